Background: an optimization exercise with open tools, aiming at small area, a short achievable clock period and few clock cycles. Do not read the settings as production practice.
Where RTL was checked, it was by simulation tests only, not by an equivalence proof against the original.
Runs are listed by start time; runs that overlapped did not see each other's results, and the first one shown may already differ from the original design.
The series may have gaps, and a smaller design here may also do less where the tests do not look.
Function not checked in runs 2 to 4, 6 to 8, 10, 18, 19, 21, 22, 30, 32 and 38 to 40: the RTL went through the layout flow alone.

==> design/flow/design.v <==
module sctp_enc (
    input  wire        clk,
    input  wire        rst,
    input  wire        cmd_valid,
    output wire        cmd_ready,
    input  wire [3:0]  cmd_op,
    input  wire [63:0] cmd_arg,
    input  wire [3:0]  cmd_cnt,
    input  wire        cmd_last,
    output reg         out_valid,
    input  wire        out_ready,
    output reg  [63:0] out_data,
    output reg  [3:0]  out_cnt,
    output reg         out_last,
    output reg         out_fault
);
    localparam [3:0] OP_DATA = 4'd14;
    localparam [2:0] M_NONE = 3'd0;    
    localparam [2:0] M_FIX  = 3'd1;    
    localparam [2:0] M_ULEB = 3'd2;    
    localparam [2:0] M_SLEB = 3'd3;    
    reg        busy;        
    reg        hdr_pend;    
    reg [7:0]  hdr;
    reg [2:0]  mode;
    reg [63:0] sreg;        
    reg [3:0]  nleft;       
    reg        lastcmd;     
    reg        faulted;     
    reg [63:0] pk_data;     
    reg [3:0]  pk_cnt;
    assign cmd_ready = !busy;
    function [3:0] fixed_width(input [3:0] t);
        case (t)
            4'd0, 4'd1:   fixed_width = 4'd1;
            4'd2, 4'd3:   fixed_width = 4'd2;
            4'd4, 4'd5:   fixed_width = 4'd4;
            4'd10:        fixed_width = 4'd4;
            default:      fixed_width = 4'd8;
        endcase
    endfunction
    reg [7:0]  pay_byte;
    reg        pay_end;
    reg [63:0] pay_rest;
    always @(*) begin
        pay_byte = sreg[7:0];
        pay_rest = sreg >> 8;
        pay_end  = 1'b1;
        case (mode)
            M_FIX: begin
                pay_byte = sreg[7:0];
                pay_rest = sreg >> 8;
                pay_end  = (nleft == 4'd1);
            end
            M_ULEB: begin
                pay_rest = sreg >> 7;
                pay_end  = (pay_rest == 64'd0);
                pay_byte = {!pay_end, sreg[6:0]};
            end
            M_SLEB: begin
                pay_rest = $signed(sreg) >>> 7;
                pay_end  = ((pay_rest == 64'd0) && !sreg[6]) ||
                           ((pay_rest == {64{1'b1}}) && sreg[6]);
                pay_byte = {!pay_end, sreg[6:0]};
            end
            default: ;
        endcase
    end
    wire       slot_free = !out_valid || out_ready;
    wire       has_pay   = (mode != M_NONE);
    wire       emit      = busy && slot_free && (hdr_pend || has_pay);
    wire [7:0] ebyte     = hdr_pend ? hdr : pay_byte;
    wire       cmd_done  = hdr_pend ? !has_pay : pay_end;
    wire       idle_end  = busy && slot_free && !hdr_pend && !has_pay;
    always @(posedge clk) begin
        if (rst) begin
            busy      <= 1'b0;
            hdr_pend  <= 1'b0;
            hdr       <= 8'd0;
            mode      <= M_NONE;
            sreg      <= 64'd0;
            nleft     <= 4'd0;
            lastcmd   <= 1'b0;
            faulted   <= 1'b0;
            pk_data   <= 64'd0;
            pk_cnt    <= 4'd0;
            out_valid <= 1'b0;
            out_data  <= 64'd0;
            out_cnt   <= 4'd0;
            out_last  <= 1'b0;
            out_fault <= 1'b0;
        end else begin
            if (out_valid && out_ready)
                out_valid <= 1'b0;
            if (cmd_valid && cmd_ready) begin
                busy     <= 1'b1;
                lastcmd  <= cmd_last;
                sreg     <= cmd_arg;
                hdr_pend <= 1'b0;
                mode     <= M_NONE;
                nleft    <= 4'd0;
                if (!faulted) begin
                    case (cmd_op)
                        4'd8: begin
                            hdr_pend <= 1'b1; hdr <= 8'h08; mode <= M_ULEB;
                        end
                        4'd9: begin
                            hdr_pend <= 1'b1; hdr <= 8'h09; mode <= M_SLEB;
                        end
                        4'd12: begin
                            if (cmd_arg[7:0] > 8'd15) begin
                                faulted <= 1'b1;           
                            end else begin
                                hdr_pend <= 1'b1; hdr <= {cmd_arg[3:0], 4'd12};
                            end
                        end
                        4'd13: begin
                            hdr_pend <= 1'b1;
                            if (cmd_arg < 64'd15) begin
                                hdr <= {cmd_arg[3:0], 4'd13};
                            end else begin
                                hdr  <= 8'hFD;
                                mode <= M_ULEB;
                            end
                        end
                        4'd15: begin
                            hdr_pend <= 1'b1; hdr <= 8'h0F;
                        end
                        OP_DATA: begin
                            if (cmd_cnt != 4'd0) begin
                                mode  <= M_FIX;
                                nleft <= (cmd_cnt > 4'd8) ? 4'd8 : cmd_cnt;
                            end
                        end
                        default: begin                     
                            hdr_pend <= 1'b1;
                            hdr      <= {4'd0, cmd_op};
                            mode     <= M_FIX;
                            nleft    <= fixed_width(cmd_op);
                        end
                    endcase
                end
            end
            else if (emit) begin
                if (hdr_pend) begin
                    hdr_pend <= 1'b0;
                end else begin
                    sreg  <= pay_rest;
                    nleft <= nleft - 4'd1;
                end
                if (cmd_done) begin
                    busy <= 1'b0;
                    mode <= M_NONE;
                end
                if (pk_cnt == 4'd7 || (cmd_done && lastcmd)) begin
                    out_valid <= 1'b1;
                    out_data  <= pk_data;
                    out_data[pk_cnt[2:0]*8 +: 8] <= ebyte;
                    out_cnt   <= pk_cnt + 4'd1;
                    out_last  <= cmd_done && lastcmd;
                    out_fault <= (cmd_done && lastcmd) ? faulted : 1'b0;
                    pk_cnt    <= 4'd0;
                    pk_data   <= 64'd0;
                    if (cmd_done && lastcmd)
                        faulted <= 1'b0;
                end else begin
                    pk_data[pk_cnt[2:0]*8 +: 8] <= ebyte;
                    pk_cnt <= pk_cnt + 4'd1;
                end
            end
            else if (idle_end) begin
                busy <= 1'b0;
                if (lastcmd) begin
                    out_valid <= 1'b1;
                    out_data  <= pk_data;
                    out_cnt   <= pk_cnt;
                    out_last  <= 1'b1;
                    out_fault <= faulted;
                    pk_cnt    <= 4'd0;
                    pk_data   <= 64'd0;
                    faulted   <= 1'b0;
                end
            end
        end
    end
endmodule
==> design/flow/run.sh <==
#!/bin/bash
# synth_recipe.tcl (not shown) runs the flow's synth.tcl, then flattens the netlist and writes it again
# the make line also repeats each setting of config.mk as NAME=value (left out here)
make -C /OpenROAD-flow-scripts/flow DESIGN_CONFIG=/design/flow/config.mk WORK_HOME=/design/flow/orfs CLKGATE_MAP_FILE= SYNTH_SCRIPT=/design/flow/synth_recipe.tcl finish
==> design/flow/config.mk <==
export PLATFORM = sky130hd
export DESIGN_NAME = sctp_enc
export DESIGN_NICKNAME = sctp_enc
export VERILOG_FILES = /design/flow/design.v
export SDC_FILE = /design/flow/constraint.sdc
export NUM_CORES = 4
export LEC_CHECK = 0
export CAP_MARGIN = 20
export CORE_MARGIN = 2
export CORE_UTILIZATION = 40
export SLEW_MARGIN = 20
==> design/flow/constraint.sdc <==
create_clock -name core_clock -period 4.5 [get_ports {clk}]
set_input_delay 0.9000 -clock core_clock [delete_from_list [all_inputs] [get_ports {clk}]]
set_output_delay 0.9000 -clock core_clock [all_outputs]
set_load 0.01 [all_outputs]
==> results of run 1 <==
[cells in the mapped netlist (3+ instances only)]
master / number
sky130_fd_sc_hd__a21oi_1: 79
sky130_fd_sc_hd__a221oi_1: 60
sky130_fd_sc_hd__a22o_1: 42
sky130_fd_sc_hd__a31o_2: 5
sky130_fd_sc_hd__a31oi_1: 11
sky130_fd_sc_hd__a32o_1: 8
sky130_fd_sc_hd__a32oi_1: 6
sky130_fd_sc_hd__and2_1: 5
sky130_fd_sc_hd__buf_1: 10
sky130_fd_sc_hd__buf_2: 9
sky130_fd_sc_hd__buf_8: 6
sky130_fd_sc_hd__clkbuf_1: 65
sky130_fd_sc_hd__dfxtp_1: 221
sky130_fd_sc_hd__ha_1: 7
sky130_fd_sc_hd__inv_1: 14
sky130_fd_sc_hd__mux2i_1: 65
sky130_fd_sc_hd__nand2_1: 161
sky130_fd_sc_hd__nand2b_1: 4
sky130_fd_sc_hd__nand3_1: 21
sky130_fd_sc_hd__nand4_1: 24
sky130_fd_sc_hd__nor2_1: 121
sky130_fd_sc_hd__nor2b_1: 5
sky130_fd_sc_hd__nor3_1: 69
sky130_fd_sc_hd__nor3b_1: 3
sky130_fd_sc_hd__nor4_1: 41
sky130_fd_sc_hd__nor4_2: 4
sky130_fd_sc_hd__o211ai_1: 58
sky130_fd_sc_hd__o21ai_0: 17
sky130_fd_sc_hd__o21bai_1: 8
sky130_fd_sc_hd__o2bb2ai_1: 17
sky130_fd_sc_hd__o41ai_2: 5
sky130_fd_sc_hd__or2_2: 3
sky130_fd_sc_hd__or3_1: 4
sky130_fd_sc_hd__xnor2_1: 3
[final cells by class]
type | count | area (µm²) | area share, %
Multi-Input combinational cell | 895 | 5628 | 42.81
Clock inverter | 9 | 147.6 | 1.123
Sequential cell | 221 | 4428 | 33.68
Clock buffer | 35 | 764.5 | 5.815
Inverter | 14 | 52.55 | 0.3997
Timing Repair Buffer | 175 | 1707 | 12.98
Tap cell | 335 | 419.2 | 3.188
[worst max-delay path: cells and delay by family (launching register included)]
kind | cells | cell delay (ns)
AOI/OAI and AO/OA | 3 | 0.65
buffers and inverters | 3 | 0.75
DFF | 1 | 0.44
and+or+nand+nor | 2 | 0.18
adders and majority gates | 3 | 1.23
[state kept, by name, indices dropped and copies added (netlist names), 2 cells and up]
signal and flops:
pk_cnt 4, mode 2, hdr 8, out_cnt 4, pk_data 64, out_data 64, sreg 64, nleft 4
[worst max-delay path by stage]
stage / from / endpoint
finish: pk_cnt[0] / out_data[55]
global route: pk_cnt[0] / out_data[63]
CTS: pk_cnt[0] / out_data[22]
detailed placement: cmd_arg[6] / mode[1]
global placement: cmd_arg[6] / mode[1]
floorplan: pk_cnt[0] / out_data[44]
[layer usage]
metal	up-vias	wire length [µm]
li1	4844	-
met4	0	647
met5	-	0
met3	42	1731
met1	4808	16080
met2	300	13850
[cell families after synthesis]
logic type                 count (synthesis)  synth area share [%]
buffers and inverters                    106                 4.640
AOI/OAI and AO/OA                        343                 24.81
adders and majority gates                  7                0.8328
xor gates and xnor gates                   3                0.2499
DFF                                      221                 42.07
muxes                                     66                 6.294
and+or+nand+nor                          476                 21.11
[stage by stage]
step	instance area, µm²	instances	util, %	hold slack (ns)	setup WS (ns)
after floorplan	10520	1222	-	0.4316	1.314
after detailed placement	12230	1640	47.22	0.4473	0.6281
final	13150	1684	50.74	0.4603	1.126
after CTS	13150	1684	50.74	0.4585	1.151
after global routing	13150	1684	50.74	0.4786	0.8392
after global placement	12230	1640	47.22	0.4388	0.6323
==> impl.org, run 1 <==
** Status
- Outcome :: complete, no violations

** GRT
- The number of global-route vias before repair came to 9232.
- The first global-routing pass estimated 52070 µm of wire.
- Global routing finished with a remaining overflow of 0.
- Met1 usage :: 34.56%
- Maximum number of pins on one net before global-route repair :: 119
- Total global routing track utilization :: 22.73%
- Met2 usage in global routing :: 34.08%
- The global routing stage identified its most utilized layer as met1.
- In the global route stage, met3 resource usage came out at 2.884%.
- Antenna violations before repair :: 0

** Cells and area
- The area growth from synthesis to layout is 25.01%.
- Commonest non-fill, non-tap cell in the layout :: sky130_fd_sc_hd__dfxtp_1
- Filler cell count :: 2486
- Diodes inserted :: 0
- Commonest cells after routing, fill and taps aside :: 220 x sky130_fd_sc_hd__dfxtp_1, 161 x sky130_fd_sc_hd__nand2_1, 147 x sky130_fd_sc_hd__clkdlybuf4s50_1
- At the end of the flow, the number of nets in the layout was 1416.
- Fraction of layout instances using a drive strength above 1 :: 7.709%

** Clock tree
- The number of setup buffers added after CTS is 0.
- TritonCTS clock tree :: built
- At the later pin of the worst-skew pair, clock insertion delay measures 0.52 ns.
- In this run the number of H-tree levels came out at 1.
- CTS resizes :: 0
- Clock-pin slew reported for the worst setup and hold paths after clock tree synthesis :: 0.06 ns
- Number of sinks on the clock net :: 221
- After clock tree synthesis, the flow added hold-fix buffers numbering 0.
- The longest clock path from root to sink contains 3 buffers.
- Number of clock buffers inserted by TritonCTS :: 25
- The tree is rooted in a sky130_fd_sc_hd__clkbuf_16.

** Floorplan
- The floorplan step set the die height to 166.1 µm.
- Top Ports :: 149
- Once the floorplan was initialized, standard cells occupied 40.59% of the core.
- The die covers 0.02760 mm².
- In this run the horizontal extent of the chip is 166.1 µm.
- Standard cell core area :: 0.02591 mm²
- The floorplan has 59 rows.

** Timing
- The number of hold-slack violations in the final timing report was 0.
- Fin crit period :: 3.374 ns
- Final worst path period share :: 74.99%
- The clock arrives with 0.01254 ns of skew.
- The final max-slew violation count was 0.
- Max_slew headroom :: 30.96%
- Upper clock frequency limit :: 0.2964 GHz
- Slew at the pin with the worst max-slew slack :: 1.036 ns
- Setup repair after global routing left no endpoint under its margin.
- Summed over all failing endpoints, the final setup total negative slack is 0 ns.
- Final setup violation count :: 0

** Drt
- For this block, the via count after detailed routing is 9994.
- After detailed routing, the number of vias per cell comes to 5.935.
- Initial DRC count :: 786
- WL per Instance :: 19.18 µm
- After detailed routing, the number of remaining DRC violations is 0.
- WL final :: 32300 µm
- For this run, the detailed router's first-pass iteration total came to 4.
- Antenna-violating nets left :: 0

** Worst setup path
- The cell that appears most often on the critical path is sky130_fd_sc_hd__ha_1.
- Worst reg2reg path depth :: 11
- Data arrives at the worst endpoint at 3.77 ns.
- R2r startpoint :: pk_cnt[0]
- STA classifies the critical path endpoint as a flip-flop.
- The slowest stage of the critical path belongs to the cell sky130_fd_sc_hd__ha_1.
- Startpoint types :: flip-flop
- Crit Reg-Reg Endpoint :: out_data[55]
- Required time worst endpoint :: 4.89 ns
- WS Path Type :: reg -> reg
- Reg-to-reg setup timing slack :: 1.13 ns
- Along the worst path, the maximum fanout reaches 16.
- The critical path goes through inv_1, ha_1, ha_1, inv_1, ha_1, nor3b_1, o21ai_0, o22ai_1, buf_4, a221oi_1, nor2_1.
- CP peak stage delay :: 0.62 ns

** Logic synthesis
- Yosys mapped the design onto 66 distinct sky130hd cell types.
- Sequential elements use 42.07% of the synthesized area.
- In this run, synthesis produced a sequential element count of 221.
- For this run, the number of Yosys warnings is 1.
- Post-synthesis average cell area :: 8.606 µm²
- Post-Syn Instances :: 1222
- After synthesis, the largest area contributor takes up 42.07% of total cell area.
- Most area-consuming cells after synthesis :: sky130_fd_sc_hd__dfxtp_1 42%, sky130_fd_sc_hd__mux2i_1 6.2%, sky130_fd_sc_hd__nand2_1 5.7%
- For this run, the leading register cell type out of synthesis is sky130_fd_sc_hd__dfxtp_1.
- Counting every net in the synthesized netlist gives 1306.
- Syn Std Cell Area :: 0.01052 mm²
- Number of synthesized flops with an enable pin :: 0
- The synthesized design spends more area on one cell type than any other, namely sky130_fd_sc_hd__dfxtp_1.
- Share of synthesized flip-flops with an asynchronous set or reset :: 0%

** Placed design
- Routability cong. :: 0.8773
- Port Buf Inserts :: 148
- Sum of net half-perimeters after detailed placement :: 22170 µm

** Worst hold path
- The worst hold path terminates at hdr[5].
- The worst hold path begins at hdr[5].
- Counting instances, the worst hold path has a depth of 2.
- The path class of the tightest hold or removal check is reg -> reg.

** Flow run
- Max cap viols :: 0
Testbench counts, summed over its fixed seeds: cycles 85,350.
Power of run 1 is not shown: the default activity estimate is doubtful for this run.
==> inputs of run 2 (changes only) <==
==> design/flow/design.v (replaced) <==
module sctp_enc (
    input  wire        clk,
    input  wire        rst,
    input  wire        cmd_valid,
    output wire        cmd_ready,
    input  wire [3:0]  cmd_op,
    input  wire [63:0] cmd_arg,
    input  wire [3:0]  cmd_cnt,
    input  wire        cmd_last,
    output wire        out_valid,
    input  wire        out_ready,
    output wire [63:0] out_data,
    output wire [3:0]  out_cnt,
    output wire        out_last,
    output wire        out_fault
);
    reg [143:0] A;           
    reg [4:0]   k;           
    reg         last_pend;   
    reg         fault_pend;  
    reg         faulted;     
    reg         ev;          
    reg  [87:0] eS;          
    reg  [3:0]  en;          
    reg         elast;       
    reg         efault;      
    wire ge8  = k[4] | k[3];
    wire le8  = !k[4] && (!k[3] || k[2:0] == 3'd0);
    wire ol   = last_pend && le8;
    assign out_valid = ge8 || last_pend;
    assign out_last  = ol;
    assign out_cnt   = ol ? k[3:0] : 4'd8;
    assign out_data  = A[63:0];
    assign out_fault = fault_pend;
    wire take = out_valid && out_ready;
    wire rdy_free = !last_pend && !ge8;
    wire rdy_take = (!last_pend && !k[4] && k[3]) || ol;
    wire merge = ev && (rdy_free || (rdy_take && out_ready));
    assign cmd_ready = !ev || rdy_free || (rdy_take && out_ready);
    wire accept = cmd_valid && cmd_ready;
    wire [2:0] off = last_pend ? 3'd0 : k[2:0];
    wire [3:0]  op = cmd_op;
    wire [63:0] a  = cmd_arg;
    wire big     = (a[63:4] != 60'd0) || (a[3:0] == 4'hF);    
    wire is_data = (op == 4'd14);
    wire is_sleb = (op == 4'd9);
    wire is_leb  = (op == 4'd8) || is_sleb || (op == 4'd13 && big);
    wire is_fix  = !op[3] || (op[3:1] == 3'b101);
    wire bad_short = (op == 4'd12) && (a[7:4] != 4'd0);
    reg [8:0] cu, cs;
    integer m;
    always @(*) begin
        for (m = 0; m < 9; m = m + 1) begin
            cu[m] = |(a >> (7*m + 7));
            cs[m] = (|(a >> (7*m + 6))) && !(&(a | ~({64{1'b1}} >> (7*m + 6) << (7*m + 6))));
        end
    end
    wire [8:0] c = is_sleb ? cs : cu;
    reg [3:0] nleb;          
    integer q;
    always @(*) begin
        nleb = 4'd0;
        for (q = 0; q < 9; q = q + 1)
            if (c[q]) nleb = q + 1;
    end
    reg [3:0] hi;
    always @(*) begin
        if (op == 4'd12 || (op == 4'd13 && !big)) hi = a[3:0];
        else if (op == 4'd13)                     hi = 4'hF;
        else                                      hi = 4'h0;
    end
    reg [87:0] S;
    integer i;
    always @(*) begin
        S[7:0] = is_data ? a[7:0] : {hi, op};
        for (i = 1; i < 11; i = i + 1) begin
            if (is_leb) begin
                if (i < 10) S[8*i +: 8] = {c[i-1], a[7*(i-1) +: 7]};
                else        S[8*i +: 8] = {1'b0, {6{is_sleb & a[63]}}, a[63]};
            end else if (is_data) begin
                S[8*i +: 8] = (i < 8) ? a[8*i +: 8] : 8'h00;
            end else begin
                S[8*i +: 8] = (i < 9) ? a[8*(i-1) +: 8] : 8'h00;
            end
        end
    end
    reg [3:0] n;
    always @(*) begin
        if (faulted || bad_short)  n = 4'd0;
        else if (is_data)          n = cmd_cnt[3] ? 4'd8 : cmd_cnt;
        else if (is_leb)           n = nleb + 4'd2;
        else if (is_fix) begin
            case ({op[3], op[2:0]})
                4'b0000, 4'b0001: n = 4'd2;
                4'b0010, 4'b0011: n = 4'd3;
                4'b0100, 4'b0101,
                4'b1010:          n = 4'd5;
                default:          n = 4'd9;
            endcase
        end else                   n = 4'd1;
    end
    wire [143:0] sh = {56'd0, eS} << {off, 3'b000};
    integer j;
    always @(posedge clk) begin
        for (j = 0; j < 18; j = j + 1) begin
            if (merge && j >= off)
                A[8*j +: 8] <= sh[8*j +: 8];
            else if (take && j < 10)
                A[8*j +: 8] <= A[8*j + 64 +: 8];
        end
        if (merge && elast)
            fault_pend <= efault;
        if (cmd_ready) begin
            eS     <= S;
            en     <= n;
            elast  <= cmd_last;
            efault <= faulted || bad_short;
        end
        if (rst) begin
            k         <= 5'd0;
            last_pend <= 1'b0;
            faulted   <= 1'b0;
            ev        <= 1'b0;
        end else begin
            if (cmd_ready)
                ev <= cmd_valid;
            if (accept)
                faulted <= !cmd_last && (faulted || bad_short);
            if (merge) begin
                k         <= {2'b00, off} + {1'b0, en};
                last_pend <= elast;
            end else if (take) begin
                if (ol) begin
                    k         <= 5'd0;
                    last_pend <= 1'b0;
                end else begin
                    k         <= k - 5'd8;
                end
            end
        end
    end
endmodule
==> run 2 against run 1 <==
Still clean. Setup slack worse by 0.69 ns. Routed wire length up 26%. Critical path depth up 4. Design area up 23%. Hold slack worse by 0.043 ns. Register-to-register slack better by 0.05 ns. Die area up 29%. Clock skew up 0.0019 ns. Synthesized area up 30%. Utilization down 2.6 points. Flip-flop and latch count up 14. Via count up 6.9%.
==> impl.org, run 2 <==
** Status
- The flow ran to the end and the layout has no timing, DRC or antenna violations.

** Cells and area
- The footprint of the multi-input gates was 0.005874 mm² (+4.4%).
- The storage element area came to 0.006977 mm² (+58%).
- The number of fillers in the final layout is 3093 (+24%).
- Post-route cell area :: 0.01619 mm² (+23%)
- Syn-to-layout area delta :: 18.31%
- The library cells used most frequently in the layout, excluding fill and tap cells, are 269 x sky130_fd_sc_hd__nand2_1, 227 x sky130_fd_sc_hd__edfxtp_1, 151 x sky130_fd_sc_hd__mux2i_1.
- Leaving out fill and tap cells, the most frequent cell in the layout is sky130_fd_sc_hd__nand2_1.
- Final Core Density :: 48.15% (-2.6 points)
- Number of flip-flops under the largest register name :: 138
- A holds more flip-flops than any other register.
- Fraction of layout instances using a drive strength above 1 :: 9.933% (+2.2 points)
- The net count of the finished layout was 1558 (+10%).
- Diodes inserted :: 0 (unchanged)

** Logic synthesis
- Post-synth top area share :: 49.82% (+7.8 points)
- Sequential area share after synthesis :: 50.99% (+8.9 points)
- The fraction of synthesis flops using an asynchronous set or reset pin is 0% (unchanged).
- sky130_fd_sc_hd__edfxtp_1 takes more of the synthesized area than any other cell.
- FF+latch count, synth :: 235 (+6.3%)
- Net Count, Synth :: 1468 (+12%)
- Number of synthesized flops with an enable pin :: 227 (+227)
- Yosys instantiated no cell more often than sky130_fd_sc_hd__nand2_1.
- Most area-consuming cells after synthesis :: sky130_fd_sc_hd__edfxtp_1 50%, sky130_fd_sc_hd__mux2i_1 11%, sky130_fd_sc_hd__nand2_1 7.4%
- The number of distinct library cells after synthesis was 61 (-7.6%).
- Synth top cells by count :: 269 x sky130_fd_sc_hd__nand2_1, 227 x sky130_fd_sc_hd__edfxtp_1, 151 x sky130_fd_sc_hd__mux2i_1
- For this run, the leading register cell type out of synthesis is sky130_fd_sc_hd__edfxtp_1.
- Syn Std Cell Area :: 0.01368 mm² (+30%)
- Number of warnings printed during yosys synthesis :: 9 (+8)
- Post-Syn Instances :: 1383 (+13%)
- Post-synthesis average cell area :: 9.893 µm² (+15%)

** Clock tree
- Clock-pin slew reported for the worst setup and hold paths after clock tree synthesis :: 0.06 ns (about the same)
- TritonCTS built the clock tree.
- The sink count of the clock tree is 235 (+6.3%).
- The number of H-tree branching levels came to 1 (unchanged).
- The number of buffers on the longest clock path was 3 (unchanged).
- Clk Tree Root Cell :: sky130_fd_sc_hd__clkbuf_16
- The number of buffers added by the clock tree synthesis step was 25 (unchanged).
- Number of hold buffers added after cts :: 0 (unchanged)
- CTS resizes :: 0 (unchanged)
- The clock insertion delay at the later pin of the skew report was 0.53 ns (about the same).
- Setup repair bufs after CTS :: 0 (unchanged)

** Floorplan
- Number of rows in the core area :: 67 (+14%)
- The floorplan die height came to 188.9 µm (+14%).
- The full die area came to 0.03570 mm² (+29%).
- Initial standard-cell utilization of the core :: 40.70% (+0.11 points)
- The I/O pin count was 149 (unchanged).
- The horizontal die dimension was 188.9 µm (+14%).
- The area inside the core boundary came to 0.03362 mm² (+30%).

** GRT
- Wire length of the first global-routing pass :: 61760 µm (+19%)
- Total global routing track utilization :: 22.52% (-0.21 points)
- Vias in the first global route :: 10199 (+10%)
- Antenna violations before repair :: 0 (unchanged)
- Maximum number of pins on one net before global-route repair :: 117 (-1.7%)
- Total congestion overflow :: 0 (unchanged)

** Drt
- The count of antenna-violating nets left after detailed routing is 0 (unchanged).
- Via density per instance :: 5.514 (-7.1%)
- Number of iterations in the first detailed-routing pass :: 8 (+4)
- Overall via count from detail_route :: 10687 (+6.9%)
- WL final :: 40600 µm (+26%)
- The detailed-route DRC error count is 0 (unchanged).
- The routed length per placed instance came to 20.95 µm (+9.2%).
- The number of violations reported at the end of detailed-routing iteration 0 was 1080 (+37%).

** Timing
- The portion of the clock cycle consumed by the worst path in the final layout came to 90.24% (+15 points).
- Max_slew headroom :: 36.97% (+6.0 points)
- The shortest period the worst path allows came to 4.061 ns (+0.6866 ns).
- The setup clock skew after layout was 0.01446 ns (+0.001917 ns).
- The upper clock frequency limit is 0.2462 GHz (-17%).
- The final max-slew violation count came to 0 (unchanged).
- The number of hold-slack violations in the final timing report was 0 (unchanged).
- Slew at the pin with the worst max-slew slack :: 0.9454 ns (-0.09020 ns)
- Final setup violation count :: 0 (unchanged)
- Setup repair after global routing missed its margin :: no
- Worst hold slack :: 0.4178 ns (-0.04251 ns)
- The final critical-path setup slack was 0.4391 ns (-0.6866 ns).

** Flow run
- Max cap viols :: 0 (unchanged)

** Worst setup path
- Reg-to-reg setup timing slack :: 1.18 ns (+0.05 ns)
- STA classifies the critical path endpoint as a flip-flop.
- Startpoint types :: input pin
- The worst path arrival time is 4.34 ns (+0.57 ns).
- Critical path peak fanout :: 3 (-13)
- The critical path is of the in -> reg type.
- Required time worst endpoint :: 4.77 ns (-0.12 ns)

** Placed design
- The sum of net half-perimeters after detailed placement was 30560 µm (+38%).
- The number of buffers added on ports is 148 (unchanged).
- The total placed instance area came to 0.01543 mm² (+26%).
- Setup slack at placement :: -0.07328 ns (-0.7013 ns)
- Routability cong. :: 0.9726 (+11%)

** Worst hold path
- Worst hold path type :: reg -> reg
-- run 2: cell count changes after synthesis, moves of 42 or more --
cell,previous run,this run
sky130_fd_sc_hd__mux2i_1,65,151
sky130_fd_sc_hd__o21ai_0,17,84
sky130_fd_sc_hd__nand2_1,161,269
sky130_fd_sc_hd__buf_4,1,64
sky130_fd_sc_hd__a221oi_1,60,0
sky130_fd_sc_hd__edfxtp_1,0,227
sky130_fd_sc_hd__o211ai_1,58,1
sky130_fd_sc_hd__a22o_1,42,0
sky130_fd_sc_hd__dfxtp_1,221,8
sky130_fd_sc_hd__nor3_1,69,14
-- run 2: kinds of logic after synthesis --
logic type	after synthesis	share of synthesized area, %
DFF	235	50.99
buffers and inverters	161	6.356
muxes	179	13.35
adders and majority gates	8	0.7864
AOI/OAI and AO/OA	268	11.27
xor gates and xnor gates	4	0.2561
and+or+nand+nor	528	16.99
-- run 2: worst max-delay path, stage by stage --
cell and delay [ns]:
sky130_fd_sc_hd__clkdlybuf4s50_1 0.43, sky130_fd_sc_hd__or4_1 0.55, sky130_fd_sc_hd__or4_4 0.44, sky130_fd_sc_hd__buf_4 0.16
sky130_fd_sc_hd__nor4_1 0.26, sky130_fd_sc_hd__buf_4 0.18, sky130_fd_sc_hd__nor4b_1 0.26, sky130_fd_sc_hd__a311oi_1 0.10
sky130_fd_sc_hd__o21ai_0 0.19, sky130_fd_sc_hd__a31oi_1 0.12, sky130_fd_sc_hd__ha_1 0.30, sky130_fd_sc_hd__nand2b_1 0.09
sky130_fd_sc_hd__a21oi_1 0.07, sky130_fd_sc_hd__o21ai_0 0.18, sky130_fd_sc_hd__a21oi_1 0.09
-- run 2: metrics by stage --
step / instances / setup TNS, ns
final: 1938 / 0
after global routing: 1938 / 0
after CTS: 1938 / 0
after detailed placement: 1894 / -0.07328
after global placement: 1894 / -0.04335
after floorplan: 1383 / 0
-- run 2: layout make-up --
| class | count | share of cell area, % |
|---|---|---|
| multi-input cells | 987 | 36.29 |
| repair buffers | 209 | 12.14 |
| inverters | 15 | 0.3556 |
| well taps | 448 | 3.463 |
| clock inverters | 15 | 0.6957 |
| flip-flops and latches | 235 | 43.10 |
| clock buffers | 29 | 3.958 |
-- run 2: layer usage --
metal	GRT usage, %	wire, µm
met3	2.113	2645
met1	33.53	18840
met4	7.422	1268
met5	0	0
met2	34.46	17840
-- run 2: path summary, 6_finish.rpt --
path,end,startpoint,depth (start not counted)
setup / recovery,en[2],cmd_arg[37],15
hold / removal,fault_pend,efault,0
setup reg to reg,A[75],last_pend,7
hold reg to reg,fault_pend,efault,0
Power of run 2 is not shown: the default activity estimate is doubtful for this run.
==> inputs of run 3 (changes only) <==
--- a/design/flow/design.v
+++ b/design/flow/design.v
@@ -23,3 +23,4 @@
     reg  [87:0] eS;          
-    reg  [3:0]  en;          
+    reg         e_leb;       
+    reg  [3:0]  enb;         
     reg         elast;       
@@ -43,7 +44,7 @@
     wire [63:0] a  = cmd_arg;
-    wire big     = (a[63:4] != 60'd0) || (a[3:0] == 4'hF);    
-    wire is_data = (op == 4'd14);
-    wire is_sleb = (op == 4'd9);
-    wire is_leb  = (op == 4'd8) || is_sleb || (op == 4'd13 && big);
-    wire is_fix  = !op[3] || (op[3:1] == 3'b101);
+    wire big      = (a[63:4] != 60'd0) || (a[3:0] == 4'hF);    
+    wire is_data  = (op == 4'd14);
+    wire is_sleb  = (op == 4'd9);
+    wire leb_op   = (op == 4'd8) || is_sleb || (op == 4'd13);
+    wire is_fix   = !op[3] || (op[3:1] == 3'b101);
     wire bad_short = (op == 4'd12) && (a[7:4] != 4'd0);
@@ -54,3 +55,4 @@
             cu[m] = |(a >> (7*m + 7));
-            cs[m] = (|(a >> (7*m + 6))) && !(&(a | ~({64{1'b1}} >> (7*m + 6) << (7*m + 6))));
+            cs[m] = a[63] ? !(&(a >> (7*m + 6) | ~({64{1'b1}} >> (7*m + 6))))
+                          : |(a >> (7*m + 6));
         end
@@ -58,9 +60,2 @@
     wire [8:0] c = is_sleb ? cs : cu;
-    reg [3:0] nleb;          
-    integer q;
-    always @(*) begin
-        nleb = 4'd0;
-        for (q = 0; q < 9; q = q + 1)
-            if (c[q]) nleb = q + 1;
-    end
     reg [3:0] hi;
@@ -75,29 +70,32 @@
         S[7:0] = is_data ? a[7:0] : {hi, op};
-        for (i = 1; i < 11; i = i + 1) begin
-            if (is_leb) begin
-                if (i < 10) S[8*i +: 8] = {c[i-1], a[7*(i-1) +: 7]};
-                else        S[8*i +: 8] = {1'b0, {6{is_sleb & a[63]}}, a[63]};
-            end else if (is_data) begin
-                S[8*i +: 8] = (i < 8) ? a[8*i +: 8] : 8'h00;
-            end else begin
-                S[8*i +: 8] = (i < 9) ? a[8*(i-1) +: 8] : 8'h00;
-            end
+        for (i = 1; i < 9; i = i + 1) begin
+            if (leb_op)                S[8*i +: 8] = {c[i-1], a[7*(i-1) +: 7]};
+            else if (is_data && i < 8) S[8*i +: 8] = a[8*i +: 8];
+            else                       S[8*i +: 8] = a[8*(i-1) +: 8];
         end
+        S[79:72] = {c[8], a[62:56]};
+        S[87:80] = {1'b0, {6{is_sleb & a[63]}}, a[63]};
     end
-    reg [3:0] n;
+    wire leb = !faulted && ((op == 4'd8) || is_sleb || (op == 4'd13 && big));
+    reg [3:0] nb;
     always @(*) begin
-        if (faulted || bad_short)  n = 4'd0;
-        else if (is_data)          n = cmd_cnt[3] ? 4'd8 : cmd_cnt;
-        else if (is_leb)           n = nleb + 4'd2;
+        if (faulted || bad_short)  nb = 4'd0;
+        else if (is_data)          nb = cmd_cnt[3] ? 4'd8 : cmd_cnt;
         else if (is_fix) begin
             case ({op[3], op[2:0]})
-                4'b0000, 4'b0001: n = 4'd2;
-                4'b0010, 4'b0011: n = 4'd3;
+                4'b0000, 4'b0001: nb = 4'd2;
+                4'b0010, 4'b0011: nb = 4'd3;
                 4'b0100, 4'b0101,
-                4'b1010:          n = 4'd5;
-                default:          n = 4'd9;
+                4'b1010:          nb = 4'd5;
+                default:          nb = 4'd9;
             endcase
-        end else                   n = 4'd1;
+        end else                   nb = 4'd1;
     end
-    wire [143:0] sh = {56'd0, eS} << {off, 3'b000};
+    wire [8:0] ec = {eS[79], eS[71], eS[63], eS[55], eS[47], eS[39], eS[31], eS[23], eS[15]};
+    wire [3:0] ecnt = {ec[7], ec[3] & !ec[7], (ec[1] & !ec[3]) | (ec[5] & !ec[7]),
+                       (ec[0] & !ec[1]) | (ec[2] & !ec[3]) | (ec[4] & !ec[5]) | (ec[6] & !ec[7]) | ec[8]};
+    wire [3:0] en = e_leb ? ecnt + 4'd2 : enb;
+    wire [95:0]  sh1 = off[0] ? {eS, eS[7:0]}   : {eS[87:80], eS};
+    wire [111:0] sh2 = off[1] ? {sh1, sh1[15:0]} : {sh1[95:80], sh1};
+    wire [143:0] sh  = off[2] ? {sh2, sh2[31:0]} : {sh2[111:80], sh2};
     integer j;
@@ -114,3 +112,4 @@
             eS     <= S;
-            en     <= n;
+            e_leb  <= leb;
+            enb    <= nb;
             elast  <= cmd_last;
--- a/design/flow/config.mk
+++ b/design/flow/config.mk
@@ -10,2 +10,3 @@
 export CORE_UTILIZATION = 40
+export SETUP_SLACK_MARGIN = 2.0
 export SLEW_MARGIN = 20
==> run 3 against run 2 <==
Still clean on timing, DRC and antenna. Flip-flop and latch count up 1. Routed wire length up 7.9%. Critical path depth shrank 10. Largest cell class unchanged.
==> impl.org, run 3 <==
** Status
- Outcome :: complete, no violations

** Placed design
- The number of buffers added on ports came to 148 (unchanged).
- The sum of net half-perimeters after detailed placement is 31150 µm (+1.9%).
- The routability-driven placement congestion ratio is 0.9653 (-0.75%).

** Cells and area
- Nets@finish :: 1475 (-5.3%)
- Commonest non-fill, non-tap cell in the layout :: sky130_fd_sc_hd__nand2_1
- The number of antenna repair diodes came to 0 (unchanged).
- Commonest cells after routing, fill and taps aside :: 270 x sky130_fd_sc_hd__nand2_1, 228 x sky130_fd_sc_hd__edfxtp_1, 105 x sky130_fd_sc_hd__nor2_1
- Compared with the post-synthesis result, the final layout area differs by 21.91%.
- The proportion of layout cells with a drive suffix above 1 came to 19.03% (+9.1 points).
- Sequential cell area in the final layout :: 0.007022 mm² (+0.65%)
- Multi-input gate area :: 0.006107 mm² (+4.0%)
- Number of flip-flops under the largest register name :: 82 (-41%)
- Register bank with the most flops :: eS
- Filler cell count :: 3033 (-1.9%)

** Logic synthesis
- Post-synthesis average cell area :: 10.59 µm² (+7.1%)
- Syn Std Cell Area :: 0.01370 mm² (+0.10%)
- The number of distinct library cells after synthesis was 66 (+8.2%).
- Share of synthesized flip-flops with an asynchronous set or reset :: 0% (unchanged)
- Post-synth top area share :: 49.99% (+0.17 points)
- The number of enable flip-flop cells after synthesis is 228 (+0.44%).
- Most area-consuming cells after synthesis :: sky130_fd_sc_hd__edfxtp_1 50%, sky130_fd_sc_hd__nand2_1 7.5%, sky130_fd_sc_hd__mux2i_1 7.2%
- Sequential area share after synthesis :: 51.16% (+0.17 points)
- Top FF cell, synth :: sky130_fd_sc_hd__edfxtp_1
- Post-Syn Instances :: 1293 (-6.5%)
- Number of warnings printed during yosys synthesis :: 10 (+1)
- The synthesized design spends more area on one cell type than any other, namely sky130_fd_sc_hd__edfxtp_1.
- Yosys instantiated no cell more often than sky130_fd_sc_hd__nand2_1.
- The number of nets in the synthesized netlist came to 1378 (-6.1%).
- Synth top cells by count :: 275 x sky130_fd_sc_hd__nand2_1, 228 x sky130_fd_sc_hd__edfxtp_1, 107 x sky130_fd_sc_hd__nor2_1
- The count of state elements after synthesis was 236 (+0.43%).

** Timing
- The setup clock skew after layout was 0.01384 ns (-0.0006198 ns).
- Fin crit period :: 2.710 ns (-1.351 ns)
- Final setup violation count :: 0 (unchanged)
- The aggregate negative setup slack came to 0 ns (unchanged).
- Setup repair after global routing could not meet its margin everywhere.
- Slew at the pin with the worst max-slew slack :: 0.7866 ns (-0.1588 ns)
- Total count of hold-check failures in the final report :: 0 (unchanged)
- Max_slew headroom :: 47.50% (+11 points)
- Total count of max-transition violations in the final report :: 0 (unchanged)
- The portion of the clock cycle consumed by the worst path in the final layout was 60.22% (-30 points).
- Upper clock frequency limit :: 0.3690 GHz (+50%)

** Worst setup path
- The required arrival time at the worst endpoint is 3.60 ns (-1.17 ns).
- For this design, the slowest cell found on the critical path is sky130_fd_sc_hd__or3_4.
- Critical path peak fanout :: 3 (unchanged)
- Traced cell by cell, the critical path runs through buf_2, nand3b_1, a21oi_4, or3_4, buf_6.
- The total buffers and inverters traversed by the critical path is 2 (-1).
- The worst setup path is captured at an output pin.
- The critical path starts at out_ready.
- CP top delay family :: simple AND/OR/NAND/NOR gates
- The slack of the worst reg-to-reg path came to 2.03 ns (+0.85 ns).
- The worst setup path is launched from an input pin.
- The setup path with the least slack is of type in -> out.
- The worst path arrival time is 1.81 ns (-2.53 ns).
- The delay of the slowest cell on the worst path came to 0.43 ns (-0.12 ns).
- The count of cell instances traversed by the critical path is 5 (-10).
- The worst register-to-register path begins at last_pend.
- In this run the critical register-to-register path is captured at A[91].
- The depth of the worst register-to-register path was 7 (unchanged).

** Floorplan
- The initial core utilization came to 40.74% (+0.041 points).
- The full die area was 0.03574 mm² (+0.10%).
- The number of core rows was 67 (unchanged).
- Standard cell core area :: 0.03362 mm² (unchanged)
- The floorplan die height was 189.0 µm (about the same).
- The I/O pin count was 149 (unchanged).
- Overall die width :: 189.0 µm (about the same)

** Clock tree
- The clock insertion delay at the later pin of the skew report is 0.52 ns (about the same).
- Number of clock buffers inserted by TritonCTS :: 25 (unchanged)
- TritonCTS clock tree :: built
- Number of sinks on the clock net :: 236 (+0.43%)
- Clk Tree Root Cell :: sky130_fd_sc_hd__clkbuf_16
- Number of H-tree branching levels :: 1 (unchanged)
- The clock transition at the register clock pins on the worst setup and hold paths after CTS came to 0.06 ns (about the same).
- Longest Clk Path Bufs :: 3 (unchanged)

** Drt
- The aggregate routed wire length is 43800 µm (+7.9%).
- Initial DRC count :: 1135 (+5.1%)
- Via density per instance :: 5.803 (+5.2%)
- Number of iterations in the first detailed-routing pass :: 5 (-3)
- WL per Instance :: 23.60 µm (+13%)
- The count of antenna-violating nets left after detailed routing came to 0 (unchanged).
- The detailed-route DRC error count was 0 (unchanged).
- Overall via count from detail_route :: 10771 (+0.79%)

** Worst hold path
- The worst hold path terminates at fault_pend.
- The min-delay analysis places its worst path in the category reg -> reg.
- Origin of the worst min-delay path :: efault
- Worst hold path stage count :: 0 (unchanged)

** GRT
- The number of global-route vias before repair came to 10146 (-0.52%).
- Total global routing track utilization :: 23.65% (+1.1 points)
- Total congestion overflow :: 0 (unchanged)
- The initial antenna violation count is 0 (unchanged).
- The largest net degree at the start of global routing was 80 (-32%).
- Wire length of the first global-routing pass :: 64040 µm (+3.7%)

** Flow run
- Max cap viols :: 0 (unchanged)
[run 3: repair_timing]
action	4_1_cts	5_1_grt
setup buffers	33	5
pin swaps	22	17
endpoints found under the hold margin	0	0
resized for setup	132	71
endpoints found under the setup margin	303	189
hold buffers	0	0
gates cloned	5	4
[run 3: logic make-up after synthesis]
group	Yosys count	share of synthesized area, %
AOI/OAI and AO/OA	217	10.04
and+or+nand+nor	485	15.74
adders and majority gates	8	0.7857
muxes	168	15.22
buffers and inverters	176	6.861
DFF	236	51.16
xor gates and xnor gates	3	0.1919
[run 3: worst max path at each step]
stage                 to  slack, ns
2_1_floorplan  cmd_ready       1.60
3_5_place_dp   cmd_ready       0.96
3_3_place_gp   cmd_ready       0.98
5_1_grt        cmd_ready       1.75
6_report       cmd_ready       1.79
4_1_cts        cmd_ready       1.74
[run 3: cell type report]
cell class | instances | share of cell area (%)
clock buffer | 32 | 3.964
clock inverter | 13 | 0.7794
inverter | 31 | 0.8318
multi-input combinational | 887 | 36.58
sequential | 236 | 42.06
tap | 448 | 3.357
timing repair buffer | 208 | 12.40
timing repair inverter | 1 | 0.02998
[run 3: layer usage]
metal  part of all wire (%)  GRT usage, %  up-vias  wire length (µm)
li1                       -             -     4905                 -
met2                     46         37.22      560             19940
met5                      0             0        -                 0
met3                    7.6         2.502       92              3330
met4                    3.8         8.353        0              1645
met1                     43         34.00     5214             18880
[run 3: per-stage QoR]
stage          utilization (%)  area (µm²)  hold WS [ns]  setup WS (ns)  cells
2_1_floorplan                -       13750        0.4003          1.600   1293
3_3_place_gp             45.20       15190        0.4160         0.9816   1764
3_5_place_dp             45.20       15190        0.4084         0.9561   1764
4_1_cts                  48.76       16390        0.4227          1.744   1847
5_1_grt                  49.67       16700        0.4358          1.747   1856
6_report                 49.67       16700        0.4201          1.790   1856
Power of run 3 is not shown: the default activity estimate is doubtful for this run.
==> inputs of run 4 (changes only) <==
==> design/flow/flow/run.sh (new file) <==
#!/bin/bash
# Standard ORFS flow, with the ports buffered by buf_2 cells.
export BUFFER_PORTS_ARGS="-buffer_cell sky130_fd_sc_hd__buf_2"
bash standard.sh > standard.log 2>&1
==> design/flow/standard.sh (new file) <==
#!/bin/bash
# synth_recipe.tcl (not shown) runs the flow's synth.tcl, then flattens the netlist and writes it again
# the make line also repeats each setting of config.mk as NAME=value (left out here)
make -C /OpenROAD-flow-scripts/flow DESIGN_CONFIG=/design/flow/config.mk WORK_HOME=/design/flow/orfs CLKGATE_MAP_FILE= SYNTH_SCRIPT=/design/flow/synth_recipe.tcl "${@:-finish}"
removed: design/flow/run.sh
==> run 4 against run 3 <==
Still clean. First-iteration DRC count is 8.0% higher. Routed wire length is 2.6% lower. Cell count is 0.75% lower. Synthesized cell count stayed put. Sequential share of layout area is 2.5 points higher. Non-clock buffer count is 14 lower. Largest cell class unchanged. Highest routed layer unchanged.
==> impl.org, run 4 <==
** Flow run
- The number of violations of the max-capacitance limit was 0 (unchanged).

** Logic synthesis
- The number of nets in the synthesized netlist came to 1378 (unchanged).
- Post-synth top area share :: 49.99% (unchanged)
- Post-synthesis average cell area :: 10.59 µm² (unchanged)
- In the post-synthesis netlist, the biggest area contributors are sky130_fd_sc_hd__edfxtp_1 50%, sky130_fd_sc_hd__nand2_1 7.5%, sky130_fd_sc_hd__mux2i_1 7.2%.
- Post-Syn Instances :: 1293 (unchanged)
- Top FF cell, synth :: sky130_fd_sc_hd__edfxtp_1
- Count of cell types in the netlist :: 66 (unchanged)
- The biggest area contributor in the post-synthesis netlist is sky130_fd_sc_hd__edfxtp_1.
- The count of state elements after synthesis was 236 (unchanged).
- In the post-synthesis netlist, the cell with the most instances is sky130_fd_sc_hd__nand2_1.
- The fraction of synthesis flops using an asynchronous set or reset pin is 0% (unchanged).
- Syn Std Cell Area :: 0.01370 mm² (unchanged)
- Sequential area share after synthesis :: 51.16% (unchanged)
- The number of enable flip-flop cells after synthesis came to 228 (unchanged).
- Number of warnings printed during yosys synthesis :: 10 (unchanged)
- Synth top cells by count :: 275 x sky130_fd_sc_hd__nand2_1, 228 x sky130_fd_sc_hd__edfxtp_1, 107 x sky130_fd_sc_hd__nor2_1

** Worst hold path
- The startpoint identified for the worst hold timing path is efault.
- The hold-critical path depth was 0 (unchanged).
- Worst hold path type :: reg -> reg
- Hold-critical path endpoint :: fault_pend

** Floorplan
- Top Ports :: 149 (unchanged)
- Initial standard-cell utilization of the core :: 40.74% (unchanged)
- Standard cell core area :: 0.03362 mm² (unchanged)
- The number of core rows came to 67 (unchanged).
- The floorplan die height is 189.0 µm (unchanged).
- The horizontal die dimension is 189.0 µm (unchanged).
- The full die area was 0.03574 mm² (unchanged).

** Drt
- DRC violations left :: 0 (unchanged)
- WL final :: 42650 µm (-2.6%)
- The routed length per placed instance is 23.16 µm (-1.9%).
- Antenna-violating nets left :: 0 (unchanged)
- Initial DRC count :: 1226 (+8.0%)
- The first-pass iteration count of the detailed router is 5 (unchanged).
- Via density per instance :: 5.818 (+0.25%)
- Overall via count from detail_route :: 10716 (-0.51%)

** Timing
- Setup repair after global routing missed its margin :: yes
- The portion of the clock cycle consumed by the worst path in the final layout came to 61.55% (+1.3 points).
- The aggregate negative setup slack was 0 ns (unchanged).
- Fin crit period :: 2.770 ns (+0.05977 ns)
- The number of hold-slack violations in the final timing report was 0 (unchanged).
- Slew at the pin with the worst max-slew slack :: 0.8254 ns (+0.03881 ns)
- The upper clock frequency limit was 0.3611 GHz (-2.2%).
- The final max-slew violation count was 0 (unchanged).
- The setup clock skew after layout is 0.01321 ns (-0.0006305 ns).
- The setup violation total in the final timing report came to 0 (unchanged).
- Max_slew headroom :: 44.96% (-2.5 points)

** Clock tree
- The number of H-tree branching levels is 1 (unchanged).
- The number of buffers added by the clock tree synthesis step is 25 (unchanged).
- Clock tree synthesis selected as its root buffer the cell sky130_fd_sc_hd__clkbuf_16.
- Insertion delay of the later-clocked pin in the worst-skew pair :: 0.54 ns (+0.02 ns)
- The number of buffers on the longest clock path was 3 (unchanged).
- The sink count of the clock tree is 236 (unchanged).
- Clock-pin slew reported for the worst setup and hold paths after clock tree synthesis :: 0.07 ns (about the same)
- TritonCTS clock tree :: built
- Number of hold buffers added after cts :: 0 (unchanged)

** GRT
- The initial antenna violation count was 0 (unchanged).
- Wire length of the first global-routing pass :: 62740 µm (-2.0%)
- The total global-route track usage is 23.28% (-0.38 points).
- The final global-route overflow total came to 0 (unchanged).
- The number of global-route vias before repair was 9773 (-3.7%).
- Maximum number of pins on one net before global-route repair :: 74 (-7.5%)
- The layer flagged by global routing as most heavily used is met2.
- The met1 usage in global routing was 34.17% (+0.17 points).
- Met3 track demand over resource in global routing :: 2.873% (+0.37 points)
- Met2 usage in global routing :: 35.53% (-1.7 points)

** Worst setup path
- The worst setup path is launched from a flip-flop.
- The critical path goes through inv_2, ha_4, inv_4, a21oi_4, or3_4, buf_6.
- CP peak stage delay :: 0.47 ns (+0.04 ns)
- The depth of the worst register-to-register path is 5 (-2).
- The worst path arrival time is 1.87 ns (+0.06 ns).
- R2r startpoint :: last_pend
- The critical path is of the reg -> out type.
- The required arrival time at the worst endpoint is 3.60 ns (about the same).
- Reg-to-reg setup timing slack :: 2.04 ns (about the same)
- Critical path capture point type :: output pin
- For this design, the slowest cell found on the critical path is sky130_fd_sc_hd__or3_4.
- Crit Reg-Reg Endpoint :: A[91]
- Critical path peak fanout :: 3 (unchanged)

** Cells and area
- Compared with the post-synthesis result, the final layout area differs by 15.22%.
- The proportion of layout cells with a drive suffix above 1 was 26.33% (+7.3 points).
- The net count of the finished layout was 1460 (-1.0%).
- Post-route cell area :: 0.01578 mm² (-5.5%)
- Number of flip-flops under the largest register name :: 82 (unchanged)
- The number of antenna repair diodes came to 0 (unchanged).
- The number of fillers in the final layout came to 3145 (+3.7%).
- Counting flops per register, the top entry is eS.
- Commonest cells after routing, fill and taps aside :: 270 x sky130_fd_sc_hd__nand2_1, 228 x sky130_fd_sc_hd__edfxtp_1, 142 x sky130_fd_sc_hd__buf_2
- Commonest non-fill, non-tap cell in the layout :: sky130_fd_sc_hd__nand2_1

** Placed design
- The total placed instance area was 0.01439 mm² (-5.3%).
- Sum of net half-perimeters after detailed placement :: 30790 µm (-1.1%)
- The number of buffers added on ports came to 148 (unchanged).
- Routability cong. :: 0.9660 (about the same)

** Status
- The run finished with no timing, DRC or antenna violations.
run 4: cell counts after synthesis:
Identical to the previous run, type by type.
run 4: logic make-up (layout without fill, tap and decap cells):
group,count (synthesis),after routing,synth area share [%]
simple gates,485,488,15.74
flops,236,236,51.16
compound gates,217,218,10.04
buf+inv,176,273,6.861
mux,168,168,15.22
fa+ha+maj,8,8,0.7857
xor+xnor,3,3,0.1919
run 4: per-stage QoR:
step	std cells	utilization [%]	setup WS, ns	hold WS [ns]
2_1_floorplan	1293	-	1.600	0.4003
3_3_place_gp	1761	42.81	1.462	0.4126
3_5_place_dp	1761	42.81	1.444	0.4389
4_1_cts	1822	46.08	1.745	0.4537
5_1_grt	1842	46.94	1.694	0.4559
6_report	1842	46.94	1.730	0.4470
run 4: layer usage:
metal,part of all wire (%),vias to the layer above
li1,-,4868
met1,44,5168
met2,44,590
met3,8.0,90
met4,4.0,0
met5,0,-
run 4: worst max path at each step:
stage,startpoint,slack [ns],to
after floorplan,out_ready,1.60,cmd_ready
after global placement,cmd_op[2],1.46,eS[51]
after detailed placement,cmd_op[2],1.44,eS[50]
after CTS,k[4],1.75,cmd_ready
after global routing,k[3],1.69,cmd_ready
final,k[4],1.73,cmd_ready
run 4: repair_timing:
action / CTS / global route
cloned: 5 / 1
endpoints found under the setup margin: 211 / 153
pin swaps: 5 / 12
resized for setup: 34 / 34
setup buffers: 10 / 19
run 4: cell type report:
type / instances / area [µm²] / area share (%)
inverter: 31 / 128.9 / 0.8167
tap: 448 / 560.5 / 3.552
multi-input combinational: 885 / 5986 / 37.93
sequential: 236 / 7027 / 44.53
clock inverter: 18 / 244.0 / 1.546
clock buffer: 28 / 636.9 / 4.036
timing repair buffer: 194 / 1185 / 7.509
timing repair inverter: 2 / 12.51 / 0.07929
run 4: worst max-delay path, delay by kind of cell, from the launching register on:
| family | cells | cell delay, ns |
|---|---|---|
| adders and majority gates | 1 | 0.16 |
| DFF | 1 | 0.38 |
| and+or+nand+nor | 1 | 0.47 |
| AOI/OAI and AO/OA | 1 | 0.05 |
| buffers and inverters | 3 | 0.25 |
Power of run 4 is not shown: the default activity estimate is doubtful for this run.
==> inputs of run 5 (changes only) <==
--- a/design/flow/design.v
+++ b/design/flow/design.v
@@ -27,17 +27,17 @@
     reg         efault;      
-    wire ge8  = k[4] | k[3];
-    wire le8  = !k[4] && (!k[3] || k[2:0] == 3'd0);
-    wire ol   = last_pend && le8;
-    assign out_valid = ge8 || last_pend;
+    reg         ov;          
+    reg         ol;          
+    reg         rfree;       
+    reg         rtake;       
+    reg         rx;          
+    reg  [2:0]  off;         
+    assign out_valid = ov;
     assign out_last  = ol;
-    assign out_cnt   = ol ? k[3:0] : 4'd8;
+    assign out_cnt   = {!ol | k[3], k[2:0] & {3{ol}}};
     assign out_data  = A[63:0];
     assign out_fault = fault_pend;
-    wire take = out_valid && out_ready;
-    wire rdy_free = !last_pend && !ge8;
-    wire rdy_take = (!last_pend && !k[4] && k[3]) || ol;
-    wire merge = ev && (rdy_free || (rdy_take && out_ready));
-    assign cmd_ready = !ev || rdy_free || (rdy_take && out_ready);
+    wire take = ov && out_ready;
+    wire merge = ev && (rfree || (rtake && out_ready));
+    assign cmd_ready = rx || (rtake && out_ready);
     wire accept = cmd_valid && cmd_ready;
-    wire [2:0] off = last_pend ? 3'd0 : k[2:0];
     wire [3:0]  op = cmd_op;
@@ -100,2 +100,21 @@
     wire [143:0] sh  = off[2] ? {sh2, sh2[31:0]} : {sh2[111:80], sh2};
+    reg [4:0] nk;
+    reg       nlp, nev;
+    always @(*) begin
+        nk  = k;
+        nlp = last_pend;
+        nev = cmd_ready ? cmd_valid : ev;
+        if (merge) begin
+            nk  = {2'b00, off} + {1'b0, en};
+            nlp = elast;
+        end else if (take) begin
+            if (ol) begin
+                nk  = 5'd0;
+                nlp = 1'b0;
+            end else begin
+                nk  = k - 5'd8;
+            end
+        end
+    end
+    wire nle8 = !nk[4] && (!nk[3] || nk[2:0] == 3'd0);
     integer j;
@@ -122,18 +141,20 @@
             ev        <= 1'b0;
+            ov        <= 1'b0;
+            ol        <= 1'b0;
+            rfree     <= 1'b1;
+            rtake     <= 1'b0;
+            rx        <= 1'b1;
+            off       <= 3'd0;
         end else begin
-            if (cmd_ready)
-                ev <= cmd_valid;
             if (accept)
                 faulted <= !cmd_last && (faulted || bad_short);
-            if (merge) begin
-                k         <= {2'b00, off} + {1'b0, en};
-                last_pend <= elast;
-            end else if (take) begin
-                if (ol) begin
-                    k         <= 5'd0;
-                    last_pend <= 1'b0;
-                end else begin
-                    k         <= k - 5'd8;
-                end
-            end
+            ev        <= nev;
+            k         <= nk;
+            last_pend <= nlp;
+            ov        <= nk[4] || nk[3] || nlp;
+            ol        <= nlp && nle8;
+            rfree     <= !nlp && !nk[4] && !nk[3];
+            rtake     <= (!nlp && !nk[4] && nk[3]) || (nlp && nle8);
+            rx        <= !nev || (!nlp && !nk[4] && !nk[3]);
+            off       <= nlp ? 3'd0 : nk[2:0];
         end
--- a/design/flow/config.mk
+++ b/design/flow/config.mk
@@ -10,3 +10,3 @@
 export CORE_UTILIZATION = 40
-export SETUP_SLACK_MARGIN = 2.0
+export SETUP_SLACK_MARGIN = 2.4
 export SLEW_MARGIN = 20
==> run 5 against run 4 <==
Setup slack improved by 0.22 ns. First-iteration DRC count fell by 10%. Critical path depth rose by 4. Sequential share of layout area fell by 0.64 points. Critical endpoint is now rx. Largest cell class unchanged. Highest routed layer unchanged.
==> impl.org, run 5 <==
** Clock tree
- The sink count of the clock tree came to 244 (+3.4%).
- The clock insertion delay at the later pin of the skew report came to 0.53 ns (about the same).
- Number of clock buffers inserted by TritonCTS :: 26 (+4.0%)
- The number of buffers on the longest clock path was 3 (unchanged).
- The clock transition at the register clock pins on the worst setup and hold paths after CTS came to 0.06 ns (about the same).
- Number of H-tree branching levels :: 1 (unchanged)
- TritonCTS clock tree :: built
- Clk Tree Root Cell :: sky130_fd_sc_hd__clkbuf_16

** Logic synthesis
- In the synthesized netlist the dominant register cell turns out to be sky130_fd_sc_hd__edfxtp_1.
- Share of synthesized flip-flops with an asynchronous set or reset :: 0% (unchanged)
- Most area-hungry cell type in the Yosys netlist :: sky130_fd_sc_hd__edfxtp_1
- Number of synthesized flops with an enable pin :: 228 (unchanged)
- Count of cell types in the netlist :: 67 (+1.5%)
- The synthesized area per cell is 9.996 µm² (-5.6%).
- The number of nets in the synthesized netlist was 1447 (+5.0%).
- In the post-synthesis netlist, the biggest area contributors are sky130_fd_sc_hd__edfxtp_1 50%, sky130_fd_sc_hd__nand2_1 7.6%, sky130_fd_sc_hd__mux2i_1 6.7%.
- Sequential area share after synthesis :: 52.60% (+1.4 points)
- The most common cell in the synthesized netlist is sky130_fd_sc_hd__nand2_1.
- Synth top cells by count :: 275 x sky130_fd_sc_hd__nand2_1, 228 x sky130_fd_sc_hd__edfxtp_1, 136 x sky130_fd_sc_hd__nor2_1
- The count of state elements after synthesis was 244 (+3.4%).
- Syn Std Cell Area :: 0.01362 mm² (-0.52%)
- Post-synth top area share :: 50.25% (+0.26 points)
- The count of synthesis-stage warnings from yosys was 10 (unchanged).
- Post-Syn Instances :: 1363 (+5.4%)

** Worst setup path
- WS Path Type :: reg -> reg
- Startpoint types :: flip-flop
- The depth of the worst register-to-register path is 10 (+5).
- The required arrival time at the worst endpoint came to 4.97 ns (+1.37 ns).
- Arrival time at the worst endpoint :: 3.02 ns (+1.15 ns)
- STA classifies the critical path endpoint as a flip-flop.
- Reg-to-reg setup timing slack :: 1.95 ns (-0.09 ns)
- Critical path peak fanout :: 4 (+1)

** Cells and area
- Leaving out fill and tap cells, the most frequent cell in the layout is sky130_fd_sc_hd__nand2_1.
- Relative to the synthesized area, the layout overhead comes to 20.01%.
- eS holds more flip-flops than any other register.
- The final design utilization is 48.76% (+1.8 points).
- Number of flip-flops under the largest register name :: 82 (unchanged)
- Diodes inserted :: 0 (unchanged)
- The number of fillers in the final layout is 3075 (-2.2%).
- The proportion of layout cells with a drive suffix above 1 was 26.47% (+0.14 points).
- Commonest cells after routing, fill and taps aside :: 265 x sky130_fd_sc_hd__nand2_1, 228 x sky130_fd_sc_hd__edfxtp_1, 134 x sky130_fd_sc_hd__buf_2
- The net count of the finished layout is 1547 (+6.0%).

** Drt
- The first-pass iteration count of the detailed router was 6 (+1).
- DRC violations left :: 0 (unchanged)
- Wl on met1 :: 17790 µm (-4.2%)
- Initial DRC count :: 1098 (-10%)
- Routed wire length on met3 :: 3270 µm (-4.6%)
- Overall via count from detail_route :: 10766 (+0.47%)
- WL per Instance :: 20.90 µm (-9.8%)
- The vias per cell is 5.581 (-4.1%).
- Highest routing layer actually used :: met4
- Routed met2 length :: 17560 µm (-7.4%)
- Antenna-violating nets left :: 0 (unchanged)
- The aggregate routed wire length is 40310 µm (-5.5%).

** Placed design
- The routability-driven placement congestion ratio came to 0.9194 (-4.8%).
- The number of buffers added on ports was 148 (unchanged).
- Sum of net half-perimeters after detailed placement :: 29090 µm (-5.5%)

** Floorplan
- The horizontal die dimension came to 188.6 µm (-0.26%).
- Standard cell core area :: 0.03353 mm² (-0.25%)
- The initial core utilization is 40.63% (-0.11 points).
- Die Area :: 0.03555 mm² (-0.51%)
- The I/O pin count is 149 (unchanged).
- The floorplan die height is 188.6 µm (-0.26%).
- The number of core rows was 67 (unchanged).

** GRT
- Total congestion overflow :: 0 (unchanged)
- The initial antenna violation count is 1 (+1).
- Vias in the first global route :: 9752 (-0.21%)
- The largest net degree at the start of global routing was 72 (-2.7%).
- The total global-route track usage was 22.03% (-1.2 points).
- The global-route wire length before repair came to 60130 µm (-4.2%).

** Timing
- Worst clock skew :: 0.02183 ns (+0.008628 ns)
- Setup repair after global routing missed its margin :: yes
- The worst relative slew slack was 47.07% (+2.1 points).
- Total count of hold-check failures in the final report :: 0 (unchanged)
- The shortest period the worst path allows came to 2.553 ns (-0.2166 ns).
- Total count of max-transition violations in the final report :: 0 (unchanged)
- The post-route worst hold slack is 0.4177 ns (-0.02926 ns).
- The upper clock frequency limit was 0.3917 GHz (+8.5%).
- Final setup violation count :: 0 (unchanged)
- The aggregate negative setup slack is 0 ns (unchanged).
- The portion of the clock cycle consumed by the worst path in the final layout came to 56.73% (-4.8 points).
- The transition time of the tightest slew-check pin is 0.7920 ns (-0.03342 ns).

** Worst hold path
- Worst hold path stage count :: 0 (unchanged)
- The worst hold path belongs to the class reg -> reg.

** Status
- Outcome :: complete, no violations

** Flow run
- The number of violations of the max-capacitance limit was 0 (unchanged).
run 5: final cells by class:
cell class	instances	area, µm²	area share, %
Timing Repair inverter	1	8.758	0.05357
Inverter	21	117.6	0.7193
Clock inverter	14	103.9	0.6351
Multi-Input combinational cell	955	6202	37.93
Sequential cell	244	7177	43.89
Timing Repair Buffer	214	1486	9.091
Clock buffer	32	694.4	4.247
Tap cell	448	560.5	3.428
run 5: metrics by stage:
| step | cells | area, µm² | setup WS (ns) |
|---|---|---|---|
| 6_report | 1929 | 16350 | 1.947 |
| 3_3_place_gp | 1828 | 14600 | 1.434 |
| 4_1_cts | 1899 | 15790 | 1.930 |
| 3_5_place_dp | 1828 | 14600 | 1.368 |
| 5_1_grt | 1929 | 16350 | 1.817 |
| 2_1_floorplan | 1363 | 14070 | 1.360 |
run 5: what timing repair did:
action,4_1_cts,5_1_grt
gates cloned,3,1
endpoints found under the setup margin,313,118
resized for setup,37,78
pin swaps,22,34
hold buffers,0,0
setup buffers,22,29
run 5: worst max-delay path, stage by stage, from the launching register on:
cell and delay (ns):
sky130_fd_sc_hd__edfxtp_1 0.46, sky130_fd_sc_hd__a22oi_2 0.25, sky130_fd_sc_hd__inv_1 0.07, sky130_fd_sc_hd__ha_1 0.27, sky130_fd_sc_hd__mux2_4 0.29, sky130_fd_sc_hd__ha_4 0.28
sky130_fd_sc_hd__a21oi_2 0.05, sky130_fd_sc_hd__xor2_1 0.14, sky130_fd_sc_hd__a22oi_2 0.26, sky130_fd_sc_hd__nor4bb_4 0.29, sky130_fd_sc_hd__nand2b_1 0.14
run 5: cells by family (layout without fill, tap and decap cells):
group | count (synthesis) | after routing | synth area share [%]
fa+ha+maj | 7 | 7 | 0.6979
xor+xnor | 5 | 5 | 0.3215
mux | 144 | 144 | 11.31
simple gates | 515 | 515 | 16.38
flops | 244 | 244 | 52.60
compound gates | 283 | 284 | 12.19
buf+inv | 165 | 282 | 6.493
run 5: final timing paths:
| kind | start | end |
|---|---|---|
| worst max-delay path | eS[23] | rx |
| worst min register to register | efault | fault_pend |
| worst min-delay path | efault | fault_pend |
| worst max register to register | eS[23] | rx |
run 5: routing by layer:
metal  vias to the layer above  GRT usage [%]
met5                         -              0
met4                         0          8.474
li1                       5081              -
met2                       495          33.00
met1                      5105          32.71
met3                        85          2.459
Testbench counts for the RTL of run 5, summed over its fixed seeds: cycles 15,241.
Power of run 5 is not shown: the default activity estimate is doubtful for this run.
==> inputs of run 6 (changes only) <==
--- a/design/flow/design.v
+++ b/design/flow/design.v
@@ -100,17 +100,53 @@
     wire [143:0] sh  = off[2] ? {sh2, sh2[31:0]} : {sh2[111:80], sh2};
+    wire [11:0] tb;
+    genvar g;
+    generate
+        for (g = 0; g < 12; g = g + 1) begin : g_tb
+            assign tb[g] = (enb >= g);
+        end
+    endgenerate
+    wire [11:0] T = e_leb ? {ec, 3'b111} : tb;
+    wire m_ge8  = T[4'd8 - {1'b0, off}];                   
+    wire m_gt8  = T[4'd9 - {1'b0, off}];                   
+    wire m_ge16 = (off == 3'd5) ? T[11] : (off == 3'd6) ? T[10] :
+                  (off == 3'd7) ? T[9] : 1'b0;             
+    wire [4:0] m_k = e_leb ? ({2'b00, off} + 5'd2) + {1'b0, ecnt}
+                           : {2'b00, off} + {1'b0, enb};
+    wire t_ge8 = k[4];
+    wire t_le8 = !k[4] || (k[3:0] == 4'd0);
     reg [4:0] nk;
-    reg       nlp, nev;
+    reg [2:0] noff;
+    reg       nlp, nov, nol, nfree, ntake;
+    wire      nev = cmd_ready ? cmd_valid : ev;
     always @(*) begin
-        nk  = k;
-        nlp = last_pend;
-        nev = cmd_ready ? cmd_valid : ev;
+        nk    = k;
+        noff  = off;
+        nlp   = last_pend;
+        nov   = ov;
+        nol   = ol;
+        nfree = rfree;
+        ntake = rtake;
         if (merge) begin
-            nk  = {2'b00, off} + {1'b0, en};
-            nlp = elast;
+            nk    = m_k;
+            noff  = elast ? 3'd0 : m_k[2:0];
+            nlp   = elast;
+            nov   = m_ge8 || elast;
+            nol   = elast && !m_gt8;
+            nfree = !elast && !m_ge8;
+            ntake = elast ? !m_gt8 : (m_ge8 && !m_ge16);
         end else if (take) begin
             if (ol) begin
-                nk  = 5'd0;
-                nlp = 1'b0;
+                nk    = 5'd0;
+                noff  = 3'd0;
+                nlp   = 1'b0;
+                nov   = 1'b0;
+                nol   = 1'b0;
+                nfree = 1'b1;
+                ntake = 1'b0;
             end else begin
-                nk  = k - 5'd8;
+                nk    = k - 5'd8;
+                nov   = t_ge8 || last_pend;
+                nol   = last_pend && t_le8;
+                nfree = !last_pend && !t_ge8;
+                ntake = last_pend ? t_le8 : t_ge8;
             end
@@ -118,3 +154,2 @@
     end
-    wire nle8 = !nk[4] && (!nk[3] || nk[2:0] == 3'd0);
     integer j;
@@ -153,8 +188,8 @@
             last_pend <= nlp;
-            ov        <= nk[4] || nk[3] || nlp;
-            ol        <= nlp && nle8;
-            rfree     <= !nlp && !nk[4] && !nk[3];
-            rtake     <= (!nlp && !nk[4] && nk[3]) || (nlp && nle8);
-            rx        <= !nev || (!nlp && !nk[4] && !nk[3]);
-            off       <= nlp ? 3'd0 : nk[2:0];
+            ov        <= nov;
+            ol        <= nol;
+            rfree     <= nfree;
+            rtake     <= ntake;
+            rx        <= !nev || nfree;
+            off       <= noff;
         end
--- a/design/flow/config.mk
+++ b/design/flow/config.mk
@@ -10,3 +10,3 @@
 export CORE_UTILIZATION = 40
-export SETUP_SLACK_MARGIN = 2.4
+export SETUP_SLACK_MARGIN = 2.2
 export SLEW_MARGIN = 20
==> run 6 against run 5 <==
Register-to-register slack improved by 0.16 ns. Cell count is 6.9% higher. Utilization shrank 1.5 points. Synthesized cell count increased by 10%. Setup slack got worse by 0.24 ns. Design area increased by 2.8%. Via count grew 9.4%.
==> impl.org, run 6 <==
** Clock tree
- The clock insertion delay at the later pin of the skew report is 0.56 ns (+0.03 ns).
- The clock transition at the register clock pins on the worst setup and hold paths after CTS was 0.06 ns (about the same).
- Number of H-tree branching levels :: 1 (unchanged)
- The sink count of the clock tree came to 244 (unchanged).
- Number of hold buffers added after cts :: 0 (unchanged)
- TritonCTS built the clock tree.
- The number of buffers added by the clock tree synthesis step was 26 (unchanged).
- The tree is rooted in a sky130_fd_sc_hd__clkbuf_16.
- Longest Clk Path Bufs :: 3 (unchanged)

** Timing
- The transition time of the tightest slew-check pin came to 0.9162 ns (+0.1242 ns).
- The number of hold-slack violations in the final timing report is 0 (unchanged).
- The upper clock frequency limit came to 0.3576 GHz (-8.7%).
- The shortest period the worst path allows came to 2.797 ns (+0.2438 ns).
- The aggregate negative setup slack came to 0 ns (unchanged).
- Setup repair after global routing could not meet its margin everywhere.
- Final worst path period share :: 62.15% (+5.4 points)
- Final setup violation count :: 0 (unchanged)
- Worst clock skew :: 0.02917 ns (+0.007333 ns)
- The worst relative slew slack was 38.51% (-8.6 points).
- Total count of max-transition violations in the final report :: 0 (unchanged)

** Status
- Outcome :: complete, no violations

** Logic synthesis
- Among all cell types in the netlist, the one instantiated most often is sky130_fd_sc_hd__nand2_1.
- Yosys attributes the largest share of cell area to sky130_fd_sc_hd__edfxtp_1 47%, sky130_fd_sc_hd__nand2_1 7.7%, sky130_fd_sc_hd__mux2_2 5.1%.
- The sequential share of the synthesized area came to 49.49% (-3.1 points).
- Number of warnings printed during yosys synthesis :: 10 (unchanged)
- Ranked by instance count, the synthesized netlist is headed by 298 x sky130_fd_sc_hd__nand2_1, 228 x sky130_fd_sc_hd__edfxtp_1, 166 x sky130_fd_sc_hd__nor2_1.
- Summed over all instances, the cell type with the most area after synthesis is sky130_fd_sc_hd__edfxtp_1.
- FF+latch count, synth :: 244 (unchanged)
- The number of distinct library cells after synthesis was 66 (-1.5%).
- The fraction of synthesis flops using an asynchronous set or reset pin was 0% (unchanged).
- Post-synth top area share :: 47.28% (-3.0 points)
- Syn Std Cell Area :: 0.01448 mm² (+6.3%)
- Number of synthesized flops with an enable pin :: 228 (unchanged)
- Post-Syn Instances :: 1501 (+10%)
- The synthesized area per cell was 9.647 µm² (-3.5%).
- The number of nets in the synthesized netlist came to 1600 (+11%).
- The most used flip-flop cell after synthesis is sky130_fd_sc_hd__edfxtp_1.

** Worst setup path
- The delay of the slowest cell on the worst path was 0.52 ns (+0.06 ns).
- Required time worst endpoint :: 4.77 ns (-0.20 ns)
- The worst path arrival time came to 3.06 ns (+0.04 ns).
- STA classifies the critical path endpoint as a flip-flop.
- Worst path slowest cell :: sky130_fd_sc_hd__or4_4
- The worst register-to-register path ends at off[2].
- The count of cell instances traversed by the critical path came to 7 (-3).
- Most frequent cell on the critical path :: sky130_fd_sc_hd__or4_4
- Worst setup path startpoint :: cmd_arg[35]
- End of the critical path :: e_leb
- The worst register-to-register path begins at eS[23].
- Combined buffer and inverter count along the critical path :: 1 (unchanged)
- Critical path peak fanout :: 3 (-1)
- Critical Path, Cell by Cell :: buf_8, or4_4, or4_4, or4_4, or3_4, nor4_2, nor3_1
- The depth of the worst register-to-register path came to 10 (unchanged).
- Reg-to-reg setup timing slack :: 2.11 ns (+0.16 ns)
- Startpoint types :: input pin
- The setup path with the least slack is of type in -> reg.
- Grouping stages by cell kind, the critical path spends the most delay in simple AND/OR/NAND/NOR gates.

** Cells and area
- The area of all placed cells without fillers came to 0.01681 mm² (+2.8%).
- The number of antenna repair diodes is 0 (unchanged).
- Number of flip-flops under the largest register name :: 82 (unchanged)
- Fraction of layout instances using a drive strength above 1 :: 24.61% (-1.9 points)
- Leaving out fill and tap cells, the most frequent cells in the layout are 288 x sky130_fd_sc_hd__nand2_1, 228 x sky130_fd_sc_hd__edfxtp_1, 162 x sky130_fd_sc_hd__nor2_1.
- The register with the most flip-flops in the final layout is eS.
- The library cell used most frequently in the layout, excluding fill and tap cells, is sky130_fd_sc_hd__nand2_1.
- The net count of the finished layout was 1680 (+8.6%).
- The final design utilization was 47.26% (-1.5 points).
- Compared with the post-synthesis result, the final layout area differs by 16.09%.

** Drt
- Number of iterations in the first detailed-routing pass :: 6 (unchanged)
- The vias per cell was 5.710 (+2.3%).
- The total via count in the routed design came to 11774 (+9.4%).
- The aggregate routed wire length was 45530 µm (+13%).
- DRC violations left :: 0 (unchanged)
- The count of antenna-violating nets left after detailed routing was 0 (unchanged).
- WL per Instance :: 22.08 µm (+5.7%)
- The number of violations reported at the end of detailed-routing iteration 0 was 1364 (+24%).

** Floorplan
- Die Area :: 0.03774 mm² (+6.1%)
- Initial standard-cell utilization of the core :: 40.71% (+0.079 points)
- The area inside the core boundary came to 0.03557 mm² (+6.1%).
- Top Ports :: 149 (unchanged)
- The number of core rows came to 69 (+3.0%).
- Die height :: 194.3 µm (+3.0%)
- The horizontal die dimension is 194.3 µm (+3.0%).

** GRT
- Antenna violations before repair :: 0 (-1)
- The final global-route overflow total is 0 (unchanged).
- Vias in the first global route :: 10925 (+12%)
- Total global routing track utilization :: 23.67% (+1.6 points)
- The largest net degree at the start of global routing came to 121 (+68%).
- The global-route wire length before repair was 68760 µm (+14%).

** Placed design
- Routability cong. :: 0.9258 (+0.70%)
- Area after detailed placement :: 0.01525 mm² (+4.5%)
- Port Buf Inserts :: 148 (unchanged)
- Sum of net half-perimeters after detailed placement :: 33630 µm (+16%)

** Worst hold path
- Origin of the worst min-delay path :: efault
- The worst hold path belongs to the class reg -> reg.

** Flow run
- The number of violations of the max-capacitance limit was 0 (unchanged).
run 6: changes by cell type in the layout (fill, tap and decap cells not counted), sizes merged, moves of 7 or more:
cell	change
o21a	-7
nor2	+30
or4	+7
nor2b	+9
ha	+14
nand2	+23
a31oi	+23
inv	+7
mux2i	-21
clkinv	-7
mux2	+16
a22oi	-14
run 6: timing repair:
item	CTS	global route
pin swaps	14	11
endpoints found under the hold margin	0	0
setup endpoints to repair	176	101
setup buffers	33	8
gates resized for setup	52	37
run 6: worst reg2reg max path: cells and delay by family, from the launching register on:
family                   cells  cell delay [ns]
AO/OA/AOI/OAI                3             0.58
adder cells (fa/ha/maj)      3             0.84
buffers and inverters        2             0.28
flip-flops                   1             0.45
AND/OR/NAND/NOR              2             0.13
run 6: worst min-delay path by stage:
stage	endpoint	slack, ns	depth (start not counted)
2_1_floorplan	fault_pend	0.40	0
6_report	fault_pend	0.42	0
4_1_cts	fault_pend	0.42	0
3_5_place_dp	fault_pend	0.40	0
3_3_place_gp	fault_pend	0.40	0
5_1_grt	fault_pend	0.45	0
run 6: layout make-up:
class / instances / area, µm²
fill: 3382 / 18760
clock inverter: 18 / 281.5
clock buffer: 30 / 665.6
inverter: 25 / 125.1
sequential: 244 / 7179
multi-input combinational: 1077 / 6671
tap: 461 / 576.8
timing repair buffer: 207 / 1310
run 6: cells by family after synthesis:
family                     count (synthesis)  share of synthesized area [%]
AOI/OAI and AO/OA                        320                          13.18
buffers and inverters                    180                          6.325
xor gates and xnor gates                   2                         0.1210
DFF                                      244                          49.49
adders and majority gates                 24                          2.143
muxes                                    145                          11.37
and+or+nand+nor                          586                          17.37
run 6: stage by stage:
step	setup WS [ns]	hold slack, ns	std cells
floorplan	1.240	0.4003	1501
global placement	0.9964	0.4040	1973
detailed placement	0.9914	0.4045	1973
CTS	1.728	0.4186	2054
global route	1.689	0.4471	2062
finish	1.703	0.4171	2062
run 6: per-layer routing:
| metal | track usage (%) | wire length, µm |
|---|---|---|
| met1 | 35.94 | 20740 |
| met2 | 36.13 | 20330 |
| met5 | 0 | 0 |
| met3 | 2.487 | 3331 |
| met4 | 5.892 | 1130 |
Power of run 6 is not shown: the default activity estimate is doubtful for this run.
==> inputs of run 7 (changes only) <==
--- a/design/flow/config.mk
+++ b/design/flow/config.mk
@@ -9,3 +9,3 @@
 export CORE_MARGIN = 2
-export CORE_UTILIZATION = 40
+export CORE_UTILIZATION = 60
 export SETUP_SLACK_MARGIN = 2.2
==> run 7 against run 6 <==
Count of clock-buffer cells in the layout is 4 lower. Synthesized area stayed put. Setup slack better by 0.079 ns. Synthesized cell count stayed put. Global-route usage is 9.9 points higher. Clock skew is 0.013 ns lower. Utilization is 24 points higher. Flip-flop and latch count stayed put. Register-to-register slack better by 0.04 ns. Hold slack better by 0.031 ns.
==> impl.org, run 7 <==
** Drt
- Number of iterations in the first detailed-routing pass :: 6 (unchanged)
- The detailed router used layers up to and including met5.
- The total via count in the routed design is 12262 (+4.1%).
- The routed length per placed instance is 22.53 µm (+2.0%).
- Antenna-violating nets left :: 0 (unchanged)
- The number of violations reported at the end of detailed-routing iteration 0 came to 1657 (+21%).
- Routed wire length on met3 :: 4752 µm (+43%)
- Routed met2 length :: 19230 µm (-5.4%)
- DRC violations left :: 0 (unchanged)
- The aggregate routed wire length is 43670 µm (-4.1%).
- The vias per cell came to 6.327 (+11%).
- The total routed wire length on the met1 layer came to 18200 µm (-12%).

** Timing
- Max_slew headroom :: 44.88% (+6.4 points)
- The shortest period the worst path allows was 2.717 ns (-0.07925 ns).
- The final critical-path setup slack was 1.783 ns (+0.07925 ns).
- The final max-slew violation count is 0 (unchanged).
- The setup violation total in the final timing report is 0 (unchanged).
- Final worst path period share :: 60.39% (-1.8 points)
- The upper clock frequency limit is 0.3680 GHz (+2.9%).
- The aggregate negative setup slack came to 0 ns (unchanged).
- The transition time of the tightest slew-check pin came to 0.8268 ns (-0.08942 ns).
- Worst clock skew :: 0.01623 ns (-0.01294 ns)
- Setup repair after global routing could not meet its margin everywhere.
- The number of hold-slack violations in the final timing report was 0 (unchanged).

** Logic synthesis
- The sequential share of the synthesized area was 49.49% (unchanged).
- The count of state elements after synthesis is 244 (unchanged).
- Post-synth top area share :: 47.28% (unchanged)
- Top FF cell, synth :: sky130_fd_sc_hd__edfxtp_1
- Among all cell types in the netlist, the one instantiated most often is sky130_fd_sc_hd__nand2_1.
- Syn Std Cell Area :: 0.01448 mm² (unchanged)
- Post-synthesis average cell area :: 9.647 µm² (unchanged)
- Most area-consuming cells after synthesis :: sky130_fd_sc_hd__edfxtp_1 47%, sky130_fd_sc_hd__nand2_1 7.7%, sky130_fd_sc_hd__mux2_2 5.1%
- The count of synthesis-stage warnings from yosys is 10 (unchanged).
- Synth top cells by count :: 298 x sky130_fd_sc_hd__nand2_1, 228 x sky130_fd_sc_hd__edfxtp_1, 166 x sky130_fd_sc_hd__nor2_1
- Post-Syn Instances :: 1501 (unchanged)
- Most area-hungry cell type in the Yosys netlist :: sky130_fd_sc_hd__edfxtp_1
- The number of nets in the synthesized netlist is 1600 (unchanged).
- Count of cell types in the netlist :: 66 (unchanged)
- The fraction of synthesis flops using an asynchronous set or reset pin is 0% (unchanged).
- The number of enable flip-flop cells after synthesis came to 228 (unchanged).

** Cells and area
- Nets@finish :: 1699 (+1.1%)
- From synthesis to final layout, the design area changed by 15.42%.
- Counting flops per register, the top entry is eS.
- Commonest non-fill, non-tap cell in the layout :: sky130_fd_sc_hd__nand2_1
- Diodes inserted :: 0 (unchanged)
- The number of flip-flops in the largest register came to 82 (unchanged).
- Commonest cells after routing, fill and taps aside :: 289 x sky130_fd_sc_hd__nand2_1, 228 x sky130_fd_sc_hd__edfxtp_1, 163 x sky130_fd_sc_hd__nor2_1
- Fraction of layout instances using a drive strength above 1 :: 25.39% (+0.78 points)

** GRT
- The final global-route overflow total came to 0 (unchanged).
- Vias in the first global route :: 10891 (-0.31%)
- Antenna violations before repair :: 1 (+1)
- The global-route wire length before repair came to 65610 µm (-4.6%).
- The largest net degree at the start of global routing is 87 (-28%).
- The total global-route track usage was 33.55% (+9.9 points).

** Floorplan
- The number of core rows came to 56 (-19%).
- Die Area :: 0.02539 mm² (-33%)
- Overall die width :: 159.4 µm (-18%)
- Top Ports :: 149 (unchanged)
- Standard cell core area :: 0.02361 mm² (-34%)
- Die height :: 159.4 µm (-18%)
- The initial core utilization came to 61.32% (+21 points).

** Clock tree
- Number of sinks on the clock net :: 244 (unchanged)
- The tree is rooted in a sky130_fd_sc_hd__clkbuf_16.
- The clock transition at the register clock pins on the worst setup and hold paths after CTS was 0.06 ns (about the same).
- Longest Clk Path Bufs :: 3 (unchanged)
- Number of clock buffers inserted by TritonCTS :: 25 (-3.8%)
- TritonCTS clock tree :: built
- Number of H-tree branching levels :: 1 (unchanged)
- The clock insertion delay at the later pin of the skew report came to 0.54 ns (-0.02 ns).

** Worst hold path
- The tightest min-delay check is of the reg -> reg type.
- Worst hold path stage count :: 0 (unchanged)

** Placed design
- Routability cong. :: 0.9525 (+2.9%)
- Sum of net half-perimeters after detailed placement :: 30620 µm (-9.0%)
- Setup slack at placement :: 0.9853 ns (-0.006130 ns)
- The number of buffers added on ports came to 148 (unchanged).

** Worst setup path
- Critical path peak fanout :: 3 (unchanged)
- The depth of the worst register-to-register path is 11 (+1).
- The worst path arrival time is 2.99 ns (-0.07 ns).
- The worst setup path is launched from an input pin.
- By startpoint and endpoint, the worst setup path is classified as in -> reg.
- STA classifies the critical path endpoint as a flip-flop.
- The required arrival time at the worst endpoint is 4.78 ns (about the same).

** Flow run
- Max cap viols :: 0 (unchanged)

** Status
- The run finished with no timing, DRC or antenna violations.
## run 7: cell counts after synthesis
No cell type changed its count.
## run 7: final cells by class
cell class                      count  area, µm²
Sequential cell                   244       7179
Fill cell                        1832       6900
Multi-Input combinational cell   1077       6709
Timing Repair Buffer              225       1464
Clock buffer                       26      629.4
Tap cell                          319      399.1
Clock inverter                     20      170.2
Inverter                           25      143.9
Timing Repair inverter              2      17.52
## run 7: timing repair
item | in CTS | in global routing
endpoints found under the setup margin | 199 | 73
pin swaps | 17 | 19
resized for setup | 52 | 33
cloned | 2 | 0
setup buffers | 43 | 16
hold buffers | 0 | 0
## run 7: logic make-up (layout without fill, tap and decap cells)
family / Yosys count / count (layout) / synth area share, %
flip-flops: 244 / 244 / 49.49
AO/OA/AOI/OAI: 320 / 320 / 13.18
multiplexers: 145 / 145 / 11.37
XOR/XNOR: 2 / 2 / 0.1210
adder cells (fa/ha/maj): 24 / 24 / 2.143
AND/OR/NAND/NOR: 586 / 586 / 17.37
buffers and inverters: 180 / 298 / 6.325
## run 7: stage by stage
step	instance area [µm²]	instances	util, %	hold slack, ns
2_1_floorplan	14690	1501	-	0.4003
3_3_place_gp	15070	1831	63.84	0.4469
3_5_place_dp	15080	1831	63.85	0.4325
4_1_cts	16460	1922	69.69	0.4545
5_1_grt	16710	1938	70.78	0.4568
6_report	16710	1938	70.78	0.4485
## run 7: path summary, 6_finish.rpt
path	startpoint	slack (ns)	end
worst min register to register	efault	0.45	fault_pend
worst max register to register	eS[31]	2.15	off[2]
worst max-delay path	cmd_arg[38]	1.78	eS[23]
worst min-delay path	efault	0.45	fault_pend
## run 7: layer usage
metal	GRT usage [%]	up-vias
li1	-	5594
met1	50.03	5729
met2	50.49	832
met3	5.600	105
met4	10.79	2
met5	0	-
## run 7: critical path, stage by stage
cell                       delay (ns)
sky130_fd_sc_hd__buf_8           0.09
sky130_fd_sc_hd__or4_4           0.53
sky130_fd_sc_hd__or4_4           0.44
sky130_fd_sc_hd__or4_4           0.45
sky130_fd_sc_hd__buf_4           0.15
sky130_fd_sc_hd__buf_6           0.11
sky130_fd_sc_hd__o31ai_2         0.18
sky130_fd_sc_hd__o211ai_1        0.14
Power of run 7 is not shown: the default activity estimate is doubtful for this run.
==> inputs of run 8 (changes only) <==
--- a/design/flow/design.v
+++ b/design/flow/design.v
@@ -16,3 +16,4 @@
 );
-    reg [143:0] A;           
+    reg [135:0] A;           
+    reg [1:0]   A17;
     reg [4:0]   k;           
@@ -23,3 +24,5 @@
     reg  [87:0] eS;          
-    reg         e_leb;       
+    reg         e_lop;       
+    reg         e_13;        
+    reg         e_pbig;      
     reg  [3:0]  enb;         
@@ -44,23 +47,17 @@
     wire [63:0] a  = cmd_arg;
-    wire big      = (a[63:4] != 60'd0) || (a[3:0] == 4'hF);    
-    wire is_data  = (op == 4'd14);
-    wire is_sleb  = (op == 4'd9);
-    wire leb_op   = (op == 4'd8) || is_sleb || (op == 4'd13);
-    wire is_fix   = !op[3] || (op[3:1] == 3'b101);
+    wire is_data   = (op == 4'd14);
+    wire is_sleb   = (op == 4'd9);
+    wire leb_op    = (op == 4'd8) || is_sleb || (op == 4'd13);
+    wire is_fix    = !op[3] || (op[3:1] == 3'b101);
     wire bad_short = (op == 4'd12) && (a[7:4] != 4'd0);
-    reg [8:0] cu, cs;
+    reg [8:0] v;
     integer m;
     always @(*) begin
-        for (m = 0; m < 9; m = m + 1) begin
-            cu[m] = |(a >> (7*m + 7));
-            cs[m] = a[63] ? !(&(a >> (7*m + 6) | ~({64{1'b1}} >> (7*m + 6))))
-                          : |(a >> (7*m + 6));
-        end
-    end
-    wire [8:0] c = is_sleb ? cs : cu;
-    reg [3:0] hi;
-    always @(*) begin
-        if (op == 4'd12 || (op == 4'd13 && !big)) hi = a[3:0];
-        else if (op == 4'd13)                     hi = 4'hF;
-        else                                      hi = 4'h0;
+        for (m = 0; m < 8; m = m + 1) begin
+            if (is_sleb)
+                v[m] = (a[7*m + 6 +: 7] != {7{a[63]}});
+            else
+                v[m] = (a[7*m + 7 +: 7] != 7'd0);
+        end
+        v[8] = is_sleb ? (a[62] != a[63]) : a[63];
     end
@@ -69,5 +66,5 @@
     always @(*) begin
-        S[7:0] = is_data ? a[7:0] : {hi, op};
+        S[7:0] = is_data ? a[7:0] : {(op[3:1] == 3'b110) ? a[3:0] : 4'h0, op};
         for (i = 1; i < 9; i = i + 1) begin
-            if (leb_op)                S[8*i +: 8] = {c[i-1], a[7*(i-1) +: 7]};
+            if (leb_op)                S[8*i +: 8] = {v[i-1], a[7*(i-1) +: 7]};
             else if (is_data && i < 8) S[8*i +: 8] = a[8*i +: 8];
@@ -75,6 +72,5 @@
         end
-        S[79:72] = {c[8], a[62:56]};
+        S[79:72] = {v[8], a[62:56]};
         S[87:80] = {1'b0, {6{is_sleb & a[63]}}, a[63]};
     end
-    wire leb = !faulted && ((op == 4'd8) || is_sleb || (op == 4'd13 && big));
     reg [3:0] nb;
@@ -93,7 +89,22 @@
     end
-    wire [8:0] ec = {eS[79], eS[71], eS[63], eS[55], eS[47], eS[39], eS[31], eS[23], eS[15]};
+    wire [8:0] evb = {eS[79], eS[71], eS[63], eS[55], eS[47], eS[39], eS[31], eS[23], eS[15]};
+    reg  [8:0] ec;
+    integer q;
+    always @(*) begin
+        for (q = 0; q < 9; q = q + 1)
+            ec[q] = |(evb >> q);
+    end
+    wire ebig = e_pbig || ec[0];             
+    reg [87:0] eX;
+    integer r;
+    always @(*) begin
+        eX = eS;
+        eX[7:4] = eS[7:4] | {4{e_13 & ebig}};
+        for (r = 0; r < 9; r = r + 1)
+            eX[8*r + 15] = e_lop ? ec[r] : eS[8*r + 15];
+    end
+    wire       t2   = !e_13 || ebig;
     wire [3:0] ecnt = {ec[7], ec[3] & !ec[7], (ec[1] & !ec[3]) | (ec[5] & !ec[7]),
                        (ec[0] & !ec[1]) | (ec[2] & !ec[3]) | (ec[4] & !ec[5]) | (ec[6] & !ec[7]) | ec[8]};
-    wire [3:0] en = e_leb ? ecnt + 4'd2 : enb;
-    wire [95:0]  sh1 = off[0] ? {eS, eS[7:0]}   : {eS[87:80], eS};
+    wire [95:0]  sh1 = off[0] ? {eX, eX[7:0]}   : {eX[87:80], eX};
     wire [111:0] sh2 = off[1] ? {sh1, sh1[15:0]} : {sh1[95:80], sh1};
@@ -107,3 +118,3 @@
     endgenerate
-    wire [11:0] T = e_leb ? {ec, 3'b111} : tb;
+    wire [11:0] T = e_lop ? {ec, t2, 2'b11} : tb;
     wire m_ge8  = T[4'd8 - {1'b0, off}];                   
@@ -112,3 +123,3 @@
                   (off == 3'd7) ? T[9] : 1'b0;             
-    wire [4:0] m_k = e_leb ? ({2'b00, off} + 5'd2) + {1'b0, ecnt}
+    wire [4:0] m_k = e_lop ? ({2'b00, off} + {4'd0, t2} + 5'd1) + {1'b0, ecnt}
                            : {2'b00, off} + {1'b0, enb};
@@ -156,8 +167,12 @@
     always @(posedge clk) begin
-        for (j = 0; j < 18; j = j + 1) begin
+        for (j = 0; j < 17; j = j + 1) begin
             if (merge && j >= off)
                 A[8*j +: 8] <= sh[8*j +: 8];
-            else if (take && j < 10)
+            else if (take && j < 9)
                 A[8*j +: 8] <= A[8*j + 64 +: 8];
-        end
+            else if (take && j == 9)
+                A[8*j +: 8] <= {1'b0, {6{A17[1]}}, A17[0]};
+        end
+        if (merge)
+            A17 <= sh[137:136];
         if (merge && elast)
@@ -166,3 +181,5 @@
             eS     <= S;
-            e_leb  <= leb;
+            e_lop  <= leb_op && !faulted;
+            e_13   <= (op == 4'd13);
+            e_pbig <= (a[6:4] != 3'd0) || (a[3:0] == 4'hF);
             enb    <= nb;
--- a/design/flow/config.mk
+++ b/design/flow/config.mk
@@ -9,3 +9,3 @@
 export CORE_MARGIN = 2
-export CORE_UTILIZATION = 60
+export CORE_UTILIZATION = 40
 export SETUP_SLACK_MARGIN = 2.2
==> run 8 against run 7 <==
Synthesized cell count is 1.4% higher. Utilization is 23 points lower. Routed wire length rose by 5.1%. Count of clock-buffer cells in the layout is 2 higher. Cell count rose by 7.9%. Global-route usage fell by 9.9 points. Hold slack worse by 0.028 ns. Fmax shrank 1.1%. Flip-flop and latch count increased by 2. Critical path depth up 5.
==> impl.org, run 8 <==
** Clock tree
- Number of sinks on the clock net :: 246 (+0.82%)
- Insertion delay of the later-clocked pin in the worst-skew pair :: 0.54 ns (about the same)
- Number of hold buffers added after cts :: 0 (unchanged)
- Number of H-tree branching levels :: 1 (unchanged)
- Clock-pin slew reported for the worst setup and hold paths after clock tree synthesis :: 0.07 ns (about the same)
- Longest Clk Path Bufs :: 3 (unchanged)
- Clk Tree Root Cell :: sky130_fd_sc_hd__clkbuf_16
- TritonCTS built the clock tree.
- The number of buffers added by the clock tree synthesis step was 26 (+4.0%).

** Placed design
- The sum of net half-perimeters after detailed placement is 33470 µm (+9.3%).
- Port Buf Inserts :: 148 (unchanged)
- The routability-driven placement congestion ratio came to 0.9213 (-3.3%).

** Logic synthesis
- The count of synthesis-stage warnings from yosys came to 10 (unchanged).
- Synth top cells by count :: 293 x sky130_fd_sc_hd__nand2_1, 230 x sky130_fd_sc_hd__edfxtp_1, 170 x sky130_fd_sc_hd__nor2_1
- Most area-hungry cell type in the Yosys netlist :: sky130_fd_sc_hd__edfxtp_1
- Post-synth top area share :: 47.50% (+0.22 points)
- Most area-consuming cells after synthesis :: sky130_fd_sc_hd__edfxtp_1 48%, sky130_fd_sc_hd__nand2_1 7.6%, sky130_fd_sc_hd__mux2i_1 4.9%
- Net Count, Synth :: 1620 (+1.3%)
- The basic-gate share of the synthesized area counting and, or, nand and nor cells came to 16.67% (-0.70 points).
- The sequential share of the synthesized area is 49.71% (+0.21 points).
- By area, the combinational part of the netlist is dominated by simple AND/OR/NAND/NOR gates.
- The number of distinct library cells after synthesis is 65 (-1.5%).
- The mapped cell area came to 0.01454 mm² (+0.41%).
- Top FF cell, synth :: sky130_fd_sc_hd__edfxtp_1
- Share of synthesized flip-flops with an asynchronous set or reset :: 0% (unchanged)
- The fraction of synthesized cell area in xor and xnor cells was 0.3012% (+0.18 points).
- The number of cells produced by synthesis came to 1522 (+1.4%).
- Post-synthesis average cell area :: 9.553 µm² (-0.98%)
- Number of synthesized flops with an enable pin :: 230 (+0.88%)
- Yosys instantiated no cell more often than sky130_fd_sc_hd__nand2_1.
- Multiplexer fraction of the synthesized cell area :: 9.380% (-2.0 points)
- The post-synthesis adder-cell area fraction came to 1.910% (-0.23 points).
- The count of state elements after synthesis came to 246 (+0.82%).
- Synthesized-area fraction occupied by ao, oa, aoi and oai cells :: 15.46% (+2.3 points)

** Timing
- Upper clock frequency limit :: 0.3639 GHz (-1.1%)
- The final max-slew violation count was 0 (unchanged).
- The setup violation total in the final timing report is 0 (unchanged).
- The setup clock skew after layout is 0.01368 ns (-0.002549 ns).
- The number of hold-slack violations in the final timing report is 0 (unchanged).
- The shortest period the worst path allows was 2.748 ns (+0.03054 ns).
- Sum Neg Setup Slack :: 0 ns (unchanged)
- Setup repair after global routing could not meet its margin everywhere.
- The portion of the clock cycle consumed by the worst path in the final layout was 61.07% (+0.68 points).
- Max_slew headroom :: 38.71% (-6.2 points)
- The transition time of the tightest slew-check pin was 0.9174 ns (+0.09057 ns).

** Cells and area
- The library cell used most frequently in the layout, excluding fill and tap cells, is sky130_fd_sc_hd__nand2_1.
- Syn-to-layout area delta :: 17.92%
- Register bank with the most flops :: A
- The number of fillers in the final layout came to 3325 (+81%).
- The number of flip-flops in the largest register came to 136 (+66%).
- The proportion of layout cells with a drive suffix above 1 is 24.98% (-0.40 points).
- The net count of the finished layout was 1708 (+0.53%).
- The top cell types in the final layout, fill and taps aside, are 285 x sky130_fd_sc_hd__nand2_1, 230 x sky130_fd_sc_hd__edfxtp_1, 160 x sky130_fd_sc_hd__nor2_1.

** Worst setup path
- WS Path Type :: reg -> reg
- Startpoint types :: flip-flop
- Arrival time at the worst endpoint :: 3.21 ns (+0.22 ns)
- The maximum fanout encountered on the critical timing path was 2 (-1).
- The required arrival time at the worst endpoint is 4.97 ns (+0.19 ns).
- The worst setup path is captured at a flip-flop.

** Drt
- WL per Instance :: 21.96 µm (-2.5%)
- The count of antenna-violating nets left after detailed routing came to 0 (unchanged).
- Via density per instance :: 5.813 (-8.1%)
- WL final :: 45920 µm (+5.1%)
- The detailed-route DRC error count is 0 (unchanged).
- The number of violations reported at the end of detailed-routing iteration 0 came to 1394 (-16%).
- Overall via count from detail_route :: 12155 (-0.87%)
- The first-pass iteration count of the detailed router came to 6 (unchanged).

** Floorplan
- Overall die width :: 194.7 µm (+22%)
- Die Area :: 0.03789 mm² (+49%)
- Die height :: 194.7 µm (+22%)
- Number of rows in the core area :: 69 (+23%)
- Standard cell core area :: 0.03566 mm² (+51%)
- The I/O pin count came to 149 (unchanged).
- Initial standard-cell utilization of the core :: 40.78% (-21 points)

** GRT
- The initial antenna violation count is 0 (-1).
- The final global-route overflow total was 0 (unchanged).
- The total global-route track usage came to 23.67% (-9.9 points).
- The number of global-route vias before repair was 11127 (+2.2%).
- Maximum number of pins on one net before global-route repair :: 103 (+18%)
- Wire length of the first global-routing pass :: 68500 µm (+4.4%)

** Flow run
- Max cap viols :: 0 (unchanged)

** Status
- Outcome :: complete, no violations

** Worst hold path
- The worst hold path belongs to the class reg -> reg.
==> run 8: worst paths after layout <==
path,startpoint,end,slack [ns],cells after the start
hold reg to reg,efault,fault_pend,0.42,0
hold / removal,efault,fault_pend,0.42,0
setup / recovery,eS[63],off[2],1.75,13
setup reg to reg,eS[63],off[2],1.75,13
==> run 8: cell families (layout without fill, tap and decap cells) <==
family,after synthesis,in the layout
xor gates and xnor gates,5,5
DFF,246,246
buffers and inverters,186,293
muxes,127,127
adders and majority gates,21,21
AOI/OAI and AO/OA,366,366
other,0,1
and+or+nand+nor,571,571
==> run 8: per-layer routing <==
| metal | vias up | routed length (µm) | global-route usage, % | part of all wire, % |
|---|---|---|---|---|
| met3 | 79 | 4175 | 3.470 | 9.1 |
| met2 | 631 | 20030 | 35.56 | 44 |
| li1 | 5641 | - | - | - |
| met1 | 5804 | 20080 | 34.92 | 44 |
| met5 | - | 0 | 0 | 0 |
| met4 | 0 | 1638 | 8.006 | 3.6 |
==> run 8: layout make-up <==
type	count	area [µm²]	share of cell area (%)
tap	461	576.8	3.364
inverter	25	111.4	0.6495
clock buffer	28	679.4	3.963
sequential	246	7239	42.23
timing repair buffer	221	1453	8.473
multi-input combinational	1090	6859	40.01
antenna	1	2.502	0.01460
clock inverter	19	222.7	1.299
==> run 8: timing repair <==
| action | 4_1_cts | 5_1_grt |
|---|---|---|
| setup endpoints to repair | 178 | 147 |
| setup buffers | 47 | 8 |
| resized for setup | 66 | 44 |
| gates cloned | 0 | 1 |
| pin swaps | 26 | 26 |
==> run 8: metrics by stage <==
step | hold WS, ns | instances | setup slack, ns | util [%] | cell area (µm²)
floorplan | 0.4003 | 1522 | 1.340 | - | 14710
global placement | 0.4263 | 1987 | 1.405 | 42.88 | 15290
detailed placement | 0.4173 | 1987 | 1.302 | 42.88 | 15290
CTS | 0.4258 | 2081 | 1.790 | 47.25 | 16850
global route | 0.4232 | 2090 | 1.642 | 48.08 | 17140
finish | 0.4209 | 2091 | 1.752 | 48.08 | 17140
==> run 8: worst max-delay path: stages, from the launching register on <==
cell	delay, ns
sky130_fd_sc_hd__edfxtp_1	0.40
sky130_fd_sc_hd__or4_4	0.58
sky130_fd_sc_hd__nor4_4	0.17
sky130_fd_sc_hd__nor3_2	0.07
sky130_fd_sc_hd__ha_2	0.26
sky130_fd_sc_hd__inv_2	0.07
sky130_fd_sc_hd__ha_4	0.13
sky130_fd_sc_hd__inv_2	0.03
sky130_fd_sc_hd__fa_2	0.35
sky130_fd_sc_hd__xnor2_1	0.15
sky130_fd_sc_hd__nor2_1	0.07
sky130_fd_sc_hd__a211oi_2	0.20
sky130_fd_sc_hd__a22oi_1	0.10
sky130_fd_sc_hd__nor2_1	0.09
Power of run 8 is not shown: the default activity estimate is doubtful for this run.
==> inputs of run 9 (changes only) <==
==> design/flow/design.v: back to that of run 5 <==
--- a/design/flow/config.mk
+++ b/design/flow/config.mk
@@ -10,3 +10,4 @@
 export CORE_UTILIZATION = 40
-export SETUP_SLACK_MARGIN = 2.2
+export CTS_BUF_LIST = sky130_fd_sc_hd__clkbuf_4 sky130_fd_sc_hd__clkbuf_8
+export SETUP_SLACK_MARGIN = 2.0
 export SLEW_MARGIN = 20
==> run 9 against run 8 <==
Clock skew is 0.0051 ns higher. Fmax is 3.4% higher. Design area is 9.5% lower. Global-route usage is 1.5 points lower. Non-clock buffer count is 38 lower. Die area is 6.2% lower. Synthesized area is 6.3% lower. Register-to-register slack better by 0.09 ns. Via count is 13% lower. Largest cell class unchanged.
==> impl.org, run 9 <==
** Logic synthesis
- In the synthesized netlist, the cells that appear most often are 275 x sky130_fd_sc_hd__nand2_1, 228 x sky130_fd_sc_hd__edfxtp_1, 136 x sky130_fd_sc_hd__nor2_1.
- Most area-hungry cell type in the Yosys netlist :: sky130_fd_sc_hd__edfxtp_1
- FF+latch count, synth :: 244 (-0.81%)
- Sequential area share after synthesis :: 52.60% (+2.9 points)
- The number of enable flip-flop cells after synthesis was 228 (-0.87%).
- The number of distinct library cells after synthesis came to 67 (+3.1%).
- The synthesized area per cell is 9.996 µm² (+4.6%).
- Syn Std Cell Area :: 0.01362 mm² (-6.3%)
- The count of synthesis-stage warnings from yosys is 10 (unchanged).
- The share of Yosys cell area claimed by the top area cell type came to 50.25% (+2.7 points).
- The fraction of synthesis flops using an asynchronous set or reset pin was 0% (unchanged).
- By instance count, the leading cell after synthesis is sky130_fd_sc_hd__nand2_1.
- The number of nets in the synthesized netlist was 1447 (-11%).
- Post-Syn Instances :: 1363 (-10%)
- Most area-consuming cells after synthesis :: sky130_fd_sc_hd__edfxtp_1 50%, sky130_fd_sc_hd__nand2_1 7.6%, sky130_fd_sc_hd__mux2i_1 6.7%
- Top FF cell, synth :: sky130_fd_sc_hd__edfxtp_1

** Drt
- DRC violations left :: 0 (unchanged)
- The number of violations reported at the end of detailed-routing iteration 0 came to 1056 (-24%).
- Overall via count from detail_route :: 10586 (-13%)
- Number of iterations in the first detailed-routing pass :: 5 (-1)
- Antenna-violating nets left :: 0 (unchanged)
- The vias per cell came to 5.496 (-5.4%).
- The aggregate routed wire length is 39710 µm (-14%).
- WL per Instance :: 20.62 µm (-6.1%)

** Timing
- Upper clock frequency limit :: 0.3765 GHz (+3.4%)
- Max_slew headroom :: 41.18% (+2.5 points)
- The post-route worst hold slack came to 0.4350 ns (+0.01401 ns).
- Sum Neg Setup Slack :: 0 ns (unchanged)
- Total count of hold-check failures in the final report :: 0 (unchanged)
- The setup clock skew after layout came to 0.01883 ns (+0.005146 ns).
- The transition time of the tightest slew-check pin came to 0.8785 ns (-0.03892 ns).
- The shortest period the worst path allows came to 2.656 ns (-0.09157 ns).
- Setup repair after global routing missed its margin :: yes
- Final worst path period share :: 59.03% (-2.0 points)
- Final setup violation count :: 0 (unchanged)
- The final max-slew violation count was 0 (unchanged).

** Flow run
- Max cap viols :: 0 (unchanged)

** Clock tree
- Insertion delay of the later-clocked pin in the worst-skew pair :: 0.55 ns (about the same)
- Longest Clk Path Bufs :: 3 (unchanged)
- Clk Tree Root Cell :: sky130_fd_sc_hd__clkbuf_8
- TritonCTS clock tree :: built
- Clock-pin slew reported for the worst setup and hold paths after clock tree synthesis :: 0.07 ns (about the same)
- Number of clock buffers inserted by TritonCTS :: 41 (+58%)
- Number of sinks on the clock net :: 244 (-0.81%)
- Number of H-tree branching levels :: 2 (+1)
- Number of hold buffers added after cts :: 0 (unchanged)

** GRT
- The final global-route overflow total is 0 (unchanged).
- Total global routing track utilization :: 22.17% (-1.5 points)
- Wire length of the first global-routing pass :: 60130 µm (-12%)
- Antenna violations before repair :: 0 (unchanged)
- Vias in the first global route :: 9907 (-11%)
- The largest net degree at the start of global routing is 67 (-35%).

** Worst hold path
- The tightest min-delay check is of the reg -> reg type.

** Worst setup path
- The required arrival time at the worst endpoint came to 4.99 ns (+0.02 ns).
- The worst path arrival time is 3.15 ns (-0.06 ns).
- The worst setup path is captured at a flip-flop.
- The slack of the worst reg-to-reg path is 1.84 ns (+0.09 ns).
- Critical path peak fanout :: 4 (+2)
- WS Path Type :: reg -> reg
- Startpoint types :: flip-flop

** Cells and area
- Ranked by flip-flop count, first place goes to eS.
- Commonest non-fill, non-tap cell in the layout :: sky130_fd_sc_hd__nand2_1
- The library cells used most frequently in the layout, excluding fill and tap cells, are 272 x sky130_fd_sc_hd__nand2_1, 228 x sky130_fd_sc_hd__edfxtp_1, 146 x sky130_fd_sc_hd__buf_2.
- Relative to the synthesized area, the layout overhead comes to 13.89%.
- Final Core Density :: 46.28% (-1.8 points)
- The net count of the finished layout was 1530 (-10%).
- The proportion of layout cells with a drive suffix above 1 came to 23.07% (-1.9 points).
- Diodes inserted :: 0 (-1)
- The number of flip-flops in the largest register was 82 (-40%).

** Floorplan
- The area inside the core boundary came to 0.03353 mm² (-6.0%).
- Initial standard-cell utilization of the core :: 40.63% (-0.15 points)
- The horizontal die dimension came to 188.6 µm (-3.1%).
- The full die area is 0.03555 mm² (-6.2%).
- Die height :: 188.6 µm (-3.1%)
- Top Ports :: 149 (unchanged)
- The number of core rows came to 67 (-2.9%).

** Placed design
- Sum of net half-perimeters after detailed placement :: 29370 µm (-12%)
- The routability-driven placement congestion ratio is 0.9068 (-1.6%).
- The number of buffers added on ports is 148 (unchanged).

** Status
- The flow ran to the end and the layout has no timing, DRC or antenna violations.
## run 9: cell types whose count changed after synthesis, sizes merged, moves of 12 or more
cell / delta
a211oi: -17
a21o: -12
a21oi: -14
clkbuf: -21
ha: -13
mux2i: +20
nand2: -18
nor2: -34
o21ai: -12
## run 9: path summary, 6_finish.rpt
kind | start | end | depth (start not counted)
worst min register to register | efault | fault_pend | 0
worst min-delay path | efault | fault_pend | 0
worst max register to register | eS[39] | rx | 11
worst max-delay path | eS[39] | rx | 11
## run 9: through the flow
stage                     setup slack [ns]  instance area (µm²)  cells
after global routing                 1.732                15520   1926
after detailed placement             1.106                14370   1834
after CTS                            1.832                15410   1922
final                                1.844                15520   1926
after floorplan                      1.360                13700   1363
after global placement               1.195                14370   1834
## run 9: kinds of logic (layout without fill, tap and decap cells)
group / Yosys count / after routing / synth area share (%)
DFF: 244 / 244 / 52.60
buffers and inverters: 165 / 280 / 6.493
muxes: 144 / 144 / 11.31
and+or+nand+nor: 515 / 515 / 16.38
xor gates and xnor gates: 5 / 5 / 0.3215
AOI/OAI and AO/OA: 283 / 283 / 12.19
adders and majority gates: 7 / 7 / 0.6979
## run 9: worst max-delay path, stage by stage (launching register included)
cell                       delay (ns)
sky130_fd_sc_hd__edfxtp_1        0.41
sky130_fd_sc_hd__inv_2           0.07
sky130_fd_sc_hd__a22oi_2         0.24
sky130_fd_sc_hd__inv_1           0.08
sky130_fd_sc_hd__ha_1            0.28
sky130_fd_sc_hd__mux2_4          0.28
sky130_fd_sc_hd__ha_4            0.28
sky130_fd_sc_hd__a21oi_2         0.05
sky130_fd_sc_hd__xor2_1          0.15
sky130_fd_sc_hd__a22oi_2         0.29
sky130_fd_sc_hd__nor4bb_4        0.33
sky130_fd_sc_hd__nand2b_1        0.15
## run 9: area by class of cell
class                   instances  area [µm²]
clock buffers                  66       789.5
clock inverters                 9       67.56
fillers                      3190       18010
inverters                      21       82.58
multi-input cells             954        5776
flip-flops and latches        244        7172
well taps                     448       560.5
repair buffers                183        1065
repair inverters                1       5.005
## run 9: repair_timing
item | in CTS | in global routing
setup buffers | 12 | 4
resized for setup | 15 | 12
cloned | 1 | 0
endpoints found under the setup margin | 97 | 74
pin swaps | 6 | 3
## run 9: routing by layer
layer | routed length (µm) | share of wire [%] | global-route usage [%]
met1 | 18030 | 45 | 32.89
met5 | 0 | 0 | 0
met2 | 17070 | 43 | 32.90
met4 | 1442 | 3.6 | 8.744
met3 | 3159 | 8.0 | 2.850
Testbench counts for the RTL of run 9, summed over its fixed seeds: cycles 15,241.
Power of run 9 is not shown: the default activity estimate is doubtful for this run.
==> inputs of run 10 (changes only) <==
--- a/design/flow/design.v
+++ b/design/flow/design.v
@@ -16,3 +16,4 @@
 );
-    reg [143:0] A;           
+    reg [135:0] A;           
+    reg [1:0]   A17;
     reg [4:0]   k;           
@@ -23,4 +24,4 @@
     reg  [87:0] eS;          
-    reg         e_leb;       
-    reg  [3:0]  enb;         
+    reg         e_lop;       
+    reg  [3:0]  en;          
     reg         elast;       
@@ -44,18 +45,26 @@
     wire [63:0] a  = cmd_arg;
-    wire big      = (a[63:4] != 60'd0) || (a[3:0] == 4'hF);    
-    wire is_data  = (op == 4'd14);
-    wire is_sleb  = (op == 4'd9);
-    wire leb_op   = (op == 4'd8) || is_sleb || (op == 4'd13);
-    wire is_fix   = !op[3] || (op[3:1] == 3'b101);
+    wire is_data   = (op == 4'd14);
+    wire is_sleb   = (op == 4'd9);
+    wire leb_op    = (op == 4'd8) || is_sleb || (op == 4'd13);
+    wire is_fix    = !op[3] || (op[3:1] == 3'b101);
     wire bad_short = (op == 4'd12) && (a[7:4] != 4'd0);
-    reg [8:0] cu, cs;
+    reg [8:0] v;
     integer m;
     always @(*) begin
-        for (m = 0; m < 9; m = m + 1) begin
-            cu[m] = |(a >> (7*m + 7));
-            cs[m] = a[63] ? !(&(a >> (7*m + 6) | ~({64{1'b1}} >> (7*m + 6))))
-                          : |(a >> (7*m + 6));
-        end
-    end
-    wire [8:0] c = is_sleb ? cs : cu;
+        for (m = 0; m < 8; m = m + 1) begin
+            if (is_sleb)
+                v[m] = (a[7*m + 6 +: 7] != {7{a[63]}});
+            else
+                v[m] = (a[7*m + 7 +: 7] != 7'd0);
+        end
+        v[8] = is_sleb ? (a[62] != a[63]) : a[63];
+    end
+    reg [3:0] ngrp;
+    integer p;
+    always @(*) begin
+        ngrp = 4'd0;
+        for (p = 0; p < 9; p = p + 1)
+            if (v[p]) ngrp = p + 1;
+    end
+    wire big = (|v) || (a[6:4] != 3'd0) || (a[3:0] == 4'hF);
     reg [3:0] hi;
@@ -71,3 +80,3 @@
         for (i = 1; i < 9; i = i + 1) begin
-            if (leb_op)                S[8*i +: 8] = {c[i-1], a[7*(i-1) +: 7]};
+            if (leb_op)                S[8*i +: 8] = {v[i-1], a[7*(i-1) +: 7]};
             else if (is_data && i < 8) S[8*i +: 8] = a[8*i +: 8];
@@ -75,6 +84,5 @@
         end
-        S[79:72] = {c[8], a[62:56]};
+        S[79:72] = {v[8], a[62:56]};
         S[87:80] = {1'b0, {6{is_sleb & a[63]}}, a[63]};
     end
-    wire leb = !faulted && ((op == 4'd8) || is_sleb || (op == 4'd13 && big));
     reg [3:0] nb;
@@ -83,2 +91,4 @@
         else if (is_data)          nb = cmd_cnt[3] ? 4'd8 : cmd_cnt;
+        else if (leb_op && (op != 4'd13 || big))
+                                   nb = ngrp + 4'd2;
         else if (is_fix) begin
@@ -93,24 +103,60 @@
     end
-    wire [8:0] ec = {eS[79], eS[71], eS[63], eS[55], eS[47], eS[39], eS[31], eS[23], eS[15]};
-    wire [3:0] ecnt = {ec[7], ec[3] & !ec[7], (ec[1] & !ec[3]) | (ec[5] & !ec[7]),
-                       (ec[0] & !ec[1]) | (ec[2] & !ec[3]) | (ec[4] & !ec[5]) | (ec[6] & !ec[7]) | ec[8]};
-    wire [3:0] en = e_leb ? ecnt + 4'd2 : enb;
-    wire [95:0]  sh1 = off[0] ? {eS, eS[7:0]}   : {eS[87:80], eS};
+    wire [8:0] evb = {eS[79], eS[71], eS[63], eS[55], eS[47], eS[39], eS[31], eS[23], eS[15]};
+    reg  [8:0] ec;
+    integer q;
+    always @(*) begin
+        for (q = 0; q < 9; q = q + 1)
+            ec[q] = |(evb >> q);
+    end
+    reg [87:0] eX;
+    integer r;
+    always @(*) begin
+        eX = eS;
+        for (r = 0; r < 9; r = r + 1)
+            eX[8*r + 15] = e_lop ? ec[r] : eS[8*r + 15];
+    end
+    wire [95:0]  sh1 = off[0] ? {eX, eX[7:0]}   : {eX[87:80], eX};
     wire [111:0] sh2 = off[1] ? {sh1, sh1[15:0]} : {sh1[95:80], sh1};
     wire [143:0] sh  = off[2] ? {sh2, sh2[31:0]} : {sh2[111:80], sh2};
+    wire [4:0] m_k   = {2'b00, off} + {1'b0, en};   
+    wire       m_ge8  = m_k[4] || m_k[3];
+    wire       m_gt8  = m_k[4] || (m_k[3] && m_k[2:0] != 3'd0);
+    wire       m_ge16 = m_k[4];
+    wire t_ge8 = k[4];
+    wire t_le8 = !k[4] || (k[3:0] == 4'd0);
     reg [4:0] nk;
-    reg       nlp, nev;
-    always @(*) begin
-        nk  = k;
-        nlp = last_pend;
-        nev = cmd_ready ? cmd_valid : ev;
+    reg [2:0] noff;
+    reg       nlp, nov, nol, nfree, ntake;
+    wire      nev = cmd_ready ? cmd_valid : ev;
+    always @(*) begin
+        nk    = k;
+        noff  = off;
+        nlp   = last_pend;
+        nov   = ov;
+        nol   = ol;
+        nfree = rfree;
+        ntake = rtake;
         if (merge) begin
-            nk  = {2'b00, off} + {1'b0, en};
-            nlp = elast;
+            nk    = m_k;
+            noff  = elast ? 3'd0 : m_k[2:0];
+            nlp   = elast;
+            nov   = m_ge8 || elast;
+            nol   = elast && !m_gt8;
+            nfree = !elast && !m_ge8;
+            ntake = elast ? !m_gt8 : (m_ge8 && !m_ge16);
         end else if (take) begin
             if (ol) begin
-                nk  = 5'd0;
-                nlp = 1'b0;
+                nk    = 5'd0;
+                noff  = 3'd0;
+                nlp   = 1'b0;
+                nov   = 1'b0;
+                nol   = 1'b0;
+                nfree = 1'b1;
+                ntake = 1'b0;
             end else begin
-                nk  = k - 5'd8;
+                nk    = k - 5'd8;
+                nov   = t_ge8 || last_pend;
+                nol   = last_pend && t_le8;
+                nfree = !last_pend && !t_ge8;
+                ntake = last_pend ? t_le8 : t_ge8;
             end
@@ -118,11 +164,14 @@
     end
-    wire nle8 = !nk[4] && (!nk[3] || nk[2:0] == 3'd0);
     integer j;
     always @(posedge clk) begin
-        for (j = 0; j < 18; j = j + 1) begin
+        for (j = 0; j < 17; j = j + 1) begin
             if (merge && j >= off)
                 A[8*j +: 8] <= sh[8*j +: 8];
-            else if (take && j < 10)
+            else if (take && j < 9)
                 A[8*j +: 8] <= A[8*j + 64 +: 8];
-        end
+            else if (take && j == 9)
+                A[8*j +: 8] <= {1'b0, {6{A17[1]}}, A17[0]};
+        end
+        if (merge)
+            A17 <= sh[137:136];
         if (merge && elast)
@@ -131,4 +180,4 @@
             eS     <= S;
-            e_leb  <= leb;
-            enb    <= nb;
+            e_lop  <= leb_op;
+            en     <= nb;
             elast  <= cmd_last;
@@ -153,8 +202,8 @@
             last_pend <= nlp;
-            ov        <= nk[4] || nk[3] || nlp;
-            ol        <= nlp && nle8;
-            rfree     <= !nlp && !nk[4] && !nk[3];
-            rtake     <= (!nlp && !nk[4] && nk[3]) || (nlp && nle8);
-            rx        <= !nev || (!nlp && !nk[4] && !nk[3]);
-            off       <= nlp ? 3'd0 : nk[2:0];
+            ov        <= nov;
+            ol        <= nol;
+            rfree     <= nfree;
+            rtake     <= ntake;
+            rx        <= !nev || nfree;
+            off       <= noff;
         end
--- a/design/flow/config.mk
+++ b/design/flow/config.mk
@@ -10,4 +10,3 @@
 export CORE_UTILIZATION = 40
-export CTS_BUF_LIST = sky130_fd_sc_hd__clkbuf_4 sky130_fd_sc_hd__clkbuf_8
-export SETUP_SLACK_MARGIN = 2.0
+export SETUP_SLACK_MARGIN = 2.2
 export SLEW_MARGIN = 20
==> run 10 against run 9 <==
Utilization grew 1.9 points. Critical path depth shrank 1. First-iteration DRC count grew 3.8%. Die area grew 2.5%. Global-route usage grew 1.4 points. Setup slack gained 0.037 ns. Sequential share of layout area shrank 3.0 points. Highest routed layer unchanged.
==> impl.org, run 10 <==
** Status
- Outcome :: complete, no violations

** Logic synthesis
- The number of distinct library cells after synthesis came to 62 (-7.5%).
- The count of synthesis-stage warnings from yosys was 10 (unchanged).
- The mapped cell area is 0.01397 mm² (+2.5%).
- For this run, the leading register cell type out of synthesis is sky130_fd_sc_hd__edfxtp_1.
- Synthesized-area fraction occupied by ao, oa, aoi and oai cells :: 13.25% (+1.1 points)
- The fraction of synthesis flops using an asynchronous set or reset pin came to 0% (unchanged).
- The fraction of synthesized cell area in xor and xnor cells came to 0.3135% (-0.0079 points).
- Post-synthesis average cell area :: 10.44 µm² (+4.4%)
- Synth top cells by count :: 228 x sky130_fd_sc_hd__edfxtp_1, 193 x sky130_fd_sc_hd__nand2_1, 127 x sky130_fd_sc_hd__o21ai_0
- Adder-cell area share of the yosys netlist :: 0.5017% (-0.20 points)
- Number of synthesized flops with an enable pin :: 228 (unchanged)
- Most area-consuming cells after synthesis :: sky130_fd_sc_hd__edfxtp_1 49%, sky130_fd_sc_hd__mux2i_1 9.0%, sky130_fd_sc_hd__mux2_2 6.4%
- The largest total area in the synthesized netlist belongs to sky130_fd_sc_hd__edfxtp_1.
- Sequential area share after synthesis :: 51.31% (-1.3 points)
- The portion of netlist area occupied by mux cells was 15.57% (+4.3 points).
- Main combinational cell family by area after synthesis :: multiplexers
- Post-Syn Instances :: 1338 (-1.8%)
- In the post-synthesis netlist, the cell with the most instances is sky130_fd_sc_hd__edfxtp_1.
- FF+latch count, synth :: 244 (unchanged)
- The basic-gate share of the synthesized area counting and, or, nand and nor cells came to 12.76% (-3.6 points).
- Post-synth top area share :: 49.02% (-1.2 points)
- Net Count, Synth :: 1420 (-1.9%)

** Timing
- The final max-slew violation count came to 0 (unchanged).
- Setup repair after global routing could not meet its margin everywhere.
- The shortest period the worst path allows came to 2.620 ns (-0.03686 ns).
- The aggregate negative setup slack came to 0 ns (unchanged).
- The portion of the clock cycle consumed by the worst path in the final layout is 58.21% (-0.82 points).
- Max_slew headroom :: 33.52% (-7.7 points)
- Upper clock frequency limit :: 0.3817 GHz (+1.4%)
- The setup violation total in the final timing report came to 0 (unchanged).
- The setup clock skew after layout came to 0.01300 ns (-0.005828 ns).
- Post-route worst setup slack :: 1.880 ns (+0.03686 ns)
- The number of hold-slack violations in the final timing report was 0 (unchanged).
- Slew at the pin with the worst max-slew slack :: 0.9919 ns (+0.1134 ns)

** Cells and area
- Compared with the post-synthesis result, the final layout area differs by 18.81%.
- Nets@finish :: 1522 (-0.52%)
- The proportion of layout cells with a drive suffix above 1 came to 29.66% (+6.6 points).
- The number of flip-flops in the largest register was 136 (+66%).
- Commonest cells after routing, fill and taps aside :: 228 x sky130_fd_sc_hd__edfxtp_1, 190 x sky130_fd_sc_hd__nand2_1, 132 x sky130_fd_sc_hd__buf_2
- Commonest non-fill, non-tap cell in the layout :: sky130_fd_sc_hd__edfxtp_1
- Register bank with the most flops :: A
- The number of antenna repair diodes is 0 (unchanged).

** Worst setup path
- STA classifies the critical path endpoint as a flip-flop.
- Required time worst endpoint :: 4.78 ns (-0.21 ns)
- The worst setup path is of the in -> reg kind.
- The worst path arrival time is 2.90 ns (-0.25 ns).
- CP peak stage delay :: 0.52 ns (+0.11 ns)
- For this design, the slowest cell found on the critical path is sky130_fd_sc_hd__or4_4.
- The total buffers and inverters traversed by the critical path came to 1 (-1).
- Startpoint types :: input pin
- The cell family contributing the most delay on the critical path is simple AND/OR/NAND/NOR gates.
- Critical path peak fanout :: 2 (-2)
- The signal on the critical path passes through buf_8, or4_4, a211oi_2, o22ai_2, or2_1, a21oi_2, ha_2, xnor2_2, a32oi_2, nor3_2.

** GRT
- Vias in the first global route :: 10163 (+2.6%)
- Maximum number of pins on one net before global-route repair :: 78 (+16%)
- Total congestion overflow :: 0 (unchanged)
- Wire length of the first global-routing pass :: 64280 µm (+6.9%)
- The initial antenna violation count was 0 (unchanged).
- The total global-route track usage was 23.60% (+1.4 points).

** Drt
- The vias per cell is 5.680 (+3.3%).
- The count of antenna-violating nets left after detailed routing is 0 (unchanged).
- WL final :: 43850 µm (+10%)
- The total via count in the routed design is 10878 (+2.8%).
- Number of iterations in the first detailed-routing pass :: 5 (unchanged)
- WL per Instance :: 22.90 µm (+11%)
- The number of violations reported at the end of detailed-routing iteration 0 came to 1096 (+3.8%).
- The detailed-route DRC error count was 0 (unchanged).

** Flow run
- The number of violations of the max-capacitance limit was 0 (unchanged).

** Floorplan
- The horizontal die dimension is 190.9 µm (+1.2%).
- Die Area :: 0.03643 mm² (+2.5%)
- The I/O pin count was 149 (unchanged).
- The area inside the core boundary is 0.03446 mm² (+2.8%).
- The floorplan die height came to 190.9 µm (+1.2%).
- The initial core utilization came to 40.53% (-0.097 points).
- The number of core rows was 68 (+1.5%).

** Clock tree
- Number of clock buffers inserted by TritonCTS :: 26 (-37%)
- The count of hold buffers inserted by post-cts repair was 0 (unchanged).
- The clock transition at the register clock pins on the worst setup and hold paths after CTS was 0.06 ns (about the same).
- The clock insertion delay at the later pin of the skew report came to 0.54 ns (about the same).
- The number of H-tree branching levels is 1 (-1).
- Longest Clk Path Bufs :: 3 (unchanged)
- Number of sinks on the clock net :: 244 (unchanged)
- Clk Tree Root Cell :: sky130_fd_sc_hd__clkbuf_16
- TritonCTS clock tree :: built

** Placed design
- Port Buf Inserts :: 148 (unchanged)
- The routability-driven placement congestion ratio came to 0.9069 (about the same).
- The sum of net half-perimeters after detailed placement came to 31240 µm (+6.4%).
- The worst setup slack before clock tree synthesis is 1.071 ns (-0.03446 ns).

** Worst hold path
- Worst hold path type :: reg -> reg
==> run 10: cell count changes after synthesis, sizes merged, moves of 10 or more <==
cell / change
mux2i: +34
a211oi: +10
mux2: +30
a31oi: -38
o21ai: +51
o22ai: +13
nor2: -34
nand2: -82
==> run 10: final timing paths <==
path / endpoint / slack (ns) / from / depth (start not counted)
worst max register to register: A[39] / 2.21 / eS[55] / 6
worst max-delay path: en[3] / 1.88 / cmd_arg[57] / 10
worst min-delay path: fault_pend / 0.43 / efault / 0
worst min register to register: fault_pend / 0.43 / efault / 0
==> run 10: layout make-up <==
type | count | area [µm²]
clock inverters | 18 | 147.6
fillers | 3156 | 17860
repair buffers | 223 | 1572
clock buffers | 30 | 686.9
multi-input cells | 931 | 6379
flip-flops and latches | 244 | 7176
inverters | 14 | 65.06
well taps | 455 | 569.3
==> run 10: worst reg2reg max path, delay by kind of cell (launching register included) <==
kind | cells | cell delay, ns
compound gates | 2 | 0.39
flops | 1 | 0.40
mux | 2 | 0.52
simple gates | 2 | 0.72
==> run 10: stage by stage <==
stage,area [µm²],cells,utilization [%],hold WS [ns]
after global placement,14800,1812,42.95,0.4073
after detailed placement,14800,1812,42.95,0.4093
final,16590,1915,48.16,0.4296
after floorplan,14160,1338,-,0.4003
after global routing,16590,1915,48.16,0.4535
after CTS,16240,1889,47.13,0.4237
==> run 10: logic make-up after synthesis <==
family,after synthesis
AND/OR/NAND/NOR,396
multiplexers,206
adder cells (fa/ha/maj),5
XOR/XNOR,5
flip-flops,244
buffers and inverters,165
AO/OA/AOI/OAI,317
==> run 10: repair_timing <==
| action | CTS | global route |
|---|---|---|
| endpoints found under the hold margin | 0 | 0 |
| endpoints found under the setup margin | 204 | 109 |
| cloned | 2 | 1 |
| pin swaps | 31 | 26 |
| setup buffers | 27 | 25 |
| gates resized for setup | 82 | 33 |
==> run 10: per-layer routing <==
layer  part of all wire, %  vias up  GRT usage, %
li1                      -     5057             -
met3                   7.2       87         2.558
met5                     0        -             0
met1                    44     5224         34.63
met2                    44      510         35.86
met4                   4.1        0         8.855
Power of run 10 is not shown: the default activity estimate is doubtful for this run.
==> inputs of run 11 (changes only) <==
==> design/flow/design.v: back to that of run 5 <==
==> design/flow/flow/run.sh (replaced) <==
#!/bin/bash
# Standard ORFS flow, with the ports buffered by buf_1 cells.
export BUFFER_PORTS_ARGS="-buffer_cell sky130_fd_sc_hd__buf_1"
bash standard.sh > standard.log 2>&1
--- a/design/flow/config.mk
+++ b/design/flow/config.mk
@@ -10,3 +10,3 @@
 export CORE_UTILIZATION = 40
-export SETUP_SLACK_MARGIN = 2.2
+export SETUP_SLACK_MARGIN = 2.0
 export SLEW_MARGIN = 20
==> run 11 against run 10 <==
Hold slack lost 0.0089 ns. Via count decreased by 4.2%. Routed wire length shrank 10%. Sequential share of layout area up 3.3 points.
==> impl.org, run 11 <==
** Floorplan
- Overall die width :: 188.6 µm (-1.2%)
- Top Ports :: 149 (unchanged)
- The floorplan die height came to 188.6 µm (-1.2%).
- The initial core utilization came to 40.63% (+0.097 points).
- Number of rows in the core area :: 67 (-1.5%)
- Standard cell core area :: 0.03353 mm² (-2.7%)
- The full die area came to 0.03555 mm² (-2.4%).

** Drt
- Number of iterations in the first detailed-routing pass :: 5 (unchanged)
- The routed length per placed instance is 20.81 µm (-9.1%).
- The detailed-route DRC error count is 0 (unchanged).
- Via density per instance :: 5.504 (-3.1%)
- Overall via count from detail_route :: 10425 (-4.2%)
- The count of antenna-violating nets left after detailed routing came to 0 (unchanged).
- WL final :: 39410 µm (-10%)
- Initial DRC count :: 1165 (+6.3%)

** Cells and area
- Fraction of layout instances using a drive strength above 1 :: 11.83% (-18 points)
- The area of all placed cells without fillers came to 0.01540 mm² (-7.2%).
- The number of antenna repair diodes was 0 (unchanged).
- Number of flip-flops under the largest register name :: 82 (-40%)
- The net count of the finished layout was 1513 (-0.59%).
- The area growth from synthesis to layout is 13.07%.
- The library cell used most frequently in the layout, excluding fill and tap cells, is sky130_fd_sc_hd__nand2_1.
- The register with the most flip-flops in the final layout is eS.
- The library cells used most frequently in the layout, excluding fill and tap cells, are 272 x sky130_fd_sc_hd__nand2_1, 228 x sky130_fd_sc_hd__edfxtp_1, 140 x sky130_fd_sc_hd__buf_1.

** Clock tree
- The number of buffers added by the clock tree synthesis step is 26 (unchanged).
- The count of hold buffers inserted by post-cts repair was 0 (unchanged).
- The clock transition at the register clock pins on the worst setup and hold paths after CTS came to 0.06 ns (about the same).
- Clk Tree Root Cell :: sky130_fd_sc_hd__clkbuf_16
- Number of sinks on the clock net :: 244 (unchanged)
- The number of buffers on the longest clock path came to 3 (unchanged).
- TritonCTS built the clock tree.
- The number of H-tree branching levels came to 1 (unchanged).
- Insertion delay of the later-clocked pin in the worst-skew pair :: 0.54 ns (about the same)

** Timing
- The final max-slew violation count is 0 (unchanged).
- Upper clock frequency limit :: 0.3925 GHz (+2.8%)
- Slew at the pin with the worst max-slew slack :: 0.8372 ns (-0.1547 ns)
- The setup clock skew after layout is 0.02249 ns (+0.009492 ns).
- The shortest period the worst path allows came to 2.548 ns (-0.07198 ns).
- Setup repair after global routing missed its margin :: yes
- The number of hold-slack violations in the final timing report was 0 (unchanged).
- The setup violation total in the final timing report is 0 (unchanged).
- Max_slew headroom :: 43.46% (+9.9 points)
- Final worst path period share :: 56.61% (-1.6 points)
- The aggregate negative setup slack is 0 ns (unchanged).

** Logic synthesis
- For this run, the leading register cell type out of synthesis is sky130_fd_sc_hd__edfxtp_1.
- Share of synthesized flip-flops with an asynchronous set or reset :: 0% (unchanged)
- Most area-consuming cells after synthesis :: sky130_fd_sc_hd__edfxtp_1 50%, sky130_fd_sc_hd__nand2_1 7.6%, sky130_fd_sc_hd__mux2i_1 6.7%
- Syn Std Cell Area :: 0.01362 mm² (-2.5%)
- The number of nets in the synthesized netlist was 1447 (+1.9%).
- Ranked by instance count, the synthesized netlist is headed by 275 x sky130_fd_sc_hd__nand2_1, 228 x sky130_fd_sc_hd__edfxtp_1, 136 x sky130_fd_sc_hd__nor2_1.
- The number of enable flip-flop cells after synthesis came to 228 (unchanged).
- Count of cell types in the netlist :: 67 (+8.1%)
- sky130_fd_sc_hd__nand2_1 is the most common cell in the netlist.
- Sequential area share after synthesis :: 52.60% (+1.3 points)
- The synthesized area per cell was 9.996 µm² (-4.2%).
- Number of warnings printed during yosys synthesis :: 10 (unchanged)
- FF+latch count, synth :: 244 (unchanged)
- Post-synth top area share :: 50.25% (+1.2 points)
- sky130_fd_sc_hd__edfxtp_1 takes more of the synthesized area than any other cell.
- Post-Syn Instances :: 1363 (+1.9%)

** Status
- Outcome :: complete, no violations

** Worst setup path
- In this run the critical register-to-register path is launched from eS[23].
- STA classifies the critical path endpoint as a flip-flop.
- Arrival time at the worst endpoint :: 2.98 ns (+0.08 ns)
- The required arrival time at the worst endpoint is 4.93 ns (+0.15 ns).
- STA classifies the critical path startpoint as a flip-flop.
- The worst setup path is of the reg -> reg kind.
- The depth of the worst register-to-register path is 12 (+6).
- Critical path peak fanout :: 4 (+2)
- Crit Reg-Reg Endpoint :: rfree
- Reg-to-reg setup timing slack :: 1.95 ns (-0.26 ns)

** Worst hold path
- The path class of the tightest hold or removal check is reg -> reg.
- In this run the most critical hold path is launched from efault.
- Worst hold path stage count :: 0 (unchanged)
- Hold-critical path endpoint :: fault_pend

** GRT
- Vias in the first global route :: 9668 (-4.9%)
- The total global-route track usage is 21.77% (-1.8 points).
- Total congestion overflow :: 0 (unchanged)
- Maximum number of pins on one net before global-route repair :: 61 (-22%)
- Antenna violations before repair :: 0 (unchanged)
- Wire length of the first global-routing pass :: 59570 µm (-7.3%)

** Placed design
- The number of buffers added on ports is 148 (unchanged).
- Sum of net half-perimeters after detailed placement :: 29650 µm (-5.1%)
- The total placed instance area came to 0.01417 mm² (-4.2%).
- Routability cong. :: 0.9071 (about the same)

** Flow run
- Max cap viols :: 0 (unchanged)
==> run 11: cell count changes after synthesis, moves of 11 or more <==
cell                      previous run  this run
sky130_fd_sc_hd__nor2_1            101       136
sky130_fd_sc_hd__mux2_2             80        42
sky130_fd_sc_hd__mux2i_1           125        91
sky130_fd_sc_hd__a31oi_1             7        46
sky130_fd_sc_hd__o22ai_1            12         1
sky130_fd_sc_hd__nand2_1           193       275
sky130_fd_sc_hd__o21ai_0           127        54
sky130_fd_sc_hd__o21ai_1             5        27
==> run 11: cell type report <==
| cell class | instances | area [µm²] |
|---|---|---|
| clock inverter | 10 | 136.4 |
| tap | 448 | 560.5 |
| timing repair buffer | 182 | 892.1 |
| multi-input combinational | 954 | 5811 |
| fill | 3233 | 18130 |
| sequential | 244 | 7172 |
| clock buffer | 35 | 748.2 |
| inverter | 21 | 85.08 |
==> run 11: timing repair <==
action / 4_1_cts / 5_1_grt
gates cloned: 0 / 0
pin swaps: 3 / 11
setup endpoints to repair: 81 / 112
resized for setup: 18 / 34
setup buffers: 7 / 8
==> run 11: kinds of logic after synthesis <==
| kind of cell | after synthesis | synth area share (%) |
|---|---|---|
| AND/OR/NAND/NOR | 515 | 16.38 |
| AO/OA/AOI/OAI | 283 | 12.19 |
| flip-flops | 244 | 52.60 |
| buffers and inverters | 165 | 6.493 |
| multiplexers | 144 | 11.31 |
| adder cells (fa/ha/maj) | 7 | 0.6979 |
| XOR/XNOR | 5 | 0.3215 |
==> run 11: how the worst max path moves through the flow <==
stage | from | end | slack, ns | cells past startpoint
after floorplan | out_ready | cmd_ready | 1.36 | 3
after global placement | cmd_op[3] | eS[39] | 1.27 | 6
after detailed placement | out_ready | out_data[20] | 1.24 | 6
after CTS | eS[39] | rfree | 2.01 | 11
after global routing | eS[39] | rx | 1.81 | 11
final | eS[23] | rfree | 1.95 | 12
==> run 11: critical path: stages (launching register included) <==
cell	delay [ns]
sky130_fd_sc_hd__edfxtp_1	0.45
sky130_fd_sc_hd__buf_4	0.19
sky130_fd_sc_hd__inv_1	0.05
sky130_fd_sc_hd__a222oi_1	0.09
sky130_fd_sc_hd__a31oi_1	0.19
sky130_fd_sc_hd__ha_1	0.19
sky130_fd_sc_hd__inv_1	0.05
sky130_fd_sc_hd__fa_1	0.41
sky130_fd_sc_hd__nor2b_1	0.14
sky130_fd_sc_hd__o21ai_1	0.09
sky130_fd_sc_hd__o2bb2ai_2	0.30
sky130_fd_sc_hd__nor4bb_4	0.09
sky130_fd_sc_hd__or2_1	0.21
==> run 11: per-layer routing <==
metal,routed length (µm),track usage [%]
met5,0,0
met4,925,5.739
met3,2861,2.328
met2,17440,33.26
met1,18180,32.91
==> run 11: stage by stage <==
step / util (%) / hold slack, ns / setup slack (ns) / std cells
2_1_floorplan: - / 0.4003 / 1.360 / 1363
3_3_place_gp: 42.27 / 0.4022 / 1.267 / 1834
3_5_place_dp: 42.27 / 0.4105 / 1.242 / 1834
4_1_cts: 45.33 / 0.4260 / 2.008 / 1886
5_1_grt: 45.94 / 0.4414 / 1.811 / 1894
6_report: 45.94 / 0.4207 / 1.952 / 1894
Testbench counts for the RTL of run 11, summed over its fixed seeds: cycles 15,241.
Power of run 11 is not shown: the default activity estimate is doubtful for this run.
==> inputs of run 12 (changes only) <==
==> design/flow/flow/run.sh (replaced) <==
#!/bin/bash
# Standard ORFS flow, with the ports buffered by buf_2 cells.
export BUFFER_PORTS_ARGS="-buffer_cell sky130_fd_sc_hd__buf_2"
bash standard.sh > standard.log 2>&1
==> run 12 against run 11 <==
Via count rose by 1.0%. Die area did not move. Synthesized area did not move. Sequential share of layout area fell by 0.27 points. First-iteration DRC count fell by 2.3%. Utilization rose by 0.27 points. Hold slack improved by 0.015 ns. Routed wire length rose by 0.17%. Synthesized cell count did not move. Non-clock buffer count rose by 2. Clock skew fell by 0.0089 ns. Critical path type unchanged.
==> impl.org, run 12 <==
** Status
- Outcome :: complete, no violations

** Floorplan
- The area inside the core boundary was 0.03353 mm² (unchanged).
- Number of rows in the core area :: 67 (unchanged)
- Top Ports :: 149 (unchanged)
- Die Area :: 0.03555 mm² (unchanged)
- The horizontal die dimension is 188.6 µm (unchanged).
- Initial standard-cell utilization of the core :: 40.63% (unchanged)
- The floorplan die height came to 188.6 µm (unchanged).

** Placed design
- Sum of net half-perimeters after detailed placement :: 29370 µm (-0.94%)
- The routability-driven placement congestion ratio is 0.9068 (about the same).
- Port Buf Inserts :: 148 (unchanged)
- The total placed instance area was 0.01437 mm² (+1.4%).

** Clock tree
- The number of H-tree branching levels came to 1 (unchanged).
- Number of clock buffers inserted by TritonCTS :: 26 (unchanged)
- Number of hold buffers added after cts :: 0 (unchanged)
- The sink count of the clock tree is 244 (unchanged).
- The root buffer cell chosen for the clock tree is sky130_fd_sc_hd__clkbuf_16.
- Insertion delay of the later-clocked pin in the worst-skew pair :: 0.54 ns (about the same)
- The number of buffers on the longest clock path is 3 (unchanged).
- The clock transition at the register clock pins on the worst setup and hold paths after CTS came to 0.06 ns (about the same).
- TritonCTS built the clock tree.

** GRT
- Met1 usage :: 33.02% (+0.11 points)
- Antenna violations before repair :: 0 (unchanged)
- The final global-route overflow total is 0 (unchanged).
- Met2 usage in global routing :: 32.82% (-0.44 points)
- The met3 usage came to 2.365% (+0.037 points).
- Wire length of the first global-routing pass :: 59860 µm (+0.48%)
- The number of global-route vias before repair is 9807 (+1.4%).
- Total global routing track utilization :: 21.99% (+0.23 points)
- Maximum number of pins on one net before global-route repair :: 67 (+9.8%)
- The layer flagged by global routing as most heavily used is met1.

** Cells and area
- From synthesis to final layout, the design area changed by 13.73%.
- Filler cell count :: 3181 (-1.6%)
- The top cell types in the final layout, fill and taps aside, are 272 x sky130_fd_sc_hd__nand2_1, 228 x sky130_fd_sc_hd__edfxtp_1, 146 x sky130_fd_sc_hd__buf_2.
- The number of antenna repair diodes was 0 (unchanged).
- Commonest non-fill, non-tap cell in the layout :: sky130_fd_sc_hd__nand2_1
- The footprint of the multi-input gates was 0.005783 mm² (-0.47%).
- The register with the most flip-flops in the final layout is eS.
- Final Core Density :: 46.21% (+0.27 points)
- The number of flip-flops in the largest register came to 82 (unchanged).
- Nets@finish :: 1516 (+0.20%)
- Sequential cell area in the final layout :: 0.007172 mm² (unchanged)
- The area of all placed cells without fillers is 0.01549 mm² (+0.58%).
- Fraction of layout instances using a drive strength above 1 :: 21.09% (+9.3 points)

** Logic synthesis
- Xor-xnor portion of the synthesized cell area :: 0.3214% (unchanged)
- Synth top cells by count :: 275 x sky130_fd_sc_hd__nand2_1, 228 x sky130_fd_sc_hd__edfxtp_1, 136 x sky130_fd_sc_hd__nor2_1
- Synthesized-area fraction occupied by ao, oa, aoi and oai cells :: 12.19% (unchanged)
- Number of warnings printed during yosys synthesis :: 10 (unchanged)
- The sequential share of the synthesized area came to 52.60% (unchanged).
- The basic-gate share of the synthesized area counting and, or, nand and nor cells came to 16.38% (unchanged).
- Net Count, Synth :: 1447 (unchanged)
- The post-synthesis adder-cell area fraction is 0.6980% (unchanged).
- FF+latch count, synth :: 244 (unchanged)
- Number of synthesized flops with an enable pin :: 228 (unchanged)
- Main combinational cell family by area after synthesis :: simple AND/OR/NAND/NOR gates
- The number of distinct library cells after synthesis was 67 (unchanged).
- The mapped cell area was 0.01362 mm² (unchanged).
- Post-Syn Instances :: 1363 (unchanged)
- The share of Yosys cell area claimed by the top area cell type was 50.25% (unchanged).
- Top FF cell, synth :: sky130_fd_sc_hd__edfxtp_1
- Share of synthesized flip-flops with an asynchronous set or reset :: 0% (unchanged)
- In the post-synthesis netlist, the cell with the most instances is sky130_fd_sc_hd__nand2_1.
- Multiplexer fraction of the synthesized cell area :: 11.31% (unchanged)
- Of all cell types, the one taking the most synthesized area is sky130_fd_sc_hd__edfxtp_1.
- Post-synthesis average cell area :: 9.996 µm² (unchanged)
- Most area-consuming cells after synthesis :: sky130_fd_sc_hd__edfxtp_1 50%, sky130_fd_sc_hd__nand2_1 7.6%, sky130_fd_sc_hd__mux2i_1 6.7%

** Drt
- The total via count in the routed design came to 10530 (+1.0%).
- The count of antenna-violating nets left after detailed routing is 0 (unchanged).
- The detailed-route DRC error count was 0 (unchanged).
- The vias per cell is 5.545 (+0.74%).
- Initial DRC count :: 1138 (-2.3%)
- The first-pass iteration count of the detailed router was 7 (+2).
- WL final :: 39470 µm (+0.17%)
- WL per Instance :: 20.79 µm (about the same)

** Timing
- Fin crit period :: 2.691 ns (+0.1430 ns)
- The worst relative slew slack was 42.16% (-1.3 points).
- Total count of hold-check failures in the final report :: 0 (unchanged)
- Total count of max-transition violations in the final report :: 0 (unchanged)
- The upper clock frequency limit was 0.3717 GHz (-5.3%).
- Setup repair after global routing missed its margin :: yes
- The setup violation total in the final timing report was 0 (unchanged).
- Sum Neg Setup Slack :: 0 ns (unchanged)
- The portion of the clock cycle consumed by the worst path in the final layout came to 59.79% (+3.2 points).
- Worst hold slack :: 0.4357 ns (+0.01495 ns)
- The transition time of the tightest slew-check pin came to 0.8638 ns (+0.02662 ns).
- The setup clock skew after layout came to 0.01363 ns (-0.008865 ns).

** Worst setup path
- Arrival time at the worst endpoint :: 3.16 ns (+0.18 ns)
- The maximum fanout encountered on the critical timing path is 3 (-1).
- Following the worst setup path forward leads to its endpoint at rtake.
- The delay of the slowest cell on the worst path came to 0.42 ns (-0.03 ns).
- The slack of the worst reg-to-reg path came to 1.81 ns (-0.14 ns).
- Startpoint types :: flip-flop
- The count of cell instances traversed by the critical path is 12 (unchanged).
- Combined buffer and inverter count along the critical path :: 3 (unchanged)
- Worst reg2reg path depth :: 12 (unchanged)
- The worst register-to-register path begins at eS[39].
- Worst setup path startpoint :: eS[39]
- WS Path Type :: reg -> reg
- Broken down by cell family, the worst path's largest delay share belongs to compound AO/OA/AOI/OAI gates.
- The worst setup path is captured at a flip-flop.
- Worst path slowest cell :: sky130_fd_sc_hd__edfxtp_1
- Critical Path, Cell by Cell :: inv_2, a22oi_2, inv_1, ha_1, mux2_4, ha_4, a21oi_2, xor2_1, a22oi_2, buf_4, a211o_1, a21oi_2
- Required time worst endpoint :: 4.97 ns (+0.04 ns)
- Crit Reg-Reg Endpoint :: rtake

** Flow run
- The number of violations of the max-capacitance limit was 0 (unchanged).

** Worst hold path
- The worst hold path belongs to the class reg -> reg.
[run 12: cell counts after synthesis]
Identical to the previous run, type by type.
[run 12: final cells by class]
type | instances | share of cell area [%]
Clock inverter | 17 | 0.8559
Tap cell | 448 | 3.618
Inverter | 21 | 0.5329
Timing Repair inverter | 1 | 0.03230
Multi-Input combinational cell | 954 | 37.32
Clock buffer | 30 | 4.433
Timing Repair Buffer | 184 | 6.920
Sequential cell | 244 | 46.29
[run 12: per-layer routing]
metal / vias up / wire, µm
li1: 5020 / -
met1: 4946 / 18010
met2: 491 / 16950
met3: 73 / 3031
met4: 0 / 1488
met5: - / 0
[run 12: cells by family (layout without fill, tap and decap cells)]
logic type	Yosys count	in the layout
xor gates and xnor gates	5	5
DFF	244	244
muxes	144	144
and+or+nand+nor	515	515
AOI/OAI and AO/OA	283	283
buffers and inverters	165	253
adders and majority gates	7	7
[run 12: timing repair]
item / in CTS / in global routing
pin swaps: 6 / 6
gates cloned: 1 / 0
setup buffers: 12 / 5
setup endpoints to repair: 96 / 69
gates resized for setup: 16 / 12
[run 12: per-stage QoR]
stage | cells | setup slack, ns
floorplan | 1363 | 1.360
global placement | 1834 | 1.195
detailed placement | 1834 | 1.106
CTS | 1894 | 1.866
global route | 1899 | 1.712
finish | 1899 | 1.809
[run 12: how the worst min path moves through the flow]
stage / startpoint / to / slack (ns) / depth (start not counted)
2_1_floorplan: efault / fault_pend / 0.40 / 0
3_3_place_gp: efault / fault_pend / 0.41 / 0
3_5_place_dp: efault / fault_pend / 0.42 / 0
4_1_cts: efault / fault_pend / 0.44 / 0
5_1_grt: efault / fault_pend / 0.44 / 0
6_report: efault / fault_pend / 0.44 / 0
Power of run 12 is not shown: the default activity estimate is doubtful for this run.
==> inputs of run 13 (changes only) <==
==> design/flow/flow/run.sh (replaced) <==
#!/bin/bash
# Standard ORFS flow, with the ports buffered by buf_1 cells.
export BUFFER_PORTS_ARGS="-buffer_cell sky130_fd_sc_hd__buf_1"
bash standard.sh > standard.log 2>&1
--- a/design/flow/config.mk
+++ b/design/flow/config.mk
@@ -10,3 +10,3 @@
 export CORE_UTILIZATION = 40
-export SETUP_SLACK_MARGIN = 2.0
+export SETUP_SLACK_MARGIN = 2.8
 export SLEW_MARGIN = 20
==> run 13 against run 12 <==
Still clean. Synthesized cell count unchanged. Die area unchanged. Utilization increased by 13 points. Via count up 15%. Synthesized area unchanged. Design area grew 29%. Routed wire length grew 23%. Fmax increased by 4.5%.
==> impl.org, run 13 <==
** Status
- Outcome :: complete, no violations

** Floorplan
- The full die area came to 0.03555 mm² (unchanged).
- The I/O pin count is 149 (unchanged).
- Initial standard-cell utilization of the core :: 40.63% (unchanged)
- The floorplan die height came to 188.6 µm (unchanged).
- The horizontal die dimension came to 188.6 µm (unchanged).
- Number of rows in the core area :: 67 (unchanged)
- The area inside the core boundary came to 0.03353 mm² (unchanged).

** Placed design
- The sum of net half-perimeters after detailed placement came to 29250 µm (-0.40%).
- Port Buf Inserts :: 148 (unchanged)
- The worst setup slack before clock tree synthesis is 1.382 ns (+0.2759 ns).
- Area after detailed placement :: 0.01453 mm² (+1.1%)
- The routability-driven placement congestion ratio was 0.9756 (+7.6%).

** Timing
- The aggregate negative setup slack is 0 ns (unchanged).
- The post-route worst hold slack is 0.4325 ns (-0.003183 ns).
- Setup repair after global routing could not meet its margin everywhere.
- The setup clock skew after layout is 0.02313 ns (+0.009501 ns).
- Upper clock frequency limit :: 0.3884 GHz (+4.5%)
- The final max-slew violation count came to 0 (unchanged).
- The transition time of the tightest slew-check pin was 0.9066 ns (+0.04286 ns).
- Final setup violation count :: 0 (unchanged)
- The final critical-path setup slack is 1.925 ns (+0.1160 ns).
- The shortest period the worst path allows was 2.575 ns (-0.1160 ns).
- Final worst path period share :: 57.21% (-2.6 points)
- Max_slew headroom :: 39.56% (-2.6 points)
- Total count of hold-check failures in the final report :: 0 (unchanged)

** Worst setup path
- The worst setup path is launched from a flip-flop.
- The delay of the slowest cell on the worst path is 0.45 ns (+0.03 ns).
- The maximum fanout encountered on the critical timing path came to 4 (+1).
- The signal on the critical path passes through a22oi_2, inv_1, ha_1, mux2_4, ha_4, a21oi_2, xor2_1, a22oi_2, nor4bb_4, nor2_1.
- The worst path arrival time is 2.99 ns (-0.17 ns).
- The required arrival time at the worst endpoint came to 4.92 ns (-0.05 ns).
- In this design, the critical path's most frequently occurring cell is sky130_fd_sc_hd__a22oi_2.
- By startpoint and endpoint, the worst setup path is classified as reg -> reg.
- Critical path capture point type :: flip-flop
- Worst path slowest cell :: sky130_fd_sc_hd__edfxtp_1

** Clock tree
- The tree is rooted in a sky130_fd_sc_hd__clkbuf_16.
- Number of sinks on the clock net :: 244 (unchanged)
- Clock-pin slew reported for the worst setup and hold paths after clock tree synthesis :: 0.06 ns (about the same)
- The clock insertion delay at the later pin of the skew report was 0.56 ns (+0.02 ns).
- TritonCTS built the clock tree.
- Number of hold buffers added after cts :: 0 (unchanged)
- Number of clock buffers inserted by TritonCTS :: 26 (unchanged)
- Longest Clk Path Bufs :: 3 (unchanged)
- The number of H-tree branching levels came to 1 (unchanged).

** GRT
- The total global-route track usage was 24.68% (+2.7 points).
- The global-route wire length before repair was 67190 µm (+12%).
- The number of global-route vias before repair came to 10990 (+12%).
- Antenna violations before repair :: 0 (unchanged)
- Total congestion overflow :: 0 (unchanged)
- Maximum number of pins on one net before global-route repair :: 61 (-9.0%)

** Logic synthesis
- Post-synthesis average cell area :: 9.996 µm² (unchanged)
- The fraction of synthesis flops using an asynchronous set or reset pin was 0% (unchanged).
- Synth top cells by count :: 275 x sky130_fd_sc_hd__nand2_1, 228 x sky130_fd_sc_hd__edfxtp_1, 136 x sky130_fd_sc_hd__nor2_1
- Syn Std Cell Area :: 0.01362 mm² (unchanged)
- The number of cells produced by synthesis came to 1363 (unchanged).
- The share of Yosys cell area claimed by the top area cell type is 50.25% (unchanged).
- Yosys instantiated no cell more often than sky130_fd_sc_hd__nand2_1.
- Sequential area share after synthesis :: 52.60% (unchanged)
- The count of synthesis-stage warnings from yosys is 10 (unchanged).
- The number of enable flip-flop cells after synthesis is 228 (unchanged).
- The number of nets in the synthesized netlist is 1447 (unchanged).
- Count of cell types in the netlist :: 67 (unchanged)
- In the synthesized netlist the dominant register cell turns out to be sky130_fd_sc_hd__edfxtp_1.
- FF+latch count, synth :: 244 (unchanged)
- Most area-hungry cell type in the Yosys netlist :: sky130_fd_sc_hd__edfxtp_1
- Most area-consuming cells after synthesis :: sky130_fd_sc_hd__edfxtp_1 50%, sky130_fd_sc_hd__nand2_1 7.6%, sky130_fd_sc_hd__mux2i_1 6.7%

** Drt
- The aggregate routed wire length was 48670 µm (+23%).
- Antenna-violating nets left :: 0 (unchanged)
- Number of iterations in the first detailed-routing pass :: 5 (-2)
- Overall via count from detail_route :: 12118 (+15%)
- DRC violations left :: 0 (unchanged)
- WL per Instance :: 23.79 µm (+14%)
- Via density per instance :: 5.923 (+6.8%)
- The number of violations reported at the end of detailed-routing iteration 0 came to 1568 (+38%).

** Cells and area
- Commonest cells after routing, fill and taps aside :: 242 x sky130_fd_sc_hd__nand2_1, 228 x sky130_fd_sc_hd__edfxtp_1, 98 x sky130_fd_sc_hd__nor2_1
- Commonest non-fill, non-tap cell in the layout :: sky130_fd_sc_hd__nand2_1
- Relative to the synthesized area, the layout overhead comes to 46.75%.
- The number of flip-flops in the largest register came to 82 (unchanged).
- Sequential cell area in the final layout :: 0.007184 mm² (+0.17%)
- The number of antenna repair diodes is 0 (unchanged).
- Nets@finish :: 1663 (+9.7%)
- The footprint of the multi-input gates came to 0.007699 mm² (+33%).
- The proportion of layout cells with a drive suffix above 1 came to 43.74% (+23 points).
- Counting flops per register, the top entry is eS.
- The area of all placed cells without fillers was 0.01999 mm² (+29%).
- Filler cell count :: 2576 (-19%)

** Worst hold path
- Worst hold path type :: reg -> reg

** Flow run
- The number of violations of the max-capacitance limit was 0 (unchanged).
==> run 13: cell counts after synthesis <==
No cell type changed its count.
==> run 13: metrics by stage <==
| step | util [%] | cells |
|---|---|---|
| floorplan | - | 1363 |
| global placement | 43.33 | 1833 |
| detailed placement | 43.33 | 1833 |
| CTS | 55.10 | 2001 |
| global route | 59.63 | 2046 |
| finish | 59.63 | 2046 |
==> run 13: worst paths after layout <==
path | from | slack (ns) | cells past startpoint | endpoint
max | eS[23] | 1.93 | 10 | ov
max reg2reg | eS[23] | 1.93 | 10 | ov
min | efault | 0.43 | 0 | fault_pend
min reg2reg | efault | 0.43 | 0 | fault_pend
==> run 13: logic make-up after synthesis <==
logic type      Yosys count  share of synthesized area [%]
xor+xnor                  5                         0.3215
simple gates            515                          16.38
buf+inv                 165                          6.493
flops                   244                          52.60
mux                     144                          11.31
compound gates          283                          12.19
fa+ha+maj                 7                         0.6979
==> run 13: per-layer routing <==
| metal | part of all wire, % | global-route usage [%] | wire length, µm |
|---|---|---|---|
| met1 | 39 | 34.34 | 18820 |
| met2 | 46 | 39.52 | 22480 |
| met3 | 9.7 | 2.812 | 4697 |
| met4 | 5.5 | 9.796 | 2670 |
| met5 | 0 | 0 | 0 |
==> run 13: final cells by class <==
class,count,area share [%]
multi-input cells,960,38.50
flip-flops and latches,244,35.93
repair buffers,325,17.87
clock buffers,30,3.329
well taps,448,2.804
clock inverters,17,0.8573
inverters,21,0.6696
repair inverters,1,0.03755
==> run 13: critical path: cells and delay by family (launching register included) <==
| family | cells | cell delay [ns] |
|---|---|---|
| AOI/OAI and AO/OA | 3 | 0.55 |
| muxes | 1 | 0.29 |
| xor gates and xnor gates | 1 | 0.15 |
| adders and majority gates | 2 | 0.55 |
| buffers and inverters | 1 | 0.06 |
| and+or+nand+nor | 2 | 0.37 |
| DFF | 1 | 0.45 |
==> run 13: what timing repair did <==
action,CTS,global route
pin swaps,65,92
hold endpoints to repair,0,0
setup endpoints to repair,514,373
cloned,27,8
gates resized for setup,473,298
setup buffers,94,37
Power of run 13 is not shown: the default activity estimate is doubtful for this run.
==> inputs of run 14 (changes only) <==
--- a/design/flow/config.mk
+++ b/design/flow/config.mk
@@ -10,3 +10,3 @@
 export CORE_UTILIZATION = 40
-export SETUP_SLACK_MARGIN = 2.8
+export SETUP_SLACK_MARGIN = 1.6
 export SLEW_MARGIN = 20
==> run 14 against run 13 <==
Global-route usage decreased by 3.1 points. Die area did not move. Via count is 14% lower. Register-to-register slack got worse by 0.21 ns. Non-clock buffer count decreased by 155. Critical path depth grew 1. Synthesized cell count stayed put. Count of clock-buffer cells in the layout unchanged. Clock skew is 0.014 ns lower. Synthesized area unchanged. Critical endpoint unchanged. First-iteration DRC count decreased by 19%.
==> impl.org, run 14 <==
** GRT
- Vias in the first global route :: 9716 (-12%)
- The initial antenna violation count is 0 (unchanged).
- Total global routing track utilization :: 21.61% (-3.1 points)
- Total congestion overflow :: 0 (unchanged)
- The largest net degree at the start of global routing was 73 (+20%).
- The global-route wire length before repair came to 59190 µm (-12%).

** Floorplan
- Top Ports :: 149 (unchanged)
- The horizontal die dimension is 188.6 µm (unchanged).
- Number of rows in the core area :: 67 (unchanged)
- Standard cell core area :: 0.03353 mm² (unchanged)
- Initial standard-cell utilization of the core :: 40.63% (unchanged)
- Die Area :: 0.03555 mm² (unchanged)
- The floorplan die height came to 188.6 µm (unchanged).

** Logic synthesis
- Post-synthesis average cell area :: 9.996 µm² (unchanged)
- In the post-synthesis netlist, the biggest area contributors are sky130_fd_sc_hd__edfxtp_1 50%, sky130_fd_sc_hd__nand2_1 7.6%, sky130_fd_sc_hd__mux2i_1 6.7%.
- Share of synthesized flip-flops with an asynchronous set or reset :: 0% (unchanged)
- Count of cell types in the netlist :: 67 (unchanged)
- FF+latch count, synth :: 244 (unchanged)
- The share of Yosys cell area claimed by the top area cell type is 50.25% (unchanged).
- Top FF cell, synth :: sky130_fd_sc_hd__edfxtp_1
- In the post-synthesis netlist, the cell with the most instances is sky130_fd_sc_hd__nand2_1.
- The number of enable flip-flop cells after synthesis was 228 (unchanged).
- Syn Std Cell Area :: 0.01362 mm² (unchanged)
- The number of cells produced by synthesis was 1363 (unchanged).
- Sorting the synthesized cells by how often they occur yields 275 x sky130_fd_sc_hd__nand2_1, 228 x sky130_fd_sc_hd__edfxtp_1, 136 x sky130_fd_sc_hd__nor2_1.
- Number of warnings printed during yosys synthesis :: 10 (unchanged)
- Summed over all instances, the cell type with the most area after synthesis is sky130_fd_sc_hd__edfxtp_1.
- Net Count, Synth :: 1447 (unchanged)
- The sequential share of the synthesized area came to 52.60% (unchanged).

** Placed design
- The sum of net half-perimeters after detailed placement came to 29220 µm (about the same).
- Routability cong. :: 0.9329 (-4.4%)
- Post-Place Cells :: 1836 (+0.16%)
- Port Buf Inserts :: 148 (unchanged)

** Drt
- The routed length per placed instance came to 20.79 µm (-13%).
- The aggregate routed wire length was 39160 µm (-20%).
- Antenna-violating nets left :: 0 (unchanged)
- Wl on met1 :: 17930 µm (-4.7%)
- Number of iterations in the first detailed-routing pass :: 8 (+3)
- Overall via count from detail_route :: 10479 (-14%)
- Routed met2 length :: 17030 µm (-24%)
- The detailed-route DRC error count was 0 (unchanged).
- Via density per instance :: 5.562 (-6.1%)
- Routed signal wires occupy layers up through met4.
- Initial DRC count :: 1276 (-19%)
- Routed wire length on met3 :: 3258 µm (-31%)

** Clock tree
- The clock transition at the register clock pins on the worst setup and hold paths after CTS is 0.06 ns (about the same).
- The clock insertion delay at the later pin of the skew report is 0.53 ns (-0.03 ns).
- Number of sinks on the clock net :: 244 (unchanged)
- Longest Clk Path Bufs :: 3 (unchanged)
- Clk Tree Root Cell :: sky130_fd_sc_hd__clkbuf_16
- TritonCTS clock tree :: built
- The number of buffers added by the clock tree synthesis step came to 26 (unchanged).
- Number of hold buffers added after cts :: 0 (unchanged)
- The number of H-tree branching levels is 1 (unchanged).

** Timing
- Fin crit period :: 2.782 ns (+0.2078 ns)
- The setup violation total in the final timing report came to 0 (unchanged).
- Slew at the pin with the worst max-slew slack :: 0.9175 ns (+0.01082 ns)
- Final worst path period share :: 61.83% (+4.6 points)
- Setup repair after global routing missed its margin :: yes
- Sum Neg Setup Slack :: 0 ns (unchanged)
- The worst relative slew slack came to 38.71% (-0.85 points).
- Worst clock skew :: 0.009108 ns (-0.01402 ns)
- The number of hold-slack violations in the final timing report came to 0 (unchanged).
- Total count of max-transition violations in the final report :: 0 (unchanged)
- Upper clock frequency limit :: 0.3594 GHz (-7.5%)

** Worst setup path
- Reg-to-reg setup timing slack :: 1.72 ns (-0.21 ns)
- The delay of the slowest cell on the worst path came to 0.44 ns (about the same).
- Critical path capture point type :: flip-flop
- The required arrival time at the worst endpoint is 4.90 ns (-0.02 ns).
- Crit Reg-Reg Endpoint :: ov
- The critical path goes through inv_1, a22oi_1, inv_1, ha_1, mux2_2, ha_1, a21oi_1, xor2_1, a22oi_2, nor4bb_4, nor2_1.
- Worst reg2reg path depth :: 11 (+1)
- Combined buffer and inverter count along the critical path :: 2 (+1)
- The kind of cell with the highest combined delay along the critical path is compound AO/OA/AOI/OAI gates.
- On the critical path, the stage with the largest delay is an instance of sky130_fd_sc_hd__edfxtp_1.
- WS Path Type :: reg -> reg
- Arrival time at the worst endpoint :: 3.18 ns (+0.19 ns)
- Startpoint types :: flip-flop
- R2r startpoint :: eS[39]
- Critical path peak fanout :: 4 (unchanged)

** Cells and area
- Register bank with the most flops :: eS
- Commonest cells after routing, fill and taps aside :: 274 x sky130_fd_sc_hd__nand2_1, 228 x sky130_fd_sc_hd__edfxtp_1, 148 x sky130_fd_sc_hd__buf_1
- Nets@finish :: 1501 (-9.7%)
- The number of flip-flops in the largest register came to 82 (unchanged).
- The library cell used most frequently in the layout, excluding fill and tap cells, is sky130_fd_sc_hd__nand2_1.
- The number of fillers in the final layout came to 3274 (+27%).
- Finished Layout Cells :: 1884 (-7.9%)
- The number of antenna repair diodes was 0 (unchanged).
- The proportion of layout cells with a drive suffix above 1 is 8.914% (-35 points).
- The area growth from synthesis to layout is 10.47%.

** Status
- The run finished with no timing, DRC or antenna violations.

** Worst hold path
- The worst hold path begins at efault.
- Worst hold path type :: reg -> reg
- The hold-critical path depth was 0 (unchanged).
- The worst hold path terminates at fault_pend.

** Flow run
- The number of violations of the max-capacitance limit came to 0 (unchanged).
## run 14: worst reg2reg max path, cell delays in order, from the launching register on
cell and delay [ns]:
sky130_fd_sc_hd__edfxtp_1 0.44, sky130_fd_sc_hd__inv_1 0.10, sky130_fd_sc_hd__a22oi_1 0.26, sky130_fd_sc_hd__inv_1 0.08
sky130_fd_sc_hd__ha_1 0.26, sky130_fd_sc_hd__mux2_2 0.27, sky130_fd_sc_hd__ha_1 0.31, sky130_fd_sc_hd__a21oi_1 0.18
sky130_fd_sc_hd__xor2_1 0.10, sky130_fd_sc_hd__a22oi_2 0.29, sky130_fd_sc_hd__nor4bb_4 0.27, sky130_fd_sc_hd__nor2_1 0.07
## run 14: what timing repair did
item,4_1_cts,5_1_grt
setup buffers,0,1
setup endpoints to repair,3,5
pin swaps,0,0
hold endpoints to repair,0,0
resized for setup,1,3
## run 14: worst max path at each step
stage | startpoint | to | slack, ns | cells after the start
6_report | eS[39] | ov | 1.72 | 11
5_1_grt | eS[39] | ov | 1.58 | 11
4_1_cts | eS[23] | ov | 1.63 | 10
3_3_place_gp | cmd_arg[59] | eS[4] | 1.31 | 7
3_5_place_dp | cmd_arg[59] | eS[5] | 1.29 | 7
2_1_floorplan | out_ready | cmd_ready | 1.36 | 3
## run 14: cell type report
class | instances | area, µm² | share of cell area (%)
clock buffers | 30 | 686.9 | 4.564
inverters | 21 | 82.58 | 0.5487
well taps | 448 | 560.5 | 3.724
repair buffers | 170 | 733.2 | 4.872
clock inverters | 17 | 168.9 | 1.122
flip-flops and latches | 244 | 7172 | 47.65
multi-input cells | 954 | 5647 | 37.52
## run 14: per-stage QoR
step,util (%),setup slack [ns],hold slack [ns],cell area [µm²]
floorplan,-,1.360,0.4003,13640
global placement,42.15,1.307,0.4058,14130
detailed placement,42.19,1.286,0.4271,14150
CTS,44.76,1.629,0.4427,15010
global route,44.88,1.583,0.4494,15050
finish,44.88,1.718,0.4400,15050
## run 14: cell families after synthesis
logic type	share of synthesized area, %
xor+xnor	0.3215
simple gates	16.38
flops	52.60
buf+inv	6.493
fa+ha+maj	0.6979
compound gates	12.19
mux	11.31
## run 14: metal layers
| layer | vias up | GRT usage, % |
|---|---|---|
| li1 | 5000 | - |
| met1 | 4876 | 32.61 |
| met5 | - | 0 |
| met2 | 543 | 33.09 |
| met4 | 0 | 5.349 |
| met3 | 60 | 2.514 |
Power of run 14 is not shown: the default activity estimate is doubtful for this run.
==> inputs of run 15 (changes only) <==
==> design/flow/flow/run.sh (replaced) <==
#!/bin/bash
# Standard ORFS flow, with the ports buffered by buf_1 cells and the clock
# tree built without dummy loads.
export BUFFER_PORTS_ARGS="-buffer_cell sky130_fd_sc_hd__buf_1"
export CTS_ARGS="-sink_clustering_enable -repair_clock_nets -dont_use_dummy_load"
bash standard.sh > standard.log 2>&1
--- a/design/flow/config.mk
+++ b/design/flow/config.mk
@@ -10,3 +10,3 @@
 export CORE_UTILIZATION = 40
-export SETUP_SLACK_MARGIN = 1.6
+export SETUP_SLACK_MARGIN = 2.0
 export SLEW_MARGIN = 20
==> run 15 against run 14 <==
Non-clock buffer count increased by 11. Global-route usage increased by 0.13 points. Cell count decreased by 0.53%. Hold slack got worse by 0.018 ns.
==> impl.org, run 15 <==
** Cells and area
- The number of flip-flops in the largest register is 82 (unchanged).
- The number of fillers in the final layout came to 3247 (-0.82%).
- Commonest non-fill, non-tap cell in the layout :: sky130_fd_sc_hd__nand2_1
- The net count of the finished layout was 1512 (+0.73%).
- Syn-to-layout area delta :: 11.37%
- eS holds more flip-flops than any other register.
- The proportion of layout cells with a drive suffix above 1 is 11.01% (+2.1 points).
- Multi-input gate area :: 0.005814 mm² (+3.0%)
- The number of antenna repair diodes was 0 (unchanged).
- Leaving out fill and tap cells, the most frequent cells in the layout are 272 x sky130_fd_sc_hd__nand2_1, 228 x sky130_fd_sc_hd__edfxtp_1, 140 x sky130_fd_sc_hd__buf_1.
- The storage element area was 0.007172 mm² (unchanged).

** GRT
- The initial antenna violation count was 0 (unchanged).
- Total global routing track utilization :: 21.74% (+0.13 points)
- The final global-route overflow total was 0 (unchanged).
- Vias in the first global route :: 9670 (-0.47%)
- The global-route wire length before repair is 59470 µm (+0.48%).
- Maximum number of pins on one net before global-route repair :: 61 (-16%)

** Worst setup path
- CP peak stage delay :: 0.42 ns (-0.02 ns)
- The worst path arrival time is 2.93 ns (-0.25 ns).
- The endpoint identified for the worst register-to-register timing path is rfree.
- The worst setup path is captured at a flip-flop.
- Startpoint types :: flip-flop
- The required arrival time at the worst endpoint is 4.91 ns (about the same).
- Critical Path, Cell by Cell :: inv_2, a22oi_2, inv_1, ha_1, mux2_4, ha_4, nor2b_1, o21ai_1, o2bb2ai_2, nor4bb_4, or2_1
- Reg-to-reg setup timing slack :: 1.97 ns (+0.26 ns)
- R2r startpoint :: eS[39]
- Critical path peak fanout :: 4 (unchanged)
- The depth of the worst register-to-register path is 11 (unchanged).
- WS Path Type :: reg -> reg
- On the critical path, the stage with the largest delay is an instance of sky130_fd_sc_hd__edfxtp_1.

** Logic synthesis
- The largest total area in the synthesized netlist belongs to sky130_fd_sc_hd__edfxtp_1.
- Post-synth top area share :: 50.25% (unchanged)
- Share of synthesized flip-flops with an asynchronous set or reset :: 0% (unchanged)
- Synth top cells by count :: 275 x sky130_fd_sc_hd__nand2_1, 228 x sky130_fd_sc_hd__edfxtp_1, 136 x sky130_fd_sc_hd__nor2_1
- The count of synthesis-stage warnings from yosys was 10 (unchanged).
- The number of distinct library cells after synthesis came to 67 (unchanged).
- The number of cells produced by synthesis is 1363 (unchanged).
- The sequential share of the synthesized area came to 52.60% (unchanged).
- Top FF cell, synth :: sky130_fd_sc_hd__edfxtp_1
- The number of nets in the synthesized netlist came to 1447 (unchanged).
- The synthesized area per cell is 9.996 µm² (unchanged).
- FF+latch count, synth :: 244 (unchanged)
- In the post-synthesis netlist, the biggest area contributors are sky130_fd_sc_hd__edfxtp_1 50%, sky130_fd_sc_hd__nand2_1 7.6%, sky130_fd_sc_hd__mux2i_1 6.7%.
- sky130_fd_sc_hd__nand2_1 is the most common cell in the netlist.
- Number of synthesized flops with an enable pin :: 228 (unchanged)
- Syn Std Cell Area :: 0.01362 mm² (unchanged)

** Drt
- The vias per cell was 5.542 (-0.37%).
- DRC violations left :: 0 (unchanged)
- The aggregate routed wire length is 39270 µm (+0.27%).
- The routed length per placed instance was 20.96 µm (+0.81%).
- The first-pass iteration count of the detailed router is 6 (-2).
- Initial DRC count :: 1191 (-6.7%)
- The count of antenna-violating nets left after detailed routing came to 0 (unchanged).
- The total via count in the routed design was 10385 (-0.90%).

** Floorplan
- The floorplan die height was 188.6 µm (unchanged).
- Initial standard-cell utilization of the core :: 40.63% (unchanged)
- Die Area :: 0.03555 mm² (unchanged)
- Overall die width :: 188.6 µm (unchanged)
- Top Ports :: 149 (unchanged)
- Standard cell core area :: 0.03353 mm² (unchanged)
- Number of rows in the core area :: 67 (unchanged)

** Timing
- The setup clock skew after layout came to 0.02535 ns (+0.01625 ns).
- Total count of hold-check failures in the final report :: 0 (unchanged)
- Fin crit period :: 2.525 ns (-0.2571 ns)
- The upper clock frequency limit is 0.3960 GHz (+10%).
- Total count of max-transition violations in the final report :: 0 (unchanged)
- The setup violation total in the final timing report is 0 (unchanged).
- The transition time of the tightest slew-check pin is 0.8283 ns (-0.08921 ns).
- Setup repair after global routing could not meet its margin everywhere.
- Sum Neg Setup Slack :: 0 ns (unchanged)
- The portion of the clock cycle consumed by the worst path in the final layout was 56.12% (-5.7 points).
- The worst relative slew slack came to 44.06% (+5.4 points).

** Clock tree
- Number of H-tree branching levels :: 1 (unchanged)
- The number of buffers added by the clock tree synthesis step is 26 (unchanged).
- The clock insertion delay at the later pin of the skew report is 0.53 ns (about the same).
- Longest Clk Path Bufs :: 3 (unchanged)
- The count of hold buffers inserted by post-cts repair came to 0 (unchanged).
- Clk Tree Root Cell :: sky130_fd_sc_hd__clkbuf_16
- TritonCTS clock tree :: built
- The clock transition at the register clock pins on the worst setup and hold paths after CTS was 0.06 ns (about the same).
- Number of sinks on the clock net :: 244 (unchanged)

** Placed design
- Sum of net half-perimeters after detailed placement :: 29650 µm (+1.4%)
- Routability cong. :: 0.9071 (-2.8%)
- The number of buffers added on ports came to 148 (unchanged).

** Flow run
- The number of violations of the max-capacitance limit was 0 (unchanged).

** Worst hold path
- For hold timing, the worst endpoint is fault_pend.
- Worst hold path type :: reg -> reg
- The worst hold path begins at efault.
- Worst hold path stage count :: 0 (unchanged)

** Status
- Outcome :: complete, no violations
## run 15: cell types whose count changed in the layout (fill, tap and decap cells not counted), moves of 4 or more
cell	previous run	this run
sky130_fd_sc_hd__clkinv_1	7	1
sky130_fd_sc_hd__nor2_1	135	129
sky130_fd_sc_hd__buf_4	21	28
sky130_fd_sc_hd__buf_6	0	6
sky130_fd_sc_hd__nor4_4	1	5
sky130_fd_sc_hd__buf_1	148	140
## run 15: through the flow
stage | cells | hold slack (ns) | instance area, µm² | setup WS (ns) | util [%]
final | 1874 | 0.4224 | 15170 | 1.975 | 45.25
after CTS | 1867 | 0.4288 | 14970 | 1.993 | 44.65
after floorplan | 1363 | 0.4003 | 13700 | 1.360 | -
after global routing | 1874 | 0.4451 | 15170 | 1.824 | 45.25
after global placement | 1834 | 0.4022 | 14170 | 1.267 | 42.27
after detailed placement | 1834 | 0.4105 | 14170 | 1.242 | 42.27
## run 15: worst max-delay path: cells and delay by family, from the launching register on
family | cells | cell delay, ns
buffers and inverters | 2 | 0.13
and+or+nand+nor | 3 | 0.44
AOI/OAI and AO/OA | 3 | 0.59
adders and majority gates | 2 | 0.55
DFF | 1 | 0.42
muxes | 1 | 0.28
## run 15: how the worst max path moves through the flow
| stage | start | to | slack [ns] | cells after the start |
|---|---|---|---|---|
| floorplan | out_ready | cmd_ready | 1.36 | 3 |
| global placement | cmd_op[3] | eS[39] | 1.27 | 6 |
| detailed placement | out_ready | out_data[20] | 1.24 | 6 |
| CTS | off[0] | A[73] | 1.99 | 5 |
| global route | eS[23] | rfree | 1.82 | 12 |
| finish | eS[39] | rfree | 1.97 | 11 |
## run 15: kinds of logic (layout without fill, tap and decap cells)
kind of cell    after synthesis  in the layout  share of synthesized area, %
simple gates                515            515                         16.38
compound gates              283            283                         12.19
flops                       244            244                         52.60
buf+inv                     165            228                         6.493
mux                         144            144                         11.31
fa+ha+maj                     7              7                        0.6979
xor+xnor                      5              5                        0.3215
## run 15: metal layers
metal / GRT usage (%) / part of all wire, % / routed length [µm] / vias to the layer above
met5: 0 / 0 / 0 / -
met4: 6.010 / 2.6 / 1020 / 0
met3: 2.254 / 7.5 / 2947 / 67
met2: 33.24 / 44 / 17340 / 472
met1: 32.77 / 46 / 17970 / 4845
li1: - / - / - / 5001
## run 15: final cells by class
type,instances,area share (%)
sequential,244,47.27
tap,448,3.694
timing repair buffer,181,5.871
inverter,21,0.5607
multi-input combinational,954,38.32
clock buffer,26,4.288
## run 15: repair_timing
| action | CTS | global route |
|---|---|---|
| resized for setup | 19 | 39 |
| endpoints found under the setup margin | 86 | 133 |
| setup buffers | 7 | 7 |
| pin swaps | 3 | 11 |
Power of run 15 is not shown: the default activity estimate is doubtful for this run.
==> inputs of run 16 (changes only) <==
--- a/design/flow/config.mk
+++ b/design/flow/config.mk
@@ -10,3 +10,3 @@
 export CORE_UTILIZATION = 40
-export SETUP_SLACK_MARGIN = 2.0
+export SETUP_SLACK_MARGIN = 2.2
 export SLEW_MARGIN = 20
==> run 16 against run 15 <==
Global-route usage about the same. Register-to-register slack got worse by 0.02 ns. Die area unchanged. Critical path depth decreased by 1. Cell count increased by 0.43%. Clock skew decreased by 0.0057 ns. Utilization increased by 0.93 points. Synthesized area unchanged. Sequential share of layout area decreased by 0.94 points. Highest routed layer unchanged.
==> impl.org, run 16 <==
** Logic synthesis
- Synth top cells by count :: 275 x sky130_fd_sc_hd__nand2_1, 228 x sky130_fd_sc_hd__edfxtp_1, 136 x sky130_fd_sc_hd__nor2_1
- Post-Syn Instances :: 1363 (unchanged)
- The synthesized area per cell came to 9.996 µm² (unchanged).
- Simple-gate share of the synthesized area :: 16.38% (unchanged)
- The portion of netlist area occupied by mux cells is 11.31% (unchanged).
- Yosys instantiated no cell more often than sky130_fd_sc_hd__nand2_1.
- sky130_fd_sc_hd__edfxtp_1 takes more of the synthesized area than any other cell.
- Main combinational cell family by area after synthesis :: simple AND/OR/NAND/NOR gates
- Number of warnings printed during yosys synthesis :: 10 (unchanged)
- The mapped cell area came to 0.01362 mm² (unchanged).
- The post-synthesis adder-cell area fraction came to 0.6980% (unchanged).
- Post-synth top area share :: 50.25% (unchanged)
- Count of cell types in the netlist :: 67 (unchanged)
- Net Count, Synth :: 1447 (unchanged)
- The count of state elements after synthesis was 244 (unchanged).
- Synthesized-area fraction occupied by ao, oa, aoi and oai cells :: 12.19% (unchanged)
- Top FF cell, synth :: sky130_fd_sc_hd__edfxtp_1
- The fraction of synthesis flops using an asynchronous set or reset pin was 0% (unchanged).
- In the post-synthesis netlist, the biggest area contributors are sky130_fd_sc_hd__edfxtp_1 50%, sky130_fd_sc_hd__nand2_1 7.6%, sky130_fd_sc_hd__mux2i_1 6.7%.
- Xor-xnor portion of the synthesized cell area :: 0.3214% (unchanged)
- The sequential share of the synthesized area is 52.60% (unchanged).
- The number of enable flip-flop cells after synthesis was 228 (unchanged).

** Worst setup path
- The worst setup path is captured at a flip-flop.
- CP top delay family :: compound AO/OA/AOI/OAI gates
- Startpoint types :: flip-flop
- The depth of the worst register-to-register path came to 10 (-1).
- Combined buffer and inverter count along the critical path :: 1 (-1)
- The maximum fanout encountered on the critical timing path was 4 (unchanged).
- Arrival time at the worst endpoint :: 2.98 ns (+0.05 ns)
- The required arrival time at the worst endpoint is 4.94 ns (+0.03 ns).
- The delay of the slowest cell on the worst path came to 0.46 ns (+0.04 ns).
- The critical path is of the reg -> reg type.
- The signal on the critical path passes through inv_1, a222oi_1, a31oi_1, ha_2, a21o_1, a21oi_2, xor2_1, a22oi_2, a211o_1, a21oi_1.
- Worst path slowest cell :: sky130_fd_sc_hd__a222oi_1
- Depth of the critical timing path with buffers and inverters included :: 10 (-1)
- The worst register-to-register path begins at eS[55].
- The critical path starts at eS[55].

** Timing
- Setup repair after global routing could not meet its margin everywhere.
- Slew at the pin with the worst max-slew slack :: 0.7946 ns (-0.03366 ns)
- Max_slew headroom :: 47.03% (+3.0 points)
- The final critical-path setup slack came to 1.958 ns (-0.01645 ns).
- The shortest period the worst path allows was 2.542 ns (+0.01645 ns).
- Final worst path period share :: 56.48% (+0.37 points)
- Total count of hold-check failures in the final report :: 0 (unchanged)
- The setup clock skew after layout came to 0.01961 ns (-0.005740 ns).
- Final setup violation count :: 0 (unchanged)
- Total count of max-transition violations in the final report :: 0 (unchanged)
- Sum Neg Setup Slack :: 0 ns (unchanged)
- Upper clock frequency limit :: 0.3934 GHz (-0.65%)

** Drt
- DRC violations left :: 0 (unchanged)
- Initial DRC count :: 1181 (-0.84%)
- WL per Instance :: 21.20 µm (+1.2%)
- Via density per instance :: 5.559 (+0.31%)
- Antenna-violating nets left :: 0 (unchanged)
- The aggregate routed wire length is 39900 µm (+1.6%).
- The first-pass iteration count of the detailed router was 5 (-1).
- Overall via count from detail_route :: 10462 (+0.74%)

** Cells and area
- The number of antenna repair diodes is 0 (unchanged).
- Leaving out fill and tap cells, the most frequent cell in the layout is sky130_fd_sc_hd__nand2_1.
- Filler cell count :: 3156 (-2.8%)
- Leaving out fill and tap cells, the most frequent cells in the layout are 270 x sky130_fd_sc_hd__nand2_1, 228 x sky130_fd_sc_hd__edfxtp_1, 128 x sky130_fd_sc_hd__nor2_1.
- Syn-to-layout area delta :: 13.65%
- The number of flip-flops in the largest register came to 82 (unchanged).
- Nets@finish :: 1520 (+0.53%)
- Fraction of layout instances using a drive strength above 1 :: 14.30% (+3.3 points)
- Register bank with the most flops :: eS

** GRT
- Antenna violations before repair :: 0 (unchanged)
- Vias in the first global route :: 9757 (+0.90%)
- Total global routing track utilization :: 21.79% (+0.048 points)
- Wire length of the first global-routing pass :: 59620 µm (+0.24%)
- Maximum number of pins on one net before global-route repair :: 58 (-4.9%)
- Total congestion overflow :: 0 (unchanged)

** Clock tree
- CTS placed an instance of sky130_fd_sc_hd__clkbuf_16 at the clock tree root.
- Number of H-tree branching levels :: 1 (unchanged)
- Longest Clk Path Bufs :: 3 (unchanged)
- The number of buffers added by the clock tree synthesis step was 26 (unchanged).
- Insertion delay of the later-clocked pin in the worst-skew pair :: 0.53 ns (about the same)
- Number of hold buffers added after cts :: 0 (unchanged)
- TritonCTS built the clock tree.
- The clock transition at the register clock pins on the worst setup and hold paths after CTS is 0.06 ns (about the same).
- The sink count of the clock tree is 244 (unchanged).

** Worst hold path
- The startpoint identified for the worst hold timing path is efault.
- The worst hold path belongs to the class reg -> reg.
- The hold-critical path depth is 0 (unchanged).

** Floorplan
- The floorplan die height was 188.6 µm (unchanged).
- The horizontal die dimension came to 188.6 µm (unchanged).
- Number of rows in the core area :: 67 (unchanged)
- Initial standard-cell utilization of the core :: 40.63% (unchanged)
- Top Ports :: 149 (unchanged)
- The area inside the core boundary was 0.03353 mm² (unchanged).
- The full die area is 0.03555 mm² (unchanged).

** Status
- Outcome :: complete, no violations

** Placed design
- The routability-driven placement congestion ratio came to 0.9016 (-0.61%).
- The sum of net half-perimeters after detailed placement is 29550 µm (-0.33%).
- Setup slack at placement :: 1.246 ns (+0.003970 ns)
- Port Buf Inserts :: 148 (unchanged)

** Flow run
- The number of violations of the max-capacitance limit is 0 (unchanged).
[run 16: cell count changes in the layout (fill, tap and decap cells not counted), moves of 3 or more]
cell	previous run	this run
sky130_fd_sc_hd__buf_4	28	31
sky130_fd_sc_hd__o21ai_1	26	30
sky130_fd_sc_hd__buf_1	140	125
sky130_fd_sc_hd__clkbuf_2	2	9
sky130_fd_sc_hd__inv_1	15	11
sky130_fd_sc_hd__mux2_1	8	0
sky130_fd_sc_hd__ha_1	5	2
sky130_fd_sc_hd__buf_6	6	11
sky130_fd_sc_hd__o21ai_0	52	48
sky130_fd_sc_hd__buf_2	2	6
sky130_fd_sc_hd__inv_2	3	6
sky130_fd_sc_hd__mux2_4	1	9
sky130_fd_sc_hd__buf_12	2	6
[run 16: final timing paths]
path	slack, ns	endpoint
setup / recovery	1.96	rtake
hold / removal	0.42	fault_pend
setup reg to reg	1.96	rtake
hold reg to reg	0.42	fault_pend
[run 16: layer usage]
layer,vias up,track usage [%],part of all wire [%]
met5,-,0,0
met4,0,7.512,3.7
met3,74,2.645,7.5
met2,469,33.19,44
met1,4897,32.11,45
li1,5022,-,-
[run 16: area by class of cell]
type	instances	area [µm²]	area share, %
Clock buffer	26	650.6	4.202
Inverter	21	93.84	0.6061
Multi-Input combinational cell	955	5984	38.65
Sequential cell	244	7173	46.33
Tap cell	448	560.5	3.620
Timing Repair Buffer	188	1021	6.594
[run 16: logic make-up after synthesis]
group	count (synthesis)
AOI/OAI and AO/OA	283
buffers and inverters	165
DFF	244
and+or+nand+nor	515
muxes	144
adders and majority gates	7
xor gates and xnor gates	5
[run 16: timing repair]
action | in CTS | in global routing
pin swaps | 21 | 17
gates cloned | 0 | 1
resized for setup | 40 | 49
setup endpoints to repair | 197 | 156
setup buffers | 16 | 6
[run 16: through the flow]
stage               utilization, %  instances  hold slack [ns]  cell area (µm²)
floorplan                        -       1363           0.4003            13920
global placement             42.84       1833           0.4098            14370
detailed placement           42.84       1833           0.4281            14370
CTS                          45.62       1875           0.4246            15300
global route                 46.18       1882           0.4346            15480
finish                       46.18       1882           0.4224            15480
Power of run 16 is not shown: the default activity estimate is doubtful for this run.
==> inputs of run 17 (changes only) <==
==> design/flow/flow/run.sh (replaced) <==
#!/bin/bash
# Standard ORFS flow, with the ports buffered by buf_1 cells and the clock
# tree built without dummy loads.
export BUFFER_PORTS_ARGS="-buffer_cell sky130_fd_sc_hd__buf_1"
export CTS_ARGS="-sink_clustering_enable -repair_clock_nets -dont_use_dummy_load -sink_clustering_size 28 -sink_clustering_max_diameter 70"
bash standard.sh > standard.log 2>&1
--- a/design/flow/config.mk
+++ b/design/flow/config.mk
@@ -10,3 +10,3 @@
 export CORE_UTILIZATION = 40
-export SETUP_SLACK_MARGIN = 2.2
+export SETUP_SLACK_MARGIN = 2.0
 export SLEW_MARGIN = 20
==> run 17 against run 16 <==
Count of clock-buffer cells in the layout decreased by 9. Via count decreased by 1.6%. Cell count decreased by 0.85%. Register-to-register slack improved by 0.02 ns. Synthesized cell count unchanged. Global-route usage about the same. Still clean. Non-clock buffer count decreased by 6. Synthesized area unchanged.
==> impl.org, run 17 <==
** Timing
- The upper clock frequency limit is 0.3966 GHz (+0.81%).
- Setup repair after global routing could not meet its margin everywhere.
- Fin crit period :: 2.521 ns (-0.02035 ns)
- Slew at the pin with the worst max-slew slack :: 0.8316 ns (+0.03697 ns)
- The setup violation total in the final timing report came to 0 (unchanged).
- Total count of hold-check failures in the final report :: 0 (unchanged)
- Total count of max-transition violations in the final report :: 0 (unchanged)
- The worst relative slew slack is 43.84% (-3.2 points).
- Worst clock skew :: 0.03593 ns (+0.01632 ns)
- The aggregate negative setup slack is 0 ns (unchanged).
- Final worst path period share :: 56.03% (-0.45 points)

** Clock tree
- Number of clock buffers inserted by TritonCTS :: 17 (-35%)
- Clock-pin slew reported for the worst setup and hold paths after clock tree synthesis :: 0.09 ns (+0.03 ns)
- The number of buffers on the longest clock path came to 3 (unchanged).
- The number of H-tree branching levels is 1 (unchanged).
- Number of hold buffers added after cts :: 0 (unchanged)
- TritonCTS clock tree :: built
- Number of sinks on the clock net :: 244 (unchanged)
- The clock insertion delay at the later pin of the skew report came to 0.51 ns (-0.02 ns).
- Clk Tree Root Cell :: sky130_fd_sc_hd__clkbuf_16

** Cells and area
- The number of antenna repair diodes is 0 (unchanged).
- Relative to the synthesized area, the layout overhead comes to 10.34%.
- Commonest cells after routing, fill and taps aside :: 271 x sky130_fd_sc_hd__nand2_1, 228 x sky130_fd_sc_hd__edfxtp_1, 130 x sky130_fd_sc_hd__buf_1
- Commonest non-fill, non-tap cell in the layout :: sky130_fd_sc_hd__nand2_1
- The number of flip-flops in the largest register was 82 (unchanged).
- Nets@finish :: 1504 (-1.1%)
- The storage element area came to 0.007172 mm² (about the same).
- Ranked by flip-flop count, first place goes to eS.
- The proportion of layout cells with a drive suffix above 1 is 11.35% (-2.9 points).
- Filler cell count :: 3264 (+3.4%)
- Multi-input gate area :: 0.005841 mm² (-2.4%)

** Worst setup path
- The total buffers and inverters traversed by the critical path was 1 (unchanged).
- Critical path peak fanout :: 4 (unchanged)
- In this design, the largest share of critical-path delay is due to adder cells.
- The worst setup path is of the reg -> reg kind.
- Critical path capture point type :: flip-flop
- Worst reg2reg path depth :: 10 (unchanged)
- On the critical path, the stage with the largest delay is an instance of sky130_fd_sc_hd__edfxtp_1.
- Counting stages on the worst path, the most repeated cell is sky130_fd_sc_hd__a22oi_2.
- Arrival time at the worst endpoint :: 2.89 ns (-0.09 ns)
- The count of cell instances traversed by the critical path came to 10 (unchanged).
- The delay of the slowest cell on the worst path is 0.48 ns (+0.02 ns).
- Critical Path, Cell by Cell :: a22oi_2, inv_1, ha_1, mux2_4, ha_4, a21oi_2, xor2_1, a22oi_2, nor4bb_4, or2_1
- Required time worst endpoint :: 4.87 ns (-0.07 ns)
- STA classifies the critical path startpoint as a flip-flop.

** Drt
- Antenna-violating nets left :: 0 (unchanged)
- The detailed-route DRC error count is 0 (unchanged).
- The total via count in the routed design is 10296 (-1.6%).
- The aggregate routed wire length came to 39200 µm (-1.8%).
- Initial DRC count :: 1192 (+0.93%)
- The vias per cell is 5.518 (-0.74%).
- The routed length per placed instance came to 21.01 µm (-0.91%).
- The first-pass iteration count of the detailed router was 6 (+1).

** Logic synthesis
- Synth top cells by count :: 275 x sky130_fd_sc_hd__nand2_1, 228 x sky130_fd_sc_hd__edfxtp_1, 136 x sky130_fd_sc_hd__nor2_1
- Sequential area share after synthesis :: 52.60% (unchanged)
- Post-synthesis average cell area :: 9.996 µm² (unchanged)
- The count of state elements after synthesis was 244 (unchanged).
- The share of Yosys cell area claimed by the top area cell type was 50.25% (unchanged).
- Most area-consuming cells after synthesis :: sky130_fd_sc_hd__edfxtp_1 50%, sky130_fd_sc_hd__nand2_1 7.6%, sky130_fd_sc_hd__mux2i_1 6.7%
- The number of distinct library cells after synthesis was 67 (unchanged).
- Post-Syn Instances :: 1363 (unchanged)
- The number of enable flip-flop cells after synthesis was 228 (unchanged).
- Net Count, Synth :: 1447 (unchanged)
- The mapped cell area was 0.01362 mm² (unchanged).
- The fraction of synthesis flops using an asynchronous set or reset pin came to 0% (unchanged).
- Top FF cell, synth :: sky130_fd_sc_hd__edfxtp_1
- Most used standard cell by instance count after synthesis :: sky130_fd_sc_hd__nand2_1
- sky130_fd_sc_hd__edfxtp_1 takes more of the synthesized area than any other cell.
- Number of warnings printed during yosys synthesis :: 10 (unchanged)

** Worst hold path
- The worst hold path belongs to the class reg -> reg.
- The hold-critical path depth was 0 (unchanged).

** GRT
- Vias in the first global route :: 9560 (-2.0%)
- Total global routing track utilization :: 21.74% (-0.043 points)
- The global-route wire length before repair is 59290 µm (-0.55%).
- Total congestion overflow :: 0 (unchanged)
- Maximum number of pins on one net before global-route repair :: 61 (+5.2%)
- Antenna violations before repair :: 0 (unchanged)

** Placed design
- The number of buffers added on ports was 148 (unchanged).
- The sum of net half-perimeters after detailed placement is 29650 µm (+0.33%).
- The routability-driven placement congestion ratio came to 0.9071 (+0.61%).

** Floorplan
- Number of rows in the core area :: 67 (unchanged)
- The area inside the core boundary is 0.03353 mm² (unchanged).
- Top Ports :: 149 (unchanged)
- Initial standard-cell utilization of the core :: 40.63% (unchanged)
- The horizontal die dimension came to 188.6 µm (unchanged).
- The full die area came to 0.03555 mm² (unchanged).
- Die height :: 188.6 µm (unchanged)

** Status
- Outcome :: complete, no violations

** Flow run
- Max cap viols :: 0 (unchanged)
[run 17: worst reg2reg max path, delay by kind of cell, from the launching register on]
family	cells	cell delay [ns]
adder cells (fa/ha/maj)	2	0.49
XOR/XNOR	1	0.21
buffers and inverters	1	0.06
AND/OR/NAND/NOR	2	0.41
flip-flops	1	0.48
AO/OA/AOI/OAI	3	0.48
multiplexers	1	0.28
[run 17: timing repair]
| item | 4_1_cts | 5_1_grt |
|---|---|---|
| setup buffers | 9 | 6 |
| pin swaps | 4 | 17 |
| resized for setup | 20 | 74 |
| setup endpoints to repair | 100 | 99 |
[run 17: logic make-up after synthesis]
logic type      synth area share [%]
compound gates                 12.19
xor+xnor                      0.3215
fa+ha+maj                     0.6979
buf+inv                        6.493
flops                          52.60
mux                            11.31
simple gates                   16.38
[run 17: path summary, 6_finish.rpt]
kind                             start          to  slack [ns]
worst max-delay path            eS[55]       rfree        1.98
worst min-delay path            efault  fault_pend        0.43
worst max register to register  eS[55]       rfree        1.98
worst min register to register  efault  fault_pend        0.43
[run 17: final cells by class]
class | count | share of cell area [%]
sequential | 244 | 47.71
clock buffer | 17 | 2.830
tap | 448 | 3.729
inverter | 21 | 0.5660
multi-input combinational | 954 | 38.85
timing repair buffer | 182 | 6.317
[run 17: per-layer routing]
layer | global-route usage, % | share of wire [%]
met5 | 0 | 0
met4 | 5.679 | 2.6
met1 | 33.03 | 46
met3 | 2.365 | 8.1
met2 | 33.03 | 44
[run 17: stage by stage]
stage	hold WS (ns)	cells	setup WS, ns	util [%]	cell area, µm²
6_report	0.4293	1866	1.979	44.83	15030
4_1_cts	0.4338	1860	2.003	44.04	14770
3_3_place_gp	0.4022	1834	1.267	42.27	14170
3_5_place_dp	0.4105	1834	1.242	42.27	14170
5_1_grt	0.4513	1866	1.831	44.83	15030
2_1_floorplan	0.4003	1363	1.360	-	13700
Power of run 17 is not shown: the default activity estimate is doubtful for this run.
==> inputs of run 18 (changes only) <==
--- a/design/flow/design.v
+++ b/design/flow/design.v
@@ -21,8 +21,2 @@
     reg         faulted;     
-    reg         ev;          
-    reg  [87:0] eS;          
-    reg         e_leb;       
-    reg  [3:0]  enb;         
-    reg         elast;       
-    reg         efault;      
     reg         ov;          
@@ -31,3 +25,2 @@
     reg         rtake;       
-    reg         rx;          
     reg  [2:0]  off;         
@@ -39,4 +32,3 @@
     wire take = ov && out_ready;
-    wire merge = ev && (rfree || (rtake && out_ready));
-    assign cmd_ready = rx || (rtake && out_ready);
+    assign cmd_ready = rfree || (rtake && out_ready);
     wire accept = cmd_valid && cmd_ready;
@@ -93,7 +85,6 @@
     end
-    wire [8:0] ec = {eS[79], eS[71], eS[63], eS[55], eS[47], eS[39], eS[31], eS[23], eS[15]};
-    wire [3:0] ecnt = {ec[7], ec[3] & !ec[7], (ec[1] & !ec[3]) | (ec[5] & !ec[7]),
-                       (ec[0] & !ec[1]) | (ec[2] & !ec[3]) | (ec[4] & !ec[5]) | (ec[6] & !ec[7]) | ec[8]};
-    wire [3:0] en = e_leb ? ecnt + 4'd2 : enb;
-    wire [95:0]  sh1 = off[0] ? {eS, eS[7:0]}   : {eS[87:80], eS};
+    wire [3:0] ccnt = {c[7], c[3] & !c[7], (c[1] & !c[3]) | (c[5] & !c[7]),
+                       (c[0] & !c[1]) | (c[2] & !c[3]) | (c[4] & !c[5]) | (c[6] & !c[7]) | c[8]};
+    wire [3:0] n = leb ? ccnt + 4'd2 : nb;
+    wire [95:0]  sh1 = off[0] ? {S, S[7:0]}   : {S[87:80], S};
     wire [111:0] sh2 = off[1] ? {sh1, sh1[15:0]} : {sh1[95:80], sh1};
@@ -101,3 +92,3 @@
     reg [4:0] nk;
-    reg       nlp, nev;
+    reg       nlp;
     always @(*) begin
@@ -105,6 +96,5 @@
         nlp = last_pend;
-        nev = cmd_ready ? cmd_valid : ev;
-        if (merge) begin
-            nk  = {2'b00, off} + {1'b0, en};
-            nlp = elast;
+        if (accept) begin
+            nk  = {2'b00, off} + {1'b0, n};
+            nlp = cmd_last;
         end else if (take) begin
@@ -122,3 +112,3 @@
         for (j = 0; j < 18; j = j + 1) begin
-            if (merge && j >= off)
+            if (accept && j >= off)
                 A[8*j +: 8] <= sh[8*j +: 8];
@@ -127,11 +117,4 @@
         end
-        if (merge && elast)
-            fault_pend <= efault;
-        if (cmd_ready) begin
-            eS     <= S;
-            e_leb  <= leb;
-            enb    <= nb;
-            elast  <= cmd_last;
-            efault <= faulted || bad_short;
-        end
+        if (accept && cmd_last)
+            fault_pend <= faulted || bad_short;
         if (rst) begin
@@ -140,3 +123,2 @@
             faulted   <= 1'b0;
-            ev        <= 1'b0;
             ov        <= 1'b0;
@@ -145,3 +127,2 @@
             rtake     <= 1'b0;
-            rx        <= 1'b1;
             off       <= 3'd0;
@@ -150,3 +131,2 @@
                 faulted <= !cmd_last && (faulted || bad_short);
-            ev        <= nev;
             k         <= nk;
@@ -157,3 +137,2 @@
             rtake     <= (!nlp && !nk[4] && nk[3]) || (nlp && nle8);
-            rx        <= !nev || (!nlp && !nk[4] && !nk[3]);
             off       <= nlp ? 3'd0 : nk[2:0];
--- a/design/flow/config.mk
+++ b/design/flow/config.mk
@@ -10,3 +10,3 @@
 export CORE_UTILIZATION = 40
-export SETUP_SLACK_MARGIN = 2.0
+export SETUP_SLACK_MARGIN = 1.5
 export SLEW_MARGIN = 20
==> run 18 against run 17 <==
Cell count is 2.6% lower. Non-clock buffer count is 138 higher. Die area is 16% lower. Via count is 5.0% higher. Highest routed layer unchanged. Routed wire length is 13% higher. Setup slack worse by 1.3 ns. Count of clock-buffer cells in the layout stayed put.
==> impl.org, run 18 <==
** Timing
- Slew at the pin with the worst max-slew slack :: 0.9412 ns (+0.1096 ns)
- Worst hold slack :: 0.5173 ns (+0.08797 ns)
- Final setup violation count :: 0 (unchanged)
- Post-route worst setup slack :: 0.6297 ns (-1.349 ns)
- The worst relative slew slack is 37.25% (-6.6 points).
- Worst clock skew :: 0.02093 ns (-0.01500 ns)
- Setup repair after global routing missed its margin :: yes
- Total count of max-transition violations in the final report :: 0 (unchanged)
- The portion of the clock cycle consumed by the worst path in the final layout came to 86.01% (+30 points).
- Total count of hold-check failures in the final report :: 0 (unchanged)
- The upper clock frequency limit came to 0.2584 GHz (-35%).
- The shortest period the worst path allows is 3.870 ns (+1.349 ns).

** Cells and area
- Relative to the synthesized area, the layout overhead comes to 28.55%.
- The proportion of layout cells with a drive suffix above 1 was 33.43% (+22 points).
- Nets@finish :: 1525 (+1.4%)
- The number of flip-flops in the largest register is 74 (-9.8%).
- Diodes inserted :: 0 (unchanged)
- Commonest non-fill, non-tap cell in the layout :: sky130_fd_sc_hd__nand2_1
- Register bank with the most flops :: A
- Sequential cell area in the final layout :: 0.004457 mm² (-38%)
- Filler cell count :: 2664 (-18%)
- Commonest cells after routing, fill and taps aside :: 157 x sky130_fd_sc_hd__nand2_1, 139 x sky130_fd_sc_hd__edfxtp_1, 133 x sky130_fd_sc_hd__buf_4
- The footprint of the multi-input gates came to 0.007086 mm² (+21%).

** Clock tree
- Number of H-tree branching levels :: 4 (+3)
- The sink count of the clock tree was 153 (-37%).
- Number of clock buffers inserted by TritonCTS :: 17 (unchanged)
- TritonCTS built the clock tree.
- Longest Clk Path Bufs :: 2 (-1)
- Insertion delay of the later-clocked pin in the worst-skew pair :: 0.43 ns (-0.08 ns)
- Number of hold buffers added after cts :: 0 (unchanged)
- In this run the clock root is driven by a sky130_fd_sc_hd__clkbuf_16.
- The clock transition at the register clock pins on the worst setup and hold paths after CTS is 0.06 ns (-0.03 ns).

** Logic synthesis
- Post-synth top area share :: 36.56% (-14 points)
- Syn Std Cell Area :: 0.01142 mm² (-16%)
- After synthesis, the cell types taking the most area are sky130_fd_sc_hd__edfxtp_1 37%, sky130_fd_sc_hd__mux2i_1 9.6%, sky130_fd_sc_hd__mux2_2 7.7%.
- Net Count, Synth :: 1330 (-8.1%)
- Number of warnings printed during yosys synthesis :: 10 (unchanged)
- Post-Syn Instances :: 1246 (-8.6%)
- The number of enable flip-flop cells after synthesis is 139 (-39%).
- Top FF cell, synth :: sky130_fd_sc_hd__edfxtp_1
- The commonest cells after synthesis are 167 x sky130_fd_sc_hd__nand2_1, 139 x sky130_fd_sc_hd__edfxtp_1, 113 x sky130_fd_sc_hd__o21ai_0.
- FF+latch count, synth :: 153 (-37%)
- The synthesized area per cell came to 9.163 µm² (-8.3%).
- Share of synthesized flip-flops with an asynchronous set or reset :: 0% (unchanged)
- The synthesized design spends more area on one cell type than any other, namely sky130_fd_sc_hd__edfxtp_1.
- The sequential share of the synthesized area was 39.01% (-14 points).
- The number of distinct library cells after synthesis was 84 (+25%).
- Most used standard cell by instance count after synthesis :: sky130_fd_sc_hd__nand2_1

** Worst setup path
- Worst setup path startpoint :: cmd_arg[45]
- The worst setup path is launched from an input pin.
- The kind of cell with the highest combined delay along the critical path is simple AND/OR/NAND/NOR gates.
- The endpoint identified for the worst register-to-register timing path is rtake.
- The signal on the critical path passes through buf_8, nor4_4, buf_4, and4b_4, nand3_4, or3_4, o21ai_4, a31oi_2, a21oi_2, ha_2, inv_2, fa_2, xnor2_2, nor3b_2, o22ai_1, o31ai_1, o211a_1, o21bai_1.
- R2r startpoint :: faulted
- The required arrival time at the worst endpoint is 4.81 ns (-0.06 ns).
- CP peak stage delay :: 0.39 ns (-0.09 ns)
- The depth of the worst register-to-register path is 12 (+2).
- Reg-to-reg setup timing slack :: 1.63 ns (-0.35 ns)
- Depth of the critical timing path with buffers and inverters included :: 18 (+8)
- Critical path capture point type :: flip-flop
- WS Path Type :: in -> reg
- Arrival time at the worst endpoint :: 4.18 ns (+1.29 ns)
- The maximum fanout encountered on the critical timing path is 5 (+1).
- Worst path slowest cell :: sky130_fd_sc_hd__fa_2
- Combined buffer and inverter count along the critical path :: 3 (+2)

** Floorplan
- The horizontal die dimension is 172.9 µm (-8.3%).
- Initial standard-cell utilization of the core :: 40.87% (+0.24 points)
- Die Area :: 0.02991 mm² (-16%)
- The area inside the core boundary is 0.02793 mm² (-17%).
- The floorplan die height was 172.9 µm (-8.3%).
- Number of rows in the core area :: 61 (-9.0%)
- Top Ports :: 149 (unchanged)

** GRT
- The final global-route overflow total came to 0 (unchanged).
- Total global routing track utilization :: 28.81% (+7.1 points)
- Antenna violations before repair :: 0 (unchanged)
- The number of global-route vias before repair was 10291 (+7.6%).
- Maximum number of pins on one net before global-route repair :: 71 (+16%)
- The global-route wire length before repair was 65090 µm (+9.8%).

** Drt
- Via density per instance :: 5.950 (+7.8%)
- DRC violations left :: 0 (unchanged)
- The number of violations reported at the end of detailed-routing iteration 0 was 1151 (-3.4%).
- Antenna-violating nets left :: 0 (unchanged)
- WL per Instance :: 24.29 µm (+16%)
- The first-pass iteration count of the detailed router came to 6 (unchanged).
- Overall via count from detail_route :: 10812 (+5.0%)
- The aggregate routed wire length is 44140 µm (+13%).

** Placed design
- Setup slack at placement :: -0.06404 ns (-1.306 ns)
- The sum of net half-perimeters after detailed placement was 32730 µm (+10%).
- Port Buf Inserts :: 148 (unchanged)
- The routability-driven placement congestion ratio came to 0.9775 (+7.8%).

** Worst hold path
- In this run the most critical hold path is launched from A[64].
- Worst hold path stage count :: 2 (+2)
- Hold-critical path endpoint :: out_data[0]
- The min-delay analysis places its worst path in the category reg -> reg.

** Flow run
- The number of violations of the max-capacitance limit came to 0 (unchanged).

** Status
- Outcome :: complete, no violations
==> run 18: changes by cell type in the layout (fill, tap and decap cells not counted), sizes merged, moves of 11 or more <==
cell / before / now
nor2: 136 / 113
mux2i: 91 / 110
a31oi: 46 / 12
edfxtp: 228 / 139
o21ai: 81 / 114
mux2: 50 / 78
a21o: 1 / 24
a21oi: 96 / 85
buf: 171 / 312
nand2: 275 / 167
==> run 18: what timing repair did <==
item	CTS	global route
endpoints found under the setup margin	123	91
gates cloned	3	0
pin swaps	38	51
setup buffers	29	39
resized for setup	135	182
hold endpoints to repair	0	0
==> run 18: logic make-up after synthesis <==
family	share of synthesized area (%)
compound gates	17.45
xor+xnor	0.4494
fa+ha+maj	0.8329
buf+inv	7.693
flops	39.01
mux	18.13
simple gates	16.44
==> run 18: how the worst max path moves through the flow <==
stage | endpoint | slack (ns)
floorplan | rtake | 0.53
global placement | rtake | -0.04
detailed placement | rtake | -0.06
CTS | rtake | 0.71
global route | rtake | 0.44
finish | rtake | 0.63
==> run 18: through the flow <==
| stage | util [%] | setup TNS, ns | area (µm²) | instances |
|---|---|---|---|---|
| 2_1_floorplan | - | 0 | 11450 | 1246 |
| 3_3_place_gp | 44.52 | -0.04085 | 12440 | 1729 |
| 3_5_place_dp | 44.52 | -0.07716 | 12440 | 1729 |
| 4_1_cts | 48.84 | 0 | 13640 | 1778 |
| 5_1_grt | 52.54 | 0 | 14680 | 1817 |
| 6_report | 52.54 | 0 | 14680 | 1817 |
==> run 18: area by class of cell <==
class / count / share of cell area (%)
Multi-Input combinational cell: 932 / 48.28
Sequential cell: 153 / 30.37
Timing Repair Buffer: 320 / 14.80
Tap cell: 378 / 3.223
Clock buffer: 17 / 2.899
Inverter: 17 / 0.4348
==> run 18: metal layers <==
metal | vias to the layer above | wire length (µm) | share of wire, % | global-route usage (%)
li1 | 4929 | - | - | -
met3 | 87 | 3614 | 8.2 | 4.156
met2 | 611 | 19370 | 44 | 43.60
met5 | - | 0 | 0 | 0
met1 | 5185 | 19000 | 43 | 40.56
met4 | 0 | 2151 | 4.9 | 13.81
==> run 18: tightest hold or removal path, cell delays in order, from the launching register on <==
cell and delay [ns]:
sky130_fd_sc_hd__edfxtp_1 0.32, sky130_fd_sc_hd__nand2_1 0.04, sky130_fd_sc_hd__nand2_1 0.06
Power of run 18 is not shown: the default activity estimate is doubtful for this run.
==> inputs of run 19 (changes only) <==
--- a/design/flow/config.mk
+++ b/design/flow/config.mk
@@ -10,3 +10,3 @@
 export CORE_UTILIZATION = 40
-export SETUP_SLACK_MARGIN = 1.5
+export SETUP_SLACK_MARGIN = 1.9
 export SLEW_MARGIN = 20
==> run 19 against run 18 <==
Design area rose by 11%. Register-to-register slack got worse by 0.05 ns. Cell count rose by 2.6%. Critical path depth fell by 1. Global-route usage rose by 1.9 points. Die area did not move. Flip-flop and latch count did not move. Fmax rose by 3.8%. First-iteration DRC count rose by 20%. Routed wire length rose by 10%. Utilization rose by 5.9 points. Largest cell class unchanged. Highest routed layer unchanged.
==> impl.org, run 19 <==
** Logic synthesis
- The share of Yosys cell area claimed by the top area cell type came to 36.56% (unchanged).
- Sorting the synthesized cells by area gives the leading types as sky130_fd_sc_hd__edfxtp_1 37%, sky130_fd_sc_hd__mux2i_1 9.6%, sky130_fd_sc_hd__mux2_2 7.7%.
- The sequential share of the synthesized area is 39.01% (unchanged).
- Post-Syn Instances :: 1246 (unchanged)
- The count of state elements after synthesis is 153 (unchanged).
- Ranked by instance count, the synthesized netlist is headed by 167 x sky130_fd_sc_hd__nand2_1, 139 x sky130_fd_sc_hd__edfxtp_1, 113 x sky130_fd_sc_hd__o21ai_0.
- The count of synthesis-stage warnings from yosys is 10 (unchanged).
- Syn Std Cell Area :: 0.01142 mm² (unchanged)
- Post-synthesis average cell area :: 9.163 µm² (unchanged)
- Top FF cell, synth :: sky130_fd_sc_hd__edfxtp_1
- The number of distinct library cells after synthesis came to 84 (unchanged).
- sky130_fd_sc_hd__nand2_1 is the most common cell in the netlist.
- The number of nets in the synthesized netlist is 1330 (unchanged).
- Most area-hungry cell type in the Yosys netlist :: sky130_fd_sc_hd__edfxtp_1
- The fraction of synthesis flops using an asynchronous set or reset pin came to 0% (unchanged).
- The number of enable flip-flop cells after synthesis is 139 (unchanged).

** GRT
- Antenna violations before repair :: 0 (unchanged)
- Vias in the first global route :: 10743 (+4.4%)
- Total global routing track utilization :: 30.73% (+1.9 points)
- Total congestion overflow :: 0 (unchanged)
- The global-route wire length before repair is 69090 µm (+6.1%).
- The largest net degree at the start of global routing came to 75 (+5.6%).

** Clock tree
- Number of H-tree branching levels :: 4 (unchanged)
- Number of hold buffers added after cts :: 0 (unchanged)
- In this run the clock root is driven by a sky130_fd_sc_hd__clkbuf_16.
- The number of buffers added by the clock tree synthesis step came to 17 (unchanged).
- The clock insertion delay at the later pin of the skew report was 0.43 ns (about the same).
- TritonCTS clock tree :: built
- Number of sinks on the clock net :: 153 (unchanged)
- Clock-pin slew reported for the worst setup and hold paths after clock tree synthesis :: 0.07 ns (about the same)
- Longest Clk Path Bufs :: 2 (unchanged)

** Floorplan
- The area inside the core boundary was 0.02793 mm² (unchanged).
- Die height :: 172.9 µm (unchanged)
- Die Area :: 0.02991 mm² (unchanged)
- Number of rows in the core area :: 61 (unchanged)
- Overall die width :: 172.9 µm (unchanged)
- The initial core utilization was 40.87% (unchanged).
- Top Ports :: 149 (unchanged)

** Drt
- WL final :: 48570 µm (+10%)
- The routed length per placed instance came to 26.06 µm (+7.3%).
- Antenna-violating nets left :: 0 (unchanged)
- The number of violations reported at the end of detailed-routing iteration 0 is 1386 (+20%).
- The detailed-route DRC error count is 0 (unchanged).
- Via density per instance :: 6.165 (+3.6%)
- The first-pass iteration count of the detailed router came to 7 (+1).
- Overall via count from detail_route :: 11492 (+6.3%)

** Worst setup path
- The required arrival time at the worst endpoint came to 4.82 ns (about the same).
- The depth of the worst register-to-register path came to 8 (-4).
- Critical path capture point type :: flip-flop
- Startpoint types :: input pin
- WS Path Type :: in -> reg
- The maximum fanout encountered on the critical timing path came to 6 (+1).
- The worst path arrival time was 4.05 ns (-0.13 ns).

** Timing
- The setup violation total in the final timing report came to 0 (unchanged).
- Setup repair after global routing missed its margin :: yes
- The transition time of the tightest slew-check pin is 1.105 ns (+0.1640 ns).
- Post-route worst setup slack :: 0.7724 ns (+0.1427 ns)
- The setup clock skew after layout came to 0.02584 ns (+0.004905 ns).
- The shortest period the worst path allows was 3.728 ns (-0.1427 ns).
- Final worst path period share :: 82.83% (-3.2 points)
- The final max-slew violation count came to 0 (unchanged).
- Max_slew headroom :: 26.32% (-11 points)
- Total count of hold-check failures in the final report :: 0 (unchanged)
- The upper clock frequency limit is 0.2683 GHz (+3.8%).

** Cells and area
- The net count of the finished layout came to 1572 (+3.1%).
- Syn-to-layout area delta :: 42.87%
- Post-route cell area :: 0.01631 mm² (+11%)
- The proportion of layout cells with a drive suffix above 1 came to 44.08% (+11 points).
- Register bank with the most flops :: A
- Number of flip-flops under the largest register name :: 74 (unchanged)
- Filler cell count :: 2459 (-7.7%)
- Commonest non-fill, non-tap cell in the layout :: sky130_fd_sc_hd__buf_4
- Diodes inserted :: 0 (unchanged)
- The final instance count without filler cells is 1864 (+2.6%).
- The final design utilization was 58.39% (+5.9 points).
- Commonest cells after routing, fill and taps aside :: 171 x sky130_fd_sc_hd__buf_4, 145 x sky130_fd_sc_hd__nand2_1, 139 x sky130_fd_sc_hd__edfxtp_1

** Status
- The run finished with no timing, DRC or antenna violations.

** Placed design
- Post-Place Cells :: 1723 (-0.35%)
- Sum of net half-perimeters after detailed placement :: 34000 µm (+3.9%)
- Routability cong. :: 0.9948 (+1.8%)
- Setup slack at placement :: -0.5317 ns (-0.4676 ns)
- The total placed instance area was 0.01262 mm² (+1.5%).
- The number of buffers added on ports is 148 (unchanged).

** Worst hold path
- Worst hold path type :: reg -> reg
- The hold-critical path depth came to 2 (unchanged).

** Flow run
- The number of violations of the max-capacitance limit was 0 (unchanged).
run 19: what timing repair did:
action,4_1_cts,5_1_grt
gates resized for setup,316,213
cloned,6,5
setup buffers,56,57
pin swaps,69,61
setup endpoints to repair,169,172
endpoints found under the hold margin,0,0
run 19: worst paths after layout:
| kind | start | endpoint | slack, ns |
|---|---|---|---|
| setup / recovery | cmd_arg[61] | rtake | 0.77 |
| hold / removal | A[123] | out_data[59] | 0.51 |
| setup reg to reg | off[0] | out_data[53] | 1.58 |
| hold reg to reg | A[123] | out_data[59] | 0.51 |
run 19: final cells by class:
cell class | instances | area, µm² | share of cell area (%)
Multi-Input combinational cell | 931 | 8041 | 49.30
Sequential cell | 153 | 4457 | 27.32
Timing Repair Buffer | 368 | 2845 | 17.44
Tap cell | 378 | 473.0 | 2.899
Clock buffer | 17 | 425.4 | 2.608
Inverter | 17 | 70.07 | 0.4295
run 19: worst max-delay path, cell delays in order:
cell and delay, ns:
sky130_fd_sc_hd__buf_2 0.17, sky130_fd_sc_hd__nor4_4 0.29, sky130_fd_sc_hd__and4b_4 0.33, sky130_fd_sc_hd__nand3_4 0.10, sky130_fd_sc_hd__or3_1 0.37, sky130_fd_sc_hd__o21ai_2 0.08, sky130_fd_sc_hd__a31oi_1 0.10, sky130_fd_sc_hd__a21oi_1 0.18
sky130_fd_sc_hd__ha_2 0.21, sky130_fd_sc_hd__inv_2 0.04, sky130_fd_sc_hd__fa_2 0.36, sky130_fd_sc_hd__xnor2_2 0.21, sky130_fd_sc_hd__nor3b_2 0.06, sky130_fd_sc_hd__o22ai_1 0.15, sky130_fd_sc_hd__o31ai_1 0.10, sky130_fd_sc_hd__o211a_1 0.24
sky130_fd_sc_hd__o21bai_1 0.14
run 19: cells by family (layout without fill, tap and decap cells):
kind of cell	after synthesis	after routing	synth area share, %
mux	192	192	18.13
fa+ha+maj	7	7	0.8329
simple gates	407	407	16.44
xor+xnor	5	5	0.4494
compound gates	320	320	17.45
buf+inv	162	402	7.693
flops	153	153	39.01
run 19: layer usage:
metal	GRT usage, %	part of all wire, %
met2	46.63	44
met5	0	0
met4	14.05	5.5
met3	5.409	8.9
met1	42.81	42
run 19: through the flow:
step                hold WS (ns)  setup TNS [ns]
finish                    0.5114               0
global route              0.5379               0
CTS                       0.5202               0
detailed placement        0.5079          -1.808
global placement          0.4985          -2.124
floorplan                 0.4855               0
Power of run 19 is not shown: the default activity estimate is doubtful for this run.
==> inputs of run 20 (changes only) <==
==> design/flow/design.v: back to that of run 5 <==
--- a/design/flow/config.mk
+++ b/design/flow/config.mk
@@ -10,3 +10,3 @@
 export CORE_UTILIZATION = 40
-export SETUP_SLACK_MARGIN = 1.9
+export SETUP_SLACK_MARGIN = 1.8
 export SLEW_MARGIN = 20
==> run 20 against run 19 <==
Still clean on timing, DRC and antenna. Critical path depth fell by 11. Fmax up 43%. Utilization fell by 15 points. Flip-flop and latch count increased by 91. Register-to-register slack improved by 0.31 ns. Global-route usage down 9.0 points. Synthesized cell count grew 9.4%. Routed wire length fell by 20%. Critical endpoint is now A[67].
==> impl.org, run 20 <==
** Status
- The flow ran to the end and the layout has no timing, DRC or antenna violations.

** Worst setup path
- Startpoint types :: flip-flop
- Arrival time at the worst endpoint :: 2.81 ns (-1.24 ns)
- Critical path capture point type :: flip-flop
- Worst path slowest cell :: sky130_fd_sc_hd__dfxtp_2
- CP peak stage delay :: 0.75 ns (+0.38 ns)
- Critical path peak fanout :: 59 (+53)
- Most frequent cell on the critical path :: sky130_fd_sc_hd__o21ai_0
- The worst setup path is of the reg -> reg kind.
- Required time worst endpoint :: 4.70 ns (-0.12 ns)
- Traced cell by cell, the critical path runs through inv_2, buf_4, o21ai_0, nor2_1, a21oi_1, o21ai_0.

** Drt
- The routed length per placed instance came to 20.98 µm (-19%).
- Overall via count from detail_route :: 10441 (-9.1%)
- The first-pass iteration count of the detailed router was 6 (-1).
- The aggregate routed wire length is 38970 µm (-20%).
- DRC violations left :: 0 (unchanged)
- Initial DRC count :: 1174 (-15%)
- The vias per cell came to 5.619 (-8.9%).
- The total routed wire length on the met1 layer came to 17370 µm (-14%).
- Highest routing layer actually used :: met4
- The count of antenna-violating nets left after detailed routing was 0 (unchanged).
- The detailed route wirelength on metal3 was 3255 µm (-25%).
- Routed met2 length :: 17370 µm (-19%)

** Floorplan
- The initial core utilization is 40.63% (-0.24 points).
- Number of rows in the core area :: 67 (+9.8%)
- The horizontal die dimension was 188.6 µm (+9.0%).
- The floorplan die height is 188.6 µm (+9.0%).
- The full die area was 0.03555 mm² (+19%).
- The I/O pin count was 149 (unchanged).
- The area inside the core boundary was 0.03353 mm² (+20%).

** Logic synthesis
- Count of cell types in the netlist :: 67 (-20%)
- Share of synthesized flip-flops with an asynchronous set or reset :: 0% (unchanged)
- Syn Std Cell Area :: 0.01362 mm² (+19%)
- The synthesized area per cell is 9.996 µm² (+9.1%).
- FF+latch count, synth :: 244 (+59%)
- The count of synthesis-stage warnings from yosys came to 10 (unchanged).
- The number of enable flip-flop cells after synthesis is 228 (+64%).
- The share of Yosys cell area claimed by the top area cell type is 50.25% (+14 points).
- Net Count, Synth :: 1447 (+8.8%)
- By count the netlist is led by 275 x sky130_fd_sc_hd__nand2_1, 228 x sky130_fd_sc_hd__edfxtp_1, 136 x sky130_fd_sc_hd__nor2_1.
- Post-Syn Instances :: 1363 (+9.4%)
- Sorting the synthesized cells by area gives the leading types as sky130_fd_sc_hd__edfxtp_1 50%, sky130_fd_sc_hd__nand2_1 7.6%, sky130_fd_sc_hd__mux2i_1 6.7%.
- Among all cell types in the netlist, the one instantiated most often is sky130_fd_sc_hd__nand2_1.
- Top FF cell, synth :: sky130_fd_sc_hd__edfxtp_1
- The synthesized design spends more area on one cell type than any other, namely sky130_fd_sc_hd__edfxtp_1.
- The sequential share of the synthesized area came to 52.60% (+14 points).

** Timing
- The setup clock skew after layout came to 0.05666 ns (+0.03082 ns).
- The post-route worst hold slack came to 0.4317 ns (-0.07972 ns).
- The worst relative slew slack is 40.18% (+14 points).
- The upper clock frequency limit came to 0.3839 GHz (+43%).
- The shortest period the worst path allows came to 2.605 ns (-1.123 ns).
- Setup repair after global routing could not meet its margin everywhere.
- The final max-slew violation count is 0 (unchanged).
- Slew at the pin with the worst max-slew slack :: 0.8857 ns (-0.2195 ns)
- The number of hold-slack violations in the final timing report was 0 (unchanged).
- Final setup violation count :: 0 (unchanged)
- The portion of the clock cycle consumed by the worst path in the final layout came to 57.89% (-25 points).
- Sum Neg Setup Slack :: 0 ns (unchanged)

** Clock tree
- Insertion delay of the later-clocked pin in the worst-skew pair :: 0.52 ns (+0.09 ns)
- TritonCTS clock tree :: built
- The clock transition at the register clock pins on the worst setup and hold paths after CTS came to 0.10 ns (+0.03 ns).
- Number of H-tree branching levels :: 1 (-3)
- The count of hold buffers inserted by post-cts repair was 0 (unchanged).
- Number of clock buffers inserted by TritonCTS :: 16 (-1)
- Longest Clk Path Bufs :: 3 (+1)
- The sink count of the clock tree was 244 (+59%).
- Clk Tree Root Cell :: sky130_fd_sc_hd__clkbuf_16

** Cells and area
- Diodes inserted :: 0 (unchanged)
- Commonest cells after routing, fill and taps aside :: 273 x sky130_fd_sc_hd__nand2_1, 228 x sky130_fd_sc_hd__edfxtp_1, 148 x sky130_fd_sc_hd__buf_1
- The area growth from synthesis to layout is 7.907%.
- Post-route cell area :: 0.01470 mm² (-9.9%)
- The net count of the finished layout was 1496 (-4.8%).
- Commonest non-fill, non-tap cell in the layout :: sky130_fd_sc_hd__nand2_1
- Filler cell count :: 3237 (+32%)
- Number of flip-flops under the largest register name :: 82 (+11%)
- Fraction of layout instances using a drive strength above 1 :: 8.582% (-35 points)
- Sequential cell area in the final layout :: 0.007172 mm² (+61%)
- The footprint of the multi-input gates was 0.005710 mm² (-29%).
- Register bank with the most flops :: eS

** Flow run
- Max cap viols :: 0 (unchanged)

** Worst hold path
- The tightest min-delay check is of the reg -> reg type.

** GRT
- Total congestion overflow :: 0 (unchanged)
- Antenna violations before repair :: 0 (unchanged)
- The largest net degree at the start of global routing came to 75 (unchanged).
- The global-route wire length before repair was 59330 µm (-14%).
- The number of global-route vias before repair is 9718 (-9.5%).
- Total global routing track utilization :: 21.74% (-9.0 points)

** Placed design
- The number of buffers added on ports was 148 (unchanged).
- Area after detailed placement :: 0.01415 mm² (+12%)
- Routability cong. :: 0.8878 (-11%)
- Sum of net half-perimeters after detailed placement :: 29390 µm (-14%)
-- run 20: changes by cell type after synthesis, moves of 23 or more --
cell,previous run,this run
sky130_fd_sc_hd__o21ai_1,0,27
sky130_fd_sc_hd__a21o_1,24,1
sky130_fd_sc_hd__edfxtp_1,139,228
sky130_fd_sc_hd__nor2_1,112,136
sky130_fd_sc_hd__mux2_2,78,42
sky130_fd_sc_hd__a31oi_1,12,46
sky130_fd_sc_hd__nand2_1,167,275
sky130_fd_sc_hd__o21ai_0,113,54
-- run 20: cell type report --
| cell class | instances | area share [%] |
|---|---|---|
| timing repair buffer | 175 | 5.268 |
| inverter | 21 | 0.5702 |
| tap | 448 | 3.813 |
| sequential | 244 | 48.78 |
| clock buffer | 16 | 2.723 |
| multi-input combinational | 954 | 38.84 |
-- run 20: cell families after synthesis --
| group | after synthesis | synth area share [%] |
|---|---|---|
| XOR/XNOR | 5 | 0.3215 |
| adder cells (fa/ha/maj) | 7 | 0.6979 |
| buffers and inverters | 165 | 6.493 |
| AND/OR/NAND/NOR | 515 | 16.38 |
| multiplexers | 144 | 11.31 |
| flip-flops | 244 | 52.60 |
| AO/OA/AOI/OAI | 283 | 12.19 |
-- run 20: per-layer routing --
metal | track usage (%) | vias up
met5 | 0 | -
li1 | - | 4969
met1 | 32.25 | 4879
met4 | 5.559 | 0
met3 | 2.719 | 56
met2 | 33.75 | 537
-- run 20: what timing repair did --
item	4_1_cts	5_1_grt
setup buffers	4	3
endpoints found under the setup margin	63	50
resized for setup	9	10
pin swaps	2	3
-- run 20: stage by stage --
| stage | instances | setup slack (ns) | util, % |
|---|---|---|---|
| after floorplan | 1363 | 1.360 | - |
| after global placement | 1835 | 1.299 | 42.18 |
| after detailed placement | 1835 | 1.271 | 42.20 |
| after CTS | 1855 | 1.827 | 43.66 |
| after global routing | 1858 | 1.786 | 43.84 |
| final | 1858 | 1.895 | 43.84 |
-- run 20: path summary, 6_finish.rpt --
kind                            slack, ns         end  startpoint  cells after the start
worst max-delay path                 1.89       A[67]      off[1]                      6
worst min-delay path                 0.43  fault_pend      efault                      0
worst min register to register       0.43  fault_pend      efault                      0
worst max register to register       1.89       A[67]      off[1]                      6
-- run 20: worst max-delay path, delay by kind of cell (launching register included) --
family                 cells  cell delay (ns)
buffers and inverters      2             0.62
flip-flops                 1             0.75
AND/OR/NAND/NOR            1             0.08
AO/OA/AOI/OAI              3             0.80
Testbench counts for the RTL of run 20, summed over its fixed seeds: cycles 15,241.
Power of run 20 is not shown: the default activity estimate is doubtful for this run.
==> inputs of run 21 (changes only) <==
==> design/flow/design.v: back to that of run 6 <==
--- a/design/flow/config.mk
+++ b/design/flow/config.mk
@@ -10,3 +10,3 @@
 export CORE_UTILIZATION = 40
-export SETUP_SLACK_MARGIN = 1.8
+export SETUP_SLACK_MARGIN = 2.0
 export SLEW_MARGIN = 20
==> run 21 against run 20 <==
Highest routed layer unchanged. Routed wire length increased by 15%. Count of clock-buffer cells in the layout unchanged. Cell count grew 9.3%. First-iteration DRC count up 15%. Utilization up 0.95 points. Critical path depth increased by 1. Synthesized area increased by 6.3%.
==> impl.org, run 21 <==
** Placed design
- The number of buffers added on ports is 148 (unchanged).
- Sum of net half-perimeters after detailed placement :: 33900 µm (+15%)
- Routability cong. :: 0.9131 (+2.8%)

** GRT
- Maximum number of pins on one net before global-route repair :: 135 (+80%)
- Antenna violations before repair :: 0 (unchanged)
- Total global routing track utilization :: 23.12% (+1.4 points)
- The number of global-route vias before repair is 10548 (+8.5%).
- Wire length of the first global-routing pass :: 67100 µm (+13%)
- Total congestion overflow :: 0 (unchanged)

** Clock tree
- TritonCTS built the clock tree.
- Insertion delay of the later-clocked pin in the worst-skew pair :: 0.52 ns (about the same)
- The clock transition at the register clock pins on the worst setup and hold paths after CTS is 0.08 ns (-0.02 ns).
- The number of buffers added by the clock tree synthesis step came to 16 (unchanged).
- Longest Clk Path Bufs :: 3 (unchanged)
- The count of hold buffers inserted by post-cts repair was 0 (unchanged).
- The number of H-tree branching levels is 1 (unchanged).
- The root buffer cell chosen for the clock tree is sky130_fd_sc_hd__clkbuf_16.
- Number of sinks on the clock net :: 244 (unchanged)

** Cells and area
- The net count of the finished layout came to 1671 (+12%).
- In the layout the commonest cells are 291 x sky130_fd_sc_hd__nand2_1, 228 x sky130_fd_sc_hd__edfxtp_1, 165 x sky130_fd_sc_hd__nor2_1.
- The proportion of layout cells with a drive suffix above 1 is 12.87% (+4.3 points).
- Sequential cell area in the final layout :: 0.007178 mm² (about the same)
- Diodes inserted :: 0 (unchanged)
- Number of flip-flops under the largest register name :: 82 (unchanged)
- Multi-input gate area :: 0.006566 mm² (+15%)
- Syn-to-layout area delta :: 10.02%
- The number of fillers in the final layout came to 3504 (+8.2%).
- The library cell used most frequently in the layout, excluding fill and tap cells, is sky130_fd_sc_hd__nand2_1.
- Counting flops per register, the top entry is eS.

** Logic synthesis
- The sequential share of the synthesized area is 49.49% (-3.1 points).
- Share of synthesized flip-flops with an asynchronous set or reset :: 0% (unchanged)
- Most used standard cell by instance count after synthesis :: sky130_fd_sc_hd__nand2_1
- The synthesized area per cell is 9.647 µm² (-3.5%).
- Count of cell types in the netlist :: 66 (-1.5%)
- Syn Std Cell Area :: 0.01448 mm² (+6.3%)
- Post-synth top area share :: 47.28% (-3.0 points)
- The count of state elements after synthesis was 244 (unchanged).
- Sorting the synthesized cells by area gives the leading types as sky130_fd_sc_hd__edfxtp_1 47%, sky130_fd_sc_hd__nand2_1 7.7%, sky130_fd_sc_hd__mux2_2 5.1%.
- Number of synthesized flops with an enable pin :: 228 (unchanged)
- In the synthesized netlist the dominant register cell turns out to be sky130_fd_sc_hd__edfxtp_1.
- Number of warnings printed during yosys synthesis :: 10 (unchanged)
- The number of nets in the synthesized netlist was 1600 (+11%).
- The number of cells produced by synthesis was 1501 (+10%).
- Synth top cells by count :: 298 x sky130_fd_sc_hd__nand2_1, 228 x sky130_fd_sc_hd__edfxtp_1, 166 x sky130_fd_sc_hd__nor2_1
- Most area-hungry cell type in the Yosys netlist :: sky130_fd_sc_hd__edfxtp_1

** Worst hold path
- Origin of the worst min-delay path :: efault
- Worst hold path type :: reg -> reg
- The hold-critical path depth came to 0 (unchanged).

** Drt
- The vias per cell was 5.699 (+1.4%).
- The routed length per placed instance came to 21.99 µm (+4.8%).
- Antenna-violating nets left :: 0 (unchanged)
- Initial DRC count :: 1353 (+15%)
- The detailed-route DRC error count is 0 (unchanged).
- The aggregate routed wire length is 44670 µm (+15%).
- The first-pass iteration count of the detailed router was 6 (unchanged).
- The total via count in the routed design came to 11575 (+11%).

** Worst setup path
- Arrival time at the worst endpoint :: 3.08 ns (+0.27 ns)
- In this run the critical register-to-register path is launched from off[1].
- Most frequent cell on the critical path :: sky130_fd_sc_hd__or4_4
- Walking the worst path, the cells encountered are buf_8, or4_4, or4_4, or4_4, or3_4, nor4_4, nor3_1.
- Worst reg2reg path depth :: 5 (-1)
- Combined buffer and inverter count along the critical path :: 1 (-1)
- Depth of the critical timing path with buffers and inverters included :: 7 (+1)
- Among all stages on the critical path, the largest delay is contributed by sky130_fd_sc_hd__or4_4.
- The maximum fanout encountered on the critical timing path came to 3 (-95%).
- Critical path capture point type :: flip-flop
- WS Path Type :: in -> reg
- STA classifies the critical path startpoint as an input pin.
- The most critical setup path has its startpoint at cmd_arg[35].
- The required arrival time at the worst endpoint was 4.73 ns (+0.03 ns).
- The delay of the slowest cell on the worst path came to 0.52 ns (-0.23 ns).
- On the critical path the largest part of the delay comes from simple AND/OR/NAND/NOR gates.

** Floorplan
- Die height :: 194.3 µm (+3.0%)
- Overall die width :: 194.3 µm (+3.0%)
- The I/O pin count came to 149 (unchanged).
- The area inside the core boundary was 0.03557 mm² (+6.1%).
- Initial standard-cell utilization of the core :: 40.71% (+0.079 points)
- Die Area :: 0.03774 mm² (+6.1%)
- The number of core rows is 69 (+3.0%).

** Timing
- The worst relative slew slack came to 43.46% (+3.3 points).
- The post-route worst hold slack was 0.4374 ns (+0.005698 ns).
- Upper clock frequency limit :: 0.3504 GHz (-8.7%)
- The setup clock skew after layout was 0.05441 ns (-0.002243 ns).
- Total count of max-transition violations in the final report :: 0 (unchanged)
- Total count of hold-check failures in the final report :: 0 (unchanged)
- The portion of the clock cycle consumed by the worst path in the final layout is 63.43% (+5.5 points).
- Slew at the pin with the worst max-slew slack :: 0.8481 ns (-0.03760 ns)
- The shortest period the worst path allows was 2.854 ns (+0.2492 ns).
- Sum Neg Setup Slack :: 0 ns (unchanged)
- The setup violation total in the final timing report is 0 (unchanged).
- Setup repair after global routing could not meet its margin everywhere.

** Flow run
- The number of violations of the max-capacitance limit came to 0 (unchanged).

** Status
- Outcome :: complete, no violations
[run 21: stage by stage]
step                      utilization, %  instance area, µm²  cells  worst slack (ns)
after floorplan                        -               14570   1501             1.240
after global placement             42.32               15050   1978             1.005
after detailed placement           42.32               15050   1978            0.9834
after CTS                          43.94               15630   2006             1.674
after global routing               44.79               15930   2031             1.620
final                              44.79               15930   2031             1.646
[run 21: path summary, 6_finish.rpt]
| path | slack, ns | end |
|---|---|---|
| hold reg to reg | 0.44 | fault_pend |
| hold / removal | 0.44 | fault_pend |
| setup / recovery | 1.65 | e_leb |
| setup reg to reg | 2.06 | out_data[53] |
[run 21: per-layer routing]
layer | GRT usage, % | share of wire (%) | vias up
met3 | 3.514 | 8.2 | 60
met5 | 0 | 0 | -
met2 | 34.43 | 43 | 506
met1 | 34.70 | 45 | 5504
li1 | - | - | 5505
met4 | 6.818 | 3.2 | 0
[run 21: cell families after synthesis]
group	after synthesis	synth area share [%]
AND/OR/NAND/NOR	586	17.37
AO/OA/AOI/OAI	320	13.18
flip-flops	244	49.49
buffers and inverters	180	6.325
multiplexers	145	11.37
adder cells (fa/ha/maj)	24	2.143
XOR/XNOR	2	0.1210
[run 21: repair_timing]
action	in CTS	in global routing
cloned	1	0
resized for setup	33	28
setup buffers	11	25
pin swaps	10	13
setup endpoints to repair	102	95
[run 21: cell type report]
class                   count  share of cell area [%]
multi-input cells        1077                   41.22
well taps                 461                   3.621
clock buffers              16                   2.513
repair buffers            207                   6.888
flip-flops and latches    244                   45.06
inverters                  25                  0.6754
repair inverters            1                 0.03141
Power of run 21 is not shown: the default activity estimate is doubtful for this run.
==> inputs of run 22 (changes only) <==
--- a/design/flow/design.v
+++ b/design/flow/design.v
@@ -100,18 +100,7 @@
     wire [143:0] sh  = off[2] ? {sh2, sh2[31:0]} : {sh2[111:80], sh2};
-    wire [11:0] tb;
-    genvar g;
-    generate
-        for (g = 0; g < 12; g = g + 1) begin : g_tb
-            assign tb[g] = (enb >= g);
-        end
-    endgenerate
-    wire [11:0] T = e_leb ? {ec, 3'b111} : tb;
-    wire m_ge8  = T[4'd8 - {1'b0, off}];                   
-    wire m_gt8  = T[4'd9 - {1'b0, off}];                   
-    wire m_ge16 = (off == 3'd5) ? T[11] : (off == 3'd6) ? T[10] :
-                  (off == 3'd7) ? T[9] : 1'b0;             
-    wire [4:0] m_k = e_leb ? ({2'b00, off} + 5'd2) + {1'b0, ecnt}
-                           : {2'b00, off} + {1'b0, enb};
-    wire t_ge8 = k[4];
-    wire t_le8 = !k[4] || (k[3:0] == 4'd0);
+    wire [4:0] m_k    = {2'b00, off} + {1'b0, en};
+    wire       m_ge8  = m_k[4] || m_k[3];
+    wire       m_le8  = !m_k[4] && (!m_k[3] || m_k[2:0] == 3'd0);
+    wire       t_ge8  = k[4];
+    wire       t_le8  = !k[4] || (k[3:0] == 4'd0);
     reg [4:0] nk;
@@ -133,5 +122,5 @@
             nov   = m_ge8 || elast;
-            nol   = elast && !m_gt8;
+            nol   = elast && m_le8;
             nfree = !elast && !m_ge8;
-            ntake = elast ? !m_gt8 : (m_ge8 && !m_ge16);
+            ntake = elast ? m_le8 : (m_ge8 && !m_k[4]);
         end else if (take) begin
@@ -164,3 +153,3 @@
             fault_pend <= efault;
-        if (cmd_ready) begin
+        if (!ev || merge) begin
             eS     <= S;
==> run 22 against run 21 <==
Setup slack better by 0.096 ns. Largest cell class unchanged. Routed wire length fell by 7.1%. Still clean on timing, DRC and antenna. Sequential share of layout area increased by 1.8 points. Clock skew rose by 0.0073 ns. Cell count shrank 4.3%. Critical path type is now reg -> reg. Critical endpoint is now rx.
==> impl.org, run 22 <==
** Worst setup path
- The maximum fanout encountered on the critical timing path was 3 (unchanged).
- The required arrival time at the worst endpoint came to 4.90 ns (+0.17 ns).
- Arrival time at the worst endpoint :: 3.16 ns (+0.08 ns)
- STA classifies the critical path endpoint as a flip-flop.
- The slowest stage of the critical path is the sky130_fd_sc_hd__a222oi_1 cell.
- CP peak stage delay :: 0.43 ns (-0.09 ns)
- Walking the worst path, the cells encountered are inv_2, a222oi_1, a31oi_1, ha_2, fa_2, or3_1, a211o_1, mux2_4, nand2_1.
- The worst setup path is of the reg -> reg kind.
- The worst setup path is launched from a flip-flop.

** Placed design
- The number of placed instances, taps included came to 1906 (-3.6%).
- The number of buffers added on ports is 148 (unchanged).
- Sum of net half-perimeters after detailed placement :: 30910 µm (-8.8%)
- The routability-driven placement congestion ratio is 1.014 (+11%).
- The total placed instance area is 0.01455 mm² (-3.3%).

** GRT
- Antenna violations before repair :: 0 (unchanged)
- The global-route wire length before repair came to 61290 µm (-8.6%).
- The met1 usage in global routing came to 32.89% (-1.8 points).
- The final global-route overflow total is 0 (unchanged).
- The number of global-route vias before repair was 9907 (-6.1%).
- The met3 usage was 2.754% (-0.76 points).
- Maximum number of pins on one net before global-route repair :: 95 (-30%)
- The total global-route track usage is 22.24% (-0.88 points).
- The global routing stage identified its most utilized layer as met2.
- The met2 capacity usage during global routing was 33.64% (-0.78 points).

** Timing
- Final setup violation count :: 0 (unchanged)
- The upper clock frequency limit was 0.3626 GHz (+3.5%).
- Sum Neg Setup Slack :: 0 ns (unchanged)
- Slew at the pin with the worst max-slew slack :: 0.8291 ns (-0.01898 ns)
- The portion of the clock cycle consumed by the worst path in the final layout came to 61.29% (-2.1 points).
- The shortest period the worst path allows is 2.758 ns (-0.09641 ns).
- The worst relative slew slack is 43.14% (-0.32 points).
- The number of hold-slack violations in the final timing report is 0 (unchanged).
- The final max-slew violation count was 0 (unchanged).
- Worst clock skew :: 0.06171 ns (+0.007301 ns)
- Setup repair after global routing missed its margin :: yes

** Cells and area
- More flip-flops sit in one register than any other, and that register is eS.
- The number of flip-flops in the largest register is 82 (unchanged).
- Post-route cell area :: 0.01531 mm² (-3.9%)
- In the layout the commonest cells are 278 x sky130_fd_sc_hd__nand2_1, 228 x sky130_fd_sc_hd__edfxtp_1, 145 x sky130_fd_sc_hd__buf_1.
- Nets@finish :: 1575 (-5.7%)
- The number of antenna repair diodes came to 0 (unchanged).
- Commonest non-fill, non-tap cell in the layout :: sky130_fd_sc_hd__nand2_1
- Syn-to-layout area delta :: 8.887%
- The final instance count without filler cells came to 1944 (-4.3%).
- The proportion of layout cells with a drive suffix above 1 came to 10.48% (-2.4 points).

** Logic synthesis
- Ranked by instance count, the synthesized netlist is headed by 282 x sky130_fd_sc_hd__nand2_1, 228 x sky130_fd_sc_hd__edfxtp_1, 142 x sky130_fd_sc_hd__nor2_1.
- Most area-hungry cell type in the Yosys netlist :: sky130_fd_sc_hd__edfxtp_1
- The count of synthesis-stage warnings from yosys came to 10 (unchanged).
- Sequential area share after synthesis :: 50.96% (+1.5 points)
- The number of enable flip-flop cells after synthesis came to 228 (unchanged).
- Post-synth top area share :: 48.68% (+1.4 points)
- The fraction of synthesis flops using an asynchronous set or reset pin was 0% (unchanged).
- The synthesized area per cell was 9.788 µm² (+1.5%).
- Most area-consuming cells after synthesis :: sky130_fd_sc_hd__edfxtp_1 49%, sky130_fd_sc_hd__nand2_1 7.5%, sky130_fd_sc_hd__mux2i_1 6.5%
- Top FF cell, synth :: sky130_fd_sc_hd__edfxtp_1
- The number of distinct library cells after synthesis is 63 (-4.5%).
- Most used standard cell by instance count after synthesis :: sky130_fd_sc_hd__nand2_1
- Syn Std Cell Area :: 0.01406 mm² (-2.9%)
- Net Count, Synth :: 1521 (-4.9%)
- Post-Syn Instances :: 1437 (-4.3%)
- FF+latch count, synth :: 244 (unchanged)

** Clock tree
- Longest Clk Path Bufs :: 3 (unchanged)
- Clk Tree Root Cell :: sky130_fd_sc_hd__clkbuf_16
- Number of clock buffers inserted by TritonCTS :: 15 (-1)
- The sink count of the clock tree came to 244 (unchanged).
- Number of H-tree branching levels :: 1 (unchanged)
- Insertion delay of the later-clocked pin in the worst-skew pair :: 0.52 ns (about the same)
- The clock transition at the register clock pins on the worst setup and hold paths after CTS is 0.09 ns (about the same).
- TritonCTS clock tree :: built

** Drt
- The total via count in the routed design is 10968 (-5.2%).
- The count of antenna-violating nets left after detailed routing is 0 (unchanged).
- Number of iterations in the first detailed-routing pass :: 5 (-1)
- WL final :: 41490 µm (-7.1%)
- The number of violations reported at the end of detailed-routing iteration 0 came to 1078 (-20%).
- DRC violations left :: 0 (unchanged)
- Via density per instance :: 5.642 (-1.0%)
- WL per Instance :: 21.34 µm (-3.0%)

** Floorplan
- The horizontal die dimension came to 191.5 µm (-1.4%).
- The I/O pin count is 149 (unchanged).
- Initial standard-cell utilization of the core :: 40.72% (about the same)
- The number of core rows came to 68 (-1.4%).
- The floorplan die height was 191.5 µm (-1.4%).
- The area inside the core boundary is 0.03454 mm² (-2.9%).
- The full die area came to 0.03668 mm² (-2.8%).

** Status
- Outcome :: complete, no violations

** Worst hold path
- The worst hold path belongs to the class reg -> reg.

** Flow run
- The number of violations of the max-capacitance limit came to 0 (unchanged).
run 22: changes by cell type in the layout (fill, tap and decap cells not counted), sizes merged, moves of 7 or more:
cell	previous run	this run
mux2	66	41
a31oi	69	46
nor2	166	143
mux2i	70	92
a21oi	98	114
buf	207	191
nand2	298	283
a22oi	1	15
ha	20	6
nor3	18	29
a211oi	13	23
o21a	0	7
run 22: worst paths after layout:
kind | startpoint | cells past startpoint | slack [ns] | to
setup / recovery | eS[39] | 9 | 1.74 | rx
hold / removal | efault | 0 | 0.42 | fault_pend
setup reg to reg | eS[39] | 9 | 1.74 | rx
hold reg to reg | efault | 0 | 0.42 | fault_pend
run 22: what timing repair did:
action / CTS / global route
setup buffers: 16 / 6
pin swaps: 4 / 11
gates cloned: 0 / 1
hold buffers: 0 / 0
gates resized for setup: 16 / 25
setup endpoints to repair: 148 / 85
run 22: stage by stage:
step                      utilization [%]  hold WS (ns)  worst slack (ns)
after floorplan                         -        0.4003             1.938
after global placement              42.13        0.4129            0.9820
after detailed placement            42.13        0.4083            0.8461
after CTS                           43.87        0.4210             1.725
after global routing                44.34        0.4222             1.669
final                               44.34        0.4185             1.742
run 22: cell type report:
cell class	count	area, µm²
clock buffers	15	375.4
fillers	3402	19230
inverters	19	80.08
multi-input cells	1018	6113
flip-flops and latches	244	7174
well taps	455	569.3
repair buffers	192	997.2
repair inverters	1	5.005
run 22: cells by family (layout without fill, tap and decap cells):
family	after synthesis	in the layout	share of synthesized area (%)
AND/OR/NAND/NOR	543	543	16.72
AO/OA/AOI/OAI	325	325	13.77
buffers and inverters	175	227	6.743
XOR/XNOR	3	3	0.1869
adder cells (fa/ha/maj)	7	7	0.6761
flip-flops	244	244	50.96
multiplexers	140	140	10.95
run 22: routing by layer:
layer | part of all wire, % | up-vias | wire, µm
li1 | - | 5254 | -
met1 | 45 | 5147 | 18550
met2 | 44 | 501 | 18330
met3 | 7.8 | 66 | 3225
met4 | 3.3 | 0 | 1384
met5 | 0 | - | 0
run 22: worst max-delay path, delay by kind of cell, from the launching register on:
family,cells,cell delay [ns]
AOI/OAI and AO/OA,3,0.91
adders and majority gates,2,0.59
and+or+nand+nor,2,0.43
DFF,1,0.39
muxes,1,0.28
buffers and inverters,1,0.05
Power of run 22 is not shown: the default activity estimate is doubtful for this run.
==> inputs of run 23 (changes only) <==
--- a/design/flow/design.v
+++ b/design/flow/design.v
@@ -100,42 +100,17 @@
     wire [143:0] sh  = off[2] ? {sh2, sh2[31:0]} : {sh2[111:80], sh2};
-    wire [4:0] m_k    = {2'b00, off} + {1'b0, en};
-    wire       m_ge8  = m_k[4] || m_k[3];
-    wire       m_le8  = !m_k[4] && (!m_k[3] || m_k[2:0] == 3'd0);
-    wire       t_ge8  = k[4];
-    wire       t_le8  = !k[4] || (k[3:0] == 4'd0);
     reg [4:0] nk;
-    reg [2:0] noff;
-    reg       nlp, nov, nol, nfree, ntake;
-    wire      nev = cmd_ready ? cmd_valid : ev;
+    reg       nlp, nev;
     always @(*) begin
-        nk    = k;
-        noff  = off;
-        nlp   = last_pend;
-        nov   = ov;
-        nol   = ol;
-        nfree = rfree;
-        ntake = rtake;
+        nk  = k;
+        nlp = last_pend;
+        nev = cmd_ready ? cmd_valid : ev;
         if (merge) begin
-            nk    = m_k;
-            noff  = elast ? 3'd0 : m_k[2:0];
-            nlp   = elast;
-            nov   = m_ge8 || elast;
-            nol   = elast && m_le8;
-            nfree = !elast && !m_ge8;
-            ntake = elast ? m_le8 : (m_ge8 && !m_k[4]);
+            nk  = {2'b00, off} + {1'b0, en};
+            nlp = elast;
         end else if (take) begin
             if (ol) begin
-                nk    = 5'd0;
-                noff  = 3'd0;
-                nlp   = 1'b0;
-                nov   = 1'b0;
-                nol   = 1'b0;
-                nfree = 1'b1;
-                ntake = 1'b0;
+                nk  = 5'd0;
+                nlp = 1'b0;
             end else begin
-                nk    = k - 5'd8;
-                nov   = t_ge8 || last_pend;
-                nol   = last_pend && t_le8;
-                nfree = !last_pend && !t_ge8;
-                ntake = last_pend ? t_le8 : t_ge8;
+                nk  = k - 5'd8;
             end
@@ -143,2 +118,3 @@
     end
+    wire nle8 = !nk[4] && (!nk[3] || nk[2:0] == 3'd0);
     integer j;
@@ -177,8 +153,8 @@
             last_pend <= nlp;
-            ov        <= nov;
-            ol        <= nol;
-            rfree     <= nfree;
-            rtake     <= ntake;
-            rx        <= !nev || nfree;
-            off       <= noff;
+            ov        <= nk[4] || nk[3] || nlp;
+            ol        <= nlp && nle8;
+            rfree     <= !nlp && !nk[4] && !nk[3];
+            rtake     <= (!nlp && !nk[4] && nk[3]) || (nlp && nle8);
+            rx        <= !nev || (!nlp && !nk[4] && !nk[3]);
+            off       <= nlp ? 3'd0 : nk[2:0];
         end
==> run 23 against run 22 <==
Global-route usage down 0.72 points. Cell count down 5.1%. Via count down 3.0%. Fmax up 11%. Utilization about the same. Critical endpoint is now eS[52]. Non-clock buffer count down 5. Still clean on timing, DRC and antenna. Routed wire length down 2.3%. Register-to-register slack better by 0.28 ns. First-iteration DRC count up 8.6%. Flip-flop and latch count unchanged. Sequential share of layout area up 0.40 points.
==> impl.org, run 23 <==
** Worst setup path
- R2r startpoint :: eS[55]
- In this run the worst setup path terminates at eS[52].
- The slowest stage of the critical path is the sky130_fd_sc_hd__and4b_4 cell.
- STA classifies the critical path endpoint as a flip-flop.
- WS Path Type :: in -> reg
- The worst setup path is launched from an input pin.
- Combined buffer and inverter count along the critical path :: 1 (unchanged)
- Crit Reg-Reg Endpoint :: rtake
- Reg-to-reg setup timing slack :: 2.02 ns (+0.28 ns)
- Worst setup path startpoint :: cmd_op[2]
- The count of cell instances traversed by the critical path came to 4 (-5).
- Required time worst endpoint :: 4.79 ns (-0.11 ns)
- The depth of the worst register-to-register path came to 10 (+1).
- CP peak stage delay :: 0.76 ns (+0.33 ns)
- The signal on the critical path passes through buf_1, and4b_4, nand2_1, a31oi_1.
- The worst path arrival time came to 2.78 ns (-0.38 ns).
- Critical path peak fanout :: 47 (+44)
- CP top delay family :: simple AND/OR/NAND/NOR gates

** Logic synthesis
- Number of synthesized flops with an enable pin :: 228 (unchanged)
- Yosys attributes the largest share of cell area to sky130_fd_sc_hd__edfxtp_1 50%, sky130_fd_sc_hd__nand2_1 6.7%, sky130_fd_sc_hd__mux2_2 6.0%.
- Post-Syn Instances :: 1333 (-7.2%)
- Post-synth top area share :: 49.56% (+0.88 points)
- In the synthesized netlist, the cells that appear most often are 246 x sky130_fd_sc_hd__nand2_1, 228 x sky130_fd_sc_hd__edfxtp_1, 99 x sky130_fd_sc_hd__nor2_1.
- The fraction of synthesis flops using an asynchronous set or reset pin came to 0% (unchanged).
- Most used standard cell by instance count after synthesis :: sky130_fd_sc_hd__nand2_1
- Top FF cell, synth :: sky130_fd_sc_hd__edfxtp_1
- The mapped cell area was 0.01381 mm² (-1.8%).
- Net Count, Synth :: 1417 (-6.8%)
- The number of distinct library cells after synthesis was 61 (-3.2%).
- Of all cell types, the one taking the most synthesized area is sky130_fd_sc_hd__edfxtp_1.
- FF+latch count, synth :: 244 (unchanged)
- The count of synthesis-stage warnings from yosys was 10 (unchanged).
- Sequential area share after synthesis :: 51.88% (+0.92 points)
- The synthesized area per cell was 10.36 µm² (+5.9%).

** Cells and area
- Finished Layout Cells :: 1845 (-5.1%)
- Commonest non-fill, non-tap cell in the layout :: sky130_fd_sc_hd__nand2_1
- More flip-flops sit in one register than any other, and that register is eS.
- Diodes inserted :: 0 (unchanged)
- Commonest cells after routing, fill and taps aside :: 242 x sky130_fd_sc_hd__nand2_1, 228 x sky130_fd_sc_hd__edfxtp_1, 147 x sky130_fd_sc_hd__buf_1
- The number of flip-flops in the largest register came to 82 (unchanged).
- Fraction of layout instances using a drive strength above 1 :: 14.03% (+3.6 points)
- Nets@finish :: 1476 (-6.3%)
- Compared with the post-synthesis result, the final layout area differs by 9.981%.

** Drt
- WL per Instance :: 21.96 µm (+2.9%)
- WL final :: 40520 µm (-2.3%)
- Antenna-violating nets left :: 0 (unchanged)
- The first-pass iteration count of the detailed router came to 5 (unchanged).
- The vias per cell is 5.766 (+2.2%).
- The number of violations reported at the end of detailed-routing iteration 0 came to 1171 (+8.6%).
- The total via count in the routed design is 10639 (-3.0%).
- DRC violations left :: 0 (unchanged)

** Floorplan
- Die Area :: 0.03604 mm² (-1.7%)
- Standard cell core area :: 0.03429 mm² (-0.74%)
- The horizontal die dimension came to 189.8 µm (-0.87%).
- The number of core rows is 68 (unchanged).
- The initial core utilization came to 40.29% (-0.43 points).
- The floorplan die height is 189.8 µm (-0.87%).
- The I/O pin count came to 149 (unchanged).

** Clock tree
- TritonCTS built the clock tree.
- The count of hold buffers inserted by post-cts repair is 0 (unchanged).
- The number of buffers added by the clock tree synthesis step is 17 (+2).
- Number of H-tree branching levels :: 1 (unchanged)
- The number of buffers on the longest clock path is 3 (unchanged).
- Clock-pin slew reported for the worst setup and hold paths after clock tree synthesis :: 0.10 ns (about the same)
- The clock insertion delay at the later pin of the skew report came to 0.51 ns (about the same).
- Clk Tree Root Cell :: sky130_fd_sc_hd__clkbuf_16
- The sink count of the clock tree was 244 (unchanged).

** Placed design
- The number of buffers added on ports was 148 (unchanged).
- Post-Place Cells :: 1805 (-5.3%)
- Routability cong. :: 0.9246 (-8.8%)
- The sum of net half-perimeters after detailed placement was 29720 µm (-3.8%).

** Timing
- Final setup violation count :: 0 (unchanged)
- The aggregate negative setup slack was 0 ns (unchanged).
- Slew at the pin with the worst max-slew slack :: 0.8576 ns (+0.02845 ns)
- The number of hold-slack violations in the final timing report was 0 (unchanged).
- Worst clock skew :: 0.03916 ns (-0.02256 ns)
- The worst relative slew slack came to 42.08% (-1.1 points).
- The portion of the clock cycle consumed by the worst path in the final layout came to 55.37% (-5.9 points).
- Fin crit period :: 2.492 ns (-0.2664 ns)
- Upper clock frequency limit :: 0.4014 GHz (+11%)
- The final max-slew violation count is 0 (unchanged).
- The post-route worst hold slack came to 0.3985 ns (-0.01992 ns).
- Setup repair after global routing missed its margin :: yes

** GRT
- The initial antenna violation count is 0 (unchanged).
- The largest net degree at the start of global routing came to 85 (-11%).
- The number of global-route vias before repair is 9536 (-3.7%).
- Total congestion overflow :: 0 (unchanged)
- Wire length of the first global-routing pass :: 59160 µm (-3.5%)
- Total global routing track utilization :: 21.52% (-0.72 points)

** Status
- The flow ran to the end and the layout has no timing, DRC or antenna violations.

** Worst hold path
- In this run the worst hold path is classified as reg -> reg.

** Flow run
- The number of violations of the max-capacitance limit came to 0 (unchanged).
==> run 23: how the worst min path moves through the flow <==
stage,start,slack [ns],depth (start not counted),endpoint
after detailed placement,efault,0.41,0,fault_pend
after global placement,efault,0.40,0,fault_pend
final,efault,0.40,0,fault_pend
after global routing,efault,0.42,0,fault_pend
after floorplan,efault,0.40,0,fault_pend
after CTS,efault,0.40,0,fault_pend
==> run 23: kinds of logic after synthesis <==
kind of cell / synth area share, %
fa+ha+maj: 0.6883
flops: 51.88
mux: 13.40
simple gates: 15.38
compound gates: 11.96
buf+inv: 6.440
xor+xnor: 0.2536
==> run 23: area by class of cell <==
class                           count  area [µm²]
Clock buffer                       17       425.4
Fill cell                        3250       19090
Inverter                           21       87.58
Multi-Input combinational cell    921        6010
Sequential cell                   244        7178
Tap cell                          455       569.3
Timing Repair Buffer              187       923.4
==> run 23: repair_timing <==
action                                  CTS  global route
pin swaps                                 5            18
resized for setup                        14            29
endpoints found under the setup margin  117            82
setup buffers                             9            12
gates cloned                              0             2
==> run 23: through the flow <==
step,util [%],cell area [µm²],worst slack [ns]
3_3_place_gp,41.86,14350,1.430
6_report,44.31,15190,2.008
3_5_place_dp,41.86,14350,1.367
5_1_grt,44.31,15190,1.889
4_1_cts,43.53,14920,2.001
2_1_floorplan,-,13900,1.871
==> run 23: worst reg2reg max path, stage by stage (launching register included) <==
cell,delay [ns]
sky130_fd_sc_hd__edfxtp_1,0.47
sky130_fd_sc_hd__inv_1,0.08
sky130_fd_sc_hd__a222oi_1,0.36
sky130_fd_sc_hd__a31oi_1,0.15
sky130_fd_sc_hd__ha_2,0.20
sky130_fd_sc_hd__inv_2,0.06
sky130_fd_sc_hd__fa_2,0.44
sky130_fd_sc_hd__nor2b_4,0.14
sky130_fd_sc_hd__o2111ai_2,0.22
sky130_fd_sc_hd__and2_4,0.18
sky130_fd_sc_hd__a211oi_2,0.05
==> run 23: routing by layer <==
metal | global-route usage [%] | part of all wire, % | vias up | routed length, µm
met5 | 0 | 0 | - | 0
met4 | 5.993 | 2.6 | 0 | 1054
met3 | 2.380 | 8.7 | 54 | 3520
met2 | 32.47 | 44 | 553 | 17850
met1 | 32.73 | 45 | 5089 | 18100
li1 | - | - | 4943 | -
Testbench counts for the RTL of run 23, summed over its fixed seeds: cycles 15,241.
Power of run 23 is not shown: the default activity estimate is doubtful for this run.
==> inputs of run 24 (changes only) <==
--- a/design/flow/config.mk
+++ b/design/flow/config.mk
@@ -12 +12,2 @@
 export SLEW_MARGIN = 20
+export TNS_END_PERCENT = 20
==> run 24 against run 23 <==
Count of clock-buffer cells in the layout fell by 2. Fmax is 3.1% lower. Utilization down 1.1 points. Flip-flop and latch count unchanged. Setup slack worse by 0.079 ns. Critical endpoint is now out_data[55].
==> impl.org, run 24 <==
** Logic synthesis
- FF+latch count, synth :: 244 (unchanged)
- The sequential share of the synthesized area was 51.88% (unchanged).
- The number of cells produced by synthesis was 1333 (unchanged).
- Summed over all instances, the cell type with the most area after synthesis is sky130_fd_sc_hd__edfxtp_1.
- Main combinational cell family by area after synthesis :: simple AND/OR/NAND/NOR gates
- Post-synthesis average cell area :: 10.36 µm² (unchanged)
- Yosys instantiated no cell more often than sky130_fd_sc_hd__nand2_1.
- Number of synthesized flops with an enable pin :: 228 (unchanged)
- The count of synthesis-stage warnings from yosys came to 10 (unchanged).
- Most area-consuming cells after synthesis :: sky130_fd_sc_hd__edfxtp_1 50%, sky130_fd_sc_hd__nand2_1 6.7%, sky130_fd_sc_hd__mux2_2 6.0%
- The post-synthesis adder-cell area fraction was 0.6883% (unchanged).
- Xor-xnor portion of the synthesized cell area :: 0.2536% (unchanged)
- Count of cell types in the netlist :: 61 (unchanged)
- The share of the synthesized area in compound gates (AO/OA/AOI/OAI) came to 11.96% (unchanged).
- Net Count, Synth :: 1417 (unchanged)
- The basic-gate share of the synthesized area counting and, or, nand and nor cells came to 15.38% (unchanged).
- Post-synth top area share :: 49.56% (unchanged)
- The commonest cells after synthesis are 246 x sky130_fd_sc_hd__nand2_1, 228 x sky130_fd_sc_hd__edfxtp_1, 99 x sky130_fd_sc_hd__nor2_1.
- The portion of netlist area occupied by mux cells is 13.40% (unchanged).
- The fraction of synthesis flops using an asynchronous set or reset pin was 0% (unchanged).
- In the synthesized netlist the dominant register cell turns out to be sky130_fd_sc_hd__edfxtp_1.
- The mapped cell area is 0.01381 mm² (unchanged).

** Timing
- The number of hold-slack violations in the final timing report is 0 (unchanged).
- Setup repair after global routing missed its margin :: yes
- The final max-slew violation count came to 0 (unchanged).
- The setup violation total in the final timing report is 0 (unchanged).
- The setup clock skew after layout came to 0.06011 ns (+0.02095 ns).
- Fin crit period :: 2.571 ns (+0.07907 ns)
- The transition time of the tightest slew-check pin came to 1.062 ns (+0.2042 ns).
- Upper clock frequency limit :: 0.3890 GHz (-3.1%)
- The aggregate negative setup slack was 0 ns (unchanged).
- Post-route worst setup slack :: 1.929 ns (-0.07907 ns)
- Max_slew headroom :: 29.05% (-13 points)
- Final worst path period share :: 57.12% (+1.8 points)

** Drt
- The routed length per placed instance came to 21.85 µm (-0.48%).
- WL final :: 39840 µm (-1.7%)
- Initial DRC count :: 1172 (+0.085%)
- The total via count in the routed design was 10337 (-2.8%).
- The count of antenna-violating nets left after detailed routing came to 0 (unchanged).
- Number of iterations in the first detailed-routing pass :: 5 (unchanged)
- DRC violations left :: 0 (unchanged)
- Via density per instance :: 5.670 (-1.7%)

** Placed design
- Port Buf Inserts :: 148 (unchanged)
- The routability-driven placement congestion ratio came to 0.8918 (-3.5%).
- Sum of net half-perimeters after detailed placement :: 30140 µm (+1.4%)
- The worst setup slack before clock tree synthesis came to 1.181 ns (-0.1866 ns).

** Status
- The flow ran to the end and the layout has no timing, DRC or antenna violations.

** Cells and area
- Diodes inserted :: 0 (unchanged)
- Syn-to-layout area delta :: 7.200%
- Commonest cells after routing, fill and taps aside :: 242 x sky130_fd_sc_hd__nand2_1, 228 x sky130_fd_sc_hd__edfxtp_1, 147 x sky130_fd_sc_hd__buf_1
- The number of fillers in the final layout came to 3253 (+0.092%).
- The number of flip-flops in the largest register is 82 (unchanged).
- The library cell used most frequently in the layout, excluding fill and tap cells, is sky130_fd_sc_hd__nand2_1.
- Fraction of layout instances using a drive strength above 1 :: 11.26% (-2.8 points)
- Nets@finish :: 1454 (-1.5%)
- Register bank with the most flops :: eS

** GRT
- The met1 usage in global routing is 32.22% (-0.51 points).
- Total congestion overflow :: 0 (unchanged)
- The total global-route track usage was 21.59% (+0.070 points).
- The layer flagged by global routing as most heavily used is met2.
- The met2 capacity usage during global routing came to 33.63% (+1.2 points).
- Met3 track demand over resource in global routing :: 2.121% (-0.26 points)
- Maximum number of pins on one net before global-route repair :: 71 (-16%)
- The global-route wire length before repair was 59080 µm (-0.13%).
- The number of global-route vias before repair was 9375 (-1.7%).
- The initial antenna violation count came to 0 (unchanged).

** Floorplan
- The horizontal die dimension was 189.8 µm (unchanged).
- The full die area is 0.03604 mm² (unchanged).
- The floorplan die height came to 189.8 µm (unchanged).
- The I/O pin count was 149 (unchanged).
- Initial standard-cell utilization of the core :: 40.29% (unchanged)
- The number of core rows was 68 (unchanged).
- The area inside the core boundary is 0.03429 mm² (unchanged).

** Worst setup path
- The worst register-to-register path begins at off[1].
- Crit Reg-Reg Endpoint :: out_data[55]
- The worst setup path is captured at a flip-flop.
- Worst reg2reg path depth :: 6 (-4)
- The worst path arrival time is 2.80 ns (+0.02 ns).
- STA classifies the critical path startpoint as a flip-flop.
- The required arrival time at the worst endpoint came to 4.73 ns (-0.06 ns).
- WS Path Type :: reg -> reg
- The slack of the worst reg-to-reg path is 1.93 ns (-0.09 ns).
- The maximum fanout encountered on the critical timing path is 47 (unchanged).

** Clock tree
- The number of buffers added by the clock tree synthesis step was 15 (-2).
- Clk Tree Root Cell :: sky130_fd_sc_hd__clkbuf_16
- TritonCTS built the clock tree.
- Number of sinks on the clock net :: 244 (unchanged)
- Longest Clk Path Bufs :: 3 (unchanged)
- The clock insertion delay at the later pin of the skew report is 0.50 ns (about the same).
- Number of H-tree branching levels :: 1 (unchanged)
- Number of hold buffers added after cts :: 0 (unchanged)
- The clock transition at the register clock pins on the worst setup and hold paths after CTS was 0.10 ns (about the same).

** Worst hold path
- Worst hold path type :: reg -> reg
- Worst hold path stage count :: 0 (unchanged)
- Origin of the worst min-delay path :: efault
- The path with the worst hold slack has its endpoint at fault_pend.

** Flow run
- Max cap viols :: 0 (unchanged)
-- run 24: changes by cell type in the layout (fill, tap and decap cells not counted), moves of 2 or more --
cell	change
sky130_fd_sc_hd__buf_4	-19
sky130_fd_sc_hd__clkbuf_16	-3
sky130_fd_sc_hd__nor4_1	+3
sky130_fd_sc_hd__buf_16	-2
sky130_fd_sc_hd__buf_6	+2
sky130_fd_sc_hd__ha_1	+2
sky130_fd_sc_hd__inv_1	+2
sky130_fd_sc_hd__nor4_2	-2
-- run 24: worst max-delay path: stages, from the launching register on --
cell	delay, ns
sky130_fd_sc_hd__dfxtp_2	0.37
sky130_fd_sc_hd__inv_2	0.62
sky130_fd_sc_hd__buf_4	0.43
sky130_fd_sc_hd__nor2_1	0.08
sky130_fd_sc_hd__a21oi_1	0.27
sky130_fd_sc_hd__a21oi_1	0.13
sky130_fd_sc_hd__o21ai_0	0.37
-- run 24: cell families (layout without fill, tap and decap cells) --
| logic type | Yosys count | count (layout) |
|---|---|---|
| AOI/OAI and AO/OA | 275 | 275 |
| and+or+nand+nor | 477 | 477 |
| buffers and inverters | 169 | 204 |
| DFF | 244 | 244 |
| xor gates and xnor gates | 4 | 4 |
| adders and majority gates | 7 | 7 |
| muxes | 157 | 157 |
-- run 24: how the worst max path moves through the flow --
stage	start	endpoint	slack, ns	depth (start not counted)
6_report	off[1]	out_data[55]	1.93	6
5_1_grt	cmd_arg[51]	eS[15]	1.80	6
4_1_cts	out_ready	out_data[16]	1.85	7
3_5_place_dp	out_ready	out_data[3]	1.18	6
3_3_place_gp	cmd_arg[63]	eS[6]	1.22	7
2_1_floorplan	out_ready	out_data[0]	1.58	6
-- run 24: through the flow --
stage | hold WS, ns | std cells | util [%] | instance area (µm²)
final | 0.4286 | 1823 | 43.19 | 14810
after global routing | 0.4554 | 1823 | 43.19 | 14810
after CTS | 0.4304 | 1822 | 43.04 | 14760
after detailed placement | 0.4062 | 1807 | 41.71 | 14300
after global placement | 0.4036 | 1807 | 41.71 | 14300
after floorplan | 0.4003 | 1333 | - | 13830
-- run 24: cell type report --
type                    count  area [µm²]  share of cell area (%)
flip-flops and latches    244        7176                   48.45
multi-input cells         920        5864                   39.60
repair buffers            168       743.2                   5.019
well taps                 455       569.3                   3.844
clock buffers              15       375.4                   2.535
inverters                  21       81.33                  0.5492
-- run 24: layer usage --
| layer | up-vias | wire length [µm] |
|---|---|---|
| met5 | - | 0 |
| met3 | 60 | 3084 |
| li1 | 4893 | - |
| met2 | 456 | 17750 |
| met1 | 4928 | 17870 |
| met4 | 0 | 1142 |
-- run 24: what timing repair did --
item,4_1_cts,5_1_grt
setup buffers,0,1
gates resized for setup,17,8
endpoints found under the setup margin,83,138
pin swaps,4,0
endpoints found under the hold margin,0,0
Power of run 24 is not shown: the default activity estimate is doubtful for this run.
==> inputs of run 25 (changes only) <==
--- a/design/flow/config.mk
+++ b/design/flow/config.mk
@@ -10,4 +10,3 @@
 export CORE_UTILIZATION = 40
-export SETUP_SLACK_MARGIN = 2.0
+export SETUP_SLACK_MARGIN = 2.1
 export SLEW_MARGIN = 20
-export TNS_END_PERCENT = 20
==> run 25 against run 24 <==
Setup slack improved by 0.093 ns. Via count up 1.8%. Synthesized area is the same. Global-route usage barely moved. Sequential share of layout area fell by 1.5 points. Synthesized cell count did not move. Critical path type unchanged.
==> impl.org, run 25 <==
** Worst setup path
- The worst path arrival time came to 2.85 ns (+0.05 ns).
- STA classifies the critical path endpoint as a flip-flop.
- The most numerous cell type found on the critical path is sky130_fd_sc_hd__inv_1.
- The worst setup path is of the reg -> reg kind.
- CP peak stage delay :: 0.45 ns (-0.17 ns)
- Grouping stages by cell kind, the critical path spends the most delay in compound AO/OA/AOI/OAI gates.
- Walking the worst path, the cells encountered are inv_1, a22oi_2, inv_1, ha_1, mux2_4, ha_4, a21oi_4, xnor2_2, o21ai_4, o31a_1.
- Required time worst endpoint :: 4.87 ns (+0.14 ns)
- The slowest stage of the critical path is the sky130_fd_sc_hd__edfxtp_1 cell.
- The total buffers and inverters traversed by the critical path came to 2 (unchanged).
- The maximum fanout encountered on the critical timing path was 6 (-87%).
- Startpoint types :: flip-flop

** Drt
- Antenna-violating nets left :: 0 (unchanged)
- Initial DRC count :: 1127 (-3.8%)
- WL final :: 40020 µm (+0.45%)
- The detailed-route DRC error count is 0 (unchanged).
- The total routed wire length on the met1 layer was 17770 µm (-0.56%).
- WL per Instance :: 21.74 µm (-0.53%)
- Routed wire length on met3 :: 3361 µm (+9.0%)
- Number of iterations in the first detailed-routing pass :: 5 (unchanged)
- The vias per cell is 5.719 (+0.85%).
- The length of routed met2 wiring was 17580 µm (-0.94%).
- The total via count in the routed design is 10528 (+1.8%).
- Routed signal wires occupy layers up through met4.

** Logic synthesis
- In the synthesized netlist the dominant register cell turns out to be sky130_fd_sc_hd__edfxtp_1.
- The number of nets in the synthesized netlist came to 1417 (unchanged).
- Post-synthesis average cell area :: 10.36 µm² (unchanged)
- Number of warnings printed during yosys synthesis :: 10 (unchanged)
- sky130_fd_sc_hd__edfxtp_1 takes more of the synthesized area than any other cell.
- The mapped cell area came to 0.01381 mm² (unchanged).
- Most area-consuming cells after synthesis :: sky130_fd_sc_hd__edfxtp_1 50%, sky130_fd_sc_hd__nand2_1 6.7%, sky130_fd_sc_hd__mux2_2 6.0%
- Count of cell types in the netlist :: 61 (unchanged)
- Number of synthesized flops with an enable pin :: 228 (unchanged)
- The count of state elements after synthesis is 244 (unchanged).
- Yosys instantiated no cell more often than sky130_fd_sc_hd__nand2_1.
- Post-synth top area share :: 49.56% (unchanged)
- Sequential area share after synthesis :: 51.88% (unchanged)
- Post-Syn Instances :: 1333 (unchanged)
- Synth top cells by count :: 246 x sky130_fd_sc_hd__nand2_1, 228 x sky130_fd_sc_hd__edfxtp_1, 99 x sky130_fd_sc_hd__nor2_1
- Share of synthesized flip-flops with an asynchronous set or reset :: 0% (unchanged)

** Cells and area
- Number of flip-flops under the largest register name :: 82 (unchanged)
- Fraction of layout instances using a drive strength above 1 :: 15.01% (+3.7 points)
- The number of fillers in the final layout came to 3232 (-0.65%).
- Finished Layout Cells :: 1841 (+0.99%)
- The area of all placed cells without fillers was 0.01527 mm² (+3.1%).
- Commonest cells after routing, fill and taps aside :: 242 x sky130_fd_sc_hd__nand2_1, 228 x sky130_fd_sc_hd__edfxtp_1, 136 x sky130_fd_sc_hd__buf_1
- Diodes inserted :: 0 (unchanged)
- eS holds more flip-flops than any other register.
- Syn-to-layout area delta :: 10.53%
- The final design utilization came to 44.53% (+1.3 points).
- Commonest non-fill, non-tap cell in the layout :: sky130_fd_sc_hd__nand2_1
- Nets@finish :: 1472 (+1.2%)

** GRT
- Maximum number of pins on one net before global-route repair :: 85 (+20%)
- The final global-route overflow total was 0 (unchanged).
- Antenna violations before repair :: 1 (+1)
- Total global routing track utilization :: 21.61% (about the same)
- Wire length of the first global-routing pass :: 59110 µm (about the same)
- The number of global-route vias before repair is 9490 (+1.2%).

** Timing
- The setup violation total in the final timing report came to 0 (unchanged).
- The final max-slew violation count came to 0 (unchanged).
- Upper clock frequency limit :: 0.4036 GHz (+3.8%)
- Setup repair after global routing could not meet its margin everywhere.
- Sum Neg Setup Slack :: 0 ns (unchanged)
- The worst relative slew slack was 35.81% (+6.8 points).
- Worst clock skew :: 0.05680 ns (-0.003310 ns)
- Slew at the pin with the worst max-slew slack :: 0.9504 ns (-0.1114 ns)
- Total count of hold-check failures in the final report :: 0 (unchanged)
- The portion of the clock cycle consumed by the worst path in the final layout was 55.06% (-2.1 points).
- Fin crit period :: 2.478 ns (-0.09306 ns)

** Floorplan
- The horizontal die dimension came to 189.8 µm (unchanged).
- The number of core rows was 68 (unchanged).
- Die height :: 189.8 µm (unchanged)
- The full die area came to 0.03604 mm² (unchanged).
- The I/O pin count was 149 (unchanged).
- The area inside the core boundary came to 0.03429 mm² (unchanged).
- The initial core utilization was 40.29% (unchanged).

** Clock tree
- TritonCTS clock tree :: built
- The cell sitting at the root of the clock tree is a sky130_fd_sc_hd__clkbuf_16.
- The clock insertion delay at the later pin of the skew report is 0.52 ns (+0.02 ns).
- Number of sinks on the clock net :: 244 (unchanged)
- Number of clock buffers inserted by TritonCTS :: 16 (+1)
- The number of H-tree branching levels was 1 (unchanged).
- The clock transition at the register clock pins on the worst setup and hold paths after CTS came to 0.07 ns (-0.03 ns).
- Number of hold buffers added after cts :: 0 (unchanged)
- Longest Clk Path Bufs :: 3 (unchanged)

** Placed design
- Post-Place Cells :: 1809 (+0.11%)
- Routability cong. :: 0.9173 (+2.9%)
- The sum of net half-perimeters after detailed placement is 29670 µm (-1.6%).
- The total placed instance area was 0.01441 mm² (+0.75%).
- The number of buffers added on ports is 148 (unchanged).

** Flow run
- The number of violations of the max-capacitance limit is 0 (unchanged).

** Worst hold path
- Worst hold path type :: reg -> reg

** Status
- The flow ran to the end and the layout has no timing, DRC or antenna violations.
[run 25: cell count changes in the layout (fill, tap and decap cells not counted), sizes merged]
cell    delta
a21o       +1
buf        +8
clkbuf     +9
clkinv     +1
inv        -1
[run 25: metrics by stage]
stage	hold slack (ns)	setup WS, ns
finish	0.4211	2.022
global route	0.4494	1.926
CTS	0.4229	2.048
detailed placement	0.4057	1.404
global placement	0.4014	1.451
floorplan	0.4003	1.871
[run 25: final timing paths]
kind	endpoint	from	cells after the start	slack (ns)
worst min-delay path	fault_pend	efault	0	0.42
worst max register to register	ov	eS[39]	10	2.02
worst min register to register	fault_pend	efault	0	0.42
worst max-delay path	ov	eS[39]	10	2.02
[run 25: cell families after synthesis]
group	after synthesis	synth area share [%]
AND/OR/NAND/NOR	477	15.38
multiplexers	157	13.40
XOR/XNOR	4	0.2536
flip-flops	244	51.88
adder cells (fa/ha/maj)	7	0.6883
AO/OA/AOI/OAI	275	11.96
buffers and inverters	169	6.440
[run 25: final cells by class]
| type | instances | area (µm²) | area share [%] |
|---|---|---|---|
| inverter | 21 | 85.08 | 0.5572 |
| timing repair buffer | 184 | 955.9 | 6.260 |
| clock buffer | 16 | 400.4 | 2.622 |
| multi-input combinational | 921 | 6083 | 39.84 |
| tap | 455 | 569.3 | 3.728 |
| sequential | 244 | 7176 | 46.99 |
[run 25: timing repair]
action | in CTS | in global routing
gates cloned | 0 | 2
setup endpoints to repair | 109 | 112
pin swaps | 12 | 19
endpoints found under the hold margin | 0 | 0
resized for setup | 40 | 33
setup buffers | 7 | 7
[run 25: metal layers]
metal | GRT usage [%] | up-vias
met5 | 0 | -
met4 | 6.887 | 0
met3 | 2.453 | 65
met2 | 32.62 | 544
met1 | 32.43 | 4975
li1 | - | 4944
[run 25: worst reg2reg max path: stages (launching register included)]
cell and delay, ns:
sky130_fd_sc_hd__edfxtp_1 0.45, sky130_fd_sc_hd__inv_1 0.12, sky130_fd_sc_hd__a22oi_2 0.18, sky130_fd_sc_hd__inv_1 0.06, sky130_fd_sc_hd__ha_1 0.27, sky130_fd_sc_hd__mux2_4 0.28
sky130_fd_sc_hd__ha_4 0.31, sky130_fd_sc_hd__a21oi_4 0.07, sky130_fd_sc_hd__xnor2_2 0.24, sky130_fd_sc_hd__o21ai_4 0.13, sky130_fd_sc_hd__o31a_1 0.27
Power of run 25 is not shown: the default activity estimate is doubtful for this run.
==> inputs of run 26 (changes only) <==
--- a/design/flow/config.mk
+++ b/design/flow/config.mk
@@ -10,3 +10,3 @@
 export CORE_UTILIZATION = 40
-export SETUP_SLACK_MARGIN = 2.1
+export SETUP_SLACK_MARGIN = 1.8
 export SLEW_MARGIN = 20
==> run 26 against run 25 <==
Flip-flop and latch count stayed put. Sequential share of layout area is 1.4 points higher. Utilization is 1.3 points lower. Fmax is 9.0% lower. Synthesized area stayed put. Count of clock-buffer cells in the layout is 1 lower. Setup slack worse by 0.25 ns. Global-route usage is 0.17 points higher. Register-to-register slack worse by 0.25 ns. Die area stayed put. Synthesized cell count stayed put.
==> impl.org, run 26 <==
** Status
- Outcome :: complete, no violations

** Worst setup path
- The worst setup path is captured at a flip-flop.
- Reg-to-reg setup timing slack :: 1.78 ns (-0.25 ns)
- The worst path arrival time came to 3.11 ns (+0.26 ns).
- The required arrival time at the worst endpoint was 4.89 ns (+0.02 ns).
- The worst setup path is launched from a flip-flop.
- Critical path peak fanout :: 4 (-2)
- The critical path in this run is classified as reg -> reg.

** Logic synthesis
- The share of Yosys cell area claimed by the top area cell type came to 49.56% (unchanged).
- Net Count, Synth :: 1417 (unchanged)
- The number of distinct library cells after synthesis is 61 (unchanged).
- The sequential share of the synthesized area is 51.88% (unchanged).
- Most area-consuming cells after synthesis :: sky130_fd_sc_hd__edfxtp_1 50%, sky130_fd_sc_hd__nand2_1 6.7%, sky130_fd_sc_hd__mux2_2 6.0%
- The fraction of synthesis flops using an asynchronous set or reset pin was 0% (unchanged).
- Synth top cells by count :: 246 x sky130_fd_sc_hd__nand2_1, 228 x sky130_fd_sc_hd__edfxtp_1, 99 x sky130_fd_sc_hd__nor2_1
- Syn Std Cell Area :: 0.01381 mm² (unchanged)
- The number of enable flip-flop cells after synthesis is 228 (unchanged).
- Top FF cell, synth :: sky130_fd_sc_hd__edfxtp_1
- The count of state elements after synthesis came to 244 (unchanged).
- The most common cell in the synthesized netlist is sky130_fd_sc_hd__nand2_1.
- The count of synthesis-stage warnings from yosys was 10 (unchanged).
- The number of cells produced by synthesis came to 1333 (unchanged).
- The biggest area contributor in the post-synthesis netlist is sky130_fd_sc_hd__edfxtp_1.
- The synthesized area per cell is 10.36 µm² (unchanged).

** Worst hold path
- The worst hold path belongs to the class reg -> reg.

** Cells and area
- Leaving out fill and tap cells, the most frequent cell in the layout is sky130_fd_sc_hd__nand2_1.
- Commonest cells after routing, fill and taps aside :: 244 x sky130_fd_sc_hd__nand2_1, 228 x sky130_fd_sc_hd__edfxtp_1, 148 x sky130_fd_sc_hd__buf_1
- Relative to the synthesized area, the layout overhead comes to 7.309%.
- Diodes inserted :: 0 (unchanged)
- The net count of the finished layout came to 1456 (-1.1%).
- The final design utilization is 43.23% (-1.3 points).
- Register bank with the most flops :: eS
- The number of flip-flops in the largest register is 82 (unchanged).
- Fraction of layout instances using a drive strength above 1 :: 11.02% (-4.0 points)

** Floorplan
- The full die area was 0.03604 mm² (unchanged).
- Initial standard-cell utilization of the core :: 40.29% (unchanged)
- Die height :: 189.8 µm (unchanged)
- The number of core rows was 68 (unchanged).
- The I/O pin count is 149 (unchanged).
- Overall die width :: 189.8 µm (unchanged)
- The area inside the core boundary was 0.03429 mm² (unchanged).

** Drt
- The detailed-route DRC error count is 0 (unchanged).
- The routed length per placed instance was 21.75 µm (about the same).
- Via density per instance :: 5.688 (-0.53%)
- WL final :: 39690 µm (-0.82%)
- Antenna-violating nets left :: 0 (unchanged)
- Overall via count from detail_route :: 10381 (-1.4%)
- Initial DRC count :: 1187 (+5.3%)
- The first-pass iteration count of the detailed router was 5 (unchanged).

** Placed design
- The sum of net half-perimeters after detailed placement was 29890 µm (+0.77%).
- The worst setup slack before clock tree synthesis was 1.211 ns (-0.1937 ns).
- Port Buf Inserts :: 148 (unchanged)
- The routability-driven placement congestion ratio came to 0.9183 (+0.11%).

** Clock tree
- The number of H-tree branching levels was 1 (unchanged).
- The clock insertion delay at the later pin of the skew report was 0.50 ns (-0.02 ns).
- Clk Tree Root Cell :: sky130_fd_sc_hd__clkbuf_16
- The number of buffers added by the clock tree synthesis step came to 15 (-1).
- Clock-pin slew reported for the worst setup and hold paths after clock tree synthesis :: 0.09 ns (+0.02 ns)
- TritonCTS clock tree :: built
- Number of sinks on the clock net :: 244 (unchanged)
- The number of buffers on the longest clock path was 3 (unchanged).
- Number of hold buffers added after cts :: 0 (unchanged)

** Timing
- The final critical-path setup slack was 1.777 ns (-0.2454 ns).
- Slew at the pin with the worst max-slew slack :: 0.9023 ns (-0.04802 ns)
- Total count of max-transition violations in the final report :: 0 (unchanged)
- The setup clock skew after layout was 0.03587 ns (-0.02092 ns).
- Setup repair after global routing could not meet its margin everywhere.
- The setup violation total in the final timing report was 0 (unchanged).
- The upper clock frequency limit is 0.3673 GHz (-9.0%).
- The worst relative slew slack is 39.06% (+3.2 points).
- The portion of the clock cycle consumed by the worst path in the final layout came to 60.51% (+5.5 points).
- The post-route worst hold slack was 0.4284 ns (+0.007290 ns).
- Fin crit period :: 2.723 ns (+0.2454 ns)
- The aggregate negative setup slack was 0 ns (unchanged).
- The number of hold-slack violations in the final timing report is 0 (unchanged).

** GRT
- The number of global-route vias before repair came to 9526 (+0.38%).
- Maximum number of pins on one net before global-route repair :: 69 (-19%)
- Total global routing track utilization :: 21.78% (+0.17 points)
- The global-route wire length before repair was 59870 µm (+1.3%).
- The initial antenna violation count was 0 (-1).
- Total congestion overflow :: 0 (unchanged)

** Flow run
- The number of violations of the max-capacitance limit is 0 (unchanged).
run 26: cell counts after synthesis:
No cell type changed its count.
run 26: through the flow:
step / instances / area (µm²)
6_report: 1825 / 14820
5_1_grt: 1825 / 14820
4_1_cts: 1822 / 14750
3_5_place_dp: 1804 / 14300
3_3_place_gp: 1804 / 14300
2_1_floorplan: 1333 / 13840
run 26: area by class of cell:
class	instances	area (µm²)
clock buffer	15	375.4
fill	3298	19460
inverter	21	83.83
multi-input combinational	920	5846
sequential	244	7176
tap	455	569.3
timing repair buffer	170	774.5
run 26: cells by family after synthesis:
| logic type | count (synthesis) | share of synthesized area (%) |
|---|---|---|
| flip-flops | 244 | 51.88 |
| multiplexers | 157 | 13.40 |
| XOR/XNOR | 4 | 0.2536 |
| AO/OA/AOI/OAI | 275 | 11.96 |
| buffers and inverters | 169 | 6.440 |
| adder cells (fa/ha/maj) | 7 | 0.6883 |
| AND/OR/NAND/NOR | 477 | 15.38 |
run 26: repair_timing:
item                                   CTS  global route
endpoints found under the hold margin    0             0
gates resized for setup                  5            11
pin swaps                                0             2
setup endpoints to repair               66            87
setup buffers                            3             3
run 26: worst paths after layout:
check / end / startpoint / depth (start not counted)
worst max register to register: rtake / eS[39] / 11
worst max-delay path: rtake / eS[39] / 11
worst min-delay path: fault_pend / efault / 0
worst min register to register: fault_pend / efault / 0
run 26: critical path, stage by stage (launching register included):
cell and delay (ns):
sky130_fd_sc_hd__edfxtp_1 0.52, sky130_fd_sc_hd__inv_1 0.13, sky130_fd_sc_hd__a22oi_1 0.22, sky130_fd_sc_hd__inv_1 0.07, sky130_fd_sc_hd__ha_1 0.28, sky130_fd_sc_hd__mux2_2 0.28
sky130_fd_sc_hd__ha_1 0.32, sky130_fd_sc_hd__xnor2_1 0.15, sky130_fd_sc_hd__nand3_1 0.10, sky130_fd_sc_hd__o2111ai_1 0.13, sky130_fd_sc_hd__and2_1 0.19, sky130_fd_sc_hd__a211oi_1 0.26
run 26: metal layers:
| layer | up-vias | part of all wire (%) | GRT usage, % |
|---|---|---|---|
| li1 | 4910 | - | - |
| met1 | 4978 | 45 | 32.34 |
| met3 | 61 | 6.8 | 2.417 |
| met2 | 432 | 45 | 34.26 |
| met4 | 0 | 2.5 | 4.949 |
| met5 | - | 0 | 0 |
Power of run 26 is not shown: the default activity estimate is doubtful for this run.
==> inputs of run 27 (changes only) <==
--- a/design/flow/config.mk
+++ b/design/flow/config.mk
@@ -10,3 +10,3 @@
 export CORE_UTILIZATION = 40
-export SETUP_SLACK_MARGIN = 1.8
+export SETUP_SLACK_MARGIN = 1.7
 export SLEW_MARGIN = 20
==> run 27 against run 26 <==
Via count is 0.59% lower. Setup slack better by 0.076 ns. Critical path depth is 4 lower. Highest routed layer unchanged.
==> impl.org, run 27 <==
** Status
- The flow ran to the end and the layout has no timing, DRC or antenna violations.

** Placed design
- The sum of net half-perimeters after detailed placement came to 30190 µm (+1.0%).
- Routability cong. :: 0.9003 (-2.0%)
- The number of buffers added on ports came to 148 (unchanged).
- The worst setup slack before clock tree synthesis came to 1.212 ns (+0.001120 ns).
- The total placed instance area came to 0.01430 mm² (about the same).

** Flow run
- The number of violations of the max-capacitance limit came to 0 (unchanged).

** Timing
- The shortest period the worst path allows came to 2.647 ns (-0.07596 ns).
- Setup repair after global routing missed its margin :: no
- The upper clock frequency limit came to 0.3778 GHz (+2.9%).
- The final max-slew violation count came to 0 (unchanged).
- The number of hold-slack violations in the final timing report is 0 (unchanged).
- Final worst path period share :: 58.82% (-1.7 points)
- The transition time of the tightest slew-check pin came to 1.043 ns (+0.1410 ns).
- Worst hold slack :: 0.4304 ns (+0.001964 ns)
- The aggregate negative setup slack was 0 ns (unchanged).
- The final critical-path setup slack came to 1.853 ns (+0.07596 ns).
- The setup clock skew after layout came to 0.03245 ns (-0.003421 ns).
- The setup violation total in the final timing report is 0 (unchanged).
- Max_slew headroom :: 29.91% (-9.1 points)

** Clock tree
- Number of hold buffers added after cts :: 0 (unchanged)
- Longest Clk Path Bufs :: 3 (unchanged)
- Number of clock buffers inserted by TritonCTS :: 14 (-1)
- Clk Tree Root Cell :: sky130_fd_sc_hd__clkbuf_16
- Insertion delay of the later-clocked pin in the worst-skew pair :: 0.49 ns (about the same)
- Clock-pin slew reported for the worst setup and hold paths after clock tree synthesis :: 0.08 ns (about the same)
- TritonCTS built the clock tree.
- Number of sinks on the clock net :: 244 (unchanged)
- The number of H-tree branching levels came to 1 (unchanged).

** Drt
- The aggregate routed wire length came to 39590 µm (-0.25%).
- The number of violations reported at the end of detailed-routing iteration 0 came to 957 (-19%).
- The detailed-route DRC error count came to 0 (unchanged).
- Routed met2 length :: 17760 µm (-1.4%)
- The routed length per placed instance was 21.69 µm (-0.25%).
- Antenna-violating nets left :: 0 (unchanged)
- The vias per cell is 5.655 (-0.59%).
- Overall via count from detail_route :: 10320 (-0.59%)
- Wl on met1 :: 17880 µm (-0.51%)
- Routed wire length on met3 :: 2721 µm (+0.15%)
- The first-pass iteration count of the detailed router was 6 (+1).
- Highest routing layer actually used :: met4

** GRT
- Total congestion overflow :: 0 (unchanged)
- The global-route wire length before repair came to 58910 µm (-1.6%).
- The initial antenna violation count came to 0 (unchanged).
- Maximum number of pins on one net before global-route repair :: 68 (-1.4%)
- Total global routing track utilization :: 21.55% (-0.23 points)
- The number of global-route vias before repair is 9415 (-1.2%).

** Cells and area
- Leaving out fill and tap cells, the most frequent cell in the layout is sky130_fd_sc_hd__nand2_1.
- Syn-to-layout area delta :: 6.612%
- Number of flip-flops under the largest register name :: 82 (unchanged)
- The number of fillers in the final layout was 3321 (+0.70%).
- The number of antenna repair diodes came to 0 (unchanged).
- More flip-flops sit in one register than any other, and that register is eS.
- Commonest cells after routing, fill and taps aside :: 244 x sky130_fd_sc_hd__nand2_1, 228 x sky130_fd_sc_hd__edfxtp_1, 148 x sky130_fd_sc_hd__buf_1
- The net count of the finished layout came to 1456 (unchanged).
- Post-route cell area :: 0.01473 mm² (-0.65%)
- Fraction of layout instances using a drive strength above 1 :: 10.80% (-0.22 points)

** Logic synthesis
- For this run, the leading register cell type out of synthesis is sky130_fd_sc_hd__edfxtp_1.
- Share of synthesized flip-flops with an asynchronous set or reset :: 0% (unchanged)
- Net Count, Synth :: 1417 (unchanged)
- Post-synth top area share :: 49.56% (unchanged)
- The number of distinct library cells after synthesis came to 61 (unchanged).
- Most used standard cell by instance count after synthesis :: sky130_fd_sc_hd__nand2_1
- Most area-consuming cells after synthesis :: sky130_fd_sc_hd__edfxtp_1 50%, sky130_fd_sc_hd__nand2_1 6.7%, sky130_fd_sc_hd__mux2_2 6.0%
- The synthesized area per cell came to 10.36 µm² (unchanged).
- The count of state elements after synthesis came to 244 (unchanged).
- Most area-hungry cell type in the Yosys netlist :: sky130_fd_sc_hd__edfxtp_1
- The number of cells produced by synthesis was 1333 (unchanged).
- Syn Std Cell Area :: 0.01381 mm² (unchanged)
- The commonest cells after synthesis are 246 x sky130_fd_sc_hd__nand2_1, 228 x sky130_fd_sc_hd__edfxtp_1, 99 x sky130_fd_sc_hd__nor2_1.
- The count of synthesis-stage warnings from yosys was 10 (unchanged).
- The sequential share of the synthesized area came to 51.88% (unchanged).
- The number of enable flip-flop cells after synthesis came to 228 (unchanged).

** Worst setup path
- Startpoint types :: input pin
- Required time worst endpoint :: 4.74 ns (-0.15 ns)
- The maximum fanout encountered on the critical timing path came to 12 (+8).
- Critical path capture point type :: flip-flop
- By startpoint and endpoint, the worst setup path is classified as in -> reg.
- The worst path arrival time is 2.88 ns (-0.23 ns).

** Worst hold path
- The path class of the tightest hold or removal check is reg -> reg.

** Floorplan
- The floorplan die height is 189.8 µm (unchanged).
- Overall die width :: 189.8 µm (unchanged)
- The number of core rows was 68 (unchanged).
- Initial standard-cell utilization of the core :: 40.29% (unchanged)
- The full die area was 0.03604 mm² (unchanged).
- The I/O pin count was 149 (unchanged).
- Standard cell core area :: 0.03429 mm² (unchanged)
[run 27: cell counts after synthesis]
Identical to the previous run, type by type.
[run 27: through the flow]
stage / util [%] / cells
2_1_floorplan: - / 1333
3_3_place_gp: 41.71 / 1808
3_5_place_dp: 41.71 / 1808
4_1_cts: 42.73 / 1822
5_1_grt: 42.95 / 1825
6_report: 42.95 / 1825
[run 27: logic make-up (layout without fill, tap and decap cells)]
kind of cell | count (synthesis) | after routing | share of synthesized area, %
compound gates | 275 | 275 | 11.96
xor+xnor | 4 | 4 | 0.2536
fa+ha+maj | 7 | 7 | 0.6883
buf+inv | 169 | 206 | 6.440
flops | 244 | 244 | 51.88
mux | 157 | 157 | 13.40
simple gates | 477 | 477 | 15.38
[run 27: metal layers]
layer  global-route usage (%)  vias up
li1                         -     4905
met1                    31.75     4970
met2                    33.59      392
met3                    2.232       53
met4                    6.470        0
met5                        0        -
[run 27: final cells by class]
cell class / instances / area, µm² / share of cell area [%]
timing repair buffer: 171 / 740.7 / 5.029
sequential: 244 / 7176 / 48.72
multi-input combinational: 920 / 5813 / 39.47
clock buffer: 14 / 350.3 / 2.379
inverter: 21 / 78.83 / 0.5352
tap: 455 / 569.3 / 3.865
[run 27: worst paths after layout]
kind | slack (ns) | start | to | cells after the start
setup reg to reg | 1.85 | eS[71] | rtake | 11
hold reg to reg | 0.43 | efault | fault_pend | 0
hold / removal | 0.43 | efault | fault_pend | 0
setup / recovery | 1.85 | cmd_arg[63] | eS[4] | 7
[run 27: repair_timing]
| action | CTS | global route |
|---|---|---|
| pin swaps | 0 | 0 |
| setup buffers | 0 | 3 |
| gates resized for setup | 1 | 8 |
| setup endpoints to repair | 6 | 78 |
[run 27: critical path, stage by stage]
cell and delay (ns):
sky130_fd_sc_hd__buf_1 0.29, sky130_fd_sc_hd__inv_2 0.20, sky130_fd_sc_hd__ha_2 0.23, sky130_fd_sc_hd__nand3_1 0.10, sky130_fd_sc_hd__or4_4 0.60, sky130_fd_sc_hd__o211a_1 0.28, sky130_fd_sc_hd__a221o_1 0.28
Power of run 27 is not shown: the default activity estimate is doubtful for this run.
==> inputs of run 28 (changes only) <==
--- a/design/flow/config.mk
+++ b/design/flow/config.mk
@@ -10,3 +10,3 @@
 export CORE_UTILIZATION = 40
-export SETUP_SLACK_MARGIN = 1.7
+export SETUP_SLACK_MARGIN = 1.9
 export SLEW_MARGIN = 20
==> run 28 against run 27 <==
Hold slack lost 0.0032 ns. Setup slack gained 0.15 ns. Still clean on timing, DRC and antenna. Critical path type is now reg -> reg. Utilization is 0.66 points higher. Count of clock-buffer cells in the layout increased by 3.
==> impl.org, run 28 <==
** Drt
- WL per Instance :: 21.54 µm (-0.69%)
- The first-pass iteration count of the detailed router is 8 (+2).
- Via density per instance :: 5.690 (+0.62%)
- The number of violations reported at the end of detailed-routing iteration 0 is 1309 (+37%).
- Antenna-violating nets left :: 0 (unchanged)
- Overall via count from detail_route :: 10424 (+1.0%)
- The detailed-route DRC error count is 0 (unchanged).
- WL final :: 39470 µm (-0.31%)

** Worst setup path
- Reg-to-reg setup timing slack :: 2.00 ns (+0.15 ns)
- Startpoint types :: flip-flop
- The delay of the slowest cell on the worst path was 0.51 ns (-0.09 ns).
- The endpoint identified for the worst register-to-register timing path is rtake.
- Required time worst endpoint :: 4.86 ns (+0.12 ns)
- The count of cell instances traversed by the critical path was 10 (+3).
- R2r startpoint :: eS[55]
- Critical Path, Cell by Cell :: inv_1, a222oi_1, a31oi_1, ha_1, inv_1, fa_1, nor2b_2, o2111ai_2, and2_1, a211oi_2
- In this run the worst setup path terminates at rtake.
- Tracing the worst setup path back leads to its startpoint at eS[55].
- The worst setup path is captured at a flip-flop.
- Grouping stages by cell kind, the critical path spends the most delay in compound AO/OA/AOI/OAI gates.
- The worst path arrival time is 2.86 ns (-0.02 ns).
- The slowest stage of the critical path is the sky130_fd_sc_hd__edfxtp_1 cell.
- Critical path peak fanout :: 3 (-9)
- Combined buffer and inverter count along the critical path :: 2 (unchanged)
- Most frequent cell on the critical path :: sky130_fd_sc_hd__inv_1
- The depth of the worst register-to-register path is 10 (-1).
- WS Path Type :: reg -> reg

** Logic synthesis
- Sequential area share after synthesis :: 51.88% (unchanged)
- The count of state elements after synthesis is 244 (unchanged).
- Post-synthesis average cell area :: 10.36 µm² (unchanged)
- The number of distinct library cells after synthesis is 61 (unchanged).
- The number of nets in the synthesized netlist was 1417 (unchanged).
- Number of warnings printed during yosys synthesis :: 10 (unchanged)
- Share of synthesized flip-flops with an asynchronous set or reset :: 0% (unchanged)
- The most used flip-flop cell after synthesis is sky130_fd_sc_hd__edfxtp_1.
- Post-Syn Instances :: 1333 (unchanged)
- Yosys instantiated no cell more often than sky130_fd_sc_hd__nand2_1.
- The number of enable flip-flop cells after synthesis was 228 (unchanged).
- The mapped cell area was 0.01381 mm² (unchanged).
- Synth top cells by count :: 246 x sky130_fd_sc_hd__nand2_1, 228 x sky130_fd_sc_hd__edfxtp_1, 99 x sky130_fd_sc_hd__nor2_1
- Most area-hungry cell type in the Yosys netlist :: sky130_fd_sc_hd__edfxtp_1
- Most area-consuming cells after synthesis :: sky130_fd_sc_hd__edfxtp_1 50%, sky130_fd_sc_hd__nand2_1 6.7%, sky130_fd_sc_hd__mux2_2 6.0%
- Post-synth top area share :: 49.56% (unchanged)

** Cells and area
- The number of flip-flops in the largest register came to 82 (unchanged).
- Commonest cells after routing, fill and taps aside :: 243 x sky130_fd_sc_hd__nand2_1, 228 x sky130_fd_sc_hd__edfxtp_1, 148 x sky130_fd_sc_hd__buf_1
- Commonest non-fill, non-tap cell in the layout :: sky130_fd_sc_hd__nand2_1
- Syn-to-layout area delta :: 8.251%
- The number of antenna repair diodes was 0 (unchanged).
- Register bank with the most flops :: eS
- The proportion of layout cells with a drive suffix above 1 is 12.06% (+1.3 points).
- Finished Layout Cells :: 1832 (+0.38%)
- Nets@finish :: 1463 (+0.48%)
- The number of fillers in the final layout is 3295 (-0.78%).

** Placed design
- Setup slack at placement :: 1.361 ns (+0.1491 ns)
- Post-Place Cells :: 1806 (-0.11%)
- Routability cong. :: 0.9101 (+1.1%)
- Sum of net half-perimeters after detailed placement :: 29550 µm (-2.1%)
- Port Buf Inserts :: 148 (unchanged)

** Floorplan
- The number of core rows was 68 (unchanged).
- Standard cell core area :: 0.03429 mm² (unchanged)
- The initial core utilization came to 40.29% (unchanged).
- The I/O pin count came to 149 (unchanged).
- The horizontal die dimension is 189.8 µm (unchanged).
- Die height :: 189.8 µm (unchanged)
- Die Area :: 0.03604 mm² (unchanged)

** GRT
- The largest net degree at the start of global routing came to 85 (+25%).
- Antenna violations before repair :: 0 (unchanged)
- Vias in the first global route :: 9534 (+1.3%)
- The total global-route track usage came to 21.52% (-0.029 points).
- The global-route wire length before repair came to 58880 µm (about the same).
- Total congestion overflow :: 0 (unchanged)

** Clock tree
- The tree is rooted in a sky130_fd_sc_hd__clkbuf_16.
- The number of buffers added by the clock tree synthesis step was 17 (+3).
- The number of buffers on the longest clock path was 3 (unchanged).
- Insertion delay of the later-clocked pin in the worst-skew pair :: 0.52 ns (+0.03 ns)
- Number of sinks on the clock net :: 244 (unchanged)
- The clock transition at the register clock pins on the worst setup and hold paths after CTS was 0.10 ns (+0.02 ns).
- TritonCTS built the clock tree.
- Number of H-tree branching levels :: 1 (unchanged)

** Timing
- Setup repair after global routing left no endpoint under its margin.
- Total count of hold-check failures in the final report :: 0 (unchanged)
- The worst relative slew slack was 32.39% (+2.5 points).
- The setup clock skew after layout was 0.05577 ns (+0.02332 ns).
- The transition time of the tightest slew-check pin was 1.006 ns (-0.03697 ns).
- The shortest period the worst path allows is 2.497 ns (-0.1496 ns).
- Final worst path period share :: 55.50% (-3.3 points)
- The final max-slew violation count was 0 (unchanged).
- Sum Neg Setup Slack :: 0 ns (unchanged)
- The upper clock frequency limit came to 0.4004 GHz (+6.0%).
- The final critical-path setup slack came to 2.003 ns (+0.1496 ns).
- Final setup violation count :: 0 (unchanged)

** Flow run
- Max cap viols :: 0 (unchanged)

** Worst hold path
- Worst hold path type :: reg -> reg

** Status
- Outcome :: complete, no violations
==> run 28: per-stage QoR <==
stage | hold WS [ns] | instance area, µm² | utilization (%)
6_report | 0.4272 | 14950 | 43.61
5_1_grt | 0.4396 | 14950 | 43.61
4_1_cts | 0.4298 | 14850 | 43.30
3_5_place_dp | 0.4054 | 14350 | 41.85
3_3_place_gp | 0.4019 | 14350 | 41.85
2_1_floorplan | 0.4003 | 13870 | -
==> run 28: cells by family (layout without fill, tap and decap cells) <==
kind of cell	after synthesis	in the layout	synth area share [%]
buffers and inverters	169	213	6.440
adder cells (fa/ha/maj)	7	7	0.6883
AO/OA/AOI/OAI	275	275	11.96
AND/OR/NAND/NOR	477	477	15.38
XOR/XNOR	4	4	0.2536
multiplexers	157	157	13.40
flip-flops	244	244	51.88
==> run 28: worst min-delay path by stage <==
stage	startpoint	to	slack, ns	depth (start not counted)
floorplan	efault	fault_pend	0.40	0
global placement	efault	fault_pend	0.40	0
detailed placement	efault	fault_pend	0.41	0
CTS	efault	fault_pend	0.43	0
global route	efault	fault_pend	0.44	0
finish	efault	fault_pend	0.43	0
==> run 28: layout make-up <==
type                       count  area, µm²  share of cell area, %
tap                          455      569.3                  3.807
timing repair buffer         175      799.5                  5.346
clock buffer                  17      425.4                  2.845
inverter                      21      82.58                 0.5522
multi-input combinational    920       5902                  39.47
sequential                   244       7176                  47.98
==> run 28: repair_timing <==
item / 4_1_cts / 5_1_grt
setup buffers: 5 / 4
pin swaps: 0 / 1
setup endpoints to repair: 10 / 70
resized for setup: 5 / 16
hold buffers: 0 / 0
==> run 28: routing by layer <==
metal	wire [µm]	vias up	global-route usage, %
met3	3135	52	2.361
met5	0	-	0
met4	1179	0	6.947
met1	17740	4989	32.11
li1	-	4925	-
met2	17410	458	32.73
Power of run 28 is not shown: the default activity estimate is doubtful for this run.
==> inputs of run 29 (changes only) <==
--- a/design/flow/config.mk
+++ b/design/flow/config.mk
@@ -10,2 +10,3 @@
 export CORE_UTILIZATION = 40
+export PLACE_DENSITY = 0.75
 export SETUP_SLACK_MARGIN = 1.9
==> run 29 against run 28 <==
Still clean on timing, DRC and antenna. First-iteration DRC count increased by 12%. Cell count shrank 0.16%. Hold slack better by 0.0068 ns. Setup slack better by 0.0014 ns. Synthesized cell count stayed put. Register-to-register slack barely moved. Count of clock-buffer cells in the layout is 3 lower. Routed wire length fell by 1.1%. Non-clock buffer count stayed put. Synthesized area stayed put. Design area shrank 0.57%.
==> impl.org, run 29 <==
** Cells and area
- Fraction of layout instances using a drive strength above 1 :: 11.94% (-0.12 points)
- The storage element area is 0.007176 mm² (unchanged).
- Commonest non-fill, non-tap cell in the layout :: sky130_fd_sc_hd__nand2_1
- The net count of the finished layout is 1460 (-0.21%).
- Compared with the post-synthesis result, the final layout area differs by 7.635%.
- Commonest cells after routing, fill and taps aside :: 243 x sky130_fd_sc_hd__nand2_1, 228 x sky130_fd_sc_hd__edfxtp_1, 148 x sky130_fd_sc_hd__buf_1
- Final Core Density :: 43.37% (-0.25 points)
- eS holds more flip-flops than any other register.
- Number of flip-flops under the largest register name :: 82 (unchanged)
- Diodes inserted :: 0 (unchanged)
- The footprint of the multi-input gates was 0.005893 mm² (-0.15%).
- The number of fillers in the final layout was 3271 (-0.73%).

** Clock tree
- The count of hold buffers inserted by post-cts repair came to 0 (unchanged).
- The number of buffers on the longest clock path is 3 (unchanged).
- The clock insertion delay at the later pin of the skew report was 0.50 ns (-0.02 ns).
- Number of sinks on the clock net :: 244 (unchanged)
- The number of H-tree branching levels was 1 (unchanged).
- TritonCTS built the clock tree.
- The number of buffers added by the clock tree synthesis step is 14 (-3).
- Clk Tree Root Cell :: sky130_fd_sc_hd__clkbuf_16
- Clock-pin slew reported for the worst setup and hold paths after clock tree synthesis :: 0.09 ns (about the same)

** Drt
- Via density per instance :: 5.840 (+2.6%)
- The detailed-route DRC error count is 0 (unchanged).
- The number of violations reported at the end of detailed-routing iteration 0 is 1463 (+12%).
- Overall via count from detail_route :: 10682 (+2.5%)
- WL per Instance :: 21.34 µm (-0.97%)
- Antenna-violating nets left :: 0 (unchanged)
- The first-pass iteration count of the detailed router was 6 (-2).
- WL final :: 39020 µm (-1.1%)

** Timing
- Final setup violation count :: 0 (unchanged)
- The setup clock skew after layout is 0.04218 ns (-0.01359 ns).
- Slew at the pin with the worst max-slew slack :: 0.9287 ns (-0.07767 ns)
- Total count of max-transition violations in the final report :: 0 (unchanged)
- Upper clock frequency limit :: 0.4007 GHz (about the same)
- The number of hold-slack violations in the final timing report was 0 (unchanged).
- Fin crit period :: 2.496 ns (-0.001420 ns)
- The portion of the clock cycle consumed by the worst path in the final layout was 55.46% (about the same).
- Max_slew headroom :: 38.09% (+5.7 points)
- Setup repair after global routing could not meet its margin everywhere.
- The aggregate negative setup slack came to 0 ns (unchanged).

** Placed design
- The routability-driven placement congestion ratio was 0.9563 (+5.1%).
- The sum of net half-perimeters after detailed placement came to 29410 µm (-0.48%).
- Port Buf Inserts :: 148 (unchanged)

** Logic synthesis
- The fraction of synthesis flops using an asynchronous set or reset pin came to 0% (unchanged).
- FF+latch count, synth :: 244 (unchanged)
- The count of synthesis-stage warnings from yosys came to 10 (unchanged).
- The number of nets in the synthesized netlist came to 1417 (unchanged).
- Most area-consuming cells after synthesis :: sky130_fd_sc_hd__edfxtp_1 50%, sky130_fd_sc_hd__nand2_1 6.7%, sky130_fd_sc_hd__mux2_2 6.0%
- Synth top cells by count :: 246 x sky130_fd_sc_hd__nand2_1, 228 x sky130_fd_sc_hd__edfxtp_1, 99 x sky130_fd_sc_hd__nor2_1
- Of all cell types, the one taking the most synthesized area is sky130_fd_sc_hd__edfxtp_1.
- The share of Yosys cell area claimed by the top area cell type was 49.56% (unchanged).
- The synthesized area per cell came to 10.36 µm² (unchanged).
- Most used standard cell by instance count after synthesis :: sky130_fd_sc_hd__nand2_1
- The number of cells produced by synthesis was 1333 (unchanged).
- Sequential area share after synthesis :: 51.88% (unchanged)
- The most used flip-flop cell after synthesis is sky130_fd_sc_hd__edfxtp_1.
- The number of distinct library cells after synthesis is 61 (unchanged).
- The mapped cell area was 0.01381 mm² (unchanged).
- Number of synthesized flops with an enable pin :: 228 (unchanged)

** Worst hold path
- The min-delay analysis places its worst path in the category reg -> reg.

** Floorplan
- The area inside the core boundary came to 0.03429 mm² (unchanged).
- Die Area :: 0.03604 mm² (unchanged)
- The floorplan die height came to 189.8 µm (unchanged).
- Top Ports :: 149 (unchanged)
- The horizontal die dimension is 189.8 µm (unchanged).
- Number of rows in the core area :: 68 (unchanged)
- The initial core utilization came to 40.29% (unchanged).

** Worst setup path
- The maximum fanout encountered on the critical timing path came to 33 (+30).
- Critical path capture point type :: flip-flop
- The signal on the critical path passes through inv_2, fa_1, nor2b_4, o2111ai_2, and2_1, a211oi_1.
- CP peak stage delay :: 0.78 ns (+0.27 ns)
- Startpoint types :: flip-flop
- Arrival time at the worst endpoint :: 2.90 ns (+0.04 ns)
- WS Path Type :: reg -> reg
- Required time worst endpoint :: 4.90 ns (+0.04 ns)
- Among all stages on the critical path, the largest delay is contributed by sky130_fd_sc_hd__dfxtp_2.

** GRT
- The number of global-route vias before repair came to 9546 (+0.13%).
- The largest net degree at the start of global routing is 85 (unchanged).
- The final global-route overflow total was 0 (unchanged).
- The layer flagged by global routing as most heavily used is met2.
- The initial antenna violation count was 0 (unchanged).
- The met1 usage in global routing was 31.39% (-0.72 points).
- The met2 capacity usage during global routing was 31.78% (-0.95 points).
- Wire length of the first global-routing pass :: 58300 µm (-1.0%)
- The total global-route track usage is 21.09% (-0.43 points).
- The met3 usage is 2.453% (+0.092 points).

** Flow run
- The number of violations of the max-capacitance limit is 0 (unchanged).

** Status
- Outcome :: complete, no violations
==> run 29: cell count changes in the layout (fill, tap and decap cells not counted), moves of 2 or more <==
| cell | change |
|---|---|
| sky130_fd_sc_hd__buf_12 | -2 |
| sky130_fd_sc_hd__clkbuf_16 | -3 |
| sky130_fd_sc_hd__inv_1 | -2 |
| sky130_fd_sc_hd__inv_2 | +2 |
==> run 29: layer usage <==
layer | vias up | wire length, µm
met1 | 5035 | 16690
met5 | - | 0
met4 | 0 | 1564
li1 | 4905 | -
met3 | 85 | 3712
met2 | 657 | 17060
==> run 29: path summary, 6_finish.rpt <==
check                           startpoint    endpoint  slack [ns]  cells after the start
worst min register to register      efault  fault_pend        0.43                      0
worst max-delay path                off[1]       rtake        2.00                      6
worst min-delay path                efault  fault_pend        0.43                      0
worst max register to register      off[1]       rtake        2.00                      6
==> run 29: worst max-delay path: cells and delay by family (launching register included) <==
| kind | cells | cell delay [ns] |
|---|---|---|
| AOI/OAI and AO/OA | 2 | 0.32 |
| adders and majority gates | 1 | 0.64 |
| buffers and inverters | 1 | 0.33 |
| DFF | 1 | 0.78 |
| and+or+nand+nor | 2 | 0.32 |
==> run 29: timing repair <==
item | CTS | global route
hold endpoints to repair | 0 | 0
setup buffers | 6 | 3
pin swaps | 0 | 14
cloned | 0 | 0
resized for setup | 4 | 20
endpoints found under the setup margin | 40 | 33
==> run 29: cells by family after synthesis <==
group	after synthesis	synth area share, %
AO/OA/AOI/OAI	275	11.96
buffers and inverters	169	6.440
AND/OR/NAND/NOR	477	15.38
flip-flops	244	51.88
adder cells (fa/ha/maj)	7	0.6883
XOR/XNOR	4	0.2536
multiplexers	157	13.40
==> run 29: layout make-up <==
type                    instances  share of cell area (%)
clock buffers                  14                   2.356
inverters                      21                  0.5554
multi-input cells             920                   39.63
flip-flops and latches        244                   48.26
well taps                     455                   3.829
repair buffers                175                   5.369
==> run 29: metrics by stage <==
| stage | worst slack, ns | instances | hold WS, ns | instance area (µm²) |
|---|---|---|---|---|
| floorplan | 1.871 | 1333 | 0.4003 | 13870 |
| global placement | 1.424 | 1806 | 0.4046 | 14340 |
| detailed placement | 1.356 | 1806 | 0.4071 | 14340 |
| CTS | 1.868 | 1826 | 0.4291 | 14760 |
| global route | 1.877 | 1829 | 0.4649 | 14870 |
| finish | 2.004 | 1829 | 0.4340 | 14870 |
Power of run 29 is not shown: the default activity estimate is doubtful for this run.
==> inputs of run 30 (changes only) <==
--- a/design/flow/design.v
+++ b/design/flow/design.v
@@ -23,3 +23,5 @@
     reg  [87:0] eS;          
-    reg         e_leb;       
+    reg         e_lop;       
+    reg         e_13;        
+    reg         e_big;       
     reg  [3:0]  enb;         
@@ -62,5 +64,4 @@
     always @(*) begin
-        if (op == 4'd12 || (op == 4'd13 && !big)) hi = a[3:0];
-        else if (op == 4'd13)                     hi = 4'hF;
-        else                                      hi = 4'h0;
+        if (op == 4'd12 || op == 4'd13) hi = a[3:0];
+        else                            hi = 4'h0;
     end
@@ -78,3 +79,2 @@
     end
-    wire leb = !faulted && ((op == 4'd8) || is_sleb || (op == 4'd13 && big));
     reg [3:0] nb;
@@ -96,4 +96,6 @@
                        (ec[0] & !ec[1]) | (ec[2] & !ec[3]) | (ec[4] & !ec[5]) | (ec[6] & !ec[7]) | ec[8]};
+    wire       e_leb = e_lop && (!e_13 || e_big);
     wire [3:0] en = e_leb ? ecnt + 4'd2 : enb;
-    wire [95:0]  sh1 = off[0] ? {eS, eS[7:0]}   : {eS[87:80], eS};
+    wire [87:0] eX = {eS[87:8], eS[7:4] | {4{e_13 & e_big}}, eS[3:0]};
+    wire [95:0]  sh1 = off[0] ? {eX, eX[7:0]}   : {eX[87:80], eX};
     wire [111:0] sh2 = off[1] ? {sh1, sh1[15:0]} : {sh1[95:80], sh1};
@@ -131,3 +133,5 @@
             eS     <= S;
-            e_leb  <= leb;
+            e_lop  <= !faulted && leb_op;
+            e_13   <= (op == 4'd13);
+            e_big  <= big;
             enb    <= nb;
--- a/design/flow/config.mk
+++ b/design/flow/config.mk
@@ -10,3 +10,2 @@
 export CORE_UTILIZATION = 40
-export PLACE_DENSITY = 0.75
 export SETUP_SLACK_MARGIN = 1.9
==> run 30 against run 29 <==
Still clean. Non-clock buffer count up 6. Count of clock-buffer cells in the layout up 3. Sequential share of layout area up 0.14 points. Critical path type unchanged. Largest cell class unchanged.
==> impl.org, run 30 <==
** Floorplan
- Initial standard-cell utilization of the core :: 40.74% (+0.45 points)
- Top Ports :: 149 (unchanged)
- The horizontal die dimension came to 189.3 µm (-0.30%).
- The number of core rows is 67 (-1.5%).
- Die height :: 189.3 µm (-0.30%)
- The full die area came to 0.03582 mm² (-0.60%).
- The area inside the core boundary is 0.03370 mm² (-1.7%).

** Clock tree
- The count of hold buffers inserted by post-cts repair was 0 (unchanged).
- TritonCTS built the clock tree.
- The sink count of the clock tree came to 246 (+0.82%).
- Longest Clk Path Bufs :: 3 (unchanged)
- Number of clock buffers inserted by TritonCTS :: 17 (+3)
- The clock insertion delay at the later pin of the skew report came to 0.52 ns (+0.02 ns).
- The clock transition at the register clock pins on the worst setup and hold paths after CTS is 0.10 ns (about the same).
- Number of H-tree branching levels :: 1 (unchanged)
- Clk Tree Root Cell :: sky130_fd_sc_hd__clkbuf_16

** Drt
- Via density per instance :: 5.602 (-4.1%)
- The count of antenna-violating nets left after detailed routing came to 0 (unchanged).
- Overall via count from detail_route :: 10555 (-1.2%)
- Number of iterations in the first detailed-routing pass :: 5 (-1)
- WL per Instance :: 21.07 µm (-1.2%)
- The aggregate routed wire length was 39700 µm (+1.7%).
- Initial DRC count :: 1097 (-25%)
- The detailed-route DRC error count is 0 (unchanged).

** Cells and area
- The proportion of layout cells with a drive suffix above 1 was 10.24% (-1.7 points).
- The register with the most flip-flops in the final layout is eS.
- The final instance count without filler cells came to 1884 (+3.0%).
- The number of flip-flops in the largest register is 82 (unchanged).
- Leaving out fill and tap cells, the most frequent cells in the layout are 282 x sky130_fd_sc_hd__nand2_1, 230 x sky130_fd_sc_hd__edfxtp_1, 148 x sky130_fd_sc_hd__buf_1.
- The number of antenna repair diodes came to 0 (unchanged).
- Nets@finish :: 1522 (+4.2%)
- The library cell used most frequently in the layout, excluding fill and tap cells, is sky130_fd_sc_hd__nand2_1.
- From synthesis to final layout, the design area changed by 8.840%.
- The final design utilization came to 44.34% (+0.98 points).

** Logic synthesis
- The fraction of synthesis flops using an asynchronous set or reset pin came to 0% (unchanged).
- After synthesis, the most frequently instantiated cells are 286 x sky130_fd_sc_hd__nand2_1, 230 x sky130_fd_sc_hd__edfxtp_1, 130 x sky130_fd_sc_hd__nor2_1.
- Post-synthesis average cell area :: 9.906 µm² (-4.4%)
- The share of Yosys cell area claimed by the top area cell type came to 50.31% (+0.74 points).
- Sequential area share after synthesis :: 52.64% (+0.76 points)
- The number of nets in the synthesized netlist came to 1470 (+3.7%).
- Count of cell types in the netlist :: 66 (+8.2%)
- Most area-consuming cells after synthesis :: sky130_fd_sc_hd__edfxtp_1 50%, sky130_fd_sc_hd__nand2_1 7.8%, sky130_fd_sc_hd__mux2i_1 5.8%
- The count of state elements after synthesis is 246 (+0.82%).
- The most common cell in the synthesized netlist is sky130_fd_sc_hd__nand2_1.
- The most used flip-flop cell after synthesis is sky130_fd_sc_hd__edfxtp_1.
- The number of cells produced by synthesis is 1386 (+4.0%).
- The biggest area contributor in the post-synthesis netlist is sky130_fd_sc_hd__edfxtp_1.
- Number of warnings printed during yosys synthesis :: 10 (unchanged)
- The mapped cell area was 0.01373 mm² (-0.62%).
- The number of enable flip-flop cells after synthesis came to 230 (+0.88%).

** GRT
- The met2 capacity usage during global routing is 33.52% (+1.7 points).
- Antenna violations before repair :: 0 (unchanged)
- Vias in the first global route :: 9516 (-0.31%)
- Met1 usage :: 32.49% (+1.1 points)
- Met3 track demand over resource in global routing :: 2.354% (-0.099 points)
- Total congestion overflow :: 0 (unchanged)
- Wire length of the first global-routing pass :: 59370 µm (+1.8%)
- The total global-route track usage is 21.72% (+0.64 points).
- Highest-utilization routing layer at the global route stage :: met2
- The largest net degree at the start of global routing came to 87 (+2.4%).

** Timing
- Sum Neg Setup Slack :: 0 ns (unchanged)
- Total count of hold-check failures in the final report :: 0 (unchanged)
- Total count of max-transition violations in the final report :: 0 (unchanged)
- Upper clock frequency limit :: 0.3580 GHz (-11%)
- The post-route worst hold slack came to 0.4336 ns (-0.0003700 ns).
- Setup repair after global routing could not meet its margin everywhere.
- Worst clock skew :: 0.05891 ns (+0.01673 ns)
- The portion of the clock cycle consumed by the worst path in the final layout is 62.07% (+6.6 points).
- Final setup violation count :: 0 (unchanged)
- Max_slew headroom :: 43.33% (+5.2 points)
- The shortest period the worst path allows is 2.793 ns (+0.2971 ns).
- The transition time of the tightest slew-check pin was 0.8411 ns (-0.08762 ns).

** Placed design
- Post-Place Cells :: 1854 (+2.7%)
- Port Buf Inserts :: 148 (unchanged)
- The routability-driven placement congestion ratio came to 0.9459 (-1.1%).
- The sum of net half-perimeters after detailed placement came to 29920 µm (+1.7%).

** Worst hold path
- The hold-critical path depth came to 0 (unchanged).
- The worst hold path begins at efault.
- Hold-critical path endpoint :: fault_pend
- Worst hold path type :: reg -> reg

** Worst setup path
- Crit Reg-Reg Endpoint :: ov
- STA classifies the critical path startpoint as a flip-flop.
- The startpoint identified for the worst register-to-register timing path is eS[71].
- Required time worst endpoint :: 4.87 ns (-0.03 ns)
- STA classifies the critical path endpoint as a flip-flop.
- Worst reg2reg path depth :: 12 (+6)
- Critical path peak fanout :: 4 (-88%)
- The worst path arrival time came to 3.17 ns (+0.27 ns).
- WS Path Type :: reg -> reg
- The slack of the worst reg-to-reg path is 1.71 ns (-0.30 ns).

** Status
- The run finished with no timing, DRC or antenna violations.

** Flow run
- The number of violations of the max-capacitance limit came to 0 (unchanged).
==> run 30: per-layer routing <==
metal | wire [µm] | up-vias | part of all wire, %
met5 | 0 | - | 0
met4 | 1030 | 0 | 2.6
met3 | 3204 | 58 | 8.1
met2 | 17660 | 485 | 44
met1 | 17800 | 4972 | 45
li1 | - | 5040 | -
==> run 30: layout make-up <==
class | count | area, µm²
Clock buffer | 17 | 425.4
Inverter | 20 | 75.07
Timing Repair Buffer | 181 | 847.1
Sequential cell | 246 | 7232
Multi-Input combinational cell | 972 | 5803
Fill cell | 3306 | 18760
Tap cell | 448 | 560.5
==> run 30: worst max-delay path by stage <==
stage                              end      start  slack, ns
final                               ov     eS[71]       1.71
after global routing                ov     eS[71]       1.64
after CTS                           ov     eS[71]       1.73
after detailed placement  out_data[50]  out_ready       1.11
after global placement    out_data[49]  out_ready       1.20
after floorplan           out_data[48]  out_ready       1.65
==> run 30: stage by stage <==
stage | setup slack, ns | instance area, µm²
finish | 1.707 | 14940
detailed placement | 1.110 | 14210
global route | 1.643 | 14940
floorplan | 1.646 | 13750
CTS | 1.734 | 14770
global placement | 1.203 | 14210
==> run 30: timing repair <==
action                     in CTS  in global routing
gates cloned                    0                  0
setup buffers                   7                  6
gates resized for setup        15                 31
pin swaps                       6                 12
setup endpoints to repair      46                 64
==> run 30: kinds of logic after synthesis <==
group,synth area share [%]
DFF,52.64
AOI/OAI and AO/OA,12.63
and+or+nand+nor,17.08
adders and majority gates,0.6926
buffers and inverters,6.443
xor gates and xnor gates,0.2551
muxes,10.26
==> run 30: critical path: stages (launching register included) <==
cell and delay (ns):
sky130_fd_sc_hd__edfxtp_1 0.41, sky130_fd_sc_hd__buf_6 0.13, sky130_fd_sc_hd__inv_2 0.04, sky130_fd_sc_hd__a22oi_2 0.14, sky130_fd_sc_hd__inv_2 0.08, sky130_fd_sc_hd__ha_4 0.21, sky130_fd_sc_hd__mux2_4 0.28, sky130_fd_sc_hd__ha_4 0.28
sky130_fd_sc_hd__a21oi_4 0.05, sky130_fd_sc_hd__or3_4 0.37, sky130_fd_sc_hd__a32oi_4 0.29, sky130_fd_sc_hd__nand4b_1 0.18, sky130_fd_sc_hd__nor2b_2 0.18
Power of run 30 is not shown: the default activity estimate is doubtful for this run.
==> inputs of run 31 (changes only) <==
--- a/design/flow/design.v
+++ b/design/flow/design.v
@@ -23,5 +23,3 @@
     reg  [87:0] eS;          
-    reg         e_lop;       
-    reg         e_13;        
-    reg         e_big;       
+    reg         e_leb;       
     reg  [3:0]  enb;         
@@ -64,4 +62,5 @@
     always @(*) begin
-        if (op == 4'd12 || op == 4'd13) hi = a[3:0];
-        else                            hi = 4'h0;
+        if (op == 4'd12 || (op == 4'd13 && !big)) hi = a[3:0];
+        else if (op == 4'd13)                     hi = 4'hF;
+        else                                      hi = 4'h0;
     end
@@ -79,2 +78,3 @@
     end
+    wire leb = !faulted && ((op == 4'd8) || is_sleb || (op == 4'd13 && big));
     reg [3:0] nb;
@@ -96,6 +96,4 @@
                        (ec[0] & !ec[1]) | (ec[2] & !ec[3]) | (ec[4] & !ec[5]) | (ec[6] & !ec[7]) | ec[8]};
-    wire       e_leb = e_lop && (!e_13 || e_big);
     wire [3:0] en = e_leb ? ecnt + 4'd2 : enb;
-    wire [87:0] eX = {eS[87:8], eS[7:4] | {4{e_13 & e_big}}, eS[3:0]};
-    wire [95:0]  sh1 = off[0] ? {eX, eX[7:0]}   : {eX[87:80], eX};
+    wire [95:0]  sh1 = off[0] ? {eS, eS[7:0]}   : {eS[87:80], eS};
     wire [111:0] sh2 = off[1] ? {sh1, sh1[15:0]} : {sh1[95:80], sh1};
@@ -133,5 +131,3 @@
             eS     <= S;
-            e_lop  <= !faulted && leb_op;
-            e_13   <= (op == 4'd13);
-            e_big  <= big;
+            e_leb  <= leb;
             enb    <= nb;
--- a/design/flow/config.mk
+++ b/design/flow/config.mk
@@ -9,3 +9,3 @@
 export CORE_MARGIN = 2
-export CORE_UTILIZATION = 40
+export CORE_UTILIZATION = 55
 export SETUP_SLACK_MARGIN = 1.9
==> run 31 against run 30 <==
Register-to-register slack better by 0.22 ns. Fmax is 8.8% higher. Routed wire length is 0.69% lower. Sequential share of layout area up 0.31 points. Count of clock-buffer cells in the layout fell by 1. Via count decreased by 0.59%. Hold slack got worse by 0.016 ns. Critical path depth decreased by 3.
==> impl.org, run 31 <==
** Status
- The run finished with no timing, DRC or antenna violations.

** Placed design
- The routability-driven placement congestion ratio was 0.9935 (+5.0%).
- Port Buf Inserts :: 148 (unchanged)
- The worst setup slack before clock tree synthesis came to 1.191 ns (+0.08113 ns).
- Sum of net half-perimeters after detailed placement :: 28950 µm (-3.2%)
- The number of placed instances, taps included was 1681 (-9.3%).

** Logic synthesis
- Post-synth top area share :: 49.56% (-0.74 points)
- In the post-synthesis netlist, the cell with the most instances is sky130_fd_sc_hd__nand2_1.
- FF+latch count, synth :: 244 (-0.81%)
- In the synthesized netlist the dominant register cell turns out to be sky130_fd_sc_hd__edfxtp_1.
- The synthesized area per cell was 10.36 µm² (+4.6%).
- Post-Syn Instances :: 1333 (-3.8%)
- Syn Std Cell Area :: 0.01381 mm² (+0.62%)
- Ranked by total cell area, the synthesized netlist is headed by sky130_fd_sc_hd__edfxtp_1 50%, sky130_fd_sc_hd__nand2_1 6.7%, sky130_fd_sc_hd__mux2_2 6.0%.
- The number of nets in the synthesized netlist came to 1417 (-3.6%).
- Most area-hungry cell type in the Yosys netlist :: sky130_fd_sc_hd__edfxtp_1
- The number of enable flip-flop cells after synthesis came to 228 (-0.87%).
- Synth top cells by count :: 246 x sky130_fd_sc_hd__nand2_1, 228 x sky130_fd_sc_hd__edfxtp_1, 99 x sky130_fd_sc_hd__nor2_1
- The number of distinct library cells after synthesis is 61 (-7.6%).
- The fraction of synthesis flops using an asynchronous set or reset pin is 0% (unchanged).
- Number of warnings printed during yosys synthesis :: 10 (unchanged)
- The sequential share of the synthesized area is 51.88% (-0.76 points).

** Floorplan
- The floorplan die height is 162.5 µm (-14%).
- The initial core utilization is 55.50% (+15 points).
- The I/O pin count is 149 (unchanged).
- Overall die width :: 162.5 µm (-14%)
- Die Area :: 0.02640 mm² (-26%)
- The number of core rows was 58 (-13%).
- Standard cell core area :: 0.02489 mm² (-26%)

** Timing
- Sum Neg Setup Slack :: 0 ns (unchanged)
- The final critical-path setup slack is 1.932 ns (+0.2249 ns).
- The shortest period the worst path allows was 2.568 ns (-0.2249 ns).
- Setup repair after global routing missed its margin :: yes
- Slew at the pin with the worst max-slew slack :: 0.9564 ns (+0.1153 ns)
- The setup violation total in the final timing report came to 0 (unchanged).
- Max_slew headroom :: 35.75% (-7.6 points)
- Final worst path period share :: 57.07% (-5.0 points)
- Worst clock skew :: 0.06071 ns (+0.001791 ns)
- The upper clock frequency limit is 0.3894 GHz (+8.8%).
- Total count of max-transition violations in the final report :: 0 (unchanged)
- The number of hold-slack violations in the final timing report was 0 (unchanged).

** Drt
- Overall via count from detail_route :: 10493 (-0.59%)
- The first-pass iteration count of the detailed router is 6 (+1).
- Antenna-violating nets left :: 0 (unchanged)
- The vias per cell is 6.158 (+9.9%).
- The routed length per placed instance came to 23.14 µm (+9.8%).
- The number of violations reported at the end of detailed-routing iteration 0 was 1227 (+12%).
- WL final :: 39420 µm (-0.69%)
- The detailed-route DRC error count is 0 (unchanged).

** Worst setup path
- The required arrival time at the worst endpoint came to 4.91 ns (+0.04 ns).
- R2r startpoint :: eS[63]
- Reg-to-reg setup timing slack :: 1.93 ns (+0.22 ns)
- Worst reg2reg path depth :: 9 (-3)
- STA classifies the critical path startpoint as a flip-flop.
- Critical path capture point type :: flip-flop
- The maximum fanout encountered on the critical timing path is 3 (-1).
- In this run the critical register-to-register path is captured at rtake.
- The worst path arrival time is 2.98 ns (-0.19 ns).
- WS Path Type :: reg -> reg

** GRT
- Maximum number of pins on one net before global-route repair :: 62 (-29%)
- Met1 usage :: 44.47% (+12 points)
- Total congestion overflow :: 0 (unchanged)
- The total global-route track usage was 29.62% (+7.9 points).
- Met3 track demand over resource in global routing :: 2.368% (+0.014 points)
- The initial antenna violation count came to 0 (unchanged).
- Vias in the first global route :: 9362 (-1.6%)
- The global-route wire length before repair is 58460 µm (-1.5%).
- Highest-utilization routing layer at the global route stage :: met2
- The met2 capacity usage during global routing is 46.00% (+12 points).

** Worst hold path
- The startpoint identified for the worst hold timing path is efault.
- The worst hold path terminates at fault_pend.
- The hold-critical path depth was 0 (unchanged).
- Worst hold path type :: reg -> reg

** Cells and area
- The library cell used most frequently in the layout, excluding fill and tap cells, is sky130_fd_sc_hd__nand2_1.
- Register bank with the most flops :: eS
- Commonest cells after routing, fill and taps aside :: 242 x sky130_fd_sc_hd__nand2_1, 228 x sky130_fd_sc_hd__edfxtp_1, 147 x sky130_fd_sc_hd__buf_1
- Compared with the post-synthesis result, the final layout area differs by 6.648%.
- The net count of the finished layout came to 1460 (-4.1%).
- Fraction of layout instances using a drive strength above 1 :: 11.64% (+1.4 points)
- The number of fillers in the final layout came to 2188 (-34%).
- Finished Layout Cells :: 1704 (-9.6%)
- Number of flip-flops under the largest register name :: 82 (unchanged)
- Diodes inserted :: 0 (unchanged)

** Flow run
- Max cap viols :: 0 (unchanged)

** Clock tree
- The count of hold buffers inserted by post-cts repair came to 0 (unchanged).
- Longest Clk Path Bufs :: 3 (unchanged)
- The root buffer cell chosen for the clock tree is sky130_fd_sc_hd__clkbuf_16.
- The clock insertion delay at the later pin of the skew report was 0.51 ns (about the same).
- TritonCTS built the clock tree.
- The sink count of the clock tree came to 244 (-0.81%).
- The clock transition at the register clock pins on the worst setup and hold paths after CTS is 0.07 ns (-0.03 ns).
- Number of H-tree branching levels :: 1 (unchanged)
- Number of clock buffers inserted by TritonCTS :: 16 (-1)
==> run 31: cell type report <==
cell class | instances | area (µm²) | area share (%)
inverter | 21 | 85.08 | 0.5775
clock buffer | 16 | 400.4 | 2.718
multi-input combinational | 920 | 5874 | 39.87
timing repair buffer | 173 | 784.5 | 5.325
sequential | 244 | 7176 | 48.70
tap | 330 | 412.9 | 2.803
==> run 31: cell families (layout without fill, tap and decap cells) <==
logic type | Yosys count | after routing | synth area share, %
compound gates | 275 | 275 | 11.96
xor+xnor | 4 | 4 | 0.2536
fa+ha+maj | 7 | 7 | 0.6883
buf+inv | 169 | 210 | 6.440
flops | 244 | 244 | 51.88
mux | 157 | 157 | 13.40
simple gates | 477 | 477 | 15.38
==> run 31: how the worst max path moves through the flow <==
stage                startpoint           end  slack (ns)  depth (start not counted)
finish                   eS[63]         rtake        1.93                          9
CTS                   out_ready  out_data[52]        1.91                          7
floorplan           cmd_arg[46]         eS[4]        1.87                          6
detailed placement    out_ready   out_data[2]        1.19                          6
global route             eS[23]            ol        1.79                         12
global placement      out_ready         A[67]        1.28                          5
==> run 31: routing by layer <==
layer  wire [µm]  part of all wire [%]  vias up
li1            -                     -     4912
met2       18030                    46      552
met1       16860                    43     4964
met5           0                     0        -
met3        3187                   8.1       65
met4        1347                   3.4        0
==> run 31: through the flow <==
step / cell area [µm²] / utilization (%) / hold slack, ns
detailed placement: 14180 / 56.97 / 0.4200
CTS: 14670 / 58.93 / 0.4195
global placement: 14180 / 56.97 / 0.4039
floorplan: 13870 / - / 0.4003
global route: 14730 / 59.19 / 0.4456
finish: 14730 / 59.19 / 0.4176
==> run 31: timing repair <==
| item | in CTS | in global routing |
|---|---|---|
| gates cloned | 0 | 0 |
| endpoints found under the setup margin | 99 | 61 |
| gates resized for setup | 8 | 16 |
| pin swaps | 0 | 3 |
| hold endpoints to repair | 0 | 0 |
| setup buffers | 6 | 1 |
==> run 31: worst max-delay path: stages (launching register included) <==
cell and delay (ns):
sky130_fd_sc_hd__edfxtp_1 0.65, sky130_fd_sc_hd__a222oi_1 0.13, sky130_fd_sc_hd__a31oi_1 0.22, sky130_fd_sc_hd__ha_1 0.20
sky130_fd_sc_hd__inv_1 0.06, sky130_fd_sc_hd__fa_1 0.52, sky130_fd_sc_hd__nor2b_1 0.16, sky130_fd_sc_hd__o2111ai_1 0.16
sky130_fd_sc_hd__and2_1 0.21, sky130_fd_sc_hd__a211oi_1 0.21
Testbench counts for the RTL of run 31, summed over its fixed seeds: cycles 15,241.
Power of run 31 is not shown: the default activity estimate is doubtful for this run.
==> inputs of run 32 (changes only) <==
--- a/design/flow/design.v
+++ b/design/flow/design.v
@@ -23,3 +23,5 @@
     reg  [87:0] eS;          
-    reg         e_leb;       
+    reg         e_lop;       
+    reg         e_13;        
+    reg         e_big;       
     reg  [3:0]  enb;         
@@ -62,5 +64,4 @@
     always @(*) begin
-        if (op == 4'd12 || (op == 4'd13 && !big)) hi = a[3:0];
-        else if (op == 4'd13)                     hi = 4'hF;
-        else                                      hi = 4'h0;
+        if (op == 4'd12 || op == 4'd13) hi = a[3:0];
+        else                            hi = 4'h0;
     end
@@ -78,3 +79,2 @@
     end
-    wire leb = !faulted && ((op == 4'd8) || is_sleb || (op == 4'd13 && big));
     reg [3:0] nb;
@@ -96,4 +96,7 @@
                        (ec[0] & !ec[1]) | (ec[2] & !ec[3]) | (ec[4] & !ec[5]) | (ec[6] & !ec[7]) | ec[8]};
-    wire [3:0] en = e_leb ? ecnt + 4'd2 : enb;
-    wire [95:0]  sh1 = off[0] ? {eS, eS[7:0]}   : {eS[87:80], eS};
+    wire       e_leb = e_lop && (!e_13 || e_big);
+    wire [4:0] m_k = e_leb ? ({2'b00, off} + 5'd2) + {1'b0, ecnt}
+                           : {2'b00, off} + {1'b0, enb};
+    wire [87:0] eX = {eS[87:8], eS[7:4] | {4{e_13 & e_big}}, eS[3:0]};
+    wire [95:0]  sh1 = off[0] ? {eX, eX[7:0]}   : {eX[87:80], eX};
     wire [111:0] sh2 = off[1] ? {sh1, sh1[15:0]} : {sh1[95:80], sh1};
@@ -107,3 +110,3 @@
         if (merge) begin
-            nk  = {2'b00, off} + {1'b0, en};
+            nk  = m_k;
             nlp = elast;
@@ -131,3 +134,5 @@
             eS     <= S;
-            e_leb  <= leb;
+            e_lop  <= !faulted && leb_op;
+            e_13   <= (op == 4'd13);
+            e_big  <= big;
             enb    <= nb;
--- a/design/flow/config.mk
+++ b/design/flow/config.mk
@@ -9,3 +9,3 @@
 export CORE_MARGIN = 2
-export CORE_UTILIZATION = 55
+export CORE_UTILIZATION = 40
 export SETUP_SLACK_MARGIN = 1.9
==> run 32 against run 31 <==
Flip-flop and latch count grew 2. Setup slack lost 0.088 ns. Synthesized cell count grew 3.9%. Critical endpoint is now ol. Largest cell class unchanged. Utilization shrank 15 points. Still clean. First-iteration DRC count shrank 0.41%. Global-route usage shrank 6.9 points.
==> impl.org, run 32 <==
** Status
- The flow ran to the end and the layout has no timing, DRC or antenna violations.

** Drt
- The first-pass iteration count of the detailed router came to 7 (+1).
- The aggregate routed wire length is 40840 µm (+3.6%).
- Antenna-violating nets left :: 0 (unchanged)
- The vias per cell came to 5.628 (-8.6%).
- Initial DRC count :: 1222 (-0.41%)
- WL per Instance :: 21.69 µm (-6.3%)
- Overall via count from detail_route :: 10598 (+1.0%)
- The detailed-route DRC error count was 0 (unchanged).

** Logic synthesis
- In the synthesized netlist, the cells that appear most often are 283 x sky130_fd_sc_hd__nand2_1, 230 x sky130_fd_sc_hd__edfxtp_1, 137 x sky130_fd_sc_hd__nor2_1.
- Post-synth top area share :: 50.41% (+0.85 points)
- Of all cell types, the one taking the most synthesized area is sky130_fd_sc_hd__edfxtp_1.
- The mapped cell area came to 0.01370 mm² (-0.82%).
- Post-synthesis average cell area :: 9.893 µm² (-4.5%)
- Sequential area share after synthesis :: 52.74% (+0.86 points)
- By area the synthesized netlist is led by sky130_fd_sc_hd__edfxtp_1 50%, sky130_fd_sc_hd__nand2_1 7.8%, sky130_fd_sc_hd__mux2i_1 6.1%.
- Post-Syn Instances :: 1385 (+3.9%)
- The number of enable flip-flop cells after synthesis was 230 (+0.88%).
- The fraction of synthesis flops using an asynchronous set or reset pin was 0% (unchanged).
- Among all flip-flop cells after synthesis, the most frequent one is sky130_fd_sc_hd__edfxtp_1.
- The number of nets in the synthesized netlist is 1475 (+4.1%).
- The number of distinct library cells after synthesis came to 57 (-6.6%).
- Most used standard cell by instance count after synthesis :: sky130_fd_sc_hd__nand2_1
- FF+latch count, synth :: 246 (+0.82%)
- Number of warnings printed during yosys synthesis :: 10 (unchanged)

** Cells and area
- The net count of the finished layout came to 1527 (+4.6%).
- The number of flip-flops in the largest register was 82 (unchanged).
- Leaving out fill and tap cells, the most frequent cell in the layout is sky130_fd_sc_hd__nand2_1.
- The storage element area is 0.007234 mm² (+0.82%).
- Counting flops per register, the top entry is eS.
- The proportion of layout cells with a drive suffix above 1 came to 10.17% (-1.5 points).
- Syn-to-layout area delta :: 8.986%
- Filler cell count :: 3246 (+48%)
- The footprint of the multi-input gates is 0.005762 mm² (-1.9%).
- The number of antenna repair diodes was 0 (unchanged).
- Leaving out fill and tap cells, the most frequent cells in the layout are 280 x sky130_fd_sc_hd__nand2_1, 230 x sky130_fd_sc_hd__edfxtp_1, 135 x sky130_fd_sc_hd__nor2_1.

** Clock tree
- Number of H-tree branching levels :: 1 (unchanged)
- Number of sinks on the clock net :: 246 (+0.82%)
- Number of clock buffers inserted by TritonCTS :: 19 (+3)
- The cell sitting at the root of the clock tree is a sky130_fd_sc_hd__clkbuf_16.
- The clock transition at the register clock pins on the worst setup and hold paths after CTS came to 0.08 ns (about the same).
- TritonCTS built the clock tree.
- Longest Clk Path Bufs :: 3 (unchanged)
- Insertion delay of the later-clocked pin in the worst-skew pair :: 0.51 ns (about the same)

** Worst hold path
- In this run the worst hold path is classified as reg -> reg.
- Origin of the worst min-delay path :: efault

** GRT
- The total global-route track usage was 22.75% (-6.9 points).
- Wire length of the first global-routing pass :: 61930 µm (+5.9%)
- Total congestion overflow :: 0 (unchanged)
- The initial antenna violation count was 0 (unchanged).
- The number of global-route vias before repair came to 10062 (+7.5%).
- Maximum number of pins on one net before global-route repair :: 65 (+4.8%)

** Worst setup path
- The critical path in this run is classified as reg -> reg.
- The critical path starts at eS[15].
- STA classifies the critical path startpoint as a flip-flop.
- Critical path capture point type :: flip-flop
- R2r startpoint :: eS[15]
- The required arrival time at the worst endpoint is 4.90 ns (about the same).
- The worst path arrival time is 3.06 ns (+0.08 ns).
- The maximum fanout encountered on the critical timing path came to 2 (-1).

** Floorplan
- Top Ports :: 149 (unchanged)
- Die Area :: 0.03575 mm² (+35%)
- The number of core rows came to 67 (+16%).
- Die height :: 189.1 µm (+16%)
- The area inside the core boundary is 0.03362 mm² (+35%).
- Initial standard-cell utilization of the core :: 40.76% (-15 points)
- The horizontal die dimension is 189.1 µm (+16%).

** Timing
- Upper clock frequency limit :: 0.3765 GHz (-3.3%)
- The final max-slew violation count is 0 (unchanged).
- The worst relative slew slack came to 27.39% (-8.4 points).
- Worst clock skew :: 0.03316 ns (-0.02754 ns)
- Final worst path period share :: 59.03% (+2.0 points)
- The shortest period the worst path allows is 2.656 ns (+0.08816 ns).
- The number of hold-slack violations in the final timing report is 0 (unchanged).
- The transition time of the tightest slew-check pin is 1.078 ns (+0.1215 ns).
- Sum Neg Setup Slack :: 0 ns (unchanged)
- Setup repair after global routing missed its margin :: yes
- The setup violation total in the final timing report was 0 (unchanged).

** Placed design
- Routability cong. :: 0.9150 (-7.9%)
- Port Buf Inserts :: 148 (unchanged)
- The sum of net half-perimeters after detailed placement was 30840 µm (+6.5%).

** Flow run
- Max cap viols :: 0 (unchanged)
run 32: layer usage:
| layer | wire, µm | share of wire, % | vias up | GRT usage [%] |
|---|---|---|---|---|
| met5 | 0 | 0 | - | 0 |
| met4 | 1096 | 2.7 | 0 | 6.611 |
| met3 | 3125 | 7.7 | 52 | 2.966 |
| met2 | 18020 | 44 | 465 | 34.60 |
| met1 | 18590 | 46 | 5049 | 33.91 |
| li1 | - | - | 5032 | - |
run 32: logic make-up (layout without fill, tap and decap cells):
| kind of cell | after synthesis | in the layout | synth area share, % |
|---|---|---|---|
| buffers and inverters | 165 | 215 | 6.273 |
| AOI/OAI and AO/OA | 298 | 298 | 12.73 |
| adders and majority gates | 13 | 13 | 1.297 |
| xor gates and xnor gates | 4 | 4 | 0.2557 |
| DFF | 246 | 246 | 52.74 |
| muxes | 133 | 133 | 10.50 |
| and+or+nand+nor | 526 | 526 | 16.20 |
run 32: what timing repair did:
action                     in CTS  in global routing
hold buffers                    0                  0
gates resized for setup        23                 28
pin swaps                       6                  8
setup buffers                   6                  0
setup endpoints to repair      75                 95
run 32: worst paths after layout:
check / to / slack [ns] / depth (start not counted)
hold / removal: fault_pend / 0.44 / 0
setup reg to reg: ol / 1.84 / 9
setup / recovery: ol / 1.84 / 9
hold reg to reg: fault_pend / 0.44 / 0
run 32: worst max-delay path, stage by stage (launching register included):
cell	delay [ns]
sky130_fd_sc_hd__edfxtp_1	0.46
sky130_fd_sc_hd__nor2b_4	0.16
sky130_fd_sc_hd__a2111o_1	0.37
sky130_fd_sc_hd__ha_2	0.20
sky130_fd_sc_hd__ha_4	0.16
sky130_fd_sc_hd__fa_2	0.42
sky130_fd_sc_hd__mux2_4	0.29
sky130_fd_sc_hd__a22oi_2	0.20
sky130_fd_sc_hd__nand3_2	0.13
sky130_fd_sc_hd__a211oi_2	0.19
run 32: area by class of cell:
type	instances	area share (%)
clock buffers	19	3.184
repair buffers	175	5.488
multi-input cells	974	38.58
inverters	21	0.5446
flip-flops and latches	246	48.45
well taps	448	3.754
run 32: through the flow:
stage | area [µm²] | setup slack, ns | hold slack, ns | std cells | utilization, %
finish | 14930 | 1.844 | 0.4423 | 1883 | 44.42
global route | 14930 | 1.734 | 0.4553 | 1883 | 44.42
floorplan | 13740 | 1.683 | 0.4003 | 1385 | -
CTS | 14830 | 1.807 | 0.4444 | 1883 | 44.12
global placement | 14240 | 1.298 | 0.4090 | 1858 | 42.36
detailed placement | 14240 | 1.248 | 0.4250 | 1858 | 42.36
Power of run 32 is not shown: the default activity estimate is doubtful for this run.
==> inputs of run 33 (changes only) <==
--- a/design/flow/design.v
+++ b/design/flow/design.v
@@ -23,5 +23,3 @@
     reg  [87:0] eS;          
-    reg         e_lop;       
-    reg         e_13;        
-    reg         e_big;       
+    reg         e_leb;       
     reg  [3:0]  enb;         
@@ -64,4 +62,5 @@
     always @(*) begin
-        if (op == 4'd12 || op == 4'd13) hi = a[3:0];
-        else                            hi = 4'h0;
+        if (op == 4'd12 || (op == 4'd13 && !big)) hi = a[3:0];
+        else if (op == 4'd13)                     hi = 4'hF;
+        else                                      hi = 4'h0;
     end
@@ -79,2 +78,3 @@
     end
+    wire leb = !faulted && ((op == 4'd8) || is_sleb || (op == 4'd13 && big));
     reg [3:0] nb;
@@ -96,7 +96,4 @@
                        (ec[0] & !ec[1]) | (ec[2] & !ec[3]) | (ec[4] & !ec[5]) | (ec[6] & !ec[7]) | ec[8]};
-    wire       e_leb = e_lop && (!e_13 || e_big);
-    wire [4:0] m_k = e_leb ? ({2'b00, off} + 5'd2) + {1'b0, ecnt}
-                           : {2'b00, off} + {1'b0, enb};
-    wire [87:0] eX = {eS[87:8], eS[7:4] | {4{e_13 & e_big}}, eS[3:0]};
-    wire [95:0]  sh1 = off[0] ? {eX, eX[7:0]}   : {eX[87:80], eX};
+    wire [3:0] en = e_leb ? ecnt + 4'd2 : enb;
+    wire [95:0]  sh1 = off[0] ? {eS, eS[7:0]}   : {eS[87:80], eS};
     wire [111:0] sh2 = off[1] ? {sh1, sh1[15:0]} : {sh1[95:80], sh1};
@@ -110,3 +107,3 @@
         if (merge) begin
-            nk  = m_k;
+            nk  = {2'b00, off} + {1'b0, en};
             nlp = elast;
@@ -134,5 +131,3 @@
             eS     <= S;
-            e_lop  <= !faulted && leb_op;
-            e_13   <= (op == 4'd13);
-            e_big  <= big;
+            e_leb  <= leb;
             enb    <= nb;
--- a/design/flow/config.mk
+++ b/design/flow/config.mk
@@ -9,3 +9,3 @@
 export CORE_MARGIN = 2
-export CORE_UTILIZATION = 40
+export CORE_UTILIZATION = 30
 export SETUP_SLACK_MARGIN = 1.9
==> run 33 against run 32 <==
Largest cell class unchanged. Sequential share of layout area decreased by 1.3 points. Flip-flop and latch count decreased by 2. Design area increased by 1.8%.
==> impl.org, run 33 <==
** Worst setup path
- Most frequent cell on the critical path :: sky130_fd_sc_hd__buf_4
- Required time worst endpoint :: 4.88 ns (-0.02 ns)
- Critical path peak fanout :: 5 (+3)
- Critical path capture point type :: flip-flop
- Combined buffer and inverter count along the critical path :: 2 (+2)
- The worst setup path is launched from a flip-flop.
- Worst path slowest cell :: sky130_fd_sc_hd__edfxtp_1
- Arrival time at the worst endpoint :: 3.00 ns (-0.06 ns)
- The delay of the slowest cell on the worst path is 0.48 ns (+0.02 ns).
- Critical Path, Cell by Cell :: buf_4, buf_4, nor2_1, ha_1, mux2_4, ha_4, a21oi_2, o32ai_4, nand2b_1, a211oi_1
- The critical path is of the reg -> reg type.
- In this design, the largest share of critical-path delay is due to compound AO/OA/AOI/OAI gates.

** GRT
- The initial antenna violation count is 0 (unchanged).
- Total congestion overflow :: 0 (unchanged)
- The number of global-route vias before repair was 9573 (-4.9%).
- The largest net degree at the start of global routing was 71 (+9.2%).
- The total global-route track usage is 17.11% (-5.6 points).
- The global-route wire length before repair came to 62020 µm (+0.15%).

** Floorplan
- Top Ports :: 149 (unchanged)
- Standard cell core area :: 0.04538 mm² (+35%)
- Overall die width :: 218.6 µm (+16%)
- Number of rows in the core area :: 78 (+16%)
- Die height :: 218.6 µm (+16%)
- The initial core utilization is 30.44% (-10 points).
- Die Area :: 0.04778 mm² (+34%)

** Clock tree
- TritonCTS built the clock tree.
- Number of sinks on the clock net :: 244 (-0.81%)
- Clk Tree Root Cell :: sky130_fd_sc_hd__clkbuf_16
- Number of H-tree branching levels :: 1 (unchanged)
- The number of buffers on the longest clock path was 3 (unchanged).
- The number of buffers added by the clock tree synthesis step was 19 (unchanged).
- Insertion delay of the later-clocked pin in the worst-skew pair :: 0.53 ns (+0.02 ns)
- Clock-pin slew reported for the worst setup and hold paths after clock tree synthesis :: 0.09 ns (about the same)

** Timing
- The upper clock frequency limit came to 0.3825 GHz (+1.6%).
- The final max-slew violation count is 0 (unchanged).
- The aggregate negative setup slack is 0 ns (unchanged).
- The portion of the clock cycle consumed by the worst path in the final layout was 58.09% (-0.93 points).
- Max_slew headroom :: 35.25% (+7.9 points)
- Setup repair after global routing missed its margin :: yes
- The setup clock skew after layout came to 0.05610 ns (+0.02294 ns).
- The setup violation total in the final timing report is 0 (unchanged).
- Fin crit period :: 2.614 ns (-0.04198 ns)
- Slew at the pin with the worst max-slew slack :: 0.9639 ns (-0.1139 ns)
- The number of hold-slack violations in the final timing report was 0 (unchanged).

** Cells and area
- The number of fillers in the final layout came to 4620 (+42%).
- Multi-input gate area :: 0.005941 mm² (+3.1%)
- Register bank with the most flops :: eS
- Nets@finish :: 1462 (-4.3%)
- The proportion of layout cells with a drive suffix above 1 came to 12.28% (+2.1 points).
- Number of flip-flops under the largest register name :: 82 (unchanged)
- Commonest cells after routing, fill and taps aside :: 240 x sky130_fd_sc_hd__nand2_1, 228 x sky130_fd_sc_hd__edfxtp_1, 148 x sky130_fd_sc_hd__buf_1
- Syn-to-layout area delta :: 10.07%
- Finished Layout Cells :: 1976 (+4.9%)
- The number of antenna repair diodes was 0 (unchanged).
- Commonest non-fill, non-tap cell in the layout :: sky130_fd_sc_hd__nand2_1
- The storage element area is 0.007176 mm² (-0.81%).

** Logic synthesis
- Most area-consuming cells after synthesis :: sky130_fd_sc_hd__edfxtp_1 50%, sky130_fd_sc_hd__nand2_1 6.7%, sky130_fd_sc_hd__mux2_2 6.0%
- The number of distinct library cells after synthesis was 61 (+7.0%).
- The number of nets in the synthesized netlist came to 1417 (-3.9%).
- Sequential area share after synthesis :: 51.88% (-0.86 points)
- Post-synth top area share :: 49.56% (-0.85 points)
- The number of cells produced by synthesis was 1333 (-3.8%).
- The mapped cell area came to 0.01381 mm² (+0.82%).
- Most area-hungry cell type in the Yosys netlist :: sky130_fd_sc_hd__edfxtp_1
- FF+latch count, synth :: 244 (-0.81%)
- Most used standard cell by instance count after synthesis :: sky130_fd_sc_hd__nand2_1
- Synth top cells by count :: 246 x sky130_fd_sc_hd__nand2_1, 228 x sky130_fd_sc_hd__edfxtp_1, 99 x sky130_fd_sc_hd__nor2_1
- The fraction of synthesis flops using an asynchronous set or reset pin was 0% (unchanged).
- Number of synthesized flops with an enable pin :: 228 (-0.87%)
- Top FF cell, synth :: sky130_fd_sc_hd__edfxtp_1
- Post-synthesis average cell area :: 10.36 µm² (+4.8%)
- Number of warnings printed during yosys synthesis :: 10 (unchanged)

** Drt
- Antenna-violating nets left :: 0 (unchanged)
- Overall via count from detail_route :: 10593 (-0.047%)
- The detailed-route DRC error count came to 0 (unchanged).
- WL final :: 41770 µm (+2.3%)
- Initial DRC count :: 1211 (-0.90%)
- Via density per instance :: 5.361 (-4.8%)
- WL per Instance :: 21.14 µm (-2.5%)
- Number of iterations in the first detailed-routing pass :: 6 (-1)

** Placed design
- The number of buffers added on ports came to 148 (unchanged).
- Post-Place Cells :: 1951 (+5.0%)
- The sum of net half-perimeters after detailed placement came to 31860 µm (+3.3%).
- The routability-driven placement congestion ratio was 0.9218 (+0.74%).

** Status
- The flow ran to the end and the layout has no timing, DRC or antenna violations.

** Worst hold path
- The tightest min-delay check is of the reg -> reg type.

** Flow run
- The number of violations of the max-capacitance limit came to 0 (unchanged).
-- run 33: changes by cell type after synthesis, sizes merged, moves of 8 or more --
| cell | before | now |
|---|---|---|
| nand2 | 283 | 246 |
| nor2 | 137 | 100 |
| mux2 | 46 | 73 |
| o21ai | 90 | 66 |
| mux2i | 83 | 69 |
| a211oi | 7 | 20 |
| a21oi | 101 | 90 |
| a22oi | 14 | 3 |
| mux4 | 4 | 15 |
| buf | 81 | 91 |
| nor3 | 19 | 9 |
| nor2b | 8 | 17 |
| o22ai | 1 | 9 |
-- run 33: final cells by class --
class / instances / area share (%)
Sequential cell: 244 / 47.19
Inverter: 21 / 0.5431
Multi-Input combinational cell: 920 / 39.07
Tap cell: 600 / 4.937
Clock buffer: 19 / 3.127
Timing Repair Buffer: 172 / 5.135
-- run 33: per-layer routing --
metal  vias up  routed length (µm)  track usage [%]
met5         -                   0                0
met4         0                1190            4.785
met3        64                3718            2.352
met2       546               18080            25.54
met1      5065               18780            25.67
li1       4918                   -                -
-- run 33: timing repair --
item	CTS	global route
setup buffers	3	3
cloned	0	0
setup endpoints to repair	64	63
pin swaps	2	2
resized for setup	13	16
hold buffers	0	0
-- run 33: stage by stage --
stage / setup slack [ns] / area, µm² / hold WS [ns] / utilization [%]
6_report: 1.886 / 15210 / 0.4216 / 33.51
5_1_grt: 1.810 / 15210 / 0.4357 / 33.51
4_1_cts: 1.874 / 15090 / 0.4231 / 33.26
3_5_place_dp: 1.265 / 14520 / 0.4052 / 31.99
3_3_place_gp: 1.333 / 14520 / 0.4030 / 31.99
2_1_floorplan: 1.871 / 13870 / 0.4003 / -
-- run 33: final timing paths --
kind | start | endpoint | slack [ns] | cells past startpoint
max reg2reg | eS[71] | ol | 1.89 | 10
min | efault | fault_pend | 0.42 | 0
max | eS[71] | ol | 1.89 | 10
min reg2reg | efault | fault_pend | 0.42 | 0
-- run 33: kinds of logic after synthesis --
group           synth area share (%)
simple gates                   15.38
compound gates                 11.96
flops                          51.88
buf+inv                        6.440
mux                            13.40
fa+ha+maj                     0.6883
xor+xnor                      0.2536
Testbench counts for the RTL of run 33, summed over its fixed seeds: cycles 15,241.
Power of run 33 is not shown: the default activity estimate is doubtful for this run.
==> inputs of run 34 (changes only) <==
==> design/flow/flow/run.sh (replaced) <==
#!/bin/bash
# Standard ORFS flow, with the ports buffered by buf_1 cells and the clock
# tree built without dummy loads.
export BUFFER_PORTS_ARGS="-buffer_cell sky130_fd_sc_hd__buf_1"
export CTS_ARGS="-sink_clustering_enable -repair_clock_nets -dont_use_dummy_load -sink_clustering_size 28 -sink_clustering_max_diameter 70 -buf_list {sky130_fd_sc_hd__clkbuf_8 sky130_fd_sc_hd__clkbuf_16}"
bash standard.sh > standard.log 2>&1
--- a/design/flow/config.mk
+++ b/design/flow/config.mk
@@ -9,3 +9,3 @@
 export CORE_MARGIN = 2
-export CORE_UTILIZATION = 30
+export CORE_UTILIZATION = 40
 export SETUP_SLACK_MARGIN = 1.9
==> run 34 against run 33 <==
Hold slack gained 0.0056 ns. Global-route usage grew 4.4 points. Die area shrank 25%. First-iteration DRC count grew 8.1%. Critical endpoint is now rtake.
==> impl.org, run 34 <==
** Cells and area
- Number of flip-flops under the largest register name :: 82 (unchanged)
- The proportion of layout cells with a drive suffix above 1 is 12.06% (-0.23 points).
- Commonest non-fill, non-tap cell in the layout :: sky130_fd_sc_hd__nand2_1
- The number of antenna repair diodes was 0 (unchanged).
- Final Core Density :: 43.61% (+10 points)
- The number of fillers in the final layout came to 3295 (-29%).
- The net count of the finished layout was 1463 (+0.068%).
- Commonest cells after routing, fill and taps aside :: 243 x sky130_fd_sc_hd__nand2_1, 228 x sky130_fd_sc_hd__edfxtp_1, 148 x sky130_fd_sc_hd__buf_1
- Register bank with the most flops :: eS
- Sequential cell area in the final layout :: 0.007176 mm² (unchanged)
- The footprint of the multi-input gates came to 0.005902 mm² (-0.65%).
- Post-route cell area :: 0.01495 mm² (-1.7%)
- Relative to the synthesized area, the layout overhead comes to 8.251%.

** Timing
- Worst clock skew :: 0.05577 ns (-0.0003317 ns)
- The portion of the clock cycle consumed by the worst path in the final layout is 55.50% (-2.6 points).
- The shortest period the worst path allows came to 2.497 ns (-0.1170 ns).
- The setup violation total in the final timing report is 0 (unchanged).
- The upper clock frequency limit was 0.4004 GHz (+4.7%).
- Setup repair after global routing missed its margin :: no
- Sum Neg Setup Slack :: 0 ns (unchanged)
- Max_slew headroom :: 32.39% (-2.9 points)
- Total count of hold-check failures in the final report :: 0 (unchanged)
- The final max-slew violation count was 0 (unchanged).
- The transition time of the tightest slew-check pin came to 1.006 ns (+0.04249 ns).
- The final critical-path setup slack was 2.003 ns (+0.1170 ns).

** Logic synthesis
- The count of synthesis-stage warnings from yosys is 10 (unchanged).
- Top FF cell, synth :: sky130_fd_sc_hd__edfxtp_1
- The synthesized area per cell was 10.36 µm² (unchanged).
- Most area-consuming cells after synthesis :: sky130_fd_sc_hd__edfxtp_1 50%, sky130_fd_sc_hd__nand2_1 6.7%, sky130_fd_sc_hd__mux2_2 6.0%
- The number of nets in the synthesized netlist was 1417 (unchanged).
- The biggest area contributor in the post-synthesis netlist is sky130_fd_sc_hd__edfxtp_1.
- Post-Syn Instances :: 1333 (unchanged)
- The share of Yosys cell area claimed by the top area cell type was 49.56% (unchanged).
- Share of synthesized flip-flops with an asynchronous set or reset :: 0% (unchanged)
- Synth top cells by count :: 246 x sky130_fd_sc_hd__nand2_1, 228 x sky130_fd_sc_hd__edfxtp_1, 99 x sky130_fd_sc_hd__nor2_1
- Syn Std Cell Area :: 0.01381 mm² (unchanged)
- FF+latch count, synth :: 244 (unchanged)
- Count of cell types in the netlist :: 61 (unchanged)
- The sequential share of the synthesized area was 51.88% (unchanged).
- Number of synthesized flops with an enable pin :: 228 (unchanged)
- sky130_fd_sc_hd__nand2_1 is the most common cell in the netlist.

** Worst hold path
- Worst hold path type :: reg -> reg
- Origin of the worst min-delay path :: efault

** Floorplan
- The area inside the core boundary was 0.03429 mm² (-24%).
- The I/O pin count was 149 (unchanged).
- Number of rows in the core area :: 68 (-13%)
- The initial core utilization is 40.29% (+9.8 points).
- Die height :: 189.8 µm (-13%)
- Die Area :: 0.03604 mm² (-25%)
- The horizontal die dimension is 189.8 µm (-13%).

** Clock tree
- The number of H-tree branching levels was 1 (unchanged).
- The sink count of the clock tree is 244 (unchanged).
- Clock-pin slew reported for the worst setup and hold paths after clock tree synthesis :: 0.10 ns (about the same)
- Insertion delay of the later-clocked pin in the worst-skew pair :: 0.52 ns (about the same)
- Clk Tree Root Cell :: sky130_fd_sc_hd__clkbuf_16
- TritonCTS clock tree :: built
- Longest Clk Path Bufs :: 3 (unchanged)
- The count of hold buffers inserted by post-cts repair came to 0 (unchanged).
- The number of buffers added by the clock tree synthesis step came to 17 (-2).

** Placed design
- Sum of net half-perimeters after detailed placement :: 29550 µm (-7.3%)
- The number of buffers added on ports came to 148 (unchanged).
- Routability cong. :: 0.9101 (-1.3%)
- The worst setup slack before clock tree synthesis came to 1.361 ns (+0.09644 ns).
- The total placed instance area is 0.01435 mm² (-1.2%).

** Worst setup path
- On the critical path the largest part of the delay comes from compound AO/OA/AOI/OAI gates.
- R2r startpoint :: eS[55]
- CP peak stage delay :: 0.51 ns (+0.03 ns)
- Worst path slowest cell :: sky130_fd_sc_hd__edfxtp_1
- The total buffers and inverters traversed by the critical path was 2 (unchanged).
- Most frequent cell on the critical path :: sky130_fd_sc_hd__inv_1
- The critical path is of the reg -> reg type.
- The worst path arrival time is 2.86 ns (-0.14 ns).
- Critical path capture point type :: flip-flop
- Critical Path, Cell by Cell :: inv_1, a222oi_1, a31oi_1, ha_1, inv_1, fa_1, nor2b_2, o2111ai_2, and2_1, a211oi_2
- Tracing the worst setup path back leads to its startpoint at eS[55].
- Startpoint types :: flip-flop
- Critical path peak fanout :: 3 (-2)
- Required time worst endpoint :: 4.86 ns (-0.02 ns)

** Drt
- The vias per cell is 5.690 (+6.1%).
- WL final :: 39470 µm (-5.5%)
- Initial DRC count :: 1309 (+8.1%)
- The total via count in the routed design came to 10424 (-1.6%).
- Number of iterations in the first detailed-routing pass :: 8 (+2)
- WL per Instance :: 21.54 µm (+1.9%)
- The detailed-route DRC error count was 0 (unchanged).
- Antenna-violating nets left :: 0 (unchanged)

** GRT
- The largest net degree at the start of global routing is 85 (+20%).
- The initial antenna violation count is 0 (unchanged).
- Total congestion overflow :: 0 (unchanged)
- The total global-route track usage came to 21.52% (+4.4 points).
- The number of global-route vias before repair came to 9534 (-0.41%).
- Wire length of the first global-routing pass :: 58880 µm (-5.1%)

** Flow run
- The number of violations of the max-capacitance limit is 0 (unchanged).

** Status
- Outcome :: complete, no violations
==> run 34: cell counts after synthesis <==
Identical to the previous run, type by type.
==> run 34: cell type report <==
type                            instances  share of cell area (%)
Clock buffer                           17                   2.845
Inverter                               21                  0.5522
Multi-Input combinational cell        920                   39.47
Sequential cell                       244                   47.98
Tap cell                              455                   3.807
Timing Repair Buffer                  175                   5.346
==> run 34: routing by layer <==
| metal | GRT usage [%] | share of wire, % |
|---|---|---|
| met4 | 6.947 | 3.0 |
| met1 | 32.11 | 45 |
| met2 | 32.73 | 44 |
| met5 | 0 | 0 |
| met3 | 2.361 | 7.9 |
==> run 34: path summary, 6_finish.rpt <==
kind	endpoint	slack, ns	cells past startpoint
max	rtake	2.00	10
min	fault_pend	0.43	0
max reg2reg	rtake	2.00	10
min reg2reg	fault_pend	0.43	0
==> run 34: cells by family after synthesis <==
logic type	Yosys count	synth area share, %
AND/OR/NAND/NOR	477	15.38
AO/OA/AOI/OAI	275	11.96
flip-flops	244	51.88
buffers and inverters	169	6.440
multiplexers	157	13.40
adder cells (fa/ha/maj)	7	0.6883
XOR/XNOR	4	0.2536
==> run 34: timing repair <==
item                       4_1_cts  5_1_grt
pin swaps                        0        1
setup buffers                    5        4
setup endpoints to repair       10       70
gates resized for setup          5       16
==> run 34: metrics by stage <==
| stage | hold WS (ns) | std cells |
|---|---|---|
| floorplan | 0.4003 | 1333 |
| global placement | 0.4019 | 1806 |
| finish | 0.4272 | 1832 |
| global route | 0.4396 | 1832 |
| detailed placement | 0.4054 | 1806 |
| CTS | 0.4298 | 1828 |
Power of run 34 is not shown: the default activity estimate is doubtful for this run.
==> inputs of run 35 (changes only) <==
==> design/flow/flow/run.sh (replaced) <==
#!/bin/bash
# Standard ORFS flow, with the ports buffered by buf_1 cells and the clock
# tree built without dummy loads.
export BUFFER_PORTS_ARGS="-buffer_cell sky130_fd_sc_hd__buf_1"
export CTS_ARGS="-sink_clustering_enable -repair_clock_nets -dont_use_dummy_load -sink_clustering_size 28 -sink_clustering_max_diameter 70"
bash standard.sh > standard.log 2>&1
--- a/design/flow/config.mk
+++ b/design/flow/config.mk
@@ -7,3 +7,3 @@
 export LEC_CHECK = 0
-export CAP_MARGIN = 20
+export CAP_MARGIN = 5
 export CORE_MARGIN = 2
@@ -11,2 +11,2 @@
 export SETUP_SLACK_MARGIN = 1.9
-export SLEW_MARGIN = 20
+export SLEW_MARGIN = 5
==> run 35 against run 34 <==
Still clean. Synthesized cell count did not move. Clock skew stayed put. Sequential share of layout area stayed put. Setup slack is the same. Non-clock buffer count did not move. Register-to-register slack is essentially flat. Fmax unchanged. Die area unchanged. Critical path type unchanged. Critical endpoint unchanged.
==> impl.org, run 35 <==
** Status
- The run finished with no timing, DRC or antenna violations.

** Cells and area
- Leaving out fill and tap cells, the most frequent cells in the layout are 243 x sky130_fd_sc_hd__nand2_1, 228 x sky130_fd_sc_hd__edfxtp_1, 148 x sky130_fd_sc_hd__buf_1.
- The area overhead of the layout relative to synthesis is 8.251% (unchanged).
- Nets@finish :: 1463 (unchanged)
- The number of antenna repair diodes is 0 (unchanged).
- Final Core Density :: 43.61% (unchanged)
- The number of fillers in the final layout was 3295 (unchanged).
- Commonest non-fill, non-tap cell in the layout :: sky130_fd_sc_hd__nand2_1
- The footprint of the multi-input gates is 0.005902 mm² (unchanged).
- Fraction of layout instances using a drive strength above 1 :: 12.06% (unchanged)
- Number of flip-flops under the largest register name :: 82 (unchanged)
- The storage element area is 0.007176 mm² (unchanged).
- The register with the most flip-flops in the final layout is eS.

** GRT
- The final global-route overflow total came to 0 (unchanged).
- The initial antenna violation count was 0 (unchanged).
- The largest net degree at the start of global routing was 85 (unchanged).
- The total global-route track usage is 21.52% (unchanged).
- The number of global-route vias before repair is 9534 (unchanged).
- The global-route wire length before repair is 58880 µm (unchanged).

** Floorplan
- Overall die width :: 189.8 µm (unchanged)
- The full die area came to 0.03604 mm² (unchanged).
- Top Ports :: 149 (unchanged)
- The number of core rows is 68 (unchanged).
- Die height :: 189.8 µm (unchanged)
- The area inside the core boundary is 0.03429 mm² (unchanged).
- The initial core utilization is 40.29% (unchanged).

** Clock tree
- Number of hold buffers added after cts :: 0 (unchanged)
- TritonCTS built the clock tree.
- The root buffer cell chosen for the clock tree is sky130_fd_sc_hd__clkbuf_16.
- Number of clock buffers inserted by TritonCTS :: 17 (unchanged)
- The number of buffers on the longest clock path came to 3 (unchanged).
- Number of sinks on the clock net :: 244 (unchanged)
- Insertion delay of the later-clocked pin in the worst-skew pair :: 0.52 ns (about the same)
- The number of H-tree branching levels came to 1 (unchanged).
- The clock transition at the register clock pins on the worst setup and hold paths after CTS was 0.10 ns (about the same).

** Placed design
- The sum of net half-perimeters after detailed placement was 29550 µm (unchanged).
- The worst setup slack before clock tree synthesis was 1.361 ns (unchanged).
- Port Buf Inserts :: 148 (unchanged)
- The routability-driven placement congestion ratio is 0.9101 (unchanged).

** Timing
- Final setup violation count :: 0 (unchanged)
- Max_slew headroom :: 32.39% (unchanged)
- The number of hold-slack violations in the final timing report came to 0 (unchanged).
- The transition time of the tightest slew-check pin came to 1.006 ns (unchanged).
- Total count of max-transition violations in the final report :: 0 (unchanged)
- Upper clock frequency limit :: 0.4004 GHz (unchanged)
- The shortest period the worst path allows is 2.497 ns (unchanged).
- The final critical-path setup slack was 2.003 ns (unchanged).
- The portion of the clock cycle consumed by the worst path in the final layout was 55.50% (unchanged).
- Setup repair after global routing missed its margin :: no
- The setup clock skew after layout was 0.05577 ns (unchanged).
- Sum Neg Setup Slack :: 0 ns (unchanged)
- The post-route worst hold slack was 0.4272 ns (unchanged).

** Worst setup path
- Critical Path, Cell by Cell :: inv_1, a222oi_1, a31oi_1, ha_1, inv_1, fa_1, nor2b_2, o2111ai_2, and2_1, a211oi_2
- The maximum fanout encountered on the critical timing path was 3 (unchanged).
- WS Path Type :: reg -> reg
- Arrival time at the worst endpoint :: 2.86 ns (about the same)
- Startpoint types :: flip-flop
- CP peak stage delay :: 0.51 ns (about the same)
- Most frequent cell on the critical path :: sky130_fd_sc_hd__inv_1
- Required time worst endpoint :: 4.86 ns (about the same)
- The worst setup path is captured at a flip-flop.
- Worst path slowest cell :: sky130_fd_sc_hd__edfxtp_1

** Logic synthesis
- The fraction of synthesis flops using an asynchronous set or reset pin came to 0% (unchanged).
- Top FF cell, synth :: sky130_fd_sc_hd__edfxtp_1
- Synth top cells by count :: 246 x sky130_fd_sc_hd__nand2_1, 228 x sky130_fd_sc_hd__edfxtp_1, 99 x sky130_fd_sc_hd__nor2_1
- FF+latch count, synth :: 244 (unchanged)
- Net Count, Synth :: 1417 (unchanged)
- Post-synthesis average cell area :: 10.36 µm² (unchanged)
- Number of synthesized flops with an enable pin :: 228 (unchanged)
- Post-Syn Instances :: 1333 (unchanged)
- Count of cell types in the netlist :: 61 (unchanged)
- Syn Std Cell Area :: 0.01381 mm² (unchanged)
- Most area-consuming cells after synthesis :: sky130_fd_sc_hd__edfxtp_1 50%, sky130_fd_sc_hd__nand2_1 6.7%, sky130_fd_sc_hd__mux2_2 6.0%
- Sequential area share after synthesis :: 51.88% (unchanged)
- Most area-hungry cell type in the Yosys netlist :: sky130_fd_sc_hd__edfxtp_1
- The most common cell in the synthesized netlist is sky130_fd_sc_hd__nand2_1.
- The share of Yosys cell area claimed by the top area cell type came to 49.56% (unchanged).
- Number of warnings printed during yosys synthesis :: 10 (unchanged)

** Worst hold path
- In this run the worst hold path is classified as reg -> reg.

** Drt
- The number of violations reported at the end of detailed-routing iteration 0 came to 1309 (unchanged).
- Antenna-violating nets left :: 0 (unchanged)
- The routed length per placed instance was 21.54 µm (unchanged).
- WL final :: 39470 µm (unchanged)
- The vias per cell is 5.690 (unchanged).
- The total via count in the routed design is 10424 (unchanged).
- The first-pass iteration count of the detailed router was 8 (unchanged).
- The detailed-route DRC error count is 0 (unchanged).

** Flow run
- Max cap viols :: 0 (unchanged)
[run 35: what timing repair did]
action	4_1_cts	5_1_grt
pin swaps	0	1
setup buffers	5	4
resized for setup	5	16
setup endpoints to repair	10	70
gates cloned	0	0
[run 35: logic make-up after synthesis]
logic type	after synthesis	synth area share (%)
buf+inv	169	6.440
mux	157	13.40
simple gates	477	15.38
xor+xnor	4	0.2536
compound gates	275	11.96
fa+ha+maj	7	0.6883
flops	244	51.88
[run 35: final cells by class]
type,instances,area share [%]
Clock buffer,17,2.845
Inverter,21,0.5522
Multi-Input combinational cell,920,39.47
Sequential cell,244,47.98
Tap cell,455,3.807
Timing Repair Buffer,175,5.346
[run 35: path summary, 6_finish.rpt]
kind	start	to	slack (ns)	depth (start not counted)
min reg2reg	efault	fault_pend	0.43	0
max reg2reg	eS[55]	rtake	2.00	10
min	efault	fault_pend	0.43	0
max	eS[55]	rtake	2.00	10
[run 35: metal layers]
layer	track usage, %	vias up	part of all wire (%)
met2	32.73	458	44
li1	-	4925	-
met3	2.361	52	7.9
met5	0	-	0
met4	6.947	0	3.0
met1	32.11	4989	45
[run 35: worst max-delay path, delay by kind of cell, from the launching register on]
| kind | cells | cell delay (ns) |
|---|---|---|
| buffers and inverters | 2 | 0.14 |
| adders and majority gates | 2 | 0.64 |
| DFF | 1 | 0.51 |
| AOI/OAI and AO/OA | 4 | 0.71 |
| and+or+nand+nor | 2 | 0.35 |
[run 35: per-stage QoR]
step	instance area, µm²	cells
CTS	14850	1828
global placement	14350	1806
global route	14950	1832
detailed placement	14350	1806
floorplan	13870	1333
finish	14950	1832
Power of run 35 is not shown: the default activity estimate is doubtful for this run.
==> inputs of run 36 (changes only) <==
--- a/design/flow/config.mk
+++ b/design/flow/config.mk
@@ -7,6 +7,6 @@
 export LEC_CHECK = 0
-export CAP_MARGIN = 5
+export CAP_MARGIN = 20
 export CORE_MARGIN = 2
 export CORE_UTILIZATION = 40
-export SETUP_SLACK_MARGIN = 1.9
-export SLEW_MARGIN = 5
+export SETUP_SLACK_MARGIN = 1.95
+export SLEW_MARGIN = 20
==> run 36 against run 35 <==
Clock skew shrank 0.015 ns. Critical path type is now in -> reg. Sequential share of layout area shrank 0.21 points. Global-route usage shrank 0.50 points. Utilization grew 0.19 points. Critical endpoint is now eS[7]. Die area is the same. Synthesized cell count is the same. Register-to-register slack gained 0.04 ns. Synthesized area is the same.
==> impl.org, run 36 <==
** Timing
- Total count of max-transition violations in the final report :: 0 (unchanged)
- The transition time of the tightest slew-check pin came to 0.7297 ns (-0.2767 ns).
- Upper clock frequency limit :: 0.3957 GHz (-1.2%)
- The aggregate negative setup slack came to 0 ns (unchanged).
- The post-route worst hold slack came to 0.4355 ns (+0.008282 ns).
- The number of hold-slack violations in the final timing report is 0 (unchanged).
- Setup repair after global routing could not meet its margin everywhere.
- Worst clock skew :: 0.04101 ns (-0.01476 ns)
- Fin crit period :: 2.527 ns (+0.02958 ns)
- Post-route worst setup slack :: 1.973 ns (-0.02958 ns)
- The portion of the clock cycle consumed by the worst path in the final layout came to 56.15% (+0.66 points).
- The setup violation total in the final timing report was 0 (unchanged).
- The worst relative slew slack is 51.14% (+19 points).

** Logic synthesis
- Most area-hungry cell type in the Yosys netlist :: sky130_fd_sc_hd__edfxtp_1
- Syn Std Cell Area :: 0.01381 mm² (unchanged)
- By instance count, the leading cell after synthesis is sky130_fd_sc_hd__nand2_1.
- FF+latch count, synth :: 244 (unchanged)
- The count of synthesis-stage warnings from yosys is 10 (unchanged).
- Count of cell types in the netlist :: 61 (unchanged)
- Net Count, Synth :: 1417 (unchanged)
- Top FF cell, synth :: sky130_fd_sc_hd__edfxtp_1
- Post-synthesis average cell area :: 10.36 µm² (unchanged)
- The commonest cells after synthesis are 246 x sky130_fd_sc_hd__nand2_1, 228 x sky130_fd_sc_hd__edfxtp_1, 99 x sky130_fd_sc_hd__nor2_1.
- Post-Syn Instances :: 1333 (unchanged)
- Sequential area share after synthesis :: 51.88% (unchanged)
- Number of synthesized flops with an enable pin :: 228 (unchanged)
- Post-synth top area share :: 49.56% (unchanged)
- The fraction of synthesis flops using an asynchronous set or reset pin is 0% (unchanged).
- Most area-consuming cells after synthesis :: sky130_fd_sc_hd__edfxtp_1 50%, sky130_fd_sc_hd__nand2_1 6.7%, sky130_fd_sc_hd__mux2_2 6.0%

** Clock tree
- Longest Clk Path Bufs :: 3 (unchanged)
- TritonCTS clock tree :: built
- The tree is rooted in a sky130_fd_sc_hd__clkbuf_16.
- Insertion delay of the later-clocked pin in the worst-skew pair :: 0.50 ns (-0.02 ns)
- The number of H-tree branching levels was 1 (unchanged).
- Clock-pin slew reported for the worst setup and hold paths after clock tree synthesis :: 0.09 ns (about the same)
- The sink count of the clock tree was 244 (unchanged).
- Number of clock buffers inserted by TritonCTS :: 14 (-3)

** GRT
- The largest net degree at the start of global routing came to 85 (unchanged).
- The total global-route track usage came to 21.02% (-0.50 points).
- The final global-route overflow total came to 0 (unchanged).
- Wire length of the first global-routing pass :: 57790 µm (-1.9%)
- The initial antenna violation count is 0 (unchanged).
- Vias in the first global route :: 9394 (-1.5%)

** Cells and area
- Relative to the synthesized area, the layout overhead comes to 8.722%.
- Diodes inserted :: 0 (unchanged)
- Number of flip-flops under the largest register name :: 82 (unchanged)
- Filler cell count :: 3257 (-1.2%)
- Nets@finish :: 1463 (unchanged)
- Register bank with the most flops :: eS
- The proportion of layout cells with a drive suffix above 1 was 13.07% (+1.0 points).
- The area of all placed cells without fillers was 0.01502 mm² (+0.44%).
- In the layout the commonest cells are 240 x sky130_fd_sc_hd__nand2_1, 228 x sky130_fd_sc_hd__edfxtp_1, 147 x sky130_fd_sc_hd__buf_1.
- Commonest non-fill, non-tap cell in the layout :: sky130_fd_sc_hd__nand2_1

** Placed design
- Setup slack at placement :: 0.9150 ns (-0.4459 ns)
- Port Buf Inserts :: 148 (unchanged)
- Sum of net half-perimeters after detailed placement :: 29400 µm (-0.49%)
- The routability-driven placement congestion ratio was 0.8969 (-1.5%).
- Area after detailed placement :: 0.01435 mm² (about the same)

** Worst hold path
- In this run the most critical hold path is launched from efault.
- Worst hold path type :: reg -> reg
- Worst hold path stage count :: 0 (unchanged)

** Flow run
- Max cap viols :: 0 (unchanged)

** Drt
- Initial DRC count :: 1091 (-17%)
- The total via count in the routed design came to 10491 (+0.64%).
- The count of antenna-violating nets left after detailed routing is 0 (unchanged).
- WL per Instance :: 21.51 µm (-0.16%)
- The detailed-route DRC error count is 0 (unchanged).
- The total routed wire length on the met1 layer was 17720 µm (-0.16%).
- Highest routing layer actually used :: met4
- Number of iterations in the first detailed-routing pass :: 6 (-2)
- WL final :: 39400 µm (-0.16%)
- Via density per instance :: 5.727 (+0.64%)
- The length of routed met2 wiring came to 17560 µm (+0.87%).
- The detailed route wirelength on metal3 is 2948 µm (-6.0%).

** Worst setup path
- The startpoint identified for the worst register-to-register timing path is eS[23].
- Startpoint types :: input pin
- The required arrival time at the worst endpoint was 4.74 ns (-0.12 ns).
- The maximum fanout encountered on the critical timing path is 7 (+4).
- Arrival time at the worst endpoint :: 2.76 ns (-0.10 ns)
- The depth of the worst register-to-register path was 11 (+1).
- WS Path Type :: in -> reg
- STA classifies the critical path endpoint as a flip-flop.
- Tracing the worst setup path back leads to its startpoint at cmd_arg[45].

** Floorplan
- Overall die width :: 189.8 µm (unchanged)
- Number of rows in the core area :: 68 (unchanged)
- Top Ports :: 149 (unchanged)
- Die height :: 189.8 µm (unchanged)
- Standard cell core area :: 0.03429 mm² (unchanged)
- Die Area :: 0.03604 mm² (unchanged)
- Initial standard-cell utilization of the core :: 40.29% (unchanged)

** Status
- Outcome :: complete, no violations
[run 36: what timing repair did]
item,in CTS,in global routing
setup endpoints to repair,155,149
gates cloned,0,3
setup buffers,6,3
pin swaps,0,6
hold buffers,0,0
gates resized for setup,12,29
[run 36: cell type report]
class	count	area (µm²)	area share (%)
multi-input cells	922	5989	39.88
repair buffers	176	849.6	5.656
clock buffers	14	350.3	2.333
well taps	455	569.3	3.790
flip-flops and latches	244	7176	47.78
inverters	21	85.08	0.5665
[run 36: logic make-up (layout without fill, tap and decap cells)]
group | Yosys count | in the layout | share of synthesized area [%]
AOI/OAI and AO/OA | 275 | 276 | 11.96
DFF | 244 | 244 | 51.88
muxes | 157 | 157 | 13.40
buffers and inverters | 169 | 211 | 6.440
and+or+nand+nor | 477 | 478 | 15.38
xor gates and xnor gates | 4 | 4 | 0.2536
adders and majority gates | 7 | 7 | 0.6883
[run 36: critical path, stage by stage]
cell and delay (ns):
sky130_fd_sc_hd__buf_1 0.19, sky130_fd_sc_hd__nor4_4 0.29, sky130_fd_sc_hd__nand4_1 0.22, sky130_fd_sc_hd__or4_4 0.60, sky130_fd_sc_hd__o211a_1 0.28, sky130_fd_sc_hd__a221o_1 0.28
[run 36: path summary, 6_finish.rpt]
| path | end | slack (ns) |
|---|---|---|
| worst max-delay path | eS[7] | 1.97 |
| worst min-delay path | fault_pend | 0.44 |
| worst max register to register | rtake | 2.04 |
| worst min register to register | fault_pend | 0.44 |
[run 36: routing by layer]
layer / global-route usage (%) / up-vias
met5: 0 / -
met3: 1.863 / 52
li1: - / 4931
met2: 31.85 / 489
met1: 31.88 / 5019
met4: 6.530 / 0
[run 36: metrics by stage]
step           utilization (%)  instances
6_report                 43.80       1832
5_1_grt                  43.80       1832
4_1_cts                  43.15       1826
3_5_place_dp             41.86       1806
3_3_place_gp             41.86       1806
2_1_floorplan                -       1333
Power of run 36 is not shown: the default activity estimate is doubtful for this run.
==> inputs of run 37 (changes only) <==
--- a/design/flow/config.mk
+++ b/design/flow/config.mk
@@ -10,3 +10,3 @@
 export CORE_UTILIZATION = 40
-export SETUP_SLACK_MARGIN = 1.95
+export SETUP_SLACK_MARGIN = 1.85
 export SLEW_MARGIN = 20
==> run 37 against run 36 <==
Critical path depth rose by 4. First-iteration DRC count up 13%. Die area unchanged. Design area down 1.0%. Non-clock buffer count decreased by 5. Synthesized area is the same. Synthesized cell count unchanged. Via count shrank 0.55%. Utilization fell by 0.45 points. Setup slack lost 0.13 ns. Hold slack got worse by 0.0080 ns.
==> impl.org, run 37 <==
** Cells and area
- The number of fillers in the final layout is 3283 (+0.80%).
- Relative to the synthesized area, the layout overhead comes to 7.617%.
- Number of flip-flops under the largest register name :: 82 (unchanged)
- More flip-flops sit in one register than any other, and that register is eS.
- The proportion of layout cells with a drive suffix above 1 is 11.22% (-1.9 points).
- The number of antenna repair diodes came to 0 (unchanged).
- The footprint of the multi-input gates is 0.005837 mm² (-2.5%).
- The net count of the finished layout is 1459 (-0.27%).
- Commonest non-fill, non-tap cell in the layout :: sky130_fd_sc_hd__nand2_1
- In the layout the commonest cells are 241 x sky130_fd_sc_hd__nand2_1, 228 x sky130_fd_sc_hd__edfxtp_1, 148 x sky130_fd_sc_hd__buf_1.
- Sequential cell area in the final layout :: 0.007176 mm² (unchanged)
- The final instance count without filler cells came to 1828 (-0.22%).

** Floorplan
- Standard cell core area :: 0.03429 mm² (unchanged)
- The initial core utilization came to 40.29% (unchanged).
- Number of rows in the core area :: 68 (unchanged)
- The horizontal die dimension came to 189.8 µm (unchanged).
- The full die area was 0.03604 mm² (unchanged).
- Top Ports :: 149 (unchanged)
- The floorplan die height came to 189.8 µm (unchanged).

** Clock tree
- Longest Clk Path Bufs :: 3 (unchanged)
- Number of H-tree branching levels :: 1 (unchanged)
- Clock-pin slew reported for the worst setup and hold paths after clock tree synthesis :: 0.07 ns (-0.02 ns)
- Number of clock buffers inserted by TritonCTS :: 17 (+3)
- The clock insertion delay at the later pin of the skew report came to 0.51 ns (about the same).
- The sink count of the clock tree is 244 (unchanged).
- TritonCTS built the clock tree.
- Clock tree synthesis selected as its root buffer the cell sky130_fd_sc_hd__clkbuf_16.

** Worst hold path
- The path class of the tightest hold or removal check is reg -> reg.
- The hold-critical path depth was 0 (unchanged).

** Logic synthesis
- The count of state elements after synthesis was 244 (unchanged).
- Most used standard cell by instance count after synthesis :: sky130_fd_sc_hd__nand2_1
- Sorting the synthesized cells by area gives the leading types as sky130_fd_sc_hd__edfxtp_1 50%, sky130_fd_sc_hd__nand2_1 6.7%, sky130_fd_sc_hd__mux2_2 6.0%.
- The most used flip-flop cell after synthesis is sky130_fd_sc_hd__edfxtp_1.
- Post-Syn Instances :: 1333 (unchanged)
- The sequential share of the synthesized area is 51.88% (unchanged).
- Number of synthesized flops with an enable pin :: 228 (unchanged)
- The count of synthesis-stage warnings from yosys came to 10 (unchanged).
- The number of nets in the synthesized netlist was 1417 (unchanged).
- By count the netlist is led by 246 x sky130_fd_sc_hd__nand2_1, 228 x sky130_fd_sc_hd__edfxtp_1, 99 x sky130_fd_sc_hd__nor2_1.
- Count of cell types in the netlist :: 61 (unchanged)
- Post-synthesis average cell area :: 10.36 µm² (unchanged)
- The fraction of synthesis flops using an asynchronous set or reset pin is 0% (unchanged).
- sky130_fd_sc_hd__edfxtp_1 takes more of the synthesized area than any other cell.
- Post-synth top area share :: 49.56% (unchanged)
- Syn Std Cell Area :: 0.01381 mm² (unchanged)

** Timing
- The final max-slew violation count came to 0 (unchanged).
- The upper clock frequency limit came to 0.3757 GHz (-5.1%).
- Setup repair after global routing could not meet its margin everywhere.
- Fin crit period :: 2.661 ns (+0.1345 ns)
- Post-route worst setup slack :: 1.839 ns (-0.1345 ns)
- The transition time of the tightest slew-check pin is 1.067 ns (+0.3371 ns).
- Total count of hold-check failures in the final report :: 0 (unchanged)
- The portion of the clock cycle consumed by the worst path in the final layout was 59.14% (+3.0 points).
- Worst hold slack :: 0.4275 ns (-0.007963 ns)
- The worst relative slew slack came to 28.88% (-22 points).
- Sum Neg Setup Slack :: 0 ns (unchanged)
- Worst clock skew :: 0.05302 ns (+0.01201 ns)
- The setup violation total in the final timing report was 0 (unchanged).

** Status
- The run finished with no timing, DRC or antenna violations.

** Placed design
- The sum of net half-perimeters after detailed placement came to 29850 µm (+1.5%).
- Routability cong. :: 0.9078 (+1.2%)
- Post-Place Cells :: 1807 (+0.055%)
- The worst setup slack before clock tree synthesis was 1.298 ns (+0.3829 ns).
- Port Buf Inserts :: 148 (unchanged)

** Drt
- The count of antenna-violating nets left after detailed routing came to 0 (unchanged).
- WL per Instance :: 21.71 µm (+0.93%)
- The number of violations reported at the end of detailed-routing iteration 0 is 1236 (+13%).
- WL final :: 39680 µm (+0.71%)
- Number of iterations in the first detailed-routing pass :: 5 (-1)
- The detailed-route DRC error count is 0 (unchanged).
- The vias per cell was 5.707 (-0.34%).
- The total via count in the routed design was 10433 (-0.55%).

** Worst setup path
- On the critical path the largest part of the delay comes from compound AO/OA/AOI/OAI gates.
- Arrival time at the worst endpoint :: 3.01 ns (+0.25 ns)
- STA classifies the critical path startpoint as a flip-flop.
- The total buffers and inverters traversed by the critical path came to 2 (+1).
- The maximum fanout encountered on the critical timing path is 6 (-1).
- Worst path slowest cell :: sky130_fd_sc_hd__edfxtp_1
- Critical Path, Cell by Cell :: inv_1, a22oi_2, inv_1, ha_1, mux2_2, ha_1, a21oi_1, xnor2_1, o21ai_1, a211oi_1
- Required time worst endpoint :: 4.84 ns (+0.10 ns)
- Depth of the critical timing path with buffers and inverters included :: 10 (+4)
- STA classifies the critical path endpoint as a flip-flop.
- The delay of the slowest cell on the worst path was 0.51 ns (-0.09 ns).
- The depth of the worst register-to-register path was 10 (-1).
- WS Path Type :: reg -> reg

** GRT
- The initial antenna violation count was 0 (unchanged).
- The largest net degree at the start of global routing came to 85 (unchanged).
- The number of global-route vias before repair was 9383 (-0.12%).
- Total global routing track utilization :: 21.57% (+0.55 points)
- The final global-route overflow total is 0 (unchanged).
- The global-route wire length before repair is 58920 µm (+2.0%).

** Flow run
- The number of violations of the max-capacitance limit is 0 (unchanged).
==> run 37: cell counts after synthesis <==
Identical to the previous run, type by type.
==> run 37: area by class of cell <==
class / count / share of cell area, %
Clock buffer: 17 / 2.861
Timing Repair Buffer: 171 / 5.235
Tap cell: 455 / 3.829
Multi-Input combinational cell: 920 / 39.26
Sequential cell: 244 / 48.27
Inverter: 21 / 0.5470
==> run 37: kinds of logic (layout without fill, tap and decap cells) <==
kind of cell | Yosys count | in the layout | synth area share [%]
simple gates | 477 | 477 | 15.38
fa+ha+maj | 7 | 7 | 0.6883
compound gates | 275 | 275 | 11.96
buf+inv | 169 | 209 | 6.440
mux | 157 | 157 | 13.40
flops | 244 | 244 | 51.88
xor+xnor | 4 | 4 | 0.2536
==> run 37: final timing paths <==
kind	start	endpoint	slack, ns
worst min register to register	efault	fault_pend	0.43
worst min-delay path	efault	fault_pend	0.43
worst max-delay path	eS[71]	ol	1.84
worst max register to register	eS[71]	ol	1.84
==> run 37: routing by layer <==
| metal | up-vias | global-route usage (%) | part of all wire (%) | routed length [µm] |
|---|---|---|---|---|
| met1 | 4969 | 32.62 | 45 | 17870 |
| met4 | 0 | 6.917 | 3.2 | 1266 |
| met3 | 63 | 1.992 | 7.5 | 2978 |
| li1 | 4914 | - | - | - |
| met2 | 487 | 32.62 | 44 | 17570 |
| met5 | - | 0 | 0 | 0 |
==> run 37: per-stage QoR <==
| step | util [%] | cell area (µm²) |
|---|---|---|
| after floorplan | - | 13850 |
| after global placement | 41.84 | 14350 |
| after detailed placement | 41.84 | 14350 |
| after CTS | 43.19 | 14810 |
| after global routing | 43.36 | 14870 |
| final | 43.36 | 14870 |
==> run 37: what timing repair did <==
item                       in CTS  in global routing
setup buffers                   2                  2
gates resized for setup         5                  9
setup endpoints to repair      24                 86
pin swaps                       0                  0
hold buffers                    0                  0
Power of run 37 is not shown: the default activity estimate is doubtful for this run.
==> inputs of run 38 (changes only) <==
==> design/flow/design.v: back to that of run 10 <==
--- a/design/flow/config.mk
+++ b/design/flow/config.mk
@@ -10,3 +10,3 @@
 export CORE_UTILIZATION = 40
-export SETUP_SLACK_MARGIN = 1.85
+export SETUP_SLACK_MARGIN = 1.9
 export SLEW_MARGIN = 20
==> run 38 against run 37 <==
Design area grew 5.7%. Flip-flop and latch count is the same. Critical path depth increased by 3. Fmax is 3.0% lower. Non-clock buffer count increased by 37. Hold slack better by 0.044 ns. First-iteration DRC count down 14%.
==> impl.org, run 38 <==
** Status
- Outcome :: complete, no violations

** Timing
- Final setup violation count :: 0 (unchanged)
- The shortest period the worst path allows is 2.745 ns (+0.08331 ns).
- Setup repair after global routing missed its margin :: yes
- Final worst path period share :: 60.99% (+1.9 points)
- The upper clock frequency limit is 0.3643 GHz (-3.0%).
- Slew at the pin with the worst max-slew slack :: 0.9550 ns (-0.1119 ns)
- Sum Neg Setup Slack :: 0 ns (unchanged)
- The final max-slew violation count came to 0 (unchanged).
- The worst relative slew slack is 36.18% (+7.3 points).
- Total count of hold-check failures in the final report :: 0 (unchanged)
- The setup clock skew after layout was 0.04500 ns (-0.008017 ns).

** Drt
- The total via count in the routed design came to 10504 (+0.68%).
- The first-pass iteration count of the detailed router was 5 (unchanged).
- DRC violations left :: 0 (unchanged)
- Initial DRC count :: 1057 (-14%)
- The routed length per placed instance came to 22.88 µm (+5.4%).
- The count of antenna-violating nets left after detailed routing was 0 (unchanged).
- The vias per cell was 5.623 (-1.5%).
- WL final :: 42740 µm (+7.7%)

** Cells and area
- The number of antenna repair diodes was 0 (unchanged).
- The net count of the finished layout came to 1497 (+2.6%).
- The proportion of layout cells with a drive suffix above 1 was 17.98% (+6.8 points).
- Register bank with the most flops :: A
- Compared with the post-synthesis result, the final layout area differs by 12.51%.
- Number of flip-flops under the largest register name :: 136 (+66%)
- Commonest non-fill, non-tap cell in the layout :: sky130_fd_sc_hd__edfxtp_1
- Commonest cells after routing, fill and taps aside :: 228 x sky130_fd_sc_hd__edfxtp_1, 191 x sky130_fd_sc_hd__nand2_1, 128 x sky130_fd_sc_hd__buf_1

** Clock tree
- Insertion delay of the later-clocked pin in the worst-skew pair :: 0.50 ns (about the same)
- Clk Tree Root Cell :: sky130_fd_sc_hd__clkbuf_16
- Number of H-tree branching levels :: 1 (unchanged)
- Number of clock buffers inserted by TritonCTS :: 17 (unchanged)
- TritonCTS clock tree :: built
- The clock transition at the register clock pins on the worst setup and hold paths after CTS is 0.09 ns (+0.02 ns).
- Number of sinks on the clock net :: 244 (unchanged)
- The number of buffers on the longest clock path was 3 (unchanged).

** Worst setup path
- The required arrival time at the worst endpoint was 4.71 ns (-0.13 ns).
- Startpoint types :: input pin
- The maximum fanout encountered on the critical timing path is 8 (+2).
- WS Path Type :: in -> reg
- Critical path capture point type :: flip-flop
- The worst path arrival time came to 2.96 ns (-0.05 ns).

** Logic synthesis
- The largest total area in the synthesized netlist belongs to sky130_fd_sc_hd__edfxtp_1.
- Most area-consuming cells after synthesis :: sky130_fd_sc_hd__edfxtp_1 49%, sky130_fd_sc_hd__mux2i_1 9.0%, sky130_fd_sc_hd__mux2_2 6.4%
- Synth top cells by count :: 228 x sky130_fd_sc_hd__edfxtp_1, 193 x sky130_fd_sc_hd__nand2_1, 127 x sky130_fd_sc_hd__o21ai_0
- FF+latch count, synth :: 244 (unchanged)
- Sequential area share after synthesis :: 51.31% (-0.57 points)
- Post-synthesis average cell area :: 10.44 µm² (+0.73%)
- The share of Yosys cell area claimed by the top area cell type is 49.02% (-0.54 points).
- Number of warnings printed during yosys synthesis :: 10 (unchanged)
- Among all flip-flop cells after synthesis, the most frequent one is sky130_fd_sc_hd__edfxtp_1.
- The number of nets in the synthesized netlist was 1420 (+0.21%).
- The fraction of synthesis flops using an asynchronous set or reset pin is 0% (unchanged).
- The mapped cell area was 0.01397 mm² (+1.1%).
- sky130_fd_sc_hd__edfxtp_1 is the most common cell in the netlist.
- The number of enable flip-flop cells after synthesis is 228 (unchanged).
- The number of cells produced by synthesis is 1338 (+0.38%).
- The number of distinct library cells after synthesis came to 62 (+1.6%).

** GRT
- The met2 capacity usage during global routing was 34.80% (+2.2 points).
- The global routing stage identified its most utilized layer as met2.
- Vias in the first global route :: 9797 (+4.4%)
- The largest net degree at the start of global routing was 112 (+32%).
- The initial antenna violation count came to 0 (unchanged).
- The met1 usage in global routing came to 34.44% (+1.8 points).
- The total global-route track usage was 23.07% (+1.5 points).
- Total congestion overflow :: 0 (unchanged)
- The global-route wire length before repair was 62560 µm (+6.2%).
- The met3 usage came to 2.061% (+0.069 points).

** Floorplan
- Die height :: 190.9 µm (+0.54%)
- Number of rows in the core area :: 68 (unchanged)
- Standard cell core area :: 0.03446 mm² (+0.50%)
- The full die area came to 0.03643 mm² (+1.1%).
- Top Ports :: 149 (unchanged)
- Overall die width :: 190.9 µm (+0.54%)
- The initial core utilization was 40.53% (+0.24 points).

** Worst hold path
- The worst hold path belongs to the class reg -> reg.

** Placed design
- Port Buf Inserts :: 148 (unchanged)
- The routability-driven placement congestion ratio is 0.9088 (+0.11%).
- The sum of net half-perimeters after detailed placement is 31660 µm (+6.1%).

** Flow run
- The number of violations of the max-capacitance limit is 0 (unchanged).
[run 38: cells by family after synthesis]
group	Yosys count	share of synthesized area [%]
xor gates and xnor gates	5	0.3135
and+or+nand+nor	396	12.76
adders and majority gates	5	0.5017
AOI/OAI and AO/OA	317	13.25
buffers and inverters	165	6.297
muxes	206	15.57
DFF	244	51.31
[run 38: worst paths after layout]
check	cells after the start	start	slack [ns]	endpoint
setup / recovery	13	cmd_op[2]	1.76	en[3]
hold / removal	0	efault	0.47	fault_pend
setup reg to reg	6	eS[79]	1.96	A[39]
hold reg to reg	0	efault	0.47	fault_pend
[run 38: worst max-delay path, stage by stage]
cell	delay, ns
sky130_fd_sc_hd__buf_6	0.09
sky130_fd_sc_hd__buf_8	0.12
sky130_fd_sc_hd__nand4bb_4	0.21
sky130_fd_sc_hd__buf_12	0.17
sky130_fd_sc_hd__nor4_4	0.30
sky130_fd_sc_hd__o22ai_4	0.14
sky130_fd_sc_hd__buf_4	0.16
sky130_fd_sc_hd__nor2_1	0.16
sky130_fd_sc_hd__a21oi_2	0.09
sky130_fd_sc_hd__ha_2	0.19
sky130_fd_sc_hd__xnor2_1	0.12
sky130_fd_sc_hd__a32oi_1	0.22
sky130_fd_sc_hd__nor3_2	0.05
[run 38: final cells by class]
| class | count | area (µm²) |
|---|---|---|
| inverter | 14 | 62.56 |
| sequential | 244 | 7176 |
| timing repair inverter | 1 | 7.507 |
| tap | 455 | 569.3 |
| fill | 3269 | 18740 |
| timing repair buffer | 208 | 1180 |
| multi-input combinational | 929 | 6295 |
| clock buffer | 17 | 425.4 |
[run 38: what timing repair did]
item | in CTS | in global routing
endpoints found under the setup margin | 115 | 75
hold buffers | 0 | 0
gates resized for setup | 43 | 64
pin swaps | 17 | 21
setup buffers | 19 | 15
endpoints found under the hold margin | 0 | 0
gates cloned | 2 | 1
[run 38: routing by layer]
layer,share of wire (%),vias up
met5,0,-
met4,3.9,0
li1,-,4977
met3,6.4,65
met1,46,5059
met2,44,403
[run 38: stage by stage]
step | util [%] | worst slack, ns | instances | cell area, µm² | hold WS [ns]
2_1_floorplan | - | 1.360 | 1338 | 14090 | 0.4003
3_3_place_gp | 42.39 | 0.6728 | 1814 | 14610 | 0.4613
3_5_place_dp | 42.39 | 0.5676 | 1814 | 14610 | 0.4616
4_1_cts | 44.64 | 1.775 | 1852 | 15380 | 0.4843
5_1_grt | 45.61 | 1.618 | 1868 | 15720 | 0.4883
6_report | 45.61 | 1.755 | 1868 | 15720 | 0.4715
Power of run 38 is not shown: the default activity estimate is doubtful for this run.
==> inputs of run 39 (changes only) <==
--- a/design/flow/design.v
+++ b/design/flow/design.v
@@ -178,3 +178,3 @@
             fault_pend <= efault;
-        if (cmd_ready) begin
+        if (!ev || merge) begin
             eS     <= S;
==> run 39 against run 38 <==
Critical endpoint is now en[3]. First-iteration DRC count increased by 2.0%. Highest routed layer unchanged. Synthesized cell count grew 2.1%. Count of clock-buffer cells in the layout shrank 1. Via count increased by 1.8%. Fmax increased by 0.53%. Critical path type unchanged.
==> impl.org, run 39 <==
** Logic synthesis
- Post-synth top area share :: 48.80% (-0.21 points)
- In the synthesized netlist the dominant register cell turns out to be sky130_fd_sc_hd__edfxtp_1.
- By area the synthesized netlist is led by sky130_fd_sc_hd__edfxtp_1 49%, sky130_fd_sc_hd__mux2i_1 8.5%, sky130_fd_sc_hd__nand2_1 5.6%.
- The number of cells produced by synthesis came to 1366 (+2.1%).
- Synthesized-area fraction occupied by ao, oa, aoi and oai cells :: 14.26% (+1.0 points)
- Most used standard cell by instance count after synthesis :: sky130_fd_sc_hd__edfxtp_1
- Count of cell types in the netlist :: 67 (+8.1%)
- By area, the combinational part of the netlist is dominated by multiplexers.
- The number of enable flip-flop cells after synthesis was 228 (unchanged).
- The sequential share of the synthesized area came to 51.09% (-0.22 points).
- The fraction of synthesis flops using an asynchronous set or reset pin came to 0% (unchanged).
- Syn Std Cell Area :: 0.01403 mm² (+0.44%)
- The fraction of synthesized cell area in xor and xnor cells came to 0.3122% (-0.0014 points).
- Most area-hungry cell type in the Yosys netlist :: sky130_fd_sc_hd__edfxtp_1
- Synth top cells by count :: 228 x sky130_fd_sc_hd__edfxtp_1, 211 x sky130_fd_sc_hd__nand2_1, 150 x sky130_fd_sc_hd__o21ai_0
- Multiplexer fraction of the synthesized cell area :: 14.27% (-1.3 points)
- The synthesized area per cell is 10.27 µm² (-1.6%).
- Simple-gate share of the synthesized area :: 13.00% (+0.25 points)
- Net Count, Synth :: 1448 (+2.0%)
- FF+latch count, synth :: 244 (unchanged)
- The count of synthesis-stage warnings from yosys was 10 (unchanged).
- The post-synthesis adder-cell area fraction was 0.4995% (-0.0022 points).

** Worst setup path
- The maximum fanout encountered on the critical timing path came to 17 (+9).
- The critical path ends at en[3].
- The depth of the worst register-to-register path is 6 (unchanged).
- Startpoint types :: input pin
- WS Path Type :: in -> reg
- The required arrival time at the worst endpoint was 4.74 ns (+0.03 ns).
- Crit Reg-Reg Endpoint :: A[31]
- Worst setup path startpoint :: cmd_op[1]
- In this run the critical register-to-register path is launched from eS[63].
- The worst path arrival time was 2.97 ns (about the same).
- Reg-to-reg setup timing slack :: 1.94 ns (-0.02 ns)
- Critical path capture point type :: flip-flop

** Flow run
- The number of violations of the max-capacitance limit was 0 (unchanged).

** Timing
- Worst clock skew :: 0.05699 ns (+0.01199 ns)
- The shortest period the worst path allows was 2.730 ns (-0.01451 ns).
- The setup violation total in the final timing report is 0 (unchanged).
- Max_slew headroom :: 28.31% (-7.9 points)
- Upper clock frequency limit :: 0.3663 GHz (+0.53%)
- The portion of the clock cycle consumed by the worst path in the final layout is 60.67% (-0.32 points).
- Setup repair after global routing missed its margin :: yes
- The number of hold-slack violations in the final timing report is 0 (unchanged).
- The final critical-path setup slack is 1.770 ns (+0.01451 ns).
- The final max-slew violation count is 0 (unchanged).
- The aggregate negative setup slack was 0 ns (unchanged).
- The transition time of the tightest slew-check pin is 1.075 ns (+0.1203 ns).

** Placed design
- Post-Place Cells :: 1836 (+1.2%)
- Port Buf Inserts :: 148 (unchanged)
- Sum of net half-perimeters after detailed placement :: 31950 µm (+0.93%)
- Setup slack at placement :: 0.5526 ns (-0.01503 ns)
- The routability-driven placement congestion ratio came to 0.9353 (+2.9%).

** Cells and area
- The net count of the finished layout was 1508 (+0.73%).
- Fraction of layout instances using a drive strength above 1 :: 15.17% (-2.8 points)
- Commonest cells after routing, fill and taps aside :: 228 x sky130_fd_sc_hd__edfxtp_1, 209 x sky130_fd_sc_hd__nand2_1, 142 x sky130_fd_sc_hd__o21ai_0
- Commonest non-fill, non-tap cell in the layout :: sky130_fd_sc_hd__edfxtp_1
- Number of flip-flops under the largest register name :: 136 (unchanged)
- Diodes inserted :: 0 (unchanged)
- Register bank with the most flops :: A
- The final instance count without filler cells is 1879 (+0.59%).
- From synthesis to final layout, the design area changed by 10.85%.

** Drt
- Initial DRC count :: 1078 (+2.0%)
- The routed length per placed instance is 22.97 µm (+0.40%).
- The vias per cell came to 5.691 (+1.2%).
- The aggregate routed wire length came to 43170 µm (+0.99%).
- The first-pass iteration count of the detailed router was 6 (+1).
- Antenna-violating nets left :: 0 (unchanged)
- DRC violations left :: 0 (unchanged)
- The total via count in the routed design came to 10693 (+1.8%).

** GRT
- Antenna violations before repair :: 1 (+1)
- Total congestion overflow :: 0 (unchanged)
- Wire length of the first global-routing pass :: 63750 µm (+1.9%)
- Maximum number of pins on one net before global-route repair :: 85 (-24%)
- The number of global-route vias before repair came to 9911 (+1.2%).
- Total global routing track utilization :: 23.28% (+0.22 points)

** Clock tree
- The count of hold buffers inserted by post-cts repair is 0 (unchanged).
- The number of H-tree branching levels is 1 (unchanged).
- Insertion delay of the later-clocked pin in the worst-skew pair :: 0.51 ns (about the same)
- Clock-pin slew reported for the worst setup and hold paths after clock tree synthesis :: 0.09 ns (about the same)
- Clk Tree Root Cell :: sky130_fd_sc_hd__clkbuf_16
- The number of buffers on the longest clock path came to 3 (unchanged).
- Number of clock buffers inserted by TritonCTS :: 16 (-1)
- Number of sinks on the clock net :: 244 (unchanged)
- TritonCTS built the clock tree.

** Floorplan
- Die height :: 191.3 µm (+0.21%)
- The I/O pin count came to 149 (unchanged).
- Standard cell core area :: 0.03454 mm² (+0.25%)
- The number of core rows was 68 (unchanged).
- Initial standard-cell utilization of the core :: 40.61% (+0.078 points)
- The horizontal die dimension came to 191.3 µm (+0.21%).
- Die Area :: 0.03658 mm² (+0.42%)

** Worst hold path
- The worst hold path belongs to the class reg -> reg.

** Status
- The flow ran to the end and the layout has no timing, DRC or antenna violations.
==> run 39: worst max-delay path, cell delays in order <==
cell and delay [ns]:
sky130_fd_sc_hd__buf_8 0.13, sky130_fd_sc_hd__and4bb_4 0.42, sky130_fd_sc_hd__buf_6 0.12, sky130_fd_sc_hd__mux2i_2 0.07, sky130_fd_sc_hd__o21ba_4 0.23, sky130_fd_sc_hd__nor4b_4 0.34, sky130_fd_sc_hd__nor2_2 0.10, sky130_fd_sc_hd__ha_4 0.18
sky130_fd_sc_hd__xnor2_2 0.16, sky130_fd_sc_hd__a211oi_2 0.06, sky130_fd_sc_hd__o221a_2 0.23
==> run 39: cell families after synthesis <==
kind of cell             count (synthesis)
XOR/XNOR                                 5
AO/OA/AOI/OAI                          339
adder cells (fa/ha/maj)                  5
flip-flops                             244
buffers and inverters                  176
multiplexers                           190
AND/OR/NAND/NOR                        407
==> run 39: layout make-up <==
class,count,area [µm²]
fillers,3378,18990
repair buffers,191,1040
inverters,25,96.34
multi-input cells,948,6269
clock buffers,16,400.4
flip-flops and latches,244,7176
well taps,455,569.3
==> run 39: layer usage <==
layer | global-route usage (%) | part of all wire, % | vias up
li1 | - | - | 5070
met1 | 35.27 | 45 | 5104
met2 | 36.52 | 46 | 476
met3 | 1.560 | 6.9 | 43
met4 | 5.089 | 2.2 | 0
met5 | 0 | 0 | -
==> run 39: worst min-delay path by stage <==
stage                       from          to  slack (ns)  cells after the start
after floorplan           efault  fault_pend        0.40                      0
after global placement    efault  fault_pend        0.41                      0
after detailed placement  efault  fault_pend        0.41                      0
after CTS                 efault  fault_pend        0.44                      0
after global routing      efault  fault_pend        0.44                      0
final                     efault  fault_pend        0.43                      0
==> run 39: through the flow <==
step	area [µm²]	hold WS, ns	utilization (%)
after CTS	15200	0.4357	43.99
after detailed placement	14520	0.4137	42.05
final	15550	0.4332	45.02
after global placement	14520	0.4118	42.05
after floorplan	14070	0.4003	-
after global routing	15550	0.4377	45.02
==> run 39: timing repair <==
action	in CTS	in global routing
setup buffers	9	16
pin swaps	12	30
gates cloned	1	1
setup endpoints to repair	108	90
resized for setup	46	64
Power of run 39 is not shown: the default activity estimate is doubtful for this run.
==> inputs of run 40 (changes only) <==
--- a/design/flow/design.v
+++ b/design/flow/design.v
@@ -16,4 +16,3 @@
 );
-    reg [135:0] A;           
-    reg [1:0]   A17;
+    reg [143:0] A;           
     reg [4:0]   k;           
@@ -24,4 +23,4 @@
     reg  [87:0] eS;          
-    reg         e_lop;       
-    reg  [3:0]  en;          
+    reg         e_leb;       
+    reg  [3:0]  enb;         
     reg         elast;       
@@ -45,26 +44,18 @@
     wire [63:0] a  = cmd_arg;
-    wire is_data   = (op == 4'd14);
-    wire is_sleb   = (op == 4'd9);
-    wire leb_op    = (op == 4'd8) || is_sleb || (op == 4'd13);
-    wire is_fix    = !op[3] || (op[3:1] == 3'b101);
+    wire big      = (a[63:4] != 60'd0) || (a[3:0] == 4'hF);    
+    wire is_data  = (op == 4'd14);
+    wire is_sleb  = (op == 4'd9);
+    wire leb_op   = (op == 4'd8) || is_sleb || (op == 4'd13);
+    wire is_fix   = !op[3] || (op[3:1] == 3'b101);
     wire bad_short = (op == 4'd12) && (a[7:4] != 4'd0);
-    reg [8:0] v;
+    reg [8:0] cu, cs;
     integer m;
     always @(*) begin
-        for (m = 0; m < 8; m = m + 1) begin
-            if (is_sleb)
-                v[m] = (a[7*m + 6 +: 7] != {7{a[63]}});
-            else
-                v[m] = (a[7*m + 7 +: 7] != 7'd0);
-        end
-        v[8] = is_sleb ? (a[62] != a[63]) : a[63];
-    end
-    reg [3:0] ngrp;
-    integer p;
-    always @(*) begin
-        ngrp = 4'd0;
-        for (p = 0; p < 9; p = p + 1)
-            if (v[p]) ngrp = p + 1;
-    end
-    wire big = (|v) || (a[6:4] != 3'd0) || (a[3:0] == 4'hF);
+        for (m = 0; m < 9; m = m + 1) begin
+            cu[m] = |(a >> (7*m + 7));
+            cs[m] = a[63] ? !(&(a >> (7*m + 6) | ~({64{1'b1}} >> (7*m + 6))))
+                          : |(a >> (7*m + 6));
+        end
+    end
+    wire [8:0] c = is_sleb ? cs : cu;
     reg [3:0] hi;
@@ -80,3 +71,3 @@
         for (i = 1; i < 9; i = i + 1) begin
-            if (leb_op)                S[8*i +: 8] = {v[i-1], a[7*(i-1) +: 7]};
+            if (leb_op)                S[8*i +: 8] = {c[i-1], a[7*(i-1) +: 7]};
             else if (is_data && i < 8) S[8*i +: 8] = a[8*i +: 8];
@@ -84,5 +75,6 @@
         end
-        S[79:72] = {v[8], a[62:56]};
+        S[79:72] = {c[8], a[62:56]};
         S[87:80] = {1'b0, {6{is_sleb & a[63]}}, a[63]};
     end
+    wire leb = !faulted && ((op == 4'd8) || is_sleb || (op == 4'd13 && big));
     reg [3:0] nb;
@@ -91,4 +83,2 @@
         else if (is_data)          nb = cmd_cnt[3] ? 4'd8 : cmd_cnt;
-        else if (leb_op && (op != 4'd13 || big))
-                                   nb = ngrp + 4'd2;
         else if (is_fix) begin
@@ -103,23 +93,35 @@
     end
-    wire [8:0] evb = {eS[79], eS[71], eS[63], eS[55], eS[47], eS[39], eS[31], eS[23], eS[15]};
-    reg  [8:0] ec;
-    integer q;
-    always @(*) begin
-        for (q = 0; q < 9; q = q + 1)
-            ec[q] = |(evb >> q);
-    end
-    reg [87:0] eX;
-    integer r;
-    always @(*) begin
-        eX = eS;
-        for (r = 0; r < 9; r = r + 1)
-            eX[8*r + 15] = e_lop ? ec[r] : eS[8*r + 15];
-    end
-    wire [95:0]  sh1 = off[0] ? {eX, eX[7:0]}   : {eX[87:80], eX};
+    wire [8:0] ec = {eS[79], eS[71], eS[63], eS[55], eS[47], eS[39], eS[31], eS[23], eS[15]};
+    wire [3:0] ecnt = {ec[7], ec[3] & !ec[7], (ec[1] & !ec[3]) | (ec[5] & !ec[7]),
+                       (ec[0] & !ec[1]) | (ec[2] & !ec[3]) | (ec[4] & !ec[5]) | (ec[6] & !ec[7]) | ec[8]};
+    wire [3:0] en = e_leb ? ecnt + 4'd2 : enb;
+    wire [95:0]  sh1 = off[0] ? {eS, eS[7:0]}   : {eS[87:80], eS};
     wire [111:0] sh2 = off[1] ? {sh1, sh1[15:0]} : {sh1[95:80], sh1};
     wire [143:0] sh  = off[2] ? {sh2, sh2[31:0]} : {sh2[111:80], sh2};
-    wire [4:0] m_k   = {2'b00, off} + {1'b0, en};   
-    wire       m_ge8  = m_k[4] || m_k[3];
-    wire       m_gt8  = m_k[4] || (m_k[3] && m_k[2:0] != 3'd0);
-    wire       m_ge16 = m_k[4];
+    wire [4:0] m_k = {2'b00, off} + {1'b0, en};
+    reg m_ge8, m_gt8, m_ge16;
+    always @(*) begin
+        if (e_leb) begin
+            case (off)
+                3'd0: begin m_ge8 = ec[5]; m_gt8 = ec[6]; end
+                3'd1: begin m_ge8 = ec[4]; m_gt8 = ec[5]; end
+                3'd2: begin m_ge8 = ec[3]; m_gt8 = ec[4]; end
+                3'd3: begin m_ge8 = ec[2]; m_gt8 = ec[3]; end
+                3'd4: begin m_ge8 = ec[1]; m_gt8 = ec[2]; end
+                3'd5: begin m_ge8 = ec[0]; m_gt8 = ec[1]; end
+                3'd6: begin m_ge8 = 1'b1;  m_gt8 = ec[0]; end
+                default: begin m_ge8 = 1'b1; m_gt8 = 1'b1; end
+            endcase
+            case (off)
+                3'd5:    m_ge16 = ec[8];
+                3'd6:    m_ge16 = ec[7];
+                3'd7:    m_ge16 = ec[6];
+                default: m_ge16 = 1'b0;
+            endcase
+        end else begin
+            m_ge8  = ({1'b0, enb} + {2'b00, off}) >= 5'd8;
+            m_gt8  = ({1'b0, enb} + {2'b00, off}) >= 5'd9;
+            m_ge16 = ({1'b0, enb} + {2'b00, off}) >= 5'd16;
+        end
+    end
     wire t_ge8 = k[4];
@@ -166,12 +168,8 @@
     always @(posedge clk) begin
-        for (j = 0; j < 17; j = j + 1) begin
+        for (j = 0; j < 18; j = j + 1) begin
             if (merge && j >= off)
                 A[8*j +: 8] <= sh[8*j +: 8];
-            else if (take && j < 9)
+            else if (take && j < 10)
                 A[8*j +: 8] <= A[8*j + 64 +: 8];
-            else if (take && j == 9)
-                A[8*j +: 8] <= {1'b0, {6{A17[1]}}, A17[0]};
-        end
-        if (merge)
-            A17 <= sh[137:136];
+        end
         if (merge && elast)
@@ -180,4 +178,4 @@
             eS     <= S;
-            e_lop  <= leb_op;
-            en     <= nb;
+            e_leb  <= leb;
+            enb    <= nb;
             elast  <= cmd_last;
==> run 40 against run 39 <==
Critical endpoint is now eS[47]. Routed wire length decreased by 1.9%. Fmax is 3.9% higher. Register-to-register slack improved by 0.02 ns. Flip-flop and latch count unchanged. Hold slack got worse by 0.013 ns. First-iteration DRC count increased by 15%. Clock skew is 0.013 ns lower. Via count decreased by 1.1%.
==> impl.org, run 40 <==
** Status
- The run finished with no timing, DRC or antenna violations.

** Clock tree
- The number of buffers on the longest clock path is 3 (unchanged).
- The number of buffers added by the clock tree synthesis step was 18 (+2).
- The sink count of the clock tree is 244 (unchanged).
- TritonCTS clock tree :: built
- Clk Tree Root Cell :: sky130_fd_sc_hd__clkbuf_16
- The clock transition at the register clock pins on the worst setup and hold paths after CTS is 0.06 ns (-0.03 ns).
- The clock insertion delay at the later pin of the skew report is 0.52 ns (about the same).
- Number of hold buffers added after cts :: 0 (unchanged)
- The number of H-tree branching levels is 1 (unchanged).

** Timing
- Slew at the pin with the worst max-slew slack :: 0.9876 ns (-0.08765 ns)
- The shortest period the worst path allows came to 2.627 ns (-0.1037 ns).
- The final max-slew violation count was 0 (unchanged).
- The final critical-path setup slack was 1.874 ns (+0.1037 ns).
- Setup repair after global routing could not meet its margin everywhere.
- Worst clock skew :: 0.04448 ns (-0.01251 ns)
- Upper clock frequency limit :: 0.3807 GHz (+3.9%)
- The portion of the clock cycle consumed by the worst path in the final layout is 58.37% (-2.3 points).
- Sum Neg Setup Slack :: 0 ns (unchanged)
- The setup violation total in the final timing report is 0 (unchanged).
- Total count of hold-check failures in the final report :: 0 (unchanged)
- Max_slew headroom :: 34.16% (+5.8 points)

** Placed design
- The sum of net half-perimeters after detailed placement was 31120 µm (-2.6%).
- The number of buffers added on ports was 148 (unchanged).
- The number of placed instances, taps included was 1812 (-1.3%).
- The worst setup slack before clock tree synthesis was 1.172 ns (+0.6196 ns).
- Routability cong. :: 0.9772 (+4.5%)

** Worst hold path
- Hold-critical path endpoint :: fault_pend
- Origin of the worst min-delay path :: efault
- The hold-critical path depth came to 0 (unchanged).
- Worst hold path type :: reg -> reg

** Logic synthesis
- Most area-hungry cell type in the Yosys netlist :: sky130_fd_sc_hd__edfxtp_1
- The number of nets in the synthesized netlist is 1413 (-2.4%).
- FF+latch count, synth :: 244 (unchanged)
- Syn Std Cell Area :: 0.01418 mm² (+1.1%)
- Top FF cell, synth :: sky130_fd_sc_hd__edfxtp_1
- Number of warnings printed during yosys synthesis :: 10 (unchanged)
- Post-synthesis average cell area :: 10.70 µm² (+4.2%)
- The sequential share of the synthesized area is 50.55% (-0.54 points).
- Share of synthesized flip-flops with an asynchronous set or reset :: 0% (unchanged)
- The number of distinct library cells after synthesis was 67 (unchanged).
- By count the netlist is led by 228 x sky130_fd_sc_hd__edfxtp_1, 204 x sky130_fd_sc_hd__nand2_1, 180 x sky130_fd_sc_hd__mux2i_1.
- Post-Syn Instances :: 1325 (-3.0%)
- The share of Yosys cell area claimed by the top area cell type was 48.29% (-0.51 points).
- The number of enable flip-flop cells after synthesis is 228 (unchanged).
- By instance count, the leading cell after synthesis is sky130_fd_sc_hd__edfxtp_1.
- By area the synthesized netlist is led by sky130_fd_sc_hd__edfxtp_1 48%, sky130_fd_sc_hd__mux2i_1 13%, sky130_fd_sc_hd__nand2_1 5.4%.

** Cells and area
- Final Core Density :: 44.43% (-0.59 points)
- The number of fillers in the final layout is 3331 (-1.4%).
- The number of flip-flops in the largest register was 82 (-40%).
- In the layout the commonest cells are 228 x sky130_fd_sc_hd__edfxtp_1, 203 x sky130_fd_sc_hd__nand2_1, 180 x sky130_fd_sc_hd__mux2i_1.
- The net count of the finished layout came to 1477 (-2.1%).
- Syn-to-layout area delta :: 8.781%
- Register bank with the most flops :: eS
- The proportion of layout cells with a drive suffix above 1 came to 11.82% (-3.3 points).
- Finished Layout Cells :: 1843 (-1.9%)
- The library cell used most frequently in the layout, excluding fill and tap cells, is sky130_fd_sc_hd__edfxtp_1.

** GRT
- Total global routing track utilization :: 22.44% (-0.84 points)
- Vias in the first global route :: 9796 (-1.2%)
- The global-route wire length before repair came to 62040 µm (-2.7%).
- The largest net degree at the start of global routing came to 124 (+46%).
- Antenna violations before repair :: 0 (-1)
- Total congestion overflow :: 0 (unchanged)

** Floorplan
- The full die area came to 0.03697 mm² (+1.0%).
- The I/O pin count came to 149 (unchanged).
- The initial core utilization is 40.84% (+0.23 points).
- The area inside the core boundary came to 0.03471 mm² (+0.49%).
- Overall die width :: 192.3 µm (+0.52%)
- The floorplan die height was 192.3 µm (+0.52%).
- Number of rows in the core area :: 68 (unchanged)

** Drt
- The total via count in the routed design was 10572 (-1.1%).
- The first-pass iteration count of the detailed router was 8 (+2).
- The detailed-route DRC error count was 0 (unchanged).
- WL per Instance :: 22.98 µm (about the same)
- The vias per cell is 5.736 (+0.80%).
- The aggregate routed wire length came to 42340 µm (-1.9%).
- Antenna-violating nets left :: 0 (unchanged)
- The number of violations reported at the end of detailed-routing iteration 0 is 1239 (+15%).

** Flow run
- Max cap viols :: 0 (unchanged)

** Worst setup path
- Startpoint types :: input pin
- Critical path capture point type :: flip-flop
- The required arrival time at the worst endpoint came to 4.72 ns (-0.02 ns).
- The slack of the worst reg-to-reg path was 1.96 ns (+0.02 ns).
- Critical path peak fanout :: 5 (-12)
- WS Path Type :: in -> reg
- Arrival time at the worst endpoint :: 2.84 ns (-0.13 ns)
- Worst reg2reg path depth :: 5 (-1)
- R2r startpoint :: off[2]
- The worst register-to-register path ends at rfree.
==> run 40: critical path, stage by stage <==
cell and delay (ns):
sky130_fd_sc_hd__clkbuf_2 0.15, sky130_fd_sc_hd__nor4_2 0.32, sky130_fd_sc_hd__nand4_1 0.26, sky130_fd_sc_hd__buf_4 0.23
sky130_fd_sc_hd__or4b_2 0.67, sky130_fd_sc_hd__a21oi_2 0.16, sky130_fd_sc_hd__o22ai_1 0.14
==> run 40: repair_timing <==
| action | CTS | global route |
|---|---|---|
| gates resized for setup | 5 | 11 |
| pin swaps | 1 | 3 |
| endpoints found under the setup margin | 53 | 76 |
| endpoints found under the hold margin | 0 | 0 |
| cloned | 1 | 1 |
| setup buffers | 3 | 6 |
==> run 40: how the worst max path moves through the flow <==
stage | startpoint | to | slack [ns]
floorplan | cmd_arg[33] | eS[31] | 1.72
global placement | out_ready | out_data[16] | 1.20
detailed placement | cmd_op[1] | eS[38] | 1.17
CTS | cmd_arg[33] | eS[4] | 1.91
global route | off[2] | rfree | 1.84
finish | cmd_arg[58] | eS[47] | 1.87
==> run 40: metal layers <==
layer	vias up	routed length [µm]	GRT usage (%)
met2	454	18850	34.30
met1	5109	19390	33.83
li1	4943	-	-
met5	-	0	0
met4	0	1037	5.755
met3	66	3073	2.510
==> run 40: final cells by class <==
type                       count  area (µm²)  share of cell area, %
antenna                        1       2.502                0.01623
clock buffer                  18       450.4                  2.921
multi-input combinational    921        6236                  40.43
sequential                   244        7176                  46.53
tap                          455       569.3                  3.691
timing repair buffer         183       909.6                  5.898
inverter                      21       78.83                 0.5111
==> run 40: kinds of logic (layout without fill, tap and decap cells) <==
logic type      count (synthesis)  count (layout)  synth area share, %
compound gates                253             253                10.64
other cells                     0               1                    0
mux                           249             249                18.35
xor+xnor                        4               4               0.2472
fa+ha+maj                      11              11                1.077
simple gates                  403             404                13.02
buf+inv                       161             222                6.116
flops                         244             244                50.55
==> run 40: through the flow <==
step,hold slack [ns],instance area [µm²]
floorplan,0.4003,14190
global placement,0.4054,14760
detailed placement,0.4089,14760
CTS,0.4225,15270
global route,0.4225,15420
finish,0.4198,15420
Power of run 40 is not shown: the default activity estimate is doubtful for this run.
==> inputs of run 41 (changes only) <==
==> design/flow/design.v: back to that of run 23 <==
--- a/design/flow/config.mk
+++ b/design/flow/config.mk
@@ -10,2 +10,3 @@
 export CORE_UTILIZATION = 40
+export PLACE_DENSITY = 0.68
 export SETUP_SLACK_MARGIN = 1.9
==> run 41 against run 40 <==
Count of clock-buffer cells in the layout shrank 3. Setup slack better by 0.050 ns. Hold slack gained 0.0076 ns. Non-clock buffer count fell by 8. Largest cell class unchanged.
==> impl.org, run 41 <==
** Clock tree
- TritonCTS clock tree :: built
- The clock insertion delay at the later pin of the skew report came to 0.50 ns (-0.02 ns).
- Number of clock buffers inserted by TritonCTS :: 15 (-3)
- Number of H-tree branching levels :: 1 (unchanged)
- Clock-pin slew reported for the worst setup and hold paths after clock tree synthesis :: 0.10 ns (+0.04 ns)
- Number of hold buffers added after cts :: 0 (unchanged)
- The sink count of the clock tree came to 244 (unchanged).
- Longest Clk Path Bufs :: 3 (unchanged)
- Clock tree synthesis selected as its root buffer the cell sky130_fd_sc_hd__clkbuf_16.

** Worst setup path
- The setup path with the least slack is of type reg -> reg.
- Required time worst endpoint :: 4.90 ns (+0.18 ns)
- Critical path peak fanout :: 2 (-3)
- STA classifies the critical path startpoint as a flip-flop.
- Depth of the critical timing path with buffers and inverters included :: 11 (+4)
- Reg-to-reg setup timing slack :: 1.92 ns (-0.04 ns)
- CP peak stage delay :: 0.49 ns (-0.18 ns)
- Worst reg2reg path depth :: 11 (+6)
- Most frequent cell on the critical path :: sky130_fd_sc_hd__inv_1
- The worst path arrival time came to 2.98 ns (+0.14 ns).
- Critical path capture point type :: flip-flop
- Worst path slowest cell :: sky130_fd_sc_hd__edfxtp_1
- On the critical path the largest part of the delay comes from compound AO/OA/AOI/OAI gates.
- Traced cell by cell, the critical path runs through inv_1, a222oi_1, a31oi_1, ha_2, inv_1, fa_1, xnor2_1, nand3_1, o2111ai_1, and2_1, a211oi_2.
- Combined buffer and inverter count along the critical path :: 2 (unchanged)

** Cells and area
- Final Core Density :: 43.48% (-0.95 points)
- Fraction of layout instances using a drive strength above 1 :: 12.22% (+0.39 points)
- Commonest cells after routing, fill and taps aside :: 240 x sky130_fd_sc_hd__nand2_1, 228 x sky130_fd_sc_hd__edfxtp_1, 148 x sky130_fd_sc_hd__buf_1
- The number of fillers in the final layout is 3268 (-1.9%).
- The net count of the finished layout was 1461 (-1.1%).
- Sequential cell area in the final layout :: 0.007178 mm² (about the same)
- Number of flip-flops under the largest register name :: 82 (unchanged)
- Register bank with the most flops :: eS
- The footprint of the multi-input gates is 0.005912 mm² (-5.2%).
- Commonest non-fill, non-tap cell in the layout :: sky130_fd_sc_hd__nand2_1
- Syn-to-layout area delta :: 7.907%
- The number of antenna repair diodes is 0 (-1).

** Logic synthesis
- Most area-hungry cell type in the Yosys netlist :: sky130_fd_sc_hd__edfxtp_1
- Post-synthesis average cell area :: 10.36 µm² (-3.1%)
- The number of enable flip-flop cells after synthesis came to 228 (unchanged).
- Sequential area share after synthesis :: 51.88% (+1.3 points)
- FF+latch count, synth :: 244 (unchanged)
- The fraction of synthesis flops using an asynchronous set or reset pin is 0% (unchanged).
- The mapped cell area is 0.01381 mm² (-2.6%).
- The count of synthesis-stage warnings from yosys came to 10 (unchanged).
- Synth top cells by count :: 246 x sky130_fd_sc_hd__nand2_1, 228 x sky130_fd_sc_hd__edfxtp_1, 99 x sky130_fd_sc_hd__nor2_1
- The share of Yosys cell area claimed by the top area cell type is 49.56% (+1.3 points).
- The most used flip-flop cell after synthesis is sky130_fd_sc_hd__edfxtp_1.
- The number of nets in the synthesized netlist came to 1417 (+0.28%).
- Most area-consuming cells after synthesis :: sky130_fd_sc_hd__edfxtp_1 50%, sky130_fd_sc_hd__nand2_1 6.7%, sky130_fd_sc_hd__mux2_2 6.0%
- Post-Syn Instances :: 1333 (+0.60%)
- Yosys instantiated no cell more often than sky130_fd_sc_hd__nand2_1.
- The number of distinct library cells after synthesis is 61 (-9.0%).

** Timing
- Worst hold slack :: 0.4274 ns (+0.007612 ns)
- Total count of max-transition violations in the final report :: 0 (unchanged)
- Sum Neg Setup Slack :: 0 ns (unchanged)
- Setup repair after global routing could not meet its margin everywhere.
- The worst relative slew slack is 32.95% (-1.2 points).
- The final critical-path setup slack came to 1.923 ns (+0.04995 ns).
- Slew at the pin with the worst max-slew slack :: 0.9980 ns (+0.01040 ns)
- Final setup violation count :: 0 (unchanged)
- Upper clock frequency limit :: 0.3881 GHz (+1.9%)
- Fin crit period :: 2.577 ns (-0.04995 ns)
- Final worst path period share :: 57.26% (-1.1 points)
- The setup clock skew after layout came to 0.05546 ns (+0.01098 ns).
- The number of hold-slack violations in the final timing report was 0 (unchanged).

** Placed design
- Setup slack at placement :: 1.227 ns (+0.05462 ns)
- Sum of net half-perimeters after detailed placement :: 29560 µm (-5.0%)
- Routability cong. :: 0.9785 (+0.13%)
- The number of buffers added on ports is 148 (unchanged).

** Floorplan
- Number of rows in the core area :: 68 (unchanged)
- Die height :: 189.8 µm (-1.3%)
- Top Ports :: 149 (unchanged)
- Standard cell core area :: 0.03429 mm² (-1.2%)
- The full die area was 0.03604 mm² (-2.5%).
- The initial core utilization is 40.29% (-0.55 points).
- The horizontal die dimension was 189.8 µm (-1.3%).

** Worst hold path
- Worst hold path type :: reg -> reg
- The hold-critical path depth was 0 (unchanged).

** GRT
- The final global-route overflow total came to 0 (unchanged).
- Vias in the first global route :: 9474 (-3.3%)
- Total global routing track utilization :: 21.15% (-1.3 points)
- Maximum number of pins on one net before global-route repair :: 70 (-44%)
- Antenna violations before repair :: 0 (unchanged)
- Wire length of the first global-routing pass :: 58140 µm (-6.3%)

** Drt
- The number of violations reported at the end of detailed-routing iteration 0 is 1338 (+8.0%).
- The total via count in the routed design was 10528 (-0.42%).
- Antenna-violating nets left :: 0 (unchanged)
- DRC violations left :: 0 (unchanged)
- The first-pass iteration count of the detailed router came to 6 (-2).
- WL final :: 39130 µm (-7.6%)
- Via density per instance :: 5.753 (+0.29%)
- The routed length per placed instance is 21.38 µm (-6.9%).

** Status
- Outcome :: complete, no violations

** Flow run
- The number of violations of the max-capacitance limit was 0 (unchanged).
-- run 41: cell types whose count changed after synthesis, moves of 16 or more --
cell,change
sky130_fd_sc_hd__mux2i_1,-111
sky130_fd_sc_hd__a21oi_1,+28
sky130_fd_sc_hd__nand2_1,+42
sky130_fd_sc_hd__nor2_1,+27
sky130_fd_sc_hd__a31oi_1,+26
sky130_fd_sc_hd__o21ai_0,-39
sky130_fd_sc_hd__clkbuf_1,+16
-- run 41: cell families (layout without fill, tap and decap cells) --
logic type	after synthesis	in the layout	synth area share [%]
mux	157	157	13.40
buf+inv	169	211	6.440
compound gates	275	275	11.96
flops	244	244	51.88
simple gates	477	477	15.38
xor+xnor	4	4	0.2536
fa+ha+maj	7	7	0.6883
-- run 41: layout make-up --
cell class	count	share of cell area [%]
Tap cell	455	3.819
Sequential cell	244	48.15
Timing Repair Buffer	175	5.280
Clock buffer	15	2.518
Inverter	21	0.5708
Multi-Input combinational cell	920	39.66
-- run 41: final timing paths --
path              startpoint    endpoint
setup / recovery      eS[71]       rtake
hold / removal        efault  fault_pend
setup reg to reg      eS[71]       rtake
hold reg to reg       efault  fault_pend
-- run 41: metal layers --
| layer | global-route usage, % | wire, µm | vias up |
|---|---|---|---|
| met1 | 31.65 | 17380 | 5012 |
| met4 | 6.887 | 1297 | 0 |
| met2 | 32.24 | 17190 | 532 |
| met5 | 0 | 0 | - |
| li1 | - | - | 4924 |
| met3 | 2.066 | 3265 | 60 |
-- run 41: stage by stage --
| stage | instance area, µm² | std cells |
|---|---|---|
| 2_1_floorplan | 13870 | 1333 |
| 3_3_place_gp | 14330 | 1807 |
| 3_5_place_dp | 14330 | 1807 |
| 4_1_cts | 14790 | 1826 |
| 5_1_grt | 14910 | 1830 |
| 6_report | 14910 | 1830 |
-- run 41: timing repair --
item | CTS | global route
setup endpoints to repair | 68 | 74
gates resized for setup | 12 | 17
pin swaps | 0 | 3
setup buffers | 4 | 4
hold endpoints to repair | 0 | 0
Testbench counts for the RTL of run 41, summed over its fixed seeds: cycles 15,241.
Power of run 41 is not shown: the default activity estimate is doubtful for this run.
==> inputs of run 42 (changes only) <==
--- a/design/flow/config.mk
+++ b/design/flow/config.mk
@@ -10,3 +10,3 @@
 export CORE_UTILIZATION = 40
-export PLACE_DENSITY = 0.68
+export GPL_ROUTABILITY_DRIVEN = 0
 export SETUP_SLACK_MARGIN = 1.9
==> run 42 against run 41 <==
Still clean on timing, DRC and antenna. Count of clock-buffer cells in the layout fell by 1. Register-to-register slack about the same. Non-clock buffer count grew 3. Synthesized cell count did not move. Fmax shrank 1.8%. Sequential share of layout area decreased by 0.25 points. Setup slack lost 0.048 ns. Flip-flop and latch count did not move. Routed wire length grew 0.52%. First-iteration DRC count shrank 8.9%. Via count fell by 1.1%. Critical path type is now in -> reg. Highest routed layer unchanged.
==> impl.org, run 42 <==
** Status
- Outcome :: complete, no violations

** Cells and area
- The storage element area came to 0.007176 mm² (about the same).
- The library cell used most frequently in the layout, excluding fill and tap cells, is sky130_fd_sc_hd__nand2_1.
- The net count of the finished layout is 1463 (+0.14%).
- Ranked by flip-flop count, first place goes to eS.
- Diodes inserted :: 0 (unchanged)
- Multi-input gate area :: 0.005961 mm² (+0.83%)
- Fraction of layout instances using a drive strength above 1 :: 12.78% (+0.56 points)
- Filler cell count :: 3329 (+1.9%)
- Number of flip-flops under the largest register name :: 82 (unchanged)
- In the layout the commonest cells are 242 x sky130_fd_sc_hd__nand2_1, 228 x sky130_fd_sc_hd__edfxtp_1, 148 x sky130_fd_sc_hd__buf_1.
- Compared with the post-synthesis result, the final layout area differs by 8.423%.

** Worst hold path
- Hold-critical path endpoint :: fault_pend
- The hold-critical path depth came to 0 (unchanged).
- In this run the worst hold path is classified as reg -> reg.
- Origin of the worst min-delay path :: efault

** Logic synthesis
- The share of Yosys cell area claimed by the top area cell type came to 49.56% (unchanged).
- Syn Std Cell Area :: 0.01381 mm² (unchanged)
- The number of enable flip-flop cells after synthesis came to 228 (unchanged).
- Post-Syn Instances :: 1333 (unchanged)
- Post-synthesis average cell area :: 10.36 µm² (unchanged)
- In the synthesized netlist the dominant register cell turns out to be sky130_fd_sc_hd__edfxtp_1.
- In the post-synthesis netlist, the biggest area contributors are sky130_fd_sc_hd__edfxtp_1 50%, sky130_fd_sc_hd__nand2_1 6.7%, sky130_fd_sc_hd__mux2_2 6.0%.
- The number of distinct library cells after synthesis came to 61 (unchanged).
- The number of nets in the synthesized netlist came to 1417 (unchanged).
- Most used standard cell by instance count after synthesis :: sky130_fd_sc_hd__nand2_1
- Number of warnings printed during yosys synthesis :: 10 (unchanged)
- FF+latch count, synth :: 244 (unchanged)
- The fraction of synthesis flops using an asynchronous set or reset pin was 0% (unchanged).
- The largest total area in the synthesized netlist belongs to sky130_fd_sc_hd__edfxtp_1.
- Synth top cells by count :: 246 x sky130_fd_sc_hd__nand2_1, 228 x sky130_fd_sc_hd__edfxtp_1, 99 x sky130_fd_sc_hd__nor2_1
- The sequential share of the synthesized area is 51.88% (unchanged).

** Clock tree
- Number of hold buffers added after cts :: 0 (unchanged)
- Number of H-tree branching levels :: 1 (unchanged)
- The number of buffers added by the clock tree synthesis step is 14 (-1).
- Number of sinks on the clock net :: 244 (unchanged)
- Longest Clk Path Bufs :: 3 (unchanged)
- The tree is rooted in a sky130_fd_sc_hd__clkbuf_16.
- TritonCTS clock tree :: built
- Insertion delay of the later-clocked pin in the worst-skew pair :: 0.50 ns (about the same)
- The clock transition at the register clock pins on the worst setup and hold paths after CTS came to 0.08 ns (-0.02 ns).

** Drt
- The count of antenna-violating nets left after detailed routing was 0 (unchanged).
- Via density per instance :: 5.686 (-1.2%)
- WL final :: 39330 µm (+0.52%)
- DRC violations left :: 0 (unchanged)
- Initial DRC count :: 1219 (-8.9%)
- Number of iterations in the first detailed-routing pass :: 5 (-1)
- The total via count in the routed design is 10416 (-1.1%).
- The routed length per placed instance came to 21.47 µm (+0.41%).

** Floorplan
- Number of rows in the core area :: 68 (unchanged)
- The full die area was 0.03604 mm² (unchanged).
- Initial standard-cell utilization of the core :: 40.29% (unchanged)
- The floorplan die height is 189.8 µm (unchanged).
- Overall die width :: 189.8 µm (unchanged)
- The I/O pin count is 149 (unchanged).
- The area inside the core boundary was 0.03429 mm² (unchanged).

** Timing
- The upper clock frequency limit is 0.3811 GHz (-1.8%).
- Sum Neg Setup Slack :: 0 ns (unchanged)
- Total count of hold-check failures in the final report :: 0 (unchanged)
- Setup repair after global routing could not meet its margin everywhere.
- The setup clock skew after layout came to 0.03932 ns (-0.01615 ns).
- The portion of the clock cycle consumed by the worst path in the final layout is 58.32% (+1.1 points).
- Total count of max-transition violations in the final report :: 0 (unchanged)
- Max_slew headroom :: 36.74% (+3.8 points)
- The transition time of the tightest slew-check pin is 0.9366 ns (-0.06147 ns).
- Fin crit period :: 2.624 ns (+0.04773 ns)
- Final setup violation count :: 0 (unchanged)

** Worst setup path
- Required time worst endpoint :: 4.73 ns (-0.17 ns)
- The maximum fanout encountered on the critical timing path was 7 (+5).
- STA classifies the critical path startpoint as an input pin.
- STA classifies the critical path endpoint as a flip-flop.
- The worst path arrival time came to 2.86 ns (-0.12 ns).
- The slack of the worst reg-to-reg path is 1.92 ns (about the same).
- In this run the critical register-to-register path is captured at rtake.
- The depth of the worst register-to-register path is 11 (unchanged).
- WS Path Type :: in -> reg
- R2r startpoint :: eS[55]

** Placed design
- The sum of net half-perimeters after detailed placement was 29570 µm (about the same).
- Port Buf Inserts :: 148 (unchanged)

** GRT
- The final global-route overflow total was 0 (unchanged).
- Total global routing track utilization :: 21.44% (+0.29 points)
- Vias in the first global route :: 9590 (+1.2%)
- Maximum number of pins on one net before global-route repair :: 69 (-1.4%)
- Wire length of the first global-routing pass :: 58870 µm (+1.3%)
- The initial antenna violation count was 0 (unchanged).

** Flow run
- The number of violations of the max-capacitance limit is 0 (unchanged).
==> run 42: area by class of cell <==
| type | count | area share [%] |
|---|---|---|
| clock buffers | 14 | 2.339 |
| inverters | 21 | 0.5680 |
| multi-input cells | 920 | 39.80 |
| flip-flops and latches | 244 | 47.91 |
| well taps | 455 | 3.801 |
| repair buffers | 178 | 5.589 |
==> run 42: per-stage QoR <==
stage	setup slack (ns)	hold slack (ns)	area, µm²	cells	utilization (%)
after floorplan	1.871	0.4003	13870	1333	-
after global placement	1.281	0.4027	14360	1807	41.87
after detailed placement	1.219	0.4306	14360	1807	41.87
after CTS	1.865	0.4493	14780	1825	43.10
after global routing	1.794	0.4582	14980	1832	43.68
final	1.876	0.4485	14980	1832	43.68
==> run 42: timing repair <==
| item | in CTS | in global routing |
|---|---|---|
| gates resized for setup | 7 | 35 |
| setup buffers | 4 | 7 |
| endpoints found under the hold margin | 0 | 0 |
| setup endpoints to repair | 40 | 67 |
| pin swaps | 0 | 8 |
==> run 42: kinds of logic after synthesis <==
group	share of synthesized area (%)
buf+inv	6.440
simple gates	15.38
compound gates	11.96
mux	13.40
fa+ha+maj	0.6883
flops	51.88
xor+xnor	0.2536
==> run 42: worst max path at each step <==
stage	start	endpoint	slack (ns)
2_1_floorplan	cmd_arg[46]	eS[4]	1.87
3_3_place_gp	out_ready	out_data[3]	1.28
3_5_place_dp	out_ready	out_data[1]	1.22
4_1_cts	eS[55]	rtake	1.87
5_1_grt	cmd_arg[58]	eS[4]	1.79
6_report	cmd_arg[46]	eS[5]	1.88
==> run 42: critical path, cell delays in order <==
cell and delay [ns]:
sky130_fd_sc_hd__buf_1 0.19, sky130_fd_sc_hd__nor4_4 0.30, sky130_fd_sc_hd__nand4_1 0.18, sky130_fd_sc_hd__or4_1 0.68, sky130_fd_sc_hd__o211a_1 0.32, sky130_fd_sc_hd__a221o_1 0.28
==> run 42: per-layer routing <==
metal	wire [µm]	vias to the layer above	global-route usage (%)	part of all wire, %
li1	-	4916	-	-
met1	17760	4981	32.67	45
met2	17270	467	32.23	44
met3	3134	52	2.121	8.0
met4	1174	0	6.440	3.0
met5	0	-	0	0
Power of run 42 is not shown: the default activity estimate is doubtful for this run.

## separate check: timing with driven ports
The flow's constraints put no driver on any port. The routed layouts listed below were extracted and timed again, unchanged, in two steps.
Step 1 assumes that a clkbuf_16 drives the clock port and a buf_2 every other input.
Step 2 also shifts input and output timing later by t, the mid clock arrival at the registers, as if the neighbouring blocks saw the same clock.
a / b / c = ideal / step 1 / step 2; a / b = the first two.
run	t, ns	slack for setup (ns)	latest minus earliest clock arrival (ns)	cell pins on the clock port's net
run 1	0.569	1.126 / 1.126 / 0.674	0.014 / 0.014	1
run 2	0.568	0.439 / 0.465 / -0.103	0.015 / 0.016	1
run 3	0.565	1.790 / 1.748 / 1.475	0.015 / 0.015	1
run 4	0.583	1.730 / 1.680 / 1.451	0.013 / 0.013	1
run 5	0.569	1.947 / 1.947 / 1.706	0.022 / 0.021	1
run 6	0.591	1.703 / 1.715 / 1.124	0.030 / 0.030	1
run 7	0.585	1.783 / 1.796 / 1.211	0.016 / 0.017	1
run 8	0.581	1.752 / 1.752 / 1.543	0.014 / 0.014	1
run 9	0.589	1.844 / 1.844 / 1.545	0.019 / 0.019	1
run 10	0.580	1.880 / 1.875 / 1.295	0.014 / 0.014	1
run 11	0.577	1.952 / 1.952 / 1.536	0.022 / 0.023	1
run 12	0.585	1.809 / 1.809 / 1.530	0.015 / 0.015	1
run 13	0.605	1.925 / 1.925 / 1.423	0.024 / 0.024	1
run 14	0.577	1.718 / 1.718 / 1.200	0.009 / 0.009	1
run 15	0.564	1.975 / 1.975 / 1.511	0.025 / 0.025	1
run 16	0.562	1.958 / 1.958 / 1.546	0.022 / 0.023	1
run 17	0.539	1.979 / 1.979 / 1.515	0.036 / 0.036	1
run 18	0.465	0.630 / 0.635 / 0.171	0.021 / 0.021	1
run 19	0.472	0.772 / 0.782 / 0.310	0.025 / 0.026	1
run 20	0.539	1.895 / 1.895 / 1.400	0.057 / 0.057	1
run 21	0.539	1.646 / 1.650 / 1.110	0.054 / 0.055	1
run 22	0.535	1.742 / 1.742 / 1.546	0.062 / 0.062	1
run 23	0.544	2.008 / 2.018 / 1.492	0.041 / 0.040	1
run 24	0.526	1.929 / 1.929 / 1.479	0.061 / 0.061	1
run 25	0.543	2.022 / 2.022 / 1.595	0.057 / 0.057	1
run 26	0.532	1.777 / 1.777 / 1.409	0.039 / 0.038	1
run 27	0.526	1.853 / 1.854 / 1.354	0.033 / 0.033	1
run 28	0.547	2.003 / 2.003 / 1.556	0.059 / 0.058	1
run 29	0.533	2.004 / 2.004 / 1.504	0.046 / 0.046	1
run 30	0.537	1.707 / 1.707 / 1.468	0.066 / 0.066	1
run 31	0.533	1.932 / 1.932 / 1.463	0.061 / 0.061	1
run 32	0.542	1.844 / 1.844 / 1.407	0.034 / 0.033	1
run 33	0.557	1.886 / 1.886 / 1.395	0.063 / 0.064	1
run 34	0.547	2.003 / 2.003 / 1.556	0.059 / 0.058	1
run 35	0.547	2.003 / 2.003 / 1.556	0.059 / 0.058	1
run 36	0.529	1.973 / 1.999 / 1.470	0.041 / 0.042	1
run 37	0.534	1.839 / 1.839 / 1.431	0.055 / 0.055	1
run 38	0.534	1.755 / 1.773 / 1.239	0.049 / 0.050	1
run 39	0.532	1.770 / 1.780 / 1.248	0.057 / 0.057	1
run 40	0.550	1.874 / 1.907 / 1.357	0.046 / 0.046	1
run 41	0.522	1.923 / 1.923 / 1.508	0.055 / 0.056	1
run 42	0.528	1.876 / 1.904 / 1.375	0.040 / 0.039	1
Met with ideal ports but missed after step 2: setup timing in run 2. The setup slack of run 10, which loses most, moves by -0.005 ns with the drivers and by -0.585 ns with both steps.
